Source: an optimization exercise on an open RTL-to-GDS flow (aim: small area, a short achievable clock period and few clock cycles per item). Production flows keep margins and buffers that such runs may drop. At most, simulation tests tie the RTL to the original design; equivalence was not proved. Runs are listed by start time; runs that overlapped did not see each other's results, and the first one shown may already differ from the original design. Some runs may be left out. An edit can pass the tests and still lose a function that they never use. No functional check of the RTL was part of runs 1 to 4, 6 to 8, 10 to 13, 16 and 18.

$ cat design/flow/design.v
module sce_line_filter (
    input  wire        clk,
    input  wire        rst,         
    input  wire        start,
    input  wire [15:0] len,         
    input  wire [31:0] radius,      
    input  wire        fp_mode,     
    output wire        idle,
    input  wire        in_valid,
    input  wire [31:0] in_data,
    output wire        in_ready,
    output reg         out_valid,
    output reg  [31:0] out_data,
    input  wire        out_ready
);
    reg        busy;       
    reg [15:0] rem;        
    reg [15:0] pos;        
    reg [15:0] rad;        
    reg        nofast;     
    reg        rdy;        
    assign idle     = !busy;
    assign in_ready = rdy;
    wire take   = start && !busy && (len != 16'd0);
    wire accept = in_valid && rdy;
    wire last   = (rem == 16'd1);
    wire fast_w = !nofast && (rad < pos) && (rad < rem);
    reg [31:0] in_d;
    reg        in_v, in_f, in_fs;
    reg        tail;       
    reg [31:0] w [0:15];
    reg [15:0] wf;         
    reg [7:0]  wv;         
    reg [7:0]  wfs;        
    reg        stall;      
    wire flush = !in_v && tail && (wv != 8'd0);
    wire sh    = !stall && (in_v || flush);
    wire [16:0] m;
    assign m[8] = 1'b1;
    genvar k;
    generate
        for (k = 1; k <= 8; k = k + 1) begin : g_mask
            assign m[8 - k] = !(|wf[7 + k - 1 : 7]);
            if (k < 8) begin : g_y
                assign m[8 + k] = wv[7 - k] && !(|wf[6 : 7 - k]);
            end else begin : g_y8
                assign m[16] = in_v && !in_f && !(|wf[6 : 0]);
            end
        end
    endgenerate
    wire [31:0] tap [0:16];
    generate
        for (k = 0; k < 16; k = k + 1) begin : g_tap
            assign tap[k] = w[15 - k] & {32{m[k]}};
        end
    endgenerate
    assign tap[16] = in_d & {32{m[16]}};
    reg  [143:0] r1;
    reg          r1_v, r1_fs;
    wire [143:0] s1;
    genvar c;
    generate
        for (c = 0; c < 4; c = c + 1) begin : g_s1
            wire [17:0] sa, sb;
            sce_sum u_sum (
                .x0 (tap[0][31 - 8*c -: 8]),  .x1 (tap[1][31 - 8*c -: 8]),
                .x2 (tap[2][31 - 8*c -: 8]),  .x3 (tap[3][31 - 8*c -: 8]),
                .x4 (tap[4][31 - 8*c -: 8]),  .x5 (tap[5][31 - 8*c -: 8]),
                .x6 (tap[6][31 - 8*c -: 8]),  .x7 (tap[7][31 - 8*c -: 8]),
                .x8 (tap[8][31 - 8*c -: 8]),  .x9 (tap[9][31 - 8*c -: 8]),
                .x10(tap[10][31 - 8*c -: 8]), .x11(tap[11][31 - 8*c -: 8]),
                .x12(tap[12][31 - 8*c -: 8]), .x13(tap[13][31 - 8*c -: 8]),
                .x14(tap[14][31 - 8*c -: 8]), .x15(tap[15][31 - 8*c -: 8]),
                .x16(tap[16][31 - 8*c -: 8]),
                .sa(sa), .sb(sb)
            );
            assign s1[36*c +: 18]      = wfs[7] ? {10'd0, tap[8][31 - 8*c -: 8]} : sa;
            assign s1[36*c + 18 +: 18] = wfs[7] ? 18'd0 : sb;
        end
    endgenerate
    wire [31:0] res;
    generate
        for (c = 0; c < 4; c = c + 1) begin : g_s2
            wire [17:0] s = r1[36*c +: 18] + r1[36*c + 18 +: 18];
            wire [7:0]  q;
            sce_div u_div (.a(s[17:1]), .q(q));
            assign res[31 - 8*c -: 8] = r1_fs ? r1[36*c +: 8] : q;
        end
    endgenerate
    reg        e1_v;
    reg [31:0] e1_d;
    wire push  = !stall && r1_v;
    wire efree = !out_valid || out_ready;
    wire ov_n  = efree ? (e1_v || push) : 1'b1;
    wire e1v_n = efree ? (e1_v && push) : (e1_v || push);
    wire r1v_n = stall ? r1_v : (sh && wv[7]);
    wire inv_n = accept || (in_v && stall);
    wire stall_n = ov_n && e1v_n && r1v_n;
    integer i;
    always @(posedge clk) begin
        if (!in_v || !stall)
            in_d <= in_data;
        if (accept) begin
            in_f  <= (pos == 16'd0);
            in_fs <= fast_w;
        end
        if (sh) begin
            for (i = 15; i > 0; i = i - 1)
                w[i] <= w[i-1];
            w[0] <= in_d;
            wf   <= {wf[14:0], in_v && in_f};
            wfs  <= {wfs[6:0], in_fs};
        end
        if (!stall)
            r1 <= s1;
        if (!stall)
            r1_fs <= wfs[7];
        if (efree)
            out_data <= e1_v ? e1_d : res;
        if (efree || !e1_v)
            e1_d <= res;
        if (take) begin
            rem    <= len;
            rad    <= radius[15:0];
            nofast <= fp_mode || (radius[31:16] != 16'd0);
        end else if (accept) begin
            rem <= rem - 16'd1;
        end
        if (take)
            pos <= 16'd0;
        else if (accept)
            pos <= pos + 16'd1;
        if (rst) begin
            busy      <= 1'b0;
            rdy       <= 1'b0;
            in_v      <= 1'b0;
            tail      <= 1'b1;
            wv        <= 8'd0;
            r1_v      <= 1'b0;
            out_valid <= 1'b0;
            e1_v      <= 1'b0;
            stall     <= 1'b0;
        end else begin
            if (take)
                busy <= 1'b1;
            else if (accept && last)
                busy <= 1'b0;
            rdy <= (take || (busy && !(accept && last))) && (!inv_n || !stall_n);
            in_v <= inv_n;
            if (accept)
                tail <= last;
            if (sh)
                wv <= {wv[6:0], in_v};
            r1_v      <= r1v_n;
            out_valid <= ov_n;
            e1_v      <= e1v_n;
            stall     <= stall_n;
        end
    end
endmodule
module sce_sum (
    input  wire [7:0] x0, x1, x2, x3, x4, x5, x6, x7, x8, x9, x10, x11, x12, x13, x14, x15, x16,
    output wire [17:0] sa,
    output wire [17:0] sb
);
    wire ss_1 = x7[0] ^ x9[0];
    wire ss_2 = x7[0] & x9[0];
    wire ss_3 = x7[1] ^ x9[1] ^ ss_2;
    wire ss_4 = (x7[1] & x9[1]) | (x7[1] & ss_2) | (x9[1] & ss_2);
    wire ss_5 = x7[2] ^ x9[2] ^ ss_4;
    wire ss_6 = (x7[2] & x9[2]) | (x7[2] & ss_4) | (x9[2] & ss_4);
    wire ss_7 = x7[3] ^ x9[3] ^ ss_6;
    wire ss_8 = (x7[3] & x9[3]) | (x7[3] & ss_6) | (x9[3] & ss_6);
    wire ss_9 = x7[4] ^ x9[4] ^ ss_8;
    wire ss_10 = (x7[4] & x9[4]) | (x7[4] & ss_8) | (x9[4] & ss_8);
    wire ss_11 = x7[5] ^ x9[5] ^ ss_10;
    wire ss_12 = (x7[5] & x9[5]) | (x7[5] & ss_10) | (x9[5] & ss_10);
    wire ss_13 = x7[6] ^ x9[6] ^ ss_12;
    wire ss_14 = (x7[6] & x9[6]) | (x7[6] & ss_12) | (x9[6] & ss_12);
    wire ss_15 = x7[7] ^ x9[7] ^ ss_14;
    wire ss_16 = (x7[7] & x9[7]) | (x7[7] & ss_14) | (x9[7] & ss_14);
    wire ss_17 = x6[0] ^ x10[0];
    wire ss_18 = x6[0] & x10[0];
    wire ss_19 = x6[1] ^ x10[1] ^ ss_18;
    wire ss_20 = (x6[1] & x10[1]) | (x6[1] & ss_18) | (x10[1] & ss_18);
    wire ss_21 = x6[2] ^ x10[2] ^ ss_20;
    wire ss_22 = (x6[2] & x10[2]) | (x6[2] & ss_20) | (x10[2] & ss_20);
    wire ss_23 = x6[3] ^ x10[3] ^ ss_22;
    wire ss_24 = (x6[3] & x10[3]) | (x6[3] & ss_22) | (x10[3] & ss_22);
    wire ss_25 = x6[4] ^ x10[4] ^ ss_24;
    wire ss_26 = (x6[4] & x10[4]) | (x6[4] & ss_24) | (x10[4] & ss_24);
    wire ss_27 = x6[5] ^ x10[5] ^ ss_26;
    wire ss_28 = (x6[5] & x10[5]) | (x6[5] & ss_26) | (x10[5] & ss_26);
    wire ss_29 = x6[6] ^ x10[6] ^ ss_28;
    wire ss_30 = (x6[6] & x10[6]) | (x6[6] & ss_28) | (x10[6] & ss_28);
    wire ss_31 = x6[7] ^ x10[7] ^ ss_30;
    wire ss_32 = (x6[7] & x10[7]) | (x6[7] & ss_30) | (x10[7] & ss_30);
    wire ss_33 = x5[0] ^ x11[0];
    wire ss_34 = x5[0] & x11[0];
    wire ss_35 = x5[1] ^ x11[1] ^ ss_34;
    wire ss_36 = (x5[1] & x11[1]) | (x5[1] & ss_34) | (x11[1] & ss_34);
    wire ss_37 = x5[2] ^ x11[2] ^ ss_36;
    wire ss_38 = (x5[2] & x11[2]) | (x5[2] & ss_36) | (x11[2] & ss_36);
    wire ss_39 = x5[3] ^ x11[3] ^ ss_38;
    wire ss_40 = (x5[3] & x11[3]) | (x5[3] & ss_38) | (x11[3] & ss_38);
    wire ss_41 = x5[4] ^ x11[4] ^ ss_40;
    wire ss_42 = (x5[4] & x11[4]) | (x5[4] & ss_40) | (x11[4] & ss_40);
    wire ss_43 = x5[5] ^ x11[5] ^ ss_42;
    wire ss_44 = (x5[5] & x11[5]) | (x5[5] & ss_42) | (x11[5] & ss_42);
    wire ss_45 = x5[6] ^ x11[6] ^ ss_44;
    wire ss_46 = (x5[6] & x11[6]) | (x5[6] & ss_44) | (x11[6] & ss_44);
    wire ss_47 = x5[7] ^ x11[7] ^ ss_46;
    wire ss_48 = (x5[7] & x11[7]) | (x5[7] & ss_46) | (x11[7] & ss_46);
    wire ss_49 = x4[0] ^ x12[0];
    wire ss_50 = x4[0] & x12[0];
    wire ss_51 = x4[1] ^ x12[1] ^ ss_50;
    wire ss_52 = (x4[1] & x12[1]) | (x4[1] & ss_50) | (x12[1] & ss_50);
    wire ss_53 = x4[2] ^ x12[2] ^ ss_52;
    wire ss_54 = (x4[2] & x12[2]) | (x4[2] & ss_52) | (x12[2] & ss_52);
    wire ss_55 = x4[3] ^ x12[3] ^ ss_54;
    wire ss_56 = (x4[3] & x12[3]) | (x4[3] & ss_54) | (x12[3] & ss_54);
    wire ss_57 = x4[4] ^ x12[4] ^ ss_56;
    wire ss_58 = (x4[4] & x12[4]) | (x4[4] & ss_56) | (x12[4] & ss_56);
    wire ss_59 = x4[5] ^ x12[5] ^ ss_58;
    wire ss_60 = (x4[5] & x12[5]) | (x4[5] & ss_58) | (x12[5] & ss_58);
    wire ss_61 = x4[6] ^ x12[6] ^ ss_60;
    wire ss_62 = (x4[6] & x12[6]) | (x4[6] & ss_60) | (x12[6] & ss_60);
    wire ss_63 = x4[7] ^ x12[7] ^ ss_62;
    wire ss_64 = (x4[7] & x12[7]) | (x4[7] & ss_62) | (x12[7] & ss_62);
    wire ss_65 = x3[0] ^ x13[0];
    wire ss_66 = x3[0] & x13[0];
    wire ss_67 = x3[1] ^ x13[1] ^ ss_66;
    wire ss_68 = (x3[1] & x13[1]) | (x3[1] & ss_66) | (x13[1] & ss_66);
    wire ss_69 = x3[2] ^ x13[2] ^ ss_68;
    wire ss_70 = (x3[2] & x13[2]) | (x3[2] & ss_68) | (x13[2] & ss_68);
    wire ss_71 = x3[3] ^ x13[3] ^ ss_70;
    wire ss_72 = (x3[3] & x13[3]) | (x3[3] & ss_70) | (x13[3] & ss_70);
    wire ss_73 = x3[4] ^ x13[4] ^ ss_72;
    wire ss_74 = (x3[4] & x13[4]) | (x3[4] & ss_72) | (x13[4] & ss_72);
    wire ss_75 = x3[5] ^ x13[5] ^ ss_74;
    wire ss_76 = (x3[5] & x13[5]) | (x3[5] & ss_74) | (x13[5] & ss_74);
    wire ss_77 = x3[6] ^ x13[6] ^ ss_76;
    wire ss_78 = (x3[6] & x13[6]) | (x3[6] & ss_76) | (x13[6] & ss_76);
    wire ss_79 = x3[7] ^ x13[7] ^ ss_78;
    wire ss_80 = (x3[7] & x13[7]) | (x3[7] & ss_78) | (x13[7] & ss_78);
    wire ss_81 = x2[0] ^ x14[0];
    wire ss_82 = x2[0] & x14[0];
    wire ss_83 = x2[1] ^ x14[1] ^ ss_82;
    wire ss_84 = (x2[1] & x14[1]) | (x2[1] & ss_82) | (x14[1] & ss_82);
    wire ss_85 = x2[2] ^ x14[2] ^ ss_84;
    wire ss_86 = (x2[2] & x14[2]) | (x2[2] & ss_84) | (x14[2] & ss_84);
    wire ss_87 = x2[3] ^ x14[3] ^ ss_86;
    wire ss_88 = (x2[3] & x14[3]) | (x2[3] & ss_86) | (x14[3] & ss_86);
    wire ss_89 = x2[4] ^ x14[4] ^ ss_88;
    wire ss_90 = (x2[4] & x14[4]) | (x2[4] & ss_88) | (x14[4] & ss_88);
    wire ss_91 = x2[5] ^ x14[5] ^ ss_90;
    wire ss_92 = (x2[5] & x14[5]) | (x2[5] & ss_90) | (x14[5] & ss_90);
    wire ss_93 = x2[6] ^ x14[6] ^ ss_92;
    wire ss_94 = (x2[6] & x14[6]) | (x2[6] & ss_92) | (x14[6] & ss_92);
    wire ss_95 = x2[7] ^ x14[7] ^ ss_94;
    wire ss_96 = (x2[7] & x14[7]) | (x2[7] & ss_94) | (x14[7] & ss_94);
    wire ss_97 = x1[0] ^ x15[0];
    wire ss_98 = x1[0] & x15[0];
    wire ss_99 = x1[1] ^ x15[1] ^ ss_98;
    wire ss_100 = (x1[1] & x15[1]) | (x1[1] & ss_98) | (x15[1] & ss_98);
    wire ss_101 = x1[2] ^ x15[2] ^ ss_100;
    wire ss_102 = (x1[2] & x15[2]) | (x1[2] & ss_100) | (x15[2] & ss_100);
    wire ss_103 = x1[3] ^ x15[3] ^ ss_102;
    wire ss_104 = (x1[3] & x15[3]) | (x1[3] & ss_102) | (x15[3] & ss_102);
    wire ss_105 = x1[4] ^ x15[4] ^ ss_104;
    wire ss_106 = (x1[4] & x15[4]) | (x1[4] & ss_104) | (x15[4] & ss_104);
    wire ss_107 = x1[5] ^ x15[5] ^ ss_106;
    wire ss_108 = (x1[5] & x15[5]) | (x1[5] & ss_106) | (x15[5] & ss_106);
    wire ss_109 = x1[6] ^ x15[6] ^ ss_108;
    wire ss_110 = (x1[6] & x15[6]) | (x1[6] & ss_108) | (x15[6] & ss_108);
    wire ss_111 = x1[7] ^ x15[7] ^ ss_110;
    wire ss_112 = (x1[7] & x15[7]) | (x1[7] & ss_110) | (x15[7] & ss_110);
    wire ss_113 = x0[0] ^ x16[0];
    wire ss_114 = x0[0] & x16[0];
    wire ss_115 = x0[1] ^ x16[1] ^ ss_114;
    wire ss_116 = (x0[1] & x16[1]) | (x0[1] & ss_114) | (x16[1] & ss_114);
    wire ss_117 = x0[2] ^ x16[2] ^ ss_116;
    wire ss_118 = (x0[2] & x16[2]) | (x0[2] & ss_116) | (x16[2] & ss_116);
    wire ss_119 = x0[3] ^ x16[3] ^ ss_118;
    wire ss_120 = (x0[3] & x16[3]) | (x0[3] & ss_118) | (x16[3] & ss_118);
    wire ss_121 = x0[4] ^ x16[4] ^ ss_120;
    wire ss_122 = (x0[4] & x16[4]) | (x0[4] & ss_120) | (x16[4] & ss_120);
    wire ss_123 = x0[5] ^ x16[5] ^ ss_122;
    wire ss_124 = (x0[5] & x16[5]) | (x0[5] & ss_122) | (x16[5] & ss_122);
    wire ss_125 = x0[6] ^ x16[6] ^ ss_124;
    wire ss_126 = (x0[6] & x16[6]) | (x0[6] & ss_124) | (x16[6] & ss_124);
    wire ss_127 = x0[7] ^ x16[7] ^ ss_126;
    wire ss_128 = (x0[7] & x16[7]) | (x0[7] & ss_126) | (x16[7] & ss_126);
    wire ss_129 = ~ss_1;
    wire ss_130 = ~ss_3;
    wire ss_131 = ~ss_5;
    wire ss_132 = ~ss_7;
    wire ss_133 = ~ss_9;
    wire ss_134 = ~ss_11;
    wire ss_135 = ~ss_13;
    wire ss_136 = ~ss_15;
    wire ss_137 = ~ss_16;
    wire ss_138 = ~ss_17;
    wire ss_139 = ~ss_19;
    wire ss_140 = ~ss_21;
    wire ss_141 = ~ss_23;
    wire ss_142 = ~ss_25;
    wire ss_143 = ~ss_27;
    wire ss_144 = ~ss_29;
    wire ss_145 = ~ss_31;
    wire ss_146 = ~ss_32;
    wire ss_147 = ~ss_33;
    wire ss_148 = ~ss_35;
    wire ss_149 = ~ss_37;
    wire ss_150 = ~ss_39;
    wire ss_151 = ~ss_41;
    wire ss_152 = ~ss_43;
    wire ss_153 = ~ss_45;
    wire ss_154 = ~ss_47;
    wire ss_155 = ~ss_48;
    wire ss_156 = ~ss_33;
    wire ss_157 = ~ss_35;
    wire ss_158 = ~ss_37;
    wire ss_159 = ~ss_39;
    wire ss_160 = ~ss_41;
    wire ss_161 = ~ss_43;
    wire ss_162 = ~ss_45;
    wire ss_163 = ~ss_47;
    wire ss_164 = ~ss_48;
    wire ss_165 = ~ss_49;
    wire ss_166 = ~ss_51;
    wire ss_167 = ~ss_53;
    wire ss_168 = ~ss_55;
    wire ss_169 = ~ss_57;
    wire ss_170 = ~ss_59;
    wire ss_171 = ~ss_61;
    wire ss_172 = ~ss_63;
    wire ss_173 = ~ss_64;
    wire ss_174 = ~ss_49;
    wire ss_175 = ~ss_51;
    wire ss_176 = ~ss_53;
    wire ss_177 = ~ss_55;
    wire ss_178 = ~ss_57;
    wire ss_179 = ~ss_59;
    wire ss_180 = ~ss_61;
    wire ss_181 = ~ss_63;
    wire ss_182 = ~ss_64;
    wire ss_183 = ~ss_65;
    wire ss_184 = ~ss_67;
    wire ss_185 = ~ss_69;
    wire ss_186 = ~ss_71;
    wire ss_187 = ~ss_73;
    wire ss_188 = ~ss_75;
    wire ss_189 = ~ss_77;
    wire ss_190 = ~ss_79;
    wire ss_191 = ~ss_80;
    wire ss_192 = ~ss_81;
    wire ss_193 = ~ss_83;
    wire ss_194 = ~ss_85;
    wire ss_195 = ~ss_87;
    wire ss_196 = ~ss_89;
    wire ss_197 = ~ss_91;
    wire ss_198 = ~ss_93;
    wire ss_199 = ~ss_95;
    wire ss_200 = ~ss_96;
    wire ss_201 = 1'b1 ^ ss_1 ^ ss_147;
    wire ss_202 = (1'b1 & ss_1) | (1'b1 & ss_147) | (ss_1 & ss_147);
    wire ss_203 = ss_165 ^ ss_183 ^ ss_113;
    wire ss_204 = (ss_165 & ss_183) | (ss_165 & ss_113) | (ss_183 & ss_113);
    wire ss_205 = ss_138 ^ ss_3 ^ ss_148;
    wire ss_206 = (ss_138 & ss_3) | (ss_138 & ss_148) | (ss_3 & ss_148);
    wire ss_207 = ss_166 ^ ss_184 ^ ss_115;
    wire ss_208 = (ss_166 & ss_184) | (ss_166 & ss_115) | (ss_184 & ss_115);
    wire ss_209 = ss_202 ^ ss_204 ^ ss_205;
    wire ss_210 = (ss_202 & ss_204) | (ss_202 & ss_205) | (ss_204 & ss_205);
    wire ss_211 = 1'b1 ^ ss_129 ^ ss_156;
    wire ss_212 = (1'b1 & ss_129) | (1'b1 & ss_156) | (ss_129 & ss_156);
    wire ss_213 = ss_65 ^ ss_139 ^ ss_211;
    wire ss_214 = (ss_65 & ss_139) | (ss_65 & ss_211) | (ss_139 & ss_211);
    wire ss_215 = ss_5 ^ ss_149 ^ ss_167;
    wire ss_216 = (ss_5 & ss_149) | (ss_5 & ss_167) | (ss_149 & ss_167);
    wire ss_217 = ss_185 ^ ss_117 ^ ss_206;
    wire ss_218 = (ss_185 & ss_117) | (ss_185 & ss_206) | (ss_117 & ss_206);
    wire ss_219 = ss_208 ^ ss_213 ^ ss_210;
    wire ss_220 = (ss_208 & ss_213) | (ss_208 & ss_210) | (ss_213 & ss_210);
    wire ss_221 = ss_215 ^ ss_217 ^ ss_219;
    wire ss_222 = (ss_215 & ss_217) | (ss_215 & ss_219) | (ss_217 & ss_219);
    wire ss_223 = ss_17 ^ ss_192 ^ ss_113;
    wire ss_224 = (ss_17 & ss_192) | (ss_17 & ss_113) | (ss_192 & ss_113);
    wire ss_225 = ss_130 ^ ss_157 ^ ss_67;
    wire ss_226 = (ss_130 & ss_157) | (ss_130 & ss_67) | (ss_157 & ss_67);
    wire ss_227 = ss_212 ^ ss_223 ^ ss_140;
    wire ss_228 = (ss_212 & ss_223) | (ss_212 & ss_140) | (ss_223 & ss_140);
    wire ss_229 = ss_225 ^ ss_214 ^ ss_216;
    wire ss_230 = (ss_225 & ss_214) | (ss_225 & ss_216) | (ss_214 & ss_216);
    wire ss_231 = ss_7 ^ ss_150 ^ ss_168;
    wire ss_232 = (ss_7 & ss_150) | (ss_7 & ss_168) | (ss_150 & ss_168);
    wire ss_233 = ss_186 ^ ss_119 ^ ss_218;
    wire ss_234 = (ss_186 & ss_119) | (ss_186 & ss_218) | (ss_119 & ss_218);
    wire ss_235 = ss_227 ^ ss_220 ^ ss_229;
    wire ss_236 = (ss_227 & ss_220) | (ss_227 & ss_229) | (ss_220 & ss_229);
    wire ss_237 = ss_231 ^ ss_233 ^ ss_222;
    wire ss_238 = (ss_231 & ss_233) | (ss_231 & ss_222) | (ss_233 & ss_222);
    wire ss_239 = x8[0] ^ ss_1 ^ ss_174;
    wire ss_240 = (x8[0] & ss_1) | (x8[0] & ss_174) | (ss_1 & ss_174);
    wire ss_241 = ss_97 ^ ss_19 ^ ss_193;
    wire ss_242 = (ss_97 & ss_19) | (ss_97 & ss_193) | (ss_19 & ss_193);
    wire ss_243 = ss_115 ^ ss_224 ^ ss_239;
    wire ss_244 = (ss_115 & ss_224) | (ss_115 & ss_239) | (ss_224 & ss_239);
    wire ss_245 = ss_131 ^ ss_158 ^ ss_69;
    wire ss_246 = (ss_131 & ss_158) | (ss_131 & ss_69) | (ss_158 & ss_69);
    wire ss_247 = ss_226 ^ ss_241 ^ ss_243;
    wire ss_248 = (ss_226 & ss_241) | (ss_226 & ss_243) | (ss_241 & ss_243);
    wire ss_249 = ss_228 ^ ss_141 ^ ss_245;
    wire ss_250 = (ss_228 & ss_141) | (ss_228 & ss_245) | (ss_141 & ss_245);
    wire ss_251 = ss_247 ^ ss_230 ^ ss_232;
    wire ss_252 = (ss_247 & ss_230) | (ss_247 & ss_232) | (ss_230 & ss_232);
    wire ss_253 = ss_9 ^ ss_151 ^ ss_169;
    wire ss_254 = (ss_9 & ss_151) | (ss_9 & ss_169) | (ss_151 & ss_169);
    wire ss_255 = ss_187 ^ ss_121 ^ ss_234;
    wire ss_256 = (ss_187 & ss_121) | (ss_187 & ss_234) | (ss_121 & ss_234);
    wire ss_257 = ss_249 ^ ss_236 ^ ss_251;
    wire ss_258 = (ss_249 & ss_236) | (ss_249 & ss_251) | (ss_236 & ss_251);
    wire ss_259 = ss_253 ^ ss_255 ^ ss_238;
    wire ss_260 = (ss_253 & ss_255) | (ss_253 & ss_238) | (ss_255 & ss_238);
    wire ss_261 = 1'b1 ^ x8[1] ^ ss_65;
    wire ss_262 = (1'b1 & x8[1]) | (1'b1 & ss_65) | (x8[1] & ss_65);
    wire ss_263 = ss_81 ^ ss_3 ^ ss_175;
    wire ss_264 = (ss_81 & ss_3) | (ss_81 & ss_175) | (ss_3 & ss_175);
    wire ss_265 = ss_99 ^ ss_240 ^ ss_261;
    wire ss_266 = (ss_99 & ss_240) | (ss_99 & ss_261) | (ss_240 & ss_261);
    wire ss_267 = ss_21 ^ ss_194 ^ ss_117;
    wire ss_268 = (ss_21 & ss_194) | (ss_21 & ss_117) | (ss_194 & ss_117);
    wire ss_269 = ss_242 ^ ss_263 ^ ss_244;
    wire ss_270 = (ss_242 & ss_263) | (ss_242 & ss_244) | (ss_263 & ss_244);
    wire ss_271 = ss_265 ^ ss_246 ^ ss_132;
    wire ss_272 = (ss_265 & ss_246) | (ss_265 & ss_132) | (ss_246 & ss_132);
    wire ss_273 = ss_159 ^ ss_71 ^ ss_267;
    wire ss_274 = (ss_159 & ss_71) | (ss_159 & ss_267) | (ss_71 & ss_267);
    wire ss_275 = ss_248 ^ ss_269 ^ ss_142;
    wire ss_276 = (ss_248 & ss_269) | (ss_248 & ss_142) | (ss_269 & ss_142);
    wire ss_277 = ss_250 ^ ss_271 ^ ss_273;
    wire ss_278 = (ss_250 & ss_271) | (ss_250 & ss_273) | (ss_271 & ss_273);
    wire ss_279 = ss_252 ^ ss_11 ^ ss_152;
    wire ss_280 = (ss_252 & ss_11) | (ss_252 & ss_152) | (ss_11 & ss_152);
    wire ss_281 = ss_170 ^ ss_188 ^ ss_123;
    wire ss_282 = (ss_170 & ss_188) | (ss_170 & ss_123) | (ss_188 & ss_123);
    wire ss_283 = ss_254 ^ ss_256 ^ ss_275;
    wire ss_284 = (ss_254 & ss_256) | (ss_254 & ss_275) | (ss_256 & ss_275);
    wire ss_285 = ss_277 ^ ss_258 ^ ss_279;
    wire ss_286 = (ss_277 & ss_258) | (ss_277 & ss_279) | (ss_258 & ss_279);
    wire ss_287 = ss_281 ^ ss_283 ^ ss_260;
    wire ss_288 = (ss_281 & ss_283) | (ss_281 & ss_260) | (ss_283 & ss_260);
    wire ss_289 = x8[2] ^ x8[0] ^ ss_1;
    wire ss_290 = (x8[2] & x8[0]) | (x8[2] & ss_1) | (x8[0] & ss_1);
    wire ss_291 = ss_17 ^ ss_33 ^ ss_49;
    wire ss_292 = (ss_17 & ss_33) | (ss_17 & ss_49) | (ss_33 & ss_49);
    wire ss_293 = ss_67 ^ ss_83 ^ ss_262;
    wire ss_294 = (ss_67 & ss_83) | (ss_67 & ss_262) | (ss_83 & ss_262);
    wire ss_295 = ss_289 ^ ss_291 ^ ss_5;
    wire ss_296 = (ss_289 & ss_291) | (ss_289 & ss_5) | (ss_291 & ss_5);
    wire ss_297 = ss_176 ^ ss_101 ^ ss_264;
    wire ss_298 = (ss_176 & ss_101) | (ss_176 & ss_264) | (ss_101 & ss_264);
    wire ss_299 = ss_293 ^ ss_266 ^ ss_268;
    wire ss_300 = (ss_293 & ss_266) | (ss_293 & ss_268) | (ss_266 & ss_268);
    wire ss_301 = ss_23 ^ ss_195 ^ ss_119;
    wire ss_302 = (ss_23 & ss_195) | (ss_23 & ss_119) | (ss_195 & ss_119);
    wire ss_303 = ss_295 ^ ss_297 ^ ss_270;
    wire ss_304 = (ss_295 & ss_297) | (ss_295 & ss_270) | (ss_297 & ss_270);
    wire ss_305 = ss_272 ^ ss_133 ^ ss_160;
    wire ss_306 = (ss_272 & ss_133) | (ss_272 & ss_160) | (ss_133 & ss_160);
    wire ss_307 = ss_73 ^ ss_274 ^ ss_299;
    wire ss_308 = (ss_73 & ss_274) | (ss_73 & ss_299) | (ss_274 & ss_299);
    wire ss_309 = ss_301 ^ ss_303 ^ ss_143;
    wire ss_310 = (ss_301 & ss_303) | (ss_301 & ss_143) | (ss_303 & ss_143);
    wire ss_311 = ss_276 ^ ss_305 ^ ss_278;
    wire ss_312 = (ss_276 & ss_305) | (ss_276 & ss_278) | (ss_305 & ss_278);
    wire ss_313 = ss_307 ^ ss_13 ^ ss_153;
    wire ss_314 = (ss_307 & ss_13) | (ss_307 & ss_153) | (ss_13 & ss_153);
    wire ss_315 = ss_171 ^ ss_189 ^ ss_125;
    wire ss_316 = (ss_171 & ss_189) | (ss_171 & ss_125) | (ss_189 & ss_125);
    wire ss_317 = ss_280 ^ ss_282 ^ ss_284;
    wire ss_318 = (ss_280 & ss_282) | (ss_280 & ss_284) | (ss_282 & ss_284);
    wire ss_319 = ss_309 ^ ss_311 ^ ss_286;
    wire ss_320 = (ss_309 & ss_311) | (ss_309 & ss_286) | (ss_311 & ss_286);
    wire ss_321 = ss_313 ^ ss_315 ^ ss_317;
    wire ss_322 = (ss_313 & ss_315) | (ss_313 & ss_317) | (ss_315 & ss_317);
    wire ss_323 = ss_288 ^ ss_319 ^ ss_321;
    wire ss_324 = (ss_288 & ss_319) | (ss_288 & ss_321) | (ss_319 & ss_321);
    wire ss_325 = x8[3] ^ x8[1] ^ ss_3;
    wire ss_326 = (x8[3] & x8[1]) | (x8[3] & ss_3) | (x8[1] & ss_3);
    wire ss_327 = ss_19 ^ ss_35 ^ ss_51;
    wire ss_328 = (ss_19 & ss_35) | (ss_19 & ss_51) | (ss_35 & ss_51);
    wire ss_329 = ss_290 ^ ss_292 ^ ss_69;
    wire ss_330 = (ss_290 & ss_292) | (ss_290 & ss_69) | (ss_292 & ss_69);
    wire ss_331 = ss_85 ^ ss_294 ^ ss_325;
    wire ss_332 = (ss_85 & ss_294) | (ss_85 & ss_325) | (ss_294 & ss_325);
    wire ss_333 = ss_327 ^ ss_296 ^ ss_7;
    wire ss_334 = (ss_327 & ss_296) | (ss_327 & ss_7) | (ss_296 & ss_7);
    wire ss_335 = ss_177 ^ ss_103 ^ ss_298;
    wire ss_336 = (ss_177 & ss_103) | (ss_177 & ss_298) | (ss_103 & ss_298);
    wire ss_337 = ss_329 ^ ss_331 ^ ss_300;
    wire ss_338 = (ss_329 & ss_331) | (ss_329 & ss_300) | (ss_331 & ss_300);
    wire ss_339 = ss_302 ^ ss_25 ^ ss_196;
    wire ss_340 = (ss_302 & ss_25) | (ss_302 & ss_196) | (ss_25 & ss_196);
    wire ss_341 = ss_121 ^ ss_333 ^ ss_304;
    wire ss_342 = (ss_121 & ss_333) | (ss_121 & ss_304) | (ss_333 & ss_304);
    wire ss_343 = ss_335 ^ ss_134 ^ ss_161;
    wire ss_344 = (ss_335 & ss_134) | (ss_335 & ss_161) | (ss_134 & ss_161);
    wire ss_345 = ss_75 ^ ss_306 ^ ss_308;
    wire ss_346 = (ss_75 & ss_306) | (ss_75 & ss_308) | (ss_306 & ss_308);
    wire ss_347 = ss_337 ^ ss_339 ^ ss_341;
    wire ss_348 = (ss_337 & ss_339) | (ss_337 & ss_341) | (ss_339 & ss_341);
    wire ss_349 = ss_144 ^ ss_310 ^ ss_343;
    wire ss_350 = (ss_144 & ss_310) | (ss_144 & ss_343) | (ss_310 & ss_343);
    wire ss_351 = ss_312 ^ ss_345 ^ ss_347;
    wire ss_352 = (ss_312 & ss_345) | (ss_312 & ss_347) | (ss_345 & ss_347);
    wire ss_353 = ss_15 ^ ss_154 ^ ss_172;
    wire ss_354 = (ss_15 & ss_154) | (ss_15 & ss_172) | (ss_154 & ss_172);
    wire ss_355 = ss_190 ^ ss_127 ^ ss_314;
    wire ss_356 = (ss_190 & ss_127) | (ss_190 & ss_314) | (ss_127 & ss_314);
    wire ss_357 = ss_316 ^ ss_318 ^ ss_349;
    wire ss_358 = (ss_316 & ss_318) | (ss_316 & ss_349) | (ss_318 & ss_349);
    wire ss_359 = ss_351 ^ ss_320 ^ ss_353;
    wire ss_360 = (ss_351 & ss_320) | (ss_351 & ss_353) | (ss_320 & ss_353);
    wire ss_361 = ss_355 ^ ss_322 ^ ss_357;
    wire ss_362 = (ss_355 & ss_322) | (ss_355 & ss_357) | (ss_322 & ss_357);
    wire ss_363 = ss_359 ^ ss_324 ^ ss_361;
    wire ss_364 = (ss_359 & ss_324) | (ss_359 & ss_361) | (ss_324 & ss_361);
    wire ss_365 = x8[4] ^ x8[2] ^ ss_5;
    wire ss_366 = (x8[4] & x8[2]) | (x8[4] & ss_5) | (x8[2] & ss_5);
    wire ss_367 = ss_21 ^ ss_37 ^ ss_53;
    wire ss_368 = (ss_21 & ss_37) | (ss_21 & ss_53) | (ss_37 & ss_53);
    wire ss_369 = ss_326 ^ ss_328 ^ ss_330;
    wire ss_370 = (ss_326 & ss_328) | (ss_326 & ss_330) | (ss_328 & ss_330);
    wire ss_371 = ss_71 ^ ss_87 ^ ss_332;
    wire ss_372 = (ss_71 & ss_87) | (ss_71 & ss_332) | (ss_87 & ss_332);
    wire ss_373 = ss_365 ^ ss_367 ^ ss_334;
    wire ss_374 = (ss_365 & ss_367) | (ss_365 & ss_334) | (ss_367 & ss_334);
    wire ss_375 = ss_9 ^ ss_178 ^ ss_105;
    wire ss_376 = (ss_9 & ss_178) | (ss_9 & ss_105) | (ss_178 & ss_105);
    wire ss_377 = ss_336 ^ ss_369 ^ ss_371;
    wire ss_378 = (ss_336 & ss_369) | (ss_336 & ss_371) | (ss_369 & ss_371);
    wire ss_379 = ss_338 ^ ss_27 ^ ss_197;
    wire ss_380 = (ss_338 & ss_27) | (ss_338 & ss_197) | (ss_27 & ss_197);
    wire ss_381 = ss_123 ^ ss_340 ^ ss_373;
    wire ss_382 = (ss_123 & ss_340) | (ss_123 & ss_373) | (ss_340 & ss_373);
    wire ss_383 = ss_342 ^ ss_375 ^ ss_377;
    wire ss_384 = (ss_342 & ss_375) | (ss_342 & ss_377) | (ss_375 & ss_377);
    wire ss_385 = ss_135 ^ ss_162 ^ ss_77;
    wire ss_386 = (ss_135 & ss_162) | (ss_135 & ss_77) | (ss_162 & ss_77);
    wire ss_387 = ss_344 ^ ss_346 ^ ss_379;
    wire ss_388 = (ss_344 & ss_346) | (ss_344 & ss_379) | (ss_346 & ss_379);
    wire ss_389 = ss_381 ^ ss_348 ^ ss_16;
    wire ss_390 = (ss_381 & ss_348) | (ss_381 & ss_16) | (ss_348 & ss_16);
    wire ss_391 = ss_155 ^ ss_173 ^ ss_191;
    wire ss_392 = (ss_155 & ss_173) | (ss_155 & ss_191) | (ss_173 & ss_191);
    wire ss_393 = ss_128 ^ ss_145 ^ ss_383;
    wire ss_394 = (ss_128 & ss_145) | (ss_128 & ss_383) | (ss_145 & ss_383);
    wire ss_395 = ss_350 ^ ss_385 ^ ss_387;
    wire ss_396 = (ss_350 & ss_385) | (ss_350 & ss_387) | (ss_385 & ss_387);
    wire ss_397 = ss_352 ^ ss_354 ^ ss_356;
    wire ss_398 = (ss_352 & ss_354) | (ss_352 & ss_356) | (ss_354 & ss_356);
    wire ss_399 = ss_389 ^ ss_391 ^ ss_393;
    wire ss_400 = (ss_389 & ss_391) | (ss_389 & ss_393) | (ss_391 & ss_393);
    wire ss_401 = ss_358 ^ ss_395 ^ ss_360;
    wire ss_402 = (ss_358 & ss_395) | (ss_358 & ss_360) | (ss_395 & ss_360);
    wire ss_403 = ss_397 ^ ss_399 ^ ss_362;
    wire ss_404 = (ss_397 & ss_399) | (ss_397 & ss_362) | (ss_399 & ss_362);
    wire ss_405 = ss_401 ^ ss_364 ^ ss_403;
    wire ss_406 = (ss_401 & ss_364) | (ss_401 & ss_403) | (ss_364 & ss_403);
    wire ss_407 = 1'b1 ^ x8[5] ^ x8[3];
    wire ss_408 = (1'b1 & x8[5]) | (1'b1 & x8[3]) | (x8[5] & x8[3]);
    wire ss_409 = ss_407 ^ ss_366 ^ ss_368;
    wire ss_410 = (ss_407 & ss_366) | (ss_407 & ss_368) | (ss_366 & ss_368);
    wire ss_411 = ss_7 ^ ss_23 ^ ss_39;
    wire ss_412 = (ss_7 & ss_23) | (ss_7 & ss_39) | (ss_23 & ss_39);
    wire ss_413 = ss_55 ^ ss_370 ^ ss_73;
    wire ss_414 = (ss_55 & ss_370) | (ss_55 & ss_73) | (ss_370 & ss_73);
    wire ss_415 = ss_89 ^ ss_372 ^ ss_409;
    wire ss_416 = (ss_89 & ss_372) | (ss_89 & ss_409) | (ss_372 & ss_409);
    wire ss_417 = ss_411 ^ ss_374 ^ ss_11;
    wire ss_418 = (ss_411 & ss_374) | (ss_411 & ss_11) | (ss_374 & ss_11);
    wire ss_419 = ss_179 ^ ss_107 ^ ss_376;
    wire ss_420 = (ss_179 & ss_107) | (ss_179 & ss_376) | (ss_107 & ss_376);
    wire ss_421 = ss_413 ^ ss_378 ^ ss_415;
    wire ss_422 = (ss_413 & ss_378) | (ss_413 & ss_415) | (ss_378 & ss_415);
    wire ss_423 = ss_29 ^ ss_198 ^ ss_125;
    wire ss_424 = (ss_29 & ss_198) | (ss_29 & ss_125) | (ss_198 & ss_125);
    wire ss_425 = ss_380 ^ ss_382 ^ ss_417;
    wire ss_426 = (ss_380 & ss_382) | (ss_380 & ss_417) | (ss_382 & ss_417);
    wire ss_427 = ss_419 ^ ss_146 ^ ss_384;
    wire ss_428 = (ss_419 & ss_146) | (ss_419 & ss_384) | (ss_146 & ss_384);
    wire ss_429 = ss_421 ^ ss_136 ^ ss_163;
    wire ss_430 = (ss_421 & ss_136) | (ss_421 & ss_163) | (ss_136 & ss_163);
    wire ss_431 = ss_79 ^ ss_386 ^ ss_388;
    wire ss_432 = (ss_79 & ss_386) | (ss_79 & ss_388) | (ss_386 & ss_388);
    wire ss_433 = ss_423 ^ ss_425 ^ ss_390;
    wire ss_434 = (ss_423 & ss_425) | (ss_423 & ss_390) | (ss_425 & ss_390);
    wire ss_435 = ss_392 ^ ss_394 ^ ss_427;
    wire ss_436 = (ss_392 & ss_394) | (ss_392 & ss_427) | (ss_394 & ss_427);
    wire ss_437 = ss_429 ^ ss_396 ^ ss_431;
    wire ss_438 = (ss_429 & ss_396) | (ss_429 & ss_431) | (ss_396 & ss_431);
    wire ss_439 = ss_398 ^ ss_433 ^ ss_400;
    wire ss_440 = (ss_398 & ss_433) | (ss_398 & ss_400) | (ss_433 & ss_400);
    wire ss_441 = ss_435 ^ ss_437 ^ ss_402;
    wire ss_442 = (ss_435 & ss_437) | (ss_435 & ss_402) | (ss_437 & ss_402);
    wire ss_443 = ss_439 ^ ss_404 ^ ss_441;
    wire ss_444 = (ss_439 & ss_404) | (ss_439 & ss_441) | (ss_404 & ss_441);
    wire ss_445 = 1'b1 ^ x8[6] ^ x8[4];
    wire ss_446 = (1'b1 & x8[6]) | (1'b1 & x8[4]) | (x8[6] & x8[4]);
    wire ss_447 = ss_408 ^ ss_445 ^ ss_410;
    wire ss_448 = (ss_408 & ss_445) | (ss_408 & ss_410) | (ss_445 & ss_410);
    wire ss_449 = ss_412 ^ ss_9 ^ ss_25;
    wire ss_450 = (ss_412 & ss_9) | (ss_412 & ss_25) | (ss_9 & ss_25);
    wire ss_451 = ss_41 ^ ss_57 ^ ss_75;
    wire ss_452 = (ss_41 & ss_57) | (ss_41 & ss_75) | (ss_57 & ss_75);
    wire ss_453 = ss_91 ^ ss_414 ^ ss_416;
    wire ss_454 = (ss_91 & ss_414) | (ss_91 & ss_416) | (ss_414 & ss_416);
    wire ss_455 = ss_447 ^ ss_449 ^ ss_13;
    wire ss_456 = (ss_447 & ss_449) | (ss_447 & ss_13) | (ss_449 & ss_13);
    wire ss_457 = ss_180 ^ ss_109 ^ ss_418;
    wire ss_458 = (ss_180 & ss_109) | (ss_180 & ss_418) | (ss_109 & ss_418);
    wire ss_459 = ss_420 ^ ss_451 ^ ss_422;
    wire ss_460 = (ss_420 & ss_451) | (ss_420 & ss_422) | (ss_451 & ss_422);
    wire ss_461 = ss_453 ^ ss_137 ^ ss_164;
    wire ss_462 = (ss_453 & ss_137) | (ss_453 & ss_164) | (ss_137 & ss_164);
    wire ss_463 = ss_80 ^ ss_31 ^ ss_199;
    wire ss_464 = (ss_80 & ss_31) | (ss_80 & ss_199) | (ss_31 & ss_199);
    wire ss_465 = ss_127 ^ ss_424 ^ ss_426;
    wire ss_466 = (ss_127 & ss_424) | (ss_127 & ss_426) | (ss_424 & ss_426);
    wire ss_467 = ss_455 ^ ss_457 ^ ss_428;
    wire ss_468 = (ss_455 & ss_457) | (ss_455 & ss_428) | (ss_457 & ss_428);
    wire ss_469 = ss_459 ^ ss_430 ^ ss_461;
    wire ss_470 = (ss_459 & ss_430) | (ss_459 & ss_461) | (ss_430 & ss_461);
    wire ss_471 = ss_432 ^ ss_463 ^ ss_465;
    wire ss_472 = (ss_432 & ss_463) | (ss_432 & ss_465) | (ss_463 & ss_465);
    wire ss_473 = ss_434 ^ ss_436 ^ ss_467;
    wire ss_474 = (ss_434 & ss_436) | (ss_434 & ss_467) | (ss_436 & ss_467);
    wire ss_475 = ss_469 ^ ss_438 ^ ss_471;
    wire ss_476 = (ss_469 & ss_438) | (ss_469 & ss_471) | (ss_438 & ss_471);
    wire ss_477 = ss_440 ^ ss_473 ^ ss_475;
    wire ss_478 = (ss_440 & ss_473) | (ss_440 & ss_475) | (ss_473 & ss_475);
    wire ss_479 = ss_442 ^ ss_477 ^ ss_444;
    wire ss_480 = (ss_442 & ss_477) | (ss_442 & ss_444) | (ss_477 & ss_444);
    wire ss_481 = x8[7] ^ x8[5] ^ ss_446;
    wire ss_482 = (x8[7] & x8[5]) | (x8[7] & ss_446) | (x8[5] & ss_446);
    wire ss_483 = ss_481 ^ ss_448 ^ ss_11;
    wire ss_484 = (ss_481 & ss_448) | (ss_481 & ss_11) | (ss_448 & ss_11);
    wire ss_485 = ss_27 ^ ss_43 ^ ss_59;
    wire ss_486 = (ss_27 & ss_43) | (ss_27 & ss_59) | (ss_43 & ss_59);
    wire ss_487 = ss_450 ^ ss_77 ^ ss_93;
    wire ss_488 = (ss_450 & ss_77) | (ss_450 & ss_93) | (ss_77 & ss_93);
    wire ss_489 = ss_452 ^ ss_454 ^ ss_483;
    wire ss_490 = (ss_452 & ss_454) | (ss_452 & ss_483) | (ss_454 & ss_483);
    wire ss_491 = ss_485 ^ ss_32 ^ ss_200;
    wire ss_492 = (ss_485 & ss_32) | (ss_485 & ss_200) | (ss_32 & ss_200);
    wire ss_493 = ss_128 ^ ss_15 ^ ss_181;
    wire ss_494 = (ss_128 & ss_15) | (ss_128 & ss_181) | (ss_15 & ss_181);
    wire ss_495 = ss_111 ^ ss_456 ^ ss_458;
    wire ss_496 = (ss_111 & ss_456) | (ss_111 & ss_458) | (ss_456 & ss_458);
    wire ss_497 = ss_487 ^ ss_460 ^ ss_489;
    wire ss_498 = (ss_487 & ss_460) | (ss_487 & ss_489) | (ss_460 & ss_489);
    wire ss_499 = ss_462 ^ ss_464 ^ ss_491;
    wire ss_500 = (ss_462 & ss_464) | (ss_462 & ss_491) | (ss_464 & ss_491);
    wire ss_501 = ss_466 ^ ss_493 ^ ss_495;
    wire ss_502 = (ss_466 & ss_493) | (ss_466 & ss_495) | (ss_493 & ss_495);
    wire ss_503 = ss_468 ^ ss_497 ^ ss_470;
    wire ss_504 = (ss_468 & ss_497) | (ss_468 & ss_470) | (ss_497 & ss_470);
    wire ss_505 = ss_499 ^ ss_472 ^ ss_501;
    wire ss_506 = (ss_499 & ss_472) | (ss_499 & ss_501) | (ss_472 & ss_501);
    wire ss_507 = ss_474 ^ ss_503 ^ ss_476;
    wire ss_508 = (ss_474 & ss_503) | (ss_474 & ss_476) | (ss_503 & ss_476);
    wire ss_509 = ss_505 ^ ss_478 ^ ss_507;
    wire ss_510 = (ss_505 & ss_478) | (ss_505 & ss_507) | (ss_478 & ss_507);
    wire ss_511 = 1'b1 ^ x8[6] ^ ss_482;
    wire ss_512 = (1'b1 & x8[6]) | (1'b1 & ss_482) | (x8[6] & ss_482);
    wire ss_513 = ss_511 ^ ss_13 ^ ss_29;
    wire ss_514 = (ss_511 & ss_13) | (ss_511 & ss_29) | (ss_13 & ss_29);
    wire ss_515 = ss_45 ^ ss_61 ^ ss_484;
    wire ss_516 = (ss_45 & ss_61) | (ss_45 & ss_484) | (ss_61 & ss_484);
    wire ss_517 = ss_486 ^ ss_16 ^ ss_182;
    wire ss_518 = (ss_486 & ss_16) | (ss_486 & ss_182) | (ss_16 & ss_182);
    wire ss_519 = ss_112 ^ ss_79 ^ ss_95;
    wire ss_520 = (ss_112 & ss_79) | (ss_112 & ss_95) | (ss_79 & ss_95);
    wire ss_521 = ss_488 ^ ss_490 ^ ss_513;
    wire ss_522 = (ss_488 & ss_490) | (ss_488 & ss_513) | (ss_490 & ss_513);
    wire ss_523 = ss_515 ^ ss_492 ^ ss_494;
    wire ss_524 = (ss_515 & ss_492) | (ss_515 & ss_494) | (ss_492 & ss_494);
    wire ss_525 = ss_496 ^ ss_517 ^ ss_519;
    wire ss_526 = (ss_496 & ss_517) | (ss_496 & ss_519) | (ss_517 & ss_519);
    wire ss_527 = ss_498 ^ ss_521 ^ ss_500;
    wire ss_528 = (ss_498 & ss_521) | (ss_498 & ss_500) | (ss_521 & ss_500);
    wire ss_529 = ss_502 ^ ss_523 ^ ss_525;
    wire ss_530 = (ss_502 & ss_523) | (ss_502 & ss_525) | (ss_523 & ss_525);
    wire ss_531 = ss_504 ^ ss_527 ^ ss_506;
    wire ss_532 = (ss_504 & ss_527) | (ss_504 & ss_506) | (ss_527 & ss_506);
    wire ss_533 = ss_529 ^ ss_508 ^ ss_531;
    wire ss_534 = (ss_529 & ss_508) | (ss_529 & ss_531) | (ss_508 & ss_531);
    wire ss_535 = 1'b1 ^ x8[7] ^ ss_512;
    wire ss_536 = (1'b1 & x8[7]) | (1'b1 & ss_512) | (x8[7] & ss_512);
    wire ss_537 = ss_535 ^ ss_80 ^ ss_96;
    wire ss_538 = (ss_535 & ss_80) | (ss_535 & ss_96) | (ss_80 & ss_96);
    wire ss_539 = ss_15 ^ ss_31 ^ ss_47;
    wire ss_540 = (ss_15 & ss_31) | (ss_15 & ss_47) | (ss_31 & ss_47);
    wire ss_541 = ss_63 ^ ss_514 ^ ss_516;
    wire ss_542 = (ss_63 & ss_514) | (ss_63 & ss_516) | (ss_514 & ss_516);
    wire ss_543 = ss_518 ^ ss_520 ^ ss_537;
    wire ss_544 = (ss_518 & ss_520) | (ss_518 & ss_537) | (ss_520 & ss_537);
    wire ss_545 = ss_522 ^ ss_539 ^ ss_541;
    wire ss_546 = (ss_522 & ss_539) | (ss_522 & ss_541) | (ss_539 & ss_541);
    wire ss_547 = ss_524 ^ ss_526 ^ ss_543;
    wire ss_548 = (ss_524 & ss_526) | (ss_524 & ss_543) | (ss_526 & ss_543);
    wire ss_549 = ss_545 ^ ss_528 ^ ss_530;
    wire ss_550 = (ss_545 & ss_528) | (ss_545 & ss_530) | (ss_528 & ss_530);
    wire ss_551 = ss_547 ^ ss_532 ^ ss_549;
    wire ss_552 = (ss_547 & ss_532) | (ss_547 & ss_549) | (ss_532 & ss_549);
    wire ss_553 = ss_536 ^ ss_16 ^ ss_32;
    wire ss_554 = (ss_536 & ss_16) | (ss_536 & ss_32) | (ss_16 & ss_32);
    wire ss_555 = ss_48 ^ ss_64 ^ ss_538;
    wire ss_556 = (ss_48 & ss_64) | (ss_48 & ss_538) | (ss_64 & ss_538);
    wire ss_557 = ss_540 ^ ss_542 ^ ss_553;
    wire ss_558 = (ss_540 & ss_542) | (ss_540 & ss_553) | (ss_542 & ss_553);
    wire ss_559 = ss_544 ^ ss_555 ^ ss_546;
    wire ss_560 = (ss_544 & ss_555) | (ss_544 & ss_546) | (ss_555 & ss_546);
    wire ss_561 = ss_557 ^ ss_548 ^ ss_559;
    wire ss_562 = (ss_557 & ss_548) | (ss_557 & ss_559) | (ss_548 & ss_559);
    wire ss_563 = ss_550 ^ ss_561 ^ ss_552;
    wire ss_564 = (ss_550 & ss_561) | (ss_550 & ss_552) | (ss_561 & ss_552);
    wire ss_565 = 1'b1 ^ ss_554 ^ ss_556;
    wire ss_566 = (1'b1 & ss_554) | (1'b1 & ss_556) | (ss_554 & ss_556);
    wire ss_567 = ss_558 ^ ss_565 ^ ss_560;
    wire ss_568 = (ss_558 & ss_565) | (ss_558 & ss_560) | (ss_565 & ss_560);
    wire ss_569 = ss_562 ^ ss_567 ^ ss_564;
    wire ss_570 = (ss_562 & ss_567) | (ss_562 & ss_564) | (ss_567 & ss_564);
    wire ss_571 = 1'b1 ^ ss_566 ^ ss_568;
    wire ss_572 = (1'b1 & ss_566) | (1'b1 & ss_568) | (ss_566 & ss_568);
    assign sa[0] = ss_201;
    assign sb[0] = ss_203;
    assign sa[1] = ss_207;
    assign sb[1] = ss_209;
    assign sa[2] = ss_221;
    assign sb[2] = 1'b0;
    assign sa[3] = ss_235;
    assign sb[3] = ss_237;
    assign sa[4] = ss_257;
    assign sb[4] = ss_259;
    assign sa[5] = ss_285;
    assign sb[5] = ss_287;
    assign sa[6] = ss_323;
    assign sb[6] = 1'b0;
    assign sa[7] = ss_363;
    assign sb[7] = 1'b0;
    assign sa[8] = ss_405;
    assign sb[8] = 1'b0;
    assign sa[9] = ss_406;
    assign sb[9] = ss_443;
    assign sa[10] = ss_479;
    assign sb[10] = 1'b0;
    assign sa[11] = ss_480;
    assign sb[11] = ss_509;
    assign sa[12] = ss_510;
    assign sb[12] = ss_533;
    assign sa[13] = ss_534;
    assign sb[13] = ss_551;
    assign sa[14] = ss_563;
    assign sb[14] = 1'b0;
    assign sa[15] = ss_569;
    assign sb[15] = 1'b0;
    assign sa[16] = ss_570;
    assign sb[16] = ss_571;
    assign sa[17] = 1'b1;
    assign sb[17] = ss_572;
endmodule
module sce_div (
    input  wire [16:0] a,
    output wire [7:0]  q
);
    wire [30:0] ra, rb;
    wire dv_1 = ~a[0];
    wire dv_2 = ~a[1];
    wire dv_3 = ~a[2];
    wire dv_4 = ~a[3];
    wire dv_5 = ~a[4];
    wire dv_6 = ~a[5];
    wire dv_7 = ~a[6];
    wire dv_8 = ~a[7];
    wire dv_9 = ~a[8];
    wire dv_10 = ~a[9];
    wire dv_11 = ~a[10];
    wire dv_12 = ~a[11];
    wire dv_13 = ~a[12];
    wire dv_14 = ~a[13];
    wire dv_15 = ~a[14];
    wire dv_16 = ~a[15];
    wire dv_17 = ~a[16];
    wire dv_18 = ~a[1];
    wire dv_19 = ~a[2];
    wire dv_20 = ~a[3];
    wire dv_21 = ~a[4];
    wire dv_22 = ~a[5];
    wire dv_23 = ~a[6];
    wire dv_24 = ~a[7];
    wire dv_25 = ~a[8];
    wire dv_26 = ~a[9];
    wire dv_27 = ~a[10];
    wire dv_28 = ~a[11];
    wire dv_29 = ~a[12];
    wire dv_30 = ~a[13];
    wire dv_31 = ~a[14];
    wire dv_32 = ~a[15];
    wire dv_33 = ~a[16];
    wire dv_34 = ~a[4];
    wire dv_35 = ~a[5];
    wire dv_36 = ~a[6];
    wire dv_37 = ~a[7];
    wire dv_38 = ~a[8];
    wire dv_39 = ~a[9];
    wire dv_40 = ~a[10];
    wire dv_41 = ~a[11];
    wire dv_42 = ~a[12];
    wire dv_43 = ~a[13];
    wire dv_44 = ~a[14];
    wire dv_45 = ~a[15];
    wire dv_46 = ~a[16];
    wire dv_47 = ~a[8];
    wire dv_48 = ~a[9];
    wire dv_49 = ~a[10];
    wire dv_50 = ~a[11];
    wire dv_51 = ~a[12];
    wire dv_52 = ~a[13];
    wire dv_53 = ~a[14];
    wire dv_54 = ~a[15];
    wire dv_55 = ~a[16];
    wire dv_56 = ~a[10];
    wire dv_57 = ~a[11];
    wire dv_58 = ~a[12];
    wire dv_59 = ~a[13];
    wire dv_60 = ~a[14];
    wire dv_61 = ~a[15];
    wire dv_62 = ~a[16];
    wire dv_63 = ~a[12];
    wire dv_64 = ~a[13];
    wire dv_65 = ~a[14];
    wire dv_66 = ~a[15];
    wire dv_67 = ~a[16];
    wire dv_68 = 1'b1 ^ dv_18 ^ dv_34;
    wire dv_69 = (1'b1 & dv_18) | (1'b1 & dv_34) | (dv_18 & dv_34);
    wire dv_70 = dv_47 ^ dv_56 ^ dv_63;
    wire dv_71 = (dv_47 & dv_56) | (dv_47 & dv_63) | (dv_56 & dv_63);
    wire dv_72 = 1'b1 ^ dv_1 ^ dv_19;
    wire dv_73 = (1'b1 & dv_1) | (1'b1 & dv_19) | (dv_1 & dv_19);
    wire dv_74 = dv_35 ^ dv_48 ^ dv_57;
    wire dv_75 = (dv_35 & dv_48) | (dv_35 & dv_57) | (dv_48 & dv_57);
    wire dv_76 = dv_64 ^ dv_69 ^ dv_71;
    wire dv_77 = (dv_64 & dv_69) | (dv_64 & dv_71) | (dv_69 & dv_71);
    wire dv_78 = dv_72 ^ dv_74 ^ dv_76;
    wire dv_79 = (dv_72 & dv_74) | (dv_72 & dv_76) | (dv_74 & dv_76);
    wire dv_80 = 1'b1 ^ dv_2 ^ dv_20;
    wire dv_81 = (1'b1 & dv_2) | (1'b1 & dv_20) | (dv_2 & dv_20);
    wire dv_82 = dv_36 ^ dv_49 ^ dv_58;
    wire dv_83 = (dv_36 & dv_49) | (dv_36 & dv_58) | (dv_49 & dv_58);
    wire dv_84 = dv_65 ^ dv_73 ^ dv_75;
    wire dv_85 = (dv_65 & dv_73) | (dv_65 & dv_75) | (dv_73 & dv_75);
    wire dv_86 = dv_80 ^ dv_82 ^ dv_77;
    wire dv_87 = (dv_80 & dv_82) | (dv_80 & dv_77) | (dv_82 & dv_77);
    wire dv_88 = dv_84 ^ dv_79 ^ dv_86;
    wire dv_89 = (dv_84 & dv_79) | (dv_84 & dv_86) | (dv_79 & dv_86);
    wire dv_90 = a[0] ^ dv_3 ^ dv_21;
    wire dv_91 = (a[0] & dv_3) | (a[0] & dv_21) | (dv_3 & dv_21);
    wire dv_92 = dv_37 ^ dv_50 ^ dv_59;
    wire dv_93 = (dv_37 & dv_50) | (dv_37 & dv_59) | (dv_50 & dv_59);
    wire dv_94 = dv_66 ^ dv_81 ^ dv_83;
    wire dv_95 = (dv_66 & dv_81) | (dv_66 & dv_83) | (dv_81 & dv_83);
    wire dv_96 = dv_90 ^ dv_92 ^ dv_85;
    wire dv_97 = (dv_90 & dv_92) | (dv_90 & dv_85) | (dv_92 & dv_85);
    wire dv_98 = dv_94 ^ dv_87 ^ dv_96;
    wire dv_99 = (dv_94 & dv_87) | (dv_94 & dv_96) | (dv_87 & dv_96);
    wire dv_100 = a[1] ^ dv_4 ^ dv_22;
    wire dv_101 = (a[1] & dv_4) | (a[1] & dv_22) | (dv_4 & dv_22);
    wire dv_102 = dv_38 ^ dv_51 ^ dv_60;
    wire dv_103 = (dv_38 & dv_51) | (dv_38 & dv_60) | (dv_51 & dv_60);
    wire dv_104 = dv_67 ^ dv_91 ^ dv_93;
    wire dv_105 = (dv_67 & dv_91) | (dv_67 & dv_93) | (dv_91 & dv_93);
    wire dv_106 = dv_100 ^ dv_102 ^ dv_95;
    wire dv_107 = (dv_100 & dv_102) | (dv_100 & dv_95) | (dv_102 & dv_95);
    wire dv_108 = dv_104 ^ dv_97 ^ dv_106;
    wire dv_109 = (dv_104 & dv_97) | (dv_104 & dv_106) | (dv_97 & dv_106);
    wire dv_110 = 1'b1 ^ a[2] ^ dv_5;
    wire dv_111 = (1'b1 & a[2]) | (1'b1 & dv_5) | (a[2] & dv_5);
    wire dv_112 = dv_23 ^ dv_39 ^ dv_52;
    wire dv_113 = (dv_23 & dv_39) | (dv_23 & dv_52) | (dv_39 & dv_52);
    wire dv_114 = dv_61 ^ dv_101 ^ dv_103;
    wire dv_115 = (dv_61 & dv_101) | (dv_61 & dv_103) | (dv_101 & dv_103);
    wire dv_116 = dv_110 ^ dv_112 ^ dv_105;
    wire dv_117 = (dv_110 & dv_112) | (dv_110 & dv_105) | (dv_112 & dv_105);
    wire dv_118 = dv_114 ^ dv_107 ^ dv_116;
    wire dv_119 = (dv_114 & dv_107) | (dv_114 & dv_116) | (dv_107 & dv_116);
    wire dv_120 = 1'b1 ^ a[3] ^ dv_6;
    wire dv_121 = (1'b1 & a[3]) | (1'b1 & dv_6) | (a[3] & dv_6);
    wire dv_122 = dv_24 ^ dv_40 ^ dv_53;
    wire dv_123 = (dv_24 & dv_40) | (dv_24 & dv_53) | (dv_40 & dv_53);
    wire dv_124 = dv_62 ^ dv_111 ^ dv_113;
    wire dv_125 = (dv_62 & dv_111) | (dv_62 & dv_113) | (dv_111 & dv_113);
    wire dv_126 = dv_120 ^ dv_122 ^ dv_115;
    wire dv_127 = (dv_120 & dv_122) | (dv_120 & dv_115) | (dv_122 & dv_115);
    wire dv_128 = dv_124 ^ dv_117 ^ dv_126;
    wire dv_129 = (dv_124 & dv_117) | (dv_124 & dv_126) | (dv_117 & dv_126);
    wire dv_130 = a[4] ^ dv_7 ^ dv_25;
    wire dv_131 = (a[4] & dv_7) | (a[4] & dv_25) | (dv_7 & dv_25);
    wire dv_132 = dv_41 ^ dv_54 ^ dv_121;
    wire dv_133 = (dv_41 & dv_54) | (dv_41 & dv_121) | (dv_54 & dv_121);
    wire dv_134 = dv_123 ^ dv_130 ^ dv_125;
    wire dv_135 = (dv_123 & dv_130) | (dv_123 & dv_125) | (dv_130 & dv_125);
    wire dv_136 = dv_132 ^ dv_127 ^ dv_134;
    wire dv_137 = (dv_132 & dv_127) | (dv_132 & dv_134) | (dv_127 & dv_134);
    wire dv_138 = 1'b1 ^ a[5] ^ dv_8;
    wire dv_139 = (1'b1 & a[5]) | (1'b1 & dv_8) | (a[5] & dv_8);
    wire dv_140 = dv_26 ^ dv_42 ^ dv_55;
    wire dv_141 = (dv_26 & dv_42) | (dv_26 & dv_55) | (dv_42 & dv_55);
    wire dv_142 = dv_131 ^ dv_138 ^ dv_140;
    wire dv_143 = (dv_131 & dv_138) | (dv_131 & dv_140) | (dv_138 & dv_140);
    wire dv_144 = dv_133 ^ dv_142 ^ dv_135;
    wire dv_145 = (dv_133 & dv_142) | (dv_133 & dv_135) | (dv_142 & dv_135);
    wire dv_146 = a[6] ^ dv_9 ^ dv_27;
    wire dv_147 = (a[6] & dv_9) | (a[6] & dv_27) | (dv_9 & dv_27);
    wire dv_148 = dv_43 ^ dv_139 ^ dv_141;
    wire dv_149 = (dv_43 & dv_139) | (dv_43 & dv_141) | (dv_139 & dv_141);
    wire dv_150 = dv_146 ^ dv_148 ^ dv_143;
    wire dv_151 = (dv_146 & dv_148) | (dv_146 & dv_143) | (dv_148 & dv_143);
    wire dv_152 = 1'b1 ^ a[7] ^ dv_10;
    wire dv_153 = (1'b1 & a[7]) | (1'b1 & dv_10) | (a[7] & dv_10);
    wire dv_154 = dv_28 ^ dv_44 ^ dv_147;
    wire dv_155 = (dv_28 & dv_44) | (dv_28 & dv_147) | (dv_44 & dv_147);
    wire dv_156 = dv_152 ^ dv_149 ^ dv_154;
    wire dv_157 = (dv_152 & dv_149) | (dv_152 & dv_154) | (dv_149 & dv_154);
    wire dv_158 = 1'b1 ^ a[8] ^ dv_11;
    wire dv_159 = (1'b1 & a[8]) | (1'b1 & dv_11) | (a[8] & dv_11);
    wire dv_160 = dv_29 ^ dv_45 ^ dv_153;
    wire dv_161 = (dv_29 & dv_45) | (dv_29 & dv_153) | (dv_45 & dv_153);
    wire dv_162 = dv_158 ^ dv_155 ^ dv_160;
    wire dv_163 = (dv_158 & dv_155) | (dv_158 & dv_160) | (dv_155 & dv_160);
    wire dv_164 = 1'b1 ^ a[9] ^ dv_12;
    wire dv_165 = (1'b1 & a[9]) | (1'b1 & dv_12) | (a[9] & dv_12);
    wire dv_166 = dv_30 ^ dv_46 ^ dv_159;
    wire dv_167 = (dv_30 & dv_46) | (dv_30 & dv_159) | (dv_46 & dv_159);
    wire dv_168 = dv_164 ^ dv_161 ^ dv_166;
    wire dv_169 = (dv_164 & dv_161) | (dv_164 & dv_166) | (dv_161 & dv_166);
    wire dv_170 = a[10] ^ dv_13 ^ dv_31;
    wire dv_171 = (a[10] & dv_13) | (a[10] & dv_31) | (dv_13 & dv_31);
    wire dv_172 = dv_165 ^ dv_170 ^ dv_167;
    wire dv_173 = (dv_165 & dv_170) | (dv_165 & dv_167) | (dv_170 & dv_167);
    wire dv_174 = 1'b1 ^ a[11] ^ dv_14;
    wire dv_175 = (1'b1 & a[11]) | (1'b1 & dv_14) | (a[11] & dv_14);
    wire dv_176 = dv_32 ^ dv_171 ^ dv_174;
    wire dv_177 = (dv_32 & dv_171) | (dv_32 & dv_174) | (dv_171 & dv_174);
    wire dv_178 = 1'b1 ^ a[12] ^ dv_15;
    wire dv_179 = (1'b1 & a[12]) | (1'b1 & dv_15) | (a[12] & dv_15);
    wire dv_180 = dv_33 ^ dv_175 ^ dv_178;
    wire dv_181 = (dv_33 & dv_175) | (dv_33 & dv_178) | (dv_175 & dv_178);
    wire dv_182 = a[13] ^ dv_16 ^ dv_179;
    wire dv_183 = (a[13] & dv_16) | (a[13] & dv_179) | (dv_16 & dv_179);
    wire dv_184 = 1'b1 ^ a[14] ^ dv_17;
    wire dv_185 = (1'b1 & a[14]) | (1'b1 & dv_17) | (a[14] & dv_17);
    assign ra[0] = 1'b0;
    assign rb[0] = 1'b0;
    assign ra[1] = 1'b0;
    assign rb[1] = 1'b0;
    assign ra[2] = 1'b0;
    assign rb[2] = 1'b0;
    assign ra[3] = 1'b0;
    assign rb[3] = 1'b0;
    assign ra[4] = 1'b0;
    assign rb[4] = 1'b0;
    assign ra[5] = 1'b0;
    assign rb[5] = 1'b0;
    assign ra[6] = 1'b0;
    assign rb[6] = 1'b0;
    assign ra[7] = 1'b0;
    assign rb[7] = 1'b0;
    assign ra[8] = 1'b0;
    assign rb[8] = 1'b0;
    assign ra[9] = 1'b0;
    assign rb[9] = 1'b0;
    assign ra[10] = 1'b0;
    assign rb[10] = 1'b0;
    assign ra[11] = 1'b0;
    assign rb[11] = 1'b0;
    assign ra[12] = dv_68;
    assign rb[12] = dv_70;
    assign ra[13] = dv_78;
    assign rb[13] = 1'b0;
    assign ra[14] = dv_88;
    assign rb[14] = 1'b0;
    assign ra[15] = dv_89;
    assign rb[15] = dv_98;
    assign ra[16] = dv_99;
    assign rb[16] = dv_108;
    assign ra[17] = dv_109;
    assign rb[17] = dv_118;
    assign ra[18] = dv_119;
    assign rb[18] = dv_128;
    assign ra[19] = dv_129;
    assign rb[19] = dv_136;
    assign ra[20] = dv_137;
    assign rb[20] = dv_144;
    assign ra[21] = dv_145;
    assign rb[21] = dv_150;
    assign ra[22] = dv_151;
    assign rb[22] = dv_156;
    assign ra[23] = dv_157;
    assign rb[23] = dv_162;
    assign ra[24] = dv_163;
    assign rb[24] = dv_168;
    assign ra[25] = dv_169;
    assign rb[25] = dv_172;
    assign ra[26] = dv_173;
    assign rb[26] = dv_176;
    assign ra[27] = dv_177;
    assign rb[27] = dv_180;
    assign ra[28] = dv_181;
    assign rb[28] = dv_182;
    assign ra[29] = dv_183;
    assign rb[29] = dv_184;
    assign ra[30] = a[15];
    assign rb[30] = dv_185;
    wire [30:0] r = ra + rb;
    assign q = r[30:23];
endmodule
$ cat design/flow/run.sh
#!/bin/bash
# synth_recipe.tcl (not shown) runs the flow's synth.tcl, then flattens the netlist and writes it again
# the make line also repeats each setting of config.mk as NAME=value (left out here)
make -C /OpenROAD-flow-scripts/flow DESIGN_CONFIG=/design/flow/config.mk WORK_HOME=/design/flow/orfs CLKGATE_MAP_FILE= SYNTH_SCRIPT=/design/flow/synth_recipe.tcl finish
$ cat design/flow/config.mk
export PLATFORM = sky130hd
export DESIGN_NAME = sce_line_filter
export DESIGN_NICKNAME = sce_line_filter
export VERILOG_FILES = /design/flow/design.v
export SDC_FILE = /design/flow/constraint.sdc
export NUM_CORES = 4
export LEC_CHECK = 0
export CAP_MARGIN = 20
export CORE_MARGIN = 2
export CORE_UTILIZATION = 40
export SLEW_MARGIN = 20
$ cat design/flow/constraint.sdc
create_clock -name core_clock -period 20.0 [get_ports {clk}]
set_input_delay 4.0000 -clock core_clock [delete_from_list [all_inputs] [get_ports {clk}]]
set_output_delay 4.0000 -clock core_clock [all_outputs]
set_load 0.01 [all_outputs]
==> impl_table.tex, run 1 <==
\begin{tabular}{lr}
\hline
Metric & Value \\
\hline
\multicolumn{2}{l}{\textbf{Clock tree}} \\
CTS Hold Buffers Added & 0 \\
Root buffer cell & clkbuf\_16 \\
Depth of the CTS H-tree & 3 \\
Source-to-sink clock delay at the later pin of the worst-skew pair & 710 ps \\
Number of buffers added by the clock tree synthesis step & 90 \\
Number of clock sinks & 812 \\
Deepest clock path buffer count & 3 \\
Clk slew on worst S/H paths & 60 ps \\
CTS tree & done \\
Cts repair resizes & 0 \\
Post-CTS setup buffers & 0 \\
\multicolumn{2}{l}{\textbf{Critical path}} \\
Startpoint class of the critical path & register \\
Startpoint-to-endpoint class of the critical path & reg2reg \\
Worst stage delay on the critical path & 580 ps \\
Cell type with the highest occurrence count on the critical path & fa\_1 \\
Critical path endpoint category & register \\
Max FO, Critical Path & 33 \\
Required time worst endpoint & 20420 ps \\
Critical Path AT & 10350 ps \\
Highest-delay cell along the critical path & and2b\_1 \\
\multicolumn{2}{l}{\textbf{Placed design}} \\
HPWL after detailed placement & 121.1 mm \\
Placement Setup Slack & 10020 ps \\
IO Port Bufs & 120 \\
Gp weighted congestion & 0.9082 \\
\multicolumn{2}{l}{\textbf{Timing}} \\
Final total negative setup slack & 0 ps \\
Final worst clock skew & 41.61 ps \\
Setup ws final & 10070 ps \\
Relative max-transition margin & 27.05\% \\
Post-route fraction of the period consumed by the critical path & 49.63\% \\
Count of final hold-check violations & 0 \\
Slew at the pin closest to its max-slew limit & 1094 ps \\
Hold WS & 404.6 ps \\
Final number of setup-violating endpoints & 0 \\
Unrepaired setup endpoints after global routing & false \\
Pins Over Slew Limit & 0 \\
Clock period minus final worst setup slack & 9927 ps \\
Timing-limited maximum frequency & 0.1007 GHz \\
\multicolumn{2}{l}{\textbf{Detailed routing}} \\
1st-pass router iterations & 5 \\
Drt first-iter violations & 2354 \\
Number of remaining DRC errors & 0 \\
Average via count per standard cell & 4.837 \\
Via total after detailed routing & 35720 \\
Post-Route WL & 150.0 mm \\
Detail-routed net length per standard cell & 20.32 µm \\
Post-route antenna net violation count & 0 \\
\multicolumn{2}{l}{\textbf{Floorplan}} \\
X dimension of the die & 402.8 µm \\
Die area & 162200 µm² \\
Num ports & 121 \\
Floorplan Core Area & 158200 µm² \\
Initial standard-cell utilization of the core & 40.21\% \\
Number of rows created at floorplan & 146 \\
Die span in y & 402.8 µm \\
\multicolumn{2}{l}{\textbf{Yosys}} \\
Portion of the post-synthesis area used by sequential elements & 37.83\% \\
Primary flip-flop cell chosen by synthesis mapping & edfxtp\_1 \\
Avg Cell Area, Syn & 12.53 µm² \\
Number of warnings reported in the yosys synthesis log & 3 \\
Total standard cell area after synthesis & 63610 µm² \\
Total of flip-flops plus latches after synthesis & 812 \\
Library cell occupying the most area in the post-synthesis netlist & edfxtp\_1 \\
Post-synthesis async set-or-reset flop share & 0\% \\
Area share of the leading cell type in the synthesized netlist & 36.82\% \\
Nets in the synthesized netlist & 6515 \\
Number of distinct library cells after synthesis & 83 \\
Largest cells by area after synthesis & edfxtp\_1 37\%, fa\_1 35\%, inv\_1 7.7\% \\
Number of instances in the synthesized netlist & 5075 \\
Post-synth EDFFs & 780 \\
\multicolumn{2}{l}{\textbf{Finish}} \\
Ratio of cells with drive above 1 in the final layout & 4.198\% \\
Diode count & 0 \\
Net total in the final layout & 6678 \\
Share of the core filled with cells & 44.60\% \\
Layout-stage area growth over the synthesis result & 10.92\% \\
Count of fill cells added during filler insertion & 14500 \\
\multicolumn{2}{l}{\textbf{GRT}} \\
Maximum number of pins on one net before global-route repair & 186 \\
Congestion Overflow GR & 0 \\
First-pass GRT wire length & 233.4 mm \\
Number of antenna violations at the first check in global routing & 3 \\
Global router's overall resource usage & 19.05\% \\
Number of global-route vias before repair & 39540 \\
\multicolumn{2}{l}{\textbf{Run status}} \\
Outcome & complete, no violations \\
\multicolumn{2}{l}{\textbf{Hold path}} \\
Worst min path class & reg2reg \\
\multicolumn{2}{l}{\textbf{Run}} \\
Max-cap violation count & 0 \\
\hline
\end{tabular}
[logic make-up (layout without fill, tap and decap cells)]
group                    count (synthesis)  count (layout)  synth area share (%)
XOR/XNOR                               177             177                 2.526
AO/OA/AOI/OAI                          298             298                 3.013
buffers and inverters                 1402            1639                 8.289
multiplexers                            54              54                0.8871
flip-flops                             812             812                 37.83
AND/OR/NAND/NOR                        968             968                 7.634
adder cells (fa/ha/maj)               1364            1364                 39.82
[flip-flops by register name, indices dropped and copies added (netlist names), 8 cells and up]
name      flops
e1_d         32
in_d         32
out_data     32
pos          16
r1          113
rad          16
rem          16
w           512
wf           15
wfs           8
wv            8
[Yosys cell counts (all sizes together) (10+ instances only)]
cell / instances
a21o: 31
a21oi: 65
a31oi: 21
and2: 219
and3: 24
buf: 16
clkbuf: 70
dfxtp: 32
edfxtp: 780
fa: 1104
ha: 250
inv: 1314
maj3: 10
mux2: 19
mux2i: 35
nand2: 387
nand2b: 29
nand3: 19
nand4: 19
nor2: 110
nor2b: 86
nor3: 19
nor4: 22
o21ai: 89
xnor2: 125
xor2: 49
[path summary, 6_finish.rpt]
kind / startpoint / to / slack, ps / cells past startpoint
worst max-delay path: wf[7] / r1[51] / 10070 / 31
worst min-delay path: wfs[1] / wfs[2] / 400 / 0
worst min register to register: wfs[1] / wfs[2] / 400 / 0
worst max register to register: wf[7] / r1[51] / 10070 / 31
[cell usage in the layout (no fill, tap or decap), types with 7 or more instances in the layout]
| cell | instances |
|---|---|
| o211ai_1 | 8 |
| o21bai_1 | 7 |
| clkinv_2 | 13 |
| fa_1 | 1104 |
| bufinv_16 | 13 |
| and3_1 | 24 |
| clkinvlp_4 | 7 |
| nor3_1 | 18 |
| clkbuf_1 | 19 |
| nand2b_1 | 28 |
| nor4_1 | 20 |
| a31oi_1 | 20 |
| nand3_1 | 19 |
| nor2_1 | 107 |
| inv_1 | 1312 |
| a21oi_1 | 65 |
| nand2_1 | 386 |
| nor2b_1 | 85 |
| a211oi_1 | 8 |
| xor2_1 | 47 |
| mux2i_1 | 35 |
| buf_4 | 32 |
| mux2_2 | 18 |
| edfxtp_1 | 780 |
| dfxtp_1 | 32 |
| xnor2_1 | 125 |
| a31o_2 | 7 |
| a21o_1 | 31 |
| maj3_1 | 10 |
| clkbuf_16 | 92 |
| clkdlybuf4s50_1 | 120 |
| clkinv_1 | 15 |
| ha_1 | 250 |
| nand4_1 | 18 |
| o221ai_1 | 9 |
| and2_1 | 219 |
| o21ai_0 | 84 |
[critical path: cells and delay by family (launching register included)]
family                   cells  cell delay, ps
buffers and inverters        9            1620
adder cells (fa/ha/maj)     15            5830
flip-flops                   1             430
AND/OR/NAND/NOR              7            1740
[through the flow]
step | cells | cell area, µm²
after global routing | 7384 | 70560
after detailed placement | 7217 | 67450
after global placement | 7217 | 67440
after floorplan | 5075 | 63610
final | 7384 | 70560
after CTS | 7383 | 70540
[per-layer routing]
| metal | wire length [µm] | share of wire [%] | vias up | global-route usage (%) |
|---|---|---|---|---|
| met2 | 70880 | 47 | 866 | 30.97 |
| met1 | 67770 | 45 | 18680 | 27.07 |
| li1 | - | - | 16000 | - |
| met4 | 3215 | 2.1 | 4 | 4.251 |
| met3 | 8158 | 5.4 | 159 | 2.970 |
| met5 | 27 | 0.018 | - | 0 |
[layout make-up]
cell class | instances | area, µm² | area share [%]
clock buffers | 113 | 2401 | 3.403
repair buffers | 157 | 1506 | 2.135
flip-flops and latches | 812 | 24060 | 34.10
clock inverters | 53 | 689.4 | 0.9771
inverters | 1316 | 4942 | 7.005
multi-input cells | 2861 | 34360 | 48.70
well taps | 2072 | 2592 | 3.674
Power of run 1 is not shown: the default activity estimate is doubtful for this run.
==> run 2: changes to the inputs <==
==> design/flow/design.v (replaced) <==
module sce_line_filter (
    input  wire        clk,
    input  wire        rst,         
    input  wire        start,
    input  wire [15:0] len,         
    input  wire [31:0] radius,      
    input  wire        fp_mode,     
    output wire        idle,
    input  wire        in_valid,
    input  wire [31:0] in_data,
    output wire        in_ready,
    output reg         out_valid,
    output reg  [31:0] out_data,
    input  wire        out_ready
);
    reg        busy;       
    reg [15:0] rem;        
    reg [15:0] pos;        
    reg [15:0] rad;        
    reg        nofast;     
    reg        rdy;        
    assign idle     = !busy;
    assign in_ready = rdy;
    wire take   = start && !busy && (len != 16'd0);
    wire accept = in_valid && rdy;
    wire last   = (rem == 16'd1);
    wire fast_w = !nofast && (rad < pos) && (rad < rem);
    reg [31:0] in_d;
    reg        in_v, in_f, in_fs;
    reg        tail;       
    reg [31:0] w [0:15];
    reg [15:0] wf;         
    reg [7:0]  wv;         
    reg [7:0]  wfs;        
    reg        stall;      
    wire flush = !in_v && tail && (wv != 8'd0);
    wire sh    = !stall && (in_v || flush);
    wire inv_n = accept || (in_v && stall);
    wire [15:0] wf_n  = sh ? {wf[14:0], in_v && in_f} : wf;
    wire [7:0]  wv_n  = sh ? {wv[6:0], in_v} : wv;
    wire        inf_n = accept ? (pos == 16'd0) : in_f;
    wire [16:0] m_n;
    reg  [16:0] m;
    assign m_n[8] = 1'b1;
    genvar k;
    generate
        for (k = 1; k <= 8; k = k + 1) begin : g_mask
            assign m_n[8 - k] = !(|wf_n[7 + k - 1 : 7]);
            if (k < 8) begin : g_y
                assign m_n[8 + k] = wv_n[7 - k] && !(|wf_n[6 : 7 - k]);
            end else begin : g_y8
                assign m_n[16] = inv_n && !inf_n && !(|wf_n[6 : 0]);
            end
        end
    endgenerate
    wire [31:0] tap [0:16];
    generate
        for (k = 0; k < 16; k = k + 1) begin : g_tap
            assign tap[k] = w[15 - k] & {32{m[k]}};
        end
    endgenerate
    assign tap[16] = in_d & {32{m[16]}};
    reg  [143:0] ra;
    reg          ra_v, ra_fs;
    wire [143:0] sa_n;
    genvar c;
    generate
        for (c = 0; c < 4; c = c + 1) begin : g_sa
            wire [17:0] sa, sb;
            sce_sum u_sum (
                .x0 (tap[0][31 - 8*c -: 8]),  .x1 (tap[1][31 - 8*c -: 8]),
                .x2 (tap[2][31 - 8*c -: 8]),  .x3 (tap[3][31 - 8*c -: 8]),
                .x4 (tap[4][31 - 8*c -: 8]),  .x5 (tap[5][31 - 8*c -: 8]),
                .x6 (tap[6][31 - 8*c -: 8]),  .x7 (tap[7][31 - 8*c -: 8]),
                .x8 (tap[8][31 - 8*c -: 8]),  .x9 (tap[9][31 - 8*c -: 8]),
                .x10(tap[10][31 - 8*c -: 8]), .x11(tap[11][31 - 8*c -: 8]),
                .x12(tap[12][31 - 8*c -: 8]), .x13(tap[13][31 - 8*c -: 8]),
                .x14(tap[14][31 - 8*c -: 8]), .x15(tap[15][31 - 8*c -: 8]),
                .x16(tap[16][31 - 8*c -: 8]),
                .sa(sa), .sb(sb)
            );
            assign sa_n[36*c +: 18]      = wfs[7] ? {9'd0, tap[8][31 - 8*c -: 8], 1'b0} : sa;
            assign sa_n[36*c + 18 +: 18] = wfs[7] ? 18'd0 : sb;
        end
    endgenerate
    reg  [67:0] rb;
    reg         rb_v, rb_fs;
    wire [67:0] sb_n;
    generate
        for (c = 0; c < 4; c = c + 1) begin : g_sb
            wire [17:0] s = ra[36*c +: 18] + ra[36*c + 18 +: 18];
            assign sb_n[17*c +: 17] = s[17:1];
        end
    endgenerate
    wire [31:0] res;
    generate
        for (c = 0; c < 4; c = c + 1) begin : g_sc
            wire [7:0] q;
            sce_div u_div (.a(rb[17*c +: 17]), .q(q));
            assign res[31 - 8*c -: 8] = rb_fs ? rb[17*c +: 8] : q;
        end
    endgenerate
    reg        e1_v;
    reg [31:0] e1_d;
    wire push  = !stall && rb_v;
    wire efree = !out_valid || out_ready;
    wire ov_n  = efree ? (e1_v || push) : 1'b1;
    wire e1v_n = efree ? (e1_v && push) : (e1_v || push);
    wire rav_n = stall ? ra_v : (sh && wv[7]);
    wire rbv_n = stall ? rb_v : ra_v;
    wire stall_n = ov_n && e1v_n && rbv_n;
    integer i;
    always @(posedge clk) begin
        if (!in_v || !stall)
            in_d <= in_data;
        if (accept) begin
            in_f  <= (pos == 16'd0);
            in_fs <= fast_w;
        end
        if (sh) begin
            for (i = 15; i > 0; i = i - 1)
                w[i] <= w[i-1];
            w[0] <= in_d;
            wf   <= wf_n;
            wfs  <= {wfs[6:0], in_fs};
        end
        m <= m_n;
        if (!stall) begin
            ra    <= sa_n;
            ra_fs <= wfs[7];
            rb    <= sb_n;
            rb_fs <= ra_fs;
        end
        if (efree)
            out_data <= e1_v ? e1_d : res;
        if (efree || !e1_v)
            e1_d <= res;
        if (take) begin
            rem    <= len;
            rad    <= radius[15:0];
            nofast <= fp_mode || (radius[31:16] != 16'd0);
        end else if (accept) begin
            rem <= rem - 16'd1;
        end
        if (take)
            pos <= 16'd0;
        else if (accept)
            pos <= pos + 16'd1;
        if (rst) begin
            busy      <= 1'b0;
            rdy       <= 1'b0;
            in_v      <= 1'b0;
            tail      <= 1'b1;
            wv        <= 8'd0;
            ra_v      <= 1'b0;
            rb_v      <= 1'b0;
            out_valid <= 1'b0;
            e1_v      <= 1'b0;
            stall     <= 1'b0;
        end else begin
            if (take)
                busy <= 1'b1;
            else if (accept && last)
                busy <= 1'b0;
            rdy <= (take || (busy && !(accept && last))) && (!inv_n || !stall_n);
            in_v <= inv_n;
            if (accept)
                tail <= last;
            if (sh)
                wv <= {wv[6:0], in_v};
            ra_v      <= rav_n;
            rb_v      <= rbv_n;
            out_valid <= ov_n;
            e1_v      <= e1v_n;
            stall     <= stall_n;
        end
    end
endmodule
module sce_sum (
    input  wire [7:0] x0, x1, x2, x3, x4, x5, x6, x7, x8, x9, x10, x11, x12, x13, x14, x15, x16,
    output wire [17:0] sa,
    output wire [17:0] sb
);
    wire ss_1 = x7[0] ^ x9[0];
    wire ss_2 = x7[0] & x9[0];
    wire ss_3 = ~(~x7[1] ^ x9[1] ^ ss_2);
    wire ss_4 = ~((~x7[1] & ~x9[1]) | (~x7[1] & ~ss_2) | (~x9[1] & ~ss_2));
    wire ss_5 = ~(~x7[2] ^ x9[2] ^ ss_4);
    wire ss_6 = ~((~x7[2] & ~x9[2]) | (~x7[2] & ~ss_4) | (~x9[2] & ~ss_4));
    wire ss_7 = ~(~x7[3] ^ x9[3] ^ ss_6);
    wire ss_8 = ~((~x7[3] & ~x9[3]) | (~x7[3] & ~ss_6) | (~x9[3] & ~ss_6));
    wire ss_9 = ~(~x7[4] ^ x9[4] ^ ss_8);
    wire ss_10 = ~((~x7[4] & ~x9[4]) | (~x7[4] & ~ss_8) | (~x9[4] & ~ss_8));
    wire ss_11 = ~(~x7[5] ^ x9[5] ^ ss_10);
    wire ss_12 = ~((~x7[5] & ~x9[5]) | (~x7[5] & ~ss_10) | (~x9[5] & ~ss_10));
    wire ss_13 = ~(~x7[6] ^ x9[6] ^ ss_12);
    wire ss_14 = ~((~x7[6] & ~x9[6]) | (~x7[6] & ~ss_12) | (~x9[6] & ~ss_12));
    wire ss_15 = ~(~x7[7] ^ x9[7] ^ ss_14);
    wire ss_16 = ~((~x7[7] & ~x9[7]) | (~x7[7] & ~ss_14) | (~x9[7] & ~ss_14));
    wire ss_17 = x6[0] ^ x10[0];
    wire ss_18 = x6[0] & x10[0];
    wire ss_19 = ~(~x6[1] ^ x10[1] ^ ss_18);
    wire ss_20 = ~((~x6[1] & ~x10[1]) | (~x6[1] & ~ss_18) | (~x10[1] & ~ss_18));
    wire ss_21 = ~(~x6[2] ^ x10[2] ^ ss_20);
    wire ss_22 = ~((~x6[2] & ~x10[2]) | (~x6[2] & ~ss_20) | (~x10[2] & ~ss_20));
    wire ss_23 = ~(~x6[3] ^ x10[3] ^ ss_22);
    wire ss_24 = ~((~x6[3] & ~x10[3]) | (~x6[3] & ~ss_22) | (~x10[3] & ~ss_22));
    wire ss_25 = ~(~x6[4] ^ x10[4] ^ ss_24);
    wire ss_26 = ~((~x6[4] & ~x10[4]) | (~x6[4] & ~ss_24) | (~x10[4] & ~ss_24));
    wire ss_27 = ~(~x6[5] ^ x10[5] ^ ss_26);
    wire ss_28 = ~((~x6[5] & ~x10[5]) | (~x6[5] & ~ss_26) | (~x10[5] & ~ss_26));
    wire ss_29 = ~(~x6[6] ^ x10[6] ^ ss_28);
    wire ss_30 = ~((~x6[6] & ~x10[6]) | (~x6[6] & ~ss_28) | (~x10[6] & ~ss_28));
    wire ss_31 = ~(~x6[7] ^ x10[7] ^ ss_30);
    wire ss_32 = ~((~x6[7] & ~x10[7]) | (~x6[7] & ~ss_30) | (~x10[7] & ~ss_30));
    wire ss_33 = x5[0] ^ x11[0];
    wire ss_34 = x5[0] & x11[0];
    wire ss_35 = ~(~x5[1] ^ x11[1] ^ ss_34);
    wire ss_36 = ~((~x5[1] & ~x11[1]) | (~x5[1] & ~ss_34) | (~x11[1] & ~ss_34));
    wire ss_37 = ~(~x5[2] ^ x11[2] ^ ss_36);
    wire ss_38 = ~((~x5[2] & ~x11[2]) | (~x5[2] & ~ss_36) | (~x11[2] & ~ss_36));
    wire ss_39 = ~(~x5[3] ^ x11[3] ^ ss_38);
    wire ss_40 = ~((~x5[3] & ~x11[3]) | (~x5[3] & ~ss_38) | (~x11[3] & ~ss_38));
    wire ss_41 = ~(~x5[4] ^ x11[4] ^ ss_40);
    wire ss_42 = ~((~x5[4] & ~x11[4]) | (~x5[4] & ~ss_40) | (~x11[4] & ~ss_40));
    wire ss_43 = ~(~x5[5] ^ x11[5] ^ ss_42);
    wire ss_44 = ~((~x5[5] & ~x11[5]) | (~x5[5] & ~ss_42) | (~x11[5] & ~ss_42));
    wire ss_45 = ~(~x5[6] ^ x11[6] ^ ss_44);
    wire ss_46 = ~((~x5[6] & ~x11[6]) | (~x5[6] & ~ss_44) | (~x11[6] & ~ss_44));
    wire ss_47 = ~(~x5[7] ^ x11[7] ^ ss_46);
    wire ss_48 = ~((~x5[7] & ~x11[7]) | (~x5[7] & ~ss_46) | (~x11[7] & ~ss_46));
    wire ss_49 = x4[0] ^ x12[0];
    wire ss_50 = x4[0] & x12[0];
    wire ss_51 = ~(~x4[1] ^ x12[1] ^ ss_50);
    wire ss_52 = ~((~x4[1] & ~x12[1]) | (~x4[1] & ~ss_50) | (~x12[1] & ~ss_50));
    wire ss_53 = ~(~x4[2] ^ x12[2] ^ ss_52);
    wire ss_54 = ~((~x4[2] & ~x12[2]) | (~x4[2] & ~ss_52) | (~x12[2] & ~ss_52));
    wire ss_55 = ~(~x4[3] ^ x12[3] ^ ss_54);
    wire ss_56 = ~((~x4[3] & ~x12[3]) | (~x4[3] & ~ss_54) | (~x12[3] & ~ss_54));
    wire ss_57 = ~(~x4[4] ^ x12[4] ^ ss_56);
    wire ss_58 = ~((~x4[4] & ~x12[4]) | (~x4[4] & ~ss_56) | (~x12[4] & ~ss_56));
    wire ss_59 = ~(~x4[5] ^ x12[5] ^ ss_58);
    wire ss_60 = ~((~x4[5] & ~x12[5]) | (~x4[5] & ~ss_58) | (~x12[5] & ~ss_58));
    wire ss_61 = ~(~x4[6] ^ x12[6] ^ ss_60);
    wire ss_62 = ~((~x4[6] & ~x12[6]) | (~x4[6] & ~ss_60) | (~x12[6] & ~ss_60));
    wire ss_63 = ~(~x4[7] ^ x12[7] ^ ss_62);
    wire ss_64 = ~((~x4[7] & ~x12[7]) | (~x4[7] & ~ss_62) | (~x12[7] & ~ss_62));
    wire ss_65 = x3[0] ^ x13[0];
    wire ss_66 = x3[0] & x13[0];
    wire ss_67 = ~(~x3[1] ^ x13[1] ^ ss_66);
    wire ss_68 = ~((~x3[1] & ~x13[1]) | (~x3[1] & ~ss_66) | (~x13[1] & ~ss_66));
    wire ss_69 = ~(~x3[2] ^ x13[2] ^ ss_68);
    wire ss_70 = ~((~x3[2] & ~x13[2]) | (~x3[2] & ~ss_68) | (~x13[2] & ~ss_68));
    wire ss_71 = ~(~x3[3] ^ x13[3] ^ ss_70);
    wire ss_72 = ~((~x3[3] & ~x13[3]) | (~x3[3] & ~ss_70) | (~x13[3] & ~ss_70));
    wire ss_73 = ~(~x3[4] ^ x13[4] ^ ss_72);
    wire ss_74 = ~((~x3[4] & ~x13[4]) | (~x3[4] & ~ss_72) | (~x13[4] & ~ss_72));
    wire ss_75 = ~(~x3[5] ^ x13[5] ^ ss_74);
    wire ss_76 = ~((~x3[5] & ~x13[5]) | (~x3[5] & ~ss_74) | (~x13[5] & ~ss_74));
    wire ss_77 = ~(~x3[6] ^ x13[6] ^ ss_76);
    wire ss_78 = ~((~x3[6] & ~x13[6]) | (~x3[6] & ~ss_76) | (~x13[6] & ~ss_76));
    wire ss_79 = ~(~x3[7] ^ x13[7] ^ ss_78);
    wire ss_80 = ~((~x3[7] & ~x13[7]) | (~x3[7] & ~ss_78) | (~x13[7] & ~ss_78));
    wire ss_81 = x2[0] ^ x14[0];
    wire ss_82 = x2[0] & x14[0];
    wire ss_83 = ~(~x2[1] ^ x14[1] ^ ss_82);
    wire ss_84 = ~((~x2[1] & ~x14[1]) | (~x2[1] & ~ss_82) | (~x14[1] & ~ss_82));
    wire ss_85 = ~(~x2[2] ^ x14[2] ^ ss_84);
    wire ss_86 = ~((~x2[2] & ~x14[2]) | (~x2[2] & ~ss_84) | (~x14[2] & ~ss_84));
    wire ss_87 = ~(~x2[3] ^ x14[3] ^ ss_86);
    wire ss_88 = ~((~x2[3] & ~x14[3]) | (~x2[3] & ~ss_86) | (~x14[3] & ~ss_86));
    wire ss_89 = ~(~x2[4] ^ x14[4] ^ ss_88);
    wire ss_90 = ~((~x2[4] & ~x14[4]) | (~x2[4] & ~ss_88) | (~x14[4] & ~ss_88));
    wire ss_91 = ~(~x2[5] ^ x14[5] ^ ss_90);
    wire ss_92 = ~((~x2[5] & ~x14[5]) | (~x2[5] & ~ss_90) | (~x14[5] & ~ss_90));
    wire ss_93 = ~(~x2[6] ^ x14[6] ^ ss_92);
    wire ss_94 = ~((~x2[6] & ~x14[6]) | (~x2[6] & ~ss_92) | (~x14[6] & ~ss_92));
    wire ss_95 = ~(~x2[7] ^ x14[7] ^ ss_94);
    wire ss_96 = ~((~x2[7] & ~x14[7]) | (~x2[7] & ~ss_94) | (~x14[7] & ~ss_94));
    wire ss_97 = x1[0] ^ x15[0];
    wire ss_98 = x1[0] & x15[0];
    wire ss_99 = ~(~x1[1] ^ x15[1] ^ ss_98);
    wire ss_100 = ~((~x1[1] & ~x15[1]) | (~x1[1] & ~ss_98) | (~x15[1] & ~ss_98));
    wire ss_101 = ~(~x1[2] ^ x15[2] ^ ss_100);
    wire ss_102 = ~((~x1[2] & ~x15[2]) | (~x1[2] & ~ss_100) | (~x15[2] & ~ss_100));
    wire ss_103 = ~(~x1[3] ^ x15[3] ^ ss_102);
    wire ss_104 = ~((~x1[3] & ~x15[3]) | (~x1[3] & ~ss_102) | (~x15[3] & ~ss_102));
    wire ss_105 = ~(~x1[4] ^ x15[4] ^ ss_104);
    wire ss_106 = ~((~x1[4] & ~x15[4]) | (~x1[4] & ~ss_104) | (~x15[4] & ~ss_104));
    wire ss_107 = ~(~x1[5] ^ x15[5] ^ ss_106);
    wire ss_108 = ~((~x1[5] & ~x15[5]) | (~x1[5] & ~ss_106) | (~x15[5] & ~ss_106));
    wire ss_109 = ~(~x1[6] ^ x15[6] ^ ss_108);
    wire ss_110 = ~((~x1[6] & ~x15[6]) | (~x1[6] & ~ss_108) | (~x15[6] & ~ss_108));
    wire ss_111 = ~(~x1[7] ^ x15[7] ^ ss_110);
    wire ss_112 = ~((~x1[7] & ~x15[7]) | (~x1[7] & ~ss_110) | (~x15[7] & ~ss_110));
    wire ss_113 = x0[0] ^ x16[0];
    wire ss_114 = x0[0] & x16[0];
    wire ss_115 = ~(~x0[1] ^ x16[1] ^ ss_114);
    wire ss_116 = ~((~x0[1] & ~x16[1]) | (~x0[1] & ~ss_114) | (~x16[1] & ~ss_114));
    wire ss_117 = ~(~x0[2] ^ x16[2] ^ ss_116);
    wire ss_118 = ~((~x0[2] & ~x16[2]) | (~x0[2] & ~ss_116) | (~x16[2] & ~ss_116));
    wire ss_119 = ~(~x0[3] ^ x16[3] ^ ss_118);
    wire ss_120 = ~((~x0[3] & ~x16[3]) | (~x0[3] & ~ss_118) | (~x16[3] & ~ss_118));
    wire ss_121 = ~(~x0[4] ^ x16[4] ^ ss_120);
    wire ss_122 = ~((~x0[4] & ~x16[4]) | (~x0[4] & ~ss_120) | (~x16[4] & ~ss_120));
    wire ss_123 = ~(~x0[5] ^ x16[5] ^ ss_122);
    wire ss_124 = ~((~x0[5] & ~x16[5]) | (~x0[5] & ~ss_122) | (~x16[5] & ~ss_122));
    wire ss_125 = ~(~x0[6] ^ x16[6] ^ ss_124);
    wire ss_126 = ~((~x0[6] & ~x16[6]) | (~x0[6] & ~ss_124) | (~x16[6] & ~ss_124));
    wire ss_127 = ~(~x0[7] ^ x16[7] ^ ss_126);
    wire ss_128 = ~((~x0[7] & ~x16[7]) | (~x0[7] & ~ss_126) | (~x16[7] & ~ss_126));
    wire ss_129 = ~ss_1;
    wire ss_130 = ~ss_3;
    wire ss_131 = ~ss_5;
    wire ss_132 = ~ss_7;
    wire ss_133 = ~ss_9;
    wire ss_134 = ~ss_11;
    wire ss_135 = ~ss_13;
    wire ss_136 = ~ss_15;
    wire ss_137 = ~ss_16;
    wire ss_138 = ~ss_17;
    wire ss_139 = ~ss_19;
    wire ss_140 = ~ss_21;
    wire ss_141 = ~ss_23;
    wire ss_142 = ~ss_25;
    wire ss_143 = ~ss_27;
    wire ss_144 = ~ss_29;
    wire ss_145 = ~ss_31;
    wire ss_146 = ~ss_32;
    wire ss_147 = ~ss_33;
    wire ss_148 = ~ss_35;
    wire ss_149 = ~ss_37;
    wire ss_150 = ~ss_39;
    wire ss_151 = ~ss_41;
    wire ss_152 = ~ss_43;
    wire ss_153 = ~ss_45;
    wire ss_154 = ~ss_47;
    wire ss_155 = ~ss_48;
    wire ss_156 = ~ss_33;
    wire ss_157 = ~ss_35;
    wire ss_158 = ~ss_37;
    wire ss_159 = ~ss_39;
    wire ss_160 = ~ss_41;
    wire ss_161 = ~ss_43;
    wire ss_162 = ~ss_45;
    wire ss_163 = ~ss_47;
    wire ss_164 = ~ss_48;
    wire ss_165 = ~ss_49;
    wire ss_166 = ~ss_51;
    wire ss_167 = ~ss_53;
    wire ss_168 = ~ss_55;
    wire ss_169 = ~ss_57;
    wire ss_170 = ~ss_59;
    wire ss_171 = ~ss_61;
    wire ss_172 = ~ss_63;
    wire ss_173 = ~ss_64;
    wire ss_174 = ~ss_49;
    wire ss_175 = ~ss_51;
    wire ss_176 = ~ss_53;
    wire ss_177 = ~ss_55;
    wire ss_178 = ~ss_57;
    wire ss_179 = ~ss_59;
    wire ss_180 = ~ss_61;
    wire ss_181 = ~ss_63;
    wire ss_182 = ~ss_64;
    wire ss_183 = ~ss_65;
    wire ss_184 = ~ss_67;
    wire ss_185 = ~ss_69;
    wire ss_186 = ~ss_71;
    wire ss_187 = ~ss_73;
    wire ss_188 = ~ss_75;
    wire ss_189 = ~ss_77;
    wire ss_190 = ~ss_79;
    wire ss_191 = ~ss_80;
    wire ss_192 = ~ss_81;
    wire ss_193 = ~ss_83;
    wire ss_194 = ~ss_85;
    wire ss_195 = ~ss_87;
    wire ss_196 = ~ss_89;
    wire ss_197 = ~ss_91;
    wire ss_198 = ~ss_93;
    wire ss_199 = ~ss_95;
    wire ss_200 = ~ss_96;
    wire ss_201 = ~(~1'b1 ^ ss_1 ^ ss_147);
    wire ss_202 = ~((~1'b1 & ~ss_1) | (~1'b1 & ~ss_147) | (~ss_1 & ~ss_147));
    wire ss_203 = ~(~ss_165 ^ ss_183 ^ ss_113);
    wire ss_204 = ~((~ss_165 & ~ss_183) | (~ss_165 & ~ss_113) | (~ss_183 & ~ss_113));
    wire ss_205 = ~(~ss_138 ^ ss_3 ^ ss_148);
    wire ss_206 = ~((~ss_138 & ~ss_3) | (~ss_138 & ~ss_148) | (~ss_3 & ~ss_148));
    wire ss_207 = ~(~ss_166 ^ ss_184 ^ ss_115);
    wire ss_208 = ~((~ss_166 & ~ss_184) | (~ss_166 & ~ss_115) | (~ss_184 & ~ss_115));
    wire ss_209 = ~(~ss_202 ^ ss_204 ^ ss_205);
    wire ss_210 = ~((~ss_202 & ~ss_204) | (~ss_202 & ~ss_205) | (~ss_204 & ~ss_205));
    wire ss_211 = ~(~1'b1 ^ ss_129 ^ ss_156);
    wire ss_212 = ~((~1'b1 & ~ss_129) | (~1'b1 & ~ss_156) | (~ss_129 & ~ss_156));
    wire ss_213 = ~(~ss_65 ^ ss_139 ^ ss_211);
    wire ss_214 = ~((~ss_65 & ~ss_139) | (~ss_65 & ~ss_211) | (~ss_139 & ~ss_211));
    wire ss_215 = ~(~ss_5 ^ ss_149 ^ ss_167);
    wire ss_216 = ~((~ss_5 & ~ss_149) | (~ss_5 & ~ss_167) | (~ss_149 & ~ss_167));
    wire ss_217 = ~(~ss_185 ^ ss_117 ^ ss_206);
    wire ss_218 = ~((~ss_185 & ~ss_117) | (~ss_185 & ~ss_206) | (~ss_117 & ~ss_206));
    wire ss_219 = ~(~ss_208 ^ ss_213 ^ ss_210);
    wire ss_220 = ~((~ss_208 & ~ss_213) | (~ss_208 & ~ss_210) | (~ss_213 & ~ss_210));
    wire ss_221 = ~(~ss_215 ^ ss_217 ^ ss_219);
    wire ss_222 = ~((~ss_215 & ~ss_217) | (~ss_215 & ~ss_219) | (~ss_217 & ~ss_219));
    wire ss_223 = ~(~ss_17 ^ ss_192 ^ ss_113);
    wire ss_224 = ~((~ss_17 & ~ss_192) | (~ss_17 & ~ss_113) | (~ss_192 & ~ss_113));
    wire ss_225 = ~(~ss_130 ^ ss_157 ^ ss_67);
    wire ss_226 = ~((~ss_130 & ~ss_157) | (~ss_130 & ~ss_67) | (~ss_157 & ~ss_67));
    wire ss_227 = ~(~ss_212 ^ ss_223 ^ ss_140);
    wire ss_228 = ~((~ss_212 & ~ss_223) | (~ss_212 & ~ss_140) | (~ss_223 & ~ss_140));
    wire ss_229 = ~(~ss_225 ^ ss_214 ^ ss_216);
    wire ss_230 = ~((~ss_225 & ~ss_214) | (~ss_225 & ~ss_216) | (~ss_214 & ~ss_216));
    wire ss_231 = ~(~ss_7 ^ ss_150 ^ ss_168);
    wire ss_232 = ~((~ss_7 & ~ss_150) | (~ss_7 & ~ss_168) | (~ss_150 & ~ss_168));
    wire ss_233 = ~(~ss_186 ^ ss_119 ^ ss_218);
    wire ss_234 = ~((~ss_186 & ~ss_119) | (~ss_186 & ~ss_218) | (~ss_119 & ~ss_218));
    wire ss_235 = ~(~ss_227 ^ ss_220 ^ ss_229);
    wire ss_236 = ~((~ss_227 & ~ss_220) | (~ss_227 & ~ss_229) | (~ss_220 & ~ss_229));
    wire ss_237 = ~(~ss_231 ^ ss_233 ^ ss_222);
    wire ss_238 = ~((~ss_231 & ~ss_233) | (~ss_231 & ~ss_222) | (~ss_233 & ~ss_222));
    wire ss_239 = ~(~x8[0] ^ ss_1 ^ ss_174);
    wire ss_240 = ~((~x8[0] & ~ss_1) | (~x8[0] & ~ss_174) | (~ss_1 & ~ss_174));
    wire ss_241 = ~(~ss_97 ^ ss_19 ^ ss_193);
    wire ss_242 = ~((~ss_97 & ~ss_19) | (~ss_97 & ~ss_193) | (~ss_19 & ~ss_193));
    wire ss_243 = ~(~ss_115 ^ ss_224 ^ ss_239);
    wire ss_244 = ~((~ss_115 & ~ss_224) | (~ss_115 & ~ss_239) | (~ss_224 & ~ss_239));
    wire ss_245 = ~(~ss_131 ^ ss_158 ^ ss_69);
    wire ss_246 = ~((~ss_131 & ~ss_158) | (~ss_131 & ~ss_69) | (~ss_158 & ~ss_69));
    wire ss_247 = ~(~ss_226 ^ ss_241 ^ ss_243);
    wire ss_248 = ~((~ss_226 & ~ss_241) | (~ss_226 & ~ss_243) | (~ss_241 & ~ss_243));
    wire ss_249 = ~(~ss_228 ^ ss_141 ^ ss_245);
    wire ss_250 = ~((~ss_228 & ~ss_141) | (~ss_228 & ~ss_245) | (~ss_141 & ~ss_245));
    wire ss_251 = ~(~ss_247 ^ ss_230 ^ ss_232);
    wire ss_252 = ~((~ss_247 & ~ss_230) | (~ss_247 & ~ss_232) | (~ss_230 & ~ss_232));
    wire ss_253 = ~(~ss_9 ^ ss_151 ^ ss_169);
    wire ss_254 = ~((~ss_9 & ~ss_151) | (~ss_9 & ~ss_169) | (~ss_151 & ~ss_169));
    wire ss_255 = ~(~ss_187 ^ ss_121 ^ ss_234);
    wire ss_256 = ~((~ss_187 & ~ss_121) | (~ss_187 & ~ss_234) | (~ss_121 & ~ss_234));
    wire ss_257 = ~(~ss_249 ^ ss_236 ^ ss_251);
    wire ss_258 = ~((~ss_249 & ~ss_236) | (~ss_249 & ~ss_251) | (~ss_236 & ~ss_251));
    wire ss_259 = ~(~ss_253 ^ ss_255 ^ ss_238);
    wire ss_260 = ~((~ss_253 & ~ss_255) | (~ss_253 & ~ss_238) | (~ss_255 & ~ss_238));
    wire ss_261 = ~(~1'b1 ^ x8[1] ^ ss_65);
    wire ss_262 = ~((~1'b1 & ~x8[1]) | (~1'b1 & ~ss_65) | (~x8[1] & ~ss_65));
    wire ss_263 = ~(~ss_81 ^ ss_3 ^ ss_175);
    wire ss_264 = ~((~ss_81 & ~ss_3) | (~ss_81 & ~ss_175) | (~ss_3 & ~ss_175));
    wire ss_265 = ~(~ss_99 ^ ss_240 ^ ss_261);
    wire ss_266 = ~((~ss_99 & ~ss_240) | (~ss_99 & ~ss_261) | (~ss_240 & ~ss_261));
    wire ss_267 = ~(~ss_21 ^ ss_194 ^ ss_117);
    wire ss_268 = ~((~ss_21 & ~ss_194) | (~ss_21 & ~ss_117) | (~ss_194 & ~ss_117));
    wire ss_269 = ~(~ss_242 ^ ss_263 ^ ss_244);
    wire ss_270 = ~((~ss_242 & ~ss_263) | (~ss_242 & ~ss_244) | (~ss_263 & ~ss_244));
    wire ss_271 = ~(~ss_265 ^ ss_246 ^ ss_132);
    wire ss_272 = ~((~ss_265 & ~ss_246) | (~ss_265 & ~ss_132) | (~ss_246 & ~ss_132));
    wire ss_273 = ~(~ss_159 ^ ss_71 ^ ss_267);
    wire ss_274 = ~((~ss_159 & ~ss_71) | (~ss_159 & ~ss_267) | (~ss_71 & ~ss_267));
    wire ss_275 = ~(~ss_248 ^ ss_269 ^ ss_142);
    wire ss_276 = ~((~ss_248 & ~ss_269) | (~ss_248 & ~ss_142) | (~ss_269 & ~ss_142));
    wire ss_277 = ~(~ss_250 ^ ss_271 ^ ss_273);
    wire ss_278 = ~((~ss_250 & ~ss_271) | (~ss_250 & ~ss_273) | (~ss_271 & ~ss_273));
    wire ss_279 = ~(~ss_252 ^ ss_11 ^ ss_152);
    wire ss_280 = ~((~ss_252 & ~ss_11) | (~ss_252 & ~ss_152) | (~ss_11 & ~ss_152));
    wire ss_281 = ~(~ss_170 ^ ss_188 ^ ss_123);
    wire ss_282 = ~((~ss_170 & ~ss_188) | (~ss_170 & ~ss_123) | (~ss_188 & ~ss_123));
    wire ss_283 = ~(~ss_254 ^ ss_256 ^ ss_275);
    wire ss_284 = ~((~ss_254 & ~ss_256) | (~ss_254 & ~ss_275) | (~ss_256 & ~ss_275));
    wire ss_285 = ~(~ss_277 ^ ss_258 ^ ss_279);
    wire ss_286 = ~((~ss_277 & ~ss_258) | (~ss_277 & ~ss_279) | (~ss_258 & ~ss_279));
    wire ss_287 = ~(~ss_281 ^ ss_283 ^ ss_260);
    wire ss_288 = ~((~ss_281 & ~ss_283) | (~ss_281 & ~ss_260) | (~ss_283 & ~ss_260));
    wire ss_289 = ~(~x8[2] ^ x8[0] ^ ss_1);
    wire ss_290 = ~((~x8[2] & ~x8[0]) | (~x8[2] & ~ss_1) | (~x8[0] & ~ss_1));
    wire ss_291 = ~(~ss_17 ^ ss_33 ^ ss_49);
    wire ss_292 = ~((~ss_17 & ~ss_33) | (~ss_17 & ~ss_49) | (~ss_33 & ~ss_49));
    wire ss_293 = ~(~ss_67 ^ ss_83 ^ ss_262);
    wire ss_294 = ~((~ss_67 & ~ss_83) | (~ss_67 & ~ss_262) | (~ss_83 & ~ss_262));
    wire ss_295 = ~(~ss_289 ^ ss_291 ^ ss_5);
    wire ss_296 = ~((~ss_289 & ~ss_291) | (~ss_289 & ~ss_5) | (~ss_291 & ~ss_5));
    wire ss_297 = ~(~ss_176 ^ ss_101 ^ ss_264);
    wire ss_298 = ~((~ss_176 & ~ss_101) | (~ss_176 & ~ss_264) | (~ss_101 & ~ss_264));
    wire ss_299 = ~(~ss_293 ^ ss_266 ^ ss_268);
    wire ss_300 = ~((~ss_293 & ~ss_266) | (~ss_293 & ~ss_268) | (~ss_266 & ~ss_268));
    wire ss_301 = ~(~ss_23 ^ ss_195 ^ ss_119);
    wire ss_302 = ~((~ss_23 & ~ss_195) | (~ss_23 & ~ss_119) | (~ss_195 & ~ss_119));
    wire ss_303 = ~(~ss_295 ^ ss_297 ^ ss_270);
    wire ss_304 = ~((~ss_295 & ~ss_297) | (~ss_295 & ~ss_270) | (~ss_297 & ~ss_270));
    wire ss_305 = ~(~ss_272 ^ ss_133 ^ ss_160);
    wire ss_306 = ~((~ss_272 & ~ss_133) | (~ss_272 & ~ss_160) | (~ss_133 & ~ss_160));
    wire ss_307 = ~(~ss_73 ^ ss_274 ^ ss_299);
    wire ss_308 = ~((~ss_73 & ~ss_274) | (~ss_73 & ~ss_299) | (~ss_274 & ~ss_299));
    wire ss_309 = ~(~ss_301 ^ ss_303 ^ ss_143);
    wire ss_310 = ~((~ss_301 & ~ss_303) | (~ss_301 & ~ss_143) | (~ss_303 & ~ss_143));
    wire ss_311 = ~(~ss_276 ^ ss_305 ^ ss_278);
    wire ss_312 = ~((~ss_276 & ~ss_305) | (~ss_276 & ~ss_278) | (~ss_305 & ~ss_278));
    wire ss_313 = ~(~ss_307 ^ ss_13 ^ ss_153);
    wire ss_314 = ~((~ss_307 & ~ss_13) | (~ss_307 & ~ss_153) | (~ss_13 & ~ss_153));
    wire ss_315 = ~(~ss_171 ^ ss_189 ^ ss_125);
    wire ss_316 = ~((~ss_171 & ~ss_189) | (~ss_171 & ~ss_125) | (~ss_189 & ~ss_125));
    wire ss_317 = ~(~ss_280 ^ ss_282 ^ ss_284);
    wire ss_318 = ~((~ss_280 & ~ss_282) | (~ss_280 & ~ss_284) | (~ss_282 & ~ss_284));
    wire ss_319 = ~(~ss_309 ^ ss_311 ^ ss_286);
    wire ss_320 = ~((~ss_309 & ~ss_311) | (~ss_309 & ~ss_286) | (~ss_311 & ~ss_286));
    wire ss_321 = ~(~ss_313 ^ ss_315 ^ ss_317);
    wire ss_322 = ~((~ss_313 & ~ss_315) | (~ss_313 & ~ss_317) | (~ss_315 & ~ss_317));
    wire ss_323 = ~(~ss_288 ^ ss_319 ^ ss_321);
    wire ss_324 = ~((~ss_288 & ~ss_319) | (~ss_288 & ~ss_321) | (~ss_319 & ~ss_321));
    wire ss_325 = ~(~x8[3] ^ x8[1] ^ ss_3);
    wire ss_326 = ~((~x8[3] & ~x8[1]) | (~x8[3] & ~ss_3) | (~x8[1] & ~ss_3));
    wire ss_327 = ~(~ss_19 ^ ss_35 ^ ss_51);
    wire ss_328 = ~((~ss_19 & ~ss_35) | (~ss_19 & ~ss_51) | (~ss_35 & ~ss_51));
    wire ss_329 = ~(~ss_290 ^ ss_292 ^ ss_69);
    wire ss_330 = ~((~ss_290 & ~ss_292) | (~ss_290 & ~ss_69) | (~ss_292 & ~ss_69));
    wire ss_331 = ~(~ss_85 ^ ss_294 ^ ss_325);
    wire ss_332 = ~((~ss_85 & ~ss_294) | (~ss_85 & ~ss_325) | (~ss_294 & ~ss_325));
    wire ss_333 = ~(~ss_327 ^ ss_296 ^ ss_7);
    wire ss_334 = ~((~ss_327 & ~ss_296) | (~ss_327 & ~ss_7) | (~ss_296 & ~ss_7));
    wire ss_335 = ~(~ss_177 ^ ss_103 ^ ss_298);
    wire ss_336 = ~((~ss_177 & ~ss_103) | (~ss_177 & ~ss_298) | (~ss_103 & ~ss_298));
    wire ss_337 = ~(~ss_329 ^ ss_331 ^ ss_300);
    wire ss_338 = ~((~ss_329 & ~ss_331) | (~ss_329 & ~ss_300) | (~ss_331 & ~ss_300));
    wire ss_339 = ~(~ss_302 ^ ss_25 ^ ss_196);
    wire ss_340 = ~((~ss_302 & ~ss_25) | (~ss_302 & ~ss_196) | (~ss_25 & ~ss_196));
    wire ss_341 = ~(~ss_121 ^ ss_333 ^ ss_304);
    wire ss_342 = ~((~ss_121 & ~ss_333) | (~ss_121 & ~ss_304) | (~ss_333 & ~ss_304));
    wire ss_343 = ~(~ss_335 ^ ss_134 ^ ss_161);
    wire ss_344 = ~((~ss_335 & ~ss_134) | (~ss_335 & ~ss_161) | (~ss_134 & ~ss_161));
    wire ss_345 = ~(~ss_75 ^ ss_306 ^ ss_308);
    wire ss_346 = ~((~ss_75 & ~ss_306) | (~ss_75 & ~ss_308) | (~ss_306 & ~ss_308));
    wire ss_347 = ~(~ss_337 ^ ss_339 ^ ss_341);
    wire ss_348 = ~((~ss_337 & ~ss_339) | (~ss_337 & ~ss_341) | (~ss_339 & ~ss_341));
    wire ss_349 = ~(~ss_144 ^ ss_310 ^ ss_343);
    wire ss_350 = ~((~ss_144 & ~ss_310) | (~ss_144 & ~ss_343) | (~ss_310 & ~ss_343));
    wire ss_351 = ~(~ss_312 ^ ss_345 ^ ss_347);
    wire ss_352 = ~((~ss_312 & ~ss_345) | (~ss_312 & ~ss_347) | (~ss_345 & ~ss_347));
    wire ss_353 = ~(~ss_15 ^ ss_154 ^ ss_172);
    wire ss_354 = ~((~ss_15 & ~ss_154) | (~ss_15 & ~ss_172) | (~ss_154 & ~ss_172));
    wire ss_355 = ~(~ss_190 ^ ss_127 ^ ss_314);
    wire ss_356 = ~((~ss_190 & ~ss_127) | (~ss_190 & ~ss_314) | (~ss_127 & ~ss_314));
    wire ss_357 = ~(~ss_316 ^ ss_318 ^ ss_349);
    wire ss_358 = ~((~ss_316 & ~ss_318) | (~ss_316 & ~ss_349) | (~ss_318 & ~ss_349));
    wire ss_359 = ~(~ss_351 ^ ss_320 ^ ss_353);
    wire ss_360 = ~((~ss_351 & ~ss_320) | (~ss_351 & ~ss_353) | (~ss_320 & ~ss_353));
    wire ss_361 = ~(~ss_355 ^ ss_322 ^ ss_357);
    wire ss_362 = ~((~ss_355 & ~ss_322) | (~ss_355 & ~ss_357) | (~ss_322 & ~ss_357));
    wire ss_363 = ~(~ss_359 ^ ss_324 ^ ss_361);
    wire ss_364 = ~((~ss_359 & ~ss_324) | (~ss_359 & ~ss_361) | (~ss_324 & ~ss_361));
    wire ss_365 = ~(~x8[4] ^ x8[2] ^ ss_5);
    wire ss_366 = ~((~x8[4] & ~x8[2]) | (~x8[4] & ~ss_5) | (~x8[2] & ~ss_5));
    wire ss_367 = ~(~ss_21 ^ ss_37 ^ ss_53);
    wire ss_368 = ~((~ss_21 & ~ss_37) | (~ss_21 & ~ss_53) | (~ss_37 & ~ss_53));
    wire ss_369 = ~(~ss_326 ^ ss_328 ^ ss_330);
    wire ss_370 = ~((~ss_326 & ~ss_328) | (~ss_326 & ~ss_330) | (~ss_328 & ~ss_330));
    wire ss_371 = ~(~ss_71 ^ ss_87 ^ ss_332);
    wire ss_372 = ~((~ss_71 & ~ss_87) | (~ss_71 & ~ss_332) | (~ss_87 & ~ss_332));
    wire ss_373 = ~(~ss_365 ^ ss_367 ^ ss_334);
    wire ss_374 = ~((~ss_365 & ~ss_367) | (~ss_365 & ~ss_334) | (~ss_367 & ~ss_334));
    wire ss_375 = ~(~ss_9 ^ ss_178 ^ ss_105);
    wire ss_376 = ~((~ss_9 & ~ss_178) | (~ss_9 & ~ss_105) | (~ss_178 & ~ss_105));
    wire ss_377 = ~(~ss_336 ^ ss_369 ^ ss_371);
    wire ss_378 = ~((~ss_336 & ~ss_369) | (~ss_336 & ~ss_371) | (~ss_369 & ~ss_371));
    wire ss_379 = ~(~ss_338 ^ ss_27 ^ ss_197);
    wire ss_380 = ~((~ss_338 & ~ss_27) | (~ss_338 & ~ss_197) | (~ss_27 & ~ss_197));
    wire ss_381 = ~(~ss_123 ^ ss_340 ^ ss_373);
    wire ss_382 = ~((~ss_123 & ~ss_340) | (~ss_123 & ~ss_373) | (~ss_340 & ~ss_373));
    wire ss_383 = ~(~ss_342 ^ ss_375 ^ ss_377);
    wire ss_384 = ~((~ss_342 & ~ss_375) | (~ss_342 & ~ss_377) | (~ss_375 & ~ss_377));
    wire ss_385 = ~(~ss_135 ^ ss_162 ^ ss_77);
    wire ss_386 = ~((~ss_135 & ~ss_162) | (~ss_135 & ~ss_77) | (~ss_162 & ~ss_77));
    wire ss_387 = ~(~ss_344 ^ ss_346 ^ ss_379);
    wire ss_388 = ~((~ss_344 & ~ss_346) | (~ss_344 & ~ss_379) | (~ss_346 & ~ss_379));
    wire ss_389 = ~(~ss_381 ^ ss_348 ^ ss_16);
    wire ss_390 = ~((~ss_381 & ~ss_348) | (~ss_381 & ~ss_16) | (~ss_348 & ~ss_16));
    wire ss_391 = ~(~ss_155 ^ ss_173 ^ ss_191);
    wire ss_392 = ~((~ss_155 & ~ss_173) | (~ss_155 & ~ss_191) | (~ss_173 & ~ss_191));
    wire ss_393 = ~(~ss_128 ^ ss_145 ^ ss_383);
    wire ss_394 = ~((~ss_128 & ~ss_145) | (~ss_128 & ~ss_383) | (~ss_145 & ~ss_383));
    wire ss_395 = ~(~ss_350 ^ ss_385 ^ ss_387);
    wire ss_396 = ~((~ss_350 & ~ss_385) | (~ss_350 & ~ss_387) | (~ss_385 & ~ss_387));
    wire ss_397 = ~(~ss_352 ^ ss_354 ^ ss_356);
    wire ss_398 = ~((~ss_352 & ~ss_354) | (~ss_352 & ~ss_356) | (~ss_354 & ~ss_356));
    wire ss_399 = ~(~ss_389 ^ ss_391 ^ ss_393);
    wire ss_400 = ~((~ss_389 & ~ss_391) | (~ss_389 & ~ss_393) | (~ss_391 & ~ss_393));
    wire ss_401 = ~(~ss_358 ^ ss_395 ^ ss_360);
    wire ss_402 = ~((~ss_358 & ~ss_395) | (~ss_358 & ~ss_360) | (~ss_395 & ~ss_360));
    wire ss_403 = ~(~ss_397 ^ ss_399 ^ ss_362);
    wire ss_404 = ~((~ss_397 & ~ss_399) | (~ss_397 & ~ss_362) | (~ss_399 & ~ss_362));
    wire ss_405 = ~(~ss_401 ^ ss_364 ^ ss_403);
    wire ss_406 = ~((~ss_401 & ~ss_364) | (~ss_401 & ~ss_403) | (~ss_364 & ~ss_403));
    wire ss_407 = ~(~1'b1 ^ x8[5] ^ x8[3]);
    wire ss_408 = ~((~1'b1 & ~x8[5]) | (~1'b1 & ~x8[3]) | (~x8[5] & ~x8[3]));
    wire ss_409 = ~(~ss_407 ^ ss_366 ^ ss_368);
    wire ss_410 = ~((~ss_407 & ~ss_366) | (~ss_407 & ~ss_368) | (~ss_366 & ~ss_368));
    wire ss_411 = ~(~ss_7 ^ ss_23 ^ ss_39);
    wire ss_412 = ~((~ss_7 & ~ss_23) | (~ss_7 & ~ss_39) | (~ss_23 & ~ss_39));
    wire ss_413 = ~(~ss_55 ^ ss_370 ^ ss_73);
    wire ss_414 = ~((~ss_55 & ~ss_370) | (~ss_55 & ~ss_73) | (~ss_370 & ~ss_73));
    wire ss_415 = ~(~ss_89 ^ ss_372 ^ ss_409);
    wire ss_416 = ~((~ss_89 & ~ss_372) | (~ss_89 & ~ss_409) | (~ss_372 & ~ss_409));
    wire ss_417 = ~(~ss_411 ^ ss_374 ^ ss_11);
    wire ss_418 = ~((~ss_411 & ~ss_374) | (~ss_411 & ~ss_11) | (~ss_374 & ~ss_11));
    wire ss_419 = ~(~ss_179 ^ ss_107 ^ ss_376);
    wire ss_420 = ~((~ss_179 & ~ss_107) | (~ss_179 & ~ss_376) | (~ss_107 & ~ss_376));
    wire ss_421 = ~(~ss_413 ^ ss_378 ^ ss_415);
    wire ss_422 = ~((~ss_413 & ~ss_378) | (~ss_413 & ~ss_415) | (~ss_378 & ~ss_415));
    wire ss_423 = ~(~ss_29 ^ ss_198 ^ ss_125);
    wire ss_424 = ~((~ss_29 & ~ss_198) | (~ss_29 & ~ss_125) | (~ss_198 & ~ss_125));
    wire ss_425 = ~(~ss_380 ^ ss_382 ^ ss_417);
    wire ss_426 = ~((~ss_380 & ~ss_382) | (~ss_380 & ~ss_417) | (~ss_382 & ~ss_417));
    wire ss_427 = ~(~ss_419 ^ ss_146 ^ ss_384);
    wire ss_428 = ~((~ss_419 & ~ss_146) | (~ss_419 & ~ss_384) | (~ss_146 & ~ss_384));
    wire ss_429 = ~(~ss_421 ^ ss_136 ^ ss_163);
    wire ss_430 = ~((~ss_421 & ~ss_136) | (~ss_421 & ~ss_163) | (~ss_136 & ~ss_163));
    wire ss_431 = ~(~ss_79 ^ ss_386 ^ ss_388);
    wire ss_432 = ~((~ss_79 & ~ss_386) | (~ss_79 & ~ss_388) | (~ss_386 & ~ss_388));
    wire ss_433 = ~(~ss_423 ^ ss_425 ^ ss_390);
    wire ss_434 = ~((~ss_423 & ~ss_425) | (~ss_423 & ~ss_390) | (~ss_425 & ~ss_390));
    wire ss_435 = ~(~ss_392 ^ ss_394 ^ ss_427);
    wire ss_436 = ~((~ss_392 & ~ss_394) | (~ss_392 & ~ss_427) | (~ss_394 & ~ss_427));
    wire ss_437 = ~(~ss_429 ^ ss_396 ^ ss_431);
    wire ss_438 = ~((~ss_429 & ~ss_396) | (~ss_429 & ~ss_431) | (~ss_396 & ~ss_431));
    wire ss_439 = ~(~ss_398 ^ ss_433 ^ ss_400);
    wire ss_440 = ~((~ss_398 & ~ss_433) | (~ss_398 & ~ss_400) | (~ss_433 & ~ss_400));
    wire ss_441 = ~(~ss_435 ^ ss_437 ^ ss_402);
    wire ss_442 = ~((~ss_435 & ~ss_437) | (~ss_435 & ~ss_402) | (~ss_437 & ~ss_402));
    wire ss_443 = ~(~ss_439 ^ ss_404 ^ ss_441);
    wire ss_444 = ~((~ss_439 & ~ss_404) | (~ss_439 & ~ss_441) | (~ss_404 & ~ss_441));
    wire ss_445 = ~(~1'b1 ^ x8[6] ^ x8[4]);
    wire ss_446 = ~((~1'b1 & ~x8[6]) | (~1'b1 & ~x8[4]) | (~x8[6] & ~x8[4]));
    wire ss_447 = ~(~ss_408 ^ ss_445 ^ ss_410);
    wire ss_448 = ~((~ss_408 & ~ss_445) | (~ss_408 & ~ss_410) | (~ss_445 & ~ss_410));
    wire ss_449 = ~(~ss_412 ^ ss_9 ^ ss_25);
    wire ss_450 = ~((~ss_412 & ~ss_9) | (~ss_412 & ~ss_25) | (~ss_9 & ~ss_25));
    wire ss_451 = ~(~ss_41 ^ ss_57 ^ ss_75);
    wire ss_452 = ~((~ss_41 & ~ss_57) | (~ss_41 & ~ss_75) | (~ss_57 & ~ss_75));
    wire ss_453 = ~(~ss_91 ^ ss_414 ^ ss_416);
    wire ss_454 = ~((~ss_91 & ~ss_414) | (~ss_91 & ~ss_416) | (~ss_414 & ~ss_416));
    wire ss_455 = ~(~ss_447 ^ ss_449 ^ ss_13);
    wire ss_456 = ~((~ss_447 & ~ss_449) | (~ss_447 & ~ss_13) | (~ss_449 & ~ss_13));
    wire ss_457 = ~(~ss_180 ^ ss_109 ^ ss_418);
    wire ss_458 = ~((~ss_180 & ~ss_109) | (~ss_180 & ~ss_418) | (~ss_109 & ~ss_418));
    wire ss_459 = ~(~ss_420 ^ ss_451 ^ ss_422);
    wire ss_460 = ~((~ss_420 & ~ss_451) | (~ss_420 & ~ss_422) | (~ss_451 & ~ss_422));
    wire ss_461 = ~(~ss_453 ^ ss_137 ^ ss_164);
    wire ss_462 = ~((~ss_453 & ~ss_137) | (~ss_453 & ~ss_164) | (~ss_137 & ~ss_164));
    wire ss_463 = ~(~ss_80 ^ ss_31 ^ ss_199);
    wire ss_464 = ~((~ss_80 & ~ss_31) | (~ss_80 & ~ss_199) | (~ss_31 & ~ss_199));
    wire ss_465 = ~(~ss_127 ^ ss_424 ^ ss_426);
    wire ss_466 = ~((~ss_127 & ~ss_424) | (~ss_127 & ~ss_426) | (~ss_424 & ~ss_426));
    wire ss_467 = ~(~ss_455 ^ ss_457 ^ ss_428);
    wire ss_468 = ~((~ss_455 & ~ss_457) | (~ss_455 & ~ss_428) | (~ss_457 & ~ss_428));
    wire ss_469 = ~(~ss_459 ^ ss_430 ^ ss_461);
    wire ss_470 = ~((~ss_459 & ~ss_430) | (~ss_459 & ~ss_461) | (~ss_430 & ~ss_461));
    wire ss_471 = ~(~ss_432 ^ ss_463 ^ ss_465);
    wire ss_472 = ~((~ss_432 & ~ss_463) | (~ss_432 & ~ss_465) | (~ss_463 & ~ss_465));
    wire ss_473 = ~(~ss_434 ^ ss_436 ^ ss_467);
    wire ss_474 = ~((~ss_434 & ~ss_436) | (~ss_434 & ~ss_467) | (~ss_436 & ~ss_467));
    wire ss_475 = ~(~ss_469 ^ ss_438 ^ ss_471);
    wire ss_476 = ~((~ss_469 & ~ss_438) | (~ss_469 & ~ss_471) | (~ss_438 & ~ss_471));
    wire ss_477 = ~(~ss_440 ^ ss_473 ^ ss_475);
    wire ss_478 = ~((~ss_440 & ~ss_473) | (~ss_440 & ~ss_475) | (~ss_473 & ~ss_475));
    wire ss_479 = ~(~ss_442 ^ ss_477 ^ ss_444);
    wire ss_480 = ~((~ss_442 & ~ss_477) | (~ss_442 & ~ss_444) | (~ss_477 & ~ss_444));
    wire ss_481 = ~(~x8[7] ^ x8[5] ^ ss_446);
    wire ss_482 = ~((~x8[7] & ~x8[5]) | (~x8[7] & ~ss_446) | (~x8[5] & ~ss_446));
    wire ss_483 = ~(~ss_481 ^ ss_448 ^ ss_11);
    wire ss_484 = ~((~ss_481 & ~ss_448) | (~ss_481 & ~ss_11) | (~ss_448 & ~ss_11));
    wire ss_485 = ~(~ss_27 ^ ss_43 ^ ss_59);
    wire ss_486 = ~((~ss_27 & ~ss_43) | (~ss_27 & ~ss_59) | (~ss_43 & ~ss_59));
    wire ss_487 = ~(~ss_450 ^ ss_77 ^ ss_93);
    wire ss_488 = ~((~ss_450 & ~ss_77) | (~ss_450 & ~ss_93) | (~ss_77 & ~ss_93));
    wire ss_489 = ~(~ss_452 ^ ss_454 ^ ss_483);
    wire ss_490 = ~((~ss_452 & ~ss_454) | (~ss_452 & ~ss_483) | (~ss_454 & ~ss_483));
    wire ss_491 = ~(~ss_485 ^ ss_32 ^ ss_200);
    wire ss_492 = ~((~ss_485 & ~ss_32) | (~ss_485 & ~ss_200) | (~ss_32 & ~ss_200));
    wire ss_493 = ~(~ss_128 ^ ss_15 ^ ss_181);
    wire ss_494 = ~((~ss_128 & ~ss_15) | (~ss_128 & ~ss_181) | (~ss_15 & ~ss_181));
    wire ss_495 = ~(~ss_111 ^ ss_456 ^ ss_458);
    wire ss_496 = ~((~ss_111 & ~ss_456) | (~ss_111 & ~ss_458) | (~ss_456 & ~ss_458));
    wire ss_497 = ~(~ss_487 ^ ss_460 ^ ss_489);
    wire ss_498 = ~((~ss_487 & ~ss_460) | (~ss_487 & ~ss_489) | (~ss_460 & ~ss_489));
    wire ss_499 = ~(~ss_462 ^ ss_464 ^ ss_491);
    wire ss_500 = ~((~ss_462 & ~ss_464) | (~ss_462 & ~ss_491) | (~ss_464 & ~ss_491));
    wire ss_501 = ~(~ss_466 ^ ss_493 ^ ss_495);
    wire ss_502 = ~((~ss_466 & ~ss_493) | (~ss_466 & ~ss_495) | (~ss_493 & ~ss_495));
    wire ss_503 = ~(~ss_468 ^ ss_497 ^ ss_470);
    wire ss_504 = ~((~ss_468 & ~ss_497) | (~ss_468 & ~ss_470) | (~ss_497 & ~ss_470));
    wire ss_505 = ~(~ss_499 ^ ss_472 ^ ss_501);
    wire ss_506 = ~((~ss_499 & ~ss_472) | (~ss_499 & ~ss_501) | (~ss_472 & ~ss_501));
    wire ss_507 = ~(~ss_474 ^ ss_503 ^ ss_476);
    wire ss_508 = ~((~ss_474 & ~ss_503) | (~ss_474 & ~ss_476) | (~ss_503 & ~ss_476));
    wire ss_509 = ~(~ss_505 ^ ss_478 ^ ss_507);
    wire ss_510 = ~((~ss_505 & ~ss_478) | (~ss_505 & ~ss_507) | (~ss_478 & ~ss_507));
    wire ss_511 = ~(~1'b1 ^ x8[6] ^ ss_482);
    wire ss_512 = ~((~1'b1 & ~x8[6]) | (~1'b1 & ~ss_482) | (~x8[6] & ~ss_482));
    wire ss_513 = ~(~ss_511 ^ ss_13 ^ ss_29);
    wire ss_514 = ~((~ss_511 & ~ss_13) | (~ss_511 & ~ss_29) | (~ss_13 & ~ss_29));
    wire ss_515 = ~(~ss_45 ^ ss_61 ^ ss_484);
    wire ss_516 = ~((~ss_45 & ~ss_61) | (~ss_45 & ~ss_484) | (~ss_61 & ~ss_484));
    wire ss_517 = ~(~ss_486 ^ ss_16 ^ ss_182);
    wire ss_518 = ~((~ss_486 & ~ss_16) | (~ss_486 & ~ss_182) | (~ss_16 & ~ss_182));
    wire ss_519 = ~(~ss_112 ^ ss_79 ^ ss_95);
    wire ss_520 = ~((~ss_112 & ~ss_79) | (~ss_112 & ~ss_95) | (~ss_79 & ~ss_95));
    wire ss_521 = ~(~ss_488 ^ ss_490 ^ ss_513);
    wire ss_522 = ~((~ss_488 & ~ss_490) | (~ss_488 & ~ss_513) | (~ss_490 & ~ss_513));
    wire ss_523 = ~(~ss_515 ^ ss_492 ^ ss_494);
    wire ss_524 = ~((~ss_515 & ~ss_492) | (~ss_515 & ~ss_494) | (~ss_492 & ~ss_494));
    wire ss_525 = ~(~ss_496 ^ ss_517 ^ ss_519);
    wire ss_526 = ~((~ss_496 & ~ss_517) | (~ss_496 & ~ss_519) | (~ss_517 & ~ss_519));
    wire ss_527 = ~(~ss_498 ^ ss_521 ^ ss_500);
    wire ss_528 = ~((~ss_498 & ~ss_521) | (~ss_498 & ~ss_500) | (~ss_521 & ~ss_500));
    wire ss_529 = ~(~ss_502 ^ ss_523 ^ ss_525);
    wire ss_530 = ~((~ss_502 & ~ss_523) | (~ss_502 & ~ss_525) | (~ss_523 & ~ss_525));
    wire ss_531 = ~(~ss_504 ^ ss_527 ^ ss_506);
    wire ss_532 = ~((~ss_504 & ~ss_527) | (~ss_504 & ~ss_506) | (~ss_527 & ~ss_506));
    wire ss_533 = ~(~ss_529 ^ ss_508 ^ ss_531);
    wire ss_534 = ~((~ss_529 & ~ss_508) | (~ss_529 & ~ss_531) | (~ss_508 & ~ss_531));
    wire ss_535 = ~(~1'b1 ^ x8[7] ^ ss_512);
    wire ss_536 = ~((~1'b1 & ~x8[7]) | (~1'b1 & ~ss_512) | (~x8[7] & ~ss_512));
    wire ss_537 = ~(~ss_535 ^ ss_80 ^ ss_96);
    wire ss_538 = ~((~ss_535 & ~ss_80) | (~ss_535 & ~ss_96) | (~ss_80 & ~ss_96));
    wire ss_539 = ~(~ss_15 ^ ss_31 ^ ss_47);
    wire ss_540 = ~((~ss_15 & ~ss_31) | (~ss_15 & ~ss_47) | (~ss_31 & ~ss_47));
    wire ss_541 = ~(~ss_63 ^ ss_514 ^ ss_516);
    wire ss_542 = ~((~ss_63 & ~ss_514) | (~ss_63 & ~ss_516) | (~ss_514 & ~ss_516));
    wire ss_543 = ~(~ss_518 ^ ss_520 ^ ss_537);
    wire ss_544 = ~((~ss_518 & ~ss_520) | (~ss_518 & ~ss_537) | (~ss_520 & ~ss_537));
    wire ss_545 = ~(~ss_522 ^ ss_539 ^ ss_541);
    wire ss_546 = ~((~ss_522 & ~ss_539) | (~ss_522 & ~ss_541) | (~ss_539 & ~ss_541));
    wire ss_547 = ~(~ss_524 ^ ss_526 ^ ss_543);
    wire ss_548 = ~((~ss_524 & ~ss_526) | (~ss_524 & ~ss_543) | (~ss_526 & ~ss_543));
    wire ss_549 = ~(~ss_545 ^ ss_528 ^ ss_530);
    wire ss_550 = ~((~ss_545 & ~ss_528) | (~ss_545 & ~ss_530) | (~ss_528 & ~ss_530));
    wire ss_551 = ~(~ss_547 ^ ss_532 ^ ss_549);
    wire ss_552 = ~((~ss_547 & ~ss_532) | (~ss_547 & ~ss_549) | (~ss_532 & ~ss_549));
    wire ss_553 = ~(~ss_536 ^ ss_16 ^ ss_32);
    wire ss_554 = ~((~ss_536 & ~ss_16) | (~ss_536 & ~ss_32) | (~ss_16 & ~ss_32));
    wire ss_555 = ~(~ss_48 ^ ss_64 ^ ss_538);
    wire ss_556 = ~((~ss_48 & ~ss_64) | (~ss_48 & ~ss_538) | (~ss_64 & ~ss_538));
    wire ss_557 = ~(~ss_540 ^ ss_542 ^ ss_553);
    wire ss_558 = ~((~ss_540 & ~ss_542) | (~ss_540 & ~ss_553) | (~ss_542 & ~ss_553));
    wire ss_559 = ~(~ss_544 ^ ss_555 ^ ss_546);
    wire ss_560 = ~((~ss_544 & ~ss_555) | (~ss_544 & ~ss_546) | (~ss_555 & ~ss_546));
    wire ss_561 = ~(~ss_557 ^ ss_548 ^ ss_559);
    wire ss_562 = ~((~ss_557 & ~ss_548) | (~ss_557 & ~ss_559) | (~ss_548 & ~ss_559));
    wire ss_563 = ~(~ss_550 ^ ss_561 ^ ss_552);
    wire ss_564 = ~((~ss_550 & ~ss_561) | (~ss_550 & ~ss_552) | (~ss_561 & ~ss_552));
    wire ss_565 = ~(~1'b1 ^ ss_554 ^ ss_556);
    wire ss_566 = ~((~1'b1 & ~ss_554) | (~1'b1 & ~ss_556) | (~ss_554 & ~ss_556));
    wire ss_567 = ~(~ss_558 ^ ss_565 ^ ss_560);
    wire ss_568 = ~((~ss_558 & ~ss_565) | (~ss_558 & ~ss_560) | (~ss_565 & ~ss_560));
    wire ss_569 = ~(~ss_562 ^ ss_567 ^ ss_564);
    wire ss_570 = ~((~ss_562 & ~ss_567) | (~ss_562 & ~ss_564) | (~ss_567 & ~ss_564));
    wire ss_571 = ~(~1'b1 ^ ss_566 ^ ss_568);
    wire ss_572 = ~((~1'b1 & ~ss_566) | (~1'b1 & ~ss_568) | (~ss_566 & ~ss_568));
    assign sa[0] = ss_201;
    assign sb[0] = ss_203;
    assign sa[1] = ss_207;
    assign sb[1] = ss_209;
    assign sa[2] = ss_221;
    assign sb[2] = 1'b0;
    assign sa[3] = ss_235;
    assign sb[3] = ss_237;
    assign sa[4] = ss_257;
    assign sb[4] = ss_259;
    assign sa[5] = ss_285;
    assign sb[5] = ss_287;
    assign sa[6] = ss_323;
    assign sb[6] = 1'b0;
    assign sa[7] = ss_363;
    assign sb[7] = 1'b0;
    assign sa[8] = ss_405;
    assign sb[8] = 1'b0;
    assign sa[9] = ss_406;
    assign sb[9] = ss_443;
    assign sa[10] = ss_479;
    assign sb[10] = 1'b0;
    assign sa[11] = ss_480;
    assign sb[11] = ss_509;
    assign sa[12] = ss_510;
    assign sb[12] = ss_533;
    assign sa[13] = ss_534;
    assign sb[13] = ss_551;
    assign sa[14] = ss_563;
    assign sb[14] = 1'b0;
    assign sa[15] = ss_569;
    assign sb[15] = 1'b0;
    assign sa[16] = ss_570;
    assign sb[16] = ss_571;
    assign sa[17] = 1'b1;
    assign sb[17] = ss_572;
endmodule
module sce_div (
    input  wire [16:0] a,
    output wire [7:0]  q
);
    wire [30:0] ra, rb;
    wire dv_1 = ~a[0];
    wire dv_2 = ~a[1];
    wire dv_3 = ~a[2];
    wire dv_4 = ~a[3];
    wire dv_5 = ~a[4];
    wire dv_6 = ~a[5];
    wire dv_7 = ~a[6];
    wire dv_8 = ~a[7];
    wire dv_9 = ~a[8];
    wire dv_10 = ~a[9];
    wire dv_11 = ~a[10];
    wire dv_12 = ~a[11];
    wire dv_13 = ~a[12];
    wire dv_14 = ~a[13];
    wire dv_15 = ~a[14];
    wire dv_16 = ~a[15];
    wire dv_17 = ~a[16];
    wire dv_18 = ~a[1];
    wire dv_19 = ~a[2];
    wire dv_20 = ~a[3];
    wire dv_21 = ~a[4];
    wire dv_22 = ~a[5];
    wire dv_23 = ~a[6];
    wire dv_24 = ~a[7];
    wire dv_25 = ~a[8];
    wire dv_26 = ~a[9];
    wire dv_27 = ~a[10];
    wire dv_28 = ~a[11];
    wire dv_29 = ~a[12];
    wire dv_30 = ~a[13];
    wire dv_31 = ~a[14];
    wire dv_32 = ~a[15];
    wire dv_33 = ~a[16];
    wire dv_34 = ~a[4];
    wire dv_35 = ~a[5];
    wire dv_36 = ~a[6];
    wire dv_37 = ~a[7];
    wire dv_38 = ~a[8];
    wire dv_39 = ~a[9];
    wire dv_40 = ~a[10];
    wire dv_41 = ~a[11];
    wire dv_42 = ~a[12];
    wire dv_43 = ~a[13];
    wire dv_44 = ~a[14];
    wire dv_45 = ~a[15];
    wire dv_46 = ~a[16];
    wire dv_47 = ~a[8];
    wire dv_48 = ~a[9];
    wire dv_49 = ~a[10];
    wire dv_50 = ~a[11];
    wire dv_51 = ~a[12];
    wire dv_52 = ~a[13];
    wire dv_53 = ~a[14];
    wire dv_54 = ~a[15];
    wire dv_55 = ~a[16];
    wire dv_56 = ~a[10];
    wire dv_57 = ~a[11];
    wire dv_58 = ~a[12];
    wire dv_59 = ~a[13];
    wire dv_60 = ~a[14];
    wire dv_61 = ~a[15];
    wire dv_62 = ~a[16];
    wire dv_63 = ~a[12];
    wire dv_64 = ~a[13];
    wire dv_65 = ~a[14];
    wire dv_66 = ~a[15];
    wire dv_67 = ~a[16];
    wire dv_68 = ~(~1'b1 ^ dv_18 ^ dv_34);
    wire dv_69 = ~((~1'b1 & ~dv_18) | (~1'b1 & ~dv_34) | (~dv_18 & ~dv_34));
    wire dv_70 = ~(~dv_47 ^ dv_56 ^ dv_63);
    wire dv_71 = ~((~dv_47 & ~dv_56) | (~dv_47 & ~dv_63) | (~dv_56 & ~dv_63));
    wire dv_72 = ~(~1'b1 ^ dv_1 ^ dv_19);
    wire dv_73 = ~((~1'b1 & ~dv_1) | (~1'b1 & ~dv_19) | (~dv_1 & ~dv_19));
    wire dv_74 = ~(~dv_35 ^ dv_48 ^ dv_57);
    wire dv_75 = ~((~dv_35 & ~dv_48) | (~dv_35 & ~dv_57) | (~dv_48 & ~dv_57));
    wire dv_76 = ~(~dv_64 ^ dv_69 ^ dv_71);
    wire dv_77 = ~((~dv_64 & ~dv_69) | (~dv_64 & ~dv_71) | (~dv_69 & ~dv_71));
    wire dv_78 = ~(~dv_72 ^ dv_74 ^ dv_76);
    wire dv_79 = ~((~dv_72 & ~dv_74) | (~dv_72 & ~dv_76) | (~dv_74 & ~dv_76));
    wire dv_80 = ~(~1'b1 ^ dv_2 ^ dv_20);
    wire dv_81 = ~((~1'b1 & ~dv_2) | (~1'b1 & ~dv_20) | (~dv_2 & ~dv_20));
    wire dv_82 = ~(~dv_36 ^ dv_49 ^ dv_58);
    wire dv_83 = ~((~dv_36 & ~dv_49) | (~dv_36 & ~dv_58) | (~dv_49 & ~dv_58));
    wire dv_84 = ~(~dv_65 ^ dv_73 ^ dv_75);
    wire dv_85 = ~((~dv_65 & ~dv_73) | (~dv_65 & ~dv_75) | (~dv_73 & ~dv_75));
    wire dv_86 = ~(~dv_80 ^ dv_82 ^ dv_77);
    wire dv_87 = ~((~dv_80 & ~dv_82) | (~dv_80 & ~dv_77) | (~dv_82 & ~dv_77));
    wire dv_88 = ~(~dv_84 ^ dv_79 ^ dv_86);
    wire dv_89 = ~((~dv_84 & ~dv_79) | (~dv_84 & ~dv_86) | (~dv_79 & ~dv_86));
    wire dv_90 = ~(~a[0] ^ dv_3 ^ dv_21);
    wire dv_91 = ~((~a[0] & ~dv_3) | (~a[0] & ~dv_21) | (~dv_3 & ~dv_21));
    wire dv_92 = ~(~dv_37 ^ dv_50 ^ dv_59);
    wire dv_93 = ~((~dv_37 & ~dv_50) | (~dv_37 & ~dv_59) | (~dv_50 & ~dv_59));
    wire dv_94 = ~(~dv_66 ^ dv_81 ^ dv_83);
    wire dv_95 = ~((~dv_66 & ~dv_81) | (~dv_66 & ~dv_83) | (~dv_81 & ~dv_83));
    wire dv_96 = ~(~dv_90 ^ dv_92 ^ dv_85);
    wire dv_97 = ~((~dv_90 & ~dv_92) | (~dv_90 & ~dv_85) | (~dv_92 & ~dv_85));
    wire dv_98 = ~(~dv_94 ^ dv_87 ^ dv_96);
    wire dv_99 = ~((~dv_94 & ~dv_87) | (~dv_94 & ~dv_96) | (~dv_87 & ~dv_96));
    wire dv_100 = ~(~a[1] ^ dv_4 ^ dv_22);
    wire dv_101 = ~((~a[1] & ~dv_4) | (~a[1] & ~dv_22) | (~dv_4 & ~dv_22));
    wire dv_102 = ~(~dv_38 ^ dv_51 ^ dv_60);
    wire dv_103 = ~((~dv_38 & ~dv_51) | (~dv_38 & ~dv_60) | (~dv_51 & ~dv_60));
    wire dv_104 = ~(~dv_67 ^ dv_91 ^ dv_93);
    wire dv_105 = ~((~dv_67 & ~dv_91) | (~dv_67 & ~dv_93) | (~dv_91 & ~dv_93));
    wire dv_106 = ~(~dv_100 ^ dv_102 ^ dv_95);
    wire dv_107 = ~((~dv_100 & ~dv_102) | (~dv_100 & ~dv_95) | (~dv_102 & ~dv_95));
    wire dv_108 = ~(~dv_104 ^ dv_97 ^ dv_106);
    wire dv_109 = ~((~dv_104 & ~dv_97) | (~dv_104 & ~dv_106) | (~dv_97 & ~dv_106));
    wire dv_110 = ~(~1'b1 ^ a[2] ^ dv_5);
    wire dv_111 = ~((~1'b1 & ~a[2]) | (~1'b1 & ~dv_5) | (~a[2] & ~dv_5));
    wire dv_112 = ~(~dv_23 ^ dv_39 ^ dv_52);
    wire dv_113 = ~((~dv_23 & ~dv_39) | (~dv_23 & ~dv_52) | (~dv_39 & ~dv_52));
    wire dv_114 = ~(~dv_61 ^ dv_101 ^ dv_103);
    wire dv_115 = ~((~dv_61 & ~dv_101) | (~dv_61 & ~dv_103) | (~dv_101 & ~dv_103));
    wire dv_116 = ~(~dv_110 ^ dv_112 ^ dv_105);
    wire dv_117 = ~((~dv_110 & ~dv_112) | (~dv_110 & ~dv_105) | (~dv_112 & ~dv_105));
    wire dv_118 = ~(~dv_114 ^ dv_107 ^ dv_116);
    wire dv_119 = ~((~dv_114 & ~dv_107) | (~dv_114 & ~dv_116) | (~dv_107 & ~dv_116));
    wire dv_120 = ~(~1'b1 ^ a[3] ^ dv_6);
    wire dv_121 = ~((~1'b1 & ~a[3]) | (~1'b1 & ~dv_6) | (~a[3] & ~dv_6));
    wire dv_122 = ~(~dv_24 ^ dv_40 ^ dv_53);
    wire dv_123 = ~((~dv_24 & ~dv_40) | (~dv_24 & ~dv_53) | (~dv_40 & ~dv_53));
    wire dv_124 = ~(~dv_62 ^ dv_111 ^ dv_113);
    wire dv_125 = ~((~dv_62 & ~dv_111) | (~dv_62 & ~dv_113) | (~dv_111 & ~dv_113));
    wire dv_126 = ~(~dv_120 ^ dv_122 ^ dv_115);
    wire dv_127 = ~((~dv_120 & ~dv_122) | (~dv_120 & ~dv_115) | (~dv_122 & ~dv_115));
    wire dv_128 = ~(~dv_124 ^ dv_117 ^ dv_126);
    wire dv_129 = ~((~dv_124 & ~dv_117) | (~dv_124 & ~dv_126) | (~dv_117 & ~dv_126));
    wire dv_130 = ~(~a[4] ^ dv_7 ^ dv_25);
    wire dv_131 = ~((~a[4] & ~dv_7) | (~a[4] & ~dv_25) | (~dv_7 & ~dv_25));
    wire dv_132 = ~(~dv_41 ^ dv_54 ^ dv_121);
    wire dv_133 = ~((~dv_41 & ~dv_54) | (~dv_41 & ~dv_121) | (~dv_54 & ~dv_121));
    wire dv_134 = ~(~dv_123 ^ dv_130 ^ dv_125);
    wire dv_135 = ~((~dv_123 & ~dv_130) | (~dv_123 & ~dv_125) | (~dv_130 & ~dv_125));
    wire dv_136 = ~(~dv_132 ^ dv_127 ^ dv_134);
    wire dv_137 = ~((~dv_132 & ~dv_127) | (~dv_132 & ~dv_134) | (~dv_127 & ~dv_134));
    wire dv_138 = ~(~1'b1 ^ a[5] ^ dv_8);
    wire dv_139 = ~((~1'b1 & ~a[5]) | (~1'b1 & ~dv_8) | (~a[5] & ~dv_8));
    wire dv_140 = ~(~dv_26 ^ dv_42 ^ dv_55);
    wire dv_141 = ~((~dv_26 & ~dv_42) | (~dv_26 & ~dv_55) | (~dv_42 & ~dv_55));
    wire dv_142 = ~(~dv_131 ^ dv_138 ^ dv_140);
    wire dv_143 = ~((~dv_131 & ~dv_138) | (~dv_131 & ~dv_140) | (~dv_138 & ~dv_140));
    wire dv_144 = ~(~dv_133 ^ dv_142 ^ dv_135);
    wire dv_145 = ~((~dv_133 & ~dv_142) | (~dv_133 & ~dv_135) | (~dv_142 & ~dv_135));
    wire dv_146 = ~(~a[6] ^ dv_9 ^ dv_27);
    wire dv_147 = ~((~a[6] & ~dv_9) | (~a[6] & ~dv_27) | (~dv_9 & ~dv_27));
    wire dv_148 = ~(~dv_43 ^ dv_139 ^ dv_141);
    wire dv_149 = ~((~dv_43 & ~dv_139) | (~dv_43 & ~dv_141) | (~dv_139 & ~dv_141));
    wire dv_150 = ~(~dv_146 ^ dv_148 ^ dv_143);
    wire dv_151 = ~((~dv_146 & ~dv_148) | (~dv_146 & ~dv_143) | (~dv_148 & ~dv_143));
    wire dv_152 = ~(~1'b1 ^ a[7] ^ dv_10);
    wire dv_153 = ~((~1'b1 & ~a[7]) | (~1'b1 & ~dv_10) | (~a[7] & ~dv_10));
    wire dv_154 = ~(~dv_28 ^ dv_44 ^ dv_147);
    wire dv_155 = ~((~dv_28 & ~dv_44) | (~dv_28 & ~dv_147) | (~dv_44 & ~dv_147));
    wire dv_156 = ~(~dv_152 ^ dv_149 ^ dv_154);
    wire dv_157 = ~((~dv_152 & ~dv_149) | (~dv_152 & ~dv_154) | (~dv_149 & ~dv_154));
    wire dv_158 = ~(~1'b1 ^ a[8] ^ dv_11);
    wire dv_159 = ~((~1'b1 & ~a[8]) | (~1'b1 & ~dv_11) | (~a[8] & ~dv_11));
    wire dv_160 = ~(~dv_29 ^ dv_45 ^ dv_153);
    wire dv_161 = ~((~dv_29 & ~dv_45) | (~dv_29 & ~dv_153) | (~dv_45 & ~dv_153));
    wire dv_162 = ~(~dv_158 ^ dv_155 ^ dv_160);
    wire dv_163 = ~((~dv_158 & ~dv_155) | (~dv_158 & ~dv_160) | (~dv_155 & ~dv_160));
    wire dv_164 = ~(~1'b1 ^ a[9] ^ dv_12);
    wire dv_165 = ~((~1'b1 & ~a[9]) | (~1'b1 & ~dv_12) | (~a[9] & ~dv_12));
    wire dv_166 = ~(~dv_30 ^ dv_46 ^ dv_159);
    wire dv_167 = ~((~dv_30 & ~dv_46) | (~dv_30 & ~dv_159) | (~dv_46 & ~dv_159));
    wire dv_168 = ~(~dv_164 ^ dv_161 ^ dv_166);
    wire dv_169 = ~((~dv_164 & ~dv_161) | (~dv_164 & ~dv_166) | (~dv_161 & ~dv_166));
    wire dv_170 = ~(~a[10] ^ dv_13 ^ dv_31);
    wire dv_171 = ~((~a[10] & ~dv_13) | (~a[10] & ~dv_31) | (~dv_13 & ~dv_31));
    wire dv_172 = ~(~dv_165 ^ dv_170 ^ dv_167);
    wire dv_173 = ~((~dv_165 & ~dv_170) | (~dv_165 & ~dv_167) | (~dv_170 & ~dv_167));
    wire dv_174 = ~(~1'b1 ^ a[11] ^ dv_14);
    wire dv_175 = ~((~1'b1 & ~a[11]) | (~1'b1 & ~dv_14) | (~a[11] & ~dv_14));
    wire dv_176 = ~(~dv_32 ^ dv_171 ^ dv_174);
    wire dv_177 = ~((~dv_32 & ~dv_171) | (~dv_32 & ~dv_174) | (~dv_171 & ~dv_174));
    wire dv_178 = ~(~1'b1 ^ a[12] ^ dv_15);
    wire dv_179 = ~((~1'b1 & ~a[12]) | (~1'b1 & ~dv_15) | (~a[12] & ~dv_15));
    wire dv_180 = ~(~dv_33 ^ dv_175 ^ dv_178);
    wire dv_181 = ~((~dv_33 & ~dv_175) | (~dv_33 & ~dv_178) | (~dv_175 & ~dv_178));
    wire dv_182 = ~(~a[13] ^ dv_16 ^ dv_179);
    wire dv_183 = ~((~a[13] & ~dv_16) | (~a[13] & ~dv_179) | (~dv_16 & ~dv_179));
    wire dv_184 = ~(~1'b1 ^ a[14] ^ dv_17);
    wire dv_185 = ~((~1'b1 & ~a[14]) | (~1'b1 & ~dv_17) | (~a[14] & ~dv_17));
    assign ra[0] = 1'b0;
    assign rb[0] = 1'b0;
    assign ra[1] = 1'b0;
    assign rb[1] = 1'b0;
    assign ra[2] = 1'b0;
    assign rb[2] = 1'b0;
    assign ra[3] = 1'b0;
    assign rb[3] = 1'b0;
    assign ra[4] = 1'b0;
    assign rb[4] = 1'b0;
    assign ra[5] = 1'b0;
    assign rb[5] = 1'b0;
    assign ra[6] = 1'b0;
    assign rb[6] = 1'b0;
    assign ra[7] = 1'b0;
    assign rb[7] = 1'b0;
    assign ra[8] = 1'b0;
    assign rb[8] = 1'b0;
    assign ra[9] = 1'b0;
    assign rb[9] = 1'b0;
    assign ra[10] = 1'b0;
    assign rb[10] = 1'b0;
    assign ra[11] = 1'b0;
    assign rb[11] = 1'b0;
    assign ra[12] = dv_68;
    assign rb[12] = dv_70;
    assign ra[13] = dv_78;
    assign rb[13] = 1'b0;
    assign ra[14] = dv_88;
    assign rb[14] = 1'b0;
    assign ra[15] = dv_89;
    assign rb[15] = dv_98;
    assign ra[16] = dv_99;
    assign rb[16] = dv_108;
    assign ra[17] = dv_109;
    assign rb[17] = dv_118;
    assign ra[18] = dv_119;
    assign rb[18] = dv_128;
    assign ra[19] = dv_129;
    assign rb[19] = dv_136;
    assign ra[20] = dv_137;
    assign rb[20] = dv_144;
    assign ra[21] = dv_145;
    assign rb[21] = dv_150;
    assign ra[22] = dv_151;
    assign rb[22] = dv_156;
    assign ra[23] = dv_157;
    assign rb[23] = dv_162;
    assign ra[24] = dv_163;
    assign rb[24] = dv_168;
    assign ra[25] = dv_169;
    assign rb[25] = dv_172;
    assign ra[26] = dv_173;
    assign rb[26] = dv_176;
    assign ra[27] = dv_177;
    assign rb[27] = dv_180;
    assign ra[28] = dv_181;
    assign rb[28] = dv_182;
    assign ra[29] = dv_183;
    assign rb[29] = dv_184;
    assign ra[30] = a[15];
    assign rb[30] = dv_185;
    wire [30:0] r = ra + rb;
    assign q = r[30:23];
endmodule
==> run 2 against run 1 <==
Clock skew is 1.3 ps higher; critical endpoint is now ra[123]; worst setup slack better by 1900 ps; critical path depth is 9 lower; highest routed layer unchanged.
==> impl_table.tex, run 2 <==
\begin{tabular}{lr}
\hline
Metric & Value \\
\hline
\multicolumn{2}{l}{\textbf{Detailed routing}} \\
Top layer reached by signal wires & met5 \\
1st-pass router iterations & 5 \\
Number of remaining DRC errors & 0 \\
WL met2 & 69.90 mm \\
Post-route antenna net violation count & 0 \\
Met3 wire length & 8.763 mm \\
Drt first-iter violations & 2376 \\
Average via count per standard cell & 4.747 \\
Post-Route WL & 150.4 mm \\
Routed met1 length & 68.38 mm \\
Via total after detailed routing & 36170 \\
Detail-routed net length per standard cell & 19.73 µm \\
\multicolumn{2}{l}{\textbf{Yosys}} \\
Total standard cell area after synthesis & 66140 µm² \\
Number of distinct library cells after synthesis & 65 \\
Avg Cell Area, Syn & 12.80 µm² \\
Area share of the leading cell type in the synthesized netlist & 38.50\% \\
Most frequent cell after synthesis & inv\_1 \\
Post-synthesis async set-or-reset flop share & 0\% \\
Total of flip-flops plus latches after synthesis & 898 \\
Portion of the post-synthesis area used by sequential elements & 40.02\% \\
Library cell occupying the most area in the post-synthesis netlist & edfxtp\_1 \\
Largest cells by area after synthesis & edfxtp\_1 39\%, fa\_1 33\%, inv\_1 7.2\% \\
Number of warnings reported in the yosys synthesis log & 3 \\
Nets in the synthesized netlist & 6619 \\
Top cells by count, synth & 1270 x inv\_1, 1104 x fa\_1, 848 x edfxtp\_1, 349 x nand2\_1, 332 x and2\_1 \\
Number of instances in the synthesized netlist & 5167 \\
Primary flip-flop cell chosen by synthesis mapping & edfxtp\_1 \\
Post-synth EDFFs & 848 \\
\multicolumn{2}{l}{\textbf{Critical path}} \\
Slack of the worst reg-to-reg path & 11930 ps \\
Length in cells of the worst reg-to-reg path & 22 \\
Critical Path AT & 8500 ps \\
Highest-delay cell along the critical path & dfxtp\_1 \\
Startpoint class of the critical path & register \\
Critical Path, Cell by Cell & buf\_4 -> and2\_1 -> ha\_1 -> inv\_1 -> fa\_1 -> inv\_1 -> fa\_1 -> fa\_1 -> fa\_1 -> fa\_1 -> inv\_1 -> fa\_1 -> inv\_1 -> fa\_1 -> fa\_1 -> fa\_1 -> fa\_1 -> fa\_1 -> fa\_1 -> fa\_1 -> fa\_1 -> nor2b\_1 \\
R2r startpoint & m[6] \\
Worst r2r dst & ra[123] \\
Critical path endpoint category & register \\
Max FO, Critical Path & 17 \\
Cell type with the highest occurrence count on the critical path & fa\_1 \\
Required time worst endpoint & 20430 ps \\
Startpoint-to-endpoint class of the critical path & reg2reg \\
Worst stage delay on the critical path & 940 ps \\
\multicolumn{2}{l}{\textbf{Floorplan}} \\
Initial standard-cell utilization of the core & 40.18\% \\
Floorplan Core Area & 164600 µm² \\
Die area & 168600 µm² \\
X dimension of the die & 410.6 µm \\
Die span in y & 410.6 µm \\
Number of rows created at floorplan & 149 \\
Num ports & 121 \\
\multicolumn{2}{l}{\textbf{Clock tree}} \\
Depth of the CTS H-tree & 3 \\
Number of buffers added by the clock tree synthesis step & 107 \\
Deepest clock path buffer count & 3 \\
Root buffer cell & clkbuf\_16 \\
Source-to-sink clock delay at the later pin of the worst-skew pair & 730 ps \\
Clk slew on worst S/H paths & 60 ps \\
Cts repair resizes & 0 \\
CTS tree & done \\
Post-CTS setup buffers & 0 \\
CTS Hold Buffers Added & 0 \\
Number of clock sinks & 898 \\
\multicolumn{2}{l}{\textbf{Placed design}} \\
IO Port Bufs & 120 \\
Gp weighted congestion & 0.8847 \\
HPWL after detailed placement & 121.7 mm \\
\multicolumn{2}{l}{\textbf{GRT}} \\
Number of antenna violations at the first check in global routing & 7 \\
Maximum number of pins on one net before global-route repair & 190 \\
First-pass GRT wire length & 235.5 mm \\
Number of global-route vias before repair & 40340 \\
Congestion Overflow GR & 0 \\
Global router's overall resource usage & 18.45\% \\
\multicolumn{2}{l}{\textbf{Finish}} \\
Layout-stage area growth over the synthesis result & 11.26\% \\
Max FFs per register & 512 \\
Most common cell after layout, fill and taps aside & inv\_1 \\
Net total in the final layout & 6790 \\
Register name with the most flops & w \\
Ratio of cells with drive above 1 in the final layout & 5.046\% \\
Most frequent cells in the layout & 1269 x inv\_1, 1104 x fa\_1, 848 x edfxtp\_1 \\
Largest registers & w (512), ra (113), rb (68) \\
\multicolumn{2}{l}{\textbf{Timing}} \\
Pins Over Slew Limit & 0 \\
Post-route fraction of the period consumed by the critical path & 40.33\% \\
Final total negative setup slack & 0 ps \\
Count of final hold-check violations & 0 \\
Final worst clock skew & 42.94 ps \\
Clock period minus final worst setup slack & 8066 ps \\
Slew at the pin closest to its max-slew limit & 1011 ps \\
Relative max-transition margin & 32.58\% \\
Unrepaired setup endpoints after global routing & false \\
Final number of setup-violating endpoints & 0 \\
Timing-limited maximum frequency & 0.1240 GHz \\
\multicolumn{2}{l}{\textbf{Hold path}} \\
Launch point of the worst hold path & wfs[6] \\
Worst min path class & reg2reg \\
Hold Path Sink & wfs[7] \\
Worst hold path cell count & 0 \\
\multicolumn{2}{l}{\textbf{Run}} \\
Max-cap violation count & 0 \\
\multicolumn{2}{l}{\textbf{Run status}} \\
Outcome & complete, no violations \\
\hline
\end{tabular}
run 2: worst max-delay path by stage:
stage                     start      end  slack (ps)  cells after the start
final                      m[6]  ra[123]       11930                     22
after global routing       m[6]  ra[123]       11590                     22
after CTS                  m[6]   ra[15]       11890                     22
after detailed placement   m[6]   ra[15]       11890                     22
after global placement     m[6]  ra[123]       11920                     22
after floorplan           wv[2]    wf[0]        3180                      8
run 2: per-layer routing:
| layer | global-route usage [%] | up-vias |
|---|---|---|
| met1 | 26.03 | 18720 |
| met2 | 29.53 | 848 |
| li1 | - | 16410 |
| met3 | 3.670 | 190 |
| met5 | 0 | - |
| met4 | 4.203 | 4 |
run 2: final cells by class:
class                   instances  area, µm²
inverters                    1274       4806
multi-input cells            2905      34550
clock inverters                63      600.6
well taps                    2189       2739
fillers                     14940      91030
flip-flops and latches        898      26470
clock buffers                 138       2960
repair buffers                152       1461
diodes                          1      2.502
run 2: worst max-delay path: cells and delay by family (launching register included):
kind          cells  cell delay (ps)
simple gates      2              300
fa+ha+maj        15             5890
buf+inv           5              630
flops             1              940
run 2: kinds of logic after synthesis:
family	Yosys count	share of synthesized area (%)
buffers and inverters	1364	7.756
AOI/OAI and AO/OA	306	2.927
DFF	898	40.02
and+or+nand+nor	1014	7.809
muxes	59	0.9932
adders and majority gates	1370	38.43
xor gates and xnor gates	156	2.066
run 2: per-stage QoR:
step	hold WS, ps	util, %	setup WS (ps)	cells	area [µm²]
2_1_floorplan	400.3	-	3180	5167	66140
3_3_place_gp	400.8	42.52	11920	7417	69990
3_5_place_dp	405.2	42.52	11890	7417	69990
4_1_cts	409.2	44.68	11890	7618	73550
5_1_grt	418.1	44.70	11590	7619	73580
6_report	406.3	44.70	11930	7620	73580
Power of run 2 is not shown: the default activity estimate is doubtful for this run.
==> run 3: too many edits to list; what changed since run 2 <==
design/flow/design.v: 1047 -> 927 lines; modules unchanged: 2
  sce_sum: edited, 614 -> 494 lines, shown in part
==> module sce_sum as of run 3, first 68 of 494 lines <==
module sce_sum (
    input  wire [7:0] x0, x1, x2, x3, x4, x5, x6, x7, x8, x9, x10, x11, x12, x13, x14, x15, x16,
    output wire [17:0] sa,
    output wire [17:0] sb
);
    wire [8:0] p1 = x7 + x9;
    wire [8:0] p2 = x6 + x10;
    wire [8:0] p3 = x5 + x11;
    wire [8:0] p4 = x4 + x12;
    wire [8:0] p5 = x3 + x13;
    wire [8:0] p6 = x2 + x14;
    wire [8:0] p7 = x1 + x15;
    wire [8:0] p8 = x0 + x16;
    wire ss_1 = ~p1[0];
    wire ss_2 = ~p1[1];
    wire ss_3 = ~p1[2];
    wire ss_4 = ~p1[3];
    wire ss_5 = ~p1[4];
    wire ss_6 = ~p1[5];
    wire ss_7 = ~p1[6];
    wire ss_8 = ~p1[7];
    wire ss_9 = ~p1[8];
    wire ss_10 = ~p2[0];
    wire ss_11 = ~p2[1];
    wire ss_12 = ~p2[2];
    wire ss_13 = ~p2[3];
    wire ss_14 = ~p2[4];
    wire ss_15 = ~p2[5];
    wire ss_16 = ~p2[6];
    wire ss_17 = ~p2[7];
    wire ss_18 = ~p2[8];
    wire ss_19 = ~p3[0];
    wire ss_20 = ~p3[1];
    wire ss_21 = ~p3[2];
    wire ss_22 = ~p3[3];
    wire ss_23 = ~p3[4];
    wire ss_24 = ~p3[5];
    wire ss_25 = ~p3[6];
    wire ss_26 = ~p3[7];
    wire ss_27 = ~p3[8];
    wire ss_28 = ~p3[0];
    wire ss_29 = ~p3[1];
    wire ss_30 = ~p3[2];
    wire ss_31 = ~p3[3];
    wire ss_32 = ~p3[4];
    wire ss_33 = ~p3[5];
    wire ss_34 = ~p3[6];
    wire ss_35 = ~p3[7];
    wire ss_36 = ~p3[8];
    wire ss_37 = ~p4[0];
    wire ss_38 = ~p4[1];
    wire ss_39 = ~p4[2];
    wire ss_40 = ~p4[3];
    wire ss_41 = ~p4[4];
    wire ss_42 = ~p4[5];
    wire ss_43 = ~p4[6];
    wire ss_44 = ~p4[7];
    wire ss_45 = ~p4[8];
    wire ss_46 = ~p4[0];
    wire ss_47 = ~p4[1];
    wire ss_48 = ~p4[2];
    wire ss_49 = ~p4[3];
    wire ss_50 = ~p4[4];
    wire ss_51 = ~p4[5];
    wire ss_52 = ~p4[6];
    wire ss_53 = ~p4[7];
    wire ss_54 = ~p4[8];
    wire ss_55 = ~p5[0];
==> run 3 against run 2 <==
Still clean; cell count is 14% higher; clock skew is 43 ps higher; sequential share of layout area shrank 2.3 points; count of clock-buffer cells in the layout shrank 10; synthesized area is 7.1% higher; via count rose by 17%; critical path depth decreased by 3; die area is 7.0% higher; wire length grew 16%; register-to-register slack gained 1100 ps; synthesized cell count up 17%; first-iteration DRC count rose by 16%; critical path type unchanged; highest routed layer unchanged.
==> impl_table.tex, run 3 <==
\begin{tabular}{lr}
\hline
Metric & Value \\
\hline
\multicolumn{2}{l}{\textbf{Finish}} \\
Layout-stage area growth over the synthesis result & 11.08\% \\
Most common cell after layout, fill and taps aside & inv\_1 \\
Count of fill cells added during filler insertion & 16310 \\
Register name with the most flops & w \\
Share of the core filled with cells & 44.68\% \\
Max FFs per register & 512 \\
Largest registers & w (512), ra (113), rb (68) \\
Ratio of cells with drive above 1 in the final layout & 4.381\% \\
Most frequent cells in the layout & 1285 x inv\_1, 848 x edfxtp\_1, 836 x fa\_1 \\
Net total in the final layout & 7662 \\
\multicolumn{2}{l}{\textbf{Timing}} \\
Final worst clock skew & 86.43 ps \\
Unrepaired setup endpoints after global routing & false \\
Slew at the pin closest to its max-slew limit & 1034 ps \\
Final total negative setup slack & 0 ps \\
Count of final hold-check violations & 0 \\
Timing-limited maximum frequency & 0.1434 GHz \\
Final number of setup-violating endpoints & 0 \\
Post-route fraction of the period consumed by the critical path & 34.87\% \\
Clock period minus final worst setup slack & 6974 ps \\
Relative max-transition margin & 30.78\% \\
Pins Over Slew Limit & 0 \\
\multicolumn{2}{l}{\textbf{Critical path}} \\
Termination of the worst setup path & ra[123] \\
Critical Path, Cell by Cell & buf\_4 -> and2\_1 -> ha\_1 -> a21o\_1 -> a21oi\_1 -> o21ai\_0 -> o41ai\_1 -> xnor2\_1 -> xnor3\_1 -> fa\_1 -> fa\_1 -> fa\_1 -> inv\_1 -> fa\_1 -> inv\_1 -> fa\_1 -> fa\_1 -> fa\_1 -> nor2b\_1 \\
Max FO, Critical Path & 33 \\
Stages on worst setup path & 19 \\
Length in cells of the worst reg-to-reg path & 19 \\
Highest-delay cell along the critical path & o41ai\_1 \\
Startpoint-to-endpoint class of the critical path & reg2reg \\
Worst stage delay on the critical path & 510 ps \\
Startpoint of the worst setup timing path & m[7] \\
Startpoint class of the critical path & register \\
Top delay family on crit path & adder cells \\
Worst r2r dst & ra[123] \\
Critical Path AT & 7460 ps \\
Cell type with the highest occurrence count on the critical path & fa\_1 \\
Slack of the worst reg-to-reg path & 13030 ps \\
Worst path buffer plus inverter count & 3 \\
Critical path endpoint category & register \\
Required time worst endpoint & 20490 ps \\
R2r startpoint & m[7] \\
\multicolumn{2}{l}{\textbf{Placed design}} \\
Gp weighted congestion & 0.8861 \\
IO Port Bufs & 120 \\
HPWL after detailed placement & 138.9 mm \\
\multicolumn{2}{l}{\textbf{Yosys}} \\
Avg Cell Area, Syn & 11.72 µm² \\
Compound-Gate Fraction of Synth Area & 6.653\% \\
Area share of the leading cell type in the synthesized netlist & 35.95\% \\
Portion of the post-synthesis area used by sequential elements & 37.36\% \\
Total of flip-flops plus latches after synthesis & 898 \\
Largest cells by area after synthesis & edfxtp\_1 36\%, fa\_1 24\%, ha\_1 9.0\% \\
Total standard cell area after synthesis & 70840 µm² \\
Number of instances in the synthesized netlist & 6042 \\
Post-synthesis async set-or-reset flop share & 0\% \\
Simple-gate share of the synthesized area & 8.709\% \\
Combinational family with the most area after synthesis & adder cells \\
Post-synth EDFFs & 848 \\
Multiplexer fraction of the synthesized cell area & 0.7966\% \\
Number of distinct library cells after synthesis & 70 \\
Library cell occupying the most area in the post-synthesis netlist & edfxtp\_1 \\
Primary flip-flop cell chosen by synthesis mapping & edfxtp\_1 \\
Nets in the synthesized netlist & 7474 \\
Share of the synthesized netlist area taken by xor and xnor gates & 5.903\% \\
Arithmetic-cell share of the synthesized area counting full adders, half adders and majority gates & 33.28\% \\
Most frequent cell after synthesis & inv\_1 \\
Number of warnings reported in the yosys synthesis log & 3 \\
Top cells by count, synth & 1287 x inv\_1, 848 x edfxtp\_1, 836 x fa\_1, 510 x ha\_1, 501 x and2\_1 \\
\multicolumn{2}{l}{\textbf{Run status}} \\
Outcome & complete, no violations \\
\multicolumn{2}{l}{\textbf{Detailed routing}} \\
Post-route antenna net violation count & 0 \\
Number of remaining DRC errors & 0 \\
Average via count per standard cell & 4.880 \\
Detail-routed net length per standard cell & 20.21 µm \\
Drt first-iter violations & 2754 \\
1st-pass router iterations & 5 \\
Post-Route WL & 175.1 mm \\
Via total after detailed routing & 42290 \\
\multicolumn{2}{l}{\textbf{Clock tree}} \\
Number of clock sinks & 898 \\
Post-CTS setup buffers & 0 \\
Clk slew on worst S/H paths & 60 ps \\
CTS tree & done \\
Number of buffers added by the clock tree synthesis step & 108 \\
CTS Hold Buffers Added & 0 \\
Deepest clock path buffer count & 3 \\
Cts repair resizes & 0 \\
Root buffer cell & clkbuf\_16 \\
Source-to-sink clock delay at the later pin of the worst-skew pair & 770 ps \\
Depth of the CTS H-tree & 3 \\
\multicolumn{2}{l}{\textbf{GRT}} \\
Congestion Overflow GR & 0 \\
Number of antenna violations at the first check in global routing & 8 \\
Number of global-route vias before repair & 45510 \\
Maximum number of pins on one net before global-route repair & 196 \\
First-pass GRT wire length & 271.3 mm \\
Global router's overall resource usage & 19.85\% \\
\multicolumn{2}{l}{\textbf{Hold path}} \\
Worst hold path cell count & 0 \\
Worst min path class & reg2reg \\
\multicolumn{2}{l}{\textbf{Floorplan}} \\
X dimension of the die & 424.8 µm \\
Die span in y & 424.8 µm \\
Initial standard-cell utilization of the core & 40.22\% \\
Num ports & 121 \\
Number of rows created at floorplan & 154 \\
Floorplan Core Area & 176100 µm² \\
Die area & 180500 µm² \\
\multicolumn{2}{l}{\textbf{Run}} \\
Max-cap violation count & 0 \\
\hline
\end{tabular}
-- run 3: changes by cell type after synthesis, moves of 67 or more --
cell      before  now
nand2_1      349  199
xnor2_1      108  299
a21o_1        36  103
and2_1       332  501
o21bai_1       6  111
ha_1         262  510
fa_1        1104  836
xor2_1        48  127
a21oi_1       74  249
-- run 3: layer usage --
metal / global-route usage, % / wire length [µm]
met3: 2.326 / 7299
met4: 3.830 / 3146
met2: 33.82 / 85010
met1: 27.43 / 79630
met5: 0 / 8
-- run 3: worst min path at each step --
stage	endpoint	startpoint	slack, ps
2_1_floorplan	rb_fs	ra_fs	400
4_1_cts	w[11][15]	w[10][15]	390
6_report	w[11][15]	w[10][15]	410
5_1_grt	w[11][15]	w[10][15]	420
3_3_place_gp	rb_fs	ra_fs	400
3_5_place_dp	wfs[7]	wfs[6]	400
-- run 3: area by class of cell --
class	instances	area, µm²	area share (%)
diodes	2	5.005	0.006360
clock buffers	128	2819	3.582
clock inverters	75	838.3	1.065
inverters	1291	4861	6.177
multi-input cells	3767	39210	49.83
flip-flops and latches	898	26470	33.63
well taps	2340	2928	3.721
repair buffers	164	1562	1.984
-- run 3: through the flow --
stage / std cells / area, µm² / hold slack [ps] / setup slack [ps]
floorplan: 6042 / 70840 / 400.3 / 7591
global placement: 8458 / 75000 / 403.3 / 13110
detailed placement: 8459 / 75000 / 404.5 / 12990
CTS: 8662 / 78660 / 388.0 / 12970
global route: 8663 / 78690 / 419.3 / 12710
finish: 8665 / 78690 / 406.5 / 13030
-- run 3: logic make-up after synthesis --
logic type      count (synthesis)
compound gates                742
xor+xnor                      446
flops                         898
buf+inv                      1377
mux                            51
simple gates                 1136
fa+ha+maj                    1392
Power of run 3 is not shown: the default activity estimate is doubtful for this run.
## Run 4: large edit since run 3, in outline
design/flow/design.v: 927 -> 1216 lines; modules unchanged: 0
  sce_line_filter: edited, 178 -> 231 lines
  sce_sum_a: new, 632 lines, shown in part
  sce_sum_b: new, 98 lines, not shown
  sce_div: edited, 255 -> 255 lines
  removed: sce_sum
==> module sce_line_filter, changes in run 4 <==
@@ -62,5 +62,6 @@
     assign tap[16] = in_d & {32{m[16]}};
-    reg  [143:0] ra;
-    reg          ra_v, ra_fs;
-    wire [143:0] sa_n;
+    localparam integer ND = 53;
+    reg  [4*ND-1:0] ra;
+    reg             ra_v, ra_fs;
+    wire [4*ND-1:0] sa_n;
     genvar c;
@@ -68,4 +69,5 @@
         for (c = 0; c < 4; c = c + 1) begin : g_sa
-            wire [17:0] sa, sb;
-            sce_sum u_sum (
+            wire [ND-1:0] dd, da;
+            wire [7:0]    x8 = tap[8][31 - 8*c -: 8];
+            sce_sum_a u_sum (
                 .x0 (tap[0][31 - 8*c -: 8]),  .x1 (tap[1][31 - 8*c -: 8]),
@@ -74,3 +76,3 @@
                 .x6 (tap[6][31 - 8*c -: 8]),  .x7 (tap[7][31 - 8*c -: 8]),
-                .x8 (tap[8][31 - 8*c -: 8]),  .x9 (tap[9][31 - 8*c -: 8]),
+                .x8 (x8),                     .x9 (tap[9][31 - 8*c -: 8]),
                 .x10(tap[10][31 - 8*c -: 8]), .x11(tap[11][31 - 8*c -: 8]),
@@ -79,6 +81,58 @@
                 .x16(tap[16][31 - 8*c -: 8]),
-                .sa(sa), .sb(sb)
+                .d(dd)
             );
-            assign sa_n[36*c +: 18]      = wfs[7] ? {9'd0, tap[8][31 - 8*c -: 8], 1'b0} : sa;
-            assign sa_n[36*c + 18 +: 18] = wfs[7] ? 18'd0 : sb;
+            assign da[0] = !wfs[7] && dd[0];
+            assign da[1] = !wfs[7] && dd[1];
+            assign da[2] = wfs[7] ? x8[0] : dd[2];
+            assign da[3] = !wfs[7] && dd[3];
+            assign da[4] = wfs[7] ? x8[1] : dd[4];
+            assign da[5] = wfs[7] ? x8[2] : dd[5];
+            assign da[6] = !wfs[7] && dd[6];
+            assign da[7] = wfs[7] ? x8[3] : dd[7];
+            assign da[8] = !wfs[7] && dd[8];
+            assign da[9] = wfs[7] ? x8[4] : dd[9];
+            assign da[10] = !wfs[7] && dd[10];
+            assign da[11] = !wfs[7] && dd[11];
+            assign da[12] = wfs[7] ? x8[5] : dd[12];
+            assign da[13] = !wfs[7] && dd[13];
+            assign da[14] = !wfs[7] && dd[14];
+            assign da[15] = !wfs[7] && dd[15];
+            assign da[16] = wfs[7] ? x8[6] : dd[16];
+            assign da[17] = !wfs[7] && dd[17];
+            assign da[18] = !wfs[7] && dd[18];
+            assign da[19] = !wfs[7] && dd[19];
+            assign da[20] = wfs[7] ? x8[7] : dd[20];
+            assign da[21] = !wfs[7] && dd[21];
+            assign da[22] = !wfs[7] && dd[22];
+            assign da[23] = !wfs[7] && dd[23];
+            assign da[24] = !wfs[7] && dd[24];
+            assign da[25] = !wfs[7] && dd[25];
+            assign da[26] = !wfs[7] && dd[26];
+            assign da[27] = !wfs[7] && dd[27];
+            assign da[28] = !wfs[7] && dd[28];
+            assign da[29] = !wfs[7] && dd[29];
+            assign da[30] = !wfs[7] && dd[30];
+            assign da[31] = !wfs[7] && dd[31];
+            assign da[32] = !wfs[7] && dd[32];
+            assign da[33] = !wfs[7] && dd[33];
+            assign da[34] = !wfs[7] && dd[34];
+            assign da[35] = !wfs[7] && dd[35];
+            assign da[36] = !wfs[7] && dd[36];
+            assign da[37] = !wfs[7] && dd[37];
+            assign da[38] = !wfs[7] && dd[38];
+            assign da[39] = !wfs[7] && dd[39];
+            assign da[40] = !wfs[7] && dd[40];
+            assign da[41] = !wfs[7] && dd[41];
+            assign da[42] = !wfs[7] && dd[42];
+            assign da[43] = !wfs[7] && dd[43];
+            assign da[44] = !wfs[7] && dd[44];
+            assign da[45] = !wfs[7] && dd[45];
+            assign da[46] = !wfs[7] && dd[46];
+            assign da[47] = !wfs[7] && dd[47];
+            assign da[48] = !wfs[7] && dd[48];
+            assign da[49] = !wfs[7] && dd[49];
+            assign da[50] = !wfs[7] && dd[50];
+            assign da[51] = !wfs[7] && dd[51];
+            assign da[52] = !wfs[7] && dd[52];
+            assign sa_n[ND*c +: ND] = da;
         end
@@ -90,4 +144,3 @@
         for (c = 0; c < 4; c = c + 1) begin : g_sb
-            wire [17:0] s = ra[36*c +: 18] + ra[36*c + 18 +: 18];
-            assign sb_n[17*c +: 17] = s[17:1];
+            sce_sum_b u_sumb (.d(ra[ND*c +: ND]), .s2(sb_n[17*c +: 17]));
         end
==> module sce_sum_a as of run 4, first 35 of 632 lines <==
module sce_sum_a (
    input  wire [7:0] x0, x1, x2, x3, x4, x5, x6, x7, x8, x9, x10, x11, x12, x13, x14, x15, x16,
    output wire [52:0] d
);
    wire ss_1 = x7[0] ^ x9[0];
    wire ss_2 = x7[0] & x9[0];
    wire ss_3 = ~(~x7[1] ^ x9[1] ^ ss_2);
    wire ss_4 = ~((~x7[1] & ~x9[1]) | (~x7[1] & ~ss_2) | (~x9[1] & ~ss_2));
    wire ss_5 = ~(~x7[2] ^ x9[2] ^ ss_4);
    wire ss_6 = ~((~x7[2] & ~x9[2]) | (~x7[2] & ~ss_4) | (~x9[2] & ~ss_4));
    wire ss_7 = ~(~x7[3] ^ x9[3] ^ ss_6);
    wire ss_8 = ~((~x7[3] & ~x9[3]) | (~x7[3] & ~ss_6) | (~x9[3] & ~ss_6));
    wire ss_9 = x7[4] ^ x9[4];
    wire ss_10 = x7[4] & x9[4];
    wire ss_11 = ~(~x7[5] ^ x9[5] ^ ss_10);
    wire ss_12 = ~((~x7[5] & ~x9[5]) | (~x7[5] & ~ss_10) | (~x9[5] & ~ss_10));
    wire ss_13 = ~(~x7[6] ^ x9[6] ^ ss_12);
    wire ss_14 = ~((~x7[6] & ~x9[6]) | (~x7[6] & ~ss_12) | (~x9[6] & ~ss_12));
    wire ss_15 = ~(~x7[7] ^ x9[7] ^ ss_14);
    wire ss_16 = ~((~x7[7] & ~x9[7]) | (~x7[7] & ~ss_14) | (~x9[7] & ~ss_14));
    wire ss_17 = x6[0] ^ x10[0];
    wire ss_18 = x6[0] & x10[0];
    wire ss_19 = ~(~x6[1] ^ x10[1] ^ ss_18);
    wire ss_20 = ~((~x6[1] & ~x10[1]) | (~x6[1] & ~ss_18) | (~x10[1] & ~ss_18));
    wire ss_21 = ~(~x6[2] ^ x10[2] ^ ss_20);
    wire ss_22 = ~((~x6[2] & ~x10[2]) | (~x6[2] & ~ss_20) | (~x10[2] & ~ss_20));
    wire ss_23 = ~(~x6[3] ^ x10[3] ^ ss_22);
    wire ss_24 = ~((~x6[3] & ~x10[3]) | (~x6[3] & ~ss_22) | (~x10[3] & ~ss_22));
    wire ss_25 = x6[4] ^ x10[4];
    wire ss_26 = x6[4] & x10[4];
    wire ss_27 = ~(~x6[5] ^ x10[5] ^ ss_26);
    wire ss_28 = ~((~x6[5] & ~x10[5]) | (~x6[5] & ~ss_26) | (~x10[5] & ~ss_26));
    wire ss_29 = ~(~x6[6] ^ x10[6] ^ ss_28);
    wire ss_30 = ~((~x6[6] & ~x10[6]) | (~x6[6] & ~ss_28) | (~x10[6] & ~ss_28));
    wire ss_31 = ~(~x6[7] ^ x10[7] ^ ss_30);
==> module sce_div, changes in run 4 <==
@@ -154,4 +154,4 @@
     wire dv_149 = ~((~dv_43 & ~dv_139) | (~dv_43 & ~dv_141) | (~dv_139 & ~dv_141));
-    wire dv_150 = ~(~dv_146 ^ dv_148 ^ dv_143);
-    wire dv_151 = ~((~dv_146 & ~dv_148) | (~dv_146 & ~dv_143) | (~dv_148 & ~dv_143));
+    wire dv_150 = ~(~dv_146 ^ dv_143 ^ dv_148);
+    wire dv_151 = ~((~dv_146 & ~dv_143) | (~dv_146 & ~dv_148) | (~dv_143 & ~dv_148));
     wire dv_152 = ~(~1'b1 ^ a[7] ^ dv_10);
==> run 4 against run 3 <==
Synthesized area rose by 1.8%; clock skew rose by 1.6 ps; still clean; count of clock-buffer cells in the layout rose by 11; global-route usage fell by 1.1 points; core utilization barely moved; cell count fell by 3.7%; synthesized cell count fell by 5.2%.
==> impl_table.tex, run 4 <==
\begin{tabular}{lr}
\hline
Metric & Value \\
\hline
\multicolumn{2}{l}{\textbf{Clock tree}} \\
Clk slew on worst S/H paths & 60 ps \\
Post-CTS setup buffers & 0 \\
CTS tree & done \\
CTS Hold Buffers Added & 0 \\
Root buffer cell & clkbuf\_16 \\
Cts repair resizes & 0 \\
Depth of the CTS H-tree & 3 \\
Number of clock sinks & 997 \\
Deepest clock path buffer count & 3 \\
Source-to-sink clock delay at the later pin of the worst-skew pair & 800 ps \\
Number of buffers added by the clock tree synthesis step & 112 \\
\multicolumn{2}{l}{\textbf{Placed design}} \\
Gp weighted congestion & 0.9239 \\
IO Port Bufs & 120 \\
HPWL after detailed placement & 134.9 mm \\
\multicolumn{2}{l}{\textbf{GRT}} \\
Number of global-route vias before repair & 43460 \\
Congestion Overflow GR & 0 \\
Maximum number of pins on one net before global-route repair & 179 \\
Number of antenna violations at the first check in global routing & 3 \\
First-pass GRT wire length & 261.6 mm \\
Global router's overall resource usage & 18.76\% \\
\multicolumn{2}{l}{\textbf{Yosys}} \\
Top cells by count, synth & 1523 x inv\_1, 1172 x fa\_1, 947 x edfxtp\_1, 366 x and2\_1, 322 x nand2\_1 \\
Nets in the synthesized netlist & 7283 \\
Avg Cell Area, Syn & 12.59 µm² \\
Portion of the post-synthesis area used by sequential elements & 40.83\% \\
Most frequent cell after synthesis & inv\_1 \\
Post-synth EDFFs & 947 \\
Post-synthesis async set-or-reset flop share & 0\% \\
Number of distinct library cells after synthesis & 68 \\
Primary flip-flop cell chosen by synthesis mapping & edfxtp\_1 \\
Largest cells by area after synthesis & edfxtp\_1 39\%, fa\_1 33\%, inv\_1 7.9\% \\
Area share of the leading cell type in the synthesized netlist & 39.44\% \\
Library cell occupying the most area in the post-synthesis netlist & edfxtp\_1 \\
Number of warnings reported in the yosys synthesis log & 3 \\
Total standard cell area after synthesis & 72100 µm² \\
Number of instances in the synthesized netlist & 5727 \\
Total of flip-flops plus latches after synthesis & 997 \\
\multicolumn{2}{l}{\textbf{Finish}} \\
Count of fill cells added during filler insertion & 16370 \\
Ratio of cells with drive above 1 in the final layout & 4.155\% \\
Layout-stage area growth over the synthesis result & 10.79\% \\
Area taken by flip-flops and latches & 29440 µm² \\
Diode count & 0 \\
Register name with the most flops & w \\
Max FFs per register & 512 \\
Most common cell after layout, fill and taps aside & inv\_1 \\
Net total in the final layout & 7454 \\
Share of the core filled with cells & 44.67\% \\
Largest registers & w (512), ra (212), rb (68) \\
Area used by multi-input combinational logic & 36590 µm² \\
Most frequent cells in the layout & 1522 x inv\_1, 1172 x fa\_1, 947 x edfxtp\_1 \\
\multicolumn{2}{l}{\textbf{Timing}} \\
Timing-limited maximum frequency & 0.1714 GHz \\
Count of final hold-check violations & 0 \\
Clock period minus final worst setup slack & 5834 ps \\
Relative max-transition margin & 23.65\% \\
Final number of setup-violating endpoints & 0 \\
Unrepaired setup endpoints after global routing & false \\
Final worst clock skew & 88.02 ps \\
Post-route fraction of the period consumed by the critical path & 29.17\% \\
Final total negative setup slack & 0 ps \\
Pins Over Slew Limit & 0 \\
Slew at the pin closest to its max-slew limit & 1141 ps \\
\multicolumn{2}{l}{\textbf{Critical path}} \\
Startpoint-to-endpoint class of the critical path & in2reg \\
Startpoint class of the critical path & input pin \\
Max FO, Critical Path & 44 \\
Required time worst endpoint & 20460 ps \\
Length in cells of the worst reg-to-reg path & 13 \\
Critical Path AT & 6290 ps \\
Critical path endpoint category & register \\
\multicolumn{2}{l}{\textbf{Floorplan}} \\
Initial standard-cell utilization of the core & 40.32\% \\
Die span in y & 428.6 µm \\
X dimension of the die & 428.6 µm \\
Die area & 183700 µm² \\
Number of rows created at floorplan & 155 \\
Floorplan Core Area & 178800 µm² \\
Num ports & 121 \\
\multicolumn{2}{l}{\textbf{Hold path}} \\
Worst min path class & reg2reg \\
Worst hold path cell count & 0 \\
\multicolumn{2}{l}{\textbf{Run}} \\
Max-cap violation count & 0 \\
\multicolumn{2}{l}{\textbf{Detailed routing}} \\
Via total after detailed routing & 40180 \\
Number of remaining DRC errors & 0 \\
Drt first-iter violations & 3249 \\
Post-Route WL & 170.0 mm \\
Post-route antenna net violation count & 0 \\
Average via count per standard cell & 4.814 \\
1st-pass router iterations & 5 \\
Detail-routed net length per standard cell & 20.36 µm \\
\multicolumn{2}{l}{\textbf{Run status}} \\
Outcome & complete, no violations \\
\hline
\end{tabular}
run 4: critical path: stages:
cell	delay [ps]
clkdlybuf4s50_1	410
nor4_1	330
nand4_1	120
nand2_1	250
clkinv_1	490
buf_4	440
nand2_1	130
o21ai_0	90
run 4: routing by layer:
| metal | up-vias | wire length [µm] | track usage, % |
|---|---|---|---|
| met5 | - | 25 | 0 |
| met4 | 4 | 2759 | 3.951 |
| met3 | 166 | 12270 | 3.499 |
| met2 | 1217 | 72440 | 27.56 |
| met1 | 20780 | 82460 | 28.96 |
| li1 | 18010 | - | - |
run 4: cell families (layout without fill, tap and decap cells):
logic type                 Yosys count  in the layout  share of synthesized area (%)
DFF                                997            997                          40.83
buffers and inverters             1620           1886                          8.434
AOI/OAI and AO/OA                  327            327                          2.817
muxes                               54             54                         0.8105
xor gates and xnor gates           122            122                          1.482
and+or+nand+nor                   1137           1137                          7.910
adders and majority gates         1470           1470                          37.71
run 4: worst paths after layout:
kind / startpoint / endpoint / slack (ps)
max: len[11] / rem[5] / 14170
min: w[0][0] / w[1][0] / 380
max reg2reg: m[15] / ra[134] / 14750
min reg2reg: w[0][0] / w[1][0] / 380
run 4: cell type report:
| class | instances | share of cell area, % |
|---|---|---|
| repair buffers | 151 | 1.836 |
| inverters | 1526 | 7.190 |
| flip-flops and latches | 997 | 36.86 |
| clock inverters | 70 | 0.8647 |
| multi-input cells | 3110 | 45.81 |
| well taps | 2355 | 3.689 |
| clock buffers | 139 | 3.752 |
run 4: metrics by stage:
step	setup WS [ps]	area [µm²]	std cells	hold slack (ps)
detailed placement	13370	76150	8138	406.1
global placement	13330	76150	8138	400.7
CTS	14070	79840	8347	366.7
global route	13880	79870	8348	364.3
floorplan	5558	72100	5727	400.3
finish	14170	79870	8348	379.5
Power of run 4 is not shown: the default activity estimate is doubtful for this run.
==> run 5: changes to the inputs <==
--- a/design/flow/design.v
+++ b/design/flow/design.v
@@ -62,3 +62,3 @@
     assign tap[16] = in_d & {32{m[16]}};
-    localparam integer ND = 53;
+    localparam integer ND = 47;
     reg  [4*ND-1:0] ra;
@@ -97,9 +97,9 @@
             assign da[13] = !wfs[7] && dd[13];
-            assign da[14] = !wfs[7] && dd[14];
+            assign da[14] = wfs[7] ? x8[6] : dd[14];
             assign da[15] = !wfs[7] && dd[15];
-            assign da[16] = wfs[7] ? x8[6] : dd[16];
-            assign da[17] = !wfs[7] && dd[17];
+            assign da[16] = !wfs[7] && dd[16];
+            assign da[17] = wfs[7] ? x8[7] : dd[17];
             assign da[18] = !wfs[7] && dd[18];
             assign da[19] = !wfs[7] && dd[19];
-            assign da[20] = wfs[7] ? x8[7] : dd[20];
+            assign da[20] = !wfs[7] && dd[20];
             assign da[21] = !wfs[7] && dd[21];
@@ -130,8 +130,2 @@
             assign da[46] = !wfs[7] && dd[46];
-            assign da[47] = !wfs[7] && dd[47];
-            assign da[48] = !wfs[7] && dd[48];
-            assign da[49] = !wfs[7] && dd[49];
-            assign da[50] = !wfs[7] && dd[50];
-            assign da[51] = !wfs[7] && dd[51];
-            assign da[52] = !wfs[7] && dd[52];
             assign sa_n[ND*c +: ND] = da;
@@ -233,3 +227,3 @@
     input  wire [7:0] x0, x1, x2, x3, x4, x5, x6, x7, x8, x9, x10, x11, x12, x13, x14, x15, x16,
-    output wire [52:0] d
+    output wire [46:0] d
 );
@@ -577,234 +571,246 @@
     wire ss_342 = ~((~ss_335 & ~ss_300) | (~ss_335 & ~ss_337) | (~ss_300 & ~ss_337));
-    wire ss_343 = ~(~1'b1 ^ x8[3] ^ x8[1]);
-    wire ss_344 = ~((~1'b1 & ~x8[3]) | (~1'b1 & ~x8[1]) | (~x8[3] & ~x8[1]));
-    wire ss_345 = ~(~ss_25 ^ ss_121 ^ ss_203);
-    wire ss_346 = ~((~ss_25 & ~ss_121) | (~ss_25 & ~ss_203) | (~ss_121 & ~ss_203));
-    wire ss_347 = ~(~ss_306 ^ ss_343 ^ ss_3);
-    wire ss_348 = ~((~ss_306 & ~ss_343) | (~ss_306 & ~ss_3) | (~ss_343 & ~ss_3));
-    wire ss_349 = ~(~ss_19 ^ ss_35 ^ ss_51);
-    wire ss_350 = ~((~ss_19 & ~ss_35) | (~ss_19 & ~ss_51) | (~ss_35 & ~ss_51));
-    wire ss_351 = ~(~ss_75 ^ ss_134 ^ ss_164);
-    wire ss_352 = ~((~ss_75 & ~ss_134) | (~ss_75 & ~ss_164) | (~ss_134 & ~ss_164));
-    wire ss_353 = ~(~ss_308 ^ ss_310 ^ ss_345);
-    wire ss_354 = ~((~ss_308 & ~ss_310) | (~ss_308 & ~ss_345) | (~ss_310 & ~ss_345));
-    wire ss_355 = ~(~ss_69 ^ ss_85 ^ ss_312);
-    wire ss_356 = ~((~ss_69 & ~ss_85) | (~ss_69 & ~ss_312) | (~ss_85 & ~ss_312));
-    wire ss_357 = ~(~ss_347 ^ ss_349 ^ ss_145);
-    wire ss_358 = ~((~ss_347 & ~ss_349) | (~ss_347 & ~ss_145) | (~ss_349 & ~ss_145));
-    wire ss_359 = ~(~ss_314 ^ ss_351 ^ ss_353);
-    wire ss_360 = ~((~ss_314 & ~ss_351) | (~ss_314 & ~ss_353) | (~ss_351 & ~ss_353));
-    wire ss_361 = ~(~ss_24 ^ ss_120 ^ ss_15);
-    wire ss_362 = ~((~ss_24 & ~ss_120) | (~ss_24 & ~ss_15) | (~ss_120 & ~ss_15));
-    wire ss_363 = ~(~ss_7 ^ ss_103 ^ ss_127);
-    wire ss_364 = ~((~ss_7 & ~ss_103) | (~ss_7 & ~ss_127) | (~ss_103 & ~ss_127));
-    wire ss_365 = ~(~ss_316 ^ ss_318 ^ ss_208);
-    wire ss_366 = ~((~ss_316 & ~ss_318) | (~ss_316 & ~ss_208) | (~ss_318 & ~ss_208));
-    wire ss_367 = ~(~ss_355 ^ ss_156 ^ ss_176);
-    wire ss_368 = ~((~ss_355 & ~ss_156) | (~ss_355 & ~ss_176) | (~ss_156 & ~ss_176));
-    wire ss_369 = ~(~ss_182 ^ ss_196 ^ ss_320);
-    wire ss_370 = ~((~ss_182 & ~ss_196) | (~ss_182 & ~ss_320) | (~ss_196 & ~ss_320));
-    wire ss_371 = ~(~ss_322 ^ ss_357 ^ ss_324);
-    wire ss_372 = ~((~ss_322 & ~ss_357) | (~ss_322 & ~ss_324) | (~ss_357 & ~ss_324));
-    wire ss_373 = ~(~ss_359 ^ ss_326 ^ ss_328);
-    wire ss_374 = ~((~ss_359 & ~ss_326) | (~ss_359 & ~ss_328) | (~ss_326 & ~ss_328));
-    wire ss_375 = ~(~ss_330 ^ ss_361 ^ ss_363);
-    wire ss_376 = ~((~ss_330 & ~ss_361) | (~ss_330 & ~ss_363) | (~ss_361 & ~ss_363));
-    wire ss_377 = ~(~ss_365 ^ ss_367 ^ ss_369);
-    wire ss_378 = ~((~ss_365 & ~ss_367) | (~ss_365 & ~ss_369) | (~ss_367 & ~ss_369));
-    wire ss_379 = ~(~ss_332 ^ ss_334 ^ ss_371);
-    wire ss_380 = ~((~ss_332 & ~ss_334) | (~ss_332 & ~ss_371) | (~ss_334 & ~ss_371));
-    wire ss_381 = ~(~ss_336 ^ ss_373 ^ ss_375);
-    wire ss_382 = ~((~ss_336 & ~ss_373) | (~ss_336 & ~ss_375) | (~ss_373 & ~ss_375));
-    wire ss_383 = ~(~ss_338 ^ ss_377 ^ ss_379);
-    wire ss_384 = ~((~ss_338 & ~ss_377) | (~ss_338 & ~ss_379) | (~ss_377 & ~ss_379));
-    wire ss_385 = ~(~1'b1 ^ x8[4] ^ x8[2]);
-    wire ss_386 = ~((~1'b1 & ~x8[4]) | (~1'b1 & ~x8[2]) | (~x8[4] & ~x8[2]));
-    wire ss_387 = ~(~ss_9 ^ ss_105 ^ ss_183);
-    wire ss_388 = ~((~ss_9 & ~ss_105) | (~ss_9 & ~ss_183) | (~ss_105 & ~ss_183));
-    wire ss_389 = ~(~ss_344 ^ ss_385 ^ ss_27);
-    wire ss_390 = ~((~ss_344 & ~ss_385) | (~ss_344 & ~ss_27) | (~ss_385 & ~ss_27));
-    wire ss_391 = ~(~ss_123 ^ ss_204 ^ ss_346);
-    wire ss_392 = ~((~ss_123 & ~ss_204) | (~ss_123 & ~ss_346) | (~ss_204 & ~ss_346));
-    wire ss_393 = ~(~ss_387 ^ ss_5 ^ ss_21);
-    wire ss_394 = ~((~ss_387 & ~ss_5) | (~ss_387 & ~ss_21) | (~ss_5 & ~ss_21));
-    wire ss_395 = ~(~ss_37 ^ ss_53 ^ ss_77);
-    wire ss_396 = ~((~ss_37 & ~ss_53) | (~ss_37 & ~ss_77) | (~ss_53 & ~ss_77));
-    wire ss_397 = ~(~ss_348 ^ ss_350 ^ ss_389);
-    wire ss_398 = ~((~ss_348 & ~ss_350) | (~ss_348 & ~ss_389) | (~ss_350 & ~ss_389));
-    wire ss_399 = ~(~ss_135 ^ ss_165 ^ ss_352);
-    wire ss_400 = ~((~ss_135 & ~ss_165) | (~ss_135 & ~ss_352) | (~ss_165 & ~ss_352));
-    wire ss_401 = ~(~ss_354 ^ ss_391 ^ ss_16);
-    wire ss_402 = ~((~ss_354 & ~ss_391) | (~ss_354 & ~ss_16) | (~ss_391 & ~ss_16));
-    wire ss_403 = ~(~ss_8 ^ ss_104 ^ ss_128);
-    wire ss_404 = ~((~ss_8 & ~ss_104) | (~ss_8 & ~ss_128) | (~ss_104 & ~ss_128));
-    wire ss_405 = ~(~ss_71 ^ ss_87 ^ ss_356);
-    wire ss_406 = ~((~ss_71 & ~ss_87) | (~ss_71 & ~ss_356) | (~ss_87 & ~ss_356));
-    wire ss_407 = ~(~ss_157 ^ ss_177 ^ ss_188);
-    wire ss_408 = ~((~ss_157 & ~ss_177) | (~ss_157 & ~ss_188) | (~ss_177 & ~ss_188));
-    wire ss_409 = ~(~ss_197 ^ ss_393 ^ ss_395);
-    wire ss_410 = ~((~ss_197 & ~ss_393) | (~ss_197 & ~ss_395) | (~ss_393 & ~ss_395));
-    wire ss_411 = ~(~ss_146 ^ ss_358 ^ ss_397);
-    wire ss_412 = ~((~ss_146 & ~ss_358) | (~ss_146 & ~ss_397) | (~ss_358 & ~ss_397));
-    wire ss_413 = ~(~ss_399 ^ ss_360 ^ ss_401);
-    wire ss_414 = ~((~ss_399 & ~ss_360) | (~ss_399 & ~ss_401) | (~ss_360 & ~ss_401));
-    wire ss_415 = ~(~ss_403 ^ ss_362 ^ ss_364);
-    wire ss_416 = ~((~ss_403 & ~ss_362) | (~ss_403 & ~ss_364) | (~ss_362 & ~ss_364));
-    wire ss_417 = ~(~ss_366 ^ ss_405 ^ ss_407);
-    wire ss_418 = ~((~ss_366 & ~ss_405) | (~ss_366 & ~ss_407) | (~ss_405 & ~ss_407));
-    wire ss_419 = ~(~ss_368 ^ ss_370 ^ ss_409);
-    wire ss_420 = ~((~ss_368 & ~ss_370) | (~ss_368 & ~ss_409) | (~ss_370 & ~ss_409));
-    wire ss_421 = ~(~ss_411 ^ ss_372 ^ ss_374);
-    wire ss_422 = ~((~ss_411 & ~ss_372) | (~ss_411 & ~ss_374) | (~ss_372 & ~ss_374));
-    wire ss_423 = ~(~ss_413 ^ ss_376 ^ ss_415);
-    wire ss_424 = ~((~ss_413 & ~ss_376) | (~ss_413 & ~ss_415) | (~ss_376 & ~ss_415));
-    wire ss_425 = ~(~ss_417 ^ ss_378 ^ ss_419);
-    wire ss_426 = ~((~ss_417 & ~ss_378) | (~ss_417 & ~ss_419) | (~ss_378 & ~ss_419));
-    wire ss_427 = ~(~ss_380 ^ ss_421 ^ ss_382);
-    wire ss_428 = ~((~ss_380 & ~ss_421) | (~ss_380 & ~ss_382) | (~ss_421 & ~ss_382));
-    wire ss_429 = ~(~1'b1 ^ x8[5] ^ x8[3]);
-    wire ss_430 = ~((~1'b1 & ~x8[5]) | (~1'b1 & ~x8[3]) | (~x8[5] & ~x8[3]));
-    wire ss_431 = ~(~ss_73 ^ ss_89 ^ ss_386);
-    wire ss_432 = ~((~ss_73 & ~ss_89) | (~ss_73 & ~ss_386) | (~ss_89 & ~ss_386));
-    wire ss_433 = ~(~ss_429 ^ ss_11 ^ ss_107);
-    wire ss_434 = ~((~ss_429 & ~ss_11) | (~ss_429 & ~ss_107) | (~ss_11 & ~ss_107));
-    wire ss_435 = ~(~ss_184 ^ ss_388 ^ ss_431);
-    wire ss_436 = ~((~ss_184 & ~ss_388) | (~ss_184 & ~ss_431) | (~ss_388 & ~ss_431));
-    wire ss_437 = ~(~ss_29 ^ ss_125 ^ ss_390);
-    wire ss_438 = ~((~ss_29 & ~ss_125) | (~ss_29 & ~ss_390) | (~ss_125 & ~ss_390));
-    wire ss_439 = ~(~ss_433 ^ ss_205 ^ ss_392);
-    wire ss_440 = ~((~ss_433 & ~ss_205) | (~ss_433 & ~ss_392) | (~ss_205 & ~ss_392));
-    wire ss_441 = ~(~ss_435 ^ ss_72 ^ ss_88);
-    wire ss_442 = ~((~ss_435 & ~ss_72) | (~ss_435 & ~ss_88) | (~ss_72 & ~ss_88));
-    wire ss_443 = ~(~ss_7 ^ ss_23 ^ ss_39);
-    wire ss_444 = ~((~ss_7 & ~ss_23) | (~ss_7 & ~ss_39) | (~ss_23 & ~ss_39));
-    wire ss_445 = ~(~ss_55 ^ ss_79 ^ ss_394);
-    wire ss_446 = ~((~ss_55 & ~ss_79) | (~ss_55 & ~ss_394) | (~ss_79 & ~ss_394));
-    wire ss_447 = ~(~ss_396 ^ ss_147 ^ ss_398);
-    wire ss_448 = ~((~ss_396 & ~ss_147) | (~ss_396 & ~ss_398) | (~ss_147 & ~ss_398));
-    wire ss_449 = ~(~ss_437 ^ ss_136 ^ ss_166);
-    wire ss_450 = ~((~ss_437 & ~ss_136) | (~ss_437 & ~ss_166) | (~ss_136 & ~ss_166));
-    wire ss_451 = ~(~ss_400 ^ ss_439 ^ ss_402);
-    wire ss_452 = ~((~ss_400 & ~ss_439) | (~ss_400 & ~ss_402) | (~ss_439 & ~ss_402));
-    wire ss_453 = ~(~ss_404 ^ ss_441 ^ ss_406);
-    wire ss_454 = ~((~ss_404 & ~ss_441) | (~ss_404 & ~ss_406) | (~ss_441 & ~ss_406));
-    wire ss_455 = ~(~ss_408 ^ ss_410 ^ ss_443);
-    wire ss_456 = ~((~ss_408 & ~ss_410) | (~ss_408 & ~ss_443) | (~ss_410 & ~ss_443));
-    wire ss_457 = ~(~ss_445 ^ ss_412 ^ ss_447);
-    wire ss_458 = ~((~ss_445 & ~ss_412) | (~ss_445 & ~ss_447) | (~ss_412 & ~ss_447));
-    wire ss_459 = ~(~ss_449 ^ ss_414 ^ ss_451);
-    wire ss_460 = ~((~ss_449 & ~ss_414) | (~ss_449 & ~ss_451) | (~ss_414 & ~ss_451));
-    wire ss_461 = ~(~ss_416 ^ ss_453 ^ ss_418);
-    wire ss_462 = ~((~ss_416 & ~ss_453) | (~ss_416 & ~ss_418) | (~ss_453 & ~ss_418));
-    wire ss_463 = ~(~ss_420 ^ ss_455 ^ ss_457);
-    wire ss_464 = ~((~ss_420 & ~ss_455) | (~ss_420 & ~ss_457) | (~ss_455 & ~ss_457));
-    wire ss_465 = ~(~ss_422 ^ ss_459 ^ ss_424);
-    wire ss_466 = ~((~ss_422 & ~ss_459) | (~ss_422 & ~ss_424) | (~ss_459 & ~ss_424));
-    wire ss_467 = ~(~x8[6] ^ x8[4] ^ ss_9);
-    wire ss_468 = ~((~x8[6] & ~x8[4]) | (~x8[6] & ~ss_9) | (~x8[4] & ~ss_9));
-    wire ss_469 = ~(~ss_25 ^ ss_41 ^ ss_57);
-    wire ss_470 = ~((~ss_25 & ~ss_41) | (~ss_25 & ~ss_57) | (~ss_41 & ~ss_57));
-    wire ss_471 = ~(~ss_430 ^ ss_75 ^ ss_91);
-    wire ss_472 = ~((~ss_430 & ~ss_75) | (~ss_430 & ~ss_91) | (~ss_75 & ~ss_91));
-    wire ss_473 = ~(~ss_467 ^ ss_469 ^ ss_432);
-    wire ss_474 = ~((~ss_467 & ~ss_469) | (~ss_467 & ~ss_432) | (~ss_469 & ~ss_432));
-    wire ss_475 = ~(~ss_13 ^ ss_109 ^ ss_434);
-    wire ss_476 = ~((~ss_13 & ~ss_109) | (~ss_13 & ~ss_434) | (~ss_109 & ~ss_434));
-    wire ss_477 = ~(~ss_471 ^ ss_185 ^ ss_436);
-    wire ss_478 = ~((~ss_471 & ~ss_185) | (~ss_471 & ~ss_436) | (~ss_185 & ~ss_436));
-    wire ss_479 = ~(~ss_473 ^ ss_8 ^ ss_24);
-    wire ss_480 = ~((~ss_473 & ~ss_8) | (~ss_473 & ~ss_24) | (~ss_8 & ~ss_24));
-    wire ss_481 = ~(~ss_40 ^ ss_56 ^ ss_80);
-    wire ss_482 = ~((~ss_40 & ~ss_56) | (~ss_40 & ~ss_80) | (~ss_56 & ~ss_80));
-    wire ss_483 = ~(~ss_31 ^ ss_127 ^ ss_438);
-    wire ss_484 = ~((~ss_31 & ~ss_127) | (~ss_31 & ~ss_438) | (~ss_127 & ~ss_438));
-    wire ss_485 = ~(~ss_137 ^ ss_167 ^ ss_475);
-    wire ss_486 = ~((~ss_137 & ~ss_167) | (~ss_137 & ~ss_475) | (~ss_167 & ~ss_475));
-    wire ss_487 = ~(~ss_206 ^ ss_440 ^ ss_477);
-    wire ss_488 = ~((~ss_206 & ~ss_440) | (~ss_206 & ~ss_477) | (~ss_440 & ~ss_477));
-    wire ss_489 = ~(~ss_442 ^ ss_479 ^ ss_481);
-    wire ss_490 = ~((~ss_442 & ~ss_479) | (~ss_442 & ~ss_481) | (~ss_479 & ~ss_481));
-    wire ss_491 = ~(~ss_444 ^ ss_446 ^ ss_448);
-    wire ss_492 = ~((~ss_444 & ~ss_446) | (~ss_444 & ~ss_448) | (~ss_446 & ~ss_448));
-    wire ss_493 = ~(~ss_483 ^ ss_450 ^ ss_485);
-    wire ss_494 = ~((~ss_483 & ~ss_450) | (~ss_483 & ~ss_485) | (~ss_450 & ~ss_485));
-    wire ss_495 = ~(~ss_487 ^ ss_452 ^ ss_454);
-    wire ss_496 = ~((~ss_487 & ~ss_452) | (~ss_487 & ~ss_454) | (~ss_452 & ~ss_454));
-    wire ss_497 = ~(~ss_489 ^ ss_456 ^ ss_458);
-    wire ss_498 = ~((~ss_489 & ~ss_456) | (~ss_489 & ~ss_458) | (~ss_456 & ~ss_458));
-    wire ss_499 = ~(~ss_491 ^ ss_493 ^ ss_460);
-    wire ss_500 = ~((~ss_491 & ~ss_493) | (~ss_491 & ~ss_460) | (~ss_493 & ~ss_460));
-    wire ss_501 = ~(~ss_495 ^ ss_462 ^ ss_464);
-    wire ss_502 = ~((~ss_495 & ~ss_462) | (~ss_495 & ~ss_464) | (~ss_462 & ~ss_464));
-    wire ss_503 = ~(~x8[7] ^ x8[5] ^ ss_11);
-    wire ss_504 = ~((~x8[7] & ~x8[5]) | (~x8[7] & ~ss_11) | (~x8[5] & ~ss_11));
-    wire ss_505 = ~(~ss_27 ^ ss_43 ^ ss_59);
-    wire ss_506 = ~((~ss_27 & ~ss_43) | (~ss_27 & ~ss_59) | (~ss_43 & ~ss_59));
-    wire ss_507 = ~(~ss_468 ^ ss_470 ^ ss_77);
-    wire ss_508 = ~((~ss_468 & ~ss_470) | (~ss_468 & ~ss_77) | (~ss_470 & ~ss_77));
-    wire ss_509 = ~(~ss_93 ^ ss_472 ^ ss_503);
-    wire ss_510 = ~((~ss_93 & ~ss_472) | (~ss_93 & ~ss_503) | (~ss_472 & ~ss_503));
-    wire ss_511 = ~(~ss_505 ^ ss_474 ^ ss_32);
-    wire ss_512 = ~((~ss_505 & ~ss_474) | (~ss_505 & ~ss_32) | (~ss_474 & ~ss_32));
-    wire ss_513 = ~(~ss_128 ^ ss_15 ^ ss_111);
-    wire ss_514 = ~((~ss_128 & ~ss_15) | (~ss_128 & ~ss_111) | (~ss_15 & ~ss_111));
-    wire ss_515 = ~(~ss_476 ^ ss_207 ^ ss_507);
-    wire ss_516 = ~((~ss_476 & ~ss_207) | (~ss_476 & ~ss_507) | (~ss_207 & ~ss_507));
-    wire ss_517 = ~(~ss_186 ^ ss_509 ^ ss_478);
-    wire ss_518 = ~((~ss_186 & ~ss_509) | (~ss_186 & ~ss_478) | (~ss_509 & ~ss_478));
-    wire ss_519 = ~(~ss_480 ^ ss_482 ^ ss_511);
-    wire ss_520 = ~((~ss_480 & ~ss_482) | (~ss_480 & ~ss_511) | (~ss_482 & ~ss_511));
-    wire ss_521 = ~(~ss_484 ^ ss_486 ^ ss_513);
-    wire ss_522 = ~((~ss_484 & ~ss_486) | (~ss_484 & ~ss_513) | (~ss_486 & ~ss_513));
-    wire ss_523 = ~(~ss_515 ^ ss_488 ^ ss_517);
-    wire ss_524 = ~((~ss_515 & ~ss_488) | (~ss_515 & ~ss_517) | (~ss_488 & ~ss_517));
-    wire ss_525 = ~(~ss_490 ^ ss_519 ^ ss_492);
-    wire ss_526 = ~((~ss_490 & ~ss_519) | (~ss_490 & ~ss_492) | (~ss_519 & ~ss_492));
-    wire ss_527 = ~(~ss_494 ^ ss_521 ^ ss_523);
-    wire ss_528 = ~((~ss_494 & ~ss_521) | (~ss_494 & ~ss_523) | (~ss_521 & ~ss_523));
-    wire ss_529 = ~(~ss_496 ^ ss_498 ^ ss_525);
-    wire ss_530 = ~((~ss_496 & ~ss_498) | (~ss_496 & ~ss_525) | (~ss_498 & ~ss_525));
-    wire ss_531 = ~(~1'b1 ^ x8[6] ^ ss_13);
-    wire ss_532 = ~((~1'b1 & ~x8[6]) | (~1'b1 & ~ss_13) | (~x8[6] & ~ss_13));
-    wire ss_533 = ~(~ss_29 ^ ss_45 ^ ss_61);
-    wire ss_534 = ~((~ss_29 & ~ss_45) | (~ss_29 & ~ss_61) | (~ss_45 & ~ss_61));
-    wire ss_535 = ~(~ss_504 ^ ss_506 ^ ss_16);
-    wire ss_536 = ~((~ss_504 & ~ss_506) | (~ss_504 & ~ss_16) | (~ss_506 & ~ss_16));
-    wire ss_537 = ~(~ss_112 ^ ss_79 ^ ss_95);
-    wire ss_538 = ~((~ss_112 & ~ss_79) | (~ss_112 & ~ss_95) | (~ss_79 & ~ss_95));
-    wire ss_539 = ~(~ss_508 ^ ss_187 ^ ss_510);
-    wire ss_540 = ~((~ss_508 & ~ss_187) | (~ss_508 & ~ss_510) | (~ss_187 & ~ss_510));
-    wire ss_541 = ~(~ss_531 ^ ss_533 ^ ss_512);
-    wire ss_542 = ~((~ss_531 & ~ss_533) | (~ss_531 & ~ss_512) | (~ss_533 & ~ss_512));
-    wire ss_543 = ~(~ss_535 ^ ss_514 ^ ss_516);
-    wire ss_544 = ~((~ss_535 & ~ss_514) | (~ss_535 & ~ss_516) | (~ss_514 & ~ss_516));
-    wire ss_545 = ~(~ss_537 ^ ss_539 ^ ss_518);
-    wire ss_546 = ~((~ss_537 & ~ss_539) | (~ss_537 & ~ss_518) | (~ss_539 & ~ss_518));
-    wire ss_547 = ~(~ss_520 ^ ss_541 ^ ss_522);
-    wire ss_548 = ~((~ss_520 & ~ss_541) | (~ss_520 & ~ss_522) | (~ss_541 & ~ss_522));
-    wire ss_549 = ~(~ss_543 ^ ss_524 ^ ss_545);
-    wire ss_550 = ~((~ss_543 & ~ss_524) | (~ss_543 & ~ss_545) | (~ss_524 & ~ss_545));
-    wire ss_551 = ~(~1'b1 ^ x8[7] ^ ss_80);
-    wire ss_552 = ~((~1'b1 & ~x8[7]) | (~1'b1 & ~ss_80) | (~x8[7] & ~ss_80));
-    wire ss_553 = ~(~ss_96 ^ ss_15 ^ ss_31);
-    wire ss_554 = ~((~ss_96 & ~ss_15) | (~ss_96 & ~ss_31) | (~ss_15 & ~ss_31));
-    wire ss_555 = ~(~ss_47 ^ ss_63 ^ ss_532);
-    wire ss_556 = ~((~ss_47 & ~ss_63) | (~ss_47 & ~ss_532) | (~ss_63 & ~ss_532));
-    wire ss_557 = ~(~ss_534 ^ ss_536 ^ ss_551);
-    wire ss_558 = ~((~ss_534 & ~ss_536) | (~ss_534 & ~ss_551) | (~ss_536 & ~ss_551));
-    wire ss_559 = ~(~ss_538 ^ ss_540 ^ ss_553);
-    wire ss_560 = ~((~ss_538 & ~ss_540) | (~ss_538 & ~ss_553) | (~ss_540 & ~ss_553));
-    wire ss_561 = ~(~ss_555 ^ ss_542 ^ ss_557);
-    wire ss_562 = ~((~ss_555 & ~ss_542) | (~ss_555 & ~ss_557) | (~ss_542 & ~ss_557));
-    wire ss_563 = ~(~ss_544 ^ ss_559 ^ ss_546);
-    wire ss_564 = ~((~ss_544 & ~ss_559) | (~ss_544 & ~ss_546) | (~ss_559 & ~ss_546));
-    wire ss_565 = ~(~ss_16 ^ ss_32 ^ ss_48);
-    wire ss_566 = ~((~ss_16 & ~ss_32) | (~ss_16 & ~ss_48) | (~ss_32 & ~ss_48));
-    wire ss_567 = ~(~ss_64 ^ ss_552 ^ ss_565);
-    wire ss_568 = ~((~ss_64 & ~ss_552) | (~ss_64 & ~ss_565) | (~ss_552 & ~ss_565));
-    wire ss_569 = ~(~ss_554 ^ ss_556 ^ ss_558);
-    wire ss_570 = ~((~ss_554 & ~ss_556) | (~ss_554 & ~ss_558) | (~ss_556 & ~ss_558));
-    wire ss_571 = ~(~ss_567 ^ ss_560 ^ ss_562);
-    wire ss_572 = ~((~ss_567 & ~ss_560) | (~ss_567 & ~ss_562) | (~ss_560 & ~ss_562));
-    wire ss_573 = ~(~1'b1 ^ ss_566 ^ ss_568);
-    wire ss_574 = ~((~1'b1 & ~ss_566) | (~1'b1 & ~ss_568) | (~ss_566 & ~ss_568));
+    wire ss_343 = ~(~ss_302 ^ ss_339 ^ ss_341);
+    wire ss_344 = ~((~ss_302 & ~ss_339) | (~ss_302 & ~ss_341) | (~ss_339 & ~ss_341));
+    wire ss_345 = ~(~1'b1 ^ x8[3] ^ x8[1]);
+    wire ss_346 = ~((~1'b1 & ~x8[3]) | (~1'b1 & ~x8[1]) | (~x8[3] & ~x8[1]));
+    wire ss_347 = ~(~ss_25 ^ ss_121 ^ ss_203);
+    wire ss_348 = ~((~ss_25 & ~ss_121) | (~ss_25 & ~ss_203) | (~ss_121 & ~ss_203));
+    wire ss_349 = ~(~ss_306 ^ ss_345 ^ ss_3);
+    wire ss_350 = ~((~ss_306 & ~ss_345) | (~ss_306 & ~ss_3) | (~ss_345 & ~ss_3));
+    wire ss_351 = ~(~ss_19 ^ ss_35 ^ ss_51);
+    wire ss_352 = ~((~ss_19 & ~ss_35) | (~ss_19 & ~ss_51) | (~ss_35 & ~ss_51));
+    wire ss_353 = ~(~ss_75 ^ ss_134 ^ ss_164);
+    wire ss_354 = ~((~ss_75 & ~ss_134) | (~ss_75 & ~ss_164) | (~ss_134 & ~ss_164));
+    wire ss_355 = ~(~ss_308 ^ ss_310 ^ ss_347);
+    wire ss_356 = ~((~ss_308 & ~ss_310) | (~ss_308 & ~ss_347) | (~ss_310 & ~ss_347));
+    wire ss_357 = ~(~ss_69 ^ ss_85 ^ ss_312);
+    wire ss_358 = ~((~ss_69 & ~ss_85) | (~ss_69 & ~ss_312) | (~ss_85 & ~ss_312));
+    wire ss_359 = ~(~ss_349 ^ ss_351 ^ ss_145);
+    wire ss_360 = ~((~ss_349 & ~ss_351) | (~ss_349 & ~ss_145) | (~ss_351 & ~ss_145));
+    wire ss_361 = ~(~ss_314 ^ ss_353 ^ ss_355);
+    wire ss_362 = ~((~ss_314 & ~ss_353) | (~ss_314 & ~ss_355) | (~ss_353 & ~ss_355));
+    wire ss_363 = ~(~ss_24 ^ ss_120 ^ ss_15);
+    wire ss_364 = ~((~ss_24 & ~ss_120) | (~ss_24 & ~ss_15) | (~ss_120 & ~ss_15));
+    wire ss_365 = ~(~ss_7 ^ ss_103 ^ ss_127);
+    wire ss_366 = ~((~ss_7 & ~ss_103) | (~ss_7 & ~ss_127) | (~ss_103 & ~ss_127));
+    wire ss_367 = ~(~ss_316 ^ ss_318 ^ ss_208);
+    wire ss_368 = ~((~ss_316 & ~ss_318) | (~ss_316 & ~ss_208) | (~ss_318 & ~ss_208));
+    wire ss_369 = ~(~ss_357 ^ ss_156 ^ ss_176);
+    wire ss_370 = ~((~ss_357 & ~ss_156) | (~ss_357 & ~ss_176) | (~ss_156 & ~ss_176));
+    wire ss_371 = ~(~ss_182 ^ ss_196 ^ ss_320);
+    wire ss_372 = ~((~ss_182 & ~ss_196) | (~ss_182 & ~ss_320) | (~ss_196 & ~ss_320));
+    wire ss_373 = ~(~ss_322 ^ ss_359 ^ ss_324);
+    wire ss_374 = ~((~ss_322 & ~ss_359) | (~ss_322 & ~ss_324) | (~ss_359 & ~ss_324));
+    wire ss_375 = ~(~ss_361 ^ ss_326 ^ ss_328);
+    wire ss_376 = ~((~ss_361 & ~ss_326) | (~ss_361 & ~ss_328) | (~ss_326 & ~ss_328));
+    wire ss_377 = ~(~ss_330 ^ ss_363 ^ ss_365);
+    wire ss_378 = ~((~ss_330 & ~ss_363) | (~ss_330 & ~ss_365) | (~ss_363 & ~ss_365));
+    wire ss_379 = ~(~ss_367 ^ ss_369 ^ ss_371);
+    wire ss_380 = ~((~ss_367 & ~ss_369) | (~ss_367 & ~ss_371) | (~ss_369 & ~ss_371));
+    wire ss_381 = ~(~ss_332 ^ ss_334 ^ ss_373);
+    wire ss_382 = ~((~ss_332 & ~ss_334) | (~ss_332 & ~ss_373) | (~ss_334 & ~ss_373));
+    wire ss_383 = ~(~ss_336 ^ ss_375 ^ ss_377);
+    wire ss_384 = ~((~ss_336 & ~ss_375) | (~ss_336 & ~ss_377) | (~ss_375 & ~ss_377));
+    wire ss_385 = ~(~ss_338 ^ ss_379 ^ ss_381);
+    wire ss_386 = ~((~ss_338 & ~ss_379) | (~ss_338 & ~ss_381) | (~ss_379 & ~ss_381));
+    wire ss_387 = ~(~ss_340 ^ ss_383 ^ ss_342);
+    wire ss_388 = ~((~ss_340 & ~ss_383) | (~ss_340 & ~ss_342) | (~ss_383 & ~ss_342));
+    wire ss_389 = ~(~1'b1 ^ x8[4] ^ x8[2]);
+    wire ss_390 = ~((~1'b1 & ~x8[4]) | (~1'b1 & ~x8[2]) | (~x8[4] & ~x8[2]));
+    wire ss_391 = ~(~ss_9 ^ ss_105 ^ ss_183);
+    wire ss_392 = ~((~ss_9 & ~ss_105) | (~ss_9 & ~ss_183) | (~ss_105 & ~ss_183));
+    wire ss_393 = ~(~ss_346 ^ ss_389 ^ ss_27);
+    wire ss_394 = ~((~ss_346 & ~ss_389) | (~ss_346 & ~ss_27) | (~ss_389 & ~ss_27));
+    wire ss_395 = ~(~ss_123 ^ ss_204 ^ ss_348);
+    wire ss_396 = ~((~ss_123 & ~ss_204) | (~ss_123 & ~ss_348) | (~ss_204 & ~ss_348));
+    wire ss_397 = ~(~ss_391 ^ ss_5 ^ ss_21);
+    wire ss_398 = ~((~ss_391 & ~ss_5) | (~ss_391 & ~ss_21) | (~ss_5 & ~ss_21));
+    wire ss_399 = ~(~ss_37 ^ ss_53 ^ ss_77);
+    wire ss_400 = ~((~ss_37 & ~ss_53) | (~ss_37 & ~ss_77) | (~ss_53 & ~ss_77));
+    wire ss_401 = ~(~ss_350 ^ ss_352 ^ ss_393);
+    wire ss_402 = ~((~ss_350 & ~ss_352) | (~ss_350 & ~ss_393) | (~ss_352 & ~ss_393));
+    wire ss_403 = ~(~ss_135 ^ ss_165 ^ ss_354);
+    wire ss_404 = ~((~ss_135 & ~ss_165) | (~ss_135 & ~ss_354) | (~ss_165 & ~ss_354));
+    wire ss_405 = ~(~ss_356 ^ ss_395 ^ ss_16);
+    wire ss_406 = ~((~ss_356 & ~ss_395) | (~ss_356 & ~ss_16) | (~ss_395 & ~ss_16));
+    wire ss_407 = ~(~ss_8 ^ ss_104 ^ ss_128);
+    wire ss_408 = ~((~ss_8 & ~ss_104) | (~ss_8 & ~ss_128) | (~ss_104 & ~ss_128));
+    wire ss_409 = ~(~ss_71 ^ ss_87 ^ ss_358);
+    wire ss_410 = ~((~ss_71 & ~ss_87) | (~ss_71 & ~ss_358) | (~ss_87 & ~ss_358));
+    wire ss_411 = ~(~ss_157 ^ ss_177 ^ ss_188);
+    wire ss_412 = ~((~ss_157 & ~ss_177) | (~ss_157 & ~ss_188) | (~ss_177 & ~ss_188));
+    wire ss_413 = ~(~ss_197 ^ ss_397 ^ ss_399);
+    wire ss_414 = ~((~ss_197 & ~ss_397) | (~ss_197 & ~ss_399) | (~ss_397 & ~ss_399));
+    wire ss_415 = ~(~ss_146 ^ ss_360 ^ ss_401);
+    wire ss_416 = ~((~ss_146 & ~ss_360) | (~ss_146 & ~ss_401) | (~ss_360 & ~ss_401));
+    wire ss_417 = ~(~ss_403 ^ ss_362 ^ ss_405);
+    wire ss_418 = ~((~ss_403 & ~ss_362) | (~ss_403 & ~ss_405) | (~ss_362 & ~ss_405));
+    wire ss_419 = ~(~ss_407 ^ ss_364 ^ ss_366);
+    wire ss_420 = ~((~ss_407 & ~ss_364) | (~ss_407 & ~ss_366) | (~ss_364 & ~ss_366));
+    wire ss_421 = ~(~ss_368 ^ ss_409 ^ ss_411);
+    wire ss_422 = ~((~ss_368 & ~ss_409) | (~ss_368 & ~ss_411) | (~ss_409 & ~ss_411));
+    wire ss_423 = ~(~ss_370 ^ ss_372 ^ ss_413);
+    wire ss_424 = ~((~ss_370 & ~ss_372) | (~ss_370 & ~ss_413) | (~ss_372 & ~ss_413));
+    wire ss_425 = ~(~ss_415 ^ ss_374 ^ ss_376);
+    wire ss_426 = ~((~ss_415 & ~ss_374) | (~ss_415 & ~ss_376) | (~ss_374 & ~ss_376));
+    wire ss_427 = ~(~ss_417 ^ ss_378 ^ ss_419);
+    wire ss_428 = ~((~ss_417 & ~ss_378) | (~ss_417 & ~ss_419) | (~ss_378 & ~ss_419));
+    wire ss_429 = ~(~ss_421 ^ ss_380 ^ ss_423);
+    wire ss_430 = ~((~ss_421 & ~ss_380) | (~ss_421 & ~ss_423) | (~ss_380 & ~ss_423));
+    wire ss_431 = ~(~ss_382 ^ ss_425 ^ ss_384);
+    wire ss_432 = ~((~ss_382 & ~ss_425) | (~ss_382 & ~ss_384) | (~ss_425 & ~ss_384));
+    wire ss_433 = ~(~ss_427 ^ ss_429 ^ ss_386);
+    wire ss_434 = ~((~ss_427 & ~ss_429) | (~ss_427 & ~ss_386) | (~ss_429 & ~ss_386));
+    wire ss_435 = ~(~1'b1 ^ x8[5] ^ x8[3]);
+    wire ss_436 = ~((~1'b1 & ~x8[5]) | (~1'b1 & ~x8[3]) | (~x8[5] & ~x8[3]));
+    wire ss_437 = ~(~ss_73 ^ ss_89 ^ ss_390);
+    wire ss_438 = ~((~ss_73 & ~ss_89) | (~ss_73 & ~ss_390) | (~ss_89 & ~ss_390));
+    wire ss_439 = ~(~ss_435 ^ ss_11 ^ ss_107);
+    wire ss_440 = ~((~ss_435 & ~ss_11) | (~ss_435 & ~ss_107) | (~ss_11 & ~ss_107));
+    wire ss_441 = ~(~ss_184 ^ ss_392 ^ ss_437);
+    wire ss_442 = ~((~ss_184 & ~ss_392) | (~ss_184 & ~ss_437) | (~ss_392 & ~ss_437));
+    wire ss_443 = ~(~ss_29 ^ ss_125 ^ ss_394);
+    wire ss_444 = ~((~ss_29 & ~ss_125) | (~ss_29 & ~ss_394) | (~ss_125 & ~ss_394));
+    wire ss_445 = ~(~ss_439 ^ ss_205 ^ ss_396);
+    wire ss_446 = ~((~ss_439 & ~ss_205) | (~ss_439 & ~ss_396) | (~ss_205 & ~ss_396));
+    wire ss_447 = ~(~ss_441 ^ ss_72 ^ ss_88);
+    wire ss_448 = ~((~ss_441 & ~ss_72) | (~ss_441 & ~ss_88) | (~ss_72 & ~ss_88));
+    wire ss_449 = ~(~ss_7 ^ ss_23 ^ ss_39);
+    wire ss_450 = ~((~ss_7 & ~ss_23) | (~ss_7 & ~ss_39) | (~ss_23 & ~ss_39));
+    wire ss_451 = ~(~ss_55 ^ ss_79 ^ ss_398);
+    wire ss_452 = ~((~ss_55 & ~ss_79) | (~ss_55 & ~ss_398) | (~ss_79 & ~ss_398));
+    wire ss_453 = ~(~ss_400 ^ ss_147 ^ ss_402);
+    wire ss_454 = ~((~ss_400 & ~ss_147) | (~ss_400 & ~ss_402) | (~ss_147 & ~ss_402));
+    wire ss_455 = ~(~ss_443 ^ ss_136 ^ ss_166);
+    wire ss_456 = ~((~ss_443 & ~ss_136) | (~ss_443 & ~ss_166) | (~ss_136 & ~ss_166));
+    wire ss_457 = ~(~ss_404 ^ ss_445 ^ ss_406);
+    wire ss_458 = ~((~ss_404 & ~ss_445) | (~ss_404 & ~ss_406) | (~ss_445 & ~ss_406));
+    wire ss_459 = ~(~ss_408 ^ ss_447 ^ ss_410);
+    wire ss_460 = ~((~ss_408 & ~ss_447) | (~ss_408 & ~ss_410) | (~ss_447 & ~ss_410));
+    wire ss_461 = ~(~ss_412 ^ ss_414 ^ ss_449);
+    wire ss_462 = ~((~ss_412 & ~ss_414) | (~ss_412 & ~ss_449) | (~ss_414 & ~ss_449));
+    wire ss_463 = ~(~ss_451 ^ ss_416 ^ ss_453);
+    wire ss_464 = ~((~ss_451 & ~ss_416) | (~ss_451 & ~ss_453) | (~ss_416 & ~ss_453));
+    wire ss_465 = ~(~ss_455 ^ ss_418 ^ ss_457);
+    wire ss_466 = ~((~ss_455 & ~ss_418) | (~ss_455 & ~ss_457) | (~ss_418 & ~ss_457));
+    wire ss_467 = ~(~ss_420 ^ ss_459 ^ ss_422);
+    wire ss_468 = ~((~ss_420 & ~ss_459) | (~ss_420 & ~ss_422) | (~ss_459 & ~ss_422));
+    wire ss_469 = ~(~ss_424 ^ ss_461 ^ ss_463);
+    wire ss_470 = ~((~ss_424 & ~ss_461) | (~ss_424 & ~ss_463) | (~ss_461 & ~ss_463));
+    wire ss_471 = ~(~ss_426 ^ ss_465 ^ ss_428);
+    wire ss_472 = ~((~ss_426 & ~ss_465) | (~ss_426 & ~ss_428) | (~ss_465 & ~ss_428));
+    wire ss_473 = ~(~ss_467 ^ ss_430 ^ ss_469);
+    wire ss_474 = ~((~ss_467 & ~ss_430) | (~ss_467 & ~ss_469) | (~ss_430 & ~ss_469));
+    wire ss_475 = ~(~x8[6] ^ x8[4] ^ ss_9);
+    wire ss_476 = ~((~x8[6] & ~x8[4]) | (~x8[6] & ~ss_9) | (~x8[4] & ~ss_9));
+    wire ss_477 = ~(~ss_25 ^ ss_41 ^ ss_57);
+    wire ss_478 = ~((~ss_25 & ~ss_41) | (~ss_25 & ~ss_57) | (~ss_41 & ~ss_57));
+    wire ss_479 = ~(~ss_436 ^ ss_75 ^ ss_91);
+    wire ss_480 = ~((~ss_436 & ~ss_75) | (~ss_436 & ~ss_91) | (~ss_75 & ~ss_91));
+    wire ss_481 = ~(~ss_475 ^ ss_477 ^ ss_438);
+    wire ss_482 = ~((~ss_475 & ~ss_477) | (~ss_475 & ~ss_438) | (~ss_477 & ~ss_438));
+    wire ss_483 = ~(~ss_13 ^ ss_109 ^ ss_440);
+    wire ss_484 = ~((~ss_13 & ~ss_109) | (~ss_13 & ~ss_440) | (~ss_109 & ~ss_440));
+    wire ss_485 = ~(~ss_479 ^ ss_185 ^ ss_442);
+    wire ss_486 = ~((~ss_479 & ~ss_185) | (~ss_479 & ~ss_442) | (~ss_185 & ~ss_442));
+    wire ss_487 = ~(~ss_481 ^ ss_8 ^ ss_24);
+    wire ss_488 = ~((~ss_481 & ~ss_8) | (~ss_481 & ~ss_24) | (~ss_8 & ~ss_24));
+    wire ss_489 = ~(~ss_40 ^ ss_56 ^ ss_80);
+    wire ss_490 = ~((~ss_40 & ~ss_56) | (~ss_40 & ~ss_80) | (~ss_56 & ~ss_80));
+    wire ss_491 = ~(~ss_31 ^ ss_127 ^ ss_444);
+    wire ss_492 = ~((~ss_31 & ~ss_127) | (~ss_31 & ~ss_444) | (~ss_127 & ~ss_444));
+    wire ss_493 = ~(~ss_137 ^ ss_167 ^ ss_483);
+    wire ss_494 = ~((~ss_137 & ~ss_167) | (~ss_137 & ~ss_483) | (~ss_167 & ~ss_483));
+    wire ss_495 = ~(~ss_206 ^ ss_446 ^ ss_485);
+    wire ss_496 = ~((~ss_206 & ~ss_446) | (~ss_206 & ~ss_485) | (~ss_446 & ~ss_485));
+    wire ss_497 = ~(~ss_448 ^ ss_487 ^ ss_489);
+    wire ss_498 = ~((~ss_448 & ~ss_487) | (~ss_448 & ~ss_489) | (~ss_487 & ~ss_489));
+    wire ss_499 = ~(~ss_450 ^ ss_452 ^ ss_454);
+    wire ss_500 = ~((~ss_450 & ~ss_452) | (~ss_450 & ~ss_454) | (~ss_452 & ~ss_454));
+    wire ss_501 = ~(~ss_491 ^ ss_456 ^ ss_493);
+    wire ss_502 = ~((~ss_491 & ~ss_456) | (~ss_491 & ~ss_493) | (~ss_456 & ~ss_493));
+    wire ss_503 = ~(~ss_495 ^ ss_458 ^ ss_460);
+    wire ss_504 = ~((~ss_495 & ~ss_458) | (~ss_495 & ~ss_460) | (~ss_458 & ~ss_460));
+    wire ss_505 = ~(~ss_497 ^ ss_462 ^ ss_464);
+    wire ss_506 = ~((~ss_497 & ~ss_462) | (~ss_497 & ~ss_464) | (~ss_462 & ~ss_464));
+    wire ss_507 = ~(~ss_499 ^ ss_501 ^ ss_466);
+    wire ss_508 = ~((~ss_499 & ~ss_501) | (~ss_499 & ~ss_466) | (~ss_501 & ~ss_466));
+    wire ss_509 = ~(~ss_503 ^ ss_468 ^ ss_470);
+    wire ss_510 = ~((~ss_503 & ~ss_468) | (~ss_503 & ~ss_470) | (~ss_468 & ~ss_470));
+    wire ss_511 = ~(~x8[7] ^ x8[5] ^ ss_11);
+    wire ss_512 = ~((~x8[7] & ~x8[5]) | (~x8[7] & ~ss_11) | (~x8[5] & ~ss_11));
+    wire ss_513 = ~(~ss_27 ^ ss_43 ^ ss_59);
+    wire ss_514 = ~((~ss_27 & ~ss_43) | (~ss_27 & ~ss_59) | (~ss_43 & ~ss_59));
+    wire ss_515 = ~(~ss_476 ^ ss_478 ^ ss_77);
+    wire ss_516 = ~((~ss_476 & ~ss_478) | (~ss_476 & ~ss_77) | (~ss_478 & ~ss_77));
+    wire ss_517 = ~(~ss_93 ^ ss_480 ^ ss_511);
+    wire ss_518 = ~((~ss_93 & ~ss_480) | (~ss_93 & ~ss_511) | (~ss_480 & ~ss_511));
+    wire ss_519 = ~(~ss_513 ^ ss_482 ^ ss_32);
+    wire ss_520 = ~((~ss_513 & ~ss_482) | (~ss_513 & ~ss_32) | (~ss_482 & ~ss_32));
+    wire ss_521 = ~(~ss_128 ^ ss_15 ^ ss_111);
+    wire ss_522 = ~((~ss_128 & ~ss_15) | (~ss_128 & ~ss_111) | (~ss_15 & ~ss_111));
+    wire ss_523 = ~(~ss_484 ^ ss_207 ^ ss_515);
+    wire ss_524 = ~((~ss_484 & ~ss_207) | (~ss_484 & ~ss_515) | (~ss_207 & ~ss_515));
+    wire ss_525 = ~(~ss_186 ^ ss_517 ^ ss_486);
+    wire ss_526 = ~((~ss_186 & ~ss_517) | (~ss_186 & ~ss_486) | (~ss_517 & ~ss_486));
+    wire ss_527 = ~(~ss_488 ^ ss_490 ^ ss_519);
+    wire ss_528 = ~((~ss_488 & ~ss_490) | (~ss_488 & ~ss_519) | (~ss_490 & ~ss_519));
+    wire ss_529 = ~(~ss_492 ^ ss_494 ^ ss_521);
+    wire ss_530 = ~((~ss_492 & ~ss_494) | (~ss_492 & ~ss_521) | (~ss_494 & ~ss_521));
+    wire ss_531 = ~(~ss_523 ^ ss_496 ^ ss_525);
+    wire ss_532 = ~((~ss_523 & ~ss_496) | (~ss_523 & ~ss_525) | (~ss_496 & ~ss_525));
+    wire ss_533 = ~(~ss_498 ^ ss_527 ^ ss_500);
+    wire ss_534 = ~((~ss_498 & ~ss_527) | (~ss_498 & ~ss_500) | (~ss_527 & ~ss_500));
+    wire ss_535 = ~(~ss_502 ^ ss_529 ^ ss_531);
+    wire ss_536 = ~((~ss_502 & ~ss_529) | (~ss_502 & ~ss_531) | (~ss_529 & ~ss_531));
+    wire ss_537 = ~(~ss_504 ^ ss_506 ^ ss_533);
+    wire ss_538 = ~((~ss_504 & ~ss_506) | (~ss_504 & ~ss_533) | (~ss_506 & ~ss_533));
+    wire ss_539 = ~(~1'b1 ^ x8[6] ^ ss_13);
+    wire ss_540 = ~((~1'b1 & ~x8[6]) | (~1'b1 & ~ss_13) | (~x8[6] & ~ss_13));
+    wire ss_541 = ~(~ss_29 ^ ss_45 ^ ss_61);
+    wire ss_542 = ~((~ss_29 & ~ss_45) | (~ss_29 & ~ss_61) | (~ss_45 & ~ss_61));
+    wire ss_543 = ~(~ss_512 ^ ss_514 ^ ss_16);
+    wire ss_544 = ~((~ss_512 & ~ss_514) | (~ss_512 & ~ss_16) | (~ss_514 & ~ss_16));
+    wire ss_545 = ~(~ss_112 ^ ss_79 ^ ss_95);
+    wire ss_546 = ~((~ss_112 & ~ss_79) | (~ss_112 & ~ss_95) | (~ss_79 & ~ss_95));
+    wire ss_547 = ~(~ss_516 ^ ss_187 ^ ss_518);
+    wire ss_548 = ~((~ss_516 & ~ss_187) | (~ss_516 & ~ss_518) | (~ss_187 & ~ss_518));
+    wire ss_549 = ~(~ss_539 ^ ss_541 ^ ss_520);
+    wire ss_550 = ~((~ss_539 & ~ss_541) | (~ss_539 & ~ss_520) | (~ss_541 & ~ss_520));
+    wire ss_551 = ~(~ss_543 ^ ss_522 ^ ss_524);
+    wire ss_552 = ~((~ss_543 & ~ss_522) | (~ss_543 & ~ss_524) | (~ss_522 & ~ss_524));
+    wire ss_553 = ~(~ss_545 ^ ss_547 ^ ss_526);
+    wire ss_554 = ~((~ss_545 & ~ss_547) | (~ss_545 & ~ss_526) | (~ss_547 & ~ss_526));
+    wire ss_555 = ~(~ss_528 ^ ss_549 ^ ss_530);
+    wire ss_556 = ~((~ss_528 & ~ss_549) | (~ss_528 & ~ss_530) | (~ss_549 & ~ss_530));
+    wire ss_557 = ~(~ss_551 ^ ss_532 ^ ss_553);
+    wire ss_558 = ~((~ss_551 & ~ss_532) | (~ss_551 & ~ss_553) | (~ss_532 & ~ss_553));
+    wire ss_559 = ~(~ss_534 ^ ss_555 ^ ss_536);
+    wire ss_560 = ~((~ss_534 & ~ss_555) | (~ss_534 & ~ss_536) | (~ss_555 & ~ss_536));
+    wire ss_561 = ~(~1'b1 ^ x8[7] ^ ss_80);
+    wire ss_562 = ~((~1'b1 & ~x8[7]) | (~1'b1 & ~ss_80) | (~x8[7] & ~ss_80));
+    wire ss_563 = ~(~ss_96 ^ ss_15 ^ ss_31);
+    wire ss_564 = ~((~ss_96 & ~ss_15) | (~ss_96 & ~ss_31) | (~ss_15 & ~ss_31));
+    wire ss_565 = ~(~ss_47 ^ ss_63 ^ ss_540);
+    wire ss_566 = ~((~ss_47 & ~ss_63) | (~ss_47 & ~ss_540) | (~ss_63 & ~ss_540));
+    wire ss_567 = ~(~ss_542 ^ ss_544 ^ ss_561);
+    wire ss_568 = ~((~ss_542 & ~ss_544) | (~ss_542 & ~ss_561) | (~ss_544 & ~ss_561));
+    wire ss_569 = ~(~ss_546 ^ ss_548 ^ ss_563);
+    wire ss_570 = ~((~ss_546 & ~ss_548) | (~ss_546 & ~ss_563) | (~ss_548 & ~ss_563));
+    wire ss_571 = ~(~ss_565 ^ ss_550 ^ ss_567);
+    wire ss_572 = ~((~ss_565 & ~ss_550) | (~ss_565 & ~ss_567) | (~ss_550 & ~ss_567));
+    wire ss_573 = ~(~ss_552 ^ ss_569 ^ ss_554);
+    wire ss_574 = ~((~ss_552 & ~ss_569) | (~ss_552 & ~ss_554) | (~ss_569 & ~ss_554));
+    wire ss_575 = ~(~ss_556 ^ ss_571 ^ ss_558);
+    wire ss_576 = ~((~ss_556 & ~ss_571) | (~ss_556 & ~ss_558) | (~ss_571 & ~ss_558));
+    wire ss_577 = ~(~ss_16 ^ ss_32 ^ ss_48);
+    wire ss_578 = ~((~ss_16 & ~ss_32) | (~ss_16 & ~ss_48) | (~ss_32 & ~ss_48));
+    wire ss_579 = ~(~ss_64 ^ ss_562 ^ ss_577);
+    wire ss_580 = ~((~ss_64 & ~ss_562) | (~ss_64 & ~ss_577) | (~ss_562 & ~ss_577));
+    wire ss_581 = ~(~ss_564 ^ ss_566 ^ ss_568);
+    wire ss_582 = ~((~ss_564 & ~ss_566) | (~ss_564 & ~ss_568) | (~ss_566 & ~ss_568));
+    wire ss_583 = ~(~ss_579 ^ ss_570 ^ ss_572);
+    wire ss_584 = ~((~ss_579 & ~ss_570) | (~ss_579 & ~ss_572) | (~ss_570 & ~ss_572));
+    wire ss_585 = ~(~1'b1 ^ ss_578 ^ ss_580);
+    wire ss_586 = ~((~1'b1 & ~ss_578) | (~1'b1 & ~ss_580) | (~ss_578 & ~ss_580));
     assign d[0] = ss_209;
@@ -821,46 +827,40 @@
     assign d[11] = ss_303;
-    assign d[12] = ss_302;
-    assign d[13] = ss_339;
-    assign d[14] = ss_341;
-    assign d[15] = ss_304;
-    assign d[16] = ss_340;
-    assign d[17] = ss_381;
-    assign d[18] = ss_342;
-    assign d[19] = ss_383;
-    assign d[20] = ss_423;
-    assign d[21] = ss_425;
-    assign d[22] = ss_384;
-    assign d[23] = ss_427;
-    assign d[24] = ss_461;
-    assign d[25] = ss_426;
-    assign d[26] = ss_463;
-    assign d[27] = ss_428;
-    assign d[28] = ss_465;
-    assign d[29] = ss_497;
-    assign d[30] = ss_499;
-    assign d[31] = ss_466;
-    assign d[32] = ss_501;
-    assign d[33] = ss_527;
-    assign d[34] = ss_500;
-    assign d[35] = ss_502;
-    assign d[36] = ss_529;
-    assign d[37] = ss_526;
-    assign d[38] = ss_547;
-    assign d[39] = ss_528;
-    assign d[40] = ss_549;
-    assign d[41] = ss_530;
-    assign d[42] = ss_548;
-    assign d[43] = ss_561;
-    assign d[44] = ss_550;
-    assign d[45] = ss_563;
-    assign d[46] = ss_569;
-    assign d[47] = ss_564;
-    assign d[48] = ss_571;
-    assign d[49] = ss_570;
-    assign d[50] = ss_573;
-    assign d[51] = ss_572;
-    assign d[52] = ss_574;
+    assign d[12] = ss_304;
+    assign d[13] = ss_343;
+    assign d[14] = ss_385;
+    assign d[15] = ss_344;
+    assign d[16] = ss_387;
+    assign d[17] = ss_431;
+    assign d[18] = ss_388;
+    assign d[19] = ss_433;
+    assign d[20] = ss_432;
+    assign d[21] = ss_471;
+    assign d[22] = ss_473;
+    assign d[23] = ss_434;
+    assign d[24] = ss_505;
+    assign d[25] = ss_507;
+    assign d[26] = ss_472;
+    assign d[27] = ss_474;
+    assign d[28] = ss_509;
+    assign d[29] = ss_535;
+    assign d[30] = ss_508;
+    assign d[31] = ss_510;
+    assign d[32] = ss_537;
+    assign d[33] = ss_557;
+    assign d[34] = ss_538;
+    assign d[35] = ss_559;
+    assign d[36] = ss_573;
+    assign d[37] = ss_560;
+    assign d[38] = ss_575;
+    assign d[39] = ss_581;
+    assign d[40] = ss_574;
+    assign d[41] = ss_583;
+    assign d[42] = ss_576;
+    assign d[43] = ss_582;
+    assign d[44] = ss_585;
+    assign d[45] = ss_584;
+    assign d[46] = ss_586;
 endmodule
 module sce_sum_b (
-    input  wire [52:0] d,
+    input  wire [46:0] d,
     output wire [16:0] s2
@@ -870,54 +870,42 @@
     wire sb_2 = ~((~d[9] & ~d[10]) | (~d[9] & ~d[11]) | (~d[10] & ~d[11]));
-    wire sb_3 = ~(~d[12] ^ d[13] ^ d[14]);
-    wire sb_4 = ~((~d[12] & ~d[13]) | (~d[12] & ~d[14]) | (~d[13] & ~d[14]));
-    wire sb_5 = ~(~d[15] ^ sb_2 ^ sb_3);
-    wire sb_6 = ~((~d[15] & ~sb_2) | (~d[15] & ~sb_3) | (~sb_2 & ~sb_3));
-    wire sb_7 = ~(~d[16] ^ d[17] ^ d[18]);
-    wire sb_8 = ~((~d[16] & ~d[17]) | (~d[16] & ~d[18]) | (~d[17] & ~d[18]));
-    wire sb_9 = ~(~d[19] ^ sb_4 ^ sb_7);
-    wire sb_10 = ~((~d[19] & ~sb_4) | (~d[19] & ~sb_7) | (~sb_4 & ~sb_7));
-    wire sb_11 = ~(~d[20] ^ d[21] ^ d[22]);
-    wire sb_12 = ~((~d[20] & ~d[21]) | (~d[20] & ~d[22]) | (~d[21] & ~d[22]));
-    wire sb_13 = ~(~d[23] ^ sb_8 ^ sb_11);
-    wire sb_14 = ~((~d[23] & ~sb_8) | (~d[23] & ~sb_11) | (~sb_8 & ~sb_11));
-    wire sb_15 = ~(~d[24] ^ d[25] ^ d[26]);
-    wire sb_16 = ~((~d[24] & ~d[25]) | (~d[24] & ~d[26]) | (~d[25] & ~d[26]));
-    wire sb_17 = ~(~d[27] ^ d[28] ^ sb_12);
-    wire sb_18 = ~((~d[27] & ~d[28]) | (~d[27] & ~sb_12) | (~d[28] & ~sb_12));
-    wire sb_19 = ~(~sb_15 ^ sb_14 ^ sb_17);
-    wire sb_20 = ~((~sb_15 & ~sb_14) | (~sb_15 & ~sb_17) | (~sb_14 & ~sb_17));
-    wire sb_21 = ~(~d[29] ^ d[30] ^ d[31]);
-    wire sb_22 = ~((~d[29] & ~d[30]) | (~d[29] & ~d[31]) | (~d[30] & ~d[31]));
-    wire sb_23 = ~(~d[32] ^ sb_16 ^ sb_21);
-    wire sb_24 = ~((~d[32] & ~sb_16) | (~d[32] & ~sb_21) | (~sb_16 & ~sb_21));
-    wire sb_25 = ~(~sb_18 ^ sb_23 ^ sb_20);
-    wire sb_26 = ~((~sb_18 & ~sb_23) | (~sb_18 & ~sb_20) | (~sb_23 & ~sb_20));
-    wire sb_27 = ~(~d[33] ^ d[34] ^ d[35]);
-    wire sb_28 = ~((~d[33] & ~d[34]) | (~d[33] & ~d[35]) | (~d[34] & ~d[35]));
-    wire sb_29 = ~(~d[36] ^ sb_22 ^ sb_27);
-    wire sb_30 = ~((~d[36] & ~sb_22) | (~d[36] & ~sb_27) | (~sb_22 & ~sb_27));
-    wire sb_31 = ~(~sb_24 ^ sb_29 ^ sb_26);
-    wire sb_32 = ~((~sb_24 & ~sb_29) | (~sb_24 & ~sb_26) | (~sb_29 & ~sb_26));
-    wire sb_33 = ~(~d[37] ^ d[38] ^ d[39]);
-    wire sb_34 = ~((~d[37] & ~d[38]) | (~d[37] & ~d[39]) | (~d[38] & ~d[39]));
-    wire sb_35 = ~(~d[40] ^ d[41] ^ sb_28);
-    wire sb_36 = ~((~d[40] & ~d[41]) | (~d[40] & ~sb_28) | (~d[41] & ~sb_28));
-    wire sb_37 = ~(~sb_33 ^ sb_30 ^ sb_35);
-    wire sb_38 = ~((~sb_33 & ~sb_30) | (~sb_33 & ~sb_35) | (~sb_30 & ~sb_35));
-    wire sb_39 = ~(~d[42] ^ d[43] ^ d[44]);
-    wire sb_40 = ~((~d[42] & ~d[43]) | (~d[42] & ~d[44]) | (~d[43] & ~d[44]));
-    wire sb_41 = ~(~d[45] ^ sb_34 ^ sb_39);
-    wire sb_42 = ~((~d[45] & ~sb_34) | (~d[45] & ~sb_39) | (~sb_34 & ~sb_39));
-    wire sb_43 = ~(~sb_36 ^ sb_41 ^ sb_38);
-    wire sb_44 = ~((~sb_36 & ~sb_41) | (~sb_36 & ~sb_38) | (~sb_41 & ~sb_38));
-    wire sb_45 = ~(~d[46] ^ d[47] ^ d[48]);
-    wire sb_46 = ~((~d[46] & ~d[47]) | (~d[46] & ~d[48]) | (~d[47] & ~d[48]));
-    wire sb_47 = ~(~sb_40 ^ sb_45 ^ sb_42);
-    wire sb_48 = ~((~sb_40 & ~sb_45) | (~sb_40 & ~sb_42) | (~sb_45 & ~sb_42));
-    wire sb_49 = ~(~d[49] ^ d[50] ^ d[51]);
-    wire sb_50 = ~((~d[49] & ~d[50]) | (~d[49] & ~d[51]) | (~d[50] & ~d[51]));
-    wire sb_51 = ~(~sb_46 ^ sb_49 ^ sb_48);
-    wire sb_52 = ~((~sb_46 & ~sb_49) | (~sb_46 & ~sb_48) | (~sb_49 & ~sb_48));
-    wire sb_53 = ~(~d[52] ^ 1'b1 ^ sb_50);
-    wire sb_54 = ~((~d[52] & ~1'b1) | (~d[52] & ~sb_50) | (~1'b1 & ~sb_50));
+    wire sb_3 = ~(~d[12] ^ d[13] ^ sb_2);
+    wire sb_4 = ~((~d[12] & ~d[13]) | (~d[12] & ~sb_2) | (~d[13] & ~sb_2));
+    wire sb_5 = ~(~d[14] ^ d[15] ^ d[16]);
+    wire sb_6 = ~((~d[14] & ~d[15]) | (~d[14] & ~d[16]) | (~d[15] & ~d[16]));
+    wire sb_7 = ~(~d[17] ^ d[18] ^ d[19]);
+    wire sb_8 = ~((~d[17] & ~d[18]) | (~d[17] & ~d[19]) | (~d[18] & ~d[19]));
+    wire sb_9 = ~(~d[20] ^ d[21] ^ d[22]);
+    wire sb_10 = ~((~d[20] & ~d[21]) | (~d[20] & ~d[22]) | (~d[21] & ~d[22]));
+    wire sb_11 = ~(~d[23] ^ sb_8 ^ sb_9);
+    wire sb_12 = ~((~d[23] & ~sb_8) | (~d[23] & ~sb_9) | (~sb_8 & ~sb_9));
+    wire sb_13 = ~(~d[24] ^ d[25] ^ d[26]);
+    wire sb_14 = ~((~d[24] & ~d[25]) | (~d[24] & ~d[26]) | (~d[25] & ~d[26]));
+    wire sb_15 = ~(~d[27] ^ d[28] ^ sb_10);
+    wire sb_16 = ~((~d[27] & ~d[28]) | (~d[27] & ~sb_10) | (~d[28] & ~sb_10));
+    wire sb_17 = ~(~sb_13 ^ sb_12 ^ sb_15);
+    wire sb_18 = ~((~sb_13 & ~sb_12) | (~sb_13 & ~sb_15) | (~sb_12 & ~sb_15));
+    wire sb_19 = ~(~d[29] ^ d[30] ^ d[31]);
+    wire sb_20 = ~((~d[29] & ~d[30]) | (~d[29] & ~d[31]) | (~d[30] & ~d[31]));
+    wire sb_21 = ~(~d[32] ^ sb_14 ^ sb_19);
+    wire sb_22 = ~((~d[32] & ~sb_14) | (~d[32] & ~sb_19) | (~sb_14 & ~sb_19));
+    wire sb_23 = ~(~sb_16 ^ sb_21 ^ sb_18);
+    wire sb_24 = ~((~sb_16 & ~sb_21) | (~sb_16 & ~sb_18) | (~sb_21 & ~sb_18));
+    wire sb_25 = ~(~d[33] ^ d[34] ^ d[35]);
+    wire sb_26 = ~((~d[33] & ~d[34]) | (~d[33] & ~d[35]) | (~d[34] & ~d[35]));
+    wire sb_27 = ~(~sb_20 ^ sb_25 ^ sb_22);
+    wire sb_28 = ~((~sb_20 & ~sb_25) | (~sb_20 & ~sb_22) | (~sb_25 & ~sb_22));
+    wire sb_29 = ~(~d[36] ^ d[37] ^ d[38]);
+    wire sb_30 = ~((~d[36] & ~d[37]) | (~d[36] & ~d[38]) | (~d[37] & ~d[38]));
+    wire sb_31 = ~(~sb_26 ^ sb_29 ^ sb_28);
+    wire sb_32 = ~((~sb_26 & ~sb_29) | (~sb_26 & ~sb_28) | (~sb_29 & ~sb_28));
+    wire sb_33 = ~(~d[39] ^ d[40] ^ d[41]);
+    wire sb_34 = ~((~d[39] & ~d[40]) | (~d[39] & ~d[41]) | (~d[40] & ~d[41]));
+    wire sb_35 = ~(~d[42] ^ sb_30 ^ sb_33);
+    wire sb_36 = ~((~d[42] & ~sb_30) | (~d[42] & ~sb_33) | (~sb_30 & ~sb_33));
+    wire sb_37 = ~(~d[43] ^ d[44] ^ d[45]);
+    wire sb_38 = ~((~d[43] & ~d[44]) | (~d[43] & ~d[45]) | (~d[44] & ~d[45]));
+    wire sb_39 = ~(~sb_34 ^ sb_37 ^ sb_36);
+    wire sb_40 = ~((~sb_34 & ~sb_37) | (~sb_34 & ~sb_36) | (~sb_37 & ~sb_36));
+    wire sb_41 = ~(~d[46] ^ 1'b1 ^ sb_38);
+    wire sb_42 = ~((~d[46] & ~1'b1) | (~d[46] & ~sb_38) | (~1'b1 & ~sb_38));
     assign ra[0] = d[0];
@@ -934,26 +922,26 @@
     assign rb[5] = 1'b0;
-    assign ra[6] = sb_5;
+    assign ra[6] = sb_3;
     assign rb[6] = 1'b0;
-    assign ra[7] = sb_6;
-    assign rb[7] = sb_9;
-    assign ra[8] = sb_10;
-    assign rb[8] = sb_13;
-    assign ra[9] = sb_19;
+    assign ra[7] = sb_4;
+    assign rb[7] = sb_5;
+    assign ra[8] = sb_6;
+    assign rb[8] = sb_7;
+    assign ra[9] = sb_11;
     assign rb[9] = 1'b0;
-    assign ra[10] = sb_25;
+    assign ra[10] = sb_17;
     assign rb[10] = 1'b0;
-    assign ra[11] = sb_31;
+    assign ra[11] = sb_23;
     assign rb[11] = 1'b0;
-    assign ra[12] = sb_32;
-    assign rb[12] = sb_37;
-    assign ra[13] = sb_43;
+    assign ra[12] = sb_24;
+    assign rb[12] = sb_27;
+    assign ra[13] = sb_31;
     assign rb[13] = 1'b0;
-    assign ra[14] = sb_44;
-    assign rb[14] = sb_47;
-    assign ra[15] = sb_51;
+    assign ra[14] = sb_32;
+    assign rb[14] = sb_35;
+    assign ra[15] = sb_39;
     assign rb[15] = 1'b0;
-    assign ra[16] = sb_52;
-    assign rb[16] = sb_53;
+    assign ra[16] = sb_40;
+    assign rb[16] = sb_41;
     assign ra[17] = 1'b1;
-    assign rb[17] = sb_54;
+    assign rb[17] = sb_42;
     wire [17:0] s = ra + rb;
==> run 5 against run 4 <==
Synthesized cell count fell by 1.2%; count of clock-buffer cells in the layout fell by 3; register-to-register slack got worse by 100 ps; core utilization fell by 0.11 points; flip-flop and latch count fell by 24; clock skew fell by 34 ps; worst hold slack improved by 34 ps; sequential share of layout area fell by 0.34 points; fmax rose by 2.4%; cell count fell by 1.1%.
==> impl_table.tex, run 5 <==
\begin{tabular}{lr}
\hline
Metric & Value \\
\hline
\multicolumn{2}{l}{\textbf{Yosys}} \\
Number of instances in the synthesized netlist & 5659 \\
Post-synth EDFFs & 923 \\
Library cell occupying the most area in the post-synthesis netlist & edfxtp\_1 \\
Area share of the leading cell type in the synthesized netlist & 38.96\% \\
Nets in the synthesized netlist & 7211 \\
Avg Cell Area, Syn & 12.57 µm² \\
Largest cells by area after synthesis & edfxtp\_1 39\%, fa\_1 33\%, inv\_1 8.0\% \\
Combinational family with the most area after synthesis & adder cells \\
Multiplexer fraction of the synthesized cell area & 0.7861\% \\
Post-synthesis async set-or-reset flop share & 0\% \\
Number of warnings reported in the yosys synthesis log & 3 \\
Top cells by count, synth & 1518 x inv\_1, 1164 x fa\_1, 923 x edfxtp\_1, 350 x and2\_1, 334 x nand2\_1 \\
Arithmetic-cell share of the synthesized area counting full adders, half adders and majority gates & 38.12\% \\
Most frequent cell after synthesis & inv\_1 \\
Share of the synthesized netlist area taken by xor and xnor gates & 1.699\% \\
Total standard cell area after synthesis & 71150 µm² \\
Compound-Gate Fraction of Synth Area & 2.860\% \\
Portion of the post-synthesis area used by sequential elements & 40.36\% \\
Primary flip-flop cell chosen by synthesis mapping & edfxtp\_1 \\
Number of distinct library cells after synthesis & 73 \\
Total of flip-flops plus latches after synthesis & 973 \\
Simple-gate share of the synthesized area & 7.645\% \\
\multicolumn{2}{l}{\textbf{Finish}} \\
Ratio of cells with drive above 1 in the final layout & 3.959\% \\
Most frequent cells in the layout & 1517 x inv\_1, 1164 x fa\_1, 923 x edfxtp\_1 \\
Register name with the most flops & w \\
Layout-stage area growth over the synthesis result & 10.55\% \\
Most common cell after layout, fill and taps aside & inv\_1 \\
Max FFs per register & 512 \\
Net total in the final layout & 7374 \\
Fin area & 78650 µm² \\
Largest registers & w (512), ra (188), rb (68) \\
\multicolumn{2}{l}{\textbf{Placed design}} \\
IO Port Bufs & 120 \\
DP Area & 75170 µm² \\
Gp weighted congestion & 0.9180 \\
HPWL after detailed placement & 132.1 mm \\
Placement Setup Slack & 13530 ps \\
\multicolumn{2}{l}{\textbf{GRT}} \\
Number of antenna violations at the first check in global routing & 2 \\
Congestion Overflow GR & 0 \\
Number of global-route vias before repair & 42090 \\
First-pass GRT wire length & 252.4 mm \\
Maximum number of pins on one net before global-route repair & 197 \\
Global router's overall resource usage & 18.41\% \\
\multicolumn{2}{l}{\textbf{Timing}} \\
Unrepaired setup endpoints after global routing & false \\
Slew at the pin closest to its max-slew limit & 1126 ps \\
Timing-limited maximum frequency & 0.1756 GHz \\
Final worst clock skew & 54.28 ps \\
Post-route fraction of the period consumed by the critical path & 28.48\% \\
Setup ws final & 14300 ps \\
Relative max-transition margin & 24.92\% \\
Clock period minus final worst setup slack & 5695 ps \\
Count of final hold-check violations & 0 \\
Final total negative setup slack & 0 ps \\
Pins Over Slew Limit & 0 \\
Final number of setup-violating endpoints & 0 \\
\multicolumn{2}{l}{\textbf{Clock tree}} \\
Cts repair resizes & 0 \\
Root buffer cell & clkbuf\_16 \\
Deepest clock path buffer count & 3 \\
Number of buffers added by the clock tree synthesis step & 106 \\
CTS Hold Buffers Added & 0 \\
Post-CTS setup buffers & 0 \\
Source-to-sink clock delay at the later pin of the worst-skew pair & 750 ps \\
Number of clock sinks & 973 \\
Clk slew on worst S/H paths & 60 ps \\
CTS tree & done \\
Depth of the CTS H-tree & 3 \\
\multicolumn{2}{l}{\textbf{Detailed routing}} \\
WL met2 & 67.86 mm \\
Detail-routed net length per standard cell & 19.84 µm \\
Met3 wire length & 12.15 mm \\
Average via count per standard cell & 4.778 \\
Top layer reached by signal wires & met5 \\
Post-Route WL & 163.7 mm \\
Via total after detailed routing & 39430 \\
Routed met1 length & 81.49 mm \\
Drt first-iter violations & 3418 \\
Post-route antenna net violation count & 0 \\
Number of remaining DRC errors & 0 \\
1st-pass router iterations & 6 \\
\multicolumn{2}{l}{\textbf{Critical path}} \\
Critical path endpoint category & output port \\
Worst stage delay on the critical path & 630 ps \\
Top delay family on crit path & buffers and inverters \\
Startpoint-to-endpoint class of the critical path & reg2out \\
Slack of the worst reg-to-reg path & 14650 ps \\
Length in cells of the worst reg-to-reg path & 16 \\
Critical Path AT & 1700 ps \\
Startpoint class of the critical path & register \\
Required time worst endpoint & 16000 ps \\
Critical Path, Cell by Cell & clkdlybuf4s50\_1 \\
Worst path buffer plus inverter count & 1 \\
R2r startpoint & m[2] \\
Max FO, Critical Path & 1 \\
Highest-delay cell along the critical path & clkdlybuf4s50\_1 \\
Worst r2r dst & ra[160] \\
\multicolumn{2}{l}{\textbf{Run status}} \\
Outcome & complete, no violations \\
\multicolumn{2}{l}{\textbf{Floorplan}} \\
Initial standard-cell utilization of the core & 40.31\% \\
X dimension of the die & 425.7 µm \\
Floorplan Core Area & 176500 µm² \\
Num ports & 121 \\
Die area & 181300 µm² \\
Number of rows created at floorplan & 154 \\
Die span in y & 425.7 µm \\
\multicolumn{2}{l}{\textbf{Hold path}} \\
Launch point of the worst hold path & wfs[4] \\
Worst min path class & reg2reg \\
Worst hold path cell count & 0 \\
Hold Path Sink & wfs[5] \\
\multicolumn{2}{l}{\textbf{Run}} \\
Max-cap violation count & 0 \\
\hline
\end{tabular}
[run 5: cell count changes in the layout (fill, tap and decap cells not counted), moves of 12 or more]
cell / before / now
nand2_1: 320 / 332
nor2_1: 245 / 213
edfxtp_1: 947 / 923
xnor2_1: 89 / 103
and2_1: 366 / 350
o21ai_1: 0 / 13
[run 5: layout make-up]
class,instances,area [µm²]
Inverter,1523,5737
Clock buffer,136,2805
Fill cell,16140,97850
Tap cell,2340,2928
Clock inverter,61,669.4
Sequential cell,973,28720
Multi-Input combinational cell,3070,36370
Timing Repair Buffer,148,1428
Antenna cell,1,2.502
[run 5: logic make-up after synthesis]
family,count (synthesis)
buffers and inverters,1616
adders and majority gates,1470
and+or+nand+nor,1088
xor gates and xnor gates,138
AOI/OAI and AO/OA,323
muxes,51
DFF,973
[run 5: metrics by stage]
stage / hold slack (ps) / cells / utilization (%)
2_1_floorplan: 400.3 / 5659 / -
3_3_place_gp: 400.5 / 8054 / 42.59
3_5_place_dp: 404.5 / 8054 / 42.59
4_1_cts: 416.4 / 8251 / 44.56
5_1_grt: 424.4 / 8251 / 44.56
6_report: 413.7 / 8252 / 44.56
[run 5: metal layers]
layer	track usage (%)	vias up
li1	-	17740
met1	29.01	20440
met2	26.13	1120
met3	3.883	124
met4	3.587	2
met5	0	-
[run 5: worst max-delay path by stage]
stage	to	depth (start not counted)	startpoint	slack, ps
2_1_floorplan	wf[2]	6	stall	6080
3_3_place_gp	rad[14]	6	len[13]	13500
3_5_place_dp	rad[14]	6	len[13]	13530
4_1_cts	out_data[8]	1	out_data[8]	14150
5_1_grt	rad[12]	6	len[13]	14040
6_report	out_data[8]	1	out_data[8]	14300
Testbench counts for the RTL of run 5, summed over its fixed seeds: cycles 10,478, items 10,254.
Power of run 5 is not shown: the default activity estimate is doubtful for this run.
==> run 6: too many edits to list; what changed since run 5 <==
design/flow/design.v: 1204 -> 1232 lines; modules unchanged: 1
  sce_line_filter: edited, 225 -> 239 lines
  sce_sum_a: edited, 638 -> 624 lines, shown in part
  sce_sum_b: edited, 86 -> 114 lines, not shown
==> module sce_line_filter, changes in run 6 <==
@@ -62,3 +62,3 @@
     assign tap[16] = in_d & {32{m[16]}};
-    localparam integer ND = 47;
+    localparam integer ND = 61;
     reg  [4*ND-1:0] ra;
@@ -92,12 +92,12 @@
             assign da[8] = !wfs[7] && dd[8];
-            assign da[9] = wfs[7] ? x8[4] : dd[9];
+            assign da[9] = !wfs[7] && dd[9];
             assign da[10] = !wfs[7] && dd[10];
-            assign da[11] = !wfs[7] && dd[11];
-            assign da[12] = wfs[7] ? x8[5] : dd[12];
+            assign da[11] = wfs[7] ? x8[4] : dd[11];
+            assign da[12] = !wfs[7] && dd[12];
             assign da[13] = !wfs[7] && dd[13];
-            assign da[14] = wfs[7] ? x8[6] : dd[14];
-            assign da[15] = !wfs[7] && dd[15];
+            assign da[14] = !wfs[7] && dd[14];
+            assign da[15] = wfs[7] ? x8[5] : dd[15];
             assign da[16] = !wfs[7] && dd[16];
-            assign da[17] = wfs[7] ? x8[7] : dd[17];
-            assign da[18] = !wfs[7] && dd[18];
+            assign da[17] = !wfs[7] && dd[17];
+            assign da[18] = wfs[7] ? x8[6] : dd[18];
             assign da[19] = !wfs[7] && dd[19];
@@ -105,3 +105,3 @@
             assign da[21] = !wfs[7] && dd[21];
-            assign da[22] = !wfs[7] && dd[22];
+            assign da[22] = wfs[7] ? x8[7] : dd[22];
             assign da[23] = !wfs[7] && dd[23];
@@ -130,2 +130,16 @@
             assign da[46] = !wfs[7] && dd[46];
+            assign da[47] = !wfs[7] && dd[47];
+            assign da[48] = !wfs[7] && dd[48];
+            assign da[49] = !wfs[7] && dd[49];
+            assign da[50] = !wfs[7] && dd[50];
+            assign da[51] = !wfs[7] && dd[51];
+            assign da[52] = !wfs[7] && dd[52];
+            assign da[53] = !wfs[7] && dd[53];
+            assign da[54] = !wfs[7] && dd[54];
+            assign da[55] = !wfs[7] && dd[55];
+            assign da[56] = !wfs[7] && dd[56];
+            assign da[57] = !wfs[7] && dd[57];
+            assign da[58] = !wfs[7] && dd[58];
+            assign da[59] = !wfs[7] && dd[59];
+            assign da[60] = !wfs[7] && dd[60];
             assign sa_n[ND*c +: ND] = da;
==> module sce_sum_a as of run 6, first 35 of 624 lines <==
module sce_sum_a (
    input  wire [7:0] x0, x1, x2, x3, x4, x5, x6, x7, x8, x9, x10, x11, x12, x13, x14, x15, x16,
    output wire [60:0] d
);
    wire ss_1 = x7[0] ^ x9[0];
    wire ss_2 = x7[0] & x9[0];
    wire ss_3 = ~(~x7[1] ^ x9[1] ^ ss_2);
    wire ss_4 = ~((~x7[1] & ~x9[1]) | (~x7[1] & ~ss_2) | (~x9[1] & ~ss_2));
    wire ss_5 = ~(~x7[2] ^ x9[2] ^ ss_4);
    wire ss_6 = ~((~x7[2] & ~x9[2]) | (~x7[2] & ~ss_4) | (~x9[2] & ~ss_4));
    wire ss_7 = ~(~x7[3] ^ x9[3] ^ ss_6);
    wire ss_8 = ~((~x7[3] & ~x9[3]) | (~x7[3] & ~ss_6) | (~x9[3] & ~ss_6));
    wire ss_9 = x7[4] ^ x9[4];
    wire ss_10 = x7[4] & x9[4];
    wire ss_11 = ~(~x7[5] ^ x9[5] ^ ss_10);
    wire ss_12 = ~((~x7[5] & ~x9[5]) | (~x7[5] & ~ss_10) | (~x9[5] & ~ss_10));
    wire ss_13 = ~(~x7[6] ^ x9[6] ^ ss_12);
    wire ss_14 = ~((~x7[6] & ~x9[6]) | (~x7[6] & ~ss_12) | (~x9[6] & ~ss_12));
    wire ss_15 = ~(~x7[7] ^ x9[7] ^ ss_14);
    wire ss_16 = ~((~x7[7] & ~x9[7]) | (~x7[7] & ~ss_14) | (~x9[7] & ~ss_14));
    wire ss_17 = x6[0] ^ x10[0];
    wire ss_18 = x6[0] & x10[0];
    wire ss_19 = ~(~x6[1] ^ x10[1] ^ ss_18);
    wire ss_20 = ~((~x6[1] & ~x10[1]) | (~x6[1] & ~ss_18) | (~x10[1] & ~ss_18));
    wire ss_21 = ~(~x6[2] ^ x10[2] ^ ss_20);
    wire ss_22 = ~((~x6[2] & ~x10[2]) | (~x6[2] & ~ss_20) | (~x10[2] & ~ss_20));
    wire ss_23 = ~(~x6[3] ^ x10[3] ^ ss_22);
    wire ss_24 = ~((~x6[3] & ~x10[3]) | (~x6[3] & ~ss_22) | (~x10[3] & ~ss_22));
    wire ss_25 = x6[4] ^ x10[4];
    wire ss_26 = x6[4] & x10[4];
    wire ss_27 = ~(~x6[5] ^ x10[5] ^ ss_26);
    wire ss_28 = ~((~x6[5] & ~x10[5]) | (~x6[5] & ~ss_26) | (~x10[5] & ~ss_26));
    wire ss_29 = ~(~x6[6] ^ x10[6] ^ ss_28);
    wire ss_30 = ~((~x6[6] & ~x10[6]) | (~x6[6] & ~ss_28) | (~x10[6] & ~ss_28));
    wire ss_31 = ~(~x6[7] ^ x10[7] ^ ss_30);
removed: design/flow/run.sh
==> design/flow/flow/run.sh (new file) <==
#!/bin/bash
# Standard layout, except that the port buffers are buf_2 cells (the
# default choice is a slow delay-buffer cell, which sets the I/O paths).
set -euo pipefail
bash standard.sh BUFFER_PORTS_ARGS="-buffer_cell sky130_fd_sc_hd__buf_2" finish > standard.log 2>&1
==> design/flow/standard.sh (new file) <==
#!/bin/bash
# synth_recipe.tcl (not shown) runs the flow's synth.tcl, then flattens the netlist and writes it again
# the make line also repeats each setting of config.mk as NAME=value (left out here)
make -C /OpenROAD-flow-scripts/flow DESIGN_CONFIG=/design/flow/config.mk WORK_HOME=/design/flow/orfs CLKGATE_MAP_FILE= SYNTH_SCRIPT=/design/flow/synth_recipe.tcl "${@:-finish}"
==> run 6 against run 5 <==
Still clean on timing, DRC and antenna; first-iteration DRC count decreased by 19%; worst hold slack got worse by 9.1 ps; synthesized area increased by 2.3%; sequential share of layout area rose by 1.4 points; core utilization shrank 0.24 points.
==> impl_table.tex, run 6 <==
\begin{tabular}{lr}
\hline
Metric & Value \\
\hline
\multicolumn{2}{l}{\textbf{Detailed routing}} \\
Number of remaining DRC errors & 0 \\
Via total after detailed routing & 39620 \\
Post-route antenna net violation count & 0 \\
Post-Route WL & 168.4 mm \\
1st-pass router iterations & 7 \\
Drt first-iter violations & 2765 \\
Average via count per standard cell & 4.740 \\
Detail-routed net length per standard cell & 20.15 µm \\
\multicolumn{2}{l}{\textbf{Run status}} \\
Outcome & complete, no violations \\
\multicolumn{2}{l}{\textbf{Timing}} \\
Clock period minus final worst setup slack & 5527 ps \\
Final number of setup-violating endpoints & 0 \\
Final worst clock skew & 81.29 ps \\
Post-route fraction of the period consumed by the critical path & 27.63\% \\
Count of final hold-check violations & 0 \\
Final total negative setup slack & 0 ps \\
Slew at the pin closest to its max-slew limit & 1073 ps \\
Relative max-transition margin & 28.47\% \\
Timing-limited maximum frequency & 0.1809 GHz \\
Pins Over Slew Limit & 0 \\
Setup ws final & 14470 ps \\
Unrepaired setup endpoints after global routing & false \\
\multicolumn{2}{l}{\textbf{GRT}} \\
Maximum number of pins on one net before global-route repair & 175 \\
Number of antenna violations at the first check in global routing & 14 \\
Number of global-route vias before repair & 43600 \\
Congestion Overflow GR & 0 \\
Global router's overall resource usage & 18.67\% \\
First-pass GRT wire length & 261.3 mm \\
\multicolumn{2}{l}{\textbf{Clock tree}} \\
Source-to-sink clock delay at the later pin of the worst-skew pair & 780 ps \\
Depth of the CTS H-tree & 3 \\
Number of clock sinks & 1029 \\
Number of buffers added by the clock tree synthesis step & 115 \\
Root buffer cell & clkbuf\_16 \\
Cts repair resizes & 0 \\
Post-CTS setup buffers & 0 \\
CTS tree & done \\
Clk slew on worst S/H paths & 60 ps \\
CTS Hold Buffers Added & 0 \\
Deepest clock path buffer count & 3 \\
\multicolumn{2}{l}{\textbf{Yosys}} \\
Total standard cell area after synthesis & 72780 µm² \\
Number of warnings reported in the yosys synthesis log & 3 \\
Area share of the leading cell type in the synthesized netlist & 40.39\% \\
Post-synthesis async set-or-reset flop share & 0\% \\
Number of distinct library cells after synthesis & 65 \\
Total of flip-flops plus latches after synthesis & 1029 \\
Number of instances in the synthesized netlist & 5716 \\
Library cell occupying the most area in the post-synthesis netlist & edfxtp\_1 \\
Top cells by count, synth & 1552 x inv\_1, 1180 x fa\_1, 979 x edfxtp\_1, 373 x and2\_1, 294 x nand2\_1 \\
Largest cells by area after synthesis & edfxtp\_1 40\%, fa\_1 32\%, inv\_1 8.0\% \\
Post-synth EDFFs & 979 \\
Avg Cell Area, Syn & 12.73 µm² \\
Primary flip-flop cell chosen by synthesis mapping & edfxtp\_1 \\
Nets in the synthesized netlist & 7272 \\
Most frequent cell after synthesis & inv\_1 \\
Portion of the post-synthesis area used by sequential elements & 41.77\% \\
\multicolumn{2}{l}{\textbf{Finish}} \\
Layout-stage area growth over the synthesis result & 10.06\% \\
Ratio of cells with drive above 1 in the final layout & 6.451\% \\
Area used by multi-input combinational logic & 36180 µm² \\
Net total in the final layout & 7443 \\
Most frequent cells in the layout & 1549 x inv\_1, 1180 x fa\_1, 979 x edfxtp\_1 \\
Register name with the most flops & w \\
Most common cell after layout, fill and taps aside & inv\_1 \\
Largest registers & w (512), ra (244), rb (68) \\
Fin area & 80110 µm² \\
Max FFs per register & 512 \\
Area taken by flip-flops and latches & 30400 µm² \\
Count of fill cells added during filler insertion & 16470 \\
Share of the core filled with cells & 44.32\% \\
\multicolumn{2}{l}{\textbf{Placed design}} \\
Placement Setup Slack & 13690 ps \\
IO Port Bufs & 120 \\
DP Area & 76250 µm² \\
Gp weighted congestion & 0.8975 \\
HPWL after detailed placement & 132.6 mm \\
\multicolumn{2}{l}{\textbf{Floorplan}} \\
Die area & 185400 µm² \\
Floorplan Core Area & 180700 µm² \\
Die span in y & 430.6 µm \\
Num ports & 121 \\
Initial standard-cell utilization of the core & 40.27\% \\
X dimension of the die & 430.6 µm \\
Number of rows created at floorplan & 156 \\
\multicolumn{2}{l}{\textbf{Critical path}} \\
Max FO, Critical Path & 2 \\
Worst path buffer plus inverter count & 1 \\
Critical path endpoint category & output port \\
Worst stage delay on the critical path & 550 ps \\
Critical Path AT & 1530 ps \\
Startpoint-to-endpoint class of the critical path & reg2out \\
Startpoint class of the critical path & register \\
Top delay family on crit path & flip-flops \\
Highest-delay cell along the critical path & dfxtp\_1 \\
Critical Path, Cell by Cell & buf\_2 \\
Required time worst endpoint & 16000 ps \\
\multicolumn{2}{l}{\textbf{Run}} \\
Max-cap violation count & 0 \\
\multicolumn{2}{l}{\textbf{Hold path}} \\
Worst min path class & reg2reg \\
\hline
\end{tabular}
-- run 6: area by class of cell --
type | count | share of cell area, %
Inverter | 1555 | 7.316
Timing Repair Buffer | 152 | 1.090
Multi-Input combinational cell | 3034 | 45.16
Tap cell | 2370 | 3.702
Sequential cell | 1029 | 37.95
Clock inverter | 79 | 1.089
Antenna cell | 4 | 0.01249
Clock buffer | 135 | 3.686
-- run 6: final timing paths --
path	start	endpoint	slack, ps	depth (start not counted)
worst max-delay path	out_valid	out_valid	14470	1
worst min-delay path	w[11][14]	w[12][14]	400	0
worst min register to register	w[11][14]	w[12][14]	400	0
worst max register to register	m[7]	ra[204]	14600	13
-- run 6: cell families after synthesis --
family / after synthesis / share of synthesized area [%]
AND/OR/NAND/NOR: 1104 / 7.559
multiplexers: 58 / 0.8819
flip-flops: 1029 / 41.77
XOR/XNOR: 121 / 1.456
buffers and inverters: 1653 / 8.538
adder cells (fa/ha/maj): 1470 / 37.44
AO/OA/AOI/OAI: 281 / 2.359
-- run 6: layer usage --
metal	global-route usage, %	share of wire (%)
met1	26.67	46
met2	29.93	47
met3	2.797	5.7
met4	4.918	2.1
met5	0	0
-- run 6: worst register-to-register path, stage by stage, from the launching register on --
cell and delay, ps:
dfxtp_1 900, buf_4 460, and2_1 220, ha_1 140, inv_1 50, fa_1 560
fa_1 570, inv_1 60, fa_1 560, fa_1 440, fa_1 520, inv_1 60
fa_1 470, nor2_1 40
-- run 6: through the flow --
stage,cells,hold WS (ps)
6_report,8358,404.6
5_1_grt,8354,418.9
4_1_cts,8353,402.0
3_5_place_dp,8139,404.5
3_3_place_gp,8139,401.8
2_1_floorplan,5716,400.3
Power of run 6 is not shown: the default activity estimate is doubtful for this run.
==> run 7: changes to the inputs <==
==> design/flow/flow/run.sh (replaced) <==
#!/bin/bash
# Standard layout with two changes:
#  - port buffers are buf_2 cells (the default pick is a slow delay buffer);
#  - after the standard synthesis, polopt.py picks the polarity of each full
#    adder (a full adder inverted on all inputs gives inverted outputs) so as
#    to drop most inverters between adders. Registers are untouched.
set -euo pipefail
ARGS=(BUFFER_PORTS_ARGS="-buffer_cell sky130_fd_sc_hd__buf_2")
bash standard.sh "${ARGS[@]}" synth > synth.log 2>&1
R=orfs/results/${FLOW_PLATFORM:-sky130hd}/sce_line_filter/base
cp $R/1_2_yosys.v synth_standard.v
python3 flow/polopt.py synth_standard.v $R/1_2_yosys.v > polopt.log 2>&1
touch $R/1_2_yosys.v
bash standard.sh "${ARGS[@]}" finish > finish.log 2>&1
==> design/flow/flow/polopt.py (new file) <==
#!/usr/bin/env python3
"""Remove inverters around full adders in a Yosys-written sky130 netlist.

A full adder is self-dual: inverting its three inputs inverts both outputs.
For every fa cell we may therefore choose to feed it the complements of its
logical inputs, in which case its output nets carry the complements of its
logical outputs. This script chooses those polarities (greedy local search)
to minimise the inverters needed between cells, rewires the loads and drops
inverters left without loads. Registers and every other cell are kept as
they are; only which polarity of a signal feeds a pin changes.

usage: polopt.py IN.v OUT.v
"""
import re
import sys
from collections import defaultdict

OUT_PINS = {"X", "Y", "Q", "Q_N", "SUM", "COUT", "HI", "LO", "GCLK"}
INV_RE = re.compile(r"sky130_fd_sc_hd__(inv|clkinv)_\d+$")
FA_RE = re.compile(r"sky130_fd_sc_hd__fa_\d+$")

def main(src, dst):
    text = open(src).read()
    # one module only
    m = re.search(r"\bmodule\s+(\S+)\s*\(", text)
    body_start = text.index(";", m.end()) + 1
    end = text.rindex("endmodule")
    inst_re = re.compile(r"^\s*(sky130_fd_sc_hd__\w+)\s+(\S+)\s*\((.*?)\);\s*$", re.S | re.M)
    cells = []
    spans = []
    for mm in inst_re.finditer(text, body_start, end):
        typ, name, conns = mm.group(1), mm.group(2), mm.group(3)
        pins = []
        for pm in re.finditer(r"\.(\w+)\(\s*((?:\\\S+\s)|[^()]*?)\s*\)", conns):
            pins.append([pm.group(1), pm.group(2).strip()])
        cells.append({"type": typ, "name": name, "pins": pins})
        spans.append((mm.start(), mm.end()))
    # text outside instances: declarations and assigns
    other = []
    prev = body_start
    for (a, b) in spans:
        other.append(text[prev:a])
        prev = b
    other.append(text[prev:end])
    other_text = "".join(other)
    # nets referenced outside cell instances (ports, assigns) are pinned
    ident_re = re.compile(r"\\\S+\s|[A-Za-z_][A-Za-z0-9_$]*(?:\s*\[\d+\])?")

    driver = {}
    loads = defaultdict(list)
    for ci, c in enumerate(cells):
        for pi, (p, n) in enumerate(c["pins"]):
            if p in OUT_PINS:
                driver[n] = (ci, p)
            else:
                loads[n].append((ci, pi))

    is_inv = [bool(INV_RE.match(c["type"])) for c in cells]
    is_fa = [bool(FA_RE.match(c["type"])) for c in cells]

    def pin(ci, p):
        for q, n in cells[ci]["pins"]:
            if q == p:
                return n
        return None

    # nets used in assigns or as ports: treat as external loads
    assign_nets = set()
    for line in other_text.splitlines():
        s = line.strip()
        if s.startswith("assign"):
            for tok in ident_re.findall(s[6:]):
                assign_nets.add(tok.strip())
    port_names = set()
    for line in other_text.splitlines():
        s = line.strip()
        mm2 = re.match(r"(input|output|inout)\s+(?:\[[^\]]*\]\s*)?(\S+);", s)
        if mm2:
            port_names.add(mm2.group(2))

    def external(n):
        base = re.sub(r"\s*\[\d+\]$", "", n)
        return n in assign_nets or base in assign_nets or base in port_names or n in port_names

    def root(n):
        par = 0
        seen = 0
        while n in driver and is_inv[driver[n][0]] and seen < 50:
            n = pin(driver[n][0], "A")
            par ^= 1
            seen += 1
        return n, par

    # FA output root nets
    fa_of = {}
    for ci, c in enumerate(cells):
        if is_fa[ci]:
            for p in ("SUM", "COUT"):
                n = pin(ci, p)
                fa_of[n] = ci
    # FAs whose outputs reach something external (through inverters) are fixed
    fixed = set()

    # managed loads: (ci, pi, root, parity)
    managed = []
    for ci, c in enumerate(cells):
        if is_inv[ci]:
            continue
        for pi, (p, n) in enumerate(c["pins"]):
            if p in OUT_PINS:
                continue
            r, par = root(n)
            if r in fa_of or is_fa[ci]:
                managed.append((ci, pi, r, par))
    # roots of FA outputs: check every net in their inverter trees for external use
    def tree_nets(r):
        out = [r]
        stack = [r]
        while stack:
            n = stack.pop()
            for (ci, pi) in loads.get(n, []):
                if is_inv[ci]:
                    y = pin(ci, "Y")
                    out.append(y)
                    stack.append(y)
        return out
    for r, f in fa_of.items():
        for n in tree_nets(r):
            if external(n):
                fixed.add(f)
    # inverted versions of non-FA roots that stay for unmanaged loads
    managed_set = set((ci, pi) for (ci, pi, r, par) in managed)
    keep_inv = {}   # root -> existing inverter output net kept anyway
    for n, ls in loads.items():
        pass
    for ci, c in enumerate(cells):
        if not is_inv[ci]:
            continue
        y = pin(ci, "Y")
        r, par = root(y)
        if r in fa_of or par != 1:
            continue
        # does y have an unmanaged load (or external use)?
        unm = external(y) or any((lci, lpi) not in managed_set and not is_inv[lci] for (lci, lpi) in loads.get(y, []))
        if unm:
            keep_inv[r] = y

    flip = [0] * len(cells)
    by_root = defaultdict(list)
    for k, (ci, pi, r, par) in enumerate(managed):
        by_root[r].append(k)
    fa_roots = defaultdict(set)   # fa -> roots it touches
    for k, (ci, pi, r, par) in enumerate(managed):
        if is_fa[ci]:
            fa_roots[ci].add(r)
        if r in fa_of:
            fa_roots[fa_of[r]].add(r)

    def need(k):
        ci, pi, r, par = managed[k]
        v = par
        if r in fa_of:
            v ^= flip[fa_of[r]]
        if is_fa[ci]:
            v ^= flip[ci]
        return v

    def root_cost(r):
        if any(need(k) for k in by_root[r]):
            return 0 if (r not in fa_of and r in keep_inv) else 1
        return 0

    def cost_of(rs):
        return sum(root_cost(r) for r in rs)

    before = sum(root_cost(r) for r in by_root)
    # parity constraints along fa -> fa connections, solved by BFS
    adj = defaultdict(list)
    for k, (ci, pi, r, par) in enumerate(managed):
        if is_fa[ci] and r in fa_of:
            u = fa_of[r]
            adj[u].append((ci, par))
            adj[ci].append((u, par))
    seen = set()
    conflicts = 0
    for s0 in range(len(cells)):
        if not is_fa[s0] or s0 in seen or s0 in fixed:
            continue
        seen.add(s0)
        queue = [s0]
        while queue:
            u = queue.pop()
            for (v, par) in adj[u]:
                want = flip[u] ^ par
                if v in seen:
                    conflicts += flip[v] != want
                    continue
                if v in fixed:
                    continue
                seen.add(v)
                flip[v] = want
                queue.append(v)
    bfs_cost = sum(root_cost(r) for r in by_root)
    # keep the better of the two starting points
    if bfs_cost > before:
        flip = [0] * len(cells)
    improved = True
    it = 0
    while improved and it < 50:
        improved = False
        it += 1
        for f in range(len(cells)):
            if not is_fa[f] or f in fixed:
                continue
            rs = fa_roots[f]
            c0 = cost_of(rs)
            flip[f] ^= 1
            c1 = cost_of(rs)
            if c1 < c0:
                improved = True
            else:
                flip[f] ^= 1
    after = sum(root_cost(r) for r in by_root)
    n_inv_before = sum(is_inv)

    # rewire
    new_inv = {}
    new_cells = []
    cnt = [0]
    def inv_net(r):
        if r in keep_inv and r not in fa_of:
            return keep_inv[r]
        if r not in new_inv:
            cnt[0] += 1
            y = f"polinv_n{cnt[0]}"
            new_inv[r] = y
            new_cells.append({"type": "sky130_fd_sc_hd__inv_1", "name": f"polinv_{cnt[0]}",
                              "pins": [["A", r], ["Y", y]]})
        return new_inv[r]
    for k, (ci, pi, r, par) in enumerate(managed):
        cells[ci]["pins"][pi][1] = inv_net(r) if need(k) else r
    # drop inverters without loads (iterate)
    alive = [True] * len(cells)
    while True:
        used = defaultdict(int)
        for ci, c in enumerate(cells):
            if not alive[ci]:
                continue
            for p, n in c["pins"]:
                if p not in OUT_PINS:
                    used[n] += 1
        for c in new_cells:
            used[c["pins"][0][1]] += 1
        changed = False
        for ci, c in enumerate(cells):
            if alive[ci] and is_inv[ci]:
                y = pin(ci, "Y")
                if used[y] == 0 and not external(y):
                    alive[ci] = False
                    changed = True
        if not changed:
            break
    n_inv_after = sum(1 for ci in range(len(cells)) if alive[ci] and is_inv[ci]) + len(new_cells)

    def emit(c):
        pins = ",\n".join(f"    .{p}({n}{' ' if n.startswith(chr(92)) else ''})" for p, n in c["pins"])
        return f"  {c['type']} {c['name']} (\n{pins}\n  );\n"
    decls = "".join(f"  wire {c['pins'][1][1]};\n" for c in new_cells)
    out = [text[:body_start], other[0], decls]
    for ci, c in enumerate(cells):
        if alive[ci]:
            out.append(emit(c))
        out.append(other[ci + 1] if ci + 1 < len(other) - 1 else "")
    out.append("".join(emit(c) for c in new_cells))
    out.append(other[-1])
    out.append(text[end:])
    open(dst, "w").write("".join(out))
    print(f"polopt: bfs conflicts {conflicts
    print(f"polopt: fa {sum(is_fa)}, fixed {len(fixed)}, flipped {sum(flip)}, "
          f"inverter roots {before} -> {after}, inverters {n_inv_before} -> {n_inv_after}")

if __name__ == "__main__":
    main(sys.argv[1], sys.argv[2])
==> run 7 against run 6 <==
Non-clock buffer count up 2; first-iteration DRC count up 12%; fmax up 0.79%; synthesized cell count down 12%; worst setup slack better by 43 ps; critical path type is now in2reg; largest cell class unchanged.
==> impl_table.tex, run 7 <==
\begin{tabular}{lr}
\hline
Metric & Value \\
\hline
\multicolumn{2}{l}{\textbf{Run status}} \\
Outcome & complete, no violations \\
\multicolumn{2}{l}{\textbf{Run}} \\
Max-cap violation count & 0 \\
\multicolumn{2}{l}{\textbf{Clock tree}} \\
Deepest clock path buffer count & 3 \\
CTS tree & done \\
Post-CTS setup buffers & 0 \\
Cts repair resizes & 0 \\
CTS Hold Buffers Added & 0 \\
Source-to-sink clock delay at the later pin of the worst-skew pair & 750 ps \\
Number of clock sinks & 1029 \\
Root buffer cell & clkbuf\_16 \\
Depth of the CTS H-tree & 3 \\
Number of buffers added by the clock tree synthesis step & 113 \\
Clk slew on worst S/H paths & 60 ps \\
\multicolumn{2}{l}{\textbf{Critical path}} \\
Critical path endpoint category & register \\
Startpoint class of the critical path & input pin \\
Required time worst endpoint & 20640 ps \\
Length in cells of the worst reg-to-reg path & 13 \\
Highest-delay cell along the critical path & inv\_2 \\
Worst stage delay on the critical path & 660 ps \\
Critical Path, Cell by Cell & buf\_2 -> nor2b\_1 -> inv\_2 -> o22ai\_1 -> a22oi\_1 -> o21a\_1 \\
Critical Path AT & 6130 ps \\
Max FO, Critical Path & 36 \\
Startpoint-to-endpoint class of the critical path & in2reg \\
\multicolumn{2}{l}{\textbf{Timing}} \\
Timing-limited maximum frequency & 0.1824 GHz \\
Final number of setup-violating endpoints & 0 \\
Slew at the pin closest to its max-slew limit & 1083 ps \\
Relative max-transition margin & 27.83\% \\
Hold WS & 417.1 ps \\
Pins Over Slew Limit & 0 \\
Final total negative setup slack & 0 ps \\
Unrepaired setup endpoints after global routing & false \\
Final worst clock skew & 53.99 ps \\
Clock period minus final worst setup slack & 5483 ps \\
Post-route fraction of the period consumed by the critical path & 27.42\% \\
Count of final hold-check violations & 0 \\
\multicolumn{2}{l}{\textbf{Finish}} \\
Largest registers & w (512), ra (244), rb (68) \\
Net total in the final layout & 6770 \\
Layout-stage area growth over the synthesis result & 10.23\% \\
Most common cell after layout, fill and taps aside & fa\_1 \\
Ratio of cells with drive above 1 in the final layout & 7.304\% \\
Register name with the most flops & w \\
Max FFs per register & 512 \\
Share of the core filled with cells & 44.46\% \\
Final cell count without fillers & 7640 \\
Most frequent cells in the layout & 1180 x fa\_1, 979 x edfxtp\_1, 877 x inv\_1 \\
\multicolumn{2}{l}{\textbf{Floorplan}} \\
Floorplan Core Area & 174200 µm² \\
Die area & 179000 µm² \\
Number of rows created at floorplan & 153 \\
Initial standard-cell utilization of the core & 40.33\% \\
X dimension of the die & 423.1 µm \\
Num ports & 121 \\
Die span in y & 423.1 µm \\
\multicolumn{2}{l}{\textbf{Yosys}} \\
Total standard cell area after synthesis & 70260 µm² \\
Number of warnings reported in the yosys synthesis log & 3 \\
Number of instances in the synthesized netlist & 5043 \\
Nets in the synthesized netlist & 6599 \\
Avg Cell Area, Syn & 13.93 µm² \\
\multicolumn{2}{l}{\textbf{GRT}} \\
Maximum number of pins on one net before global-route repair & 155 \\
Number of antenna violations at the first check in global routing & 5 \\
First-pass GRT wire length & 252.4 mm \\
Number of global-route vias before repair & 40240 \\
Congestion Overflow GR & 0 \\
Global router's overall resource usage & 18.81\% \\
\multicolumn{2}{l}{\textbf{Placed design}} \\
IO Port Bufs & 120 \\
Post-Place Cells & 7423 \\
HPWL after detailed placement & 130.4 mm \\
Gp weighted congestion & 0.9077 \\
\multicolumn{2}{l}{\textbf{Detailed routing}} \\
Post-Route WL & 165.5 mm \\
Number of remaining DRC errors & 0 \\
1st-pass router iterations & 5 \\
Post-route antenna net violation count & 0 \\
Detail-routed net length per standard cell & 21.67 µm \\
Drt first-iter violations & 3098 \\
Via total after detailed routing & 37300 \\
Average via count per standard cell & 4.882 \\
\multicolumn{2}{l}{\textbf{Hold path}} \\
Worst hold path cell count & 0 \\
Worst min path class & reg2reg \\
\hline
\end{tabular}
[run 7: metrics by stage]
step | setup slack, ps | instance area [µm²]
detailed placement | 13680 | 73670
global route | 14220 | 77450
CTS | 14500 | 77420
floorplan | 2974 | 70260
global placement | 13720 | 73660
finish | 14520 | 77450
[run 7: cell type report]
class / instances / area [µm²]
Multi-Input combinational cell: 3034 / 36180
Fill cell: 15760 / 96760
Timing Repair Buffer: 154 / 878.3
Antenna cell: 3 / 7.507
Tap cell: 2325 / 2909
Inverter: 882 / 3334
Clock inverter: 64 / 678.2
Clock buffer: 149 / 3065
Sequential cell: 1029 / 30400
[run 7: final timing paths]
check | start | to | slack (ps)
worst max-delay path | out_ready | rdy | 14520
worst min-delay path | wfs[4] | wfs[5] | 420
worst max register to register | rb[52] | out_data[5] | 14990
worst min register to register | wfs[4] | wfs[5] | 420
[run 7: per-layer routing]
layer	GRT usage, %	share of wire [%]	up-vias
met4	3.547	1.3	4
met2	26.06	41	1161
met1	29.97	50	19470
li1	-	-	16530
met5	0	0.013	-
met3	4.529	8.2	141
[run 7: critical path: cells and delay by family]
family | cells | cell delay [ps]
buffers and inverters | 2 | 790
AO/OA/AOI/OAI | 3 | 690
AND/OR/NAND/NOR | 1 | 640
Power of run 7 is not shown: the default activity estimate is doubtful for this run.
## Run 8: large edit since run 7, in outline
design/flow/design.v: 1232 -> 1167 lines; modules unchanged: 1
  sce_line_filter: edited, 239 -> 180 lines, not shown
  sce_sum_a: edited, 624 -> 634 lines, shown in part
  sce_sum_b: edited, 114 -> 98 lines
==> module sce_sum_a, changes in run 8, first 32 of 709 lines <==
@@ -2,4 +2,6 @@
     input  wire [7:0] x0, x1, x2, x3, x4, x5, x6, x7, x8, x9, x10, x11, x12, x13, x14, x15, x16,
-    output wire [60:0] d
+    input  wire       fs,
+    output wire [52:0] d
 );
+    wire [7:0] x8g = x8 & {8{!fs}};
     wire ss_1 = x7[0] ^ x9[0];
@@ -250,4 +252,4 @@
     wire ss_246 = ~((~ss_239 & ~ss_241) | (~ss_239 & ~ss_230) | (~ss_241 & ~ss_230));
-    wire ss_247 = ~(~1'b1 ^ x8[0] ^ ss_9);
-    wire ss_248 = ~((~1'b1 & ~x8[0]) | (~1'b1 & ~ss_9) | (~x8[0] & ~ss_9));
+    wire ss_247 = ~(~1'b1 ^ x8g[0] ^ ss_9);
+    wire ss_248 = ~((~1'b1 & ~x8g[0]) | (~1'b1 & ~ss_9) | (~x8g[0] & ~ss_9));
     wire ss_249 = ~(~ss_1 ^ ss_97 ^ ss_121);
@@ -276,288 +278,304 @@
     wire ss_272 = ~((~ss_242 & ~ss_265) | (~ss_242 & ~ss_267) | (~ss_265 & ~ss_267));
-    wire ss_273 = ~(~x8[1] ^ ss_65 ^ ss_81);
-    wire ss_274 = ~((~x8[1] & ~ss_65) | (~x8[1] & ~ss_81) | (~ss_65 & ~ss_81));
-    wire ss_275 = ~(~ss_143 ^ ss_11 ^ ss_3);
-    wire ss_276 = ~((~ss_143 & ~ss_11) | (~ss_143 & ~ss_3) | (~ss_11 & ~ss_3));
-    wire ss_277 = ~(~ss_99 ^ ss_123 ^ ss_154);
-    wire ss_278 = ~((~ss_99 & ~ss_123) | (~ss_99 & ~ss_154) | (~ss_123 & ~ss_154));
-    wire ss_279 = ~(~ss_174 ^ ss_180 ^ ss_194);
-    wire ss_280 = ~((~ss_174 & ~ss_180) | (~ss_174 & ~ss_194) | (~ss_180 & ~ss_194));
-    wire ss_281 = ~(~ss_248 ^ ss_250 ^ ss_273);
-    wire ss_282 = ~((~ss_248 & ~ss_250) | (~ss_248 & ~ss_273) | (~ss_250 & ~ss_273));
-    wire ss_283 = ~(~ss_252 ^ ss_21 ^ ss_117);
-    wire ss_284 = ~((~ss_252 & ~ss_21) | (~ss_252 & ~ss_117) | (~ss_21 & ~ss_117));
-    wire ss_285 = ~(~ss_254 ^ ss_275 ^ ss_201);
-    wire ss_286 = ~((~ss_254 & ~ss_275) | (~ss_254 & ~ss_201) | (~ss_275 & ~ss_201));
-    wire ss_287 = ~(~ss_277 ^ ss_279 ^ ss_256);
==> module sce_sum_b as of run 8 <==
module sce_sum_b (
    input  wire [52:0] d,
    output wire [16:0] s2
);
    wire [17:0] ra, rb;
    wire sb_1 = ~(~d[9] ^ d[10] ^ d[11]);
    wire sb_2 = ~((~d[9] & ~d[10]) | (~d[9] & ~d[11]) | (~d[10] & ~d[11]));
    wire sb_3 = ~(~d[12] ^ d[13] ^ d[14]);
    wire sb_4 = ~((~d[12] & ~d[13]) | (~d[12] & ~d[14]) | (~d[13] & ~d[14]));
    wire sb_5 = ~(~d[15] ^ sb_2 ^ sb_3);
    wire sb_6 = ~((~d[15] & ~sb_2) | (~d[15] & ~sb_3) | (~sb_2 & ~sb_3));
    wire sb_7 = ~(~d[16] ^ d[17] ^ d[18]);
    wire sb_8 = ~((~d[16] & ~d[17]) | (~d[16] & ~d[18]) | (~d[17] & ~d[18]));
    wire sb_9 = ~(~d[19] ^ sb_4 ^ sb_7);
    wire sb_10 = ~((~d[19] & ~sb_4) | (~d[19] & ~sb_7) | (~sb_4 & ~sb_7));
    wire sb_11 = ~(~d[20] ^ d[21] ^ d[22]);
    wire sb_12 = ~((~d[20] & ~d[21]) | (~d[20] & ~d[22]) | (~d[21] & ~d[22]));
    wire sb_13 = ~(~d[23] ^ sb_8 ^ sb_11);
    wire sb_14 = ~((~d[23] & ~sb_8) | (~d[23] & ~sb_11) | (~sb_8 & ~sb_11));
    wire sb_15 = ~(~d[24] ^ d[25] ^ d[26]);
    wire sb_16 = ~((~d[24] & ~d[25]) | (~d[24] & ~d[26]) | (~d[25] & ~d[26]));
    wire sb_17 = ~(~d[27] ^ d[28] ^ sb_12);
    wire sb_18 = ~((~d[27] & ~d[28]) | (~d[27] & ~sb_12) | (~d[28] & ~sb_12));
    wire sb_19 = ~(~sb_15 ^ sb_14 ^ sb_17);
    wire sb_20 = ~((~sb_15 & ~sb_14) | (~sb_15 & ~sb_17) | (~sb_14 & ~sb_17));
    wire sb_21 = ~(~d[29] ^ d[30] ^ d[31]);
    wire sb_22 = ~((~d[29] & ~d[30]) | (~d[29] & ~d[31]) | (~d[30] & ~d[31]));
    wire sb_23 = ~(~d[32] ^ sb_16 ^ sb_21);
    wire sb_24 = ~((~d[32] & ~sb_16) | (~d[32] & ~sb_21) | (~sb_16 & ~sb_21));
    wire sb_25 = ~(~sb_18 ^ sb_23 ^ sb_20);
    wire sb_26 = ~((~sb_18 & ~sb_23) | (~sb_18 & ~sb_20) | (~sb_23 & ~sb_20));
    wire sb_27 = ~(~d[33] ^ d[34] ^ d[35]);
    wire sb_28 = ~((~d[33] & ~d[34]) | (~d[33] & ~d[35]) | (~d[34] & ~d[35]));
    wire sb_29 = ~(~d[36] ^ sb_22 ^ sb_27);
    wire sb_30 = ~((~d[36] & ~sb_22) | (~d[36] & ~sb_27) | (~sb_22 & ~sb_27));
    wire sb_31 = ~(~sb_24 ^ sb_29 ^ sb_26);
    wire sb_32 = ~((~sb_24 & ~sb_29) | (~sb_24 & ~sb_26) | (~sb_29 & ~sb_26));
    wire sb_33 = ~(~d[37] ^ d[38] ^ d[39]);
    wire sb_34 = ~((~d[37] & ~d[38]) | (~d[37] & ~d[39]) | (~d[38] & ~d[39]));
    wire sb_35 = ~(~d[40] ^ d[41] ^ sb_28);
    wire sb_36 = ~((~d[40] & ~d[41]) | (~d[40] & ~sb_28) | (~d[41] & ~sb_28));
    wire sb_37 = ~(~sb_33 ^ sb_30 ^ sb_35);
    wire sb_38 = ~((~sb_33 & ~sb_30) | (~sb_33 & ~sb_35) | (~sb_30 & ~sb_35));
    wire sb_39 = ~(~d[42] ^ d[43] ^ d[44]);
    wire sb_40 = ~((~d[42] & ~d[43]) | (~d[42] & ~d[44]) | (~d[43] & ~d[44]));
    wire sb_41 = ~(~d[45] ^ sb_34 ^ sb_39);
    wire sb_42 = ~((~d[45] & ~sb_34) | (~d[45] & ~sb_39) | (~sb_34 & ~sb_39));
    wire sb_43 = ~(~sb_36 ^ sb_41 ^ sb_38);
    wire sb_44 = ~((~sb_36 & ~sb_41) | (~sb_36 & ~sb_38) | (~sb_41 & ~sb_38));
    wire sb_45 = ~(~d[46] ^ d[47] ^ d[48]);
    wire sb_46 = ~((~d[46] & ~d[47]) | (~d[46] & ~d[48]) | (~d[47] & ~d[48]));
    wire sb_47 = ~(~sb_40 ^ sb_45 ^ sb_42);
    wire sb_48 = ~((~sb_40 & ~sb_45) | (~sb_40 & ~sb_42) | (~sb_45 & ~sb_42));
    wire sb_49 = ~(~d[49] ^ d[50] ^ d[51]);
    wire sb_50 = ~((~d[49] & ~d[50]) | (~d[49] & ~d[51]) | (~d[50] & ~d[51]));
    wire sb_51 = ~(~sb_46 ^ sb_49 ^ sb_48);
    wire sb_52 = ~((~sb_46 & ~sb_49) | (~sb_46 & ~sb_48) | (~sb_49 & ~sb_48));
    wire sb_53 = ~(~d[52] ^ 1'b1 ^ sb_50);
    wire sb_54 = ~((~d[52] & ~1'b1) | (~d[52] & ~sb_50) | (~1'b1 & ~sb_50));
    assign ra[0] = d[0];
    assign rb[0] = d[1];
    assign ra[1] = d[2];
    assign rb[1] = d[3];
    assign ra[2] = d[4];
    assign rb[2] = 1'b0;
    assign ra[3] = d[5];
    assign rb[3] = d[6];
    assign ra[4] = d[7];
    assign rb[4] = d[8];
    assign ra[5] = sb_1;
    assign rb[5] = 1'b0;
    assign ra[6] = sb_5;
    assign rb[6] = 1'b0;
    assign ra[7] = sb_6;
    assign rb[7] = sb_9;
    assign ra[8] = sb_10;
    assign rb[8] = sb_13;
    assign ra[9] = sb_19;
    assign rb[9] = 1'b0;
    assign ra[10] = sb_25;
    assign rb[10] = 1'b0;
    assign ra[11] = sb_31;
    assign rb[11] = 1'b0;
    assign ra[12] = sb_32;
    assign rb[12] = sb_37;
    assign ra[13] = sb_43;
    assign rb[13] = 1'b0;
    assign ra[14] = sb_44;
    assign rb[14] = sb_47;
    assign ra[15] = sb_51;
    assign rb[15] = 1'b0;
    assign ra[16] = sb_52;
    assign rb[16] = sb_53;
    assign ra[17] = 1'b1;
    assign rb[17] = sb_54;
    wire [17:0] s = ra + rb;
    assign s2 = s[17:1];
endmodule
==> run 8 against run 7 <==
Non-clock buffer count is 2 higher; die area is 3.1% lower; flip-flop and latch count is 32 lower; design area is 3.0% lower; worst setup slack worse by 26 ps; via count is 5.1% lower; largest cell class unchanged.
==> impl_table.tex, run 8 <==
\begin{tabular}{lr}
\hline
Metric & Value \\
\hline
\multicolumn{2}{l}{\textbf{Timing}} \\
Relative max-transition margin & 25.64\% \\
Count of final hold-check violations & 0 \\
Slew at the pin closest to its max-slew limit & 1115 ps \\
Timing-limited maximum frequency & 0.1815 GHz \\
Final total negative setup slack & 0 ps \\
Unrepaired setup endpoints after global routing & false \\
Pins Over Slew Limit & 0 \\
Clock period minus final worst setup slack & 5509 ps \\
Final worst clock skew & 48.57 ps \\
Post-route fraction of the period consumed by the critical path & 27.55\% \\
Hold WS & 416.5 ps \\
Final number of setup-violating endpoints & 0 \\
\multicolumn{2}{l}{\textbf{GRT}} \\
Number of antenna violations at the first check in global routing & 10 \\
Congestion Overflow GR & 0 \\
Global router's overall resource usage & 18.67\% \\
Number of global-route vias before repair & 38910 \\
First-pass GRT wire length & 241.0 mm \\
Maximum number of pins on one net before global-route repair & 181 \\
\multicolumn{2}{l}{\textbf{Finish}} \\
Most common cell after layout, fill and taps aside & fa\_1 \\
Ratio of cells with drive above 1 in the final layout & 7.784\% \\
Largest registers & w (512), ra (212), rb (68) \\
Register name with the most flops & w \\
Most frequent cells in the layout & 1180 x fa\_1, 947 x edfxtp\_1, 688 x inv\_1 \\
Net total in the final layout & 6397 \\
Max FFs per register & 512 \\
Layout-stage area growth over the synthesis result & 10.48\% \\
Fin area & 75160 µm² \\
Count of fill cells added during filler insertion & 15010 \\
\multicolumn{2}{l}{\textbf{Clock tree}} \\
CTS Hold Buffers Added & 0 \\
Cts repair resizes & 0 \\
Post-CTS setup buffers & 0 \\
Source-to-sink clock delay at the later pin of the worst-skew pair & 750 ps \\
Root buffer cell & clkbuf\_16 \\
Depth of the CTS H-tree & 3 \\
Number of clock sinks & 997 \\
Number of buffers added by the clock tree synthesis step & 112 \\
Clk slew on worst S/H paths & 60 ps \\
CTS tree & done \\
Deepest clock path buffer count & 3 \\
\multicolumn{2}{l}{\textbf{Critical path}} \\
Critical path endpoint category & register \\
Max FO, Critical Path & 20 \\
Critical Path AT & 5960 ps \\
Termination of the worst setup path & ra[138] \\
Worst stage delay on the critical path & 1000 ps \\
Cell type with the highest occurrence count on the critical path & fa\_1 \\
Startpoint of the worst setup timing path & m[3] \\
Length in cells of the worst reg-to-reg path & 10 \\
Highest-delay cell along the critical path & dfxtp\_1 \\
Critical Path, Cell by Cell & buf\_4 -> and2\_1 -> ha\_1 -> fa\_1 -> fa\_1 -> fa\_1 -> fa\_1 -> fa\_1 -> fa\_1 -> fa\_1 \\
Startpoint-to-endpoint class of the critical path & reg2reg \\
Slack of the worst reg-to-reg path & 14490 ps \\
Worst r2r dst & ra[138] \\
Required time worst endpoint & 20450 ps \\
R2r startpoint & m[3] \\
Startpoint class of the critical path & register \\
\multicolumn{2}{l}{\textbf{Yosys}} \\
Number of instances in the synthesized netlist & 4650 \\
Total standard cell area after synthesis & 68030 µm² \\
Number of warnings reported in the yosys synthesis log & 3 \\
Avg Cell Area, Syn & 14.63 µm² \\
Nets in the synthesized netlist & 6206 \\
\multicolumn{2}{l}{\textbf{Detailed routing}} \\
Drt first-iter violations & 2699 \\
Via total after detailed routing & 35420 \\
Average via count per standard cell & 4.952 \\
1st-pass router iterations & 6 \\
Detail-routed net length per standard cell & 22.20 µm \\
Post-Route WL & 158.8 mm \\
Number of remaining DRC errors & 0 \\
Post-route antenna net violation count & 0 \\
\multicolumn{2}{l}{\textbf{Floorplan}} \\
Die area & 173400 µm² \\
Number of rows created at floorplan & 151 \\
X dimension of the die & 416.4 µm \\
Floorplan Core Area & 169100 µm² \\
Initial standard-cell utilization of the core & 40.23\% \\
Num ports & 121 \\
Die span in y & 416.4 µm \\
\multicolumn{2}{l}{\textbf{Run}} \\
Max-cap violation count & 0 \\
\multicolumn{2}{l}{\textbf{Placed design}} \\
HPWL after detailed placement & 124.5 mm \\
DP Area & 71420 µm² \\
IO Port Bufs & 120 \\
Gp weighted congestion & 0.9170 \\
\multicolumn{2}{l}{\textbf{Run status}} \\
Outcome & complete, no violations \\
\multicolumn{2}{l}{\textbf{Hold path}} \\
Worst min path class & reg2reg \\
\hline
\end{tabular}
run 8: worst min-delay path by stage:
stage | slack, ps | to | depth (start not counted) | from
4_1_cts | 420 | wfs[3] | 0 | wfs[2]
3_5_place_dp | 410 | wfs[3] | 0 | wfs[2]
6_report | 420 | wfs[0] | 0 | in_fs
3_3_place_gp | 400 | wfs[5] | 0 | wfs[4]
2_1_floorplan | 400 | rb_fs | 0 | ra_fs
5_1_grt | 430 | wfs[0] | 0 | in_fs
run 8: critical path, delay by kind of cell (launching register included):
kind                     cells  cell delay, ps
adder cells (fa/ha/maj)      8            3520
flip-flops                   1            1000
buffers and inverters        1             480
AND/OR/NAND/NOR              1             190
run 8: per-layer routing:
| metal | GRT usage, % | wire length, µm |
|---|---|---|
| met1 | 25.33 | 68100 |
| met2 | 31.15 | 78480 |
| met3 | 2.956 | 7681 |
| met4 | 5.313 | 4498 |
| met5 | 0 | 11 |
run 8: through the flow:
step           instances  util, %  setup slack [ps]
2_1_floorplan       4650        -              5126
3_3_place_gp        6943    42.23             14000
3_5_place_dp        6943    42.23             13960
4_1_cts             7149    44.41             14460
5_1_grt             7151    44.45             14410
6_report            7152    44.45             14490
run 8: layout make-up:
class / instances / area [µm²] / share of cell area (%)
Antenna cell: 1 / 2.502 / 0.003330
Clock buffer: 138 / 2990 / 3.979
Clock inverter: 68 / 689.4 / 0.9173
Inverter: 693 / 2616 / 3.481
Multi-Input combinational cell: 2881 / 35710 / 47.51
Sequential cell: 997 / 29450 / 39.18
Tap cell: 2218 / 2775 / 3.692
Timing Repair Buffer: 156 / 927.1 / 1.234
Power of run 8 is not shown: the default activity estimate is doubtful for this run.
--- run 9: outline of the changes from run 8 ---
design/flow/design.v: 1167 -> 1175 lines; modules unchanged: 1
  sce_line_filter: edited, 180 -> 180 lines
  sce_sum_a: edited, 634 -> 626 lines, shown in part
  sce_sum_b: edited, 98 -> 114 lines
==> module sce_line_filter, changes in run 9 <==
@@ -63,3 +63,3 @@
     assign tap[16] = in_d & {32{m[16]}};
-    localparam integer ND = 53;
+    localparam integer ND = 61;
     reg  [4*ND-1:0] ra;
==> module sce_sum_a as of run 9, first 35 of 626 lines <==
module sce_sum_a (
    input  wire [7:0] x0, x1, x2, x3, x4, x5, x6, x7, x8, x9, x10, x11, x12, x13, x14, x15, x16,
    input  wire       fs,
    output wire [60:0] d
);
    wire [7:0] x8g = x8 & {8{!fs}};
    wire ss_1 = x7[0] ^ x9[0];
    wire ss_2 = x7[0] & x9[0];
    wire ss_3 = ~(~x7[1] ^ x9[1] ^ ss_2);
    wire ss_4 = ~((~x7[1] & ~x9[1]) | (~x7[1] & ~ss_2) | (~x9[1] & ~ss_2));
    wire ss_5 = ~(~x7[2] ^ x9[2] ^ ss_4);
    wire ss_6 = ~((~x7[2] & ~x9[2]) | (~x7[2] & ~ss_4) | (~x9[2] & ~ss_4));
    wire ss_7 = ~(~x7[3] ^ x9[3] ^ ss_6);
    wire ss_8 = ~((~x7[3] & ~x9[3]) | (~x7[3] & ~ss_6) | (~x9[3] & ~ss_6));
    wire ss_9 = x7[4] ^ x9[4];
    wire ss_10 = x7[4] & x9[4];
    wire ss_11 = ~(~x7[5] ^ x9[5] ^ ss_10);
    wire ss_12 = ~((~x7[5] & ~x9[5]) | (~x7[5] & ~ss_10) | (~x9[5] & ~ss_10));
    wire ss_13 = ~(~x7[6] ^ x9[6] ^ ss_12);
    wire ss_14 = ~((~x7[6] & ~x9[6]) | (~x7[6] & ~ss_12) | (~x9[6] & ~ss_12));
    wire ss_15 = ~(~x7[7] ^ x9[7] ^ ss_14);
    wire ss_16 = ~((~x7[7] & ~x9[7]) | (~x7[7] & ~ss_14) | (~x9[7] & ~ss_14));
    wire ss_17 = x6[0] ^ x10[0];
    wire ss_18 = x6[0] & x10[0];
    wire ss_19 = ~(~x6[1] ^ x10[1] ^ ss_18);
    wire ss_20 = ~((~x6[1] & ~x10[1]) | (~x6[1] & ~ss_18) | (~x10[1] & ~ss_18));
    wire ss_21 = ~(~x6[2] ^ x10[2] ^ ss_20);
    wire ss_22 = ~((~x6[2] & ~x10[2]) | (~x6[2] & ~ss_20) | (~x10[2] & ~ss_20));
    wire ss_23 = ~(~x6[3] ^ x10[3] ^ ss_22);
    wire ss_24 = ~((~x6[3] & ~x10[3]) | (~x6[3] & ~ss_22) | (~x10[3] & ~ss_22));
    wire ss_25 = x6[4] ^ x10[4];
    wire ss_26 = x6[4] & x10[4];
    wire ss_27 = ~(~x6[5] ^ x10[5] ^ ss_26);
    wire ss_28 = ~((~x6[5] & ~x10[5]) | (~x6[5] & ~ss_26) | (~x10[5] & ~ss_26));
    wire ss_29 = ~(~x6[6] ^ x10[6] ^ ss_28);
==> module sce_sum_b as of run 9 <==
module sce_sum_b (
    input  wire [60:0] d,
    output wire [16:0] s2
);
    wire [17:0] ra, rb;
    wire sb_1 = ~(~d[7] ^ d[8] ^ d[9]);
    wire sb_2 = ~((~d[7] & ~d[8]) | (~d[7] & ~d[9]) | (~d[8] & ~d[9]));
    wire sb_3 = ~(~d[11] ^ d[12] ^ d[13]);
    wire sb_4 = ~((~d[11] & ~d[12]) | (~d[11] & ~d[13]) | (~d[12] & ~d[13]));
    wire sb_5 = ~(~d[14] ^ sb_2 ^ sb_3);
    wire sb_6 = ~((~d[14] & ~sb_2) | (~d[14] & ~sb_3) | (~sb_2 & ~sb_3));
    wire sb_7 = ~(~d[15] ^ d[16] ^ d[17]);
    wire sb_8 = ~((~d[15] & ~d[16]) | (~d[15] & ~d[17]) | (~d[16] & ~d[17]));
    wire sb_9 = ~(~sb_4 ^ sb_7 ^ sb_6);
    wire sb_10 = ~((~sb_4 & ~sb_7) | (~sb_4 & ~sb_6) | (~sb_7 & ~sb_6));
    wire sb_11 = ~(~d[18] ^ d[19] ^ d[20]);
    wire sb_12 = ~((~d[18] & ~d[19]) | (~d[18] & ~d[20]) | (~d[19] & ~d[20]));
    wire sb_13 = ~(~d[21] ^ sb_8 ^ sb_11);
    wire sb_14 = ~((~d[21] & ~sb_8) | (~d[21] & ~sb_11) | (~sb_8 & ~sb_11));
    wire sb_15 = ~(~d[22] ^ d[23] ^ d[24]);
    wire sb_16 = ~((~d[22] & ~d[23]) | (~d[22] & ~d[24]) | (~d[23] & ~d[24]));
    wire sb_17 = ~(~d[25] ^ d[26] ^ d[27]);
    wire sb_18 = ~((~d[25] & ~d[26]) | (~d[25] & ~d[27]) | (~d[26] & ~d[27]));
    wire sb_19 = ~(~sb_12 ^ sb_15 ^ sb_17);
    wire sb_20 = ~((~sb_12 & ~sb_15) | (~sb_12 & ~sb_17) | (~sb_15 & ~sb_17));
    wire sb_21 = ~(~d[28] ^ d[29] ^ d[30]);
    wire sb_22 = ~((~d[28] & ~d[29]) | (~d[28] & ~d[30]) | (~d[29] & ~d[30]));
    wire sb_23 = ~(~d[31] ^ d[32] ^ d[33]);
    wire sb_24 = ~((~d[31] & ~d[32]) | (~d[31] & ~d[33]) | (~d[32] & ~d[33]));
    wire sb_25 = ~(~sb_16 ^ sb_18 ^ sb_21);
    wire sb_26 = ~((~sb_16 & ~sb_18) | (~sb_16 & ~sb_21) | (~sb_18 & ~sb_21));
    wire sb_27 = ~(~sb_23 ^ sb_20 ^ sb_25);
    wire sb_28 = ~((~sb_23 & ~sb_20) | (~sb_23 & ~sb_25) | (~sb_20 & ~sb_25));
    wire sb_29 = ~(~d[34] ^ d[35] ^ d[36]);
    wire sb_30 = ~((~d[34] & ~d[35]) | (~d[34] & ~d[36]) | (~d[35] & ~d[36]));
    wire sb_31 = ~(~d[37] ^ d[38] ^ d[39]);
    wire sb_32 = ~((~d[37] & ~d[38]) | (~d[37] & ~d[39]) | (~d[38] & ~d[39]));
    wire sb_33 = ~(~d[40] ^ sb_22 ^ sb_24);
    wire sb_34 = ~((~d[40] & ~sb_22) | (~d[40] & ~sb_24) | (~sb_22 & ~sb_24));
    wire sb_35 = ~(~sb_29 ^ sb_31 ^ sb_26);
    wire sb_36 = ~((~sb_29 & ~sb_31) | (~sb_29 & ~sb_26) | (~sb_31 & ~sb_26));
    wire sb_37 = ~(~sb_33 ^ sb_28 ^ sb_35);
    wire sb_38 = ~((~sb_33 & ~sb_28) | (~sb_33 & ~sb_35) | (~sb_28 & ~sb_35));
    wire sb_39 = ~(~d[41] ^ d[42] ^ d[43]);
    wire sb_40 = ~((~d[41] & ~d[42]) | (~d[41] & ~d[43]) | (~d[42] & ~d[43]));
    wire sb_41 = ~(~d[44] ^ sb_30 ^ sb_32);
    wire sb_42 = ~((~d[44] & ~sb_30) | (~d[44] & ~sb_32) | (~sb_30 & ~sb_32));
    wire sb_43 = ~(~sb_39 ^ sb_34 ^ sb_41);
    wire sb_44 = ~((~sb_39 & ~sb_34) | (~sb_39 & ~sb_41) | (~sb_34 & ~sb_41));
    wire sb_45 = ~(~sb_36 ^ sb_43 ^ sb_38);
    wire sb_46 = ~((~sb_36 & ~sb_43) | (~sb_36 & ~sb_38) | (~sb_43 & ~sb_38));
    wire sb_47 = ~(~d[45] ^ d[46] ^ d[47]);
    wire sb_48 = ~((~d[45] & ~d[46]) | (~d[45] & ~d[47]) | (~d[46] & ~d[47]));
    wire sb_49 = ~(~d[48] ^ sb_40 ^ sb_47);
    wire sb_50 = ~((~d[48] & ~sb_40) | (~d[48] & ~sb_47) | (~sb_40 & ~sb_47));
    wire sb_51 = ~(~sb_42 ^ sb_49 ^ sb_44);
    wire sb_52 = ~((~sb_42 & ~sb_49) | (~sb_42 & ~sb_44) | (~sb_49 & ~sb_44));
    wire sb_53 = ~(~d[49] ^ d[50] ^ d[51]);
    wire sb_54 = ~((~d[49] & ~d[50]) | (~d[49] & ~d[51]) | (~d[50] & ~d[51]));
    wire sb_55 = ~(~d[52] ^ sb_48 ^ sb_53);
    wire sb_56 = ~((~d[52] & ~sb_48) | (~d[52] & ~sb_53) | (~sb_48 & ~sb_53));
    wire sb_57 = ~(~sb_50 ^ sb_55 ^ sb_52);
    wire sb_58 = ~((~sb_50 & ~sb_55) | (~sb_50 & ~sb_52) | (~sb_55 & ~sb_52));
    wire sb_59 = ~(~d[53] ^ d[54] ^ d[55]);
    wire sb_60 = ~((~d[53] & ~d[54]) | (~d[53] & ~d[55]) | (~d[54] & ~d[55]));
    wire sb_61 = ~(~d[56] ^ d[57] ^ sb_54);
    wire sb_62 = ~((~d[56] & ~d[57]) | (~d[56] & ~sb_54) | (~d[57] & ~sb_54));
    wire sb_63 = ~(~sb_59 ^ sb_56 ^ sb_61);
    wire sb_64 = ~((~sb_59 & ~sb_56) | (~sb_59 & ~sb_61) | (~sb_56 & ~sb_61));
    wire sb_65 = ~(~d[58] ^ d[59] ^ sb_60);
    wire sb_66 = ~((~d[58] & ~d[59]) | (~d[58] & ~sb_60) | (~d[59] & ~sb_60));
    wire sb_67 = ~(~sb_62 ^ sb_65 ^ sb_64);
    wire sb_68 = ~((~sb_62 & ~sb_65) | (~sb_62 & ~sb_64) | (~sb_65 & ~sb_64));
    wire sb_69 = ~(~d[60] ^ 1'b1 ^ sb_66);
    wire sb_70 = ~((~d[60] & ~1'b1) | (~d[60] & ~sb_66) | (~1'b1 & ~sb_66));
    assign ra[0] = d[0];
    assign rb[0] = d[1];
    assign ra[1] = d[2];
    assign rb[1] = d[3];
    assign ra[2] = d[4];
    assign rb[2] = 1'b0;
    assign ra[3] = d[5];
    assign rb[3] = d[6];
    assign ra[4] = d[10];
    assign rb[4] = sb_1;
    assign ra[5] = sb_5;
    assign rb[5] = 1'b0;
    assign ra[6] = sb_9;
    assign rb[6] = 1'b0;
    assign ra[7] = sb_10;
    assign rb[7] = sb_13;
    assign ra[8] = sb_14;
    assign rb[8] = sb_19;
    assign ra[9] = sb_27;
    assign rb[9] = 1'b0;
    assign ra[10] = sb_37;
    assign rb[10] = 1'b0;
    assign ra[11] = sb_45;
    assign rb[11] = 1'b0;
    assign ra[12] = sb_46;
    assign rb[12] = sb_51;
    assign ra[13] = sb_57;
    assign rb[13] = 1'b0;
    assign ra[14] = sb_58;
    assign rb[14] = sb_63;
    assign ra[15] = sb_67;
    assign rb[15] = 1'b0;
    assign ra[16] = sb_68;
    assign rb[16] = sb_69;
    assign ra[17] = 1'b1;
    assign rb[17] = sb_70;
    wire [17:0] s = ra + rb;
    assign s2 = s[17:1];
endmodule
==> run 9 against run 8 <==
Critical path depth shrank 9; sequential share of layout area grew 1.1 points; count of clock-buffer cells in the layout shrank 5; worst hold slack lost 3.6 ps; critical path type is now reg2out.
==> impl_table.tex, run 9 <==
\begin{tabular}{lr}
\hline
Metric & Value \\
\hline
\multicolumn{2}{l}{\textbf{Hold path}} \\
Launch point of the worst hold path & wfs[5] \\
Worst min path class & reg2reg \\
Worst hold path cell count & 0 \\
\multicolumn{2}{l}{\textbf{Critical path}} \\
Startpoint-to-endpoint class of the critical path & reg2out \\
Length in cells of the worst reg-to-reg path & 15 \\
Max FO, Critical Path & 2 \\
Top delay family on crit path & flip-flops \\
Stages on worst setup path & 1 \\
Startpoint class of the critical path & register \\
Worst stage delay on the critical path & 550 ps \\
Startpoint of the worst setup timing path & out\_valid \\
Highest-delay cell along the critical path & dfxtp\_1 \\
Critical path endpoint category & output port \\
Required time worst endpoint & 16000 ps \\
Critical Path AT & 1510 ps \\
Critical Path, Cell by Cell & buf\_2 \\
Worst path buffer plus inverter count & 1 \\
R2r startpoint & rb[40] \\
\multicolumn{2}{l}{\textbf{Clock tree}} \\
CTS Hold Buffers Added & 0 \\
Number of buffers added by the clock tree synthesis step & 113 \\
Deepest clock path buffer count & 3 \\
Root buffer cell & clkbuf\_16 \\
Depth of the CTS H-tree & 3 \\
CTS tree & done \\
Clk slew on worst S/H paths & 60 ps \\
Number of clock sinks & 1029 \\
Post-CTS setup buffers & 0 \\
Cts repair resizes & 0 \\
Source-to-sink clock delay at the later pin of the worst-skew pair & 730 ps \\
\multicolumn{2}{l}{\textbf{Timing}} \\
Pins Over Slew Limit & 0 \\
Final worst clock skew & 51.73 ps \\
Count of final hold-check violations & 0 \\
Final number of setup-violating endpoints & 0 \\
Unrepaired setup endpoints after global routing & false \\
Relative max-transition margin & 20.50\% \\
Clock period minus final worst setup slack & 5512 ps \\
Timing-limited maximum frequency & 0.1814 GHz \\
Slew at the pin closest to its max-slew limit & 1192 ps \\
Post-route fraction of the period consumed by the critical path & 27.56\% \\
Final total negative setup slack & 0 ps \\
\multicolumn{2}{l}{\textbf{Detailed routing}} \\
Number of remaining DRC errors & 0 \\
Via total after detailed routing & 34510 \\
Post-route antenna net violation count & 0 \\
1st-pass router iterations & 5 \\
Detail-routed net length per standard cell & 21.92 µm \\
Average via count per standard cell & 4.920 \\
Drt first-iter violations & 2678 \\
Post-Route WL & 153.8 mm \\
\multicolumn{2}{l}{\textbf{GRT}} \\
Number of antenna violations at the first check in global routing & 10 \\
Maximum number of pins on one net before global-route repair & 189 \\
Number of global-route vias before repair & 38940 \\
Global router's overall resource usage & 18.25\% \\
Congestion Overflow GR & 0 \\
First-pass GRT wire length & 236.3 mm \\
\multicolumn{2}{l}{\textbf{Run}} \\
Max-cap violation count & 0 \\
\multicolumn{2}{l}{\textbf{Finish}} \\
Net total in the final layout & 6254 \\
Most common cell after layout, fill and taps aside & fa\_1 \\
Register name with the most flops & w \\
Largest registers & w (512), ra (244), rb (68) \\
Ratio of cells with drive above 1 in the final layout & 8.655\% \\
Max FFs per register & 512 \\
Most frequent cells in the layout & 1180 x fa\_1, 979 x edfxtp\_1, 638 x inv\_1 \\
Layout-stage area growth over the synthesis result & 10.61\% \\
\multicolumn{2}{l}{\textbf{Placed design}} \\
IO Port Bufs & 120 \\
HPWL after detailed placement & 120.7 mm \\
Gp weighted congestion & 0.9191 \\
\multicolumn{2}{l}{\textbf{Floorplan}} \\
Floorplan Core Area & 169500 µm² \\
Number of rows created at floorplan & 151 \\
Initial standard-cell utilization of the core & 40.27\% \\
Die span in y & 417.1 µm \\
Num ports & 121 \\
X dimension of the die & 417.1 µm \\
Die area & 173900 µm² \\
\multicolumn{2}{l}{\textbf{Yosys}} \\
Nets in the synthesized netlist & 6060 \\
Number of warnings reported in the yosys synthesis log & 3 \\
Total standard cell area after synthesis & 68250 µm² \\
Number of instances in the synthesized netlist & 4504 \\
Avg Cell Area, Syn & 15.15 µm² \\
\multicolumn{2}{l}{\textbf{Run status}} \\
Outcome & complete, no violations \\
\hline
\end{tabular}
[run 9: final timing paths]
check	to	slack, ps
worst max-delay path	out_valid	14490
worst min register to register	wfs[6]	410
worst min-delay path	wfs[6]	410
worst max register to register	out_data[15]	14790
[run 9: final cells by class]
cell class / count / area, µm²
Sequential cell: 1029 / 30410
Clock buffer: 133 / 3005
Inverter: 642 / 2417
Clock inverter: 79 / 823.3
Multi-Input combinational cell: 2760 / 35200
Fill cell: 15040 / 93980
Antenna cell: 2 / 5.005
Timing Repair Buffer: 152 / 853.3
Tap cell: 2218 / 2775
[run 9: stage by stage]
stage | hold WS [ps] | area (µm²) | util, % | cells | setup slack [ps]
after global placement | 400.9 | 71660 | 42.28 | 6801 | 13880
after floorplan | 400.3 | 68250 | - | 4504 | 2525
after global routing | 429.4 | 75480 | 44.54 | 7013 | 14440
after detailed placement | 404.5 | 71660 | 42.28 | 6801 | 13830
after CTS | 416.0 | 75480 | 44.54 | 7013 | 14400
final | 412.9 | 75490 | 44.54 | 7015 | 14490
[run 9: per-layer routing]
metal	GRT usage (%)	vias to the layer above	part of all wire, %
li1	-	15150	-
met1	24.89	18280	43
met2	30.60	866	49
met4	4.403	2	2.5
met5	0	-	0.0085
met3	3.020	218	5.4
Testbench counts for the RTL of run 9, summed over its fixed seeds: cycles 10,478, items 10,254.
Power of run 9 is not shown: the default activity estimate is doubtful for this run.
==> run 10: changes to the inputs <==
--- a/design/flow/design.v
+++ b/design/flow/design.v
@@ -21,3 +21,4 @@
     reg        rdy;        
-    assign idle     = !busy;
+    reg        idle_r;     
+    assign idle     = idle_r;
     assign in_ready = rdy;
@@ -152,2 +153,3 @@
             busy      <= 1'b0;
+            idle_r    <= 1'b1;
             rdy       <= 1'b0;
@@ -162,6 +164,9 @@
         end else begin
-            if (take)
-                busy <= 1'b1;
-            else if (accept && last)
-                busy <= 1'b0;
+            if (take) begin
+                busy   <= 1'b1;
+                idle_r <= 1'b0;
+            end else if (accept && last) begin
+                busy   <= 1'b0;
+                idle_r <= 1'b1;
+            end
             rdy <= (take || (busy && !(accept && last))) && (!inv_n || !stall_n);
--- a/design/flow/config.mk
+++ b/design/flow/config.mk
@@ -7,2 +7,3 @@
 export LEC_CHECK = 0
+export ABC_CLOCK_PERIOD_IN_PS = 4000
 export CAP_MARGIN = 20
==> run 10 against run 9 <==
Core utilization barely moved; synthesized cell count rose by 2.4%; first-iteration DRC count rose by 0.90%; clock skew fell by 4.3 ps; fmax rose by 3.4%; global-route usage rose by 0.37 points; critical path depth did not move; critical endpoint unchanged; sequential share of layout area fell by 0.39 points; die area rose by 1.0%; still clean on timing, DRC and antenna; synthesized area rose by 1.0%; non-clock buffer count fell by 2.
==> impl_table.tex, run 10 <==
\begin{tabular}{lr}
\hline
Metric & Value \\
\hline
\multicolumn{2}{l}{\textbf{Critical path}} \\
Slack of the worst reg-to-reg path & 15030 ps \\
Startpoint-to-endpoint class of the critical path & reg2out \\
Critical Path, Cell by Cell & buf\_2 \\
R2r startpoint & m[3] \\
Top delay family on crit path & flip-flops \\
Length in cells of the worst reg-to-reg path & 11 \\
Max FO, Critical Path & 2 \\
Critical Path AT & 1330 ps \\
Critical path endpoint category & output port \\
Stages on worst setup path & 1 \\
Worst r2r dst & ra[204] \\
Worst stage delay on the critical path & 400 ps \\
Startpoint class of the critical path & register \\
Highest-delay cell along the critical path & dfxtp\_1 \\
Required time worst endpoint & 16000 ps \\
Worst path buffer plus inverter count & 1 \\
\multicolumn{2}{l}{\textbf{Detailed routing}} \\
Detail-routed net length per standard cell & 22.05 µm \\
Number of remaining DRC errors & 0 \\
Average via count per standard cell & 4.913 \\
Drt first-iter violations & 2702 \\
1st-pass router iterations & 7 \\
Post-route antenna net violation count & 0 \\
Post-Route WL & 159.0 mm \\
Via total after detailed routing & 35430 \\
\multicolumn{2}{l}{\textbf{Clock tree}} \\
Cts repair resizes & 0 \\
Clk slew on worst S/H paths & 60 ps \\
Number of buffers added by the clock tree synthesis step & 116 \\
Number of clock sinks & 1030 \\
Deepest clock path buffer count & 3 \\
Source-to-sink clock delay at the later pin of the worst-skew pair & 780 ps \\
CTS tree & done \\
Root buffer cell & clkbuf\_16 \\
CTS Hold Buffers Added & 0 \\
Depth of the CTS H-tree & 3 \\
Post-CTS setup buffers & 0 \\
\multicolumn{2}{l}{\textbf{Hold path}} \\
Launch point of the worst hold path & w[4][25] \\
Worst min path class & reg2reg \\
Hold Path Sink & w[5][25] \\
Worst hold path cell count & 0 \\
\multicolumn{2}{l}{\textbf{Placed design}} \\
Placement Setup Slack & 13890 ps \\
Gp weighted congestion & 0.9236 \\
IO Port Bufs & 120 \\
HPWL after detailed placement & 123.5 mm \\
\multicolumn{2}{l}{\textbf{Timing}} \\
Final number of setup-violating endpoints & 0 \\
Relative max-transition margin & 28.10\% \\
Slew at the pin closest to its max-slew limit & 1077 ps \\
Pins Over Slew Limit & 0 \\
Setup ws final & 14670 ps \\
Unrepaired setup endpoints after global routing & false \\
Post-route fraction of the period consumed by the critical path & 26.64\% \\
Clock period minus final worst setup slack & 5329 ps \\
Final total negative setup slack & 0 ps \\
Timing-limited maximum frequency & 0.1877 GHz \\
Count of final hold-check violations & 0 \\
Hold WS & 401.0 ps \\
Final worst clock skew & 47.38 ps \\
\multicolumn{2}{l}{\textbf{Yosys}} \\
Nets in the synthesized netlist & 6166 \\
Avg Cell Area, Syn & 14.96 µm² \\
Number of warnings reported in the yosys synthesis log & 3 \\
Total standard cell area after synthesis & 68950 µm² \\
Number of instances in the synthesized netlist & 4610 \\
\multicolumn{2}{l}{\textbf{GRT}} \\
Number of global-route vias before repair & 39630 \\
First-pass GRT wire length & 241.4 mm \\
Congestion Overflow GR & 0 \\
Number of antenna violations at the first check in global routing & 9 \\
Global router's overall resource usage & 18.62\% \\
Maximum number of pins on one net before global-route repair & 204 \\
\multicolumn{2}{l}{\textbf{Finish}} \\
Largest registers & w (512), ra (244), rb (68) \\
Most common cell after layout, fill and taps aside & fa\_1 \\
Count of fill cells added during filler insertion & 15270 \\
Register name with the most flops & w \\
Most frequent cells in the layout & 1180 x fa\_1, 979 x edfxtp\_1, 646 x inv\_1 \\
Diode count & 0 \\
Net total in the final layout & 6356 \\
Ratio of cells with drive above 1 in the final layout & 8.100\% \\
Max FFs per register & 512 \\
Layout-stage area growth over the synthesis result & 10.62\% \\
\multicolumn{2}{l}{\textbf{Floorplan}} \\
Die area & 175700 µm² \\
Floorplan Core Area & 171400 µm² \\
Num ports & 121 \\
Initial standard-cell utilization of the core & 40.24\% \\
X dimension of the die & 419.2 µm \\
Die span in y & 419.2 µm \\
Number of rows created at floorplan & 152 \\
\multicolumn{2}{l}{\textbf{Run}} \\
Max-cap violation count & 0 \\
\multicolumn{2}{l}{\textbf{Run status}} \\
Outcome & complete, no violations \\
\hline
\end{tabular}
==> run 10: cell type report <==
type                    instances  area [µm²]  area share [%]
well taps                    2310        2890           3.790
multi-input cells            2852       35820           46.97
clock inverters                65       664.4          0.8711
repair buffers                150       882.1           1.157
clock buffers                 154        3134           4.110
flip-flops and latches       1030       30430           39.90
inverters                     650        2447           3.209
==> run 10: worst register-to-register path, cell delays in order (launching register included) <==
cell and delay (ps):
dfxtp_1 920, buf_4 400, and2_1 170, ha_1 160
fa_1 490, inv_1 160, fa_1 460, fa_1 520
inv_1 50, fa_1 390, fa_1 580, fa_1 410
==> run 10: how the worst max path moves through the flow <==
stage	start	to	slack [ps]
after floorplan	stall	wf[6]	5250
after global placement	out_ready	out_data[6]	13950
after detailed placement	out_ready	out_data[6]	13890
after CTS	rdy	in_ready	14620
after global routing	rdy	in_ready	14620
final	out_valid	out_valid	14670
==> run 10: stage by stage <==
step | instances | instance area (µm²) | utilization (%)
after global placement | 6990 | 72410 | 42.26
final | 7211 | 76270 | 44.51
after floorplan | 4610 | 68950 | -
after global routing | 7211 | 76270 | 44.51
after CTS | 7209 | 76210 | 44.47
after detailed placement | 6990 | 72410 | 42.26
==> run 10: routing by layer <==
layer / global-route usage [%] / vias up / share of wire (%)
met5: 0 / - / 0.023
met4: 6.920 / 6 / 3.9
met3: 3.541 / 251 / 5.5
met2: 30.30 / 913 / 48
met1: 24.85 / 18650 / 43
li1: - / 15610 / -
Power of run 10 is not shown: the default activity estimate is doubtful for this run.
==> run 11: changes to the inputs <==
--- a/design/flow/design.v
+++ b/design/flow/design.v
@@ -108,3 +108,4 @@
     wire push  = !stall && rb_v;
-    wire efree = !out_valid || out_ready;
+    reg  e0_empty;         
+    wire efree = e0_empty || out_ready;
     wire ov_n  = efree ? (e1_v || push) : 1'b1;
@@ -140,3 +141,3 @@
             e1_d <= res;
-        if (take) begin
+        if (!busy) begin
             rem    <= len;
@@ -147,3 +148,3 @@
         end
-        if (take)
+        if (!busy)
             pos <= 16'd0;
@@ -161,2 +162,3 @@
             out_valid <= 1'b0;
+            e0_empty  <= 1'b1;
             e1_v      <= 1'b0;
@@ -180,2 +182,3 @@
             out_valid <= ov_n;
+            e0_empty  <= !ov_n;
             e1_v      <= e1v_n;
--- a/design/flow/config.mk
+++ b/design/flow/config.mk
@@ -7,3 +7,2 @@
 export LEC_CHECK = 0
-export ABC_CLOCK_PERIOD_IN_PS = 4000
 export CAP_MARGIN = 20
==> run 11 against run 10 <==
Global-route usage increased by 0.25 points; wire length rose by 0.22%; first-iteration DRC count down 6.1%; die area down 0.31%; largest cell class unchanged.
==> impl_table.tex, run 11 <==
\begin{tabular}{lr}
\hline
Metric & Value \\
\hline
\multicolumn{2}{l}{\textbf{Floorplan}} \\
Initial standard-cell utilization of the core & 40.15\% \\
Floorplan Core Area & 171200 µm² \\
X dimension of the die & 418.5 µm \\
Die area & 175200 µm² \\
Die span in y & 418.5 µm \\
Num ports & 121 \\
Number of rows created at floorplan & 152 \\
\multicolumn{2}{l}{\textbf{Critical path}} \\
Critical path endpoint category & output port \\
Critical Path, Cell by Cell & buf\_2 \\
Top delay family on crit path & flip-flops \\
Stages on worst setup path & 1 \\
Slack of the worst reg-to-reg path & 14940 ps \\
Worst path buffer plus inverter count & 1 \\
Startpoint class of the critical path & register \\
Worst r2r dst & ra[21] \\
Required time worst endpoint & 16000 ps \\
Startpoint-to-endpoint class of the critical path & reg2out \\
Length in cells of the worst reg-to-reg path & 9 \\
Termination of the worst setup path & out\_data[20] \\
Worst stage delay on the critical path & 490 ps \\
Critical Path AT & 1460 ps \\
Startpoint of the worst setup timing path & out\_data[20] \\
Max FO, Critical Path & 1 \\
R2r startpoint & m[7] \\
Highest-delay cell along the critical path & edfxtp\_1 \\
\multicolumn{2}{l}{\textbf{Timing}} \\
Relative max-transition margin & 26.73\% \\
Final worst clock skew & 48.02 ps \\
Final number of setup-violating endpoints & 0 \\
Pins Over Slew Limit & 0 \\
Final total negative setup slack & 0 ps \\
Timing-limited maximum frequency & 0.1830 GHz \\
Unrepaired setup endpoints after global routing & false \\
Count of final hold-check violations & 0 \\
Clock period minus final worst setup slack & 5465 ps \\
Slew at the pin closest to its max-slew limit & 1099 ps \\
Post-route fraction of the period consumed by the critical path & 27.32\% \\
\multicolumn{2}{l}{\textbf{Clock tree}} \\
Root buffer cell & clkbuf\_16 \\
Post-CTS setup buffers & 0 \\
Source-to-sink clock delay at the later pin of the worst-skew pair & 780 ps \\
Clk slew on worst S/H paths & 60 ps \\
Depth of the CTS H-tree & 3 \\
Number of clock sinks & 1031 \\
Cts repair resizes & 0 \\
Deepest clock path buffer count & 3 \\
CTS Hold Buffers Added & 0 \\
Number of buffers added by the clock tree synthesis step & 118 \\
CTS tree & done \\
\multicolumn{2}{l}{\textbf{Finish}} \\
Max FFs per register & 512 \\
Ratio of cells with drive above 1 in the final layout & 8.374\% \\
Largest registers & w (512), ra (244), rb (68) \\
Most common cell after layout, fill and taps aside & fa\_1 \\
Net total in the final layout & 6351 \\
Most frequent cells in the layout & 1180 x fa\_1, 979 x edfxtp\_1, 646 x inv\_1 \\
Layout-stage area growth over the synthesis result & 10.54\% \\
Register name with the most flops & w \\
\multicolumn{2}{l}{\textbf{Placed design}} \\
HPWL after detailed placement & 125.1 mm \\
IO Port Bufs & 120 \\
Gp weighted congestion & 0.9254 \\
\multicolumn{2}{l}{\textbf{Yosys}} \\
Nets in the synthesized netlist & 6152 \\
Number of warnings reported in the yosys synthesis log & 3 \\
Number of instances in the synthesized netlist & 4596 \\
Total standard cell area after synthesis & 68730 µm² \\
Avg Cell Area, Syn & 14.95 µm² \\
\multicolumn{2}{l}{\textbf{Detailed routing}} \\
Number of remaining DRC errors & 0 \\
Post-route antenna net violation count & 0 \\
Average via count per standard cell & 4.947 \\
Detail-routed net length per standard cell & 22.35 µm \\
Post-Route WL & 159.3 mm \\
Via total after detailed routing & 35270 \\
Drt first-iter violations & 2538 \\
1st-pass router iterations & 7 \\
\multicolumn{2}{l}{\textbf{Hold path}} \\
Worst min path class & reg2reg \\
Launch point of the worst hold path & wfs[3] \\
\multicolumn{2}{l}{\textbf{GRT}} \\
Global router's overall resource usage & 18.87\% \\
Maximum number of pins on one net before global-route repair & 186 \\
First-pass GRT wire length & 244.2 mm \\
Number of global-route vias before repair & 39970 \\
Number of antenna violations at the first check in global routing & 9 \\
Congestion Overflow GR & 0 \\
\multicolumn{2}{l}{\textbf{Run status}} \\
Outcome & complete, no violations \\
\multicolumn{2}{l}{\textbf{Run}} \\
Max-cap violation count & 0 \\
\hline
\end{tabular}
run 11: worst min path at each step:
| stage | slack [ps] | depth (start not counted) | end |
|---|---|---|---|
| after global routing | 410 | 0 | wfs[4] |
| after floorplan | 400 | 0 | rb_fs |
| after global placement | 400 | 0 | wfs[3] |
| after detailed placement | 410 | 0 | wfs[2] |
| after CTS | 400 | 0 | w[8][14] |
| final | 390 | 0 | wfs[4] |
run 11: layout make-up:
type                    count  area, µm²
well taps                2233       2794
inverters                 650       2447
multi-input cells        2841      35590
flip-flops and latches   1031      30440
clock inverters            82      680.7
diodes                      1      2.502
clock buffers             139       3154
repair buffers            153      868.3
fillers                 15280      95190
run 11: metal layers:
metal | vias to the layer above | global-route usage [%] | routed length [µm]
li1 | 15500 | - | -
met3 | 237 | 3.748 | 9119
met1 | 18580 | 24.70 | 66960
met2 | 949 | 31.79 | 78280
met4 | 2 | 5.623 | 4943
met5 | - | 0 | 13
run 11: per-stage QoR:
step                      std cells  setup WS, ps  cell area [µm²]  hold WS [ps]  utilization, %
after floorplan                4596          5510            68730         400.3               -
after global placement         6907         14270            72120         401.5           42.14
after detailed placement       6907         14300            72120         406.1           42.14
after CTS                      7128         14450            75960         403.7           44.38
after global routing           7130         14460            75980         405.9           44.39
final                          7130         14540            75980         389.4           44.39
Power of run 11 is not shown: the default activity estimate is doubtful for this run.
==> run 12: changes to the inputs <==
--- a/design/flow/config.mk
+++ b/design/flow/config.mk
@@ -7,5 +7,5 @@
 export LEC_CHECK = 0
-export CAP_MARGIN = 20
+export CAP_MARGIN = 60
 export CORE_MARGIN = 2
 export CORE_UTILIZATION = 40
-export SLEW_MARGIN = 20
+export SLEW_MARGIN = 60
==> run 12 against run 11 <==
Still clean on timing, DRC and antenna; wire length did not move; via count stayed put; design area rose by 0.45%; synthesized area unchanged; count of clock-buffer cells in the layout is 1 lower; register-to-register slack gained 200 ps; synthesized cell count is the same; critical path depth is the same; fmax fell by 0.41%.
==> impl_table.tex, run 12 <==
\begin{tabular}{lr}
\hline
Metric & Value \\
\hline
\multicolumn{2}{l}{\textbf{Finish}} \\
Register name with the most flops & w \\
Most common cell after layout, fill and taps aside & fa\_1 \\
Most frequent cells in the layout & 1180 x fa\_1, 979 x edfxtp\_1, 646 x inv\_1 \\
Layout-stage area growth over the synthesis result & 11.04\% \\
Max FFs per register & 512 \\
Count of fill cells added during filler insertion & 15220 \\
Ratio of cells with drive above 1 in the final layout & 8.490\% \\
Largest registers & w (512), ra (244), rb (68) \\
Net total in the final layout & 6361 \\
\multicolumn{2}{l}{\textbf{Floorplan}} \\
Number of rows created at floorplan & 152 \\
X dimension of the die & 418.5 µm \\
Die span in y & 418.5 µm \\
Die area & 175200 µm² \\
Floorplan Core Area & 171200 µm² \\
Num ports & 121 \\
Initial standard-cell utilization of the core & 40.15\% \\
\multicolumn{2}{l}{\textbf{Critical path}} \\
Slack of the worst reg-to-reg path & 15140 ps \\
Top delay family on crit path & flip-flops \\
Worst stage delay on the critical path & 490 ps \\
Required time worst endpoint & 16000 ps \\
Startpoint class of the critical path & register \\
Length in cells of the worst reg-to-reg path & 9 \\
Critical Path, Cell by Cell & buf\_2 \\
Highest-delay cell along the critical path & edfxtp\_1 \\
Worst path buffer plus inverter count & 1 \\
Worst r2r dst & ra[143] \\
R2r startpoint & m[5] \\
Max FO, Critical Path & 1 \\
Critical Path AT & 1490 ps \\
Startpoint-to-endpoint class of the critical path & reg2out \\
Startpoint of the worst setup timing path & out\_data[19] \\
Critical path endpoint category & output port \\
\multicolumn{2}{l}{\textbf{Detailed routing}} \\
Post-route antenna net violation count & 0 \\
Post-Route WL & 159.3 mm \\
Drt first-iter violations & 2730 \\
Average via count per standard cell & 4.944 \\
1st-pass router iterations & 6 \\
Detail-routed net length per standard cell & 22.33 µm \\
Number of remaining DRC errors & 0 \\
Via total after detailed routing & 35270 \\
\multicolumn{2}{l}{\textbf{Timing}} \\
Relative max-transition margin & 62.15\% \\
Unrepaired setup endpoints after global routing & false \\
Hold WS & 386.4 ps \\
Final worst clock skew & 58.20 ps \\
Slew at the pin closest to its max-slew limit & 567.8 ps \\
Count of final hold-check violations & 0 \\
Post-route fraction of the period consumed by the critical path & 27.44\% \\
Timing-limited maximum frequency & 0.1822 GHz \\
Pins Over Slew Limit & 0 \\
Final number of setup-violating endpoints & 0 \\
Final total negative setup slack & 0 ps \\
Clock period minus final worst setup slack & 5487 ps \\
\multicolumn{2}{l}{\textbf{Clock tree}} \\
Cts repair resizes & 0 \\
Number of buffers added by the clock tree synthesis step & 115 \\
Root buffer cell & clkbuf\_16 \\
Deepest clock path buffer count & 3 \\
CTS Hold Buffers Added & 0 \\
CTS tree & done \\
Clk slew on worst S/H paths & 60 ps \\
Post-CTS setup buffers & 0 \\
Source-to-sink clock delay at the later pin of the worst-skew pair & 780 ps \\
Number of clock sinks & 1031 \\
Depth of the CTS H-tree & 3 \\
\multicolumn{2}{l}{\textbf{GRT}} \\
Number of global-route vias before repair & 40020 \\
First-pass GRT wire length & 244.4 mm \\
Global router's overall resource usage & 18.84\% \\
Maximum number of pins on one net before global-route repair & 93 \\
Number of antenna violations at the first check in global routing & 6 \\
Congestion Overflow GR & 0 \\
\multicolumn{2}{l}{\textbf{Yosys}} \\
Avg Cell Area, Syn & 14.95 µm² \\
Total standard cell area after synthesis & 68730 µm² \\
Nets in the synthesized netlist & 6152 \\
Number of warnings reported in the yosys synthesis log & 3 \\
Number of instances in the synthesized netlist & 4596 \\
\multicolumn{2}{l}{\textbf{Placed design}} \\
Gp weighted congestion & 0.9254 \\
HPWL after detailed placement & 125.4 mm \\
IO Port Bufs & 120 \\
\multicolumn{2}{l}{\textbf{Hold path}} \\
Worst hold path cell count & 0 \\
Worst min path class & reg2reg \\
Hold Path Sink & wfs[4] \\
Launch point of the worst hold path & wfs[3] \\
\multicolumn{2}{l}{\textbf{Run status}} \\
Outcome & complete, no violations \\
\multicolumn{2}{l}{\textbf{Run}} \\
Max-cap violation count & 0 \\
\hline
\end{tabular}
run 12: routing by layer:
layer  routed length, µm  track usage [%]
met4                4086            4.803
met3                7602            2.903
met2               79290            32.18
met5                   0                0
met1               68340            25.19
run 12: area by class of cell:
type                    count  area, µm²  share of cell area [%]
multi-input cells        2841      35610                   46.66
flip-flops and latches   1031      30460                   39.91
clock buffers             138       2995                   3.925
well taps                2233       2794                   3.661
inverters                 650       2459                   3.222
repair buffers            166       1202                   1.576
clock inverters            74      799.5                   1.048
diodes                      1      2.502                0.003279
run 12: worst max-delay path by stage:
stage / endpoint / slack, ps / cells past startpoint
after floorplan: m[9] / 5510 / 5
after global placement: pos[15] / 14270 / 8
after detailed placement: pos[13] / 14290 / 8
after CTS: out_data[22] / 14420 / 1
after global routing: out_data[20] / 14440 / 1
final: out_data[19] / 14510 / 1
run 12: metrics by stage:
| stage | area [µm²] | std cells | utilization [%] | setup WS, ps |
|---|---|---|---|---|
| 2_1_floorplan | 68730 | 4596 | - | 5510 |
| 3_3_place_gp | 72120 | 6907 | 42.14 | 14270 |
| 3_5_place_dp | 72350 | 6915 | 42.27 | 14290 |
| 4_1_cts | 76150 | 7127 | 44.49 | 14420 |
| 5_1_grt | 76310 | 7133 | 44.59 | 14440 |
| 6_report | 76320 | 7134 | 44.59 | 14510 |
Power of run 12 is not shown: the default activity estimate is doubtful for this run.
==> run 13: changes to the inputs <==
--- a/design/flow/config.mk
+++ b/design/flow/config.mk
@@ -7,5 +7,5 @@
 export LEC_CHECK = 0
-export CAP_MARGIN = 60
+export CAP_MARGIN = 20
 export CORE_MARGIN = 2
-export CORE_UTILIZATION = 40
-export SLEW_MARGIN = 60
+export CORE_UTILIZATION = 65
+export SLEW_MARGIN = 20
==> run 13 against run 12 <==
Flip-flop and latch count did not move; still clean; worst hold slack better by 33 ps; worst setup slack improved by 88 ps; design area is 2.2% lower.
==> impl_table.tex, run 13 <==
\begin{tabular}{lr}
\hline
Metric & Value \\
\hline
\multicolumn{2}{l}{\textbf{Timing}} \\
Final number of setup-violating endpoints & 0 \\
Final total negative setup slack & 0 ps \\
Relative max-transition margin & 25.85\% \\
Slew at the pin closest to its max-slew limit & 1112 ps \\
Post-route fraction of the period consumed by the critical path & 27.00\% \\
Pins Over Slew Limit & 0 \\
Timing-limited maximum frequency & 0.1852 GHz \\
Final worst clock skew & 27.86 ps \\
Clock period minus final worst setup slack & 5400 ps \\
Unrepaired setup endpoints after global routing & false \\
Count of final hold-check violations & 0 \\
\multicolumn{2}{l}{\textbf{Clock tree}} \\
Deepest clock path buffer count & 3 \\
Source-to-sink clock delay at the later pin of the worst-skew pair & 730 ps \\
Depth of the CTS H-tree & 3 \\
CTS Hold Buffers Added & 0 \\
Root buffer cell & clkbuf\_16 \\
Number of clock sinks & 1031 \\
Cts repair resizes & 0 \\
Number of buffers added by the clock tree synthesis step & 109 \\
Clk slew on worst S/H paths & 60 ps \\
CTS tree & done \\
Post-CTS setup buffers & 0 \\
\multicolumn{2}{l}{\textbf{GRT}} \\
Number of global-route vias before repair & 39060 \\
Number of antenna violations at the first check in global routing & 5 \\
Congestion Overflow GR & 0 \\
Global router's overall resource usage & 29.84\% \\
First-pass GRT wire length & 235.5 mm \\
Maximum number of pins on one net before global-route repair & 89 \\
\multicolumn{2}{l}{\textbf{Detailed routing}} \\
Drt first-iter violations & 3112 \\
Average via count per standard cell & 5.731 \\
Detail-routed net length per standard cell & 24.68 µm \\
1st-pass router iterations & 6 \\
Number of remaining DRC errors & 0 \\
Via total after detailed routing & 35920 \\
Post-Route WL & 154.7 mm \\
Post-route antenna net violation count & 0 \\
\multicolumn{2}{l}{\textbf{Yosys}} \\
Number of warnings reported in the yosys synthesis log & 3 \\
Total standard cell area after synthesis & 68730 µm² \\
Avg Cell Area, Syn & 14.95 µm² \\
Nets in the synthesized netlist & 6152 \\
Number of instances in the synthesized netlist & 4596 \\
\multicolumn{2}{l}{\textbf{Placed design}} \\
IO Port Bufs & 120 \\
Gp weighted congestion & 0.9690 \\
HPWL after detailed placement & 123.4 mm \\
\multicolumn{2}{l}{\textbf{Critical path}} \\
Max FO, Critical Path & 32 \\
Required time worst endpoint & 20230 ps \\
Startpoint-to-endpoint class of the critical path & in2reg \\
Startpoint class of the critical path & input pin \\
Critical Path AT & 5630 ps \\
Critical path endpoint category & register \\
\multicolumn{2}{l}{\textbf{Finish}} \\
Max FFs per register & 512 \\
Layout-stage area growth over the synthesis result & 8.623\% \\
Most common cell after layout, fill and taps aside & fa\_1 \\
Ratio of cells with drive above 1 in the final layout & 8.101\% \\
Most frequent cells in the layout & 1180 x fa\_1, 979 x edfxtp\_1, 648 x inv\_1 \\
Largest registers & w (512), ra (244), rb (68) \\
Register name with the most flops & w \\
Net total in the final layout & 6342 \\
\multicolumn{2}{l}{\textbf{Floorplan}} \\
Num ports & 121 \\
Number of rows created at floorplan & 119 \\
Floorplan Core Area & 105100 µm² \\
Die area & 108400 µm² \\
X dimension of the die & 329.2 µm \\
Die span in y & 329.2 µm \\
Initial standard-cell utilization of the core & 65.38\% \\
\multicolumn{2}{l}{\textbf{Run}} \\
Max-cap violation count & 0 \\
\multicolumn{2}{l}{\textbf{Hold path}} \\
Worst min path class & reg2reg \\
\multicolumn{2}{l}{\textbf{Run status}} \\
Outcome & complete, no violations \\
\hline
\end{tabular}
## run 13: cell type report
class / count / area [µm²]
well taps: 1391 / 1740
diodes: 1 / 2.502
flip-flops and latches: 1031 / 30450
inverters: 650 / 2447
fillers: 7035 / 30460
clock buffers: 132 / 2915
multi-input cells: 2841 / 35580
clock inverters: 69 / 661.9
repair buffers: 153 / 855.8
## run 13: path summary, 6_finish.rpt
check | from | end | slack (ps) | cells after the start
worst max-delay path | out_ready | e1_d[17] | 14600 | 3
worst min-delay path | wfs[4] | wfs[5] | 420 | 0
worst max register to register | rb[61] | e1_d[7] | 15080 | 14
worst min register to register | wfs[4] | wfs[5] | 420 | 0
## run 13: worst max-delay path, cell delays in order
cell	delay, ps
buf_2	120
nor2_1	730
nand2_2	740
## run 13: per-stage QoR
step | cell area [µm²] | hold slack [ps] | setup WS [ps] | utilization [%] | instances
final | 74660 | 419.1 | 14600 | 71.02 | 6268
after global routing | 74660 | 423.2 | 14580 | 71.02 | 6267
after floorplan | 68730 | 400.3 | 5510 | - | 4596
after global placement | 71060 | 401.0 | 14010 | 67.60 | 6065
after CTS | 74660 | 419.0 | 14600 | 71.02 | 6267
after detailed placement | 71080 | 404.5 | 13970 | 67.62 | 6066
## run 13: layer usage
| layer | up-vias | global-route usage, % | part of all wire [%] | routed length [µm] |
|---|---|---|---|---|
| met2 | 1272 | 46.86 | 47 | 73140 |
| li1 | 15490 | - | - | - |
| met1 | 18960 | 44.82 | 44 | 67430 |
| met3 | 203 | 4.992 | 7.0 | 10820 |
| met5 | - | 0 | 0.021 | 33 |
| met4 | 4 | 6.996 | 2.1 | 3258 |
Power of run 13 is not shown: the default activity estimate is doubtful for this run.
## Run 14: large edit since run 13, in outline
design/flow/design.v: 1183 -> 1175 lines; modules unchanged: 1
  sce_line_filter: edited, 188 -> 188 lines
  sce_sum_a: edited, 626 -> 634 lines, shown in part
  sce_sum_b: edited, 114 -> 98 lines
==> module sce_line_filter, changes in run 14 <==
@@ -64,3 +64,3 @@
     assign tap[16] = in_d & {32{m[16]}};
-    localparam integer ND = 61;
+    localparam integer ND = 53;
     reg  [4*ND-1:0] ra;
==> module sce_sum_a as of run 14, first 35 of 634 lines <==
module sce_sum_a (
    input  wire [7:0] x0, x1, x2, x3, x4, x5, x6, x7, x8, x9, x10, x11, x12, x13, x14, x15, x16,
    input  wire       fs,
    output wire [52:0] d
);
    wire [7:0] x8g = x8 & {8{!fs}};
    wire ss_1 = x7[0] ^ x9[0];
    wire ss_2 = x7[0] & x9[0];
    wire ss_3 = ~(~x7[1] ^ x9[1] ^ ss_2);
    wire ss_4 = ~((~x7[1] & ~x9[1]) | (~x7[1] & ~ss_2) | (~x9[1] & ~ss_2));
    wire ss_5 = ~(~x7[2] ^ x9[2] ^ ss_4);
    wire ss_6 = ~((~x7[2] & ~x9[2]) | (~x7[2] & ~ss_4) | (~x9[2] & ~ss_4));
    wire ss_7 = ~(~x7[3] ^ x9[3] ^ ss_6);
    wire ss_8 = ~((~x7[3] & ~x9[3]) | (~x7[3] & ~ss_6) | (~x9[3] & ~ss_6));
    wire ss_9 = x7[4] ^ x9[4];
    wire ss_10 = x7[4] & x9[4];
    wire ss_11 = ~(~x7[5] ^ x9[5] ^ ss_10);
    wire ss_12 = ~((~x7[5] & ~x9[5]) | (~x7[5] & ~ss_10) | (~x9[5] & ~ss_10));
    wire ss_13 = ~(~x7[6] ^ x9[6] ^ ss_12);
    wire ss_14 = ~((~x7[6] & ~x9[6]) | (~x7[6] & ~ss_12) | (~x9[6] & ~ss_12));
    wire ss_15 = ~(~x7[7] ^ x9[7] ^ ss_14);
    wire ss_16 = ~((~x7[7] & ~x9[7]) | (~x7[7] & ~ss_14) | (~x9[7] & ~ss_14));
    wire ss_17 = x6[0] ^ x10[0];
    wire ss_18 = x6[0] & x10[0];
    wire ss_19 = ~(~x6[1] ^ x10[1] ^ ss_18);
    wire ss_20 = ~((~x6[1] & ~x10[1]) | (~x6[1] & ~ss_18) | (~x10[1] & ~ss_18));
    wire ss_21 = ~(~x6[2] ^ x10[2] ^ ss_20);
    wire ss_22 = ~((~x6[2] & ~x10[2]) | (~x6[2] & ~ss_20) | (~x10[2] & ~ss_20));
    wire ss_23 = ~(~x6[3] ^ x10[3] ^ ss_22);
    wire ss_24 = ~((~x6[3] & ~x10[3]) | (~x6[3] & ~ss_22) | (~x10[3] & ~ss_22));
    wire ss_25 = x6[4] ^ x10[4];
    wire ss_26 = x6[4] & x10[4];
    wire ss_27 = ~(~x6[5] ^ x10[5] ^ ss_26);
    wire ss_28 = ~((~x6[5] & ~x10[5]) | (~x6[5] & ~ss_26) | (~x10[5] & ~ss_26));
    wire ss_29 = ~(~x6[6] ^ x10[6] ^ ss_28);
==> module sce_sum_b as of run 14 <==
module sce_sum_b (
    input  wire [52:0] d,
    output wire [16:0] s2
);
    wire [17:0] ra, rb;
    wire sb_1 = ~(~d[9] ^ d[10] ^ d[11]);
    wire sb_2 = ~((~d[9] & ~d[10]) | (~d[9] & ~d[11]) | (~d[10] & ~d[11]));
    wire sb_3 = ~(~d[12] ^ d[13] ^ d[14]);
    wire sb_4 = ~((~d[12] & ~d[13]) | (~d[12] & ~d[14]) | (~d[13] & ~d[14]));
    wire sb_5 = ~(~d[15] ^ sb_2 ^ sb_3);
    wire sb_6 = ~((~d[15] & ~sb_2) | (~d[15] & ~sb_3) | (~sb_2 & ~sb_3));
    wire sb_7 = ~(~d[16] ^ d[17] ^ d[18]);
    wire sb_8 = ~((~d[16] & ~d[17]) | (~d[16] & ~d[18]) | (~d[17] & ~d[18]));
    wire sb_9 = ~(~d[19] ^ sb_4 ^ sb_7);
    wire sb_10 = ~((~d[19] & ~sb_4) | (~d[19] & ~sb_7) | (~sb_4 & ~sb_7));
    wire sb_11 = ~(~d[20] ^ d[21] ^ d[22]);
    wire sb_12 = ~((~d[20] & ~d[21]) | (~d[20] & ~d[22]) | (~d[21] & ~d[22]));
    wire sb_13 = ~(~d[23] ^ sb_8 ^ sb_11);
    wire sb_14 = ~((~d[23] & ~sb_8) | (~d[23] & ~sb_11) | (~sb_8 & ~sb_11));
    wire sb_15 = ~(~d[24] ^ d[25] ^ d[26]);
    wire sb_16 = ~((~d[24] & ~d[25]) | (~d[24] & ~d[26]) | (~d[25] & ~d[26]));
    wire sb_17 = ~(~d[27] ^ d[28] ^ sb_12);
    wire sb_18 = ~((~d[27] & ~d[28]) | (~d[27] & ~sb_12) | (~d[28] & ~sb_12));
    wire sb_19 = ~(~sb_15 ^ sb_14 ^ sb_17);
    wire sb_20 = ~((~sb_15 & ~sb_14) | (~sb_15 & ~sb_17) | (~sb_14 & ~sb_17));
    wire sb_21 = ~(~d[29] ^ d[30] ^ d[31]);
    wire sb_22 = ~((~d[29] & ~d[30]) | (~d[29] & ~d[31]) | (~d[30] & ~d[31]));
    wire sb_23 = ~(~d[32] ^ sb_16 ^ sb_21);
    wire sb_24 = ~((~d[32] & ~sb_16) | (~d[32] & ~sb_21) | (~sb_16 & ~sb_21));
    wire sb_25 = ~(~sb_18 ^ sb_23 ^ sb_20);
    wire sb_26 = ~((~sb_18 & ~sb_23) | (~sb_18 & ~sb_20) | (~sb_23 & ~sb_20));
    wire sb_27 = ~(~d[33] ^ d[34] ^ d[35]);
    wire sb_28 = ~((~d[33] & ~d[34]) | (~d[33] & ~d[35]) | (~d[34] & ~d[35]));
    wire sb_29 = ~(~d[36] ^ sb_22 ^ sb_27);
    wire sb_30 = ~((~d[36] & ~sb_22) | (~d[36] & ~sb_27) | (~sb_22 & ~sb_27));
    wire sb_31 = ~(~sb_24 ^ sb_29 ^ sb_26);
    wire sb_32 = ~((~sb_24 & ~sb_29) | (~sb_24 & ~sb_26) | (~sb_29 & ~sb_26));
    wire sb_33 = ~(~d[37] ^ d[38] ^ d[39]);
    wire sb_34 = ~((~d[37] & ~d[38]) | (~d[37] & ~d[39]) | (~d[38] & ~d[39]));
    wire sb_35 = ~(~d[40] ^ d[41] ^ sb_28);
    wire sb_36 = ~((~d[40] & ~d[41]) | (~d[40] & ~sb_28) | (~d[41] & ~sb_28));
    wire sb_37 = ~(~sb_33 ^ sb_30 ^ sb_35);
    wire sb_38 = ~((~sb_33 & ~sb_30) | (~sb_33 & ~sb_35) | (~sb_30 & ~sb_35));
    wire sb_39 = ~(~d[42] ^ d[43] ^ d[44]);
    wire sb_40 = ~((~d[42] & ~d[43]) | (~d[42] & ~d[44]) | (~d[43] & ~d[44]));
    wire sb_41 = ~(~d[45] ^ sb_34 ^ sb_39);
    wire sb_42 = ~((~d[45] & ~sb_34) | (~d[45] & ~sb_39) | (~sb_34 & ~sb_39));
    wire sb_43 = ~(~sb_36 ^ sb_41 ^ sb_38);
    wire sb_44 = ~((~sb_36 & ~sb_41) | (~sb_36 & ~sb_38) | (~sb_41 & ~sb_38));
    wire sb_45 = ~(~d[46] ^ d[47] ^ d[48]);
    wire sb_46 = ~((~d[46] & ~d[47]) | (~d[46] & ~d[48]) | (~d[47] & ~d[48]));
    wire sb_47 = ~(~sb_40 ^ sb_45 ^ sb_42);
    wire sb_48 = ~((~sb_40 & ~sb_45) | (~sb_40 & ~sb_42) | (~sb_45 & ~sb_42));
    wire sb_49 = ~(~d[49] ^ d[50] ^ d[51]);
    wire sb_50 = ~((~d[49] & ~d[50]) | (~d[49] & ~d[51]) | (~d[50] & ~d[51]));
    wire sb_51 = ~(~sb_46 ^ sb_49 ^ sb_48);
    wire sb_52 = ~((~sb_46 & ~sb_49) | (~sb_46 & ~sb_48) | (~sb_49 & ~sb_48));
    wire sb_53 = ~(~d[52] ^ 1'b1 ^ sb_50);
    wire sb_54 = ~((~d[52] & ~1'b1) | (~d[52] & ~sb_50) | (~1'b1 & ~sb_50));
    assign ra[0] = d[0];
    assign rb[0] = d[1];
    assign ra[1] = d[2];
    assign rb[1] = d[3];
    assign ra[2] = d[4];
    assign rb[2] = 1'b0;
    assign ra[3] = d[5];
    assign rb[3] = d[6];
    assign ra[4] = d[7];
    assign rb[4] = d[8];
    assign ra[5] = sb_1;
    assign rb[5] = 1'b0;
    assign ra[6] = sb_5;
    assign rb[6] = 1'b0;
    assign ra[7] = sb_6;
    assign rb[7] = sb_9;
    assign ra[8] = sb_10;
    assign rb[8] = sb_13;
    assign ra[9] = sb_19;
    assign rb[9] = 1'b0;
    assign ra[10] = sb_25;
    assign rb[10] = 1'b0;
    assign ra[11] = sb_31;
    assign rb[11] = 1'b0;
    assign ra[12] = sb_32;
    assign rb[12] = sb_37;
    assign ra[13] = sb_43;
    assign rb[13] = 1'b0;
    assign ra[14] = sb_44;
    assign rb[14] = sb_47;
    assign ra[15] = sb_51;
    assign rb[15] = 1'b0;
    assign ra[16] = sb_52;
    assign rb[16] = sb_53;
    assign ra[17] = 1'b1;
    assign rb[17] = sb_54;
    wire [17:0] s = ra + rb;
    assign s2 = s[17:1];
endmodule
--- a/design/flow/config.mk
+++ b/design/flow/config.mk
@@ -9,3 +9,3 @@
 export CORE_MARGIN = 2
-export CORE_UTILIZATION = 65
+export CORE_UTILIZATION = 40
 export SLEW_MARGIN = 20
==> run 14 against run 13 <==
Global-route usage fell by 11 points; sequential share of layout area fell by 1.6 points; synthesized cell count rose by 2.2%; register-to-register slack got worse by 300 ps; fmax rose by 0.42%; still clean on timing, DRC and antenna; worst setup slack improved by 22 ps; via count fell by 0.93%; critical path type is now reg2out.
==> impl_table.tex, run 14 <==
\begin{tabular}{lr}
\hline
Metric & Value \\
\hline
\multicolumn{2}{l}{\textbf{Yosys}} \\
Nets in the synthesized netlist & 6251 \\
Number of warnings reported in the yosys synthesis log & 3 \\
Total standard cell area after synthesis & 68160 µm² \\
Avg Cell Area, Syn & 14.52 µm² \\
Number of instances in the synthesized netlist & 4695 \\
\multicolumn{2}{l}{\textbf{Floorplan}} \\
Number of rows created at floorplan & 151 \\
Die span in y & 416.8 µm \\
Floorplan Core Area & 169300 µm² \\
Initial standard-cell utilization of the core & 40.26\% \\
Die area & 173700 µm² \\
Num ports & 121 \\
X dimension of the die & 416.8 µm \\
\multicolumn{2}{l}{\textbf{Detailed routing}} \\
Post-route antenna net violation count & 0 \\
1st-pass router iterations & 5 \\
Drt first-iter violations & 2705 \\
Average via count per standard cell & 4.940 \\
Via total after detailed routing & 35590 \\
Post-Route WL & 158.6 mm \\
Detail-routed net length per standard cell & 22.02 µm \\
Number of remaining DRC errors & 0 \\
\multicolumn{2}{l}{\textbf{GRT}} \\
Number of antenna violations at the first check in global routing & 5 \\
Congestion Overflow GR & 0 \\
First-pass GRT wire length & 242.6 mm \\
Maximum number of pins on one net before global-route repair & 184 \\
Met3 usage in global routing & 3.387\% \\
Met1 Resource Use GR & 25.16\% \\
Number of global-route vias before repair & 39890 \\
Global router's overall resource usage & 18.77\% \\
Layer with the highest usage after global routing & met2 \\
GR Layer Usage met2 & 31.15\% \\
\multicolumn{2}{l}{\textbf{Critical path}} \\
Critical Path AT & 1380 ps \\
Startpoint-to-endpoint class of the critical path & reg2out \\
Startpoint class of the critical path & register \\
Max FO, Critical Path & 1 \\
Highest-delay cell along the critical path & edfxtp\_1 \\
Critical Path, Cell by Cell & buf\_2 \\
Required time worst endpoint & 16000 ps \\
Worst stage delay on the critical path & 460 ps \\
Top delay family on crit path & flip-flops \\
Critical path endpoint category & output port \\
Worst path buffer plus inverter count & 1 \\
\multicolumn{2}{l}{\textbf{Clock tree}} \\
Cts repair resizes & 0 \\
Deepest clock path buffer count & 3 \\
Post-CTS setup buffers & 0 \\
Source-to-sink clock delay at the later pin of the worst-skew pair & 760 ps \\
Depth of the CTS H-tree & 3 \\
CTS tree & done \\
Number of clock sinks & 999 \\
Root buffer cell & clkbuf\_16 \\
Clk slew on worst S/H paths & 60 ps \\
CTS Hold Buffers Added & 0 \\
Number of buffers added by the clock tree synthesis step & 114 \\
\multicolumn{2}{l}{\textbf{Finish}} \\
Count of fill cells added during filler insertion & 15220 \\
Max FFs per register & 512 \\
Largest registers & w (512), ra (212), rb (68) \\
Fin area & 75190 µm² \\
Layout-stage area growth over the synthesis result & 10.32\% \\
Ratio of cells with drive above 1 in the final layout & 7.362\% \\
Net total in the final layout & 6443 \\
Most common cell after layout, fill and taps aside & fa\_1 \\
Register name with the most flops & w \\
Most frequent cells in the layout & 1180 x fa\_1, 947 x edfxtp\_1, 703 x inv\_1 \\
\multicolumn{2}{l}{\textbf{Run status}} \\
Outcome & complete, no violations \\
\multicolumn{2}{l}{\textbf{Timing}} \\
Pins Over Slew Limit & 0 \\
Count of final hold-check violations & 0 \\
Post-route fraction of the period consumed by the critical path & 26.89\% \\
Slew at the pin closest to its max-slew limit & 1078 ps \\
Hold WS & 413.1 ps \\
Final number of setup-violating endpoints & 0 \\
Final total negative setup slack & 0 ps \\
Unrepaired setup endpoints after global routing & false \\
Final worst clock skew & 38.68 ps \\
Setup ws final & 14620 ps \\
Clock period minus final worst setup slack & 5377 ps \\
Relative max-transition margin & 28.12\% \\
Timing-limited maximum frequency & 0.1860 GHz \\
\multicolumn{2}{l}{\textbf{Placed design}} \\
Gp weighted congestion & 0.9259 \\
HPWL after detailed placement & 125.1 mm \\
IO Port Bufs & 120 \\
Placement Setup Slack & 14340 ps \\
DP Area & 71530 µm² \\
\multicolumn{2}{l}{\textbf{Hold path}} \\
Worst min path class & reg2reg \\
\multicolumn{2}{l}{\textbf{Run}} \\
Max-cap violation count & 0 \\
\hline
\end{tabular}
==> run 14: cell type report <==
type	instances	area [µm²]	area share [%]
clock buffer	148	3134	4.168
inverter	709	2676	3.559
tap	2218	2775	3.691
sequential	999	29480	39.21
antenna	1	2.502	0.003328
clock inverter	66	518.0	0.6889
multi-input combinational	2909	35730	47.52
timing repair buffer	154	872.1	1.160
==> run 14: worst paths after layout <==
kind                startpoint      endpoint  slack [ps]  cells past startpoint
setup / recovery  out_data[17]  out_data[17]       14620                      1
hold reg to reg         wfs[2]        wfs[3]         410                      0
setup reg to reg         m[13]        ra[32]       14780                     10
hold / removal          wfs[2]        wfs[3]         410                      0
==> run 14: worst register-to-register path, stage by stage (launching register included) <==
cell and delay [ps]:
dfxtp_1 820, buf_4 420, and2_1 200, ha_1 150, fa_1 510, fa_1 540, fa_1 500, fa_1 460
fa_1 470, fa_1 450, fa_1 440
==> run 14: through the flow <==
stage	utilization [%]	std cells
2_1_floorplan	-	4695
3_3_place_gp	42.25	6989
3_5_place_dp	42.25	6989
4_1_cts	44.41	7203
5_1_grt	44.42	7203
6_report	44.42	7204
==> run 14: layer usage <==
metal	vias up	part of all wire [%]	wire length, µm
met4	2	3.2	5031
met2	836	49	77110
met5	-	0.0044	7
met1	18750	43	68320
li1	15770	-	-
met3	228	5.2	8181
Testbench counts for the RTL of run 14, summed over its fixed seeds: cycles 10,478, items 10,254.
Power of run 14 is not shown: the default activity estimate is doubtful for this run.
==> run 15: changes to the inputs <==
--- a/design/flow/config.mk
+++ b/design/flow/config.mk
@@ -10,2 +10,4 @@
 export CORE_UTILIZATION = 40
+export CTS_CLUSTER_DIAMETER = 60
+export CTS_CLUSTER_SIZE = 30
 export SLEW_MARGIN = 20
==> run 15 against run 14 <==
Global-route usage is 0.15 points lower; critical path depth is the same; first-iteration DRC count is 2.4% lower; core utilization is essentially flat; register-to-register slack got worse by 50 ps; count of clock-buffer cells in the layout down 37; synthesized area stayed put; wire length shrank 0.76%; via count about the same; sequential share of layout area barely moved; cell count down 0.39%; design area about the same.
==> impl_table.tex, run 15 <==
\begin{tabular}{lr}
\hline
Metric & Value \\
\hline
\multicolumn{2}{l}{\textbf{Critical path}} \\
Max FO, Critical Path & 1 \\
Startpoint-to-endpoint class of the critical path & reg2out \\
Critical Path AT & 1390 ps \\
Top delay family on crit path & flip-flops \\
Highest-delay cell along the critical path & dfxtp\_1 \\
Startpoint class of the critical path & register \\
Critical path endpoint category & output port \\
Critical Path, Cell by Cell & buf\_2 \\
Required time worst endpoint & 16000 ps \\
Worst stage delay on the critical path & 460 ps \\
Worst path buffer plus inverter count & 1 \\
\multicolumn{2}{l}{\textbf{Finish}} \\
Net total in the final layout & 6427 \\
Most common cell after layout, fill and taps aside & fa\_1 \\
Ratio of cells with drive above 1 in the final layout & 7.525\% \\
Most frequent cells in the layout & 1180 x fa\_1, 947 x edfxtp\_1, 703 x inv\_1 \\
Layout-stage area growth over the synthesis result & 10.26\% \\
Count of fill cells added during filler insertion & 15210 \\
Largest registers & w (512), ra (212), rb (68) \\
Fin area & 75150 µm² \\
Max FFs per register & 512 \\
Share of the core filled with cells & 44.40\% \\
Register name with the most flops & w \\
\multicolumn{2}{l}{\textbf{Clock tree}} \\
Source-to-sink clock delay at the later pin of the worst-skew pair & 750 ps \\
Clk slew on worst S/H paths & 80 ps \\
CTS tree & done \\
Deepest clock path buffer count & 3 \\
Root buffer cell & clkbuf\_16 \\
Cts repair resizes & 0 \\
Number of buffers added by the clock tree synthesis step & 98 \\
Number of clock sinks & 999 \\
CTS Hold Buffers Added & 0 \\
Depth of the CTS H-tree & 3 \\
Post-CTS setup buffers & 0 \\
\multicolumn{2}{l}{\textbf{Floorplan}} \\
Floorplan Core Area & 169300 µm² \\
Initial standard-cell utilization of the core & 40.26\% \\
Num ports & 121 \\
Number of rows created at floorplan & 151 \\
X dimension of the die & 416.8 µm \\
Die area & 173700 µm² \\
Die span in y & 416.8 µm \\
\multicolumn{2}{l}{\textbf{GRT}} \\
First-pass GRT wire length & 240.7 mm \\
Maximum number of pins on one net before global-route repair & 184 \\
Global router's overall resource usage & 18.62\% \\
Number of global-route vias before repair & 39630 \\
Number of antenna violations at the first check in global routing & 5 \\
Congestion Overflow GR & 0 \\
\multicolumn{2}{l}{\textbf{Timing}} \\
Pins Over Slew Limit & 0 \\
Clock period minus final worst setup slack & 5395 ps \\
Count of final hold-check violations & 0 \\
Final number of setup-violating endpoints & 0 \\
Relative max-transition margin & 28.62\% \\
Timing-limited maximum frequency & 0.1854 GHz \\
Unrepaired setup endpoints after global routing & false \\
Final worst clock skew & 37.18 ps \\
Slew at the pin closest to its max-slew limit & 1071 ps \\
Final total negative setup slack & 0 ps \\
Post-route fraction of the period consumed by the critical path & 26.97\% \\
\multicolumn{2}{l}{\textbf{Yosys}} \\
Total standard cell area after synthesis & 68160 µm² \\
Number of warnings reported in the yosys synthesis log & 3 \\
Number of instances in the synthesized netlist & 4695 \\
Nets in the synthesized netlist & 6251 \\
Avg Cell Area, Syn & 14.52 µm² \\
\multicolumn{2}{l}{\textbf{Detailed routing}} \\
Detail-routed net length per standard cell & 21.94 µm \\
Post-route antenna net violation count & 0 \\
Post-Route WL & 157.4 mm \\
Number of remaining DRC errors & 0 \\
1st-pass router iterations & 5 \\
Drt first-iter violations & 2639 \\
Via total after detailed routing & 35570 \\
Average via count per standard cell & 4.957 \\
\multicolumn{2}{l}{\textbf{Placed design}} \\
DP Area & 71530 µm² \\
HPWL after detailed placement & 125.1 mm \\
Gp weighted congestion & 0.9259 \\
IO Port Bufs & 120 \\
\multicolumn{2}{l}{\textbf{Run status}} \\
Outcome & complete, no violations \\
\multicolumn{2}{l}{\textbf{Run}} \\
Max-cap violation count & 0 \\
\multicolumn{2}{l}{\textbf{Hold path}} \\
Worst min path class & reg2reg \\
\hline
\end{tabular}
-- run 15: layer usage --
| metal | global-route usage [%] | share of wire, % | vias up |
|---|---|---|---|
| met5 | 0 | 0.0083 | - |
| li1 | - | - | 15720 |
| met2 | 31.00 | 49 | 877 |
| met4 | 5.748 | 3.3 | 2 |
| met1 | 24.98 | 43 | 18760 |
| met3 | 3.239 | 5.3 | 211 |
-- run 15: final timing paths --
path              startpoint        end  slack, ps  depth (start not counted)
setup / recovery   out_valid  out_valid      14610                          1
hold / removal      w[1][25]   w[2][25]        420                          0
setup reg to reg       m[13]     ra[32]      14730                         10
hold reg to reg     w[1][25]   w[2][25]        420                          0
-- run 15: stage by stage --
stage,cells,hold WS (ps),setup WS [ps]
2_1_floorplan,4695,400.3,3200
3_3_place_gp,6989,404.0,14310
6_report,7176,421.2,14610
5_1_grt,7175,417.6,14560
4_1_cts,7175,418.2,14500
3_5_place_dp,6989,408.1,14340
-- run 15: final cells by class --
| type | count | area, µm² | area share [%] |
|---|---|---|---|
| multi-input cells | 2909 | 35730 | 47.54 |
| well taps | 2218 | 2775 | 3.693 |
| diodes | 1 | 2.502 | 0.003330 |
| clock buffers | 111 | 2575 | 3.426 |
| inverters | 709 | 2676 | 3.561 |
| clock inverters | 75 | 1040 | 1.383 |
| repair buffers | 154 | 872.1 | 1.160 |
| flip-flops and latches | 999 | 29480 | 39.23 |
Power of run 15 is not shown: the default activity estimate is doubtful for this run.
==> run 16: changes to the inputs <==
--- a/design/flow/design.v
+++ b/design/flow/design.v
@@ -64,3 +64,3 @@
     assign tap[16] = in_d & {32{m[16]}};
-    localparam integer ND = 53;
+    localparam integer ND = 49;
     reg  [4*ND-1:0] ra;
@@ -191,3 +191,3 @@
     input  wire       fs,
-    output wire [52:0] d
+    output wire [48:0] d
 );
@@ -536,234 +536,242 @@
     wire ss_342 = ~((~ss_335 & ~ss_300) | (~ss_335 & ~ss_337) | (~ss_300 & ~ss_337));
-    wire ss_343 = ~(~1'b1 ^ x8g[3] ^ x8[1]);
-    wire ss_344 = ~((~1'b1 & ~x8g[3]) | (~1'b1 & ~x8[1]) | (~x8g[3] & ~x8[1]));
-    wire ss_345 = ~(~ss_25 ^ ss_121 ^ ss_203);
-    wire ss_346 = ~((~ss_25 & ~ss_121) | (~ss_25 & ~ss_203) | (~ss_121 & ~ss_203));
-    wire ss_347 = ~(~ss_306 ^ ss_343 ^ ss_3);
-    wire ss_348 = ~((~ss_306 & ~ss_343) | (~ss_306 & ~ss_3) | (~ss_343 & ~ss_3));
-    wire ss_349 = ~(~ss_19 ^ ss_35 ^ ss_51);
-    wire ss_350 = ~((~ss_19 & ~ss_35) | (~ss_19 & ~ss_51) | (~ss_35 & ~ss_51));
-    wire ss_351 = ~(~ss_75 ^ ss_134 ^ ss_164);
-    wire ss_352 = ~((~ss_75 & ~ss_134) | (~ss_75 & ~ss_164) | (~ss_134 & ~ss_164));
-    wire ss_353 = ~(~ss_308 ^ ss_310 ^ ss_345);
-    wire ss_354 = ~((~ss_308 & ~ss_310) | (~ss_308 & ~ss_345) | (~ss_310 & ~ss_345));
-    wire ss_355 = ~(~ss_69 ^ ss_85 ^ ss_312);
-    wire ss_356 = ~((~ss_69 & ~ss_85) | (~ss_69 & ~ss_312) | (~ss_85 & ~ss_312));
-    wire ss_357 = ~(~ss_347 ^ ss_349 ^ ss_145);
-    wire ss_358 = ~((~ss_347 & ~ss_349) | (~ss_347 & ~ss_145) | (~ss_349 & ~ss_145));
-    wire ss_359 = ~(~ss_314 ^ ss_351 ^ ss_353);
-    wire ss_360 = ~((~ss_314 & ~ss_351) | (~ss_314 & ~ss_353) | (~ss_351 & ~ss_353));
-    wire ss_361 = ~(~ss_24 ^ ss_120 ^ ss_15);
-    wire ss_362 = ~((~ss_24 & ~ss_120) | (~ss_24 & ~ss_15) | (~ss_120 & ~ss_15));
-    wire ss_363 = ~(~ss_7 ^ ss_103 ^ ss_127);
-    wire ss_364 = ~((~ss_7 & ~ss_103) | (~ss_7 & ~ss_127) | (~ss_103 & ~ss_127));
-    wire ss_365 = ~(~ss_316 ^ ss_318 ^ ss_208);
-    wire ss_366 = ~((~ss_316 & ~ss_318) | (~ss_316 & ~ss_208) | (~ss_318 & ~ss_208));
-    wire ss_367 = ~(~ss_355 ^ ss_156 ^ ss_176);
-    wire ss_368 = ~((~ss_355 & ~ss_156) | (~ss_355 & ~ss_176) | (~ss_156 & ~ss_176));
-    wire ss_369 = ~(~ss_182 ^ ss_196 ^ ss_320);
-    wire ss_370 = ~((~ss_182 & ~ss_196) | (~ss_182 & ~ss_320) | (~ss_196 & ~ss_320));
-    wire ss_371 = ~(~ss_322 ^ ss_357 ^ ss_324);
-    wire ss_372 = ~((~ss_322 & ~ss_357) | (~ss_322 & ~ss_324) | (~ss_357 & ~ss_324));
-    wire ss_373 = ~(~ss_359 ^ ss_326 ^ ss_328);
-    wire ss_374 = ~((~ss_359 & ~ss_326) | (~ss_359 & ~ss_328) | (~ss_326 & ~ss_328));
-    wire ss_375 = ~(~ss_330 ^ ss_361 ^ ss_363);
-    wire ss_376 = ~((~ss_330 & ~ss_361) | (~ss_330 & ~ss_363) | (~ss_361 & ~ss_363));
-    wire ss_377 = ~(~ss_365 ^ ss_367 ^ ss_369);
-    wire ss_378 = ~((~ss_365 & ~ss_367) | (~ss_365 & ~ss_369) | (~ss_367 & ~ss_369));
-    wire ss_379 = ~(~ss_332 ^ ss_334 ^ ss_371);
-    wire ss_380 = ~((~ss_332 & ~ss_334) | (~ss_332 & ~ss_371) | (~ss_334 & ~ss_371));
-    wire ss_381 = ~(~ss_336 ^ ss_373 ^ ss_375);
-    wire ss_382 = ~((~ss_336 & ~ss_373) | (~ss_336 & ~ss_375) | (~ss_373 & ~ss_375));
-    wire ss_383 = ~(~ss_338 ^ ss_377 ^ ss_379);
-    wire ss_384 = ~((~ss_338 & ~ss_377) | (~ss_338 & ~ss_379) | (~ss_377 & ~ss_379));
-    wire ss_385 = ~(~1'b1 ^ x8g[4] ^ x8[2]);
-    wire ss_386 = ~((~1'b1 & ~x8g[4]) | (~1'b1 & ~x8[2]) | (~x8g[4] & ~x8[2]));
-    wire ss_387 = ~(~ss_9 ^ ss_105 ^ ss_183);
-    wire ss_388 = ~((~ss_9 & ~ss_105) | (~ss_9 & ~ss_183) | (~ss_105 & ~ss_183));
-    wire ss_389 = ~(~ss_344 ^ ss_385 ^ ss_27);
-    wire ss_390 = ~((~ss_344 & ~ss_385) | (~ss_344 & ~ss_27) | (~ss_385 & ~ss_27));
-    wire ss_391 = ~(~ss_123 ^ ss_204 ^ ss_346);
-    wire ss_392 = ~((~ss_123 & ~ss_204) | (~ss_123 & ~ss_346) | (~ss_204 & ~ss_346));
-    wire ss_393 = ~(~ss_387 ^ ss_5 ^ ss_21);
-    wire ss_394 = ~((~ss_387 & ~ss_5) | (~ss_387 & ~ss_21) | (~ss_5 & ~ss_21));
-    wire ss_395 = ~(~ss_37 ^ ss_53 ^ ss_77);
-    wire ss_396 = ~((~ss_37 & ~ss_53) | (~ss_37 & ~ss_77) | (~ss_53 & ~ss_77));
-    wire ss_397 = ~(~ss_348 ^ ss_350 ^ ss_389);
-    wire ss_398 = ~((~ss_348 & ~ss_350) | (~ss_348 & ~ss_389) | (~ss_350 & ~ss_389));
-    wire ss_399 = ~(~ss_135 ^ ss_165 ^ ss_352);
-    wire ss_400 = ~((~ss_135 & ~ss_165) | (~ss_135 & ~ss_352) | (~ss_165 & ~ss_352));
-    wire ss_401 = ~(~ss_354 ^ ss_391 ^ ss_16);
-    wire ss_402 = ~((~ss_354 & ~ss_391) | (~ss_354 & ~ss_16) | (~ss_391 & ~ss_16));
-    wire ss_403 = ~(~ss_8 ^ ss_104 ^ ss_128);
-    wire ss_404 = ~((~ss_8 & ~ss_104) | (~ss_8 & ~ss_128) | (~ss_104 & ~ss_128));
-    wire ss_405 = ~(~ss_71 ^ ss_87 ^ ss_356);
-    wire ss_406 = ~((~ss_71 & ~ss_87) | (~ss_71 & ~ss_356) | (~ss_87 & ~ss_356));
-    wire ss_407 = ~(~ss_157 ^ ss_177 ^ ss_188);
-    wire ss_408 = ~((~ss_157 & ~ss_177) | (~ss_157 & ~ss_188) | (~ss_177 & ~ss_188));
-    wire ss_409 = ~(~ss_197 ^ ss_393 ^ ss_395);
-    wire ss_410 = ~((~ss_197 & ~ss_393) | (~ss_197 & ~ss_395) | (~ss_393 & ~ss_395));
-    wire ss_411 = ~(~ss_146 ^ ss_358 ^ ss_397);
-    wire ss_412 = ~((~ss_146 & ~ss_358) | (~ss_146 & ~ss_397) | (~ss_358 & ~ss_397));
-    wire ss_413 = ~(~ss_399 ^ ss_360 ^ ss_401);
-    wire ss_414 = ~((~ss_399 & ~ss_360) | (~ss_399 & ~ss_401) | (~ss_360 & ~ss_401));
-    wire ss_415 = ~(~ss_403 ^ ss_362 ^ ss_364);
-    wire ss_416 = ~((~ss_403 & ~ss_362) | (~ss_403 & ~ss_364) | (~ss_362 & ~ss_364));
-    wire ss_417 = ~(~ss_366 ^ ss_405 ^ ss_407);
-    wire ss_418 = ~((~ss_366 & ~ss_405) | (~ss_366 & ~ss_407) | (~ss_405 & ~ss_407));
-    wire ss_419 = ~(~ss_368 ^ ss_370 ^ ss_409);
-    wire ss_420 = ~((~ss_368 & ~ss_370) | (~ss_368 & ~ss_409) | (~ss_370 & ~ss_409));
-    wire ss_421 = ~(~ss_411 ^ ss_372 ^ ss_374);
-    wire ss_422 = ~((~ss_411 & ~ss_372) | (~ss_411 & ~ss_374) | (~ss_372 & ~ss_374));
-    wire ss_423 = ~(~ss_413 ^ ss_376 ^ ss_415);
-    wire ss_424 = ~((~ss_413 & ~ss_376) | (~ss_413 & ~ss_415) | (~ss_376 & ~ss_415));
-    wire ss_425 = ~(~ss_417 ^ ss_378 ^ ss_419);
-    wire ss_426 = ~((~ss_417 & ~ss_378) | (~ss_417 & ~ss_419) | (~ss_378 & ~ss_419));
-    wire ss_427 = ~(~ss_380 ^ ss_421 ^ ss_382);
-    wire ss_428 = ~((~ss_380 & ~ss_421) | (~ss_380 & ~ss_382) | (~ss_421 & ~ss_382));
-    wire ss_429 = ~(~1'b1 ^ x8g[5] ^ x8[3]);
-    wire ss_430 = ~((~1'b1 & ~x8g[5]) | (~1'b1 & ~x8[3]) | (~x8g[5] & ~x8[3]));
-    wire ss_431 = ~(~ss_73 ^ ss_89 ^ ss_386);
-    wire ss_432 = ~((~ss_73 & ~ss_89) | (~ss_73 & ~ss_386) | (~ss_89 & ~ss_386));
-    wire ss_433 = ~(~ss_429 ^ ss_11 ^ ss_107);
-    wire ss_434 = ~((~ss_429 & ~ss_11) | (~ss_429 & ~ss_107) | (~ss_11 & ~ss_107));
-    wire ss_435 = ~(~ss_184 ^ ss_388 ^ ss_431);
-    wire ss_436 = ~((~ss_184 & ~ss_388) | (~ss_184 & ~ss_431) | (~ss_388 & ~ss_431));
-    wire ss_437 = ~(~ss_29 ^ ss_125 ^ ss_390);
-    wire ss_438 = ~((~ss_29 & ~ss_125) | (~ss_29 & ~ss_390) | (~ss_125 & ~ss_390));
-    wire ss_439 = ~(~ss_433 ^ ss_205 ^ ss_392);
-    wire ss_440 = ~((~ss_433 & ~ss_205) | (~ss_433 & ~ss_392) | (~ss_205 & ~ss_392));
-    wire ss_441 = ~(~ss_435 ^ ss_72 ^ ss_88);
-    wire ss_442 = ~((~ss_435 & ~ss_72) | (~ss_435 & ~ss_88) | (~ss_72 & ~ss_88));
-    wire ss_443 = ~(~ss_7 ^ ss_23 ^ ss_39);
-    wire ss_444 = ~((~ss_7 & ~ss_23) | (~ss_7 & ~ss_39) | (~ss_23 & ~ss_39));
-    wire ss_445 = ~(~ss_55 ^ ss_79 ^ ss_394);
-    wire ss_446 = ~((~ss_55 & ~ss_79) | (~ss_55 & ~ss_394) | (~ss_79 & ~ss_394));
-    wire ss_447 = ~(~ss_396 ^ ss_147 ^ ss_398);
-    wire ss_448 = ~((~ss_396 & ~ss_147) | (~ss_396 & ~ss_398) | (~ss_147 & ~ss_398));
-    wire ss_449 = ~(~ss_437 ^ ss_136 ^ ss_166);
-    wire ss_450 = ~((~ss_437 & ~ss_136) | (~ss_437 & ~ss_166) | (~ss_136 & ~ss_166));
-    wire ss_451 = ~(~ss_400 ^ ss_439 ^ ss_402);
-    wire ss_452 = ~((~ss_400 & ~ss_439) | (~ss_400 & ~ss_402) | (~ss_439 & ~ss_402));
-    wire ss_453 = ~(~ss_404 ^ ss_441 ^ ss_406);
-    wire ss_454 = ~((~ss_404 & ~ss_441) | (~ss_404 & ~ss_406) | (~ss_441 & ~ss_406));
-    wire ss_455 = ~(~ss_408 ^ ss_410 ^ ss_443);
-    wire ss_456 = ~((~ss_408 & ~ss_410) | (~ss_408 & ~ss_443) | (~ss_410 & ~ss_443));
-    wire ss_457 = ~(~ss_445 ^ ss_412 ^ ss_447);
-    wire ss_458 = ~((~ss_445 & ~ss_412) | (~ss_445 & ~ss_447) | (~ss_412 & ~ss_447));
-    wire ss_459 = ~(~ss_449 ^ ss_414 ^ ss_451);
-    wire ss_460 = ~((~ss_449 & ~ss_414) | (~ss_449 & ~ss_451) | (~ss_414 & ~ss_451));
-    wire ss_461 = ~(~ss_416 ^ ss_453 ^ ss_418);
-    wire ss_462 = ~((~ss_416 & ~ss_453) | (~ss_416 & ~ss_418) | (~ss_453 & ~ss_418));
-    wire ss_463 = ~(~ss_420 ^ ss_455 ^ ss_457);
-    wire ss_464 = ~((~ss_420 & ~ss_455) | (~ss_420 & ~ss_457) | (~ss_455 & ~ss_457));
-    wire ss_465 = ~(~ss_422 ^ ss_459 ^ ss_424);
-    wire ss_466 = ~((~ss_422 & ~ss_459) | (~ss_422 & ~ss_424) | (~ss_459 & ~ss_424));
-    wire ss_467 = ~(~x8g[6] ^ x8[4] ^ ss_9);
-    wire ss_468 = ~((~x8g[6] & ~x8[4]) | (~x8g[6] & ~ss_9) | (~x8[4] & ~ss_9));
-    wire ss_469 = ~(~ss_25 ^ ss_41 ^ ss_57);
-    wire ss_470 = ~((~ss_25 & ~ss_41) | (~ss_25 & ~ss_57) | (~ss_41 & ~ss_57));
-    wire ss_471 = ~(~ss_430 ^ ss_75 ^ ss_91);
-    wire ss_472 = ~((~ss_430 & ~ss_75) | (~ss_430 & ~ss_91) | (~ss_75 & ~ss_91));
-    wire ss_473 = ~(~ss_467 ^ ss_469 ^ ss_432);
-    wire ss_474 = ~((~ss_467 & ~ss_469) | (~ss_467 & ~ss_432) | (~ss_469 & ~ss_432));
-    wire ss_475 = ~(~ss_13 ^ ss_109 ^ ss_434);
-    wire ss_476 = ~((~ss_13 & ~ss_109) | (~ss_13 & ~ss_434) | (~ss_109 & ~ss_434));
-    wire ss_477 = ~(~ss_471 ^ ss_185 ^ ss_436);
-    wire ss_478 = ~((~ss_471 & ~ss_185) | (~ss_471 & ~ss_436) | (~ss_185 & ~ss_436));
-    wire ss_479 = ~(~ss_473 ^ ss_8 ^ ss_24);
-    wire ss_480 = ~((~ss_473 & ~ss_8) | (~ss_473 & ~ss_24) | (~ss_8 & ~ss_24));
-    wire ss_481 = ~(~ss_40 ^ ss_56 ^ ss_80);
-    wire ss_482 = ~((~ss_40 & ~ss_56) | (~ss_40 & ~ss_80) | (~ss_56 & ~ss_80));
-    wire ss_483 = ~(~ss_31 ^ ss_127 ^ ss_438);
-    wire ss_484 = ~((~ss_31 & ~ss_127) | (~ss_31 & ~ss_438) | (~ss_127 & ~ss_438));
-    wire ss_485 = ~(~ss_137 ^ ss_167 ^ ss_475);
-    wire ss_486 = ~((~ss_137 & ~ss_167) | (~ss_137 & ~ss_475) | (~ss_167 & ~ss_475));
-    wire ss_487 = ~(~ss_206 ^ ss_440 ^ ss_477);
-    wire ss_488 = ~((~ss_206 & ~ss_440) | (~ss_206 & ~ss_477) | (~ss_440 & ~ss_477));
-    wire ss_489 = ~(~ss_442 ^ ss_479 ^ ss_481);
-    wire ss_490 = ~((~ss_442 & ~ss_479) | (~ss_442 & ~ss_481) | (~ss_479 & ~ss_481));
-    wire ss_491 = ~(~ss_444 ^ ss_446 ^ ss_448);
-    wire ss_492 = ~((~ss_444 & ~ss_446) | (~ss_444 & ~ss_448) | (~ss_446 & ~ss_448));
-    wire ss_493 = ~(~ss_483 ^ ss_450 ^ ss_485);
-    wire ss_494 = ~((~ss_483 & ~ss_450) | (~ss_483 & ~ss_485) | (~ss_450 & ~ss_485));
-    wire ss_495 = ~(~ss_487 ^ ss_452 ^ ss_454);
-    wire ss_496 = ~((~ss_487 & ~ss_452) | (~ss_487 & ~ss_454) | (~ss_452 & ~ss_454));
-    wire ss_497 = ~(~ss_489 ^ ss_456 ^ ss_458);
-    wire ss_498 = ~((~ss_489 & ~ss_456) | (~ss_489 & ~ss_458) | (~ss_456 & ~ss_458));
-    wire ss_499 = ~(~ss_491 ^ ss_493 ^ ss_460);
-    wire ss_500 = ~((~ss_491 & ~ss_493) | (~ss_491 & ~ss_460) | (~ss_493 & ~ss_460));
-    wire ss_501 = ~(~ss_495 ^ ss_462 ^ ss_464);
-    wire ss_502 = ~((~ss_495 & ~ss_462) | (~ss_495 & ~ss_464) | (~ss_462 & ~ss_464));
-    wire ss_503 = ~(~x8g[7] ^ x8[5] ^ ss_11);
-    wire ss_504 = ~((~x8g[7] & ~x8[5]) | (~x8g[7] & ~ss_11) | (~x8[5] & ~ss_11));
-    wire ss_505 = ~(~ss_27 ^ ss_43 ^ ss_59);
-    wire ss_506 = ~((~ss_27 & ~ss_43) | (~ss_27 & ~ss_59) | (~ss_43 & ~ss_59));
-    wire ss_507 = ~(~ss_468 ^ ss_470 ^ ss_77);
-    wire ss_508 = ~((~ss_468 & ~ss_470) | (~ss_468 & ~ss_77) | (~ss_470 & ~ss_77));
-    wire ss_509 = ~(~ss_93 ^ ss_472 ^ ss_503);
-    wire ss_510 = ~((~ss_93 & ~ss_472) | (~ss_93 & ~ss_503) | (~ss_472 & ~ss_503));
-    wire ss_511 = ~(~ss_505 ^ ss_474 ^ ss_32);
-    wire ss_512 = ~((~ss_505 & ~ss_474) | (~ss_505 & ~ss_32) | (~ss_474 & ~ss_32));
-    wire ss_513 = ~(~ss_128 ^ ss_15 ^ ss_111);
-    wire ss_514 = ~((~ss_128 & ~ss_15) | (~ss_128 & ~ss_111) | (~ss_15 & ~ss_111));
-    wire ss_515 = ~(~ss_476 ^ ss_207 ^ ss_507);
-    wire ss_516 = ~((~ss_476 & ~ss_207) | (~ss_476 & ~ss_507) | (~ss_207 & ~ss_507));
-    wire ss_517 = ~(~ss_186 ^ ss_509 ^ ss_478);
-    wire ss_518 = ~((~ss_186 & ~ss_509) | (~ss_186 & ~ss_478) | (~ss_509 & ~ss_478));
-    wire ss_519 = ~(~ss_480 ^ ss_482 ^ ss_511);
-    wire ss_520 = ~((~ss_480 & ~ss_482) | (~ss_480 & ~ss_511) | (~ss_482 & ~ss_511));
-    wire ss_521 = ~(~ss_484 ^ ss_486 ^ ss_513);
-    wire ss_522 = ~((~ss_484 & ~ss_486) | (~ss_484 & ~ss_513) | (~ss_486 & ~ss_513));
-    wire ss_523 = ~(~ss_515 ^ ss_488 ^ ss_517);
-    wire ss_524 = ~((~ss_515 & ~ss_488) | (~ss_515 & ~ss_517) | (~ss_488 & ~ss_517));
-    wire ss_525 = ~(~ss_490 ^ ss_519 ^ ss_492);
-    wire ss_526 = ~((~ss_490 & ~ss_519) | (~ss_490 & ~ss_492) | (~ss_519 & ~ss_492));
-    wire ss_527 = ~(~ss_494 ^ ss_521 ^ ss_523);
-    wire ss_528 = ~((~ss_494 & ~ss_521) | (~ss_494 & ~ss_523) | (~ss_521 & ~ss_523));
-    wire ss_529 = ~(~ss_496 ^ ss_498 ^ ss_525);
-    wire ss_530 = ~((~ss_496 & ~ss_498) | (~ss_496 & ~ss_525) | (~ss_498 & ~ss_525));
-    wire ss_531 = ~(~1'b1 ^ x8[6] ^ ss_13);
-    wire ss_532 = ~((~1'b1 & ~x8[6]) | (~1'b1 & ~ss_13) | (~x8[6] & ~ss_13));
-    wire ss_533 = ~(~ss_29 ^ ss_45 ^ ss_61);
-    wire ss_534 = ~((~ss_29 & ~ss_45) | (~ss_29 & ~ss_61) | (~ss_45 & ~ss_61));
-    wire ss_535 = ~(~ss_504 ^ ss_506 ^ ss_16);
-    wire ss_536 = ~((~ss_504 & ~ss_506) | (~ss_504 & ~ss_16) | (~ss_506 & ~ss_16));
-    wire ss_537 = ~(~ss_112 ^ ss_79 ^ ss_95);
-    wire ss_538 = ~((~ss_112 & ~ss_79) | (~ss_112 & ~ss_95) | (~ss_79 & ~ss_95));
-    wire ss_539 = ~(~ss_508 ^ ss_187 ^ ss_510);
-    wire ss_540 = ~((~ss_508 & ~ss_187) | (~ss_508 & ~ss_510) | (~ss_187 & ~ss_510));
-    wire ss_541 = ~(~ss_531 ^ ss_533 ^ ss_512);
-    wire ss_542 = ~((~ss_531 & ~ss_533) | (~ss_531 & ~ss_512) | (~ss_533 & ~ss_512));
-    wire ss_543 = ~(~ss_535 ^ ss_514 ^ ss_516);
-    wire ss_544 = ~((~ss_535 & ~ss_514) | (~ss_535 & ~ss_516) | (~ss_514 & ~ss_516));
-    wire ss_545 = ~(~ss_537 ^ ss_539 ^ ss_518);
-    wire ss_546 = ~((~ss_537 & ~ss_539) | (~ss_537 & ~ss_518) | (~ss_539 & ~ss_518));
-    wire ss_547 = ~(~ss_520 ^ ss_541 ^ ss_522);
-    wire ss_548 = ~((~ss_520 & ~ss_541) | (~ss_520 & ~ss_522) | (~ss_541 & ~ss_522));
-    wire ss_549 = ~(~ss_543 ^ ss_524 ^ ss_545);
-    wire ss_550 = ~((~ss_543 & ~ss_524) | (~ss_543 & ~ss_545) | (~ss_524 & ~ss_545));
-    wire ss_551 = ~(~1'b1 ^ x8[7] ^ ss_80);
-    wire ss_552 = ~((~1'b1 & ~x8[7]) | (~1'b1 & ~ss_80) | (~x8[7] & ~ss_80));
-    wire ss_553 = ~(~ss_96 ^ ss_15 ^ ss_31);
-    wire ss_554 = ~((~ss_96 & ~ss_15) | (~ss_96 & ~ss_31) | (~ss_15 & ~ss_31));
-    wire ss_555 = ~(~ss_47 ^ ss_63 ^ ss_532);
-    wire ss_556 = ~((~ss_47 & ~ss_63) | (~ss_47 & ~ss_532) | (~ss_63 & ~ss_532));
-    wire ss_557 = ~(~ss_534 ^ ss_536 ^ ss_551);
-    wire ss_558 = ~((~ss_534 & ~ss_536) | (~ss_534 & ~ss_551) | (~ss_536 & ~ss_551));
-    wire ss_559 = ~(~ss_538 ^ ss_540 ^ ss_553);
-    wire ss_560 = ~((~ss_538 & ~ss_540) | (~ss_538 & ~ss_553) | (~ss_540 & ~ss_553));
-    wire ss_561 = ~(~ss_555 ^ ss_542 ^ ss_557);
-    wire ss_562 = ~((~ss_555 & ~ss_542) | (~ss_555 & ~ss_557) | (~ss_542 & ~ss_557));
-    wire ss_563 = ~(~ss_544 ^ ss_559 ^ ss_546);
-    wire ss_564 = ~((~ss_544 & ~ss_559) | (~ss_544 & ~ss_546) | (~ss_559 & ~ss_546));
-    wire ss_565 = ~(~ss_16 ^ ss_32 ^ ss_48);
-    wire ss_566 = ~((~ss_16 & ~ss_32) | (~ss_16 & ~ss_48) | (~ss_32 & ~ss_48));
-    wire ss_567 = ~(~ss_64 ^ ss_552 ^ ss_565);
-    wire ss_568 = ~((~ss_64 & ~ss_552) | (~ss_64 & ~ss_565) | (~ss_552 & ~ss_565));
-    wire ss_569 = ~(~ss_554 ^ ss_556 ^ ss_558);
-    wire ss_570 = ~((~ss_554 & ~ss_556) | (~ss_554 & ~ss_558) | (~ss_556 & ~ss_558));
-    wire ss_571 = ~(~ss_567 ^ ss_560 ^ ss_562);
-    wire ss_572 = ~((~ss_567 & ~ss_560) | (~ss_567 & ~ss_562) | (~ss_560 & ~ss_562));
-    wire ss_573 = ~(~1'b1 ^ ss_566 ^ ss_568);
-    wire ss_574 = ~((~1'b1 & ~ss_566) | (~1'b1 & ~ss_568) | (~ss_566 & ~ss_568));
+    wire ss_343 = ~(~ss_302 ^ ss_339 ^ ss_341);
+    wire ss_344 = ~((~ss_302 & ~ss_339) | (~ss_302 & ~ss_341) | (~ss_339 & ~ss_341));
+    wire ss_345 = ~(~1'b1 ^ x8g[3] ^ x8[1]);
+    wire ss_346 = ~((~1'b1 & ~x8g[3]) | (~1'b1 & ~x8[1]) | (~x8g[3] & ~x8[1]));
+    wire ss_347 = ~(~ss_25 ^ ss_121 ^ ss_203);
+    wire ss_348 = ~((~ss_25 & ~ss_121) | (~ss_25 & ~ss_203) | (~ss_121 & ~ss_203));
+    wire ss_349 = ~(~ss_306 ^ ss_345 ^ ss_3);
+    wire ss_350 = ~((~ss_306 & ~ss_345) | (~ss_306 & ~ss_3) | (~ss_345 & ~ss_3));
+    wire ss_351 = ~(~ss_19 ^ ss_35 ^ ss_51);
+    wire ss_352 = ~((~ss_19 & ~ss_35) | (~ss_19 & ~ss_51) | (~ss_35 & ~ss_51));
+    wire ss_353 = ~(~ss_75 ^ ss_134 ^ ss_164);
+    wire ss_354 = ~((~ss_75 & ~ss_134) | (~ss_75 & ~ss_164) | (~ss_134 & ~ss_164));
+    wire ss_355 = ~(~ss_308 ^ ss_310 ^ ss_347);
+    wire ss_356 = ~((~ss_308 & ~ss_310) | (~ss_308 & ~ss_347) | (~ss_310 & ~ss_347));
+    wire ss_357 = ~(~ss_69 ^ ss_85 ^ ss_312);
+    wire ss_358 = ~((~ss_69 & ~ss_85) | (~ss_69 & ~ss_312) | (~ss_85 & ~ss_312));
+    wire ss_359 = ~(~ss_349 ^ ss_351 ^ ss_145);
+    wire ss_360 = ~((~ss_349 & ~ss_351) | (~ss_349 & ~ss_145) | (~ss_351 & ~ss_145));
+    wire ss_361 = ~(~ss_314 ^ ss_353 ^ ss_355);
+    wire ss_362 = ~((~ss_314 & ~ss_353) | (~ss_314 & ~ss_355) | (~ss_353 & ~ss_355));
+    wire ss_363 = ~(~ss_24 ^ ss_120 ^ ss_15);
+    wire ss_364 = ~((~ss_24 & ~ss_120) | (~ss_24 & ~ss_15) | (~ss_120 & ~ss_15));
+    wire ss_365 = ~(~ss_7 ^ ss_103 ^ ss_127);
+    wire ss_366 = ~((~ss_7 & ~ss_103) | (~ss_7 & ~ss_127) | (~ss_103 & ~ss_127));
+    wire ss_367 = ~(~ss_316 ^ ss_318 ^ ss_208);
+    wire ss_368 = ~((~ss_316 & ~ss_318) | (~ss_316 & ~ss_208) | (~ss_318 & ~ss_208));
+    wire ss_369 = ~(~ss_357 ^ ss_156 ^ ss_176);
+    wire ss_370 = ~((~ss_357 & ~ss_156) | (~ss_357 & ~ss_176) | (~ss_156 & ~ss_176));
+    wire ss_371 = ~(~ss_182 ^ ss_196 ^ ss_320);
+    wire ss_372 = ~((~ss_182 & ~ss_196) | (~ss_182 & ~ss_320) | (~ss_196 & ~ss_320));
+    wire ss_373 = ~(~ss_322 ^ ss_359 ^ ss_324);
+    wire ss_374 = ~((~ss_322 & ~ss_359) | (~ss_322 & ~ss_324) | (~ss_359 & ~ss_324));
+    wire ss_375 = ~(~ss_361 ^ ss_326 ^ ss_328);
+    wire ss_376 = ~((~ss_361 & ~ss_326) | (~ss_361 & ~ss_328) | (~ss_326 & ~ss_328));
+    wire ss_377 = ~(~ss_330 ^ ss_363 ^ ss_365);
+    wire ss_378 = ~((~ss_330 & ~ss_363) | (~ss_330 & ~ss_365) | (~ss_363 & ~ss_365));
+    wire ss_379 = ~(~ss_367 ^ ss_369 ^ ss_371);
+    wire ss_380 = ~((~ss_367 & ~ss_369) | (~ss_367 & ~ss_371) | (~ss_369 & ~ss_371));
+    wire ss_381 = ~(~ss_332 ^ ss_334 ^ ss_373);
+    wire ss_382 = ~((~ss_332 & ~ss_334) | (~ss_332 & ~ss_373) | (~ss_334 & ~ss_373));
+    wire ss_383 = ~(~ss_336 ^ ss_375 ^ ss_377);
+    wire ss_384 = ~((~ss_336 & ~ss_375) | (~ss_336 & ~ss_377) | (~ss_375 & ~ss_377));
+    wire ss_385 = ~(~ss_338 ^ ss_379 ^ ss_381);
+    wire ss_386 = ~((~ss_338 & ~ss_379) | (~ss_338 & ~ss_381) | (~ss_379 & ~ss_381));
+    wire ss_387 = ~(~ss_340 ^ ss_383 ^ ss_342);
+    wire ss_388 = ~((~ss_340 & ~ss_383) | (~ss_340 & ~ss_342) | (~ss_383 & ~ss_342));
+    wire ss_389 = ~(~1'b1 ^ x8g[4] ^ x8[2]);
+    wire ss_390 = ~((~1'b1 & ~x8g[4]) | (~1'b1 & ~x8[2]) | (~x8g[4] & ~x8[2]));
+    wire ss_391 = ~(~ss_9 ^ ss_105 ^ ss_183);
+    wire ss_392 = ~((~ss_9 & ~ss_105) | (~ss_9 & ~ss_183) | (~ss_105 & ~ss_183));
+    wire ss_393 = ~(~ss_346 ^ ss_389 ^ ss_27);
+    wire ss_394 = ~((~ss_346 & ~ss_389) | (~ss_346 & ~ss_27) | (~ss_389 & ~ss_27));
+    wire ss_395 = ~(~ss_123 ^ ss_204 ^ ss_348);
+    wire ss_396 = ~((~ss_123 & ~ss_204) | (~ss_123 & ~ss_348) | (~ss_204 & ~ss_348));
+    wire ss_397 = ~(~ss_391 ^ ss_5 ^ ss_21);
+    wire ss_398 = ~((~ss_391 & ~ss_5) | (~ss_391 & ~ss_21) | (~ss_5 & ~ss_21));
+    wire ss_399 = ~(~ss_37 ^ ss_53 ^ ss_77);
+    wire ss_400 = ~((~ss_37 & ~ss_53) | (~ss_37 & ~ss_77) | (~ss_53 & ~ss_77));
+    wire ss_401 = ~(~ss_350 ^ ss_352 ^ ss_393);
+    wire ss_402 = ~((~ss_350 & ~ss_352) | (~ss_350 & ~ss_393) | (~ss_352 & ~ss_393));
+    wire ss_403 = ~(~ss_135 ^ ss_165 ^ ss_354);
+    wire ss_404 = ~((~ss_135 & ~ss_165) | (~ss_135 & ~ss_354) | (~ss_165 & ~ss_354));
+    wire ss_405 = ~(~ss_356 ^ ss_395 ^ ss_16);
+    wire ss_406 = ~((~ss_356 & ~ss_395) | (~ss_356 & ~ss_16) | (~ss_395 & ~ss_16));
+    wire ss_407 = ~(~ss_8 ^ ss_104 ^ ss_128);
+    wire ss_408 = ~((~ss_8 & ~ss_104) | (~ss_8 & ~ss_128) | (~ss_104 & ~ss_128));
+    wire ss_409 = ~(~ss_71 ^ ss_87 ^ ss_358);
+    wire ss_410 = ~((~ss_71 & ~ss_87) | (~ss_71 & ~ss_358) | (~ss_87 & ~ss_358));
+    wire ss_411 = ~(~ss_157 ^ ss_177 ^ ss_188);
+    wire ss_412 = ~((~ss_157 & ~ss_177) | (~ss_157 & ~ss_188) | (~ss_177 & ~ss_188));
+    wire ss_413 = ~(~ss_197 ^ ss_397 ^ ss_399);
+    wire ss_414 = ~((~ss_197 & ~ss_397) | (~ss_197 & ~ss_399) | (~ss_397 & ~ss_399));
+    wire ss_415 = ~(~ss_146 ^ ss_360 ^ ss_401);
+    wire ss_416 = ~((~ss_146 & ~ss_360) | (~ss_146 & ~ss_401) | (~ss_360 & ~ss_401));
+    wire ss_417 = ~(~ss_403 ^ ss_362 ^ ss_405);
+    wire ss_418 = ~((~ss_403 & ~ss_362) | (~ss_403 & ~ss_405) | (~ss_362 & ~ss_405));
+    wire ss_419 = ~(~ss_407 ^ ss_364 ^ ss_366);
+    wire ss_420 = ~((~ss_407 & ~ss_364) | (~ss_407 & ~ss_366) | (~ss_364 & ~ss_366));
+    wire ss_421 = ~(~ss_368 ^ ss_409 ^ ss_411);
+    wire ss_422 = ~((~ss_368 & ~ss_409) | (~ss_368 & ~ss_411) | (~ss_409 & ~ss_411));
+    wire ss_423 = ~(~ss_370 ^ ss_372 ^ ss_413);
+    wire ss_424 = ~((~ss_370 & ~ss_372) | (~ss_370 & ~ss_413) | (~ss_372 & ~ss_413));
+    wire ss_425 = ~(~ss_415 ^ ss_374 ^ ss_376);
+    wire ss_426 = ~((~ss_415 & ~ss_374) | (~ss_415 & ~ss_376) | (~ss_374 & ~ss_376));
+    wire ss_427 = ~(~ss_417 ^ ss_378 ^ ss_419);
+    wire ss_428 = ~((~ss_417 & ~ss_378) | (~ss_417 & ~ss_419) | (~ss_378 & ~ss_419));
+    wire ss_429 = ~(~ss_421 ^ ss_380 ^ ss_423);
+    wire ss_430 = ~((~ss_421 & ~ss_380) | (~ss_421 & ~ss_423) | (~ss_380 & ~ss_423));
+    wire ss_431 = ~(~ss_382 ^ ss_425 ^ ss_384);
+    wire ss_432 = ~((~ss_382 & ~ss_425) | (~ss_382 & ~ss_384) | (~ss_425 & ~ss_384));
+    wire ss_433 = ~(~ss_427 ^ ss_429 ^ ss_386);
+    wire ss_434 = ~((~ss_427 & ~ss_429) | (~ss_427 & ~ss_386) | (~ss_429 & ~ss_386));
+    wire ss_435 = ~(~1'b1 ^ x8g[5] ^ x8[3]);
+    wire ss_436 = ~((~1'b1 & ~x8g[5]) | (~1'b1 & ~x8[3]) | (~x8g[5] & ~x8[3]));
+    wire ss_437 = ~(~ss_73 ^ ss_89 ^ ss_390);
+    wire ss_438 = ~((~ss_73 & ~ss_89) | (~ss_73 & ~ss_390) | (~ss_89 & ~ss_390));
+    wire ss_439 = ~(~ss_435 ^ ss_11 ^ ss_107);
+    wire ss_440 = ~((~ss_435 & ~ss_11) | (~ss_435 & ~ss_107) | (~ss_11 & ~ss_107));
+    wire ss_441 = ~(~ss_184 ^ ss_392 ^ ss_437);
+    wire ss_442 = ~((~ss_184 & ~ss_392) | (~ss_184 & ~ss_437) | (~ss_392 & ~ss_437));
+    wire ss_443 = ~(~ss_29 ^ ss_125 ^ ss_394);
+    wire ss_444 = ~((~ss_29 & ~ss_125) | (~ss_29 & ~ss_394) | (~ss_125 & ~ss_394));
+    wire ss_445 = ~(~ss_439 ^ ss_205 ^ ss_396);
+    wire ss_446 = ~((~ss_439 & ~ss_205) | (~ss_439 & ~ss_396) | (~ss_205 & ~ss_396));
+    wire ss_447 = ~(~ss_441 ^ ss_72 ^ ss_88);
+    wire ss_448 = ~((~ss_441 & ~ss_72) | (~ss_441 & ~ss_88) | (~ss_72 & ~ss_88));
+    wire ss_449 = ~(~ss_7 ^ ss_23 ^ ss_39);
+    wire ss_450 = ~((~ss_7 & ~ss_23) | (~ss_7 & ~ss_39) | (~ss_23 & ~ss_39));
+    wire ss_451 = ~(~ss_55 ^ ss_79 ^ ss_398);
+    wire ss_452 = ~((~ss_55 & ~ss_79) | (~ss_55 & ~ss_398) | (~ss_79 & ~ss_398));
+    wire ss_453 = ~(~ss_400 ^ ss_147 ^ ss_402);
+    wire ss_454 = ~((~ss_400 & ~ss_147) | (~ss_400 & ~ss_402) | (~ss_147 & ~ss_402));
+    wire ss_455 = ~(~ss_443 ^ ss_136 ^ ss_166);
+    wire ss_456 = ~((~ss_443 & ~ss_136) | (~ss_443 & ~ss_166) | (~ss_136 & ~ss_166));
+    wire ss_457 = ~(~ss_404 ^ ss_445 ^ ss_406);
+    wire ss_458 = ~((~ss_404 & ~ss_445) | (~ss_404 & ~ss_406) | (~ss_445 & ~ss_406));
+    wire ss_459 = ~(~ss_408 ^ ss_447 ^ ss_410);
+    wire ss_460 = ~((~ss_408 & ~ss_447) | (~ss_408 & ~ss_410) | (~ss_447 & ~ss_410));
+    wire ss_461 = ~(~ss_412 ^ ss_414 ^ ss_449);
+    wire ss_462 = ~((~ss_412 & ~ss_414) | (~ss_412 & ~ss_449) | (~ss_414 & ~ss_449));
+    wire ss_463 = ~(~ss_451 ^ ss_416 ^ ss_453);
+    wire ss_464 = ~((~ss_451 & ~ss_416) | (~ss_451 & ~ss_453) | (~ss_416 & ~ss_453));
+    wire ss_465 = ~(~ss_455 ^ ss_418 ^ ss_457);
+    wire ss_466 = ~((~ss_455 & ~ss_418) | (~ss_455 & ~ss_457) | (~ss_418 & ~ss_457));
+    wire ss_467 = ~(~ss_420 ^ ss_459 ^ ss_422);
+    wire ss_468 = ~((~ss_420 & ~ss_459) | (~ss_420 & ~ss_422) | (~ss_459 & ~ss_422));
+    wire ss_469 = ~(~ss_424 ^ ss_461 ^ ss_463);
+    wire ss_470 = ~((~ss_424 & ~ss_461) | (~ss_424 & ~ss_463) | (~ss_461 & ~ss_463));
+    wire ss_471 = ~(~ss_426 ^ ss_465 ^ ss_428);
+    wire ss_472 = ~((~ss_426 & ~ss_465) | (~ss_426 & ~ss_428) | (~ss_465 & ~ss_428));
+    wire ss_473 = ~(~ss_467 ^ ss_430 ^ ss_469);
+    wire ss_474 = ~((~ss_467 & ~ss_430) | (~ss_467 & ~ss_469) | (~ss_430 & ~ss_469));
+    wire ss_475 = ~(~x8g[6] ^ x8[4] ^ ss_9);
+    wire ss_476 = ~((~x8g[6] & ~x8[4]) | (~x8g[6] & ~ss_9) | (~x8[4] & ~ss_9));
+    wire ss_477 = ~(~ss_25 ^ ss_41 ^ ss_57);
+    wire ss_478 = ~((~ss_25 & ~ss_41) | (~ss_25 & ~ss_57) | (~ss_41 & ~ss_57));
+    wire ss_479 = ~(~ss_436 ^ ss_75 ^ ss_91);
+    wire ss_480 = ~((~ss_436 & ~ss_75) | (~ss_436 & ~ss_91) | (~ss_75 & ~ss_91));
+    wire ss_481 = ~(~ss_475 ^ ss_477 ^ ss_438);
+    wire ss_482 = ~((~ss_475 & ~ss_477) | (~ss_475 & ~ss_438) | (~ss_477 & ~ss_438));
+    wire ss_483 = ~(~ss_13 ^ ss_109 ^ ss_440);
+    wire ss_484 = ~((~ss_13 & ~ss_109) | (~ss_13 & ~ss_440) | (~ss_109 & ~ss_440));
+    wire ss_485 = ~(~ss_479 ^ ss_185 ^ ss_442);
+    wire ss_486 = ~((~ss_479 & ~ss_185) | (~ss_479 & ~ss_442) | (~ss_185 & ~ss_442));
+    wire ss_487 = ~(~ss_481 ^ ss_8 ^ ss_24);
+    wire ss_488 = ~((~ss_481 & ~ss_8) | (~ss_481 & ~ss_24) | (~ss_8 & ~ss_24));
+    wire ss_489 = ~(~ss_40 ^ ss_56 ^ ss_80);
+    wire ss_490 = ~((~ss_40 & ~ss_56) | (~ss_40 & ~ss_80) | (~ss_56 & ~ss_80));
+    wire ss_491 = ~(~ss_31 ^ ss_127 ^ ss_444);
+    wire ss_492 = ~((~ss_31 & ~ss_127) | (~ss_31 & ~ss_444) | (~ss_127 & ~ss_444));
+    wire ss_493 = ~(~ss_137 ^ ss_167 ^ ss_483);
+    wire ss_494 = ~((~ss_137 & ~ss_167) | (~ss_137 & ~ss_483) | (~ss_167 & ~ss_483));
+    wire ss_495 = ~(~ss_206 ^ ss_446 ^ ss_485);
+    wire ss_496 = ~((~ss_206 & ~ss_446) | (~ss_206 & ~ss_485) | (~ss_446 & ~ss_485));
+    wire ss_497 = ~(~ss_448 ^ ss_487 ^ ss_489);
+    wire ss_498 = ~((~ss_448 & ~ss_487) | (~ss_448 & ~ss_489) | (~ss_487 & ~ss_489));
+    wire ss_499 = ~(~ss_450 ^ ss_452 ^ ss_454);
+    wire ss_500 = ~((~ss_450 & ~ss_452) | (~ss_450 & ~ss_454) | (~ss_452 & ~ss_454));
+    wire ss_501 = ~(~ss_491 ^ ss_456 ^ ss_493);
+    wire ss_502 = ~((~ss_491 & ~ss_456) | (~ss_491 & ~ss_493) | (~ss_456 & ~ss_493));
+    wire ss_503 = ~(~ss_495 ^ ss_458 ^ ss_460);
+    wire ss_504 = ~((~ss_495 & ~ss_458) | (~ss_495 & ~ss_460) | (~ss_458 & ~ss_460));
+    wire ss_505 = ~(~ss_497 ^ ss_462 ^ ss_464);
+    wire ss_506 = ~((~ss_497 & ~ss_462) | (~ss_497 & ~ss_464) | (~ss_462 & ~ss_464));
+    wire ss_507 = ~(~ss_499 ^ ss_501 ^ ss_466);
+    wire ss_508 = ~((~ss_499 & ~ss_501) | (~ss_499 & ~ss_466) | (~ss_501 & ~ss_466));
+    wire ss_509 = ~(~ss_503 ^ ss_468 ^ ss_470);
+    wire ss_510 = ~((~ss_503 & ~ss_468) | (~ss_503 & ~ss_470) | (~ss_468 & ~ss_470));
+    wire ss_511 = ~(~x8g[7] ^ x8[5] ^ ss_11);
+    wire ss_512 = ~((~x8g[7] & ~x8[5]) | (~x8g[7] & ~ss_11) | (~x8[5] & ~ss_11));
+    wire ss_513 = ~(~ss_27 ^ ss_43 ^ ss_59);
+    wire ss_514 = ~((~ss_27 & ~ss_43) | (~ss_27 & ~ss_59) | (~ss_43 & ~ss_59));
+    wire ss_515 = ~(~ss_476 ^ ss_478 ^ ss_77);
+    wire ss_516 = ~((~ss_476 & ~ss_478) | (~ss_476 & ~ss_77) | (~ss_478 & ~ss_77));
+    wire ss_517 = ~(~ss_93 ^ ss_480 ^ ss_511);
+    wire ss_518 = ~((~ss_93 & ~ss_480) | (~ss_93 & ~ss_511) | (~ss_480 & ~ss_511));
+    wire ss_519 = ~(~ss_513 ^ ss_482 ^ ss_32);
+    wire ss_520 = ~((~ss_513 & ~ss_482) | (~ss_513 & ~ss_32) | (~ss_482 & ~ss_32));
+    wire ss_521 = ~(~ss_128 ^ ss_15 ^ ss_111);
+    wire ss_522 = ~((~ss_128 & ~ss_15) | (~ss_128 & ~ss_111) | (~ss_15 & ~ss_111));
+    wire ss_523 = ~(~ss_484 ^ ss_207 ^ ss_515);
+    wire ss_524 = ~((~ss_484 & ~ss_207) | (~ss_484 & ~ss_515) | (~ss_207 & ~ss_515));
+    wire ss_525 = ~(~ss_186 ^ ss_517 ^ ss_486);
+    wire ss_526 = ~((~ss_186 & ~ss_517) | (~ss_186 & ~ss_486) | (~ss_517 & ~ss_486));
+    wire ss_527 = ~(~ss_488 ^ ss_490 ^ ss_519);
+    wire ss_528 = ~((~ss_488 & ~ss_490) | (~ss_488 & ~ss_519) | (~ss_490 & ~ss_519));
+    wire ss_529 = ~(~ss_492 ^ ss_494 ^ ss_521);
+    wire ss_530 = ~((~ss_492 & ~ss_494) | (~ss_492 & ~ss_521) | (~ss_494 & ~ss_521));
+    wire ss_531 = ~(~ss_523 ^ ss_496 ^ ss_525);
+    wire ss_532 = ~((~ss_523 & ~ss_496) | (~ss_523 & ~ss_525) | (~ss_496 & ~ss_525));
+    wire ss_533 = ~(~ss_498 ^ ss_527 ^ ss_500);
+    wire ss_534 = ~((~ss_498 & ~ss_527) | (~ss_498 & ~ss_500) | (~ss_527 & ~ss_500));
+    wire ss_535 = ~(~ss_502 ^ ss_529 ^ ss_531);
+    wire ss_536 = ~((~ss_502 & ~ss_529) | (~ss_502 & ~ss_531) | (~ss_529 & ~ss_531));
+    wire ss_537 = ~(~ss_504 ^ ss_506 ^ ss_533);
+    wire ss_538 = ~((~ss_504 & ~ss_506) | (~ss_504 & ~ss_533) | (~ss_506 & ~ss_533));
+    wire ss_539 = ~(~1'b1 ^ x8[6] ^ ss_13);
+    wire ss_540 = ~((~1'b1 & ~x8[6]) | (~1'b1 & ~ss_13) | (~x8[6] & ~ss_13));
+    wire ss_541 = ~(~ss_29 ^ ss_45 ^ ss_61);
+    wire ss_542 = ~((~ss_29 & ~ss_45) | (~ss_29 & ~ss_61) | (~ss_45 & ~ss_61));
+    wire ss_543 = ~(~ss_512 ^ ss_514 ^ ss_16);
+    wire ss_544 = ~((~ss_512 & ~ss_514) | (~ss_512 & ~ss_16) | (~ss_514 & ~ss_16));
+    wire ss_545 = ~(~ss_112 ^ ss_79 ^ ss_95);
+    wire ss_546 = ~((~ss_112 & ~ss_79) | (~ss_112 & ~ss_95) | (~ss_79 & ~ss_95));
+    wire ss_547 = ~(~ss_516 ^ ss_187 ^ ss_518);
+    wire ss_548 = ~((~ss_516 & ~ss_187) | (~ss_516 & ~ss_518) | (~ss_187 & ~ss_518));
+    wire ss_549 = ~(~ss_539 ^ ss_541 ^ ss_520);
+    wire ss_550 = ~((~ss_539 & ~ss_541) | (~ss_539 & ~ss_520) | (~ss_541 & ~ss_520));
+    wire ss_551 = ~(~ss_543 ^ ss_522 ^ ss_524);
+    wire ss_552 = ~((~ss_543 & ~ss_522) | (~ss_543 & ~ss_524) | (~ss_522 & ~ss_524));
+    wire ss_553 = ~(~ss_545 ^ ss_547 ^ ss_526);
+    wire ss_554 = ~((~ss_545 & ~ss_547) | (~ss_545 & ~ss_526) | (~ss_547 & ~ss_526));
+    wire ss_555 = ~(~ss_528 ^ ss_549 ^ ss_530);
+    wire ss_556 = ~((~ss_528 & ~ss_549) | (~ss_528 & ~ss_530) | (~ss_549 & ~ss_530));
+    wire ss_557 = ~(~ss_551 ^ ss_532 ^ ss_553);
+    wire ss_558 = ~((~ss_551 & ~ss_532) | (~ss_551 & ~ss_553) | (~ss_532 & ~ss_553));
+    wire ss_559 = ~(~1'b1 ^ x8[7] ^ ss_80);
+    wire ss_560 = ~((~1'b1 & ~x8[7]) | (~1'b1 & ~ss_80) | (~x8[7] & ~ss_80));
+    wire ss_561 = ~(~ss_96 ^ ss_15 ^ ss_31);
+    wire ss_562 = ~((~ss_96 & ~ss_15) | (~ss_96 & ~ss_31) | (~ss_15 & ~ss_31));
+    wire ss_563 = ~(~ss_47 ^ ss_63 ^ ss_540);
+    wire ss_564 = ~((~ss_47 & ~ss_63) | (~ss_47 & ~ss_540) | (~ss_63 & ~ss_540));
+    wire ss_565 = ~(~ss_542 ^ ss_544 ^ ss_559);
+    wire ss_566 = ~((~ss_542 & ~ss_544) | (~ss_542 & ~ss_559) | (~ss_544 & ~ss_559));
+    wire ss_567 = ~(~ss_546 ^ ss_548 ^ ss_561);
+    wire ss_568 = ~((~ss_546 & ~ss_548) | (~ss_546 & ~ss_561) | (~ss_548 & ~ss_561));
+    wire ss_569 = ~(~ss_563 ^ ss_550 ^ ss_565);
+    wire ss_570 = ~((~ss_563 & ~ss_550) | (~ss_563 & ~ss_565) | (~ss_550 & ~ss_565));
+    wire ss_571 = ~(~ss_552 ^ ss_567 ^ ss_554);
+    wire ss_572 = ~((~ss_552 & ~ss_567) | (~ss_552 & ~ss_554) | (~ss_567 & ~ss_554));
+    wire ss_573 = ~(~ss_16 ^ ss_32 ^ ss_48);
+    wire ss_574 = ~((~ss_16 & ~ss_32) | (~ss_16 & ~ss_48) | (~ss_32 & ~ss_48));
+    wire ss_575 = ~(~ss_64 ^ ss_560 ^ ss_573);
+    wire ss_576 = ~((~ss_64 & ~ss_560) | (~ss_64 & ~ss_573) | (~ss_560 & ~ss_573));
+    wire ss_577 = ~(~ss_562 ^ ss_564 ^ ss_566);
+    wire ss_578 = ~((~ss_562 & ~ss_564) | (~ss_562 & ~ss_566) | (~ss_564 & ~ss_566));
+    wire ss_579 = ~(~ss_575 ^ ss_568 ^ ss_570);
+    wire ss_580 = ~((~ss_575 & ~ss_568) | (~ss_575 & ~ss_570) | (~ss_568 & ~ss_570));
+    wire ss_581 = ~(~1'b1 ^ ss_574 ^ ss_576);
+    wire ss_582 = ~((~1'b1 & ~ss_574) | (~1'b1 & ~ss_576) | (~ss_574 & ~ss_576));
     assign d[0] = ss_209;
@@ -780,46 +788,42 @@
     assign d[11] = ss_303;
-    assign d[12] = ss_302;
-    assign d[13] = ss_339;
-    assign d[14] = ss_341;
-    assign d[15] = ss_304;
-    assign d[16] = ss_340;
-    assign d[17] = ss_381;
-    assign d[18] = ss_342;
-    assign d[19] = ss_383;
-    assign d[20] = ss_423;
-    assign d[21] = ss_425;
-    assign d[22] = ss_384;
-    assign d[23] = ss_427;
-    assign d[24] = ss_461;
-    assign d[25] = ss_426;
-    assign d[26] = ss_463;
-    assign d[27] = ss_428;
-    assign d[28] = ss_465;
-    assign d[29] = ss_497;
-    assign d[30] = ss_499;
-    assign d[31] = ss_466;
-    assign d[32] = ss_501;
-    assign d[33] = ss_527;
-    assign d[34] = ss_500;
-    assign d[35] = ss_502;
-    assign d[36] = ss_529;
-    assign d[37] = ss_526;
-    assign d[38] = ss_547;
-    assign d[39] = ss_528;
-    assign d[40] = ss_549;
-    assign d[41] = ss_530;
-    assign d[42] = ss_548;
-    assign d[43] = ss_561;
-    assign d[44] = ss_550;
-    assign d[45] = ss_563;
-    assign d[46] = ss_569;
-    assign d[47] = ss_564;
-    assign d[48] = ss_571;
-    assign d[49] = ss_570;
-    assign d[50] = ss_573;
-    assign d[51] = ss_572;
-    assign d[52] = ss_574;
+    assign d[12] = ss_304;
+    assign d[13] = ss_343;
+    assign d[14] = ss_385;
+    assign d[15] = ss_344;
+    assign d[16] = ss_387;
+    assign d[17] = ss_431;
+    assign d[18] = ss_388;
+    assign d[19] = ss_433;
+    assign d[20] = ss_432;
+    assign d[21] = ss_471;
+    assign d[22] = ss_473;
+    assign d[23] = ss_434;
+    assign d[24] = ss_505;
+    assign d[25] = ss_507;
+    assign d[26] = ss_472;
+    assign d[27] = ss_474;
+    assign d[28] = ss_509;
+    assign d[29] = ss_535;
+    assign d[30] = ss_508;
+    assign d[31] = ss_510;
+    assign d[32] = ss_537;
+    assign d[33] = ss_534;
+    assign d[34] = ss_555;
+    assign d[35] = ss_536;
+    assign d[36] = ss_557;
+    assign d[37] = ss_538;
+    assign d[38] = ss_556;
+    assign d[39] = ss_569;
+    assign d[40] = ss_558;
+    assign d[41] = ss_571;
+    assign d[42] = ss_577;
+    assign d[43] = ss_572;
+    assign d[44] = ss_579;
+    assign d[45] = ss_578;
+    assign d[46] = ss_581;
+    assign d[47] = ss_580;
+    assign d[48] = ss_582;
 endmodule
 module sce_sum_b (
-    input  wire [52:0] d,
+    input  wire [48:0] d,
     output wire [16:0] s2
@@ -829,54 +833,46 @@
     wire sb_2 = ~((~d[9] & ~d[10]) | (~d[9] & ~d[11]) | (~d[10] & ~d[11]));
-    wire sb_3 = ~(~d[12] ^ d[13] ^ d[14]);
-    wire sb_4 = ~((~d[12] & ~d[13]) | (~d[12] & ~d[14]) | (~d[13] & ~d[14]));
-    wire sb_5 = ~(~d[15] ^ sb_2 ^ sb_3);
-    wire sb_6 = ~((~d[15] & ~sb_2) | (~d[15] & ~sb_3) | (~sb_2 & ~sb_3));
-    wire sb_7 = ~(~d[16] ^ d[17] ^ d[18]);
-    wire sb_8 = ~((~d[16] & ~d[17]) | (~d[16] & ~d[18]) | (~d[17] & ~d[18]));
-    wire sb_9 = ~(~d[19] ^ sb_4 ^ sb_7);
-    wire sb_10 = ~((~d[19] & ~sb_4) | (~d[19] & ~sb_7) | (~sb_4 & ~sb_7));
-    wire sb_11 = ~(~d[20] ^ d[21] ^ d[22]);
-    wire sb_12 = ~((~d[20] & ~d[21]) | (~d[20] & ~d[22]) | (~d[21] & ~d[22]));
-    wire sb_13 = ~(~d[23] ^ sb_8 ^ sb_11);
-    wire sb_14 = ~((~d[23] & ~sb_8) | (~d[23] & ~sb_11) | (~sb_8 & ~sb_11));
-    wire sb_15 = ~(~d[24] ^ d[25] ^ d[26]);
-    wire sb_16 = ~((~d[24] & ~d[25]) | (~d[24] & ~d[26]) | (~d[25] & ~d[26]));
-    wire sb_17 = ~(~d[27] ^ d[28] ^ sb_12);
-    wire sb_18 = ~((~d[27] & ~d[28]) | (~d[27] & ~sb_12) | (~d[28] & ~sb_12));
-    wire sb_19 = ~(~sb_15 ^ sb_14 ^ sb_17);
-    wire sb_20 = ~((~sb_15 & ~sb_14) | (~sb_15 & ~sb_17) | (~sb_14 & ~sb_17));
-    wire sb_21 = ~(~d[29] ^ d[30] ^ d[31]);
-    wire sb_22 = ~((~d[29] & ~d[30]) | (~d[29] & ~d[31]) | (~d[30] & ~d[31]));
-    wire sb_23 = ~(~d[32] ^ sb_16 ^ sb_21);
-    wire sb_24 = ~((~d[32] & ~sb_16) | (~d[32] & ~sb_21) | (~sb_16 & ~sb_21));
-    wire sb_25 = ~(~sb_18 ^ sb_23 ^ sb_20);
-    wire sb_26 = ~((~sb_18 & ~sb_23) | (~sb_18 & ~sb_20) | (~sb_23 & ~sb_20));
-    wire sb_27 = ~(~d[33] ^ d[34] ^ d[35]);
-    wire sb_28 = ~((~d[33] & ~d[34]) | (~d[33] & ~d[35]) | (~d[34] & ~d[35]));
-    wire sb_29 = ~(~d[36] ^ sb_22 ^ sb_27);
-    wire sb_30 = ~((~d[36] & ~sb_22) | (~d[36] & ~sb_27) | (~sb_22 & ~sb_27));
-    wire sb_31 = ~(~sb_24 ^ sb_29 ^ sb_26);
-    wire sb_32 = ~((~sb_24 & ~sb_29) | (~sb_24 & ~sb_26) | (~sb_29 & ~sb_26));
-    wire sb_33 = ~(~d[37] ^ d[38] ^ d[39]);
-    wire sb_34 = ~((~d[37] & ~d[38]) | (~d[37] & ~d[39]) | (~d[38] & ~d[39]));
-    wire sb_35 = ~(~d[40] ^ d[41] ^ sb_28);
-    wire sb_36 = ~((~d[40] & ~d[41]) | (~d[40] & ~sb_28) | (~d[41] & ~sb_28));
-    wire sb_37 = ~(~sb_33 ^ sb_30 ^ sb_35);
-    wire sb_38 = ~((~sb_33 & ~sb_30) | (~sb_33 & ~sb_35) | (~sb_30 & ~sb_35));
-    wire sb_39 = ~(~d[42] ^ d[43] ^ d[44]);
-    wire sb_40 = ~((~d[42] & ~d[43]) | (~d[42] & ~d[44]) | (~d[43] & ~d[44]));
-    wire sb_41 = ~(~d[45] ^ sb_34 ^ sb_39);
-    wire sb_42 = ~((~d[45] & ~sb_34) | (~d[45] & ~sb_39) | (~sb_34 & ~sb_39));
-    wire sb_43 = ~(~sb_36 ^ sb_41 ^ sb_38);
-    wire sb_44 = ~((~sb_36 & ~sb_41) | (~sb_36 & ~sb_38) | (~sb_41 & ~sb_38));
-    wire sb_45 = ~(~d[46] ^ d[47] ^ d[48]);
-    wire sb_46 = ~((~d[46] & ~d[47]) | (~d[46] & ~d[48]) | (~d[47] & ~d[48]));
-    wire sb_47 = ~(~sb_40 ^ sb_45 ^ sb_42);
-    wire sb_48 = ~((~sb_40 & ~sb_45) | (~sb_40 & ~sb_42) | (~sb_45 & ~sb_42));
-    wire sb_49 = ~(~d[49] ^ d[50] ^ d[51]);
-    wire sb_50 = ~((~d[49] & ~d[50]) | (~d[49] & ~d[51]) | (~d[50] & ~d[51]));
-    wire sb_51 = ~(~sb_46 ^ sb_49 ^ sb_48);
-    wire sb_52 = ~((~sb_46 & ~sb_49) | (~sb_46 & ~sb_48) | (~sb_49 & ~sb_48));
-    wire sb_53 = ~(~d[52] ^ 1'b1 ^ sb_50);
-    wire sb_54 = ~((~d[52] & ~1'b1) | (~d[52] & ~sb_50) | (~1'b1 & ~sb_50));
+    wire sb_3 = ~(~d[12] ^ d[13] ^ sb_2);
+    wire sb_4 = ~((~d[12] & ~d[13]) | (~d[12] & ~sb_2) | (~d[13] & ~sb_2));
+    wire sb_5 = ~(~d[14] ^ d[15] ^ d[16]);
+    wire sb_6 = ~((~d[14] & ~d[15]) | (~d[14] & ~d[16]) | (~d[15] & ~d[16]));
+    wire sb_7 = ~(~d[17] ^ d[18] ^ d[19]);
+    wire sb_8 = ~((~d[17] & ~d[18]) | (~d[17] & ~d[19]) | (~d[18] & ~d[19]));
+    wire sb_9 = ~(~d[20] ^ d[21] ^ d[22]);
+    wire sb_10 = ~((~d[20] & ~d[21]) | (~d[20] & ~d[22]) | (~d[21] & ~d[22]));
+    wire sb_11 = ~(~d[23] ^ sb_8 ^ sb_9);
+    wire sb_12 = ~((~d[23] & ~sb_8) | (~d[23] & ~sb_9) | (~sb_8 & ~sb_9));
+    wire sb_13 = ~(~d[24] ^ d[25] ^ d[26]);
+    wire sb_14 = ~((~d[24] & ~d[25]) | (~d[24] & ~d[26]) | (~d[25] & ~d[26]));
+    wire sb_15 = ~(~d[27] ^ d[28] ^ sb_10);
+    wire sb_16 = ~((~d[27] & ~d[28]) | (~d[27] & ~sb_10) | (~d[28] & ~sb_10));
+    wire sb_17 = ~(~sb_13 ^ sb_12 ^ sb_15);
+    wire sb_18 = ~((~sb_13 & ~sb_12) | (~sb_13 & ~sb_15) | (~sb_12 & ~sb_15));
+    wire sb_19 = ~(~d[29] ^ d[30] ^ d[31]);
+    wire sb_20 = ~((~d[29] & ~d[30]) | (~d[29] & ~d[31]) | (~d[30] & ~d[31]));
+    wire sb_21 = ~(~d[32] ^ sb_14 ^ sb_19);
+    wire sb_22 = ~((~d[32] & ~sb_14) | (~d[32] & ~sb_19) | (~sb_14 & ~sb_19));
+    wire sb_23 = ~(~sb_16 ^ sb_21 ^ sb_18);
+    wire sb_24 = ~((~sb_16 & ~sb_21) | (~sb_16 & ~sb_18) | (~sb_21 & ~sb_18));
+    wire sb_25 = ~(~d[33] ^ d[34] ^ d[35]);
+    wire sb_26 = ~((~d[33] & ~d[34]) | (~d[33] & ~d[35]) | (~d[34] & ~d[35]));
+    wire sb_27 = ~(~d[36] ^ d[37] ^ sb_20);
+    wire sb_28 = ~((~d[36] & ~d[37]) | (~d[36] & ~sb_20) | (~d[37] & ~sb_20));
+    wire sb_29 = ~(~sb_25 ^ sb_22 ^ sb_27);
+    wire sb_30 = ~((~sb_25 & ~sb_22) | (~sb_25 & ~sb_27) | (~sb_22 & ~sb_27));
+    wire sb_31 = ~(~d[38] ^ d[39] ^ d[40]);
+    wire sb_32 = ~((~d[38] & ~d[39]) | (~d[38] & ~d[40]) | (~d[39] & ~d[40]));
+    wire sb_33 = ~(~d[41] ^ sb_26 ^ sb_31);
+    wire sb_34 = ~((~d[41] & ~sb_26) | (~d[41] & ~sb_31) | (~sb_26 & ~sb_31));
+    wire sb_35 = ~(~sb_28 ^ sb_33 ^ sb_30);
+    wire sb_36 = ~((~sb_28 & ~sb_33) | (~sb_28 & ~sb_30) | (~sb_33 & ~sb_30));
+    wire sb_37 = ~(~d[42] ^ d[43] ^ d[44]);
+    wire sb_38 = ~((~d[42] & ~d[43]) | (~d[42] & ~d[44]) | (~d[43] & ~d[44]));
+    wire sb_39 = ~(~sb_32 ^ sb_37 ^ sb_34);
+    wire sb_40 = ~((~sb_32 & ~sb_37) | (~sb_32 & ~sb_34) | (~sb_37 & ~sb_34));
+    wire sb_41 = ~(~d[45] ^ d[46] ^ d[47]);
+    wire sb_42 = ~((~d[45] & ~d[46]) | (~d[45] & ~d[47]) | (~d[46] & ~d[47]));
+    wire sb_43 = ~(~sb_38 ^ sb_41 ^ sb_40);
+    wire sb_44 = ~((~sb_38 & ~sb_41) | (~sb_38 & ~sb_40) | (~sb_41 & ~sb_40));
+    wire sb_45 = ~(~d[48] ^ 1'b1 ^ sb_42);
+    wire sb_46 = ~((~d[48] & ~1'b1) | (~d[48] & ~sb_42) | (~1'b1 & ~sb_42));
     assign ra[0] = d[0];
@@ -893,26 +889,26 @@
     assign rb[5] = 1'b0;
-    assign ra[6] = sb_5;
+    assign ra[6] = sb_3;
     assign rb[6] = 1'b0;
-    assign ra[7] = sb_6;
-    assign rb[7] = sb_9;
-    assign ra[8] = sb_10;
-    assign rb[8] = sb_13;
-    assign ra[9] = sb_19;
+    assign ra[7] = sb_4;
+    assign rb[7] = sb_5;
+    assign ra[8] = sb_6;
+    assign rb[8] = sb_7;
+    assign ra[9] = sb_11;
     assign rb[9] = 1'b0;
-    assign ra[10] = sb_25;
+    assign ra[10] = sb_17;
     assign rb[10] = 1'b0;
-    assign ra[11] = sb_31;
+    assign ra[11] = sb_23;
     assign rb[11] = 1'b0;
-    assign ra[12] = sb_32;
-    assign rb[12] = sb_37;
-    assign ra[13] = sb_43;
+    assign ra[12] = sb_24;
+    assign rb[12] = sb_29;
+    assign ra[13] = sb_35;
     assign rb[13] = 1'b0;
-    assign ra[14] = sb_44;
-    assign rb[14] = sb_47;
-    assign ra[15] = sb_51;
+    assign ra[14] = sb_36;
+    assign rb[14] = sb_39;
+    assign ra[15] = sb_43;
     assign rb[15] = 1'b0;
-    assign ra[16] = sb_52;
-    assign rb[16] = sb_53;
+    assign ra[16] = sb_44;
+    assign rb[16] = sb_45;
     assign ra[17] = 1'b1;
-    assign rb[17] = sb_54;
+    assign rb[17] = sb_46;
     wire [17:0] s = ra + rb;
--- a/design/flow/flow/polopt.py
+++ b/design/flow/flow/polopt.py
@@ -222,2 +222,23 @@
                 flip[f] ^= 1
+    # simulated annealing from the greedy result (fixed seed: reproducible)
+    import math, random
+    rng = random.Random(1)
+    fas = [f for f in range(len(cells)) if is_fa[f] and f not in fixed]
+    cur = sum(root_cost(r) for r in by_root)
+    best, best_flip = cur, list(flip)
+    steps = 60 * len(fas)
+    for step in range(steps):
+        temp = 0.6 * (1 - step / steps) + 0.02
+        f = fas[rng.randrange(len(fas))]
+        rs = fa_roots[f]
+        c0 = cost_of(rs)
+        flip[f] ^= 1
+        d = cost_of(rs) - c0
+        if d <= 0 or rng.random() < math.exp(-d / temp):
+            cur += d
+            if cur < best:
+                best, best_flip = cur, list(flip)
+        else:
+            flip[f] ^= 1
+    flip[:] = best_flip
     after = sum(root_cost(r) for r in by_root)
--- a/design/flow/config.mk
+++ b/design/flow/config.mk
@@ -10,4 +10,2 @@
 export CORE_UTILIZATION = 40
-export CTS_CLUSTER_DIAMETER = 60
-export CTS_CLUSTER_SIZE = 30
 export SLEW_MARGIN = 20
==> run 16 against run 15 <==
Via count decreased by 0.10%; synthesized area decreased by 0.57%; core utilization about the same; critical path depth increased by 9; wire length decreased by 1.2%; first-iteration DRC count increased by 0.57%; count of clock-buffer cells in the layout increased by 38.
==> impl_table.tex, run 16 <==
\begin{tabular}{lr}
\hline
Metric & Value \\
\hline
\multicolumn{2}{l}{\textbf{Placed design}} \\
Gp weighted congestion & 0.9289 \\
HPWL after detailed placement & 123.6 mm \\
IO Port Bufs & 120 \\
Placement Setup Slack & 14050 ps \\
Post-Place Cells & 6972 \\
\multicolumn{2}{l}{\textbf{Timing}} \\
Clock period minus final worst setup slack & 5442 ps \\
Post-route fraction of the period consumed by the critical path & 27.21\% \\
Slew at the pin closest to its max-slew limit & 1082 ps \\
Setup ws final & 14560 ps \\
Final total negative setup slack & 0 ps \\
Relative max-transition margin & 27.12\% \\
Final worst clock skew & 84.47 ps \\
Count of final hold-check violations & 0 \\
Unrepaired setup endpoints after global routing & false \\
Final number of setup-violating endpoints & 0 \\
Timing-limited maximum frequency & 0.1838 GHz \\
Pins Over Slew Limit & 0 \\
\multicolumn{2}{l}{\textbf{Clock tree}} \\
Clk slew on worst S/H paths & 60 ps \\
Source-to-sink clock delay at the later pin of the worst-skew pair & 750 ps \\
CTS tree & done \\
Depth of the CTS H-tree & 3 \\
Cts repair resizes & 0 \\
Number of buffers added by the clock tree synthesis step & 114 \\
CTS Hold Buffers Added & 0 \\
Deepest clock path buffer count & 3 \\
Post-CTS setup buffers & 0 \\
Number of clock sinks & 983 \\
Root buffer cell & clkbuf\_16 \\
\multicolumn{2}{l}{\textbf{Hold path}} \\
Worst min path class & reg2reg \\
Launch point of the worst hold path & wfs[2] \\
Worst hold path cell count & 0 \\
Hold Path Sink & wfs[3] \\
\multicolumn{2}{l}{\textbf{Detailed routing}} \\
Detail-routed net length per standard cell & 21.64 µm \\
Post-Route WL & 155.6 mm \\
Number of remaining DRC errors & 0 \\
1st-pass router iterations & 5 \\
Drt first-iter violations & 2654 \\
Average via count per standard cell & 4.943 \\
Post-route antenna net violation count & 0 \\
Via total after detailed routing & 35530 \\
\multicolumn{2}{l}{\textbf{Yosys}} \\
Number of warnings reported in the yosys synthesis log & 3 \\
Number of instances in the synthesized netlist & 4677 \\
Nets in the synthesized netlist & 6233 \\
Avg Cell Area, Syn & 14.49 µm² \\
Total standard cell area after synthesis & 67770 µm² \\
\multicolumn{2}{l}{\textbf{Critical path}} \\
Critical Path AT & 5920 ps \\
R2r startpoint & m[13] \\
Max FO, Critical Path & 17 \\
Critical path endpoint category & register \\
Worst stage delay on the critical path & 980 ps \\
Critical Path, Cell by Cell & buf\_4 -> and2\_1 -> ha\_1 -> fa\_1 -> fa\_1 -> fa\_1 -> fa\_1 -> fa\_1 -> fa\_1 -> fa\_1 \\
Length in cells of the worst reg-to-reg path & 10 \\
Required time worst endpoint & 20480 ps \\
Highest-delay cell along the critical path & dfxtp\_1 \\
Startpoint-to-endpoint class of the critical path & reg2reg \\
Cell type with the highest occurrence count on the critical path & fa\_1 \\
Startpoint class of the critical path & register \\
Worst path buffer plus inverter count & 1 \\
Slack of the worst reg-to-reg path & 14560 ps \\
Worst r2r dst & ra[166] \\
Top delay family on crit path & adder cells \\
\multicolumn{2}{l}{\textbf{Run status}} \\
Outcome & complete, no violations \\
\multicolumn{2}{l}{\textbf{Floorplan}} \\
X dimension of the die & 415.6 µm \\
Floorplan Core Area & 168900 µm² \\
Die area & 172700 µm² \\
Initial standard-cell utilization of the core & 40.13\% \\
Die span in y & 415.6 µm \\
Num ports & 121 \\
Number of rows created at floorplan & 151 \\
\multicolumn{2}{l}{\textbf{GRT}} \\
Layer with the highest usage after global routing & met2 \\
Congestion Overflow GR & 0 \\
Met3 usage in global routing & 2.517\% \\
GR Layer Usage met2 & 30.36\% \\
Met1 Resource Use GR & 25.95\% \\
Global router's overall resource usage & 18.46\% \\
First-pass GRT wire length & 239.3 mm \\
Number of global-route vias before repair & 39340 \\
Number of antenna violations at the first check in global routing & 10 \\
Maximum number of pins on one net before global-route repair & 202 \\
\multicolumn{2}{l}{\textbf{Finish}} \\
Ratio of cells with drive above 1 in the final layout & 7.768\% \\
Final cell count without fillers & 7189 \\
Register name with the most flops & w \\
Count of fill cells added during filler insertion & 15060 \\
Max FFs per register & 512 \\
Layout-stage area growth over the synthesis result & 10.73\% \\
Most common cell after layout, fill and taps aside & fa\_1 \\
Most frequent cells in the layout & 1172 x fa\_1, 931 x edfxtp\_1, 693 x inv\_1 \\
Largest registers & w (512), ra (196), rb (68) \\
Net total in the final layout & 6426 \\
\multicolumn{2}{l}{\textbf{Run}} \\
Max-cap violation count & 0 \\
\hline
\end{tabular}
## run 16: cell count changes in the layout (fill, tap and decap cells not counted), moves of 13 or more
cell / previous run / this run
clkinv_8: 14 / 1
o21ai_1: 52 / 4
clkbuf_16: 100 / 118
clkbuf_1: 7 / 27
xnor2_1: 82 / 104
o21ai_0: 31 / 62
clkinv_2: 7 / 22
edfxtp_1: 947 / 931
## run 16: stage by stage
stage / util, % / area (µm²) / hold slack [ps]
6_report: 44.43 / 75050 / 396.9
5_1_grt: 44.43 / 75040 / 421.8
4_1_cts: 44.43 / 75040 / 406.0
3_5_place_dp: 42.11 / 71130 / 405.2
3_3_place_gp: 42.11 / 71130 / 401.8
2_1_floorplan: - / 67780 / 400.3
## run 16: area by class of cell
type                       instances  area, µm²  share of cell area, %
multi-input combinational       2921      35860                  47.79
clock inverter                    66      802.0                  1.069
tap                             2218       2775                  3.698
sequential                       983      29000                  38.64
timing repair buffer             153      860.8                  1.147
clock buffer                     149       3109                  4.143
inverter                         697       2631                  3.506
antenna                            2      5.005               0.006669
## run 16: how the worst max path moves through the flow
stage / startpoint / endpoint / slack (ps) / cells past startpoint
2_1_floorplan: stall / w[0][0] / 4560 / 5
3_3_place_gp: out_ready / e1_v / 14090 / 6
3_5_place_dp: out_ready / rdy / 14050 / 5
4_1_cts: m[13] / ra[166] / 14480 / 10
5_1_grt: m[13] / ra[117] / 14340 / 10
6_report: m[13] / ra[166] / 14560 / 10
## run 16: routing by layer
metal / wire, µm / vias to the layer above / part of all wire [%]
met1: 68960 / 18780 / 44
met5: 0 / - / 0
met2: 75180 / 857 / 48
li1: - / 15700 / -
met3: 7441 / 199 / 4.8
met4: 4001 / 0 / 2.6
Power of run 16 is not shown: the default activity estimate is doubtful for this run.
==> run 17: changes to the inputs <==
==> design/flow/design.v: back to that of run 14 <==
==> run 17 against run 16 <==
Still clean; fmax rose by 0.56%; synthesized cell count fell by 0.43%; design area rose by 0.29%; wire length rose by 2.2%; critical path depth fell by 9; die area rose by 0.35%; non-clock buffer count rose by 4; cell count fell by 0.19%; via count rose by 0.14%; critical endpoint is now out_valid.
==> impl_table.tex, run 17 <==
\begin{tabular}{lr}
\hline
Metric & Value \\
\hline
\multicolumn{2}{l}{\textbf{Run status}} \\
Outcome & complete, no violations \\
\multicolumn{2}{l}{\textbf{Floorplan}} \\
Die span in y & 416.4 µm \\
Die area & 173400 µm² \\
Num ports & 121 \\
X dimension of the die & 416.4 µm \\
Initial standard-cell utilization of the core & 40.22\% \\
Number of rows created at floorplan & 151 \\
Floorplan Core Area & 169100 µm² \\
\multicolumn{2}{l}{\textbf{Timing}} \\
Final worst clock skew & 52.51 ps \\
Clock period minus final worst setup slack & 5412 ps \\
Relative max-transition margin & 23.77\% \\
Slew at the pin closest to its max-slew limit & 1143 ps \\
Pins Over Slew Limit & 0 \\
Final total negative setup slack & 0 ps \\
Timing-limited maximum frequency & 0.1848 GHz \\
Unrepaired setup endpoints after global routing & false \\
Post-route fraction of the period consumed by the critical path & 27.06\% \\
Count of final hold-check violations & 0 \\
Final number of setup-violating endpoints & 0 \\
\multicolumn{2}{l}{\textbf{Clock tree}} \\
CTS Hold Buffers Added & 0 \\
CTS tree & done \\
Number of buffers added by the clock tree synthesis step & 115 \\
Clk slew on worst S/H paths & 60 ps \\
Deepest clock path buffer count & 3 \\
Post-CTS setup buffers & 0 \\
Source-to-sink clock delay at the later pin of the worst-skew pair & 750 ps \\
Number of clock sinks & 999 \\
Depth of the CTS H-tree & 3 \\
Root buffer cell & clkbuf\_16 \\
Cts repair resizes & 0 \\
\multicolumn{2}{l}{\textbf{Placed design}} \\
IO Port Bufs & 120 \\
Gp weighted congestion & 0.9246 \\
HPWL after detailed placement & 125.1 mm \\
DP Area & 71410 µm² \\
\multicolumn{2}{l}{\textbf{Detailed routing}} \\
Number of remaining DRC errors & 0 \\
Drt first-iter violations & 2860 \\
Detail-routed net length per standard cell & 22.16 µm \\
Via total after detailed routing & 35580 \\
Post-route antenna net violation count & 0 \\
Average via count per standard cell & 4.959 \\
1st-pass router iterations & 7 \\
Post-Route WL & 159.0 mm \\
\multicolumn{2}{l}{\textbf{Critical path}} \\
R2r startpoint & m[7] \\
Top delay family on crit path & flip-flops \\
Startpoint class of the critical path & register \\
Highest-delay cell along the critical path & dfxtp\_1 \\
Slack of the worst reg-to-reg path & 14740 ps \\
Worst r2r dst & ra[32] \\
Max FO, Critical Path & 1 \\
Worst stage delay on the critical path & 480 ps \\
Worst path buffer plus inverter count & 1 \\
Critical Path, Cell by Cell & buf\_2 \\
Critical path endpoint category & output port \\
Required time worst endpoint & 16000 ps \\
Critical Path AT & 1410 ps \\
Length in cells of the worst reg-to-reg path & 10 \\
Startpoint-to-endpoint class of the critical path & reg2out \\
\multicolumn{2}{l}{\textbf{GRT}} \\
Congestion Overflow GR & 0 \\
Global router's overall resource usage & 18.89\% \\
Number of global-route vias before repair & 39810 \\
Maximum number of pins on one net before global-route repair & 199 \\
First-pass GRT wire length & 244.0 mm \\
Number of antenna violations at the first check in global routing & 11 \\
\multicolumn{2}{l}{\textbf{Yosys}} \\
Total standard cell area after synthesis & 68020 µm² \\
Nets in the synthesized netlist & 6213 \\
Number of warnings reported in the yosys synthesis log & 3 \\
Number of instances in the synthesized netlist & 4657 \\
Avg Cell Area, Syn & 14.61 µm² \\
\multicolumn{2}{l}{\textbf{Finish}} \\
Count of fill cells added during filler insertion & 15030 \\
Most frequent cells in the layout & 1180 x fa\_1, 947 x edfxtp\_1, 665 x inv\_1 \\
Max FFs per register & 512 \\
Layout-stage area growth over the synthesis result & 10.66\% \\
Most common cell after layout, fill and taps aside & fa\_1 \\
Largest registers & w (512), ra (212), rb (68) \\
Net total in the final layout & 6409 \\
Ratio of cells with drive above 1 in the final layout & 7.630\% \\
Fin area & 75270 µm² \\
Register name with the most flops & w \\
\multicolumn{2}{l}{\textbf{Hold path}} \\
Worst min path class & reg2reg \\
Worst hold path cell count & 0 \\
Hold Path Sink & wfs[3] \\
Launch point of the worst hold path & wfs[2] \\
\multicolumn{2}{l}{\textbf{Run}} \\
Max-cap violation count & 0 \\
\hline
\end{tabular}
[run 17: layout make-up]
type	instances	area [µm²]	area share, %
Antenna cell	3	7.507	0.009974
Clock buffer	151	3211	4.266
Clock inverter	67	631.9	0.8395
Inverter	671	2534	3.366
Multi-Input combinational cell	2909	35730	47.47
Sequential cell	999	29480	39.17
Tap cell	2218	2775	3.687
Timing Repair Buffer	157	890.9	1.184
[run 17: worst max path at each step]
stage | start | to | slack, ps | depth (start not counted)
floorplan | wv[5] | w[0][0] | 3200 | 6
CTS | out_valid | out_valid | 14470 | 1
global placement | in_valid | pos[15] | 14350 | 8
finish | out_valid | out_valid | 14590 | 1
detailed placement | in_valid | pos[15] | 14350 | 8
global route | out_valid | out_valid | 14520 | 1
[run 17: worst register-to-register path, stage by stage (launching register included)]
cell and delay, ps:
dfxtp_1 840, buf_4 390, and2_1 180, ha_1 170, fa_1 560, fa_1 570
fa_1 470, fa_1 460, fa_1 490, fa_1 400, fa_1 430
[run 17: metrics by stage]
stage                     hold slack (ps)  instances  setup WS [ps]  util [%]
after global placement              402.1       6954          14350     42.23
after detailed placement            405.2       6954          14350     42.23
after global routing                424.1       7174          14520     44.51
after floorplan                     400.3       4657           3200         -
final                               417.3       7175          14590     44.51
after CTS                           417.4       7172          14470     44.50
[run 17: routing by layer]
| metal | track usage (%) | vias up | share of wire, % |
|---|---|---|---|
| met5 | 0 | - | 0.010 |
| li1 | - | 15710 | - |
| met2 | 31.74 | 856 | 49 |
| met4 | 4.789 | 2 | 2.6 |
| met3 | 2.830 | 213 | 4.9 |
| met1 | 25.79 | 18800 | 43 |
Testbench counts for the RTL of run 17, summed over its fixed seeds: cycles 10,478, items 10,254.
Power of run 17 is not shown: the default activity estimate is doubtful for this run.
==> run 18: changes to the inputs <==
--- a/design/flow/design.v
+++ b/design/flow/design.v
@@ -21,2 +21,3 @@
     reg        rdy;        
+    reg        nrdy;       
     reg        idle_r;     
@@ -25,3 +26,3 @@
     wire take   = start && !busy && (len != 16'd0);
-    wire accept = in_valid && rdy;
+    wire accept = in_valid && !nrdy;
     wire last   = (rem == 16'd1);
@@ -156,2 +157,3 @@
             rdy       <= 1'b0;
+            nrdy      <= 1'b1;
             in_v      <= 1'b0;
@@ -173,3 +175,4 @@
             end
-            rdy <= (take || (busy && !(accept && last))) && (!inv_n || !stall_n);
+            rdy  <=   (take || (busy && !(accept && last))) && (!inv_n || !stall_n);
+            nrdy <= !((take || (busy && !(accept && last))) && (!inv_n || !stall_n));
             in_v <= inv_n;
--- a/design/flow/flow/run.sh
+++ b/design/flow/flow/run.sh
@@ -1,3 +1,3 @@
 #!/bin/bash
-# Standard layout with two changes:
+# Standard layout with three changes:
 #  - port buffers are buf_2 cells (the default pick is a slow delay buffer);
@@ -5,3 +5,6 @@
 #    adder (a full adder inverted on all inputs gives inverted outputs) so as
-#    to drop most inverters between adders. Registers are untouched.
+#    to drop most inverters between adders;
+#  - portsize.py gives the flip-flops that drive output ports a stronger
+#    drive (same cell, dfxtp_1 -> dfxtp_4).
+# Registers keep their names and cell types.
 set -euo pipefail
@@ -11,3 +14,4 @@
 cp $R/1_2_yosys.v synth_standard.v
-python3 flow/polopt.py synth_standard.v $R/1_2_yosys.v > polopt.log 2>&1
+python3 flow/polopt.py synth_standard.v synth_polopt.v > polopt.log 2>&1
+python3 flow/portsize.py synth_polopt.v $R/1_2_yosys.v > portsize.log 2>&1
 touch $R/1_2_yosys.v
==> design/flow/flow/portsize.py (new file) <==
#!/usr/bin/env python3
"""Give the plain flip-flops that drive output ports directly the strongest
drive of their cell (dfxtp_1 -> dfxtp_4). usage: portsize.py IN.v OUT.v"""
import re, sys
text = open(sys.argv[1]).read()
outs = set()
for m in re.finditer(r"^\s*output\s+(?:\[[^\]]*\]\s*)?(\S+);", text, re.M):
    outs.add(m.group(1))
def fix(m):
    typ, name, conns = m.group(1), m.group(2), m.group(3)
    q = re.search(r"\.Q\(\s*([^()\s]+)\s*\)", conns)
    if typ == "sky130_fd_sc_hd__dfxtp_1" and q and q.group(1) in outs:
        print("upsized", name, "->", q.group(1))
        return m.group(0).replace("sky130_fd_sc_hd__dfxtp_1", "sky130_fd_sc_hd__dfxtp_4", 1)
    return m.group(0)
text = re.sub(r"(sky130_fd_sc_hd__\w+)\s+(\S+)\s*\((.*?)\);", fix, text, flags=re.S)
open(sys.argv[2], "w").write(text)
==> run 18 against run 17 <==
Fmax down 1.4%; core utilization grew 0.14 points; largest cell class unchanged; non-clock buffer count is 4 lower; register-to-register slack worse by 50 ps; die area is 0.54% lower; highest routed layer unchanged; flip-flop and latch count grew 1; still clean on timing, DRC and antenna; first-iteration DRC count fell by 17%; synthesized area down 0.54%.
==> impl_table.tex, run 18 <==
\begin{tabular}{lr}
\hline
Metric & Value \\
\hline
\multicolumn{2}{l}{\textbf{Detailed routing}} \\
Number of remaining DRC errors & 0 \\
Average via count per standard cell & 4.929 \\
Post-route antenna net violation count & 0 \\
1st-pass router iterations & 7 \\
Detail-routed net length per standard cell & 22.22 µm \\
Post-Route WL & 157.1 mm \\
Via total after detailed routing & 34850 \\
Drt first-iter violations & 2379 \\
\multicolumn{2}{l}{\textbf{Run status}} \\
Outcome & complete, no violations \\
\multicolumn{2}{l}{\textbf{Yosys}} \\
Total standard cell area after synthesis & 67650 µm² \\
Nets in the synthesized netlist & 6137 \\
Avg Cell Area, Syn & 14.77 µm² \\
Number of warnings reported in the yosys synthesis log & 3 \\
Number of instances in the synthesized netlist & 4581 \\
\multicolumn{2}{l}{\textbf{Critical path}} \\
Slack of the worst reg-to-reg path & 14690 ps \\
Worst path buffer plus inverter count & 1 \\
Startpoint-to-endpoint class of the critical path & reg2out \\
Critical path endpoint category & output port \\
Critical Path AT & 1490 ps \\
Top delay family on crit path & flip-flops \\
Required time worst endpoint & 16000 ps \\
Startpoint class of the critical path & register \\
Max FO, Critical Path & 1 \\
Highest-delay cell along the critical path & edfxtp\_1 \\
Worst stage delay on the critical path & 550 ps \\
Critical Path, Cell by Cell & buf\_2 \\
\multicolumn{2}{l}{\textbf{Timing}} \\
Relative max-transition margin & 23.79\% \\
Count of final hold-check violations & 0 \\
Post-route fraction of the period consumed by the critical path & 27.45\% \\
Final total negative setup slack & 0 ps \\
Pins Over Slew Limit & 0 \\
Timing-limited maximum frequency & 0.1821 GHz \\
Slew at the pin closest to its max-slew limit & 1143 ps \\
Unrepaired setup endpoints after global routing & false \\
Final number of setup-violating endpoints & 0 \\
Final worst clock skew & 51.31 ps \\
Clock period minus final worst setup slack & 5491 ps \\
\multicolumn{2}{l}{\textbf{Run}} \\
Max-cap violation count & 0 \\
\multicolumn{2}{l}{\textbf{Finish}} \\
Most common cell after layout, fill and taps aside & fa\_1 \\
Most frequent cells in the layout & 1180 x fa\_1, 947 x edfxtp\_1, 656 x inv\_1 \\
Register name with the most flops & w \\
Largest registers & w (512), ra (212), rb (68) \\
Ratio of cells with drive above 1 in the final layout & 7.648\% \\
Net total in the final layout & 6322 \\
Layout-stage area growth over the synthesis result & 10.61\% \\
Max FFs per register & 512 \\
\multicolumn{2}{l}{\textbf{GRT}} \\
Number of antenna violations at the first check in global routing & 11 \\
Congestion Overflow GR & 0 \\
Global router's overall resource usage & 18.91\% \\
Maximum number of pins on one net before global-route repair & 201 \\
First-pass GRT wire length & 242.1 mm \\
Met1 Resource Use GR & 25.45\% \\
GR Layer Usage met2 & 31.50\% \\
Number of global-route vias before repair & 39570 \\
Met3 usage in global routing & 3.815\% \\
Layer with the highest usage after global routing & met2 \\
\multicolumn{2}{l}{\textbf{Clock tree}} \\
Depth of the CTS H-tree & 3 \\
Post-CTS setup buffers & 0 \\
Number of buffers added by the clock tree synthesis step & 110 \\
Number of clock sinks & 1000 \\
Deepest clock path buffer count & 3 \\
Clk slew on worst S/H paths & 60 ps \\
Root buffer cell & clkbuf\_16 \\
CTS tree & done \\
Cts repair resizes & 0 \\
CTS Hold Buffers Added & 0 \\
Source-to-sink clock delay at the later pin of the worst-skew pair & 730 ps \\
\multicolumn{2}{l}{\textbf{Placed design}} \\
HPWL after detailed placement & 124.6 mm \\
IO Port Bufs & 120 \\
Gp weighted congestion & 0.9213 \\
\multicolumn{2}{l}{\textbf{Floorplan}} \\
X dimension of the die & 415.2 µm \\
Number of rows created at floorplan & 150 \\
Num ports & 121 \\
Die span in y & 415.2 µm \\
Floorplan Core Area & 167600 µm² \\
Initial standard-cell utilization of the core & 40.36\% \\
Die area & 172400 µm² \\
\multicolumn{2}{l}{\textbf{Hold path}} \\
Worst min path class & reg2reg \\
\hline
\end{tabular}
==> run 18: worst register-to-register path, delay by kind of cell, from the launching register on <==
kind	cells	cell delay (ps)
fa+ha+maj	8	3430
flops	1	980
buf+inv	1	410
simple gates	1	190
==> run 18: layer usage <==
| metal | wire, µm | share of wire (%) |
|---|---|---|
| met1 | 67220 | 43 |
| met4 | 3927 | 2.5 |
| met2 | 76690 | 49 |
| met5 | 12 | 0.0076 |
| met3 | 9264 | 5.9 |
==> run 18: path summary, 6_finish.rpt <==
check | depth (start not counted) | from | to
setup / recovery | 1 | out_data[29] | out_data[29]
hold / removal | 0 | wfs[4] | wfs[5]
setup reg to reg | 10 | m[5] | ra[85]
hold reg to reg | 0 | wfs[4] | wfs[5]
==> run 18: area by class of cell <==
type / instances / area (µm²)
fill: 14920 / 92770
inverter: 662 / 2500
multi-input combinational: 2839 / 35360
antenna: 2 / 5.005
clock inverter: 59 / 779.5
timing repair buffer: 153 / 880.8
sequential: 1000 / 29520
clock buffer: 151 / 3029
tap: 2204 / 2758
==> run 18: metrics by stage <==
step | utilization, % | instances | instance area, µm² | hold WS [ps] | setup slack, ps
floorplan | - | 4581 | 67650 | 400.3 | 2977
global placement | 42.36 | 6857 | 70990 | 400.9 | 14370
detailed placement | 42.36 | 6857 | 70990 | 404.5 | 14320
CTS | 44.63 | 7067 | 74800 | 417.8 | 14350
global route | 44.65 | 7069 | 74830 | 421.6 | 14380
finish | 44.65 | 7070 | 74830 | 416.3 | 14510
Power of run 18 is not shown: the default activity estimate is doubtful for this run.

afterwards: timing with drivers on the ports:
The flow's constraints put no driver on any port. The routed layouts listed below were extracted and timed again, unchanged, in two steps. Step 1 (the two cells are an assumption about what drives the block):
set clk [get_ports {clk}]
set_driving_cell -lib_cell sky130_fd_sc_hd__clkbuf_16 $clk
set_driving_cell -lib_cell sky130_fd_sc_hd__buf_2 [delete_from_list [all_inputs] $clk]
Step 2 moves the port delays by t, midway between the first and last clock arrival at a register: inputs arrive t later, outputs are due t later. That takes back most of the time a late clock gives input paths. Three values: ideal ports, drivers, drivers and shift; two values: the first two.
run	t (ns)	slack for setup (ns)	slew at the worst register clock pin (ns)
run 1	0.771	10.074 / 10.074 / 10.074	0.07 / 0.07
run 2	0.786	11.934 / 11.934 / 11.934	0.07 / 0.07
run 3	0.811	13.026 / 13.026 / 13.026	0.07 / 0.07
run 4	0.837	14.166 / 14.127 / 13.392	0.07 / 0.07
run 5	0.806	14.305 / 14.218 / 13.580	0.08 / 0.08
run 6	0.826	14.473 / 14.389 / 13.648	0.07 / 0.07
run 7	0.814	14.517 / 14.544 / 13.769	0.07 / 0.07
run 8	0.810	14.491 / 14.491 / 13.996	0.07 / 0.07
run 9	0.786	14.488 / 14.412 / 13.876	0.07 / 0.07
run 10	0.841	14.671 / 14.590 / 13.917	0.07 / 0.07
run 11	0.830	14.535 / 14.459 / 14.335	0.07 / 0.07
run 12	0.823	14.513 / 14.438 / 14.328	0.07 / 0.07
run 13	0.788	14.600 / 14.582 / 13.870	0.07 / 0.07
run 14	0.806	14.623 / 14.552 / 14.325	0.06 / 0.06
run 15	0.806	14.605 / 14.530 / 14.324	0.08 / 0.08
run 16	0.788	14.558 / 14.525 / 14.119	0.07 / 0.07
run 17	0.803	14.588 / 14.506 / 14.370	0.07 / 0.07
run 18	0.779	14.509 / 14.440 / 14.326	0.07 / 0.07
After both steps every run listed still meets setup and hold. The setup slack of run 6, which loses most, moves by -0.084 ns with the drivers and by -0.825 ns with both steps.
